Background: an optimization exercise with open tools, aiming at small area, a short achievable clock period and few clock cycles. Do not read the settings as production practice.
RTL that was checked went through simulation tests only; none was proved equivalent to the original.
Runs are listed by start time; runs that overlapped did not see each other's results, and the first one shown may already differ from the original design.
The series may have gaps, and a smaller design here may also do less where the tests do not look.
The RTL of runs 4 to 7, 9, 15, 17, 20, 21 and 25 was laid out without a check of its function.

## run.sh

```bash
#!/bin/bash
# synth_recipe.tcl (not shown) runs the flow's synth.tcl, then flattens the netlist and writes it again
# the make line also repeats each setting of config.mk as NAME=value (left out here)
make -C /OpenROAD-flow-scripts/flow DESIGN_CONFIG=/design/flow/config.mk WORK_HOME=/design/flow/orfs CLKGATE_MAP_FILE= SYNTH_SCRIPT=/design/flow/synth_recipe.tcl finish
```

## config.mk

```make
export PLATFORM = sky130hd
export DESIGN_NAME = passende_enc
export DESIGN_NICKNAME = passende_enc
export VERILOG_FILES = /design/flow/design.v
export SDC_FILE = /design/flow/constraint.sdc
export NUM_CORES = 4
export LEC_CHECK = 0
export CAP_MARGIN = 20
export CORE_MARGIN = 2
export CORE_UTILIZATION = 25
export PLACE_DENSITY = 0.5
export SLEW_MARGIN = 20
```

## constraint.sdc

```tcl
create_clock -name core_clock -period 10.0 [get_ports {clk}]
set_input_delay 2.0000 -clock core_clock [delete_from_list [all_inputs] [get_ports {clk}]]
set_output_delay 2.0000 -clock core_clock [all_outputs]
set_load 0.01 [all_outputs]
```

## design.v

```verilog
module passende_enc (
    input  wire        clk,
    input  wire        rst,             
    input  wire [6:0]  cfg_dpg,
    input  wire [1:0]  cfg_round,       
    input  wire [5:0]  cfg_mask_len,
    input  wire [62:0] cfg_mask,
    input  wire        cmd_valid,
    output wire        cmd_ready,
    input  wire [7:0]  cmd,
    input  wire [31:0] op_min,
    input  wire [31:0] op_max,
    input  wire [31:0] op_val,
    input  wire [31:0] op_n,
    output wire        rsp_valid,
    input  wire        rsp_ready,
    output wire [1:0]  rsp_kind,
    output wire [31:0] rsp_cnt,
    output wire        out_valid,
    input  wire        out_ready,
    output wire [7:0]  out_char
);
    localparam [1:0] RSP_DONE    = 2'd0;
    localparam [1:0] RSP_ILLEGAL = 2'd1;
    localparam [2:0] S_IDLE = 3'd0;
    localparam [2:0] S_PREP = 3'd1;    
    localparam [2:0] S_BIT  = 3'd2;    
    localparam [2:0] S_SEP  = 3'd3;    
    localparam [2:0] S_SYM  = 3'd4;    
    localparam [2:0] S_RSP  = 3'd5;    
    localparam [1:0] M_DATA  = 2'd0;   
    localparam [1:0] M_CHECK = 2'd1;   
    localparam [1:0] M_PAD   = 2'd2;   
    reg [31:0] crc;
    reg [31:0] latch;
    reg [5:0]  latch_rem;
    reg [5:0]  cursor;
    reg [3:0]  acc;             
    reg [2:0]  nbits;
    reg [6:0]  rem_in_group;
    reg        out_started;     
    reg [31:0] check_count;
    reg [62:0] mask;
    reg [5:0]  mask_len;
    reg [6:0]  dpg;
    reg        pad_group;
    reg        pad_checks;
    reg [2:0]  state;
    reg [1:0]  mode;
    reg [31:0] cnt;
    reg [31:0] d;
    reg [4:0]  sym;
    reg [1:0]  kind;
    reg        s_flag;
    reg [31:0] a_min, a_max, a_val;
    wire       s_bit    = cmd[5];
    wire       b_bit    = cmd[4];
    wire is_init   = (cmd == 8'h00);
    wire is_wbit   = ((cmd & 8'hEF) == 8'h01);
    wire is_wint   = ((cmd & 8'hDF) == 8'h02);
    wire is_wchk   = (cmd == 8'h03);
    wire is_wchkn  = (cmd == 8'h04);
    wire is_result = (cmd == 8'h05);
    wire is_nchk   = (cmd == 8'h06);
    wire legal     = is_init | is_wbit | is_wint | is_wchk | is_wchkn | is_result | is_nchk;
    wire signed [32:0] min0 = {s_flag & a_min[31], a_min};
    wire signed [32:0] max0 = {s_flag & a_max[31], a_max};
    wire signed [32:0] val0 = {s_flag & a_val[31], a_val};
    wire signed [32:0] lo   = (max0 < min0) ? max0 : min0;
    wire signed [32:0] hi   = (max0 < min0) ? min0 : max0;
    wire signed [32:0] vc   = (val0 < lo) ? lo : ((val0 > hi) ? hi : val0);
    wire [32:0] span_full   = hi - lo;
    wire [32:0] off_full    = vc - lo;
    wire [31:0] span        = span_full[31:0];
    wire [31:0] offset      = off_full[31:0];
    reg [5:0] span_w;
    integer i;
    always @* begin
        span_w = 6'd0;
        for (i = 0; i < 32; i = i + 1)
            if (span[i]) span_w = i[5:0] + 6'd1;
    end
    wire need_snap = (latch_rem == 6'd0);
    wire [31:0] latch_now = need_snap ? crc : latch;
    wire check_bit = latch_now[0];
    wire is_data_bit  = (mode == M_DATA);
    wire is_check_bit = (mode == M_CHECK) | ((mode == M_PAD) & pad_checks);
    wire log_bit = is_data_bit ? d[cnt - 32'd1] : (is_check_bit ? check_bit : 1'b0);
    wire mask_on  = (mask_len != 6'd0);
    wire wire_bit = log_bit ^ (mask_on & mask[cursor]);
    wire [5:0] cursor_inc  = cursor + 6'd1;
    wire [5:0] cursor_next = !mask_on ? 6'd0 : ((cursor_inc == mask_len) ? 6'd0 : cursor_inc);
    wire [31:0] crc_next = (log_bit ? 32'hEDB88320 : 32'h0) ^ (crc >> 1);
    wire        sym_done = (nbits == 3'd4);
    wire [6:0]  rem_base = (rem_in_group == 7'd0) ? dpg : rem_in_group;
    wire        need_sep = (dpg != 7'd0) && (rem_in_group == 7'd0) && out_started;
    wire pad_more = (nbits != 3'd0) || (pad_group && (rem_in_group != 7'd0));
    wire [31:0] cnt_after = (mode == M_PAD) ? cnt : cnt - 32'd1;
    function [7:0] sym_char;
        input [4:0] v;
        begin
            if (v < 5'd26)
                sym_char = 8'h41 + {3'b000, v};
            else case (v)
                5'd26:   sym_char = "2";
                5'd27:   sym_char = "3";
                5'd28:   sym_char = "6";
                5'd29:   sym_char = "7";
                5'd30:   sym_char = "8";
                default: sym_char = "9";
            endcase
        end
    endfunction
    assign cmd_ready = (state == S_IDLE);
    assign rsp_valid = (state == S_RSP);
    assign rsp_kind  = kind;
    assign rsp_cnt   = check_count;
    assign out_valid = (state == S_SEP) || (state == S_SYM);
    assign out_char  = (state == S_SEP) ? 8'h20 : sym_char(sym);
    function more_work;
        input [1:0]  m;
        input [31:0] c;
        input        pm;
        begin
            more_work = (m == M_PAD) ? pm : (c != 32'd0);
        end
    endfunction
    always @(posedge clk) begin
        if (rst) begin
            state        <= S_IDLE;
            crc          <= 32'hFFFFFFFF;
            latch_rem    <= 6'd0;
            cursor       <= 6'd0;
            nbits        <= 3'd0;
            rem_in_group <= 7'd0;
            out_started  <= 1'b0;
            check_count  <= 32'd0;
            mask_len     <= 6'd0;
            dpg          <= 7'd0;
            pad_group    <= 1'b0;
            pad_checks   <= 1'b0;
        end else begin
            case (state)
            S_IDLE: if (cmd_valid) begin
                kind <= RSP_DONE;
                if (!legal) begin
                    kind  <= RSP_ILLEGAL;
                    state <= S_RSP;
                end else if (is_init) begin
                    mask         <= cfg_mask;
                    mask_len     <= cfg_mask_len;
                    dpg          <= cfg_dpg;
                    pad_group    <= cfg_round[0];
                    pad_checks   <= cfg_round[1];
                    crc          <= 32'hFFFFFFFF;
                    latch_rem    <= 6'd0;
                    cursor       <= 6'd0;
                    nbits        <= 3'd0;
                    rem_in_group <= 7'd0;
                    out_started  <= 1'b0;
                    check_count  <= 32'd0;
                    state        <= S_RSP;
                end else if (is_wbit) begin
                    mode  <= M_DATA;
                    d     <= {31'd0, b_bit};
                    cnt   <= 32'd1;
                    state <= S_BIT;
                end else if (is_wint) begin
                    s_flag <= s_bit;
                    a_min  <= op_min;
                    a_max  <= op_max;
                    a_val  <= op_val;
                    state  <= S_PREP;
                end else if (is_wchk) begin
                    mode  <= M_CHECK;
                    cnt   <= 32'd1;
                    state <= S_BIT;
                end else if (is_wchkn) begin
                    mode  <= M_CHECK;
                    cnt   <= op_n;
                    state <= (op_n == 32'd0) ? S_RSP : S_BIT;
                end else if (is_result) begin
                    mode  <= M_PAD;
                    state <= pad_more ? S_BIT : S_RSP;
                end else begin
                    state <= S_RSP;
                end
            end
            S_PREP: begin
                mode  <= M_DATA;
                d     <= offset;
                cnt   <= {26'd0, span_w};
                state <= (span_w == 6'd0) ? S_RSP : S_BIT;
            end
            S_BIT: begin
                if (is_data_bit) begin
                    crc       <= crc_next;
                    latch_rem <= 6'd0;
                end else if (is_check_bit) begin
                    latch       <= latch_now >> 1;
                    latch_rem   <= (need_snap ? 6'd32 : latch_rem) - 6'd1;
                    check_count <= check_count + 32'd1;
                end
                cursor <= cursor_next;
                cnt    <= cnt_after;
                if (sym_done) begin
                    sym   <= {acc, wire_bit};
                    nbits <= 3'd0;
                    if (dpg != 7'd0)
                        rem_in_group <= rem_base - 7'd1;
                    state <= need_sep ? S_SEP : S_SYM;
                end else begin
                    acc   <= {acc[2:0], wire_bit};
                    nbits <= nbits + 3'd1;
                    if (mode == M_PAD)
                        state <= S_BIT;    
                    else
                        state <= (cnt_after != 32'd0) ? S_BIT : S_RSP;
                end
            end
            S_SEP: if (out_ready) state <= S_SYM;
            S_SYM: if (out_ready) begin
                out_started <= 1'b1;
                state <= more_work(mode, cnt, pad_more) ? S_BIT : S_RSP;
            end
            S_RSP: if (rsp_ready) state <= S_IDLE;
            default: state <= S_IDLE;
            endcase
        end
    end
endmodule
```

==> qor.txt, run 1 <==
Status: timing/DRC/antenna clean
IO Count: 264
Met3 wire len: 4240 µm
Fin nets: 3,095
CP max FO: 67
TNS Setup: 0 ns
Fin crit share: 91.9%
Post-synth ARST share: 0%
Chip width: 313 µm
HP Class: reg2reg
Filler cell count: 9,963
Cells after synthesis: 2,503
Main synth FF type: edfxtp_1
Post-synthesis sequential area ratio: 42.3%
Worst Setup End Kind: register
Synth Cell Area: 0.0239 mm²
Overall routed net length: 75,500 µm
CP max stage delay: 0.51 ns
DRC viols: 0
Library cells used by synthesis: 97
First-pass GRT wire length: 115,000 µm
CTS root buf: clkbuf_16
Core box area: 0.0950 mm²
Clock latency on the worst-skew pair: 0.64 ns
Synthesis-stage register bit count: 372
GRT Util Overall: 15.0%
Die area: 0.0983 mm²
Post-CTS Setup Repair Bufs: 0
MaxCap Viol Count: 0
Clock slew at reported path FFs: 0.08 ns
Share of post-route cells with drive strength above 1: 8.37%
Largest net degree at the start of global routing: 76
Hold Buf Count CTS: 0
Final hold violation count: 0
Post-Syn Area per Cell: 9.56 µm²
Drt pass-1 iters: 5
Starting Density: 25.2%
Rows: 113
Ys Warns: 1
Final min period: 9.19 ns
DRT iter0 DRCs: 1,431
Top achievable clock speed: 109 MHz
Grt ovf: 0
Crit path launch type: register
Clk sinks: 372
Relative slew slack: 35.3%
DR vias: 19,654
Slowest-stage cell, CP: ha_1
Setup Skew: 0.0238 ns
Setup violators final: 0
Vias/cell: 4.86
Max Buffers Root-to-Sink: 3
Number of synthesized flops with an enable pin: 267
Crit path kind: reg2reg
Max layer used: met5
# H-tree levels: 2
WL met2: 33,500 µm
Commonest non-fill, non-tap cells in the layout: nand2_1 (270), edfxtp_1 (267), clkdlybuf4s50_1 (260)
RSZ-0062 raised after global routing: false
Post-DP HPWL: 57,400 µm
Most common cell after layout, fill and taps aside: nand2_1
Final slew viol count: 0
Die Span Y: 313 µm
Initial antenna violation count: 5
Arr. time, crit path: 9.55 ns
Worst-margin pin slew: 0.946 ns
I/O Buffers: 261
Wirelength per Cell: 18.7 µm
Utilization after layout: 31.2%
P&R area growth vs syn: 23.8%
Vias in the first global route: 19,055
Final Wtd Congestion: 0.904
CTS tree: built
TritonCTS Buffers: 47
M1 wire length: 35,300 µm
ANT nets after route: 0
Critical Path RT: 10.37 ns
==> synth_stat cells (all sizes together), types with 26 or more instances <==
master	count	area, µm²
nor3	82	420
ha	139	1740
nand2	271	1020
edfxtp	267	8020
nor2b	34	213
clkbuf	82	309
xor2	70	621
mux2	37	417
o21a	26	195
nor2	221	830
nand2b	49	307
o211ai	26	219
mux2i	51	510
buf	31	160
o22ai	28	188
dfxtp	105	2100
o21ai	197	993
a21oi	153	777
nand3	50	250
mux4	29	653
inv	87	327
and3	30	188
or3	33	206
xnor2	55	482
==> path summary, 6_finish.rpt <==
check                            from             endpoint  slack (ns)  depth (start not counted)
setup / recovery  a_max[16]$_DFFE_PP_  d[30]$_SDFFCE_PN0P_        0.81                         45
hold / removal       acc[3]$_DFFE_PP_     sym[4]$_DFFE_PP_        0.41                          0
setup reg to reg  a_max[16]$_DFFE_PP_  d[30]$_SDFFCE_PN0P_        0.81                         45
hold reg to reg      acc[3]$_DFFE_PP_     sym[4]$_DFFE_PP_        0.41                          0
==> critical path, delay by kind of cell, from the launching register on <==
family,cells,cell delay (ns)
compound gates,25,4.80
xor+xnor,1,0.19
fa+ha+maj,4,1.44
buf+inv,3,0.61
flops,1,0.45
simple gates,12,1.40
==> kinds of logic after synthesis <==
kind of cell / Yosys count / share of synthesized area [%]
muxes: 117 / 6.60
buffers and inverters: 200 / 3.32
xor gates and xnor gates: 125 / 4.60
and+or+nand+nor: 888 / 17.8
adders and majority gates: 140 / 7.35
other: 1 / 0.0157
AOI/OAI and AO/OA: 660 / 18.0
DFF: 372 / 42.3
==> cell type report <==
cell class / count / area [µm²] / share of cell area (%)
clock inverters: 23 / 283 / 0.954
flip-flops and latches: 372 / 10100 / 34.1
diodes: 3 / 7.51 / 0.0253
clock buffers: 62 / 1300 / 4.40
well taps: 1265 / 1580 / 5.34
multi-input cells: 1932 / 13100 / 44.3
inverters: 87 / 327 / 1.10
repair buffers: 296 / 2880 / 9.73
==> layer usage <==
metal  track usage [%]  vias up
met5                 0        -
met4              5.47        4
met3              2.94      105
met2              23.3      497
met1              20.7     9275
li1                  -     9773
==> stage by stage <==
stage          worst slack (ns)  hold slack (ns)  instances  instance area [µm²]
2_1_floorplan             0.326            0.400       2504                23900
3_3_place_gp              0.822            0.401       3952                28000
3_5_place_dp              0.722            0.406       3952                28000
4_1_cts                   0.680            0.416       4037                29600
5_1_grt                  0.0889            0.428       4039                29600
6_report                  0.814            0.413       4040                29600
==> state kept, by name, summed over array words and instances (netlist names), 7 cells and up <==
| name | count |
|---|---|
| mask | 63 |
| a_max | 32 |
| a_min | 32 |
| a_val | 32 |
| check_count | 32 |
| cnt | 32 |
| crc | 32 |
| d | 32 |
| latch | 31 |
| dpg | 7 |
| rem_in_group | 7 |
==> repair_timing <==
| action | CTS | global route |
|---|---|---|
| endpoints found under the hold margin | 0 | 0 |
| endpoints found under the setup margin | 0 | 7 |
| gates resized for setup | 0 | 3 |
Testbench counts, summed over its fixed seeds: cycles 36,479.
Power of run 1 is not shown: the default activity estimate is doubtful for this run.
==> inputs of run 2 (changes only) <==
==> design.v (replaced) <==
module passende_enc (
    input  wire        clk,
    input  wire        rst,             
    input  wire [6:0]  cfg_dpg,
    input  wire [1:0]  cfg_round,       
    input  wire [5:0]  cfg_mask_len,
    input  wire [62:0] cfg_mask,
    input  wire        cmd_valid,
    output wire        cmd_ready,
    input  wire [7:0]  cmd,
    input  wire [31:0] op_min,
    input  wire [31:0] op_max,
    input  wire [31:0] op_val,
    input  wire [31:0] op_n,
    output wire        rsp_valid,
    input  wire        rsp_ready,
    output wire [1:0]  rsp_kind,
    output wire [31:0] rsp_cnt,
    output wire        out_valid,
    input  wire        out_ready,
    output wire [7:0]  out_char
);
    localparam [31:0] POLY = 32'hEDB88320;
    localparam [1:0] S_IDLE = 2'd0;
    localparam [1:0] S_PREP = 2'd1;    
    localparam [1:0] S_RUN  = 2'd2;    
    localparam [1:0] S_RSP  = 2'd3;    
    localparam [1:0] M_DATA  = 2'd0;
    localparam [1:0] M_CHECK = 2'd1;
    localparam [1:0] M_PAD   = 2'd2;
    reg [62:0] mask;
    reg [5:0]  mlen;
    reg [6:0]  dpg;
    reg        pg;              
    reg        pc;              
    reg [31:0] crc;
    reg [4:0]  ptr;             
    reg [31:0] ccount;          
    reg [5:0]  cursor;
    reg [4:0]  sacc;            
    reg [2:0]  nbits;
    reg [6:0]  rem;             
    reg        started;         
    reg [1:0]  state;
    reg [1:0]  mode;
    reg [31:0] cnt;             
    reg [31:0] dreg;            
    reg [4:0]  dix;             
    reg        dvalid;          
    reg [31:0] span;
    reg [31:0] vlow;
    reg        vneg;
    reg        kind;
    reg        ov;
    reg        osep;
    reg [7:0]  ochar;
    function [7:0] sym_char;
        input [4:0] v;
        begin
            if (v < 5'd26)
                sym_char = 8'h41 + {3'b000, v};
            else case (v)
                5'd26:   sym_char = "2";
                5'd27:   sym_char = "3";
                5'd28:   sym_char = "6";
                5'd29:   sym_char = "7";
                5'd30:   sym_char = "8";
                default: sym_char = "9";
            endcase
        end
    endfunction
    function [31:0] crc_g;
        input [4:0] x;
        begin
            crc_g = (x[0] ? POLY : 32'd0) ^ (x[1] ? (POLY >> 1) : 32'd0) ^
                    (x[2] ? (POLY >> 2) : 32'd0) ^ (x[3] ? (POLY >> 3) : 32'd0) ^
                    (x[4] ? (POLY >> 4) : 32'd0);
        end
    endfunction
    function [2:0] qmod;
        input [2:0] q;
        input [5:0] len;
        begin
            if (len == 6'd1)       qmod = 3'd0;
            else if (len == 6'd2)  qmod = {2'b00, q[0]};
            else if (len == 6'd3)  qmod = (q >= 3'd3) ? q - 3'd3 : q;
            else if (len == 6'd4)  qmod = (q == 3'd4) ? 3'd0 : q;
            else                   qmod = q;
        end
    endfunction
    wire is_init   = (cmd == 8'h00);
    wire is_wbit   = ((cmd & 8'hEF) == 8'h01);
    wire is_wint   = ((cmd & 8'hDF) == 8'h02);
    wire is_wchk   = (cmd == 8'h03);
    wire is_wchkn  = (cmd == 8'h04);
    wire is_result = (cmd == 8'h05);
    wire is_nchk   = (cmd == 8'h06);
    wire legal     = is_init | is_wbit | is_wint | is_wchk | is_wchkn | is_result | is_nchk;
    wire idle   = (state == S_IDLE);
    wire run    = (state == S_RUN);
    wire accept = idle & cmd_valid;
    wire        mask_on = (mlen != 6'd0);
    wire [66:0] mext    = {4'b0000, mask} >> cursor;
    reg  [4:0]  mw;
    reg  [5:0]  idx [0:5];
    integer j;
    reg  [6:0]  sj;
    reg  [2:0]  qj;
    always @* begin
        for (j = 0; j < 6; j = j + 1) begin
            sj = {1'b0, cursor} + j;
            qj = sj - {1'b0, mlen};
            if (sj >= {1'b0, mlen}) begin
                idx[j] = {3'b000, qmod(qj, mlen)};
                if (j < 5) mw[j] = mask_on & mask[qmod(qj, mlen)];
            end else begin
                idx[j] = sj[5:0];
                if (j < 5) mw[j] = mask_on & mext[j];
            end
        end
    end
    wire [4:0] MW = {mw[0], mw[1], mw[2], mw[3], mw[4]};
    wire [35:0] cext = {crc[3:0], crc} >> ptr;
    wire [4:0]  RWc  = {cext[0], cext[1], cext[2], cext[3], cext[4]};
    wire [35:0] dext = {dreg, 4'b0000} >> dix;
    wire [4:0]  RWd  = dext[4:0];
    wire [1:0] emode   = idle ? M_PAD : mode;
    wire       src_dat = (emode == M_DATA);
    wire       src_chk = (emode == M_CHECK) | ((emode == M_PAD) & pc);
    wire [2:0] need = 3'd5 - nbits;
    wire       rem_nz = (rem != 7'd0);
    wire       cnt_nz = (cnt != 32'd0);
    reg        ge;
    reg        has_work;
    reg  [2:0] t;
    reg        last;
    always @* begin
        case (emode)
        M_DATA: begin
            ge       = ({1'b0, dix} >= (6'd4 - {3'b000, nbits}));
            t        = ge ? need : (dix[2:0] + 3'd1);
            has_work = dvalid;
            last     = ({1'b0, dix} <= (6'd4 - {3'b000, nbits}));
        end
        M_CHECK: begin
            ge       = (cnt >= {29'd0, need});
            t        = ge ? need : cnt[2:0];
            has_work = cnt_nz;
            last     = (cnt <= {29'd0, need});
        end
        default: begin
            ge       = 1'b1;
            t        = need;
            has_work = (nbits != 3'd0) | (pg & rem_nz);
            last     = 1'b0;    
        end
        endcase
    end
    wire [4:0] RW = src_dat ? RWd : (src_chk ? RWc : 5'd0);
    wire [4:0] W  = RW ^ MW;
    wire [4:0] Wn = W >> nbits;
    wire [4:0] sym = sacc | Wn;
    wire [2:0] nsum = nbits + t;
    wire [4:0] keep = ~(5'b11111 >> nsum);
    wire [4:0] sacc_p = sym & keep;
    wire       dpg_on  = (dpg != 7'd0);
    wire       sep_c   = dpg_on & ~rem_nz & started;
    wire [6:0] rem_c   = dpg_on ? ((rem_nz ? rem : dpg) - 7'd1) : rem;
    wire       pad_last = ~(pg & (rem_c != 7'd0));
    wire [4:0] xd = RW >> (3'd5 - t);
    reg  [31:0] crc_sh;
    always @* begin
        case (t)
        3'd1:    crc_sh = crc >> 1;
        3'd2:    crc_sh = crc >> 2;
        3'd3:    crc_sh = crc >> 3;
        3'd4:    crc_sh = crc >> 4;
        default: crc_sh = crc >> 5;
        endcase
    end
    wire [31:0] crc_step = crc_sh ^ crc_g(xd);
    wire [7:0] char_e = sym_char(sym);
    wire       b_chk  = RWc[4];
    wire       b_in   = is_wbit ? cmd[4] : b_chk;
    wire       w1     = b_in ^ mw[0];
    wire [4:0] one_n  = 5'b10000 >> nbits;
    wire [7:0] char_0 = sym_char(sacc);
    wire [7:0] char_1 = sym_char(sacc | 5'd1);
    wire       full1  = (nbits == 3'd4);
    wire [32:0] A = {cmd[5] & op_min[31], op_min};
    wire [32:0] B = {cmd[5] & op_max[31], op_max};
    wire [32:0] V = {cmd[5] & op_val[31], op_val};
    wire [32:0] dBA = B - A;
    wire [32:0] dAB = A - B;
    wire [32:0] dVA = V - A;
    wire [32:0] dVB = V - B;
    wire        swp = dBA[32];
    wire [31:0] span_a = swp ? dAB[31:0] : dBA[31:0];
    wire [32:0] vm_a   = swp ? dVB : dVA;
    wire [31:0] offset = vneg ? 32'd0 : ((vlow > span) ? span : vlow);
    reg  [4:0]  top;
    integer k;
    always @* begin
        top = 5'd0;
        for (k = 0; k < 32; k = k + 1)
            if (span[k]) top = k[4:0];
    end
    wire can_push = ~ov | (out_ready & ~osep);
    wire fire     = run & has_work & can_push;
    wire step_res = accept & is_result & has_work;    
    wire step     = fire | step_res;
    wire step_one = accept & (is_wbit | is_wchk);
    assign cmd_ready = idle;
    assign rsp_valid = (state == S_RSP);
    assign rsp_kind  = {1'b0, kind};
    assign rsp_cnt   = ccount;
    assign out_valid = ov;
    assign out_char  = osep ? 8'h20 : ochar;
    always @(posedge clk) begin
        if (rst) begin
            state   <= S_IDLE;
            crc     <= 32'hFFFFFFFF;
            ptr     <= 5'd0;
            cursor  <= 6'd0;
            sacc    <= 5'd0;
            nbits   <= 3'd0;
            rem     <= 7'd0;
            started <= 1'b0;
            ccount  <= 32'd0;
            mlen    <= 6'd0;
            dpg     <= 7'd0;
            pg      <= 1'b0;
            pc      <= 1'b0;
            ov      <= 1'b0;
        end else begin
            if (ov & out_ready) begin
                if (osep) osep <= 1'b0;
                else      ov   <= 1'b0;
            end
            if (step) begin
                if (src_dat) begin
                    crc <= crc_step;
                    ptr <= 5'd0;
                end else if (src_chk) begin
                    ptr    <= ptr + {2'b00, t};
                    ccount <= ccount + {29'd0, t};
                end
                if (mask_on) cursor <= idx[t];
                if (emode == M_CHECK) cnt <= cnt - {29'd0, t};
                if (emode == M_DATA) begin
                    dix    <= dix - {2'b00, t};
                    dvalid <= ({1'b0, dix} >= {3'b000, t});
                end
                if (ge) begin
                    sacc  <= 5'd0;
                    nbits <= 3'd0;
                    if (dpg_on) rem <= rem_c;
                    started <= 1'b1;
                    ov    <= 1'b1;
                    osep  <= sep_c;
                    ochar <= char_e;
                end else begin
                    sacc  <= sacc_p;
                    nbits <= nsum;
                end
            end
            if (step_one) begin
                if (is_wbit) begin
                    crc <= (crc >> 1) ^ (cmd[4] ? POLY : 32'd0);
                    ptr <= 5'd0;
                end else begin
                    ptr    <= ptr + 5'd1;
                    ccount <= ccount + 32'd1;
                end
                if (mask_on) cursor <= idx[1];
                if (full1) begin
                    sacc  <= 5'd0;
                    nbits <= 3'd0;
                    if (dpg_on) rem <= rem_c;
                    started <= 1'b1;
                    ov    <= 1'b1;
                    osep  <= sep_c;
                    ochar <= w1 ? char_1 : char_0;
                end else begin
                    sacc  <= w1 ? (sacc | one_n) : sacc;
                    nbits <= nbits + 3'd1;
                end
            end
            case (state)
            S_IDLE: if (cmd_valid) begin
                kind <= ~legal;
                mode <= M_PAD;
                state <= S_RSP;
                if (is_init) begin
                    mask    <= cfg_mask;
                    mlen    <= cfg_mask_len;
                    dpg     <= cfg_dpg;
                    pg      <= cfg_round[0];
                    pc      <= cfg_round[1];
                    crc     <= 32'hFFFFFFFF;
                    ptr     <= 5'd0;
                    cursor  <= 6'd0;
                    sacc    <= 5'd0;
                    nbits   <= 3'd0;
                    rem     <= 7'd0;
                    started <= 1'b0;
                    ccount  <= 32'd0;
                end
                if ((is_wbit | is_wchk) & full1) begin
                    mode  <= M_DATA;
                    dvalid <= 1'b0;
                    state <= S_RUN;
                end
                if (is_wchkn) begin
                    mode <= M_CHECK;
                    cnt  <= op_n;
                    if (op_n != 32'd0) state <= S_RUN;
                end
                if (is_result & has_work) begin
                    state <= S_RUN;
                end
                if (is_wint) begin
                    span  <= span_a;
                    vlow  <= vm_a[31:0];
                    vneg  <= vm_a[32];
                    state <= S_PREP;
                end
            end
            S_PREP: begin
                mode   <= M_DATA;
                dreg   <= offset;
                dix    <= top;
                dvalid <= (span != 32'd0);
                state  <= (span != 32'd0) ? S_RUN : S_RSP;
            end
            S_RUN: begin
                if ((~has_work & can_push) |
                    (fire & ~ge & last) |
                    (fire & ge & last & 1'b0))
                    state <= S_RSP;
            end
            S_RSP: if (rsp_ready) state <= S_IDLE;
            endcase
        end
    end
endmodule
==> run 2 against run 1 <==
  * Still clean
  * Maximum frequency is 5.1% higher
  * Worst setup slack better by 0.44 ns
  * Flip-flop and latch count is 53 lower
  * Sequential share of layout area is 10 points lower
  * Utilization is 1.3 points lower
  * Die area is 25% higher
  * Via count is 35% higher
  * Non-clock buffer count is 16 higher
==> qor.txt, run 2 <==
Crit-path most repeated cell: o21ai_0
CTS root buf: clkbuf_16
Post-CTS Resized: 0 (unchanged)
Slowest-stage cell, CP: a2111oi_0
Share of post-route cells with drive strength above 1: 9.49% (+1.1 points)
# H-tree levels: 2 (unchanged)
TNS Setup: 0 ns (unchanged)
Top achievable clock speed: 114 MHz (+5.1%)
Chip width: 351 µm (+12%)
Area leader, netlist: edfxtp_1
Synth top cells by count: a21oi_1 (255), nand2_1 (252), nor2_1 (231)
Core box area: 0.120 mm² (+26%)
DR vias: 26,510 (+35%)
Simple-gate portion of the synthesized area: 15.5% (-2.3 points)
Synthesis-stage register bit count: 319 (-14%)
Worst reg-to-reg setup slack: 2.81 ns (+2.00 ns)
DRC viols: 0 (unchanged)
CP startpoint: op_min[0]
Fin crit share: 87.4% (-4.4 points)
HP Class: reg2reg
MaxCap Viol Count: 0 (unchanged)
Main synth FF type: edfxtp_1
ANT nets after route: 0 (unchanged)
Max Buffers Root-to-Sink: 3 (unchanged)
Cells after synthesis: 3,342 (+34%)
Overall routed net length: 100,000 µm (+33%)
Initial antenna violation count: 5 (unchanged)
Most frequent cell after synthesis: a21oi_1
Most common cell after layout, fill and taps aside: clkdlybuf4s50_1
Crit path launch type: input pin
CP Capture Point: vlow[28]$_DFFE_PP_
CTS tree: built
Vias/cell: 5.18 (+6.4%)
Hold Buf Count CTS: 0 (unchanged)
IO Count: 264 (unchanged)
Largest family of logic cells by synthesized area: compound AO/OA/AOI/OAI gates
Top-area cell type share of the netlist area: 21.0% (-13 points)
Synth Cell Area: 0.0301 mm² (+26%)
Die area: 0.123 mm² (+25%)
Clock latency on the worst-skew pair: 0.58 ns (-0.06 ns)
Setup violators final: 0 (unchanged)
TritonCTS Buffers: 40 (-15%)
Wirelength per Cell: 19.6 µm (+4.9%)
Final slew viol count: 0 (unchanged)
Xor/xnor share of the synthesized area: 6.11% (+1.5 points)
Fin nets: 3,938 (+27%)
Commonest non-fill, non-tap cells in the layout: clkdlybuf4s50_1 (262), a21oi_1 (255), nand2_1 (252)
Die Span Y: 351 µm (+12%)
P&R area growth vs syn: 18.9%
Worst Setup End Kind: register
Clock slew at reported path FFs: 0.06 ns (-0.02 ns)
Relative slew slack: 26.3% (-9.1 points)
Vias in the first global route: 25,987 (+36%)
Library cells used by synthesis: 94 (-3.1%)
Setup Skew: 0.0303 ns (+0.00649 ns)
Number of synthesized flops with an enable pin: 210 (-21%)
First-pass GRT wire length: 154,000 µm (+34%)
Largest register FFs: 63 (unchanged)
DRT iter0 DRCs: 1,777 (+24%)
Rows: 127 (+12%)
I/O Buffers: 262 (+0.38%)
RSZ-0062 raised after global routing: false
Final min period: 8.74 ns (-0.444 ns)
Post-synth ARST share: 0% (unchanged)
Reg-to-Reg End: ochar[1]$_DFFE_PN_
Ant diodes: 0 (-3)
Post-synthesis sequential area ratio: 28.2% (-14 points)
Worst-margin pin slew: 1.10 ns (+0.159 ns)
Final hold violation count: 0 (unchanged)
Post-DP HPWL: 77,100 µm (+34%)
Post-Syn Area per Cell: 9.00 µm² (-5.9%)
RR Startpoint: mlen[1]$_SDFFE_PP0P_
Adder-cell share of the synthesized area: 10.3% (+2.9 points)
Arr. time, crit path: 9.06 ns (-0.49 ns)
Grt ovf: 0 (unchanged)
Crit path kind: in2reg
Worst Reg-to-Reg Cells: 17 (-62%)
Critical Path RT: 10.31 ns (-0.06 ns)
Largest net degree at the start of global routing: 66 (-13%)
Clk sinks: 319 (-14%)
CP max FO: 10 (-85%)
Drt pass-1 iters: 5 (unchanged)
Status: timing/DRC/antenna clean
CP max stage delay: 0.67 ns (+0.16 ns)
Post-CTS Setup Repair Bufs: 0 (unchanged)
Synth area leaders: edfxtp_1 (21%), mux4_2 (9.7%), ha_1 (9.5%), dfxtp_1 (7.3%), a21oi_1 (4.2%)
Mux cell area share after synthesis: 14.5% (+7.9 points)
Final Wtd Congestion: 0.873 (-3.4%)
Largest Register: mask
Ys Warns: 2 (+1)
GRT Util Overall: 15.9% (+0.85 points)
Compound-Gate Fraction of Synth Area: 20.0% (+1.9 points)
Starting Density: 25.1% (-0.048 points)
==> run 2: changes by cell type in the layout (fill, tap and decap cells not counted), sizes merged, moves of 19 or more <==
cell	change
xnor2	+59
a21o	+59
inv	+116
nand3	+49
edfxtp	-57
xor2	+25
a21oi	+102
nand2b	-19
a31oi	+22
ha	+89
nand2	-19
mux4	+100
mux2i	+69
==> run 2: worst max-delay path, delay by kind of cell <==
family | cells | cell delay (ns)
AO/OA/AOI/OAI | 15 | 3.81
XOR/XNOR | 2 | 0.39
adder cells (fa/ha/maj) | 3 | 0.89
buffers and inverters | 3 | 0.84
AND/OR/NAND/NOR | 6 | 1.11
==> run 2: how the worst min path moves through the flow <==
stage / start / endpoint / slack [ns] / cells past startpoint
floorplan: started$_SDFF_PP0_ / started$_SDFF_PP0_ / 0.43 / 2
global placement: started$_SDFF_PP0_ / started$_SDFF_PP0_ / 0.44 / 2
detailed placement: started$_SDFF_PP0_ / started$_SDFF_PP0_ / 0.45 / 2
CTS: started$_SDFF_PP0_ / started$_SDFF_PP0_ / 0.46 / 2
global route: started$_SDFF_PP0_ / started$_SDFF_PP0_ / 0.49 / 2
finish: started$_SDFF_PP0_ / started$_SDFF_PP0_ / 0.46 / 2
==> run 2: layout make-up <==
class | count | area [µm²]
inverters | 206 | 773
flip-flops and latches | 319 | 8500
clock inverters | 25 | 363
multi-input cells | 2600 | 20100
clock buffers | 47 | 1060
well taps | 1612 | 2020
fillers | 12539 | 83900
repair buffers | 312 | 3000
==> run 2: cells by family after synthesis <==
logic type	Yosys count
xor+xnor	209
fa+ha+maj	240
mux	271
other cells	1
flops	319
simple gates	959
compound gates	920
buf+inv	423
==> run 2: metal layers <==
| layer | vias up | routed length, µm | global-route usage [%] |
|---|---|---|---|
| li1 | 12779 | - | - |
| met1 | 12813 | 44300 | 21.0 |
| met2 | 796 | 48200 | 27.2 |
| met3 | 118 | 5670 | 2.09 |
| met4 | 4 | 2170 | 3.83 |
| met5 | - | 29 | 0 |
==> run 2: stage by stage <==
stage / util, % / hold slack (ns) / setup WS (ns) / instances / instance area [µm²]
global placement: 28.7 / 0.440 / 0.677 / 5049 / 34300
global route: 29.9 / 0.490 / 0.581 / 5121 / 35800
floorplan: - / 0.432 / 0.720 / 3342 / 30100
detailed placement: 28.7 / 0.449 / 0.676 / 5049 / 34300
CTS: 29.9 / 0.459 / 1.25 / 5121 / 35800
finish: 29.9 / 0.458 / 1.26 / 5121 / 35800
Testbench counts for the RTL of run 2, summed over its fixed seeds: cycles 16,110.
Power of run 2 is not shown: the default activity estimate is doubtful for this run.
==> inputs of run 3 (changes only) <==
--- a/config.mk
+++ b/config.mk
@@ -7,2 +7,3 @@
 export LEC_CHECK = 0
+export ABC_CLOCK_PERIOD_IN_PS = 4000
 export CAP_MARGIN = 20
@@ -11,2 +12,3 @@
 export PLACE_DENSITY = 0.5
+export SETUP_SLACK_MARGIN = 5
 export SLEW_MARGIN = 20
==> run 3 against run 2 <==
  * Flip-flop and latch count unchanged
  * Worst hold slack got worse by 0.0020 ns
  * Sequential share of layout area decreased by 1.8 points
  * Worst setup slack improved by 1.9 ns
  * Cell area increased by 8.5%
  * Global-route usage increased by 0.57 points
  * Largest cell class unchanged
  * Utilization increased by 2.5 points
  * Die area unchanged
  * Still clean on timing, DRC and antenna
  * Via count increased by 3.8%
  * Cell count increased by 2.8%
  * Critical path depth unchanged
==> qor.txt, run 3 <==
Status: timing/DRC/antenna clean
Hold wc startpoint: started$_SDFF_PP0_
Number of synthesized flops with an enable pin: 210 (unchanged)
Worst Setup End Kind: register
Die area: 0.123 mm² (unchanged)
Post-Syn Area per Cell: 9.00 µm² (unchanged)
Die Span Y: 351 µm (unchanged)
Placed Cells: 5,047 (-0.040%)
Max Buffers Root-to-Sink: 3 (unchanged)
Commonest non-fill, non-tap cells in the layout: nand2_1 (249), clkdlybuf4s50_1 (230), a21oi_1 (226)
Arr. time, crit path: 7.18 ns (-1.88 ns)
Non-Filler Instances: 5,264 (+2.8%)
IO Count: 264 (unchanged)
Largest Register: mask
GRT Util Overall: 16.4% (+0.57 points)
Top achievable clock speed: 146 MHz (+28%)
# H-tree levels: 2 (unchanged)
Worst Hold Path Cells: 2 (unchanged)
Grt ovf: 0 (unchanged)
Worst reg-to-reg setup slack: 4.68 ns (+1.87 ns)
P&R area growth vs syn: 29.0%
Initial antenna violation count: 5 (unchanged)
Hold Path Sink: started$_SDFF_PP0_
Synth top cells by count: a21oi_1 (255), nand2_1 (252), nor2_1 (231)
CTS tree: built
Post-synth ARST share: 0% (unchanged)
Crit-path leading delay family: compound AO/OA/AOI/OAI gates
Relative slew slack: 28.8% (+2.5 points)
Share of post-route cells with drive strength above 1: 19.7% (+10 points)
Clock slew at reported path FFs: 0.06 ns (about the same)
Worst Reg-to-Reg Cells: 20 (+3)
Starting Density: 25.1% (unchanged)
Setup Skew: 0.0470 ns (+0.0167 ns)
Final hold violation count: 0 (unchanged)
First-pass GRT wire length: 160,000 µm (+3.5%)
ANT nets after route: 0 (unchanged)
Library cells used by synthesis: 94 (unchanged)
DRT iter0 DRCs: 1,860 (+4.7%)
Synthesis-stage register bit count: 319 (unchanged)
Slowest-stage cell, CP: a2111oi_4
Reg-to-Reg End: ccount[31]$_SDFF_PP0_
Crit-path most repeated cell: o21ai_2
CP max FO: 4 (-6)
Most frequent cell after synthesis: a21oi_1
Critical Path RT: 10.33 ns (+0.02 ns)
Largest register FFs: 63 (unchanged)
DR vias: 27,520 (+3.8%)
Vias/cell: 5.23 (+0.99%)
Most common cell after layout, fill and taps aside: nand2_1
I/O Buffers: 262 (unchanged)
Vias in the first global route: 26,998 (+3.9%)
RR Startpoint: nbits[1]$_SDFF_PP0_
Core box area: 0.120 mm² (unchanged)
Crit path launch type: input pin
MaxCap Viol Count: 0 (unchanged)
Final slew viol count: 0 (unchanged)
Cells after synthesis: 3,342 (unchanged)
Post-DP HPWL: 76,400 µm (-0.81%)
Chip width: 351 µm (unchanged)
Rows: 127 (unchanged)
Worst-margin pin slew: 1.07 ns (-0.0366 ns)
Synth Cell Area: 0.0301 mm² (unchanged)
Overall routed net length: 106,000 µm (+5.5%)
Top-area cell type share of the netlist area: 21.0% (unchanged)
Wirelength per Cell: 20.1 µm (+2.6%)
Synth area leaders: edfxtp_1 (21%), mux4_2 (9.7%), ha_1 (9.5%), dfxtp_1 (7.3%), a21oi_1 (4.2%)
Clock latency on the worst-skew pair: 0.62 ns (+0.04 ns)
Hold Buf Count CTS: 0 (unchanged)
Largest net degree at the start of global routing: 70 (+6.1%)
Final min period: 6.85 ns (-1.89 ns)
Fin nets: 4,080 (+3.6%)
Clk sinks: 319 (unchanged)
Post-synthesis sequential area ratio: 28.2% (unchanged)
Final Wtd Congestion: 0.886 (+1.5%)
Main synth FF type: edfxtp_1
TNS Setup: 0 ns (unchanged)
CP bufs+invs: 3 (unchanged)
Fin crit share: 68.5% (-19 points)
Drt pass-1 iters: 5 (unchanged)
TritonCTS Buffers: 41 (+2.5%)
HP Class: reg2reg
CTS root buf: clkbuf_16
Ys Warns: 2 (unchanged)
DRC viols: 0 (unchanged)
RSZ-0062 raised after global routing: true
Crit path kind: in2reg
Area leader, netlist: edfxtp_1
Setup violators final: 0 (unchanged)
CP max stage delay: 0.41 ns (-0.26 ns)
## run 3: cell count changes in the layout (fill, tap and decap cells not counted), moves of 22 or more
cell	before	now
a21oi_2	0	28
clkdlybuf4s50_1	262	230
buf_4	50	151
ha_4	0	31
inv_1	196	174
a21oi_1	255	226
ha_1	228	182
## run 3: worst register-to-register path, stage by stage, from the launching register on
cell        delay [ns]
dfxtp_2           0.41
clkinvlp_4        0.19
ha_1              0.25
ha_1              0.31
ha_1              0.29
o21ai_1           0.08
o21ai_2           0.21
a21oi_1           0.18
or3_1             0.44
nand2_1           0.14
buf_4             0.48
ha_1              0.26
a21o_1            0.09
a21oi_1           0.06
o31ai_1           0.47
nand3_1           0.36
nor2_1            0.26
and2_1            0.37
nand3_1           0.15
xor2_1            0.15
nor2_1            0.05
## run 3: cell families after synthesis
logic type      after synthesis  synth area share, %
simple gates                959                 15.5
fa+ha+maj                   240                 10.3
buf+inv                     423                 5.47
other cells                   1               0.0125
xor+xnor                    209                 6.11
compound gates              920                 20.0
mux                         271                 14.5
flops                       319                 28.2
## run 3: routing by layer
| layer | share of wire, % | routed length [µm] | track usage (%) |
|---|---|---|---|
| met4 | 3.1 | 3270 | 4.59 |
| met1 | 42 | 44700 | 21.1 |
| met5 | 0.024 | 25 | 0 |
| met2 | 48 | 51300 | 28.3 |
| met3 | 6.2 | 6570 | 2.67 |
## run 3: cell type report
cell class | instances | area, µm²
Antenna cell | 1 | 2.50
Timing Repair Buffer | 452 | 4430
Clock buffer | 48 | 1050
Fill cell | 12312 | 80800
Tap cell | 1612 | 2020
Inverter | 206 | 827
Multi-Input combinational cell | 2601 | 21700
Sequential cell | 319 | 8510
Clock inverter | 25 | 284
## run 3: worst max-delay path by stage
| stage | start | cells after the start | slack, ns | endpoint |
|---|---|---|---|---|
| finish | op_max[0] | 29 | 3.15 | vneg$_DFFE_PP_ |
| global route | op_min[11] | 27 | 2.97 | vlow[31]$_DFFE_PP_ |
| CTS | op_max[0] | 31 | 3.04 | vneg$_DFFE_PP_ |
| detailed placement | op_max[0] | 27 | 1.27 | vlow[28]$_DFFE_PP_ |
| global placement | op_max[0] | 27 | 1.25 | vlow[28]$_DFFE_PP_ |
| floorplan | op_max[0] | 29 | 2.97 | vneg$_DFFE_PP_ |
## run 3: repair_timing
item / 4_1_cts / 5_1_grt
setup endpoints to repair: 262 / 255
resized for setup: 232 / 154
setup buffers: 69 / 64
gates cloned: 6 / 4
pin swaps: 71 / 66
## run 3: per-stage QoR
stage | hold slack (ns) | utilization, % | area (µm²) | setup slack [ns]
after floorplan | 0.432 | - | 30700 | 2.97
after global placement | 0.441 | 29.0 | 34700 | 1.25
after detailed placement | 0.451 | 29.0 | 34700 | 1.27
after CTS | 0.459 | 31.3 | 37500 | 3.04
after global routing | 0.487 | 32.4 | 38800 | 2.97
final | 0.456 | 32.4 | 38800 | 3.15
Power of run 3 is not shown: the default activity estimate is doubtful for this run.
==> inputs of run 4 (changes only) <==
--- a/design.v
+++ b/design.v
@@ -31,3 +31,3 @@
     reg [62:0] mask;
-    reg [5:0]  mlen;
+    reg [5:0]  mlen;            
     reg [6:0]  dpg;
@@ -46,8 +46,7 @@
     reg [31:0] cnt;             
-    reg [31:0] dreg;            
+    reg [31:0] vlow;            
+    reg        vneg;            
+    reg        vgt;             
     reg [4:0]  dix;             
     reg        dvalid;          
-    reg [31:0] span;
-    reg [31:0] vlow;
-    reg        vneg;
     reg        kind;
@@ -79,11 +78,49 @@
     endfunction
-    function [2:0] qmod;
-        input [2:0] q;
-        input [5:0] len;
+    function [4:0] win36;
+        input [35:0] v;
+        input [4:0]  s;
+        reg [19:0] a;
+        reg [11:0] b;
+        reg [7:0]  c;
+        reg [5:0]  d;
         begin
-            if (len == 6'd1)       qmod = 3'd0;
-            else if (len == 6'd2)  qmod = {2'b00, q[0]};
-            else if (len == 6'd3)  qmod = (q >= 3'd3) ? q - 3'd3 : q;
-            else if (len == 6'd4)  qmod = (q == 3'd4) ? 3'd0 : q;
-            else                   qmod = q;
+            a = s[4] ? v[35:16] : v[19:0];
+            b = s[3] ? a[19:8]  : a[11:0];
+            c = s[2] ? b[11:4]  : b[7:0];
+            d = s[1] ? c[7:2]   : c[5:0];
+            win36 = s[0] ? d[5:1] : d[4:0];
+        end
+    endfunction
+    function [4:0] win68;
+        input [67:0] v;
+        input [5:0]  s;
+        reg [35:0] a;
+        begin
+            a = s[5] ? v[67:32] : v[35:0];
+            win68 = win36(a, s[4:0]);
+        end
+    endfunction
+    function [33:0] add33;
+        input [32:0] a;
+        input [32:0] b;
+        input        ci;
+        reg [33:0] g, p, gn, pn;
+        integer i, l, m;
+        begin
+            g = {a & b, ci};
+            p = {a ^ b, 1'b0};
+            for (l = 0; l < 6; l = l + 1) begin
+                gn = g;
+                pn = p;
+                for (i = 0; i < 34; i = i + 1) begin
+                    if ((i >> l) & 1) begin
+                        m = ((i >> l) << l) - 1;
+                        gn[i] = g[i] | (p[i] & g[m]);
+                        pn[i] = p[i] & p[m];
+                    end
+                end
+                g = gn;
+                p = pn;
+            end
+            add33 = {g[33], (a ^ b) ^ g[32:0]};
         end
@@ -101,20 +138,15 @@
     wire accept = idle & cmd_valid;
-    wire        mask_on = (mlen != 6'd0);
-    wire [66:0] mext    = {4'b0000, mask} >> cursor;
-    reg  [4:0]  mw;
-    reg  [5:0]  idx [0:5];
+    wire       mask_on = (mlen != 6'd0);
+    wire [4:0] mfun    = win68({5'd0, mask}, cursor);
+    wire [5:0] mr      = mlen - cursor;           
+    reg  [4:0] mw;
     integer j;
-    reg  [6:0]  sj;
-    reg  [2:0]  qj;
+    reg  [2:0] wj;
     always @* begin
-        for (j = 0; j < 6; j = j + 1) begin
-            sj = {1'b0, cursor} + j;
-            qj = sj - {1'b0, mlen};
-            if (sj >= {1'b0, mlen}) begin
-                idx[j] = {3'b000, qmod(qj, mlen)};
-                if (j < 5) mw[j] = mask_on & mask[qmod(qj, mlen)];
-            end else begin
-                idx[j] = sj[5:0];
-                if (j < 5) mw[j] = mask_on & mext[j];
-            end
+        for (j = 0; j < 5; j = j + 1) begin
+            wj = j[2:0] - mr[2:0];
+            if ((mr > j) || !mask_on)
+                mw[j] = mask_on & mfun[j];
+            else
+                mw[j] = mask[wj[1:0]];
         end
@@ -122,12 +154,11 @@
     wire [4:0] MW = {mw[0], mw[1], mw[2], mw[3], mw[4]};
-    wire [35:0] cext = {crc[3:0], crc} >> ptr;
-    wire [4:0]  RWc  = {cext[0], cext[1], cext[2], cext[3], cext[4]};
-    wire [35:0] dext = {dreg, 4'b0000} >> dix;
-    wire [4:0]  RWd  = dext[4:0];
-    wire [1:0] emode   = idle ? M_PAD : mode;
-    wire       src_dat = (emode == M_DATA);
-    wire       src_chk = (emode == M_CHECK) | ((emode == M_PAD) & pc);
-    wire [2:0] need = 3'd5 - nbits;
+    wire [4:0] cwin = win36({crc[3:0], crc}, ptr);
+    wire [4:0] RWc  = {cwin[0], cwin[1], cwin[2], cwin[3], cwin[4]};
+    wire [31:0] dreg = vneg ? 32'd0 : (vgt ? cnt : vlow);
+    wire [4:0]  RWd  = win36({dreg, 4'b0000}, dix);
+    wire [2:0] need   = 3'd5 - nbits;
     wire       rem_nz = (rem != 7'd0);
     wire       cnt_nz = (cnt != 32'd0);
+    wire       cnt_ge = (cnt[31:3] != 29'd0) | (cnt[2:0] >= need);
+    wire       pad_work = (nbits != 3'd0) | (pg & rem_nz);
     reg        ge;
@@ -136,4 +167,20 @@
     reg        last;
+    reg  [4:0] RW;
+    reg        src_dat;
+    reg        src_chk;
     always @* begin
-        case (emode)
+        ge       = 1'b1;
+        t        = need;
+        has_work = 1'b0;
+        last     = 1'b0;
+        RW       = 5'd0;
+        src_dat  = 1'b0;
+        src_chk  = 1'b0;
+        if (idle) begin
+            ge       = (nbits == 3'd4);
+            t        = 3'd1;
+            RW       = {is_wbit ? cmd[4] : RWc[4], 4'b0000};
+            src_dat  = is_wbit;
+            src_chk  = ~is_wbit;
+        end else case (mode)
         M_DATA: begin
@@ -143,14 +190,17 @@
             last     = ({1'b0, dix} <= (6'd4 - {3'b000, nbits}));
+            RW       = RWd;
+            src_dat  = 1'b1;
         end
         M_CHECK: begin
-            ge       = (cnt >= {29'd0, need});
+            ge       = cnt_ge;
             t        = ge ? need : cnt[2:0];
             has_work = cnt_nz;
-            last     = (cnt <= {29'd0, need});
+            last     = ~cnt_ge | (cnt == {29'd0, need});
+            RW       = RWc;
+            src_chk  = 1'b1;
         end
         default: begin
-            ge       = 1'b1;
-            t        = need;
-            has_work = (nbits != 3'd0) | (pg & rem_nz);
-            last     = 1'b0;    
+            has_work = pad_work;
+            RW       = pc ? RWc : 5'd0;
+            src_chk  = pc;
         end
@@ -158,13 +208,10 @@
     end
-    wire [4:0] RW = src_dat ? RWd : (src_chk ? RWc : 5'd0);
-    wire [4:0] W  = RW ^ MW;
-    wire [4:0] Wn = W >> nbits;
-    wire [4:0] sym = sacc | Wn;
-    wire [2:0] nsum = nbits + t;
-    wire [4:0] keep = ~(5'b11111 >> nsum);
+    wire [4:0] W   = RW ^ MW;
+    wire [4:0] sym = sacc | (W >> nbits);
+    wire [2:0] nsum   = nbits + t;
+    wire [4:0] keep   = ~(5'b11111 >> nsum);
     wire [4:0] sacc_p = sym & keep;
-    wire       dpg_on  = (dpg != 7'd0);
-    wire       sep_c   = dpg_on & ~rem_nz & started;
-    wire [6:0] rem_c   = dpg_on ? ((rem_nz ? rem : dpg) - 7'd1) : rem;
-    wire       pad_last = ~(pg & (rem_c != 7'd0));
+    wire       dpg_on = (dpg != 7'd0);
+    wire       sep_c  = dpg_on & ~rem_nz & started;
+    wire [6:0] rem_c  = (rem_nz ? rem : dpg) - 7'd1;
     wire [4:0] xd = RW >> (3'd5 - t);
@@ -181,10 +228,10 @@
     wire [31:0] crc_step = crc_sh ^ crc_g(xd);
+    wire [28:0] cc_hi1  = ccount[31:3] + 29'd1;
+    wire [3:0]  cc_lo   = {1'b0, ccount[2:0]} + {1'b0, t};
+    wire [31:0] cc_next = {cc_lo[3] ? cc_hi1 : ccount[31:3], cc_lo[2:0]};
+    wire [28:0] cn_hi1  = cnt[31:3] - 29'd1;
+    wire [3:0]  cn_lo   = {1'b0, cnt[2:0]} - {1'b0, t};
+    wire [31:0] cn_next = {cn_lo[3] ? cn_hi1 : cnt[31:3], cn_lo[2:0]};
+    wire [5:0] cur_next = ({3'b000, t} < mr) ? (cursor + {3'b000, t}) : ({3'b000, t} - mr);
     wire [7:0] char_e = sym_char(sym);
-    wire       b_chk  = RWc[4];
-    wire       b_in   = is_wbit ? cmd[4] : b_chk;
-    wire       w1     = b_in ^ mw[0];
-    wire [4:0] one_n  = 5'b10000 >> nbits;
-    wire [7:0] char_0 = sym_char(sacc);
-    wire [7:0] char_1 = sym_char(sacc | 5'd1);
-    wire       full1  = (nbits == 3'd4);
     wire [32:0] A = {cmd[5] & op_min[31], op_min};
@@ -192,10 +239,12 @@
     wire [32:0] V = {cmd[5] & op_val[31], op_val};
-    wire [32:0] dBA = B - A;
-    wire [32:0] dAB = A - B;
-    wire [32:0] dVA = V - A;
-    wire [32:0] dVB = V - B;
-    wire        swp = dBA[32];
-    wire [31:0] span_a = swp ? dAB[31:0] : dBA[31:0];
-    wire [32:0] vm_a   = swp ? dVB : dVA;
-    wire [31:0] offset = vneg ? 32'd0 : ((vlow > span) ? span : vlow);
+    wire [33:0] sBA = add33(B, ~A, 1'b1);
+    wire [33:0] sAB = add33(A, ~B, 1'b1);
+    wire [33:0] sVA = add33(V, ~A, 1'b1);
+    wire [33:0] sVB = add33(V, ~B, 1'b1);
+    wire        swp = sBA[32];
+    wire [31:0] span_a = swp ? sAB[31:0] : sBA[31:0];
+    wire [32:0] vm_a   = swp ? sVB[32:0] : sVA[32:0];
+    wire [31:0] span = cnt;
+    wire [33:0] cmpv = add33({1'b0, vlow}, {1'b0, ~span}, 1'b0);
+    wire        gt_p = cmpv[32];                   
     reg  [4:0]  top;
@@ -207,7 +256,19 @@
     end
+    reg [62:0] mask_i;
+    reg [5:0]  mlen_i;
+    integer q;
+    always @* begin
+        mask_i = cfg_mask;
+        mlen_i = cfg_mask_len;
+        case (cfg_mask_len)
+        6'd1: begin mlen_i = 6'd5; for (q = 0; q < 8; q = q + 1) mask_i[q] = cfg_mask[0];     end
+        6'd2: begin mlen_i = 6'd6; for (q = 0; q < 8; q = q + 1) mask_i[q] = cfg_mask[q % 2]; end
+        6'd3: begin mlen_i = 6'd6; for (q = 0; q < 8; q = q + 1) mask_i[q] = cfg_mask[q % 3]; end
+        6'd4: begin mlen_i = 6'd8; for (q = 0; q < 8; q = q + 1) mask_i[q] = cfg_mask[q % 4]; end
+        default: ;
+        endcase
+    end
     wire can_push = ~ov | (out_ready & ~osep);
     wire fire     = run & has_work & can_push;
-    wire step_res = accept & is_result & has_work;    
-    wire step     = fire | step_res;
-    wire step_one = accept & (is_wbit | is_wchk);
+    wire step     = fire | (accept & (is_wbit | is_wchk));
     assign cmd_ready = idle;
@@ -243,9 +304,10 @@
                     ptr <= 5'd0;
-                end else if (src_chk) begin
+                end
+                if (src_chk) begin
                     ptr    <= ptr + {2'b00, t};
-                    ccount <= ccount + {29'd0, t};
+                    ccount <= cc_next;
                 end
-                if (mask_on) cursor <= idx[t];
-                if (emode == M_CHECK) cnt <= cnt - {29'd0, t};
-                if (emode == M_DATA) begin
+                if (mask_on) cursor <= cur_next;
+                if (run & (mode == M_CHECK)) cnt <= cn_next;
+                if (run & (mode == M_DATA)) begin
                     dix    <= dix - {2'b00, t};
@@ -266,32 +328,9 @@
             end
-            if (step_one) begin
-                if (is_wbit) begin
-                    crc <= (crc >> 1) ^ (cmd[4] ? POLY : 32'd0);
-                    ptr <= 5'd0;
-                end else begin
-                    ptr    <= ptr + 5'd1;
-                    ccount <= ccount + 32'd1;
-                end
-                if (mask_on) cursor <= idx[1];
-                if (full1) begin
-                    sacc  <= 5'd0;
-                    nbits <= 3'd0;
-                    if (dpg_on) rem <= rem_c;
-                    started <= 1'b1;
-                    ov    <= 1'b1;
-                    osep  <= sep_c;
-                    ochar <= w1 ? char_1 : char_0;
-                end else begin
-                    sacc  <= w1 ? (sacc | one_n) : sacc;
-                    nbits <= nbits + 3'd1;
-                end
-            end
             case (state)
             S_IDLE: if (cmd_valid) begin
-                kind <= ~legal;
-                mode <= M_PAD;
+                kind  <= ~legal;
                 state <= S_RSP;
                 if (is_init) begin
-                    mask    <= cfg_mask;
-                    mlen    <= cfg_mask_len;
+                    mask    <= mask_i;
+                    mlen    <= mlen_i;
                     dpg     <= cfg_dpg;
@@ -308,5 +347,5 @@
                 end
-                if ((is_wbit | is_wchk) & full1) begin
-                    mode  <= M_DATA;
-                    dvalid <= 1'b0;
+                if ((is_wbit | is_wchk) & (nbits == 3'd4)) begin
+                    mode  <= M_CHECK;
+                    cnt   <= 32'd0;
                     state <= S_RUN;
@@ -318,7 +357,8 @@
                 end
-                if (is_result & has_work) begin
-                    state <= S_RUN;
+                if (is_result) begin
+                    mode <= M_PAD;
+                    if (pad_work) state <= S_RUN;
                 end
                 if (is_wint) begin
-                    span  <= span_a;
+                    cnt   <= span_a;
                     vlow  <= vm_a[31:0];
@@ -330,3 +370,3 @@
                 mode   <= M_DATA;
-                dreg   <= offset;
+                vgt    <= gt_p;
                 dix    <= top;
@@ -336,5 +376,3 @@
             S_RUN: begin
-                if ((~has_work & can_push) |
-                    (fire & ~ge & last) |
-                    (fire & ge & last & 1'b0))
+                if ((~has_work & can_push) | (fire & ~ge & last))
                     state <= S_RSP;
--- a/config.mk
+++ b/config.mk
@@ -7,3 +7,2 @@
 export LEC_CHECK = 0
-export ABC_CLOCK_PERIOD_IN_PS = 4000
 export CAP_MARGIN = 20
==> run 4 against run 3 <==
  * Still clean
  * Count of clock-buffer cells in the layout down 11
  * Flip-flop and latch count decreased by 64
  * Die area fell by 22%
  * Maximum frequency up 18%
  * Clock skew down 0.019 ns
  * Worst hold slack got worse by 0.0098 ns
  * Cell area decreased by 18%
==> qor.txt, run 4 <==
Status: timing/DRC/antenna clean
ANT nets after route: 0 (unchanged)
Filler cell count: 9,655 (-22%)
Post-synthesis sequential area ratio: 27.9% (-0.31 points)
Area leader, netlist: edfxtp_1
Vias/cell: 5.13 (-1.9%)
Clock latency on the worst-skew pair: 0.56 ns (-0.06 ns)
Arr. time, crit path: 6.21 ns (-0.97 ns)
Most frequent cell after synthesis: nor2_1
DRC viols: 0 (unchanged)
Largest Register: mask
Synthesis-stage register bit count: 255 (-20%)
Worst Hold Path Cells: 2 (unchanged)
Worst Reg-to-Reg Cells: 16 (-20%)
Starting Density: 25.2% (+0.066 points)
Post-Syn Area per Cell: 8.67 µm² (-3.7%)
Main synth FF type: edfxtp_1
Die Span Y: 311 µm (-11%)
Drt pass-1 iters: 5 (unchanged)
Hold Path Sink: started$_SDFF_PP0_
IO Count: 264 (unchanged)
MaxCap Viol Count: 0 (unchanged)
Slowest-stage cell, CP: or4b_4
First-pass GRT wire length: 130,000 µm (-19%)
Synth area leaders: edfxtp_1 (19%), ha_1 (11%), dfxtp_1 (9.3%), mux2i_1 (4.0%), a21oi_1 (3.8%)
Final slew viol count: 0 (unchanged)
Overall routed net length: 85,700 µm (-19%)
CP bufs+invs: 5 (+2)
DR vias: 22,280 (-19%)
Wirelength per Cell: 19.7 µm (-1.9%)
CTS root buf: clkbuf_16
Post-DP HPWL: 61,700 µm (-19%)
Initial antenna violation count: 6 (+1)
Crit-path leading delay family: compound AO/OA/AOI/OAI gates
Max Buffers Root-to-Sink: 3 (unchanged)
CP max FO: 4 (unchanged)
Post-synth ARST share: 0% (unchanged)
CTS tree: built
Crit path launch type: input pin
Critical Path RT: 10.40 ns (+0.07 ns)
Top-area cell type share of the netlist area: 18.6% (-2.3 points)
Ys Warns: 1 (-1)
Largest net degree at the start of global routing: 79 (+13%)
Synth top cells by count: nor2_1 (217), ha_1 (207), nand2_1 (207)
Crit path kind: in2reg
Relative slew slack: 32.2% (+3.4 points)
GRT Util Overall: 16.9% (+0.48 points)
# H-tree levels: 2 (unchanged)
Clk sinks: 255 (-20%)
Chip width: 311 µm (-11%)
Most common cell after layout, fill and taps aside: clkdlybuf4s50_1
Grt ovf: 0 (unchanged)
Commonest non-fill, non-tap cells in the layout: clkdlybuf4s50_1 (219), nor2_1 (205), nand2_1 (192)
Library cells used by synthesis: 99 (+5.3%)
Final Wtd Congestion: 0.882 (-0.47%)
Die area: 0.0966 mm² (-22%)
TNS Setup: 0 ns (unchanged)
Rows: 112 (-12%)
Worst Setup End Kind: register
Fin nets: 3,515 (-14%)
P&R area growth vs syn: 35.5%
Final hold violation count: 0 (unchanged)
Synth Cell Area: 0.0235 mm² (-22%)
Largest register FFs: 63 (unchanged)
Number of synthesized flops with an enable pin: 146 (-30%)
Hold wc startpoint: started$_SDFF_PP0_
RSZ-0062 raised after global routing: true
Clock slew at reported path FFs: 0.06 ns (about the same)
Final min period: 5.81 ns (-1.04 ns)
I/O Buffers: 261 (-0.38%)
Share of post-route cells with drive strength above 1: 20.2% (+0.55 points)
Vias in the first global route: 21,853 (-19%)
Reg-to-Reg End: cnt[30]$_DFFE_PN_
TritonCTS Buffers: 34 (-17%)
Top achievable clock speed: 172 MHz (+18%)
Worst reg-to-reg setup slack: 4.63 ns (-0.05 ns)
Worst-margin pin slew: 1.01 ns (-0.0591 ns)
HP Class: reg2reg
Hold Buf Count CTS: 0 (unchanged)
Core box area: 0.0933 mm² (-22%)
Cells after synthesis: 2,715 (-19%)
Crit-path most repeated cell: o21ai_2
Fin crit share: 58.1% (-10 points)
CP max stage delay: 0.51 ns (+0.10 ns)
Setup Skew: 0.0278 ns (-0.0192 ns)
Setup violators final: 0 (unchanged)
RR Startpoint: cnt[7]$_DFFE_PN_
DRT iter0 DRCs: 1,493 (-20%)
run 4: logic make-up (layout without fill, tap and decap cells):
group                    Yosys count  in the layout  share of synthesized area, %
flip-flops                       255            255                          27.9
other                              1              5                        0.0159
AO/OA/AOI/OAI                    739            739                          20.9
buffers and inverters            333            702                          5.47
AND/OR/NAND/NOR                  830            830                          17.2
XOR/XNOR                         160            162                          6.22
adder cells (fa/ha/maj)          234            234                          13.3
multiplexers                     163            163                          9.02
run 4: cell type report:
type                            instances  area (µm²)  area share [%]
Inverter                              180         723            2.27
Timing Repair Buffer                  461        4560            14.3
Sequential cell                       255        6580            20.6
Multi-Input combinational cell       2130       17300            54.2
Clock buffer                           37         872            2.74
Antenna cell                            3        7.51          0.0235
Clock inverter                         24         298           0.934
Tap cell                             1254        1570            4.92
run 4: how the worst max path moves through the flow:
| stage | start | endpoint | slack, ns | cells after the start |
|---|---|---|---|---|
| after global routing | op_min[21] | cnt[20]$_DFFE_PN_ | 4.05 | 21 |
| after CTS | op_min[1] | cnt[20]$_DFFE_PN_ | 4.27 | 25 |
| final | op_min[1] | cnt[20]$_DFFE_PN_ | 4.19 | 25 |
| after detailed placement | op_min[1] | cnt[22]$_DFFE_PN_ | 2.18 | 23 |
| after global placement | op_min[1] | cnt[20]$_DFFE_PN_ | 2.23 | 23 |
| after floorplan | op_min[1] | cnt[20]$_DFFE_PN_ | 4.26 | 22 |
run 4: per-stage QoR:
step	instance area, µm²	util [%]	setup WS (ns)	cells	hold slack (ns)
5_1_grt	31900	34.2	4.05	4342	0.492
3_5_place_dp	27600	29.6	2.18	4106	0.440
3_3_place_gp	27600	29.6	2.23	4106	0.434
4_1_cts	30500	32.7	4.27	4261	0.450
6_report	31900	34.2	4.19	4344	0.446
2_1_floorplan	23800	-	4.26	2716	0.426
run 4: what timing repair did:
| action | in CTS | in global routing |
|---|---|---|
| gates cloned | 9 | 2 |
| setup endpoints to repair | 147 | 105 |
| gates resized for setup | 298 | 174 |
| pin swaps | 77 | 97 |
| setup buffers | 85 | 78 |
run 4: tightest hold or removal path: cells and delay by family, from the launching register on:
family | cells | cell delay, ns
AOI/OAI and AO/OA | 1 | 0.05
buffers and inverters | 1 | 0.05
DFF | 1 | 0.31
run 4: metal layers:
layer,up-vias,routed length (µm),track usage (%)
met4,4,2640,5.57
met1,10705,36900,21.7
li1,10746,-,-
met5,-,22,0
met2,677,41500,29.2
met3,148,4640,2.29
Power of run 4 is not shown: the default activity estimate is doubtful for this run.
==> inputs of run 5 (changes only) <==
--- a/design.v
+++ b/design.v
@@ -49,2 +49,3 @@
     reg        vgt;             
+    reg        vswp;            
     reg [4:0]  dix;             
@@ -102,25 +103,49 @@
     endfunction
-    function [33:0] add33;
+    function [33:0] sub33;
         input [32:0] a;
         input [32:0] b;
-        input        ci;
-        reg [33:0] g, p, gn, pn;
+        reg [32:0] g, p, h;
+        reg [31:0] G, P, Gn, Pn;
+        reg [32:0] c;
         integer i, l, m;
         begin
-            g = {a & b, ci};
-            p = {a ^ b, 1'b0};
-            for (l = 0; l < 6; l = l + 1) begin
-                gn = g;
-                pn = p;
-                for (i = 0; i < 34; i = i + 1) begin
+            h = a ^ ~b;
+            g = a & ~b;
+            p = h;
+            G = g[31:0];
+            P = p[31:0];
+            for (l = 0; l < 5; l = l + 1) begin
+                Gn = G;
+                Pn = P;
+                for (i = 0; i < 32; i = i + 1) begin
                     if ((i >> l) & 1) begin
                         m = ((i >> l) << l) - 1;
-                        gn[i] = g[i] | (p[i] & g[m]);
-                        pn[i] = p[i] & p[m];
+                        Gn[i] = G[i] | (P[i] & G[m]);
+                        Pn[i] = P[i] & P[m];
                     end
                 end
-                g = gn;
-                p = pn;
+                G = Gn;
+                P = Pn;
             end
-            add33 = {g[33], (a ^ b) ^ g[32:0]};
+            c = {G | P, 1'b1};
+            sub33 = {~(h[32] ^ G[31]), h ^ c};
+        end
+    endfunction
+    function [31:0] below_or;
+        input [31:0] x;
+        reg [31:0] o, on;
+        integer i, l, m;
+        begin
+            o = x;
+            for (l = 0; l < 5; l = l + 1) begin
+                on = o;
+                for (i = 0; i < 32; i = i + 1) begin
+                    if ((i >> l) & 1) begin
+                        m = ((i >> l) << l) - 1;
+                        on[i] = o[i] | o[m];
+                    end
+                end
+                o = on;
+            end
+            below_or = {o[30:0], 1'b0};
         end
@@ -239,12 +264,9 @@
     wire [32:0] V = {cmd[5] & op_val[31], op_val};
-    wire [33:0] sBA = add33(B, ~A, 1'b1);
-    wire [33:0] sAB = add33(A, ~B, 1'b1);
-    wire [33:0] sVA = add33(V, ~A, 1'b1);
-    wire [33:0] sVB = add33(V, ~B, 1'b1);
-    wire        swp = sBA[32];
-    wire [31:0] span_a = swp ? sAB[31:0] : sBA[31:0];
-    wire [32:0] vm_a   = swp ? sVB[32:0] : sVA[32:0];
-    wire [31:0] span = cnt;
-    wire [33:0] cmpv = add33({1'b0, vlow}, {1'b0, ~span}, 1'b0);
-    wire        gt_p = cmpv[32];                   
+    wire [33:0] sBA = sub33(B, A);
+    wire [33:0] sVA = sub33(V, A);
+    wire [33:0] sVB = sub33(V, B);
+    wire        swp = sBA[32];                     
+    wire [32:0] vm_a = swp ? sVB[32:0] : sVA[32:0];
+    wire        gt_a = swp ? sVA[33] : sVB[33];   
+    wire [31:0] span = cnt ^ ({32{vswp}} & below_or(cnt));
     reg  [4:0]  top;
@@ -362,5 +384,7 @@
                 if (is_wint) begin
-                    cnt   <= span_a;
+                    cnt   <= sBA[31:0];
+                    vswp  <= swp;
                     vlow  <= vm_a[31:0];
                     vneg  <= vm_a[32];
+                    vgt   <= gt_a;
                     state <= S_PREP;
@@ -370,6 +394,6 @@
                 mode   <= M_DATA;
-                vgt    <= gt_p;
+                cnt    <= span;
                 dix    <= top;
-                dvalid <= (span != 32'd0);
-                state  <= (span != 32'd0) ? S_RUN : S_RSP;
+                dvalid <= cnt_nz;
+                state  <= cnt_nz ? S_RUN : S_RSP;
             end
==> flow/run.sh (new file) <==
#!/bin/bash
set -euo pipefail
bash standard.sh SETUP_SLACK_MARGIN=6 finish > standard_flow.log 2>&1
==> standard.sh (new file) <==
#!/bin/bash
# synth_recipe.tcl (not shown) runs the flow's synth.tcl, then flattens the netlist and writes it again
# the make line also repeats each setting of config.mk as NAME=value (left out here)
make -C /OpenROAD-flow-scripts/flow DESIGN_CONFIG=/design/flow/config.mk WORK_HOME=/design/flow/orfs CLKGATE_MAP_FILE= SYNTH_SCRIPT=/design/flow/synth_recipe.tcl "${@:-finish}"
removed: run.sh
==> run 5 against run 4 <==
  * Via count up 2.6%
  * Global-route usage grew 1.3 points
  * Worst hold slack improved by 0.029 ns
  * First-iteration DRC count is 40% higher
  * Non-clock buffer count is 36 higher
  * Critical path depth shrank 1
  * Worst setup slack gained 0.93 ns
  * Synthesized cell count decreased by 0.74%
  * Utilization grew 1.0 points
  * Sequential share of layout area decreased by 0.15 points
  * Cell count barely moved
  * Die area fell by 1.2%
==> qor.txt, run 5 <==
Status: timing/DRC/antenna clean
Fin Hold WS: 0.475 ns (+0.0290 ns)
Critical Path RT: 10.29 ns (-0.11 ns)
Reg-to-Reg End: cnt[28]$_DFFE_PN_
P&R area growth vs syn: 39.1%
Hold Buf Count CTS: 0 (unchanged)
Cells after synthesis: 2,695 (-0.74%)
Area leader, netlist: edfxtp_1
Clk sinks: 256 (+0.39%)
Relative slew slack: 26.8% (-5.4 points)
M1 wire length: 39,900 µm (+8.1%)
Die Span Y: 309 µm (-0.62%)
Main synth FF type: edfxtp_1
Worst Setup End Kind: register
Top-area cell type share of the netlist area: 19.0% (+0.36 points)
Largest register FFs: 63 (unchanged)
Grt ovf: 0 (unchanged)
DRC viols: 0 (unchanged)
Share of post-route cells with drive strength above 1: 22.7% (+2.5 points)
RSZ-0062 raised after global routing: true
TNS Setup: 0 ns (unchanged)
Ant diodes: 0 (-3)
GRT Util Overall: 18.2% (+1.3 points)
Arr. time, crit path: 5.16 ns (-1.05 ns)
Clock slew at reported path FFs: 0.06 ns (about the same)
Commonest non-fill, non-tap cells in the layout: nand2_1 (243), clkdlybuf4s50_1 (209), nor2_1 (193)
Wirelength per Cell: 20.9 µm (+6.1%)
Final Wtd Congestion: 0.912 (+3.5%)
Fin nets: 3,454 (-1.7%)
TritonCTS Buffers: 35 (+2.9%)
DR vias: 22,866 (+2.6%)
Max Buffers Root-to-Sink: 3 (unchanged)
CP max FO: 4 (unchanged)
First-pass GRT wire length: 135,000 µm (+3.7%)
Crit path kind: reg2reg
Most common cell after layout, fill and taps aside: nand2_1
Overall routed net length: 91,000 µm (+6.2%)
Setup violators final: 0 (unchanged)
Non-Filler Instances: 4,347 (+0.069%)
Final slew viol count: 0 (unchanged)
Synth area leaders: edfxtp_1 (19%), dfxtp_1 (9.4%), ha_1 (8.0%), xnor2_1 (4.6%), nand2_1 (4.3%)
Worst-margin pin slew: 1.10 ns (+0.0879 ns)
CTS tree: built
RR Startpoint: nbits[1]$_SDFF_PP0_
Largest Register: mask
Crit path launch type: register
Synth Cell Area: 0.0232 mm² (-1.2%)
Drt pass-1 iters: 6 (+1)
IO Count: 264 (unchanged)
# H-tree levels: 2 (unchanged)
HP Class: reg2reg
Met3 wire len: 6680 µm (+44%)
Hold Path Sink: started$_SDFF_PP0_
Synthesis-stage register bit count: 256 (+0.39%)
CTS root buf: clkbuf_16
Ys Warns: 1 (unchanged)
Clock latency on the worst-skew pair: 0.57 ns (about the same)
I/O Buffers: 261 (unchanged)
Number of synthesized flops with an enable pin: 147 (+0.68%)
Core box area: 0.0919 mm² (-1.5%)
Vias/cell: 5.26 (+2.6%)
Vias in the first global route: 21,908 (+0.25%)
Rows: 111 (-0.89%)
Worst Hold Path Cells: 2 (unchanged)
Worst Reg-to-Reg Cells: 24 (+8)
Post-Syn Area per Cell: 8.62 µm² (-0.51%)
MaxCap Viol Count: 0 (unchanged)
Setup Skew: 0.0350 ns (+0.00723 ns)
DRT iter0 DRCs: 2,092 (+40%)
Post-synth ARST share: 0% (unchanged)
Filler cell count: 9,520 (-1.4%)
Most frequent cell after synthesis: nand2_1
Post-DP HPWL: 64,300 µm (+4.3%)
Synth top cells by count: nand2_1 (266), nor2_1 (220), o21ai_0 (191)
ANT nets after route: 0 (unchanged)
Die area: 0.0954 mm² (-1.2%)
Utilization after layout: 35.2% (+1.0 points)
Initial antenna violation count: 6 (unchanged)
Largest net degree at the start of global routing: 57 (-28%)
Final min period: 4.87 ns (-0.934 ns)
Fin crit share: 48.7% (-9.3 points)
Chip width: 309 µm (-0.62%)
WL met2: 41,800 µm (+0.61%)
Post-synthesis sequential area ratio: 28.4% (+0.48 points)
Max layer used: met5
Worst reg-to-reg setup slack: 5.13 ns (+0.50 ns)
Starting Density: 25.3% (+0.062 points)
Placed Cells: 4,074 (-0.78%)
Final hold violation count: 0 (unchanged)
Top achievable clock speed: 205 MHz (+19%)
Library cells used by synthesis: 102 (+3.0%)
Hold wc startpoint: started$_SDFF_PP0_
run 5: cell count changes in the layout (fill, tap and decap cells not counted), moves of 17 or more:
cell      before  now
ha_1         173  104
o22ai_1       81   21
o21ai_0       95  149
inv_1        148   97
nand2_1      192  243
buf_4        145  174
a222oi_1       5   30
xor2_1        52   76
nor3_1        68   45
fa_1          24    6
nand3_1       65   48
o221ai_1       4   21
run 5: worst max-delay path, stage by stage, from the launching register on:
cell        delay [ns]
dfxtp_4           0.36
clkinvlp_4        0.15
ha_4              0.21
ha_4              0.24
ha_4              0.26
nand2_2           0.06
o21ai_4           0.17
a211oi_2          0.09
or2_4             0.29
o211ai_4          0.20
buf_12            0.13
ha_4              0.11
inv_2             0.03
a21o_1            0.14
a21o_1            0.23
a2111oi_4         0.22
buf_6             0.18
buf_6             0.10
nand3_4           0.10
nor4_4            0.36
nand2_1           0.15
xnor2_2           0.16
a22o_1            0.19
a222oi_1          0.33
o21ai_1           0.11
run 5: cell families after synthesis:
family | count (synthesis) | synth area share, %
and+or+nand+nor | 820 | 16.8
buffers and inverters | 290 | 5.40
DFF | 256 | 28.4
muxes | 162 | 9.43
AOI/OAI and AO/OA | 801 | 23.2
xor gates and xnor gates | 208 | 8.08
adders and majority gates | 157 | 8.71
other | 1 | 0.0161
run 5: layout make-up:
cell class	instances	area (µm²)	share of cell area (%)
Timing Repair Buffer	497	4890	15.1
Inverter	134	577	1.78
Clock buffer	42	912	2.82
Timing Repair inverter	1	8.76	0.0271
Tap cell	1243	1560	4.81
Sequential cell	256	6620	20.5
Multi-Input combinational cell	2153	17400	54.0
Clock inverter	21	319	0.987
run 5: worst max path at each step:
stage | slack, ns | end | from | cells past startpoint
after floorplan | 4.85 | cnt[19]$_DFFE_PN_ | nbits[1]$_SDFF_PP0_ | 23
after global placement | 3.40 | vlow[28]$_DFFE_PP_ | op_min[1] | 16
after detailed placement | 3.31 | vlow[28]$_DFFE_PP_ | op_min[1] | 16
after CTS | 5.23 | cnt[19]$_DFFE_PN_ | nbits[1]$_SDFF_PP0_ | 20
after global routing | 4.90 | cnt[28]$_DFFE_PN_ | nbits[1]$_SDFF_PP0_ | 22
final | 5.13 | cnt[28]$_DFFE_PN_ | nbits[1]$_SDFF_PP0_ | 24
run 5: metal layers:
layer / global-route usage, % / vias to the layer above
met4: 5.16 / 6
met1: 24.4 / 10974
met3: 3.16 / 135
met2: 29.8 / 911
li1: - / 10840
met5: 0 / -
run 5: what timing repair did:
action,in CTS,in global routing
pin swaps,89,80
cloned,10,5
setup buffers,108,87
resized for setup,323,188
setup endpoints to repair,237,220
run 5: stage by stage:
stage	area, µm²	worst slack, ns
floorplan	24000	4.85
global placement	27500	3.40
detailed placement	27500	3.31
CTS	30700	5.23
global route	32300	4.90
finish	32300	5.13
Power of run 5 is not shown: the default activity estimate is doubtful for this run.
==> inputs of run 6 (changes only) <==
--- a/design.v
+++ b/design.v
@@ -50,2 +50,5 @@
     reg        vswp;            
+    reg [31:0] vlowb;           
+    reg        negA, negB;      
+    reg        gtA, gtB;        
     reg [4:0]  dix;             
@@ -183,2 +186,3 @@
     wire [4:0]  RWd  = win36({dreg, 4'b0000}, dix);
+    wire [1:0] emode  = idle ? M_PAD : mode;
     wire [2:0] need   = 3'd5 - nbits;
@@ -188,6 +192,5 @@
     wire       pad_work = (nbits != 3'd0) | (pg & rem_nz);
-    reg        ge;
+    reg        ge;              
+    reg  [2:0] tp;              
     reg        has_work;
-    reg  [2:0] t;
-    reg        last;
     reg  [4:0] RW;
@@ -197,5 +200,4 @@
         ge       = 1'b1;
-        t        = need;
+        tp       = 3'd0;
         has_work = 1'b0;
-        last     = 1'b0;
         RW       = 5'd0;
@@ -203,14 +205,7 @@
         src_chk  = 1'b0;
-        if (idle) begin
-            ge       = (nbits == 3'd4);
-            t        = 3'd1;
-            RW       = {is_wbit ? cmd[4] : RWc[4], 4'b0000};
-            src_dat  = is_wbit;
-            src_chk  = ~is_wbit;
-        end else case (mode)
+        case (emode)
         M_DATA: begin
-            ge       = ({1'b0, dix} >= (6'd4 - {3'b000, nbits}));
-            t        = ge ? need : (dix[2:0] + 3'd1);
+            ge       = ({1'b0, dix} + {3'b000, nbits} >= 6'd4);
+            tp       = dix[2:0] + 3'd1;
             has_work = dvalid;
-            last     = ({1'b0, dix} <= (6'd4 - {3'b000, nbits}));
             RW       = RWd;
@@ -220,5 +215,4 @@
             ge       = cnt_ge;
-            t        = ge ? need : cnt[2:0];
+            tp       = cnt[2:0];
             has_work = cnt_nz;
-            last     = ~cnt_ge | (cnt == {29'd0, need});
             RW       = RWc;
@@ -233,5 +227,6 @@
     end
+    wire [2:0] t = ge ? need : tp;
     wire [4:0] W   = RW ^ MW;
     wire [4:0] sym = sacc | (W >> nbits);
-    wire [2:0] nsum   = nbits + t;
+    wire [2:0] nsum   = nbits + tp;
     wire [4:0] keep   = ~(5'b11111 >> nsum);
@@ -254,9 +249,19 @@
     wire [28:0] cc_hi1  = ccount[31:3] + 29'd1;
-    wire [3:0]  cc_lo   = {1'b0, ccount[2:0]} + {1'b0, t};
-    wire [31:0] cc_next = {cc_lo[3] ? cc_hi1 : ccount[31:3], cc_lo[2:0]};
+    wire [3:0]  cc_loe  = {1'b0, ccount[2:0]} + {1'b0, t};
+    wire [31:0] cc_e    = {cc_loe[3] ? cc_hi1 : ccount[31:3], cc_loe[2:0]};
+    wire [3:0]  cc_lo1  = {1'b0, ccount[2:0]} + 4'd1;
+    wire [31:0] cc_1    = {cc_lo1[3] ? cc_hi1 : ccount[31:3], cc_lo1[2:0]};
     wire [28:0] cn_hi1  = cnt[31:3] - 29'd1;
-    wire [3:0]  cn_lo   = {1'b0, cnt[2:0]} - {1'b0, t};
-    wire [31:0] cn_next = {cn_lo[3] ? cn_hi1 : cnt[31:3], cn_lo[2:0]};
-    wire [5:0] cur_next = ({3'b000, t} < mr) ? (cursor + {3'b000, t}) : ({3'b000, t} - mr);
+    wire [3:0]  cn_lo   = {1'b0, cnt[2:0]} - {1'b0, need};
+    wire [31:0] cn_e    = {cn_lo[3] ? cn_hi1 : cnt[31:3], cn_lo[2:0]};
+    wire [5:0] cur_e = ({3'b000, t} < mr) ? (cursor + {3'b000, t}) : ({3'b000, t} - mr);
+    wire [5:0] cur_1 = (mr == 6'd1) ? 6'd0 : cursor + 6'd1;
     wire [7:0] char_e = sym_char(sym);
+    wire       b_in   = is_wbit ? cmd[4] : RWc[4];
+    wire       w1     = b_in ^ mw[0];
+    wire       full1  = (nbits == 3'd4);
+    wire [7:0] char_0 = sym_char(sacc);
+    wire [7:0] char_1 = sym_char(sacc | 5'd1);
+    wire [4:0] one_n  = 5'b10000 >> nbits;
+    wire [31:0] crc_1 = (crc >> 1) ^ (cmd[4] ? POLY : 32'd0);
     wire [32:0] A = {cmd[5] & op_min[31], op_min};
@@ -267,5 +272,2 @@
     wire [33:0] sVB = sub33(V, B);
-    wire        swp = sBA[32];                     
-    wire [32:0] vm_a = swp ? sVB[32:0] : sVA[32:0];
-    wire        gt_a = swp ? sVA[33] : sVB[33];   
     wire [31:0] span = cnt ^ ({32{vswp}} & below_or(cnt));
@@ -294,3 +296,4 @@
     wire fire     = run & has_work & can_push;
-    wire step     = fire | (accept & (is_wbit | is_wchk));
+    wire step_e   = fire | (accept & is_result & pad_work);
+    wire step_1   = accept & (is_wbit | is_wchk);
     assign cmd_ready = idle;
@@ -322,3 +325,3 @@
             end
-            if (step) begin
+            if (step_e) begin
                 if (src_dat) begin
@@ -329,9 +332,9 @@
                     ptr    <= ptr + {2'b00, t};
-                    ccount <= cc_next;
+                    ccount <= cc_e;
                 end
-                if (mask_on) cursor <= cur_next;
-                if (run & (mode == M_CHECK)) cnt <= cn_next;
-                if (run & (mode == M_DATA)) begin
-                    dix    <= dix - {2'b00, t};
-                    dvalid <= ({1'b0, dix} >= {3'b000, t});
+                if (mask_on) cursor <= cur_e;
+                if (emode == M_CHECK) cnt <= cn_e;
+                if (emode == M_DATA) begin
+                    dix    <= dix - {2'b00, need};
+                    dvalid <= ge & ({1'b0, dix} >= {3'b000, need});
                 end
@@ -350,2 +353,24 @@
             end
+            if (step_1) begin
+                if (is_wbit) begin
+                    crc <= crc_1;
+                    ptr <= 5'd0;
+                end else begin
+                    ptr    <= ptr + 5'd1;
+                    ccount <= cc_1;
+                end
+                if (mask_on) cursor <= cur_1;
+                if (full1) begin
+                    sacc  <= 5'd0;
+                    nbits <= 3'd0;
+                    if (dpg_on) rem <= rem_c;
+                    started <= 1'b1;
+                    ov    <= 1'b1;
+                    osep  <= sep_c;
+                    ochar <= w1 ? char_1 : char_0;
+                end else begin
+                    sacc  <= w1 ? (sacc | one_n) : sacc;
+                    nbits <= nbits + 3'd1;
+                end
+            end
             case (state)
@@ -369,3 +394,3 @@
                 end
-                if ((is_wbit | is_wchk) & (nbits == 3'd4)) begin
+                if ((is_wbit | is_wchk) & full1) begin
                     mode  <= M_CHECK;
@@ -385,6 +410,9 @@
                     cnt   <= sBA[31:0];
-                    vswp  <= swp;
-                    vlow  <= vm_a[31:0];
-                    vneg  <= vm_a[32];
-                    vgt   <= gt_a;
+                    vswp  <= sBA[32];
+                    vlow  <= sVA[31:0];
+                    vlowb <= sVB[31:0];
+                    negA  <= sVA[32];
+                    negB  <= sVB[32];
+                    gtA   <= sVA[33];
+                    gtB   <= sVB[33];
                     state <= S_PREP;
@@ -395,2 +423,5 @@
                 cnt    <= span;
+                if (vswp) vlow <= vlowb;
+                vneg   <= vswp ? negB : negA;
+                vgt    <= vswp ? gtA : gtB;
                 dix    <= top;
@@ -400,3 +431,3 @@
             S_RUN: begin
-                if ((~has_work & can_push) | (fire & ~ge & last))
+                if ((~has_work & can_push) | (fire & ~ge))
                     state <= S_RSP;
==> run 6 against run 5 <==
  * First-iteration DRC count is 23% higher
  * Die area is 9.5% higher
  * Non-clock buffer count is 187 higher
  * Clock skew is 0.015 ns higher
  * Critical endpoint is now ccount[30]$_SDFF_PP0_
==> qor.txt, run 6 <==
Status: timing/DRC/antenna clean
Synth area leaders: edfxtp_1 (22%), dfxtp_1 (8.6%), ha_1 (7.8%), xnor2_1 (4.7%), o21ai_0 (4.4%)
Hold Path Sink: rem[0]$_SDFF_PP0_
DR vias: 26,309 (+15%)
Final min period: 4.87 ns (-0.00337 ns)
HP Class: reg2reg
Largest Register: mask
Relative slew slack: 42.7% (+16 points)
Top-area cell type share of the netlist area: 21.7% (+2.7 points)
Die area: 0.105 mm² (+9.5%)
IO Count: 264 (unchanged)
Clock slew at reported path FFs: 0.06 ns (about the same)
Clock latency on the worst-skew pair: 0.64 ns (+0.07 ns)
Core box area: 0.101 mm² (+10%)
Worst reg-to-reg setup slack: 5.13 ns (about the same)
Chip width: 323 µm (+4.7%)
DRT iter0 DRCs: 2,568 (+23%)
Crit-path cells: inv_2 -> ha_4 -> inv_4 -> fa_2 -> fa_2 -> nor4bb_1 -> nand3_1 -> or4_4 -> nand2_8 -> mux2i_4 -> buf_12 -> inv_16 -> ha_4 -> a21o_1 -> a21oi_2 -> o41a_1 -> or4_4 -> or2_4 -> or3_1 -> a21oi_1
Ys Warns: 1 (unchanged)
Grt ovf: 0 (unchanged)
Placed Cells: 4,460 (+9.5%)
Setup Skew: 0.0504 ns (+0.0153 ns)
WL met2: 50,400 µm (+21%)
Top achievable clock speed: 205 MHz (about the same)
Critical Path RT: 10.54 ns (+0.25 ns)
Ant diodes: 0 (unchanged)
CTS root buf: clkbuf_16
FF+latch area: 0.00775 mm² (+17%)
TNS Setup: 0 ns (unchanged)
Library cells used by synthesis: 90 (-12%)
Hold wc startpoint: rem[0]$_SDFF_PP0_
RSZ-0062 raised after global routing: true
Worst Hold Path Cells: 2 (unchanged)
Reg-to-Reg End: ccount[30]$_SDFF_PP0_
Post-synth ARST share: 0% (unchanged)
I/O Buffers: 262 (+0.38%)
Starting Density: 25.1% (-0.16 points)
Vias in the first global route: 24,890 (+14%)
Overall routed net length: 105,000 µm (+16%)
Placement Cell Area: 0.0303 mm² (+10%)
Crit path launch type: register
Main synth FF type: edfxtp_1
Synth Cell Area: 0.0255 mm² (+9.6%)
# H-tree levels: 2 (unchanged)
Initial antenna violation count: 1 (-5)
M1 wire length: 43,700 µm (+9.7%)
Crit path kind: reg2reg
Met3 wire len: 7430 µm (+11%)
Design area: 0.0383 mm² (+18%)
Multi-input logic area: 0.0202 mm² (+16%)
Post-Syn Area per Cell: 8.54 µm² (-0.97%)
RR Startpoint: cnt[0]$_DFFE_PP_
CP max FO: 6 (+2)
ANT nets after route: 0 (unchanged)
First-pass GRT wire length: 154,000 µm (+14%)
CTS tree: built
Post-synthesis sequential area ratio: 30.2% (+1.9 points)
Final hold violation count: 0 (unchanged)
GRT Util Overall: 18.9% (+0.76 points)
Fin nets: 3,915 (+13%)
Wirelength per Cell: 21.4 µm (+2.1%)
Share of post-route cells with drive strength above 1: 32.3% (+9.6 points)
Drt pass-1 iters: 6 (unchanged)
Most common cell after layout, fill and taps aside: buf_4
Max layer used: met4
Final Wtd Congestion: 0.906 (-0.66%)
Fin crit share: 48.7% (about the same)
P&R area growth vs syn: 50.3%
Vias/cell: 5.34 (+1.6%)
Synthesis-stage register bit count: 293 (+14%)
Number of synthesized flops with an enable pin: 184 (+25%)
Filler cell count: 10,098 (+6.1%)
Arr. time, crit path: 5.41 ns (+0.25 ns)
Hold Buf Count CTS: 0 (unchanged)
DRC viols: 0 (unchanged)
Largest register FFs: 63 (unchanged)
Worst Setup End Kind: register
Die Span Y: 323 µm (+4.7%)
Commonest non-fill, non-tap cells in the layout: buf_4 (300), nor2_1 (246), nand2_1 (235)
Worst Reg-to-Reg Cells: 20 (-17%)
Worst-margin pin slew: 0.851 ns (-0.247 ns)
Max Buffers Root-to-Sink: 3 (unchanged)
Most frequent cell after synthesis: nor2_1
Slowest-stage cell, CP: or4_4
CP max stage delay: 0.50 ns (+0.14 ns)
MaxCap Viol Count: 0 (unchanged)
Non-Filler Instances: 4,925 (+13%)
Largest net degree at the start of global routing: 79 (+39%)
Post-DP HPWL: 69,600 µm (+8.3%)
Synth top cells by count: nor2_1 (274), nand2_1 (255), o21ai_0 (224)
Cells after synthesis: 2,984 (+11%)
Area leader, netlist: edfxtp_1
Rows: 117 (+5.4%)
Clk sinks: 293 (+14%)
Final slew viol count: 0 (unchanged)
Setup violators final: 0 (unchanged)
TritonCTS Buffers: 41 (+17%)
[run 6: timing repair]
action,in CTS,in global routing
setup endpoints to repair,310,262
setup buffers,240,139
pin swaps,217,278
resized for setup,597,330
cloned,11,2
[run 6: worst max path at each step]
stage                     startpoint               endpoint  slack (ns)
floorplan           cnt[0]$_DFFE_PP_  ccount[30]$_SDFF_PP0_        4.89
global placement              cmd[5]  ccount[31]$_SDFF_PP0_        3.33
detailed placement            cmd[5]  ccount[23]$_SDFF_PP0_        3.26
CTS                 cnt[0]$_DFFE_PP_  ccount[30]$_SDFF_PP0_        4.89
global route        cnt[0]$_DFFE_PP_  ccount[14]$_SDFF_PP0_        4.93
finish              cnt[0]$_DFFE_PP_  ccount[30]$_SDFF_PP0_        5.13
[run 6: through the flow]
stage	util [%]	setup WS (ns)	hold slack, ns
floorplan	-	4.89	0.440
global placement	29.9	3.33	0.451
detailed placement	29.9	3.26	0.468
finish	37.8	5.13	0.476
global route	37.8	4.93	0.515
CTS	35.3	4.89	0.480
[run 6: logic make-up after synthesis]
kind of cell | share of synthesized area (%)
compound gates | 23.7
xor+xnor | 8.32
fa+ha+maj | 8.59
buf+inv | 4.88
flops | 30.2
mux | 7.94
other cells | 0.0147
simple gates | 16.3
[run 6: layout make-up]
| cell class | count | area share (%) |
|---|---|---|
| tap | 1368 | 4.47 |
| sequential | 293 | 20.2 |
| clock inverter | 17 | 0.699 |
| timing repair inverter | 1 | 0.0229 |
| multi-input combinational | 2371 | 52.7 |
| timing repair buffer | 684 | 17.2 |
| inverter | 135 | 1.67 |
| clock buffer | 56 | 3.01 |
[run 6: critical path, delay by kind of cell, from the launching register on]
family / cells / cell delay (ns)
buffers and inverters: 4 / 0.33
DFF: 1 / 0.42
and+or+nand+nor: 7 / 2.05
adders and majority gates: 4 / 1.02
AOI/OAI and AO/OA: 4 / 0.68
muxes: 1 / 0.28
[run 6: layer usage]
layer | GRT usage, % | vias to the layer above
li1 | - | 12219
met1 | 24.7 | 12732
met2 | 32.0 | 1099
met3 | 3.16 | 259
met4 | 5.40 | 0
met5 | 0 | -
Power of run 6 is not shown: the default activity estimate is doubtful for this run.
==> inputs of run 7 (changes only) <==
--- a/config.mk
+++ b/config.mk
@@ -9,4 +9,4 @@
 export CORE_MARGIN = 2
-export CORE_UTILIZATION = 25
-export PLACE_DENSITY = 0.5
+export CORE_UTILIZATION = 55
+export PLACE_DENSITY = 0.75
 export SETUP_SLACK_MARGIN = 5
==> run 7 against run 6 <==
  * Flip-flop and latch count unchanged
  * Sequential share of layout area increased by 0.65 points
  * Still clean on timing, DRC and antenna
  * Area after synthesis unchanged
  * Worst hold slack improved by 0.014 ns
  * Count of clock-buffer cells in the layout decreased by 8
  * Maximum frequency decreased by 5.0%
  * Critical path depth decreased by 3
  * First-iteration DRC count increased by 65%
  * Worst setup slack got worse by 0.26 ns
  * Critical path type unchanged
==> qor.txt, run 7 <==
Chip width: 219 µm (-32%)
Post-synthesis sequential area ratio: 30.2% (unchanged)
Clock latency on the worst-skew pair: 0.58 ns (-0.06 ns)
RSZ-0062 raised after global routing: true
Placed Cells: 3,685 (-17%)
HP Class: reg2reg
P&R area growth vs syn: 45.5%
Setup violators final: 0 (unchanged)
DRT iter0 DRCs: 4,249 (+65%)
Crit path launch type: register
Most common cell after layout, fill and taps aside: buf_4
DR vias: 28,591 (+8.7%)
Crit path kind: reg2reg
Arr. time, crit path: 5.62 ns (+0.21 ns)
Crit-path cells: or3_1 -> or4_4 -> or4_4 -> nand2_8 -> mux2i_4 -> inv_6 -> buf_6 -> buf_12 -> buf_8 -> buf_8 -> nand3_2 -> nor2_1 -> a221oi_2 -> xor2_1 -> xnor2_2 -> a211o_1 -> o211ai_1
Commonest non-fill, non-tap cells in the layout: buf_4 (275), nand2_1 (237), nor2_1 (231)
Top-area cell type share of the netlist area: 21.7% (unchanged)
CP Capture Point: crc[15]$_SDFF_PP1_
Cell count along the critical path: 17 (-15%)
Final min period: 5.12 ns (+0.255 ns)
Largest net degree at the start of global routing: 57 (-28%)
Share of post-route cells with drive strength above 1: 32.0% (-0.30 points)
Worst Reg-to-Reg Cells: 17 (-15%)
Final slew viol count: 0 (unchanged)
Placement Cell Area: 0.0293 mm² (-3.4%)
Filler cell count: 2,687 (-73%)
CP max stage delay: 0.65 ns (+0.15 ns)
Post-DP HPWL: 61,400 µm (-12%)
Post-Syn Area per Cell: 8.54 µm² (unchanged)
Rows: 78 (-33%)
Max Buffers Root-to-Sink: 3 (unchanged)
Ys Warns: 1 (unchanged)
ANT nets after route: 0 (unchanged)
Crit-path leading delay family: simple AND/OR/NAND/NOR gates
Drt pass-1 iters: 8 (+2)
Synth Cell Area: 0.0255 mm² (unchanged)
Worst-margin pin slew: 1.32 ns (+0.471 ns)
TNS Setup: 0 ns (unchanged)
Wirelength per Cell: 25.7 µm (+20%)
Clk sinks: 293 (unchanged)
Critical Path RT: 10.49 ns (-0.05 ns)
Final hold violation count: 0 (unchanged)
Status: timing/DRC/antenna clean
# H-tree levels: 2 (unchanged)
Grt ovf: 0 (unchanged)
CTS root buf: clkbuf_16
CP bufs+invs: 5 (+1)
RR Startpoint: cnt[26]$_DFFE_PN_
Slowest-stage cell, CP: or4_4
DRC viols: 0 (unchanged)
IO Count: 264 (unchanged)
Overall routed net length: 106,000 µm (+1.1%)
Setup WS post-layout: 4.88 ns (-0.255 ns)
Vias/cell: 6.90 (+29%)
Main synth FF type: edfxtp_1
Relative slew slack: 11.2% (-31 points)
Worst reg-to-reg setup slack: 4.88 ns (-0.26 ns)
CTS tree: built
Starting Density: 55.9% (+31 points)
Final Wtd Congestion: 1.01 (+11%)
TritonCTS Buffers: 37 (-9.8%)
CP startpoint: cnt[26]$_DFFE_PN_
Worst Setup End Kind: register
Setup Skew: 0.0212 ns (-0.0292 ns)
Die Span Y: 219 µm (-32%)
Post-Place Setup Slack: 3.78 ns (+0.516 ns)
Synth top cells by count: nor2_1 (274), nand2_1 (255), o21ai_0 (224)
Die area: 0.0481 mm² (-54%)
Post-synth ARST share: 0% (unchanged)
Largest Register: mask
Number of synthesized flops with an enable pin: 184 (unchanged)
Library cells used by synthesis: 90 (unchanged)
I/O Buffers: 262 (unchanged)
Initial antenna violation count: 2 (+1)
Synth area leaders: edfxtp_1 (22%), dfxtp_1 (8.6%), ha_1 (7.8%), xnor2_1 (4.7%), o21ai_0 (4.4%)
Design area: 0.0371 mm² (-3.2%)
Most frequent cell after synthesis: nor2_1
Synthesis-stage register bit count: 293 (unchanged)
Fin crit share: 51.2% (+2.6 points)
Top achievable clock speed: 195 MHz (-5.0%)
Cells after synthesis: 2,984 (unchanged)
Non-Filler Instances: 4,142 (-16%)
GRT Util Overall: 39.4% (+20 points)
Core box area: 0.0456 mm² (-55%)
CP max FO: 11 (+5)
Clock slew at reported path FFs: 0.06 ns (about the same)
Reg-to-Reg End: crc[15]$_SDFF_PP1_
Hold Buf Count CTS: 0 (unchanged)
Fin nets: 3,900 (-0.38%)
First-pass GRT wire length: 149,000 µm (-3.2%)
Vias in the first global route: 27,007 (+8.5%)
Area leader, netlist: edfxtp_1
MaxCap Viol Count: 0 (unchanged)
Largest register FFs: 63 (unchanged)
[run 7: changes by cell type in the layout (fill, tap and decap cells not counted), sizes merged, moves of 2 or more]
cell	previous run	this run
buf	440	426
clkbuf	66	56
dlygate4sd2	22	24
dlymetal6s2s	4	2
clkinv	15	17
bufinv	5	2
diode	0	2
and3	23	26
bufbuf	6	3
inv	128	130
clkdlybuf4s15	4	10
[run 7: logic make-up (layout without fill, tap and decap cells)]
group / count (synthesis) / count (layout) / synth area share (%)
mux: 151 / 153 / 7.94
xor+xnor: 238 / 238 / 8.32
buf+inv: 323 / 873 / 4.88
fa+ha+maj: 169 / 169 / 8.59
compound gates: 922 / 922 / 23.7
other cells: 1 / 3 / 0.0147
simple gates: 887 / 891 / 16.3
flops: 293 / 293 / 30.2
[run 7: repair_timing]
item | 4_1_cts | 5_1_grt
setup buffers | 255 | 118
endpoints found under the setup margin | 306 | 203
cloned | 13 | 2
pin swaps | 256 | 218
gates resized for setup | 652 | 278
[run 7: tightest hold or removal path: cells and delay by family (launching register included)]
| family | cells | cell delay, ns |
|---|---|---|
| AOI/OAI and AO/OA | 1 | 0.06 |
| and+or+nand+nor | 1 | 0.06 |
| DFF | 1 | 0.33 |
[run 7: routing by layer]
metal | part of all wire [%] | global-route usage (%) | up-vias
met5 | 0 | 0 | -
met4 | 8.1 | 24.1 | 0
met3 | 10 | 7.01 | 721
met2 | 46 | 66.7 | 2145
met1 | 35 | 46.6 | 13525
li1 | - | - | 12200
[run 7: final cells by class]
type | count | area, µm² | area share (%)
Antenna cell | 2 | 5.00 | 0.0135
Timing Repair inverter | 1 | 8.76 | 0.0236
Timing Repair Buffer | 670 | 6460 | 17.4
Clock buffer | 48 | 1050 | 2.83
Sequential cell | 293 | 7750 | 20.9
Clock inverter | 19 | 168 | 0.452
Tap cell | 600 | 751 | 2.02
Inverter | 135 | 631 | 1.70
Multi-Input combinational cell | 2374 | 20300 | 54.6
[run 7: worst min path at each step]
stage                                   from            endpoint  slack, ns  cells past startpoint
after floorplan           started$_SDFF_PP0_  started$_SDFF_PP0_       0.44                      2
after global placement    started$_SDFF_PP0_  started$_SDFF_PP0_       0.45                      2
after detailed placement  started$_SDFF_PP0_  started$_SDFF_PP0_       0.47                      2
after CTS                 started$_SDFF_PP0_  started$_SDFF_PP0_       0.48                      2
after global routing       rem[0]$_SDFF_PP0_   rem[0]$_SDFF_PP0_       0.52                      2
final                      rem[0]$_SDFF_PP0_   rem[0]$_SDFF_PP0_       0.49                      2
[run 7: per-stage QoR]
step | hold WS [ns] | utilization (%)
floorplan | 0.440 | -
global placement | 0.455 | 64.3
detailed placement | 0.468 | 64.3
CTS | 0.483 | 76.6
global route | 0.518 | 81.4
finish | 0.490 | 81.4
Power of run 7 is not shown: the default activity estimate is doubtful for this run.
==> inputs of run 8 (changes only) <==
--- a/design.v
+++ b/design.v
@@ -50,5 +50,2 @@
     reg        vswp;            
-    reg [31:0] vlowb;           
-    reg        negA, negB;      
-    reg        gtA, gtB;        
     reg [4:0]  dix;             
@@ -186,3 +183,2 @@
     wire [4:0]  RWd  = win36({dreg, 4'b0000}, dix);
-    wire [1:0] emode  = idle ? M_PAD : mode;
     wire [2:0] need   = 3'd5 - nbits;
@@ -192,5 +188,6 @@
     wire       pad_work = (nbits != 3'd0) | (pg & rem_nz);
-    reg        ge;              
-    reg  [2:0] tp;              
+    reg        ge;
     reg        has_work;
+    reg  [2:0] t;
+    reg        last;
     reg  [4:0] RW;
@@ -200,4 +197,5 @@
         ge       = 1'b1;
-        tp       = 3'd0;
+        t        = need;
         has_work = 1'b0;
+        last     = 1'b0;
         RW       = 5'd0;
@@ -205,7 +203,17 @@
         src_chk  = 1'b0;
-        case (emode)
+        if (idle & is_result) begin
+            RW       = pc ? RWc : 5'd0;
+            src_chk  = pc;
+        end else if (idle) begin
+            ge       = (nbits == 3'd4);
+            t        = 3'd1;
+            RW       = {is_wbit ? cmd[4] : RWc[4], 4'b0000};
+            src_dat  = is_wbit;
+            src_chk  = ~is_wbit;
+        end else case (mode)
         M_DATA: begin
-            ge       = ({1'b0, dix} + {3'b000, nbits} >= 6'd4);
-            tp       = dix[2:0] + 3'd1;
+            ge       = ({1'b0, dix} >= (6'd4 - {3'b000, nbits}));
+            t        = ge ? need : (dix[2:0] + 3'd1);
             has_work = dvalid;
+            last     = ({1'b0, dix} <= (6'd4 - {3'b000, nbits}));
             RW       = RWd;
@@ -215,4 +223,5 @@
             ge       = cnt_ge;
-            tp       = cnt[2:0];
+            t        = ge ? need : cnt[2:0];
             has_work = cnt_nz;
+            last     = ~cnt_ge | (cnt == {29'd0, need});
             RW       = RWc;
@@ -227,6 +236,5 @@
     end
-    wire [2:0] t = ge ? need : tp;
     wire [4:0] W   = RW ^ MW;
     wire [4:0] sym = sacc | (W >> nbits);
-    wire [2:0] nsum   = nbits + tp;
+    wire [2:0] nsum   = nbits + t;
     wire [4:0] keep   = ~(5'b11111 >> nsum);
@@ -236,6 +244,7 @@
     wire [6:0] rem_c  = (rem_nz ? rem : dpg) - 7'd1;
-    wire [4:0] xd = RW >> (3'd5 - t);
+    wire [2:0] tc = idle ? 3'd1 : t;
+    wire [4:0] xd = RW >> (3'd5 - tc);
     reg  [31:0] crc_sh;
     always @* begin
-        case (t)
+        case (tc)
         3'd1:    crc_sh = crc >> 1;
@@ -249,19 +258,9 @@
     wire [28:0] cc_hi1  = ccount[31:3] + 29'd1;
-    wire [3:0]  cc_loe  = {1'b0, ccount[2:0]} + {1'b0, t};
-    wire [31:0] cc_e    = {cc_loe[3] ? cc_hi1 : ccount[31:3], cc_loe[2:0]};
-    wire [3:0]  cc_lo1  = {1'b0, ccount[2:0]} + 4'd1;
-    wire [31:0] cc_1    = {cc_lo1[3] ? cc_hi1 : ccount[31:3], cc_lo1[2:0]};
+    wire [3:0]  cc_lo   = {1'b0, ccount[2:0]} + {1'b0, t};
+    wire [31:0] cc_next = {cc_lo[3] ? cc_hi1 : ccount[31:3], cc_lo[2:0]};
     wire [28:0] cn_hi1  = cnt[31:3] - 29'd1;
-    wire [3:0]  cn_lo   = {1'b0, cnt[2:0]} - {1'b0, need};
-    wire [31:0] cn_e    = {cn_lo[3] ? cn_hi1 : cnt[31:3], cn_lo[2:0]};
-    wire [5:0] cur_e = ({3'b000, t} < mr) ? (cursor + {3'b000, t}) : ({3'b000, t} - mr);
-    wire [5:0] cur_1 = (mr == 6'd1) ? 6'd0 : cursor + 6'd1;
+    wire [3:0]  cn_lo   = {1'b0, cnt[2:0]} - {1'b0, t};
+    wire [31:0] cn_next = {cn_lo[3] ? cn_hi1 : cnt[31:3], cn_lo[2:0]};
+    wire [5:0] cur_next = ({3'b000, t} < mr) ? (cursor + {3'b000, t}) : ({3'b000, t} - mr);
     wire [7:0] char_e = sym_char(sym);
-    wire       b_in   = is_wbit ? cmd[4] : RWc[4];
-    wire       w1     = b_in ^ mw[0];
-    wire       full1  = (nbits == 3'd4);
-    wire [7:0] char_0 = sym_char(sacc);
-    wire [7:0] char_1 = sym_char(sacc | 5'd1);
-    wire [4:0] one_n  = 5'b10000 >> nbits;
-    wire [31:0] crc_1 = (crc >> 1) ^ (cmd[4] ? POLY : 32'd0);
     wire [32:0] A = {cmd[5] & op_min[31], op_min};
@@ -272,2 +271,5 @@
     wire [33:0] sVB = sub33(V, B);
+    wire        swp = sBA[32];                     
+    wire [32:0] vm_a = swp ? sVB[32:0] : sVA[32:0];
+    wire        gt_a = swp ? sVA[33] : sVB[33];   
     wire [31:0] span = cnt ^ ({32{vswp}} & below_or(cnt));
@@ -296,4 +298,3 @@
     wire fire     = run & has_work & can_push;
-    wire step_e   = fire | (accept & is_result & pad_work);
-    wire step_1   = accept & (is_wbit | is_wchk);
+    wire step     = fire | (accept & (is_wbit | is_wchk | (is_result & pad_work)));
     assign cmd_ready = idle;
@@ -325,3 +326,3 @@
             end
-            if (step_e) begin
+            if (step) begin
                 if (src_dat) begin
@@ -332,9 +333,9 @@
                     ptr    <= ptr + {2'b00, t};
-                    ccount <= cc_e;
+                    ccount <= cc_next;
                 end
-                if (mask_on) cursor <= cur_e;
-                if (emode == M_CHECK) cnt <= cn_e;
-                if (emode == M_DATA) begin
-                    dix    <= dix - {2'b00, need};
-                    dvalid <= ge & ({1'b0, dix} >= {3'b000, need});
+                if (mask_on) cursor <= cur_next;
+                if (run & (mode == M_CHECK)) cnt <= cn_next;
+                if (run & (mode == M_DATA)) begin
+                    dix    <= dix - {2'b00, t};
+                    dvalid <= ({1'b0, dix} >= {3'b000, t});
                 end
@@ -353,24 +354,2 @@
             end
-            if (step_1) begin
-                if (is_wbit) begin
-                    crc <= crc_1;
-                    ptr <= 5'd0;
-                end else begin
-                    ptr    <= ptr + 5'd1;
-                    ccount <= cc_1;
-                end
-                if (mask_on) cursor <= cur_1;
-                if (full1) begin
-                    sacc  <= 5'd0;
-                    nbits <= 3'd0;
-                    if (dpg_on) rem <= rem_c;
-                    started <= 1'b1;
-                    ov    <= 1'b1;
-                    osep  <= sep_c;
-                    ochar <= w1 ? char_1 : char_0;
-                end else begin
-                    sacc  <= w1 ? (sacc | one_n) : sacc;
-                    nbits <= nbits + 3'd1;
-                end
-            end
             case (state)
@@ -394,3 +373,3 @@
                 end
-                if ((is_wbit | is_wchk) & full1) begin
+                if ((is_wbit | is_wchk) & (nbits == 3'd4)) begin
                     mode  <= M_CHECK;
@@ -410,9 +389,6 @@
                     cnt   <= sBA[31:0];
-                    vswp  <= sBA[32];
-                    vlow  <= sVA[31:0];
-                    vlowb <= sVB[31:0];
-                    negA  <= sVA[32];
-                    negB  <= sVB[32];
-                    gtA   <= sVA[33];
-                    gtB   <= sVB[33];
+                    vswp  <= swp;
+                    vlow  <= vm_a[31:0];
+                    vneg  <= vm_a[32];
+                    vgt   <= gt_a;
                     state <= S_PREP;
@@ -423,5 +399,2 @@
                 cnt    <= span;
-                if (vswp) vlow <= vlowb;
-                vneg   <= vswp ? negB : negA;
-                vgt    <= vswp ? gtA : gtB;
                 dix    <= top;
@@ -431,3 +404,3 @@
             S_RUN: begin
-                if ((~has_work & can_push) | (fire & ~ge))
+                if ((~has_work & can_push) | (fire & ~ge & last))
                     state <= S_RSP;
--- a/config.mk
+++ b/config.mk
@@ -9,4 +9,4 @@
 export CORE_MARGIN = 2
-export CORE_UTILIZATION = 55
-export PLACE_DENSITY = 0.75
+export CORE_UTILIZATION = 25
+export PLACE_DENSITY = 0.5
 export SETUP_SLACK_MARGIN = 5
==> run 8 against run 7 <==
  * Die area up 100%
  * Highest routed layer unchanged
  * Sequential share of layout area down 1.3 points
  * Maximum frequency down 1.2%
  * Clock skew up 0.0038 ns
  * Still clean
  * Critical path depth down 2
==> qor.txt, run 8 <==
Non-Filler Instances: 4,428 (+6.9%)
Overall routed net length: 97,100 µm (-8.8%)
Synth Cell Area: 0.0234 mm² (-8.3%)
Post-synthesis sequential area ratio: 28.2% (-2.0 points)
Worst Setup End Kind: register
Post-Syn Area per Cell: 8.70 µm² (+1.9%)
Clk sinks: 256 (-13%)
Vias in the first global route: 22,952 (-15%)
Rows: 112 (+44%)
TNS Setup: 0 ns (unchanged)
Fin nets: 3,519 (-9.8%)
DR vias: 23,460 (-18%)
Setup violators final: 0 (unchanged)
Largest net degree at the start of global routing: 74 (+30%)
I/O Buffers: 261 (-0.38%)
Most common cell after layout, fill and taps aside: clkdlybuf4s50_1
Library cells used by synthesis: 94 (+4.4%)
Max Buffers Root-to-Sink: 3 (unchanged)
Multi-input logic area: 0.0181 mm² (-11%)
Chip width: 310 µm (+41%)
Clock slew at reported path FFs: 0.06 ns (about the same)
HP Class: reg2reg
Wirelength per Cell: 21.9 µm (-15%)
Worst reg-to-reg setup slack: 4.88 ns (about the same)
Relative slew slack: 38.3% (+27 points)
Cells after synthesis: 2,686 (-10%)
Area leader, netlist: edfxtp_1
Starting Density: 25.2% (-31 points)
Setup Skew: 0.0250 ns (+0.00380 ns)
Crit path kind: in2reg
Arr. time, crit path: 5.52 ns (-0.10 ns)
Grt peak-use layer: met2
DRC viols: 0 (unchanged)
Final Wtd Congestion: 0.913 (-9.3%)
RSZ-0062 raised after global routing: true
Placed Cells: 4,083 (+11%)
RR Startpoint: cnt[18]$_DFFE_PN_
P&R area growth vs syn: 44.1%
Clock latency on the worst-skew pair: 0.59 ns (about the same)
Filler cell count: 9,330 (+250%)
Ys Warns: 1 (unchanged)
CP max FO: 4 (-7)
Drt pass-1 iters: 7 (-1)
Post-synth ARST share: 0% (unchanged)
DRT iter0 DRCs: 1,998 (-53%)
Met3 Resource Use GR: 3.76% (-3.3 points)
Synth area leaders: edfxtp_1 (19%), dfxtp_1 (9.3%), ha_1 (8.0%), mux2i_1 (4.4%), xnor2_1 (4.3%)
Worst Hold Path Cells: 2 (unchanged)
GRT Util Overall: 19.6% (-20 points)
Status: timing/DRC/antenna clean
Reg-to-Reg End: dix[4]$_DFFE_PP_
Most frequent cell after synthesis: nor2_1
Initial antenna violation count: 1 (-1)
Final slew viol count: 0 (unchanged)
Met1 usage: 24.5% (-22 points)
Die area: 0.0959 mm² (+100%)
Crit path launch type: input pin
Grt ovf: 0 (unchanged)
Vias/cell: 5.30 (-23%)
CTS root buf: clkbuf_16
First-pass GRT wire length: 144,000 µm (-3.0%)
Main synth FF type: edfxtp_1
Placement Cell Area: 0.0280 mm² (-4.4%)
Post-DP HPWL: 68,800 µm (+12%)
ANT nets after route: 0 (unchanged)
Design area: 0.0337 mm² (-9.2%)
Core box area: 0.0929 mm² (+100%)
Utilization after layout: 36.3% (-45 points)
Grt met2 use: 33.5% (-33 points)
# H-tree levels: 2 (unchanged)
Largest Register: mask
MaxCap Viol Count: 0 (unchanged)
TritonCTS Buffers: 37 (unchanged)
Top-area cell type share of the netlist area: 18.9% (-2.8 points)
CTS tree: built
FF+latch area: 0.00661 mm² (-15%)
Synth top cells by count: nor2_1 (215), nand2_1 (209), a21oi_1 (166)
Synthesis-stage register bit count: 256 (-13%)
Die Span Y: 310 µm (+41%)
Critical Path RT: 10.33 ns (-0.16 ns)
Worst-margin pin slew: 0.924 ns (-0.397 ns)
Number of synthesized flops with an enable pin: 147 (-20%)
Final hold violation count: 0 (unchanged)
Share of post-route cells with drive strength above 1: 26.7% (-5.2 points)
Top achievable clock speed: 193 MHz (-1.2%)
Fin crit share: 51.9% (+0.61 points)
Worst Reg-to-Reg Cells: 23 (+6)
Hold Path Sink: mlen[0]$_SDFFE_PP0P_
Commonest non-fill, non-tap cells in the layout: clkdlybuf4s50_1 (224), nor2_1 (198), buf_4 (189)
Final min period: 5.19 ns (+0.0611 ns)
IO Count: 264 (unchanged)
Largest register FFs: 63 (unchanged)
Hold wc startpoint: mlen[0]$_SDFFE_PP0P_
[run 8: cells by family (layout without fill, tap and decap cells)]
| kind of cell | Yosys count | count (layout) | share of synthesized area (%) |
|---|---|---|---|
| and+or+nand+nor | 789 | 791 | 16.4 |
| AOI/OAI and AO/OA | 770 | 771 | 22.5 |
| buffers and inverters | 300 | 781 | 4.98 |
| DFF | 256 | 256 | 28.2 |
| xor gates and xnor gates | 227 | 228 | 8.87 |
| muxes | 186 | 186 | 10.3 |
| adders and majority gates | 157 | 157 | 8.66 |
| other | 1 | 4 | 0.0160 |
[run 8: critical path, stage by stage]
cell and delay, ns:
buf_6 0.09, buf_12 0.14, nor4_4 0.19, buf_4 0.17
nand4_1 0.12, buf_6 0.16, a211oi_4 0.29, a22oi_1 0.21
o211ai_1 0.26, xor2_1 0.16, a221o_1 0.34, a311o_2 0.43
ha_4 0.19, or4_4 0.50, a31o_2 0.24
[run 8: repair_timing]
action / in CTS / in global routing
cloned: 10 / 1
pin swaps: 166 / 94
setup buffers: 187 / 77
setup endpoints to repair: 294 / 258
resized for setup: 427 / 161
hold buffers: 0 / 0
[run 8: final cells by class]
class,count,share of cell area (%)
clock inverter,23,0.706
antenna,2,0.0149
inverter,146,1.78
clock buffer,45,2.93
sequential,256,19.6
multi-input combinational,2135,53.6
tap,1254,4.66
timing repair buffer,567,16.6
[run 8: worst max path at each step]
stage                    from            endpoint  slack [ns]  cells after the start
floorplan              cmd[4]   cnt[30]$_DFFE_PN_        4.63                     18
global placement    op_min[1]   vlow[0]$_DFFE_PP_        2.73                     15
detailed placement  op_min[1]  vlow[13]$_DFFE_PP_        2.65                     15
CTS                    cmd[5]  ochar[2]$_DFFE_PP_        4.86                     15
global route           cmd[5]  ochar[2]$_DFFE_PP_        4.73                     16
finish                 cmd[5]  ochar[2]$_DFFE_PP_        4.81                     15
[run 8: through the flow]
step           hold slack [ns]  setup slack [ns]
2_1_floorplan            0.436              4.63
3_3_place_gp             0.451              2.73
3_5_place_dp             0.460              2.65
4_1_cts                  0.469              4.86
5_1_grt                  0.505              4.73
6_report                 0.465              4.81
[run 8: layer usage]
layer | vias up | wire (µm) | part of all wire, %
met5 | - | 0 | 0
met4 | 0 | 3590 | 3.7
met3 | 192 | 6710 | 6.9
met2 | 870 | 46800 | 48
met1 | 11419 | 40000 | 41
li1 | 10979 | - | -
Testbench counts for the RTL of run 8, summed over its fixed seeds: cycles 16,110.
Power of run 8 is not shown: the default activity estimate is doubtful for this run.
==> inputs of run 9 (changes only) <==
--- a/design.v
+++ b/design.v
@@ -23,6 +23,6 @@
     localparam [31:0] POLY = 32'hEDB88320;
-    localparam [1:0] S_IDLE = 2'd0;
-    localparam [1:0] S_PREP = 2'd1;    
-    localparam [1:0] S_RUN  = 2'd2;    
-    localparam [1:0] S_RSP  = 2'd3;    
+    localparam [3:0] S_IDLE = 4'b0001;    
+    localparam [3:0] S_PREP = 4'b0010;    
+    localparam [3:0] S_RUN  = 4'b0100;    
+    localparam [3:0] S_RSP  = 4'b1000;    
     localparam [1:0] M_DATA  = 2'd0;
@@ -38,8 +38,8 @@
     reg [31:0] ccount;          
-    reg [5:0]  cursor;
+    reg [5:0]  cs;              
     reg [4:0]  sacc;            
-    reg [2:0]  nbits;
+    reg [4:0]  nb;              
     reg [6:0]  rem;             
     reg        started;         
-    reg [1:0]  state;
+    reg [3:0]  state;
     reg [1:0]  mode;
@@ -50,2 +50,4 @@
     reg        vswp;            
+    reg        negA;            
+    reg        gtA;             
     reg [4:0]  dix;             
@@ -160,8 +162,8 @@
     wire legal     = is_init | is_wbit | is_wint | is_wchk | is_wchkn | is_result | is_nchk;
-    wire idle   = (state == S_IDLE);
-    wire run    = (state == S_RUN);
+    wire idle   = state[0];
+    wire run    = state[2];
     wire accept = idle & cmd_valid;
     wire       mask_on = (mlen != 6'd0);
-    wire [4:0] mfun    = win68({5'd0, mask}, cursor);
-    wire [5:0] mr      = mlen - cursor;           
+    wire [4:0] mfun    = win68({5'd0, mask}, cs);
+    wire [5:0] mr      = mlen - cs;               
     reg  [4:0] mw;
@@ -179,15 +181,29 @@
     wire [4:0] MW = {mw[0], mw[1], mw[2], mw[3], mw[4]};
-    wire [4:0] cwin = win36({crc[3:0], crc}, ptr);
+    wire [4:0] pa   = ({5{nb[0]}} & ptr)          | ({5{nb[1]}} & (ptr - 5'd1)) |
+                      ({5{nb[2]}} & (ptr - 5'd2)) | ({5{nb[3]}} & (ptr - 5'd3)) |
+                      ({5{nb[4]}} & (ptr - 5'd4));
+    wire [4:0] cwin = win36({crc[3:0], crc}, pa);
     wire [4:0] RWc  = {cwin[0], cwin[1], cwin[2], cwin[3], cwin[4]};
     wire [31:0] dreg = vneg ? 32'd0 : (vgt ? cnt : vlow);
-    wire [4:0]  RWd  = win36({dreg, 4'b0000}, dix);
-    wire [2:0] need   = 3'd5 - nbits;
+    wire [5:0]  dix6 = {1'b0, dix};
+    wire [5:0]  dia  = ({6{nb[0]}} & dix6)          | ({6{nb[1]}} & (dix6 + 6'd1)) |
+                       ({6{nb[2]}} & (dix6 + 6'd2)) | ({6{nb[3]}} & (dix6 + 6'd3)) |
+                       ({6{nb[4]}} & (dix6 + 6'd4));
+    wire [4:0]  RWd  = win68({28'd0, dreg, 4'b0000}, dia);
+    wire [1:0] emode  = idle ? M_PAD : mode;
+    wire [5:1] nd     = {nb[0], nb[1], nb[2], nb[3], nb[4]};   
     wire       rem_nz = (rem != 7'd0);
     wire       cnt_nz = (cnt != 32'd0);
-    wire       cnt_ge = (cnt[31:3] != 29'd0) | (cnt[2:0] >= need);
-    wire       pad_work = (nbits != 3'd0) | (pg & rem_nz);
-    reg        ge;
+    wire       cnt_big = (cnt[31:3] != 29'd0);
+    wire [2:0] c3     = cnt[2:0];
+    wire       cnt_ge = cnt_big | (nb[4] & (c3 != 3'd0)) | (nb[3] & (c3[2] | c3[1])) |
+                        (nb[2] & (c3[2] | (c3[1] & c3[0]))) | (nb[1] & c3[2]) |
+                        (nb[0] & c3[2] & (c3[1] | c3[0]));
+    wire       dix_ge = nb[4] | (nb[3] & (dix != 5'd0)) | (nb[2] & (dix[4:1] != 4'd0)) |
+                        (nb[1] & ((dix[4:2] != 3'd0) | (dix[1] & dix[0]))) |
+                        (nb[0] & (dix[4:2] != 3'd0));
+    wire       pad_work = ~nb[0] | (pg & rem_nz);
+    reg        ge;              
+    reg  [5:1] tph;             
     reg        has_work;
-    reg  [2:0] t;
-    reg        last;
     reg  [4:0] RW;
@@ -197,5 +213,4 @@
         ge       = 1'b1;
-        t        = need;
+        tph      = 5'd0;
         has_work = 1'b0;
-        last     = 1'b0;
         RW       = 5'd0;
@@ -203,17 +218,7 @@
         src_chk  = 1'b0;
-        if (idle & is_result) begin
-            RW       = pc ? RWc : 5'd0;
-            src_chk  = pc;
-        end else if (idle) begin
-            ge       = (nbits == 3'd4);
-            t        = 3'd1;
-            RW       = {is_wbit ? cmd[4] : RWc[4], 4'b0000};
-            src_dat  = is_wbit;
-            src_chk  = ~is_wbit;
-        end else case (mode)
+        case (emode)
         M_DATA: begin
-            ge       = ({1'b0, dix} >= (6'd4 - {3'b000, nbits}));
-            t        = ge ? need : (dix[2:0] + 3'd1);
+            ge       = dix_ge;
+            tph      = {1'b0, dix[1:0] == 2'd3, dix[1:0] == 2'd2, dix[1:0] == 2'd1, dix[1:0] == 2'd0};
             has_work = dvalid;
-            last     = ({1'b0, dix} <= (6'd4 - {3'b000, nbits}));
             RW       = RWd;
@@ -223,5 +228,4 @@
             ge       = cnt_ge;
-            t        = ge ? need : cnt[2:0];
+            tph      = {1'b0, c3 == 3'd4, c3 == 3'd3, c3 == 3'd2, c3 == 3'd1};
             has_work = cnt_nz;
-            last     = ~cnt_ge | (cnt == {29'd0, need});
             RW       = RWc;
@@ -236,7 +240,14 @@
     end
-    wire [4:0] W   = RW ^ MW;
-    wire [4:0] sym = sacc | (W >> nbits);
-    wire [2:0] nsum   = nbits + t;
-    wire [4:0] keep   = ~(5'b11111 >> nsum);
-    wire [4:0] sacc_p = sym & keep;
+    wire [5:1] th = ge ? nd : tph;                
+    wire [4:0] lmn = {nb[0], nb[0] | nb[1], nb[0] | nb[1] | nb[2], ~nb[4], 1'b1};
+    wire [4:0] W   = (RW ^ MW) & lmn;
+    wire [4:0] sym = sacc | W;
+    wire [4:0] nbp;
+    assign nbp[0] = 1'b0;
+    assign nbp[1] = nb[0] & tph[1];
+    assign nbp[2] = (nb[0] & tph[2]) | (nb[1] & tph[1]);
+    assign nbp[3] = (nb[0] & tph[3]) | (nb[1] & tph[2]) | (nb[2] & tph[1]);
+    assign nbp[4] = (nb[0] & tph[4]) | (nb[1] & tph[3]) | (nb[2] & tph[2]) | (nb[3] & tph[1]);
+    wire [4:0] lmp    = {nbp[0], nbp[0] | nbp[1], nbp[0] | nbp[1] | nbp[2], ~nbp[4], 1'b1};
+    wire [4:0] sacc_p = sacc | (W & ~lmp);
     wire       dpg_on = (dpg != 7'd0);
@@ -244,23 +255,43 @@
     wire [6:0] rem_c  = (rem_nz ? rem : dpg) - 7'd1;
-    wire [2:0] tc = idle ? 3'd1 : t;
-    wire [4:0] xd = RW >> (3'd5 - tc);
-    reg  [31:0] crc_sh;
-    always @* begin
-        case (tc)
-        3'd1:    crc_sh = crc >> 1;
-        3'd2:    crc_sh = crc >> 2;
-        3'd3:    crc_sh = crc >> 3;
-        3'd4:    crc_sh = crc >> 4;
-        default: crc_sh = crc >> 5;
-        endcase
-    end
+    wire [4:0] xd  = ge ? (RW & lmn) : (dreg[4:0] & {1'b0, tph[4], tph[4] | tph[3],
+                                                     tph[4] | tph[3] | tph[2], 1'b1});
+    wire [31:0] crc_sh = ({32{th[1]}} & (crc >> 1)) | ({32{th[2]}} & (crc >> 2)) |
+                         ({32{th[3]}} & (crc >> 3)) | ({32{th[4]}} & (crc >> 4)) |
+                         ({32{th[5]}} & (crc >> 5));
     wire [31:0] crc_step = crc_sh ^ crc_g(xd);
     wire [28:0] cc_hi1  = ccount[31:3] + 29'd1;
-    wire [3:0]  cc_lo   = {1'b0, ccount[2:0]} + {1'b0, t};
-    wire [31:0] cc_next = {cc_lo[3] ? cc_hi1 : ccount[31:3], cc_lo[2:0]};
+    wire [3:0]  cc0     = {1'b0, ccount[2:0]};
+    wire [3:0]  cc_loe  = ({4{th[1]}} & (cc0 + 4'd1)) | ({4{th[2]}} & (cc0 + 4'd2)) |
+                          ({4{th[3]}} & (cc0 + 4'd3)) | ({4{th[4]}} & (cc0 + 4'd4)) |
+                          ({4{th[5]}} & (cc0 + 4'd5));
+    wire [31:0] cc_e    = {cc_loe[3] ? cc_hi1 : ccount[31:3], cc_loe[2:0]};
+    wire [3:0]  cc_lo1  = cc0 + 4'd1;
+    wire [31:0] cc_1    = {cc_lo1[3] ? cc_hi1 : ccount[31:3], cc_lo1[2:0]};
+    wire [4:0]  ptr_e   = ({5{th[1]}} & (ptr + 5'd1)) | ({5{th[2]}} & (ptr + 5'd2)) |
+                          ({5{th[3]}} & (ptr + 5'd3)) | ({5{th[4]}} & (ptr + 5'd4)) |
+                          ({5{th[5]}} & (ptr + 5'd5));
     wire [28:0] cn_hi1  = cnt[31:3] - 29'd1;
-    wire [3:0]  cn_lo   = {1'b0, cnt[2:0]} - {1'b0, t};
-    wire [31:0] cn_next = {cn_lo[3] ? cn_hi1 : cnt[31:3], cn_lo[2:0]};
-    wire [5:0] cur_next = ({3'b000, t} < mr) ? (cursor + {3'b000, t}) : ({3'b000, t} - mr);
+    wire [3:0]  cn0     = {1'b0, c3};
+    wire [3:0]  cn_lo   = ({4{nd[1]}} & (cn0 - 4'd1)) | ({4{nd[2]}} & (cn0 - 4'd2)) |
+                          ({4{nd[3]}} & (cn0 - 4'd3)) | ({4{nd[4]}} & (cn0 - 4'd4)) |
+                          ({4{nd[5]}} & (cn0 - 4'd5));
+    wire [31:0] cn_e    = {cn_lo[3] ? cn_hi1 : cnt[31:3], cn_lo[2:0]};
+    wire [4:0]  dix_e   = ({5{nd[1]}} & (dix - 5'd1)) | ({5{nd[2]}} & (dix - 5'd2)) |
+                          ({5{nd[3]}} & (dix - 5'd3)) | ({5{nd[4]}} & (dix - 5'd4)) |
+                          ({5{nd[5]}} & (dix - 5'd5));
+    wire        dvl_e   = (nd[1] & (dix != 5'd0)) | (nd[2] & (dix[4:1] != 4'd0)) |
+                          (nd[3] & ((dix[4:2] != 3'd0) | (dix[1] & dix[0]))) |
+                          (nd[4] & (dix[4:2] != 3'd0)) |
+                          (nd[5] & ((dix[4:3] != 2'd0) | (dix[2] & (dix[1] | dix[0]))));
+    wire [5:0] cs_5 = (mr > 6'd5) ? (cs + 6'd5) : (6'd5 - mr);
     wire [7:0] char_e = sym_char(sym);
+    wire       c_1    = |({nb[0], nb[1], nb[2], nb[3], nb[4]} & RWc);
+    wire       m_1    = |({nb[0], nb[1], nb[2], nb[3], nb[4]} & MW);
+    wire       b_in   = is_wbit ? cmd[4] : c_1;
+    wire       w1     = b_in ^ m_1;
+    wire       full1  = nb[4];
+    wire [7:0] char_0 = sym_char(sacc);
+    wire [7:0] char_1 = sym_char(sacc | 5'd1);
+    wire [4:0] one_n  = {nb[0], nb[1], nb[2], nb[3], nb[4]};
+    wire [31:0] crc_1 = (crc >> 1) ^ (cmd[4] ? POLY : 32'd0);
     wire [32:0] A = {cmd[5] & op_min[31], op_min};
@@ -270,6 +301,3 @@
     wire [33:0] sVA = sub33(V, A);
-    wire [33:0] sVB = sub33(V, B);
-    wire        swp = sBA[32];                     
-    wire [32:0] vm_a = swp ? sVB[32:0] : sVA[32:0];
-    wire        gt_a = swp ? sVA[33] : sVB[33];   
+    wire [33:0] sVB = sub33({negA, vlow}, {vswp, cnt});
     wire [31:0] span = cnt ^ ({32{vswp}} & below_or(cnt));
@@ -298,5 +326,6 @@
     wire fire     = run & has_work & can_push;
-    wire step     = fire | (accept & (is_wbit | is_wchk | (is_result & pad_work)));
+    wire step_e   = fire | (accept & is_result & pad_work);
+    wire step_1   = accept & (is_wbit | is_wchk);
     assign cmd_ready = idle;
-    assign rsp_valid = (state == S_RSP);
+    assign rsp_valid = state[3];
     assign rsp_kind  = {1'b0, kind};
@@ -310,5 +339,5 @@
             ptr     <= 5'd0;
-            cursor  <= 6'd0;
+            cs      <= 6'd0;
             sacc    <= 5'd0;
-            nbits   <= 3'd0;
+            nb      <= 5'b00001;
             rem     <= 7'd0;
@@ -326,3 +355,3 @@
             end
-            if (step) begin
+            if (step_e) begin
                 if (src_dat) begin
@@ -332,14 +361,14 @@
                 if (src_chk) begin
-                    ptr    <= ptr + {2'b00, t};
-                    ccount <= cc_next;
+                    ptr    <= ptr_e;
+                    ccount <= cc_e;
                 end
-                if (mask_on) cursor <= cur_next;
-                if (run & (mode == M_CHECK)) cnt <= cn_next;
-                if (run & (mode == M_DATA)) begin
-                    dix    <= dix - {2'b00, t};
-                    dvalid <= ({1'b0, dix} >= {3'b000, t});
+                if (emode == M_CHECK) cnt <= cn_e;
+                if (emode == M_DATA) begin
+                    dix    <= dix_e;
+                    dvalid <= ge & dvl_e;
                 end
                 if (ge) begin
+                    if (mask_on) cs <= cs_5;
                     sacc  <= 5'd0;
-                    nbits <= 3'd0;
+                    nb    <= 5'b00001;
                     if (dpg_on) rem <= rem_c;
@@ -351,7 +380,29 @@
                     sacc  <= sacc_p;
-                    nbits <= nsum;
+                    nb    <= nbp;
+                end
+            end
+            if (step_1) begin
+                if (is_wbit) begin
+                    crc <= crc_1;
+                    ptr <= 5'd0;
+                end else begin
+                    ptr    <= ptr + 5'd1;
+                    ccount <= cc_1;
+                end
+                if (full1) begin
+                    if (mask_on) cs <= cs_5;
+                    sacc  <= 5'd0;
+                    nb    <= 5'b00001;
+                    if (dpg_on) rem <= rem_c;
+                    started <= 1'b1;
+                    ov    <= 1'b1;
+                    osep  <= sep_c;
+                    ochar <= w1 ? char_1 : char_0;
+                end else begin
+                    sacc  <= w1 ? (sacc | one_n) : sacc;
+                    nb    <= {nb[3:0], 1'b0};
                 end
             end
-            case (state)
-            S_IDLE: if (cmd_valid) begin
+            case (1'b1)
+            state[0]: if (cmd_valid) begin
                 kind  <= ~legal;
@@ -366,5 +417,5 @@
                     ptr     <= 5'd0;
-                    cursor  <= 6'd0;
+                    cs      <= 6'd0;
                     sacc    <= 5'd0;
-                    nbits   <= 3'd0;
+                    nb      <= 5'b00001;
                     rem     <= 7'd0;
@@ -373,3 +424,3 @@
                 end
-                if ((is_wbit | is_wchk) & (nbits == 3'd4)) begin
+                if ((is_wbit | is_wchk) & full1) begin
                     mode  <= M_CHECK;
@@ -389,6 +440,6 @@
                     cnt   <= sBA[31:0];
-                    vswp  <= swp;
-                    vlow  <= vm_a[31:0];
-                    vneg  <= vm_a[32];
-                    vgt   <= gt_a;
+                    vswp  <= sBA[32];
+                    vlow  <= sVA[31:0];
+                    negA  <= sVA[32];
+                    gtA   <= sVA[33];
                     state <= S_PREP;
@@ -396,5 +447,8 @@
             end
-            S_PREP: begin
+            state[1]: begin
                 mode   <= M_DATA;
                 cnt    <= span;
+                if (vswp) vlow <= sVB[31:0];
+                vneg   <= vswp ? sVB[32] : negA;
+                vgt    <= vswp ? gtA : sVB[33];
                 dix    <= top;
@@ -403,7 +457,7 @@
             end
-            S_RUN: begin
-                if ((~has_work & can_push) | (fire & ~ge & last))
+            state[2]: begin
+                if ((~has_work & can_push) | (fire & ~ge))
                     state <= S_RSP;
             end
-            S_RSP: if (rsp_ready) state <= S_IDLE;
+            state[3]: if (rsp_ready) state <= S_IDLE;
             endcase
==> run 9 against run 8 <==
  * Maximum frequency is 13% higher
  * Cell count is 9.7% higher
  * Synthesized cell count is 14% higher
  * Non-clock buffer count is 58 higher
  * Global-route usage hardly changed
  * Wire length is 10% higher
  * Highest routed layer is now met5
  * Area after synthesis is 7.2% higher
  * Largest cell class unchanged
  * Count of clock-buffer cells in the layout is 6 higher
  * Clock skew is 0.020 ns higher
  * Worst setup slack better by 0.61 ns
  * Critical path depth is 5 higher
==> qor.txt, run 9 <==
Synth area leaders: edfxtp_1 (18%), dfxtp_1 (9.0%), ha_1 (8.3%), xnor2_1 (4.7%), nand2_1 (4.5%)
CTS tree: built
CTS root buf: clkbuf_16
Commonest non-fill, non-tap cells in the layout: nand2_1 (274), buf_4 (246), nor2_1 (228)
P&R area growth vs syn: 45.2%
Grt ovf: 0 (unchanged)
Synthesis-stage register bit count: 263 (+2.7%)
Post-DP HPWL: 71,800 µm (+4.4%)
MaxCap Viol Count: 0 (unchanged)
Crit-path cells: buf_8 -> inv_6 -> ha_4 -> o21a_1 -> o21a_1 -> o2111a_1 -> o211ai_1 -> buf_4 -> a211oi_4 -> o211ai_1 -> nand2_1 -> o211ai_1 -> o311ai_2 -> buf_4 -> buf_6 -> buf_6 -> and3_4 -> o21bai_1 -> nand2_1 -> nand2_1
Area leader, netlist: edfxtp_1
DRC viols: 0 (unchanged)
Hold Path Sink: mlen[3]$_SDFFE_PP0P_
Crit path launch type: input pin
Critical Path RT: 10.34 ns (about the same)
Clk sinks: 263 (+2.7%)
Drt pass-1 iters: 7 (unchanged)
Most frequent cell after synthesis: nand2_1
Main synth FF type: edfxtp_1
ANT nets after route: 0 (unchanged)
TNS Setup: 0 ns (unchanged)
Rows: 116 (+3.6%)
Clock latency on the worst-skew pair: 0.59 ns (about the same)
Worst reg-to-reg setup slack: 5.47 ns (+0.59 ns)
Setup Skew: 0.0447 ns (+0.0197 ns)
Post-Syn Area per Cell: 8.21 µm² (-5.7%)
Final Wtd Congestion: 0.940 (+2.9%)
# H-tree levels: 2 (unchanged)
Clock slew at reported path FFs: 0.06 ns (about the same)
HP Class: reg2reg
Cells after synthesis: 3,051 (+14%)
GRT Util Overall: 19.6% (about the same)
Vias in the first global route: 25,494 (+11%)
Fin crit share: 45.7% (-6.1 points)
Post-synthesis sequential area ratio: 27.0% (-1.2 points)
DRT iter0 DRCs: 2,651 (+33%)
Hold wc startpoint: mlen[3]$_SDFFE_PP0P_
Die Span Y: 321 µm (+3.5%)
Fin Hold WS: 0.480 ns (+0.0151 ns)
Most common cell after layout, fill and taps aside: nand2_1
Starting Density: 25.1% (-0.037 points)
Library cells used by synthesis: 105 (+12%)
RR Startpoint: dix[1]$_DFFE_PN_
Design area: 0.0364 mm² (+7.9%)
Arr. time, crit path: 4.91 ns (-0.61 ns)
Share of post-route cells with drive strength above 1: 26.6% (-0.15 points)
Final slew viol count: 0 (unchanged)
Status: timing/DRC/antenna clean
Placement Cell Area: 0.0295 mm² (+5.3%)
Final min period: 4.57 ns (-0.615 ns)
Die area: 0.103 mm² (+7.1%)
Ys Warns: 1 (unchanged)
Top-area cell type share of the netlist area: 18.0% (-0.90 points)
Vias/cell: 5.52 (+4.1%)
Relative slew slack: 17.7% (-21 points)
I/O Buffers: 262 (+0.38%)
Initial antenna violation count: 6 (+5)
Synth Cell Area: 0.0250 mm² (+7.2%)
Worst Reg-to-Reg Cells: 20 (-13%)
Post-synth ARST share: 0% (unchanged)
Slowest-stage cell, CP: o2111a_1
Synth top cells by count: nand2_1 (298), nor2_1 (260), o21ai_0 (219)
Worst Hold Path Cells: 2 (unchanged)
Wirelength per Cell: 22.0 µm (+0.33%)
Placed Cells: 4,453 (+9.1%)
Final hold violation count: 0 (unchanged)
CP bufs+invs: 6 (+2)
Crit-path leading delay family: compound AO/OA/AOI/OAI gates
CP max FO: 3 (-1)
Non-Filler Instances: 4,858 (+9.7%)
Largest Register: mask
RSZ-0062 raised after global routing: true
Largest register FFs: 63 (unchanged)
Worst Setup End Kind: register
Number of synthesized flops with an enable pin: 150 (+2.0%)
First-pass GRT wire length: 158,000 µm (+9.6%)
Reg-to-Reg End: ochar[1]$_DFFE_PN_
Largest net degree at the start of global routing: 79 (+6.8%)
CP max stage delay: 0.29 ns (-0.21 ns)
Overall routed net length: 107,000 µm (+10%)
DR vias: 26,805 (+14%)
TritonCTS Buffers: 37 (unchanged)
Core box area: 0.0997 mm² (+7.3%)
Crit path kind: in2reg
Chip width: 321 µm (+3.5%)
Top achievable clock speed: 219 MHz (+13%)
Setup violators final: 0 (unchanged)
Filler cell count: 9,987 (+7.0%)
IO Count: 264 (unchanged)
Fin nets: 3,917 (+11%)
Worst-margin pin slew: 1.23 ns (+0.308 ns)
Max Buffers Root-to-Sink: 3 (unchanged)
-- run 9: cell count changes after synthesis, sizes merged, moves of 17 or more --
cell and change:
a21oi +29, xor2 -23, mux2 -24, a31oi +18, clkbuf +29, nor2 +45
o21ai +72, xnor2 +21, ha +17, buf +17, nand3 +27, nand2 +89
a22oi +29
-- run 9: routing by layer --
metal | share of wire (%) | global-route usage [%]
met4 | 3.9 | 7.31
met3 | 7.5 | 3.08
met5 | 0.024 | 0
met1 | 42 | 25.9
met2 | 47 | 32.1
-- run 9: cell type report --
type,instances,area [µm²],area share (%)
timing repair buffer,625,6130,16.9
sequential,263,6810,18.7
tap,1298,1620,4.47
inverter,145,603,1.66
antenna,2,5.00,0.0138
clock inverter,15,159,0.437
multi-input combinational,2459,20000,54.9
clock buffer,51,1080,2.97
-- run 9: how the worst max path moves through the flow --
stage                      startpoint            endpoint  slack (ns)  depth (start not counted)
floorplan                   op_min[1]  vlow[31]$_DFFE_PP_        5.27                         16
global placement    ptr[0]$_SDFF_PP0_  ochar[4]$_DFFE_PN_        3.87                         15
detailed placement  ptr[0]$_SDFF_PP0_  ochar[4]$_DFFE_PN_        3.81                         15
CTS                         op_min[1]   cnt[30]$_DFFE_PN_        5.39                         18
global route                op_min[1]   cnt[30]$_DFFE_PN_        5.28                         18
finish                      op_min[0]   cnt[29]$_DFFE_PN_        5.43                         20
-- run 9: worst min-delay path: stages (launching register included) --
cell	delay [ns]
dfxtp_1	0.34
nand2_1	0.06
nand2_1	0.04
-- run 9: cells by family after synthesis --
family                   synth area share, %
adder cells (fa/ha/maj)                 8.37
flip-flops                              27.0
multiplexers                            7.42
buffers and inverters                   5.39
AO/OA/AOI/OAI                           25.5
XOR/XNOR                                7.93
other                                 0.0150
AND/OR/NAND/NOR                         18.4
-- run 9: stage by stage --
stage / utilization [%] / setup WS (ns)
floorplan: - / 5.27
global placement: 29.5 / 3.87
detailed placement: 29.5 / 3.81
CTS: 34.3 / 5.39
global route: 36.5 / 5.28
finish: 36.5 / 5.43
-- run 9: timing repair --
item / CTS / global route
setup endpoints to repair: 288 / 146
cloned: 15 / 8
hold buffers: 0 / 0
pin swaps: 191 / 172
setup buffers: 213 / 101
gates resized for setup: 438 / 265
Power of run 9 is not shown: the default activity estimate is doubtful for this run.
==> inputs of run 10 (changes only) <==
--- a/design.v
+++ b/design.v
@@ -36,3 +36,3 @@
     reg [31:0] crc;
-    reg [4:0]  ptr;             
+    reg [4:0]  pa;              
     reg [31:0] ccount;          
@@ -53,2 +53,3 @@
     reg [4:0]  dix;             
+    reg [5:0]  da;              
     reg        dvalid;          
@@ -181,5 +182,2 @@
     wire [4:0] MW = {mw[0], mw[1], mw[2], mw[3], mw[4]};
-    wire [4:0] pa   = ({5{nb[0]}} & ptr)          | ({5{nb[1]}} & (ptr - 5'd1)) |
-                      ({5{nb[2]}} & (ptr - 5'd2)) | ({5{nb[3]}} & (ptr - 5'd3)) |
-                      ({5{nb[4]}} & (ptr - 5'd4));
     wire [4:0] cwin = win36({crc[3:0], crc}, pa);
@@ -187,6 +185,3 @@
     wire [31:0] dreg = vneg ? 32'd0 : (vgt ? cnt : vlow);
-    wire [5:0]  dix6 = {1'b0, dix};
-    wire [5:0]  dia  = ({6{nb[0]}} & dix6)          | ({6{nb[1]}} & (dix6 + 6'd1)) |
-                       ({6{nb[2]}} & (dix6 + 6'd2)) | ({6{nb[3]}} & (dix6 + 6'd3)) |
-                       ({6{nb[4]}} & (dix6 + 6'd4));
+    wire [5:0]  dia  = da;
     wire [4:0]  RWd  = win68({28'd0, dreg, 4'b0000}, dia);
@@ -269,5 +264,12 @@
     wire [31:0] cc_1    = {cc_lo1[3] ? cc_hi1 : ccount[31:3], cc_lo1[2:0]};
-    wire [4:0]  ptr_e   = ({5{th[1]}} & (ptr + 5'd1)) | ({5{th[2]}} & (ptr + 5'd2)) |
-                          ({5{th[3]}} & (ptr + 5'd3)) | ({5{th[4]}} & (ptr + 5'd4)) |
-                          ({5{th[5]}} & (ptr + 5'd5));
+    wire [4:0]  pa_z    = ({5{nb[0]}} & pa)          | ({5{nb[1]}} & (pa + 5'd1)) |
+                          ({5{nb[2]}} & (pa + 5'd2)) | ({5{nb[3]}} & (pa + 5'd3)) |
+                          ({5{nb[4]}} & (pa + 5'd4));
+    wire [4:0]  pa_dp   = ({5{nbp[1]}} & 5'd31) | ({5{nbp[2]}} & 5'd30) |
+                          ({5{nbp[3]}} & 5'd29) | ({5{nbp[4]}} & 5'd28);
+    wire [4:0]  pa_d1   = ({5{nb[0]}} & 5'd31) | ({5{nb[1]}} & 5'd30) |
+                          ({5{nb[2]}} & 5'd29) | ({5{nb[3]}} & 5'd28);
+    wire [5:0]  top_a   = ({6{nb[0]}} & {1'b0, top})          | ({6{nb[1]}} & ({1'b0, top} + 6'd1)) |
+                          ({6{nb[2]}} & ({1'b0, top} + 6'd2)) | ({6{nb[3]}} & ({1'b0, top} + 6'd3)) |
+                          ({6{nb[4]}} & ({1'b0, top} + 6'd4));
     wire [28:0] cn_hi1  = cnt[31:3] - 29'd1;
@@ -338,3 +340,3 @@
             crc     <= 32'hFFFFFFFF;
-            ptr     <= 5'd0;
+            pa      <= 5'd0;
             cs      <= 6'd0;
@@ -358,7 +360,8 @@
                     crc <= crc_step;
-                    ptr <= 5'd0;
-                end
-                if (src_chk) begin
-                    ptr    <= ptr_e;
+                    pa  <= ge ? 5'd0 : pa_dp;
+                end else if (src_chk) begin
+                    if (ge) pa <= pa + 5'd5;
                     ccount <= cc_e;
+                end else begin
+                    pa  <= pa_z;
                 end
@@ -367,2 +370,3 @@
                     dix    <= dix_e;
+                    da     <= da - 6'd5;
                     dvalid <= ge & dvl_e;
@@ -386,5 +390,5 @@
                     crc <= crc_1;
-                    ptr <= 5'd0;
+                    pa  <= full1 ? 5'd0 : pa_d1;
                 end else begin
-                    ptr    <= ptr + 5'd1;
+                    if (full1) pa <= pa + 5'd5;
                     ccount <= cc_1;
@@ -416,3 +420,3 @@
                     crc     <= 32'hFFFFFFFF;
-                    ptr     <= 5'd0;
+                    pa      <= 5'd0;
                     cs      <= 6'd0;
@@ -454,2 +458,3 @@
                 dix    <= top;
+                da     <= top_a;
                 dvalid <= cnt_nz;
--- a/config.mk
+++ b/config.mk
@@ -13 +13,2 @@
 export SLEW_MARGIN = 20
+export TNS_END_PERCENT = 5
==> run 10 against run 9 <==
  * Wire length grew 2.3%
  * Synthesized cell count rose by 2.2%
  * First-iteration DRC count up 12%
  * Clock skew shrank 0.0089 ns
  * Register-to-register slack improved by 0.23 ns
  * Via count increased by 0.38%
  * Utilization down 2.0 points
  * Worst setup slack better by 0.18 ns
  * Die area rose by 2.3%
  * Maximum frequency rose by 4.2%
==> qor.txt, run 10 <==
RSZ-0062 raised after global routing: true
Max Buffers Root-to-Sink: 3 (unchanged)
Adder-cell share of the synthesized area: 8.28% (-0.089 points)
Area leader, netlist: edfxtp_1
Library cells used by synthesis: 100 (-4.8%)
Synth Cell Area: 0.0256 mm² (+2.3%)
MaxCap Viol Count: 0 (unchanged)
Chip width: 324 µm (+1.1%)
Crit-path leading delay family: compound AO/OA/AOI/OAI gates
Final min period: 4.39 ns (-0.183 ns)
Reg-to-Reg End: da[5]$_DFFE_PN_
Commonest non-fill, non-tap cells in the layout: nor2_1 (261), nand2_1 (259), buf_4 (246)
Die area: 0.105 mm² (+2.3%)
HP Class: reg2reg
Grt ovf: 0 (unchanged)
Main synth FF type: edfxtp_1
Setup violators final: 0 (unchanged)
Largest net degree at the start of global routing: 79 (unchanged)
Slowest-stage cell, CP: clkdlybuf4s50_1
Final hold violation count: 0 (unchanged)
CP max FO: 4 (+1)
Initial antenna violation count: 6 (unchanged)
Die Span Y: 324 µm (+1.1%)
Critical Path RT: 10.33 ns (about the same)
TritonCTS Buffers: 38 (+2.7%)
Largest Register: mask
CP max stage delay: 0.45 ns (+0.16 ns)
Status: timing/DRC/antenna clean
Final Wtd Congestion: 0.942 (+0.29%)
Synthesis-stage register bit count: 269 (+2.3%)
Worst Hold Path Cells: 2 (unchanged)
Ys Warns: 1 (unchanged)
Synth top cells by count: nor2_1 (282), nand2_1 (274), a21oi_1 (209)
Synth area leaders: edfxtp_1 (18%), dfxtp_1 (8.8%), ha_1 (8.2%), xnor2_1 (5.1%), nor2_1 (4.1%)
Hold wc startpoint: started$_SDFF_PP0_
Rows: 117 (+0.86%)
Compound-Gate Fraction of Synth Area: 25.6% (+0.15 points)
Simple-gate portion of the synthesized area: 18.4% (about the same)
Drt pass-1 iters: 6 (-1)
Worst Reg-to-Reg Cells: 18 (-10%)
CTS root buf: clkbuf_16
Core box area: 0.102 mm² (+2.0%)
Relative slew slack: 27.6% (+9.9 points)
ANT nets after route: 0 (unchanged)
P&R area growth vs syn: 37.1%
Post-DP HPWL: 76,500 µm (+6.5%)
Worst-margin pin slew: 1.09 ns (-0.146 ns)
I/O Buffers: 262 (unchanged)
Setup Skew: 0.0357 ns (-0.00894 ns)
Clk sinks: 269 (+2.3%)
Hold Path Sink: started$_SDFF_PP0_
Clock slew at reported path FFs: 0.06 ns (about the same)
Fin crit share: 43.9% (-1.8 points)
Crit path kind: in2reg
# H-tree levels: 2 (unchanged)
Arr. time, crit path: 4.71 ns (-0.20 ns)
Share of post-route cells with drive strength above 1: 22.0% (-4.6 points)
Overall routed net length: 109,000 µm (+2.3%)
Top achievable clock speed: 228 MHz (+4.2%)
Largest family of logic cells by synthesized area: compound AO/OA/AOI/OAI gates
TNS Setup: 0 ns (unchanged)
IO Count: 264 (unchanged)
First-pass GRT wire length: 160,000 µm (+1.5%)
RR Startpoint: cnt[1]$_DFFE_PN_
Fin nets: 3,880 (-0.94%)
Starting Density: 25.2% (+0.061 points)
Final slew viol count: 0 (unchanged)
Vias/cell: 5.50 (-0.27%)
Mux cell area share after synthesis: 7.33% (-0.087 points)
Vias in the first global route: 24,920 (-2.3%)
Cells after synthesis: 3,118 (+2.2%)
DRC viols: 0 (unchanged)
Top-area cell type share of the netlist area: 18.3% (+0.30 points)
Crit-path cells: clkdlybuf4s50_1 -> ha_4 -> nand4_1 -> or2_4 -> a211oi_2 -> buf_4 -> o2111ai_4 -> a31oi_4 -> o211ai_1 -> buf_4 -> a31oi_4 -> nor2_2 -> o21ai_2 -> o211ai_1
Clock latency on the worst-skew pair: 0.61 ns (+0.02 ns)
Post-synthesis sequential area ratio: 27.1% (+0.10 points)
Crit path launch type: input pin
Most common cell after layout, fill and taps aside: nor2_1
Worst Setup End Kind: register
CTS tree: built
DR vias: 26,908 (+0.38%)
Number of synthesized flops with an enable pin: 156 (+4.0%)
Xor/xnor share of the synthesized area: 7.72% (-0.22 points)
DRT iter0 DRCs: 2,961 (+12%)
GRT Util Overall: 19.8% (+0.23 points)
Most frequent cell after synthesis: nor2_1
Largest register FFs: 63 (unchanged)
CP bufs+invs: 3 (-3)
Post-synth ARST share: 0% (unchanged)
Post-Syn Area per Cell: 8.22 µm² (about the same)
Worst reg-to-reg setup slack: 5.70 ns (+0.23 ns)
Wirelength per Cell: 22.4 µm (+1.6%)
CP startpoint: op_max[8]
==> run 10: cell types whose count changed in the layout (fill, tap and decap cells not counted), sizes merged, moves of 15 or more <==
cell	before	now
a21oi	195	210
buf	369	278
nand2	298	274
nand3	87	62
nor2	262	283
nor3	67	96
o21ai	237	214
o22ai	25	40
xnor2	135	150
==> run 10: stage by stage <==
step                cell area (µm²)  hold slack, ns  setup slack, ns  instances  utilization (%)
floorplan                     25900           0.436             5.55       3118                -
global placement              29700           0.455             3.93       4571             29.2
detailed placement            29700           0.465             3.88       4571             29.2
CTS                           33300           0.474             5.58       4778             32.7
global route                  35100           0.525             5.48       4890             34.5
finish                        35100           0.480             5.61       4890             34.5
==> run 10: worst register-to-register path, cell delays in order (launching register included) <==
cell and delay, ns:
edfxtp_1 0.45, inv_4 0.16, ha_4 0.18, buf_4 0.11, nor3b_4 0.32, nand3_2 0.23, nand2_1 0.22, a21o_1 0.17
o311ai_2 0.13, a22oi_1 0.33, o221ai_1 0.17, a31oi_2 0.33, o41ai_4 0.14, buf_4 0.20, ha_4 0.15, a21o_1 0.19
a22o_1 0.25, o31ai_1 0.24, a31oi_1 0.06
==> run 10: worst max path at each step <==
stage                                  to  depth (start not counted)  slack [ns]
finish                  cnt[31]$_DFFE_PN_                         14        5.61
global route               vswp$_DFFE_PP_                         15        5.48
CTS                    vlow[28]$_DFFE_PP_                         17        5.58
detailed placement  ccount[10]$_SDFF_PP0_                         10        3.88
global placement        rem[4]$_SDFF_PP0_                         12        3.93
floorplan               cnt[28]$_DFFE_PN_                         13        5.55
==> run 10: timing repair <==
| item | CTS | global route |
|---|---|---|
| gates cloned | 8 | 5 |
| pin swaps | 97 | 89 |
| endpoints found under the setup margin | 301 | 237 |
| setup buffers | 130 | 106 |
| hold buffers | 0 | 0 |
| resized for setup | 317 | 203 |
==> run 10: final cells by class <==
cell class,instances,area (µm²)
fill,10501,66600
multi-input combinational,2496,19400
sequential,269,6980
timing repair buffer,543,5060
tap,1368,1710
clock buffer,51,1090
inverter,144,586
clock inverter,18,245
antenna,1,2.50
==> run 10: kinds of logic (layout without fill, tap and decap cells) <==
family	count (synthesis)	count (layout)
compound gates	965	965
xor+xnor	221	222
fa+ha+maj	169	169
buf+inv	358	756
flops	269	269
mux	151	154
other cells	1	2
simple gates	984	985
==> run 10: layer usage <==
layer | wire, µm | global-route usage (%) | share of wire (%) | up-vias
li1 | - | - | - | 12418
met1 | 48700 | 27.5 | 45 | 13050
met2 | 47600 | 30.2 | 44 | 1185
met3 | 8450 | 3.60 | 7.7 | 245
met4 | 4520 | 7.98 | 4.1 | 10
met5 | 77 | 0 | 0.070 | -
Testbench counts for the RTL of run 10, summed over its fixed seeds: cycles 16,110.
Power of run 10 is not shown: the default activity estimate is doubtful for this run.
==> inputs of run 11 (changes only) <==
==> flow/run.sh (replaced) <==
#!/bin/bash
set -euo pipefail
bash standard.sh SETUP_SLACK_MARGIN=5.5 finish > standard_flow.log 2>&1
==> run 11 against run 10 <==
  * Area after synthesis unchanged
  * Clock skew down 0.0050 ns
  * Worst hold slack better by 0.0025 ns
  * Maximum frequency down 3.3%
  * Synthesized cell count unchanged
  * Utilization down 2.3 points
  * Critical path depth unchanged
  * Largest cell class unchanged
  * Cell count down 3.0%
  * Global-route usage down 0.27 points
  * Count of clock-buffer cells in the layout up 6
==> qor.txt, run 11 <==
Status: timing/DRC/antenna clean
Vias in the first global route: 24,493 (-1.7%)
Cells after synthesis: 3,118 (unchanged)
Rows: 117 (unchanged)
Post-DP HPWL: 79,400 µm (+3.9%)
Max Buffers Root-to-Sink: 3 (unchanged)
Final slew viol count: 0 (unchanged)
Area leader, netlist: edfxtp_1
Hold Buf Count CTS: 0 (unchanged)
Number of synthesized flops with an enable pin: 156 (unchanged)
TNS Setup: 0 ns (unchanged)
Largest net degree at the start of global routing: 79 (unchanged)
Met3 wire len: 8790 µm (+4.1%)
CTS tree: built
I/O Buffers: 262 (unchanged)
Top-area cell type share of the netlist area: 18.3% (unchanged)
P&R area growth vs syn: 28.1%
Top achievable clock speed: 220 MHz (-3.3%)
Most frequent cell after synthesis: nor2_1
RR Startpoint: cnt[11]$_DFFE_PN_
Max layer used: met5
Synth area leaders: edfxtp_1 (18%), dfxtp_1 (8.8%), ha_1 (8.2%), xnor2_1 (5.1%), nor2_1 (4.1%)
Final min period: 4.54 ns (+0.152 ns)
Post-synthesis sequential area ratio: 27.1% (unchanged)
Most common cell after layout, fill and taps aside: nand2_1
Fin crit share: 45.4% (+1.5 points)
MaxCap Viol Count: 0 (unchanged)
Starting Density: 25.2% (unchanged)
Worst reg-to-reg setup slack: 5.54 ns (-0.16 ns)
Main synth FF type: edfxtp_1
Filler cell count: 10,715 (+2.0%)
Crit path kind: in2reg
Drt pass-1 iters: 6 (unchanged)
Critical Path RT: 10.31 ns (-0.02 ns)
CP max FO: 8 (+4)
Die Span Y: 324 µm (unchanged)
Relative slew slack: 31.8% (+4.2 points)
RSZ-0062 raised after global routing: true
Largest register FFs: 63 (unchanged)
Hold Path Sink: started$_SDFF_PP0_
GRT Util Overall: 19.6% (-0.27 points)
Overall routed net length: 107,000 µm (-2.1%)
Vias/cell: 5.49 (-0.28%)
Arr. time, crit path: 4.85 ns (+0.14 ns)
Synth top cells by count: nor2_1 (282), nand2_1 (274), a21oi_1 (209)
Hold wc startpoint: started$_SDFF_PP0_
Largest Register: mask
DRC viols: 0 (unchanged)
Final hold violation count: 0 (unchanged)
Fin nets: 3,732 (-3.8%)
DR vias: 26,036 (-3.2%)
Setup Skew: 0.0308 ns (-0.00495 ns)
Clock slew at reported path FFs: 0.06 ns (about the same)
Worst Reg-to-Reg Cells: 12 (-6)
CP max stage delay: 0.41 ns (-0.04 ns)
Worst-margin pin slew: 1.02 ns (-0.0628 ns)
Commonest non-fill, non-tap cells in the layout: nand2_1 (268), nor2_1 (266), clkdlybuf4s50_1 (242)
Grt ovf: 0 (unchanged)
Setup violators final: 0 (unchanged)
Worst Setup End Kind: register
WL met2: 46,300 µm (-2.6%)
DRT iter0 DRCs: 2,771 (-6.4%)
Wirelength per Cell: 22.6 µm (+0.93%)
Clock latency on the worst-skew pair: 0.61 ns (about the same)
Worst Hold Path Cells: 2 (unchanged)
ANT nets after route: 0 (unchanged)
Reg-to-Reg End: da[5]$_DFFE_PN_
Ys Warns: 1 (unchanged)
First-pass GRT wire length: 158,000 µm (-1.6%)
Slowest-stage cell, CP: clkdlybuf4s50_1
# H-tree levels: 2 (unchanged)
Library cells used by synthesis: 100 (unchanged)
Post-synth ARST share: 0% (unchanged)
Initial antenna violation count: 7 (+1)
Core box area: 0.102 mm² (unchanged)
CTS root buf: clkbuf_16
Chip width: 324 µm (unchanged)
Die area: 0.105 mm² (unchanged)
Clk sinks: 269 (unchanged)
IO Count: 264 (unchanged)
Crit-path cells: clkdlybuf4s50_1 -> nor3_2 -> buf_6 -> and3_4 -> a32o_1 -> nand2_1 -> a21oi_4 -> nand3_2 -> nor2_4 -> nand4_1 -> xnor2_1 -> o21ai_0 -> o211ai_1 -> o221ai_1
Synthesis-stage register bit count: 269 (unchanged)
HP Class: reg2reg
Synth Cell Area: 0.0256 mm² (unchanged)
Final Wtd Congestion: 0.929 (-1.4%)
Post-Syn Area per Cell: 8.22 µm² (unchanged)
M1 wire length: 48,300 µm (-0.67%)
Share of post-route cells with drive strength above 1: 14.1% (-7.8 points)
Crit path launch type: input pin
TritonCTS Buffers: 39 (+2.6%)
==> run 11: cell counts after synthesis <==
Identical to the previous run, type by type.
==> run 11: cell families (layout without fill, tap and decap cells) <==
family	count (synthesis)	after routing	share of synthesized area, %
buffers and inverters	358	613	5.53
multiplexers	151	151	7.33
other	1	3	0.0146
adder cells (fa/ha/maj)	169	169	8.28
AO/OA/AOI/OAI	965	966	25.6
XOR/XNOR	221	221	7.72
AND/OR/NAND/NOR	984	985	18.4
flip-flops	269	269	27.1
==> run 11: worst max path at each step <==
stage / start / endpoint / slack [ns]
floorplan: cnt[1]$_DFFE_PN_ / da[5]$_DFFE_PN_ / 5.16
global placement: op_min[0] / cnt[20]$_DFFE_PN_ / 3.84
detailed placement: cmd[5] / rem[4]$_SDFF_PP0_ / 3.77
CTS: op_min[1] / vlow[15]$_DFFE_PP_ / 5.32
global route: op_min[12] / cnt[28]$_DFFE_PN_ / 5.39
finish: cmd[3] / cnt[29]$_DFFE_PN_ / 5.46
==> run 11: per-layer routing <==
metal	vias up	global-route usage [%]
li1	12093	-
met1	12639	27.9
met2	1096	29.3
met3	200	3.75
met4	8	6.68
met5	-	0
==> run 11: final cells by class <==
cell class | instances | area (µm²) | share of cell area (%)
inverter | 144 | 558 | 1.70
sequential | 269 | 6970 | 21.2
tap | 1368 | 1710 | 5.22
antenna | 2 | 5.00 | 0.0153
timing repair buffer | 397 | 3850 | 11.8
clock inverter | 15 | 189 | 0.576
clock buffer | 57 | 1100 | 3.37
multi-input combinational | 2493 | 18400 | 56.1
==> run 11: worst max-delay path, delay by kind of cell <==
kind / cells / cell delay, ns
AO/OA/AOI/OAI: 5 / 0.77
XOR/XNOR: 1 / 0.26
buffers and inverters: 2 / 0.58
AND/OR/NAND/NOR: 6 / 1.24
==> run 11: what timing repair did <==
action | 4_1_cts | 5_1_grt
setup endpoints to repair | 167 | 125
cloned | 0 | 5
setup buffers | 37 | 48
gates resized for setup | 118 | 165
pin swaps | 26 | 49
==> run 11: stage by stage <==
| step | util (%) | instance area (µm²) | setup WS (ns) | std cells | hold slack [ns] |
|---|---|---|---|---|---|
| after CTS | 31.0 | 31600 | 5.32 | 4690 | 0.487 |
| after global routing | 32.2 | 32800 | 5.39 | 4745 | 0.515 |
| after global placement | 29.0 | 29500 | 3.84 | 4581 | 0.467 |
| after floorplan | - | 25600 | 5.16 | 3118 | 0.436 |
| final | 32.2 | 32800 | 5.46 | 4745 | 0.483 |
| after detailed placement | 29.0 | 29500 | 3.77 | 4581 | 0.473 |
Power of run 11 is not shown: the default activity estimate is doubtful for this run.
==> inputs of run 12 (changes only) <==
--- a/config.mk
+++ b/config.mk
@@ -7,3 +7,3 @@
 export LEC_CHECK = 0
-export CAP_MARGIN = 20
+export CAP_MARGIN = 0
 export CORE_MARGIN = 2
@@ -12,3 +12,3 @@
 export SETUP_SLACK_MARGIN = 5
-export SLEW_MARGIN = 20
+export SLEW_MARGIN = 0
 export TNS_END_PERCENT = 5
==> run 12 against run 11 <==
  * Still clean
  * Cell count up 0.19%
  * Synthesized cell count unchanged
  * Wire length down 0.21%
  * Via count about the same
  * Utilization about the same
  * Worst hold slack worse by 0.00078 ns
  * Flip-flop and latch count unchanged
  * Area after synthesis unchanged
==> qor.txt, run 12 <==
GRT Util Overall: 19.7% (+0.10 points)
Initial antenna violation count: 7 (unchanged)
Post-synthesis sequential area ratio: 27.1% (unchanged)
Vias/cell: 5.48 (-0.14%)
Synth top cells by count: nor2_1 (282), nand2_1 (274), a21oi_1 (209)
Commonest non-fill, non-tap cells in the layout: nor2_1 (268), nand2_1 (268), clkdlybuf4s50_1 (248)
Top achievable clock speed: 217 MHz (-1.4%)
Largest register FFs: 63 (unchanged)
Setup violators final: 0 (unchanged)
Final Wtd Congestion: 0.929 (unchanged)
Worst-margin pin slew: 1.27 ns (+0.249 ns)
Setup Skew: 0.0283 ns (-0.00244 ns)
Max Buffers Root-to-Sink: 3 (unchanged)
Grt ovf: 0 (unchanged)
CTS root buf: clkbuf_16
Fin nets: 3,741 (+0.24%)
Core box area: 0.102 mm² (unchanged)
Vias in the first global route: 24,539 (+0.19%)
Number of synthesized flops with an enable pin: 156 (unchanged)
DRT iter0 DRCs: 2,729 (-1.5%)
Overall routed net length: 107,000 µm (-0.21%)
Arr. time, crit path: 4.90 ns (+0.05 ns)
Synth area leaders: edfxtp_1 (18%), dfxtp_1 (8.8%), ha_1 (8.2%), xnor2_1 (5.1%), nor2_1 (4.1%)
Crit path kind: in2reg
ANT nets after route: 0 (unchanged)
Crit path launch type: input pin
Drt pass-1 iters: 8 (+2)
Post-DP HPWL: 79,400 µm (about the same)
Critical Path RT: 10.30 ns (about the same)
Clock latency on the worst-skew pair: 0.60 ns (about the same)
Starting Density: 25.2% (unchanged)
Filler cell count: 10,686 (-0.27%)
Clock slew at reported path FFs: 0.06 ns (about the same)
# H-tree levels: 2 (unchanged)
HP Class: reg2reg
Wirelength per Cell: 22.5 µm (-0.40%)
CTS tree: built
First-pass GRT wire length: 159,000 µm (+0.56%)
DR vias: 26,049 (+0.050%)
IO Count: 264 (unchanged)
Main synth FF type: edfxtp_1
Post-Syn Area per Cell: 8.22 µm² (unchanged)
Chip width: 324 µm (unchanged)
Most frequent cell after synthesis: nor2_1
Rows: 117 (unchanged)
Final hold violation count: 0 (unchanged)
Die area: 0.105 mm² (unchanged)
Post-synth ARST share: 0% (unchanged)
RSZ-0062 raised after global routing: true
TNS Setup: 0 ns (unchanged)
CP max FO: 9 (+1)
Fin crit share: 46.0% (+0.62 points)
Final slew viol count: 0 (unchanged)
TritonCTS Buffers: 39 (unchanged)
Largest Register: mask
Die Span Y: 324 µm (unchanged)
Hold Buf Count CTS: 0 (unchanged)
Ys Warns: 1 (unchanged)
Relative slew slack: 14.9% (-17 points)
DRC viols: 0 (unchanged)
Synth Cell Area: 0.0256 mm² (unchanged)
Library cells used by synthesis: 100 (unchanged)
Synthesis-stage register bit count: 269 (unchanged)
Clk sinks: 269 (unchanged)
Worst Setup End Kind: register
I/O Buffers: 262 (unchanged)
Largest net degree at the start of global routing: 79 (unchanged)
Cells after synthesis: 3,118 (unchanged)
Final min period: 4.60 ns (+0.0621 ns)
Share of post-route cells with drive strength above 1: 14.4% (+0.26 points)
MaxCap Viol Count: 0 (unchanged)
Status: timing/DRC/antenna clean
Area leader, netlist: edfxtp_1
P&R area growth vs syn: 28.0% (about the same)
Top-area cell type share of the netlist area: 18.3% (unchanged)
## run 12: cell counts after synthesis
No cell type changed its count.
## run 12: final cells by class
| cell class | instances | area (µm²) | share of cell area [%] |
|---|---|---|---|
| diodes | 2 | 5.00 | 0.0153 |
| clock buffers | 50 | 1090 | 3.32 |
| clock inverters | 22 | 205 | 0.626 |
| inverters | 144 | 562 | 1.71 |
| multi-input cells | 2492 | 18400 | 56.1 |
| flip-flops and latches | 269 | 6970 | 21.3 |
| well taps | 1368 | 1710 | 5.22 |
| repair buffers | 407 | 3840 | 11.7 |
## run 12: per-layer routing
metal | global-route usage, % | up-vias | wire, µm
li1 | - | 12130 | -
met3 | 3.44 | 207 | 8400
met2 | 29.5 | 1096 | 46000
met1 | 28.1 | 12608 | 48600
met5 | 0 | - | 52
met4 | 6.85 | 8 | 3770
## run 12: worst paths after layout
check / cells after the start / startpoint / end / slack, ns
worst max-delay path: 15 / cmd[3] / cnt[12]$_DFFE_PN_ / 5.40
worst min-delay path: 2 / started$_SDFF_PP0_ / started$_SDFF_PP0_ / 0.48
worst max register to register: 14 / cnt[12]$_DFFE_PN_ / crc[23]$_SDFF_PP1_ / 5.56
worst min register to register: 2 / started$_SDFF_PP0_ / started$_SDFF_PP0_ / 0.48
## run 12: kinds of logic after synthesis
family,after synthesis,synth area share (%)
buffers and inverters,358,5.53
multiplexers,151,7.33
flip-flops,269,27.1
other,1,0.0146
XOR/XNOR,221,7.72
adder cells (fa/ha/maj),169,8.28
AO/OA/AOI/OAI,965,25.6
AND/OR/NAND/NOR,984,18.4
## run 12: metrics by stage
| stage | hold WS [ns] | util, % | area [µm²] | worst slack (ns) | instances |
|---|---|---|---|---|---|
| floorplan | 0.436 | - | 25600 | 5.16 | 3118 |
| global placement | 0.467 | 29.0 | 29500 | 3.84 | 4581 |
| detailed placement | 0.473 | 29.0 | 29500 | 3.78 | 4581 |
| CTS | 0.487 | 31.2 | 31700 | 5.42 | 4702 |
| global route | 0.515 | 32.2 | 32800 | 5.31 | 4754 |
| finish | 0.482 | 32.2 | 32800 | 5.40 | 4754 |
## run 12: worst max-delay path, stage by stage
cell	delay (ns)
clkdlybuf4s50_1	0.42
nor3_2	0.22
buf_4	0.20
nand2_1	0.10
a2111oi_4	0.36
buf_4	0.19
and2_2	0.25
nor2_2	0.19
a21oi_4	0.21
buf_4	0.22
nor2_1	0.07
a21oi_1	0.13
a21oi_1	0.12
a21oi_1	0.12
o21ai_0	0.10
## run 12: what timing repair did
item / CTS / global route
setup buffers: 48 / 48
endpoints found under the setup margin: 168 / 110
pin swaps: 36 / 42
cloned: 1 / 2
resized for setup: 137 / 135
Power of run 12 is not shown: the default activity estimate is doubtful for this run.
==> inputs of run 13 (changes only) <==
==> run.sh (new file) <==
#!/bin/bash
# synth_recipe.tcl (not shown) runs the flow's synth.tcl, then flattens the netlist and writes it again
# the make line also repeats each setting of config.mk as NAME=value (left out here)
make -C /OpenROAD-flow-scripts/flow DESIGN_CONFIG=/design/flow/config.mk WORK_HOME=/design/flow/orfs CLKGATE_MAP_FILE= SYNTH_SCRIPT=/design/flow/synth_recipe.tcl finish
--- a/config.mk
+++ b/config.mk
@@ -7,3 +7,3 @@
 export LEC_CHECK = 0
-export CAP_MARGIN = 0
+export CAP_MARGIN = 20
 export CORE_MARGIN = 2
@@ -12,3 +12,3 @@
 export SETUP_SLACK_MARGIN = 5
-export SLEW_MARGIN = 0
+export SLEW_MARGIN = 20
 export TNS_END_PERCENT = 5
removed: flow/run.sh
removed: standard.sh
==> run 13 against run 12 <==
  * Still clean
  * First-iteration DRC count fell by 6.8%
  * Wire length fell by 2.5%
  * Flip-flop and latch count unchanged
  * Die area unchanged
  * Synthesized cell count did not move
  * Register-to-register slack worse by 0.45 ns
  * Largest cell class unchanged
  * Highest routed layer unchanged
==> qor.txt, run 13 <==
Top-area cell type share of the netlist area: 18.3% (unchanged)
Fin crit share: 49.7% (+3.7 points)
TNS Setup: 0 ns (unchanged)
IO Count: 264 (unchanged)
Slowest-stage cell, CP: clkdlybuf4s50_1
Crit-path cells: clkdlybuf4s50_1 -> buf_4 -> nor4b_1 -> and3_1 -> a32o_1 -> nand2_1 -> a21oi_1 -> buf_4 -> nor3b_4 -> nand2_2 -> nor2_2 -> nand4_1 -> xnor2_1 -> a222oi_1 -> nand2_1
Worst Setup End Kind: register
Crit path kind: in2reg
Clock latency on the worst-skew pair: 0.59 ns (about the same)
Crit-path leading delay family: simple AND/OR/NAND/NOR gates
Share of post-route cells with drive strength above 1: 9.24% (-5.2 points)
Relative slew slack: 28.1% (+13 points)
Initial antenna violation count: 9 (+2)
RSZ-0062 raised after global routing: true
CP bufs+invs: 3 (-1)
Critical Path RT: 10.32 ns (+0.02 ns)
Core box area: 0.102 mm² (unchanged)
Final hold violation count: 0 (unchanged)
Vias in the first global route: 23,906 (-2.6%)
CP max FO: 20 (+11)
DR vias: 25,367 (-2.6%)
Vias/cell: 5.43 (-0.91%)
DRC viols: 0 (unchanged)
Setup violators final: 0 (unchanged)
Post-synth ARST share: 0% (unchanged)
Arr. time, crit path: 5.29 ns (+0.39 ns)
Wirelength per Cell: 22.3 µm (-0.79%)
Die area: 0.105 mm² (unchanged)
Number of synthesized flops with an enable pin: 156 (unchanged)
Crit path launch type: input pin
Grt ovf: 0 (unchanged)
Max Buffers Root-to-Sink: 3 (unchanged)
Final Wtd Congestion: 0.947 (+1.9%)
Most frequent cell after synthesis: nor2_1
ANT nets after route: 0 (unchanged)
HP Class: reg2reg
Setup Skew: 0.0286 ns (+0.000235 ns)
Overall routed net length: 104,000 µm (-2.5%)
Die Span Y: 324 µm (unchanged)
Worst-margin pin slew: 1.07 ns (-0.198 ns)
Largest register FFs: 63 (unchanged)
Drt pass-1 iters: 7 (-1)
Starting Density: 25.2% (unchanged)
Commonest non-fill, non-tap cells in the layout: nor2_1 (269), nand2_1 (269), clkdlybuf4s50_1 (260)
Top achievable clock speed: 201 MHz (-7.4%)
# H-tree levels: 2 (unchanged)
Cells after synthesis: 3,118 (unchanged)
Post-Syn Area per Cell: 8.22 µm² (unchanged)
TritonCTS Buffers: 37 (-5.1%)
Library cells used by synthesis: 100 (unchanged)
Fin nets: 3,661 (-2.1%)
Synth area leaders: edfxtp_1 (18%), dfxtp_1 (8.8%), ha_1 (8.2%), xnor2_1 (5.1%), nor2_1 (4.1%)
Largest net degree at the start of global routing: 79 (unchanged)
CP max stage delay: 0.40 ns (-0.02 ns)
Area leader, netlist: edfxtp_1
Post-DP HPWL: 78,700 µm (-0.87%)
Final min period: 4.97 ns (+0.370 ns)
GRT Util Overall: 19.3% (-0.41 points)
Clk sinks: 269 (unchanged)
Synthesis-stage register bit count: 269 (unchanged)
Largest Register: mask
DRT iter0 DRCs: 2,543 (-6.8%)
Rows: 117 (unchanged)
Main synth FF type: edfxtp_1
Filler cell count: 10,782 (+0.90%)
FF+latch area: 0.00696 mm² (-0.27%)
Chip width: 324 µm (unchanged)
Ys Warns: 1 (unchanged)
CTS tree: built
P&R area growth vs syn: 22.1%
First-pass GRT wire length: 155,000 µm (-2.0%)
CTS root buf: clkbuf_16
Hold Buf Count CTS: 0 (unchanged)
I/O Buffers: 262 (unchanged)
Post-synthesis sequential area ratio: 27.1% (unchanged)
Clock slew at reported path FFs: 0.06 ns (about the same)
Final slew viol count: 0 (unchanged)
Status: timing/DRC/antenna clean
Synth top cells by count: nor2_1 (282), nand2_1 (274), a21oi_1 (209)
MaxCap Viol Count: 0 (unchanged)
Multi-input logic area: 0.0176 mm² (-4.2%)
Synth Cell Area: 0.0256 mm² (unchanged)
==> run 13: changes by cell type in the layout (fill, tap and decap cells not counted), sizes merged <==
cell,change
buf,-75
clkbuf,-6
diode,+1
clkdlybuf4s15,-1
clkinvlp,-1
dlymetal6s2s,-4
bufinv,+5
nor2,-1
inv,-1
dlygate4sd2,-8
clkdlybuf4s50,+12
clkinv,-3
==> run 13: final timing paths <==
check	start	to	slack [ns]	cells past startpoint
setup / recovery	cmd[4]	cnt[30]$_DFFE_PN_	5.03	15
hold / removal	mlen[2]$_SDFFE_PP0P_	mlen[2]$_SDFFE_PP0P_	0.48	2
setup reg to reg	cnt[14]$_DFFE_PN_	crc[26]$_SDFF_PP1_	5.11	13
hold reg to reg	mlen[2]$_SDFFE_PP0P_	mlen[2]$_SDFFE_PP0P_	0.48	2
==> run 13: timing repair <==
item / CTS / global route
resized for setup: 22 / 65
pin swaps: 2 / 11
hold endpoints to repair: 0 / 0
setup buffers: 2 / 21
setup endpoints to repair: 100 / 105
==> run 13: final cells by class <==
cell class | instances | area share [%]
repair buffers | 330 | 10.0
well taps | 1368 | 5.47
inverters | 144 | 1.77
flip-flops and latches | 269 | 22.2
multi-input cells | 2491 | 56.3
diodes | 3 | 0.0240
clock inverters | 22 | 1.01
clock buffers | 45 | 3.12
==> run 13: kinds of logic after synthesis <==
logic type      count (synthesis)  synth area share (%)
buf+inv                       358                  5.53
xor+xnor                      221                  7.72
compound gates                965                  25.6
other cells                     1                0.0146
mux                           151                  7.33
flops                         269                  27.1
simple gates                  984                  18.4
fa+ha+maj                     169                  8.28
==> run 13: metal layers <==
metal / vias to the layer above / global-route usage, % / share of wire (%)
met1: 12168 / 27.8 / 46
li1: 11968 / - / -
met4: 6 / 5.95 / 3.3
met5: - / 0 / 0.035
met2: 1042 / 28.9 / 43
met3: 183 / 3.27 / 7.6
==> run 13: metrics by stage <==
stage	setup slack [ns]	hold WS [ns]	utilization, %	cells	cell area [µm²]
finish	5.03	0.481	30.7	4672	31300
global placement	3.61	0.460	29.0	4579	29500
global route	4.90	0.509	30.7	4671	31300
CTS	4.77	0.484	30.3	4648	30900
floorplan	4.40	0.436	-	3118	25600
detailed placement	3.64	0.473	29.0	4579	29500
==> run 13: worst reg2reg max path: stages (launching register included) <==
cell and delay [ns]:
edfxtp_1 0.64, or4_4 0.62, nor3_4 0.36, nand3_4 0.27
o41ai_4 0.33, buf_4 0.40, nor2_2 0.05, buf_4 0.25
and2_1 0.46, xnor2_1 0.71, xnor2_2 0.21, xor2_1 0.21
o21ai_0 0.17, nand2_1 0.07
Power of run 13 is not shown: the default activity estimate is doubtful for this run.
==> inputs of run 14 (changes only) <==
==> flow/run.sh (new file) <==
#!/bin/bash
set -euo pipefail
bash standard.sh SETUP_SLACK_MARGIN=5.75 finish > standard_flow.log 2>&1
==> standard.sh (new file) <==
#!/bin/bash
# synth_recipe.tcl (not shown) runs the flow's synth.tcl, then flattens the netlist and writes it again
# the make line also repeats each setting of config.mk as NAME=value (left out here)
make -C /OpenROAD-flow-scripts/flow DESIGN_CONFIG=/design/flow/config.mk WORK_HOME=/design/flow/orfs CLKGATE_MAP_FILE= SYNTH_SCRIPT=/design/flow/synth_recipe.tcl "${@:-finish}"
removed: run.sh
==> run 14 against run 13 <==
  * Non-clock buffer count is 131 higher
  * Sequential share of layout area is 1.6 points lower
  * Utilization is 2.5 points higher
  * Highest routed layer unchanged
==> qor.txt, run 14 <==
Status: timing/DRC/antenna clean
IO Count: 264 (unchanged)
Setup violators final: 0 (unchanged)
Clock latency on the worst-skew pair: 0.59 ns (about the same)
Crit path launch type: input pin
Simple-gate portion of the synthesized area: 18.4% (unchanged)
Number of synthesized flops with an enable pin: 156 (unchanged)
Wirelength per Cell: 22.1 µm (-0.78%)
Compound-Gate Fraction of Synth Area: 25.6% (unchanged)
Main synth FF type: edfxtp_1
Top-area cell type share of the netlist area: 18.3% (unchanged)
Cells after synthesis: 3,118 (unchanged)
Rows: 117 (unchanged)
Ys Warns: 1 (unchanged)
Fin Hold WS: 0.475 ns (-0.00565 ns)
Worst Hold Path Cells: 2 (unchanged)
Hold wc startpoint: started$_SDFF_PP0_
Synthesis-stage register bit count: 269 (unchanged)
Vias in the first global route: 24,559 (+2.7%)
First-pass GRT wire length: 156,000 µm (+0.31%)
Largest register FFs: 63 (unchanged)
Grt ovf: 0 (unchanged)
Synth area leaders: edfxtp_1 (18%), dfxtp_1 (8.8%), ha_1 (8.2%), xnor2_1 (5.1%), nor2_1 (4.1%)
Crit path kind: in2reg
Slowest-stage cell, CP: nand2_1
Xor/xnor share of the synthesized area: 7.72% (unchanged)
Placement Cell Area: 0.0296 mm² (+0.49%)
# H-tree levels: 2 (unchanged)
Post-Syn Area per Cell: 8.22 µm² (unchanged)
Fin nets: 3,798 (+3.7%)
Final hold violation count: 0 (unchanged)
TritonCTS Buffers: 37 (unchanged)
CP max FO: 11 (-45%)
Reg-to-Reg End: da[2]$_DFFE_PN_
Critical Path RT: 10.32 ns (about the same)
Area leader, netlist: edfxtp_1
Library cells used by synthesis: 100 (unchanged)
Worst Reg-to-Reg Cells: 14 (+1)
Post-DP HPWL: 76,100 µm (-3.3%)
Worst reg-to-reg setup slack: 5.64 ns (+0.53 ns)
HP Class: reg2reg
Commonest non-fill, non-tap cells in the layout: nand2_1 (264), nor2_1 (263), clkdlybuf4s50_1 (213)
Largest Register: mask
CTS tree: built
Filler cell count: 10,569 (-2.0%)
Clk sinks: 269 (unchanged)
Largest net degree at the start of global routing: 79 (unchanged)
GRT Util Overall: 19.2% (-0.059 points)
Worst-margin pin slew: 1.07 ns (-0.00761 ns)
CP max stage delay: 0.76 ns (+0.36 ns)
Post-synthesis sequential area ratio: 27.1% (unchanged)
I/O Buffers: 262 (unchanged)
MaxCap Viol Count: 0 (unchanged)
Relative slew slack: 28.9% (+0.77 points)
Setup Skew: 0.0149 ns (-0.0137 ns)
Top achievable clock speed: 221 MHz (+9.9%)
P&R area growth vs syn: 32.0%
Max Buffers Root-to-Sink: 3 (unchanged)
Starting Density: 25.2% (unchanged)
DRT iter0 DRCs: 3,202 (+26%)
Fin crit share: 45.3% (-4.5 points)
Largest family of logic cells by synthesized area: compound AO/OA/AOI/OAI gates
Most common cell after layout, fill and taps aside: nand2_1
Share of post-route cells with drive strength above 1: 17.9% (+8.6 points)
Design area: 0.0338 mm² (+8.1%)
Final Wtd Congestion: 0.948 (+0.16%)
Overall routed net length: 106,000 µm (+2.1%)
RR Startpoint: cnt[11]$_DFFE_PN_
Vias/cell: 5.46 (+0.55%)
Crit-path leading delay family: simple AND/OR/NAND/NOR gates
Post-synth ARST share: 0% (unchanged)
Final min period: 4.53 ns (-0.446 ns)
Adder-cell share of the synthesized area: 8.28% (unchanged)
DR vias: 26,250 (+3.5%)
RSZ-0062 raised after global routing: true
CP bufs+invs: 2 (-1)
CTS root buf: clkbuf_16
Final slew viol count: 0 (unchanged)
Most frequent cell after synthesis: nor2_1
Clock slew at reported path FFs: 0.06 ns (about the same)
Core box area: 0.102 mm² (unchanged)
Hold Path Sink: started$_SDFF_PP0_
Utilization after layout: 33.2% (+2.5 points)
Arr. time, crit path: 4.84 ns (-0.45 ns)
ANT nets after route: 0 (unchanged)
Mux cell area share after synthesis: 7.33% (unchanged)
Synth Cell Area: 0.0256 mm² (unchanged)
DRC viols: 0 (unchanged)
Initial antenna violation count: 5 (-4)
TNS Setup: 0 ns (unchanged)
Drt pass-1 iters: 9 (+2)
Die Span Y: 324 µm (unchanged)
Synth top cells by count: nor2_1 (282), nand2_1 (274), a21oi_1 (209)
Die area: 0.105 mm² (unchanged)
Crit-path cells: clkdlybuf4s50_1 -> nand2_1 -> nand2_1 -> o21ai_1 -> buf_4 -> a211oi_1 -> a21oi_1 -> a21oi_1 -> o21ai_1
Chip width: 324 µm (unchanged)
Worst Setup End Kind: register
-- run 14: cell counts after synthesis --
No cell type changed its count.
-- run 14: stage by stage --
step           cells  worst slack [ns]
2_1_floorplan   3118              5.55
3_5_place_dp    4567              3.88
6_report        4808              5.47
5_1_grt         4808              5.42
3_3_place_gp    4567              3.88
4_1_cts         4718              5.58
-- run 14: area by class of cell --
cell class | count | area, µm² | area share, %
well taps | 1368 | 1710 | 5.06
diodes | 1 | 2.50 | 0.00740
inverters | 144 | 562 | 1.66
flip-flops and latches | 269 | 6970 | 20.6
clock buffers | 43 | 948 | 2.80
repair buffers | 461 | 4340 | 12.8
clock inverters | 25 | 370 | 1.10
multi-input cells | 2497 | 18900 | 55.9
-- run 14: worst reg2reg max path: stages (launching register included) --
cell and delay [ns]:
edfxtp_1 0.57, or2_2 0.44, or4_4 0.59, or4_4 0.47, a211oi_1 0.26, o31a_1 0.22
nand2_1 0.13, a211o_1 0.31, nand3b_1 0.18, inv_1 0.14, ha_1 0.21, a21oi_1 0.14
o21ai_0 0.12, mux2i_1 0.20, a31oi_1 0.10
-- run 14: cells by family (layout without fill, tap and decap cells) --
kind of cell | Yosys count | in the layout
adders and majority gates | 169 | 169
and+or+nand+nor | 984 | 985
muxes | 151 | 155
xor gates and xnor gates | 221 | 222
other | 1 | 2
AOI/OAI and AO/OA | 965 | 965
buffers and inverters | 358 | 673
DFF | 269 | 269
-- run 14: how the worst max path moves through the flow --
stage | start | end | slack, ns | cells past startpoint
3_5_place_dp | cmd_valid | rem[4]$_SDFF_PP0_ | 3.88 | 11
3_3_place_gp | cmd_valid | rem[4]$_SDFF_PP0_ | 3.88 | 11
6_report | cmd_valid | cnt[28]$_DFFE_PN_ | 5.47 | 9
2_1_floorplan | op_min[1] | cnt[28]$_DFFE_PN_ | 5.55 | 13
5_1_grt | op_min[1] | vlow[23]$_DFFE_PP_ | 5.42 | 17
4_1_cts | op_min[1] | vlow[31]$_DFFE_PP_ | 5.58 | 17
-- run 14: metal layers --
layer  vias up  GRT usage, %  share of wire (%)
met3       231          3.61                8.6
met1     12605          26.9                 44
met4         6          5.84                3.4
met2      1155          29.6                 44
met5         -             0              0.039
li1      12253             -                  -
-- run 14: timing repair --
action,CTS,global route
pin swaps,76,73
cloned,3,8
setup endpoints to repair,252,214
gates resized for setup,224,141
hold buffers,0,0
setup buffers,80,81
endpoints found under the hold margin,0,0
Power of run 14 is not shown: the default activity estimate is doubtful for this run.
==> inputs of run 15 (changes only) <==
--- a/design.v
+++ b/design.v
@@ -256,3 +256,4 @@
     wire [31:0] crc_step = crc_sh ^ crc_g(xd);
-    wire [28:0] cc_hi1  = ccount[31:3] + 29'd1;
+    wire [31:0] cc_lz   = below_or({3'b000, ~ccount[31:3]});
+    wire [28:0] cc_hi1  = ccount[31:3] ^ ~cc_lz[28:0];      
     wire [3:0]  cc0     = {1'b0, ccount[2:0]};
@@ -274,3 +275,4 @@
                           ({6{nb[4]}} & ({1'b0, top} + 6'd4));
-    wire [28:0] cn_hi1  = cnt[31:3] - 29'd1;
+    wire [31:0] cn_lz   = below_or({3'b000, cnt[31:3]});
+    wire [28:0] cn_hi1  = cnt[31:3] ^ ~cn_lz[28:0];         
     wire [3:0]  cn0     = {1'b0, c3};
==> flow/run.sh (replaced) <==
#!/bin/bash
set -euo pipefail
bash standard.sh SETUP_SLACK_MARGIN=5.5 finish > standard_flow.log 2>&1
==> run 15 against run 14 <==
  * Via count shrank 0.23%
  * Die area up 1.4%
  * Maximum frequency decreased by 2.4%
  * Worst hold slack worse by 0.00077 ns
  * Register-to-register slack got worse by 0.14 ns
  * Area after synthesis increased by 1.4%
  * Non-clock buffer count is 57 lower
  * Flip-flop and latch count unchanged
  * Critical path depth is 3 higher
  * First-iteration DRC count is 18% lower
  * Wire length decreased by 4.1%
  * Count of clock-buffer cells in the layout increased by 6
  * Critical endpoint is now cnt[30]$_DFFE_PN_
==> qor.txt, run 15 <==
Worst-margin pin slew: 1.20 ns (+0.132 ns)
Worst Reg-to-Reg Cells: 16 (+2)
Final hold violation count: 0 (unchanged)
Initial antenna violation count: 12 (+7)
Reg-to-Reg End: crc[24]$_SDFF_PP1_
Area leader, netlist: edfxtp_1
Status: timing/DRC/antenna clean
CP max FO: 4 (-7)
Post-synthesis sequential area ratio: 26.7% (-0.38 points)
P&R area growth vs syn: 27.1%
HP Class: reg2reg
TritonCTS Buffers: 35 (-5.4%)
CTS tree: built
Crit path launch type: input pin
First-pass GRT wire length: 153,000 µm (-1.6%)
DRC viols: 0 (unchanged)
Filler cell count: 10,966 (+3.8%)
Design area: 0.0330 mm² (-2.4%)
Final slew viol count: 0 (unchanged)
Core box area: 0.103 mm² (+1.6%)
Top-area cell type share of the netlist area: 18.0% (-0.26 points)
GRT Util Overall: 18.2% (-0.95 points)
Starting Density: 25.1% (-0.038 points)
RR Startpoint: cnt[1]$_DFFE_PN_
Utilization after layout: 31.9% (-1.3 points)
Largest Register: mask
Hold wc startpoint: pg$_SDFFE_PP0P_
DRT iter0 DRCs: 2,616 (-18%)
Placement Cell Area: 0.0298 mm² (+0.69%)
Top achievable clock speed: 216 MHz (-2.4%)
# H-tree levels: 2 (unchanged)
Clock slew at reported path FFs: 0.06 ns (about the same)
Critical Path RT: 10.39 ns (+0.07 ns)
Main synth FF type: edfxtp_1
Synth area leaders: edfxtp_1 (18%), dfxtp_1 (8.7%), ha_1 (8.4%), nand2_1 (4.4%), xnor2_1 (4.4%)
Synthesis-stage register bit count: 269 (unchanged)
I/O Buffers: 262 (unchanged)
Ys Warns: 1 (unchanged)
Share of post-route cells with drive strength above 1: 14.3% (-3.6 points)
Arr. time, crit path: 5.03 ns (+0.19 ns)
Max Buffers Root-to-Sink: 3 (unchanged)
Largest register FFs: 63 (unchanged)
Library cells used by synthesis: 97 (-3.0%)
Final min period: 4.64 ns (+0.113 ns)
Worst Hold Path Cells: 2 (unchanged)
Largest net degree at the start of global routing: 64 (-19%)
Clock latency on the worst-skew pair: 0.58 ns (about the same)
Wirelength per Cell: 21.2 µm (-3.9%)
Vias in the first global route: 24,718 (+0.65%)
Most frequent cell after synthesis: nand2_1
Grt ovf: 0 (unchanged)
Fin nets: 3,784 (-0.37%)
RSZ-0062 raised after global routing: true
Fin crit share: 46.4% (+1.1 points)
Commonest non-fill, non-tap cells in the layout: nand2_1 (304), nor2_1 (262), clkdlybuf4s50_1 (231)
Setup Skew: 0.0310 ns (+0.0161 ns)
Vias/cell: 5.46 (about the same)
MaxCap Viol Count: 0 (unchanged)
ANT nets after route: 0 (unchanged)
Cells after synthesis: 3,171 (+1.7%)
Clk sinks: 269 (unchanged)
FF+latch area: 0.00696 mm² (-0.20%)
Overall routed net length: 102,000 µm (-4.1%)
Fin Hold WS: 0.474 ns (-0.000773 ns)
Final Wtd Congestion: 0.932 (-1.7%)
Synth Cell Area: 0.0260 mm² (+1.4%)
TNS Setup: 0 ns (unchanged)
CTS root buf: clkbuf_16
Slowest-stage cell, CP: or4b_4
Die Span Y: 326 µm (+0.70%)
Number of synthesized flops with an enable pin: 156 (unchanged)
Multi-input logic area: 0.0186 mm² (-1.4%)
Most common cell after layout, fill and taps aside: nand2_1
Post-synth ARST share: 0% (unchanged)
Chip width: 326 µm (+0.70%)
Post-Syn Area per Cell: 8.19 µm² (-0.27%)
Worst Setup End Kind: register
Worst reg-to-reg setup slack: 5.50 ns (-0.14 ns)
Setup violators final: 0 (unchanged)
CP max stage delay: 0.56 ns (-0.20 ns)
Drt pass-1 iters: 10 (+1)
DR vias: 26,190 (-0.23%)
Crit path kind: in2reg
Relative slew slack: 19.3% (-9.6 points)
Die area: 0.107 mm² (+1.4%)
Post-DP HPWL: 73,000 µm (-4.2%)
Hold Buf Count CTS: 0 (unchanged)
IO Count: 264 (unchanged)
Crit-path cells: clkdlybuf4s50_1 -> ha_4 -> nand3_2 -> or4b_4 -> a21oi_4 -> o21ai_2 -> o211ai_1 -> a41oi_2 -> o21ai_4 -> a31oi_4 -> or4_1 -> o311ai_1
Hold Path Sink: pg$_SDFFE_PP0P_
Synth top cells by count: nand2_1 (306), nor2_1 (274), a21oi_1 (221)
Rows: 118 (+0.85%)
run 15: cell count changes after synthesis, sizes merged, moves of 16 or more:
cell / change
xnor2: -19
nand2: +32
mux2: +25
mux4: +16
nand3: +17
mux2i: -28
a22o: -18
run 15: critical path, delay by kind of cell:
kind	cells	cell delay (ns)
fa+ha+maj	1	0.29
compound gates	7	1.20
buf+inv	1	0.45
simple gates	3	1.08
run 15: per-layer routing:
layer / global-route usage, % / vias up / part of all wire (%)
li1: - / 12323 / -
met1: 25.3 / 12717 / 45
met2: 28.7 / 993 / 46
met3: 3.75 / 145 / 7.6
met4: 4.67 / 12 / 2.2
met5: 0 / - / 0.068
run 15: how the worst max path moves through the flow:
stage / start / end / slack, ns / depth (start not counted)
5_1_grt: cnt[4]$_DFFE_PN_ / da[4]$_DFFE_PN_ / 5.21 / 18
4_1_cts: cmd[3] / ccount[24]$_SDFF_PP0_ / 5.00 / 12
3_5_place_dp: op_min[0] / cnt[30]$_DFFE_PN_ / 3.60 / 15
2_1_floorplan: cmd[3] / mask[0]$_DFFE_PP_ / 5.18 / 7
3_3_place_gp: op_min[0] / cnt[30]$_DFFE_PN_ / 3.67 / 15
6_report: op_max[10] / cnt[30]$_DFFE_PN_ / 5.36 / 12
run 15: per-stage QoR:
stage,instances,setup slack (ns)
CTS,4754,5.00
global placement,4630,3.67
global route,4800,5.21
detailed placement,4630,3.60
floorplan,3171,5.18
finish,4800,5.36
run 15: layout make-up:
type	count	share of cell area, %
Multi-Input combinational cell	2529	56.5
Timing Repair inverter	1	0.0227
Antenna cell	4	0.0303
Inverter	149	1.76
Sequential cell	269	21.1
Timing Repair Buffer	404	11.6
Tap cell	1380	5.23
Clock buffer	49	3.04
Clock inverter	15	0.815
run 15: kinds of logic (layout without fill, tap and decap cells):
family / count (synthesis) / after routing / synth area share, %
multiplexers: 164 / 164 / 8.64
flip-flops: 269 / 269 / 26.7
adder cells (fa/ha/maj): 176 / 176 / 8.51
buffers and inverters: 373 / 618 / 5.63
AND/OR/NAND/NOR: 1021 / 1021 / 18.7
other: 1 / 5 / 0.0144
AO/OA/AOI/OAI: 958 / 958 / 24.7
XOR/XNOR: 209 / 209 / 7.07
run 15: repair_timing:
item	in CTS	in global routing
pin swaps	38	41
setup buffers	59	40
hold endpoints to repair	0	0
endpoints found under the setup margin	251	248
gates cloned	1	2
gates resized for setup	124	134
Power of run 15 is not shown: the default activity estimate is doubtful for this run.
==> inputs of run 16 (changes only) <==
--- a/design.v
+++ b/design.v
@@ -52,3 +52,2 @@
     reg        gtA;             
-    reg [4:0]  dix;             
     reg [5:0]  da;              
@@ -196,5 +195,10 @@
                         (nb[0] & c3[2] & (c3[1] | c3[0]));
-    wire       dix_ge = nb[4] | (nb[3] & (dix != 5'd0)) | (nb[2] & (dix[4:1] != 4'd0)) |
-                        (nb[1] & ((dix[4:2] != 3'd0) | (dix[1] & dix[0]))) |
-                        (nb[0] & (dix[4:2] != 3'd0));
+    wire       dix_ge = (da[5:2] != 4'd0);       
+    wire [1:0] d2     = da[1:0];
+    wire [5:1] tpd    = {1'b0,
+                         nb[0] & (d2 == 2'd3),
+                         (nb[0] & (d2 == 2'd2)) | (nb[1] & (d2 == 2'd3)),
+                         (nb[0] & (d2 == 2'd1)) | (nb[1] & (d2 == 2'd2)) | (nb[2] & (d2 == 2'd3)),
+                         (nb[0] & (d2 == 2'd0)) | (nb[1] & (d2 == 2'd1)) | (nb[2] & (d2 == 2'd2)) |
+                         (nb[3] & (d2 == 2'd3))};
     wire       pad_work = ~nb[0] | (pg & rem_nz);
@@ -216,3 +220,3 @@
             ge       = dix_ge;
-            tph      = {1'b0, dix[1:0] == 2'd3, dix[1:0] == 2'd2, dix[1:0] == 2'd1, dix[1:0] == 2'd0};
+            tph      = tpd;
             has_work = dvalid;
@@ -256,4 +260,3 @@
     wire [31:0] crc_step = crc_sh ^ crc_g(xd);
-    wire [31:0] cc_lz   = below_or({3'b000, ~ccount[31:3]});
-    wire [28:0] cc_hi1  = ccount[31:3] ^ ~cc_lz[28:0];      
+    wire [28:0] cc_hi1  = ccount[31:3] + 29'd1;
     wire [3:0]  cc0     = {1'b0, ccount[2:0]};
@@ -275,4 +278,3 @@
                           ({6{nb[4]}} & ({1'b0, top} + 6'd4));
-    wire [31:0] cn_lz   = below_or({3'b000, cnt[31:3]});
-    wire [28:0] cn_hi1  = cnt[31:3] ^ ~cn_lz[28:0];         
+    wire [28:0] cn_hi1  = cnt[31:3] - 29'd1;
     wire [3:0]  cn0     = {1'b0, c3};
@@ -282,9 +284,3 @@
     wire [31:0] cn_e    = {cn_lo[3] ? cn_hi1 : cnt[31:3], cn_lo[2:0]};
-    wire [4:0]  dix_e   = ({5{nd[1]}} & (dix - 5'd1)) | ({5{nd[2]}} & (dix - 5'd2)) |
-                          ({5{nd[3]}} & (dix - 5'd3)) | ({5{nd[4]}} & (dix - 5'd4)) |
-                          ({5{nd[5]}} & (dix - 5'd5));
-    wire        dvl_e   = (nd[1] & (dix != 5'd0)) | (nd[2] & (dix[4:1] != 4'd0)) |
-                          (nd[3] & ((dix[4:2] != 3'd0) | (dix[1] & dix[0]))) |
-                          (nd[4] & (dix[4:2] != 3'd0)) |
-                          (nd[5] & ((dix[4:3] != 2'd0) | (dix[2] & (dix[1] | dix[0]))));
+    wire        dvl_e   = (da[5:3] != 3'd0) | (da[2] & (da[1] | da[0]));    
     wire [5:0] cs_5 = (mr > 6'd5) ? (cs + 6'd5) : (6'd5 - mr);
@@ -371,3 +367,2 @@
                 if (emode == M_DATA) begin
-                    dix    <= dix_e;
                     da     <= da - 6'd5;
@@ -459,3 +454,2 @@
                 vgt    <= vswp ? gtA : sVB[33];
-                dix    <= top;
                 da     <= top_a;
==> run 16 against run 15 <==
  * Flip-flop and latch count fell by 5
  * Sequential share of layout area rose by 0.40 points
  * Register-to-register slack improved by 0.06 ns
  * Worst hold slack got worse by 0.0077 ns
  * Critical path type unchanged
  * Critical endpoint is now vlow[30]$_DFFE_PP_
==> qor.txt, run 16 <==
Ys Warns: 1 (unchanged)
CTS root buf: clkbuf_16
Worst reg-to-reg setup slack: 5.56 ns (+0.06 ns)
Final slew viol count: 0 (unchanged)
Area leader, netlist: edfxtp_1
Die Span Y: 318 µm (-2.5%)
Mux cell area share after synthesis: 7.37% (-1.3 points)
Synth Cell Area: 0.0247 mm² (-4.9%)
TNS Setup: 0 ns (unchanged)
Crit path kind: in2reg
Initial antenna violation count: 1 (-11)
Top achievable clock speed: 217 MHz (+0.82%)
Synth area leaders: edfxtp_1 (18%), dfxtp_1 (9.2%), ha_1 (8.1%), xnor2_1 (5.5%), nand2_1 (4.4%)
ANT nets after route: 0 (unchanged)
I/O Buffers: 262 (unchanged)
Largest register FFs: 63 (unchanged)
Clock latency on the worst-skew pair: 0.56 ns (-0.02 ns)
Die area: 0.101 mm² (-4.9%)
Cells after synthesis: 3,025 (-4.6%)
Setup Skew: 0.0115 ns (-0.0195 ns)
Synthesis-stage register bit count: 264 (-1.9%)
Adder-cell share of the synthesized area: 8.19% (-0.32 points)
Worst Setup End Kind: register
CP max FO: 4 (unchanged)
Filler cell count: 10,330 (-5.8%)
CP bufs+invs: 2 (+1)
Chip width: 318 µm (-2.5%)
CP startpoint: op_val[13]
MaxCap Viol Count: 0 (unchanged)
First-pass GRT wire length: 145,000 µm (-5.6%)
Fin crit share: 46.0% (-0.38 points)
FF+latch area: 0.00682 mm² (-2.0%)
Largest net degree at the start of global routing: 67 (+4.7%)
IO Count: 264 (unchanged)
Max Buffers Root-to-Sink: 3 (unchanged)
Synth top cells by count: nand2_1 (291), nor2_1 (291), a21oi_1 (208)
Number of synthesized flops with an enable pin: 151 (-3.2%)
Setup violators final: 0 (unchanged)
Cell count along the critical path: 12 (unchanged)
Arr. time, crit path: 4.92 ns (-0.11 ns)
Final Wtd Congestion: 0.913 (-2.0%)
Library cells used by synthesis: 90 (-7.2%)
Commonest non-fill, non-tap cells in the layout: nand2_1 (282), nor2_1 (279), clkdlybuf4s50_1 (232)
Post-synth ARST share: 0% (unchanged)
Status: timing/DRC/antenna clean
Drt pass-1 iters: 9 (-1)
Top-area cell type share of the netlist area: 18.4% (+0.33 points)
Slowest-stage cell, CP: clkdlybuf4s50_1
Core box area: 0.0981 mm² (-5.0%)
Crit path launch type: input pin
DR vias: 24,733 (-5.6%)
TritonCTS Buffers: 36 (+2.9%)
Relative slew slack: 17.9% (-1.4 points)
Simple-gate portion of the synthesized area: 18.8% (+0.056 points)
CTS tree: built
Starting Density: 25.2% (+0.028 points)
Multi-input logic area: 0.0177 mm² (-5.1%)
Most common cell after layout, fill and taps aside: nand2_1
P&R area growth vs syn: 28.6%
GRT Util Overall: 18.2% (about the same)
Wirelength per Cell: 21.3 µm (+0.40%)
Crit-path most repeated cell: o21ai_2
Reg-to-Reg End: cs[0]$_SDFF_PP0_
Largest Register: mask
Xor/xnor share of the synthesized area: 8.23% (+1.2 points)
Worst-margin pin slew: 1.22 ns (+0.0254 ns)
Crit-path leading delay family: compound AO/OA/AOI/OAI gates
RR Startpoint: cnt[24]$_DFFE_PN_
Main synth FF type: edfxtp_1
Largest family of logic cells by synthesized area: compound AO/OA/AOI/OAI gates
# H-tree levels: 2 (unchanged)
Post-synthesis sequential area ratio: 27.5% (+0.78 points)
Vias in the first global route: 23,157 (-6.3%)
CP Capture Point: vlow[30]$_DFFE_PP_
DRT iter0 DRCs: 2,399 (-8.3%)
CP max stage delay: 0.51 ns (-0.05 ns)
Critical Path RT: 10.32 ns (-0.07 ns)
HP Class: reg2reg
Rows: 115 (-2.5%)
Hold Buf Count CTS: 0 (unchanged)
Worst Reg-to-Reg Cells: 11 (-5)
Utilization after layout: 32.4% (+0.41 points)
Fin Hold WS: 0.467 ns (-0.00765 ns)
Post-Syn Area per Cell: 8.16 µm² (-0.35%)
RSZ-0062 raised after global routing: true
Final hold violation count: 0 (unchanged)
Overall routed net length: 98,100 µm (-3.8%)
Final min period: 4.60 ns (-0.0379 ns)
Clk sinks: 264 (-1.9%)
Clock slew at reported path FFs: 0.06 ns (about the same)
Crit-path cells: clkdlybuf4s50_1 -> ha_4 -> a21oi_2 -> o21ai_2 -> a211oi_4 -> buf_6 -> o21ai_2 -> a41o_1 -> o41a_1 -> a22o_1 -> or3_1 -> a31o_2
Compound-Gate Fraction of Synth Area: 24.4% (-0.24 points)
Fin nets: 3,665 (-3.1%)
Vias/cell: 5.38 (-1.4%)
Post-DP HPWL: 70,000 µm (-4.0%)
Share of post-route cells with drive strength above 1: 15.5% (+1.2 points)
DRC viols: 0 (unchanged)
Grt ovf: 0 (unchanged)
-- run 16: metrics by stage --
| step | std cells | setup WS [ns] | instance area (µm²) |
|---|---|---|---|
| after floorplan | 3025 | 5.14 | 24800 |
| after global placement | 4414 | 3.34 | 28500 |
| after detailed placement | 4414 | 3.45 | 28500 |
| after CTS | 4532 | 5.37 | 30700 |
| after global routing | 4596 | 5.33 | 31700 |
| final | 4598 | 5.40 | 31700 |
-- run 16: timing repair --
action / in CTS / in global routing
endpoints found under the setup margin: 226 / 109
cloned: 3 / 2
setup buffers: 53 / 62
pin swaps: 51 / 61
gates resized for setup: 177 / 125
-- run 16: layout make-up --
cell class              count  share of cell area [%]
diodes                      2                  0.0158
clock buffers              50                    3.20
clock inverters            12                   0.441
inverters                 148                    1.80
multi-input cells        2418                    55.7
flip-flops and latches    264                    21.5
well taps                1287                    5.07
repair buffers            417                    12.3
-- run 16: kinds of logic (layout without fill, tap and decap cells) --
| family | after synthesis | after routing |
|---|---|---|
| and+or+nand+nor | 978 | 979 |
| muxes | 139 | 139 |
| AOI/OAI and AO/OA | 907 | 908 |
| adders and majority gates | 161 | 161 |
| DFF | 264 | 264 |
| other | 1 | 3 |
| xor gates and xnor gates | 230 | 230 |
| buffers and inverters | 345 | 627 |
-- run 16: worst min-delay path, delay by kind of cell (launching register included) --
family	cells	cell delay, ns
AO/OA/AOI/OAI	1	0.05
flip-flops	1	0.31
AND/OR/NAND/NOR	1	0.05
-- run 16: worst min-delay path by stage --
stage,startpoint,endpoint,slack (ns),cells past startpoint
floorplan,pg$_SDFFE_PP0P_,pg$_SDFFE_PP0P_,0.44,2
global placement,started$_SDFF_PP0_,started$_SDFF_PP0_,0.45,2
detailed placement,pg$_SDFFE_PP0P_,pg$_SDFFE_PP0P_,0.45,2
CTS,pg$_SDFFE_PP0P_,pg$_SDFFE_PP0P_,0.46,2
global route,pg$_SDFFE_PP0P_,pg$_SDFFE_PP0P_,0.47,2
finish,pg$_SDFFE_PP0P_,pg$_SDFFE_PP0P_,0.47,2
-- run 16: metal layers --
metal / global-route usage [%] / routed length (µm)
met5: 0 / 0
met4: 5.51 / 3090
met3: 2.93 / 7210
met2: 29.9 / 45100
met1: 24.5 / 42700
Testbench counts for the RTL of run 16, summed over its fixed seeds: cycles 16,110.
Power of run 16 is not shown: the default activity estimate is doubtful for this run.
==> inputs of run 17 (changes only) <==
--- a/design.v
+++ b/design.v
@@ -265,5 +265,3 @@
                           ({4{th[5]}} & (cc0 + 4'd5));
-    wire [31:0] cc_e    = {cc_loe[3] ? cc_hi1 : ccount[31:3], cc_loe[2:0]};
     wire [3:0]  cc_lo1  = cc0 + 4'd1;
-    wire [31:0] cc_1    = {cc_lo1[3] ? cc_hi1 : ccount[31:3], cc_lo1[2:0]};
     wire [4:0]  pa_z    = ({5{nb[0]}} & pa)          | ({5{nb[1]}} & (pa + 5'd1)) |
@@ -286,3 +284,2 @@
     wire [5:0] cs_5 = (mr > 6'd5) ? (cs + 6'd5) : (6'd5 - mr);
-    wire [7:0] char_e = sym_char(sym);
     wire       c_1    = |({nb[0], nb[1], nb[2], nb[3], nb[4]} & RWc);
@@ -292,4 +289,2 @@
     wire       full1  = nb[4];
-    wire [7:0] char_0 = sym_char(sacc);
-    wire [7:0] char_1 = sym_char(sacc | 5'd1);
     wire [4:0] one_n  = {nb[0], nb[1], nb[2], nb[3], nb[4]};
@@ -328,2 +323,5 @@
     wire step_1   = accept & (is_wbit | is_wchk);
+    wire [7:0]  char_e  = sym_char(step_1 ? {sacc[4:1], w1} : sym);
+    wire [3:0]  cc_lo   = step_1 ? cc_lo1 : cc_loe;
+    wire [31:0] cc_next = {cc_lo[3] ? cc_hi1 : ccount[31:3], cc_lo[2:0]};
     assign cmd_ready = idle;
@@ -361,3 +359,3 @@
                     if (ge) pa <= pa + 5'd5;
-                    ccount <= cc_e;
+                    ccount <= cc_next;
                 end else begin
@@ -390,3 +388,3 @@
                     if (full1) pa <= pa + 5'd5;
-                    ccount <= cc_1;
+                    ccount <= cc_next;
                 end
@@ -400,3 +398,3 @@
                     osep  <= sep_c;
-                    ochar <= w1 ? char_1 : char_0;
+                    ochar <= char_e;
                 end else begin
==> run 17 against run 16 <==
  * Cell count is 2.0% lower
  * Synthesized cell count is 2.0% lower
  * Sequential share of layout area is 0.43 points higher
  * Worst setup slack better by 0.0025 ns
  * Area after synthesis is 0.30% lower
  * Worst hold slack worse by 0.024 ns
  * Die area is 0.30% lower
  * Register-to-register slack worse by 0.12 ns
  * Utilization is 0.60 points lower
  * Flip-flop and latch count stayed put
  * Still clean on timing, DRC and antenna
==> qor.txt, run 17 <==
Crit-path most repeated cell: a21o_1
Rows: 115 (unchanged)
Compound-Gate Fraction of Synth Area: 26.5% (+2.1 points)
Share of post-route cells with drive strength above 1: 12.4% (-3.1 points)
Placement Cell Area: 0.0284 mm² (-0.36%)
Die area: 0.101 mm² (-0.30%)
Top-area cell type share of the netlist area: 18.4% (+0.055 points)
Most common cell after layout, fill and taps aside: clkdlybuf4s50_1
Overall routed net length: 99,600 µm (+1.5%)
M1 wire length: 43,600 µm (+2.2%)
CP bufs+invs: 2 (unchanged)
Number of synthesized flops with an enable pin: 151 (unchanged)
Crit-path leading delay family: compound AO/OA/AOI/OAI gates
Max layer used: met5
Max Buffers Root-to-Sink: 3 (unchanged)
Worst Setup End Kind: register
MaxCap Viol Count: 0 (unchanged)
Hold Buf Count CTS: 0 (unchanged)
CTS root buf: clkbuf_16
CTS tree: built
Met3 wire len: 7660 µm (+6.2%)
Clock latency on the worst-skew pair: 0.58 ns (+0.02 ns)
Fin crit share: 46.0% (about the same)
Synthesis-stage register bit count: 264 (unchanged)
Synth Cell Area: 0.0246 mm² (-0.30%)
Design area: 0.0311 mm² (-2.0%)
Slowest-stage cell, CP: clkdlybuf4s50_1
Adder-cell share of the synthesized area: 7.81% (-0.38 points)
IO Count: 264 (unchanged)
# H-tree levels: 2 (unchanged)
Largest Register: mask
Critical Path RT: 10.32 ns (about the same)
HP Class: reg2reg
Arr. time, crit path: 4.92 ns (about the same)
DRT iter0 DRCs: 2,494 (+4.0%)
Chip width: 318 µm (-0.15%)
Final min period: 4.60 ns (-0.00245 ns)
Clk sinks: 264 (unchanged)
Main synth FF type: edfxtp_1
Area leader, netlist: edfxtp_1
Relative slew slack: 24.0% (+6.2 points)
Status: timing/DRC/antenna clean
CP max stage delay: 0.44 ns (-0.07 ns)
Fin nets: 3,563 (-2.8%)
Mux cell area share after synthesis: 7.20% (-0.17 points)
Crit path kind: in2reg
Vias/cell: 5.52 (+2.6%)
DRC viols: 0 (unchanged)
Grt ovf: 0 (unchanged)
RR Startpoint: mlen[0]$_SDFFE_PP0P_
Library cells used by synthesis: 102 (+13%)
Simple-gate portion of the synthesized area: 17.7% (-1.1 points)
Filler cell count: 10,288 (-0.41%)
Crit-path cells: clkdlybuf4s50_1 -> ha_1 -> a21o_1 -> a21o_1 -> a21o_1 -> a21oi_1 -> o211ai_1 -> buf_4 -> nand3b_1 -> a21bo_2 -> a21boi_2 -> nor4_1 -> a41o_1 -> or3_1
Ys Warns: 1 (unchanged)
Worst Hold Path Cells: 2 (unchanged)
CP max FO: 5 (+1)
Vias in the first global route: 23,498 (+1.5%)
Final hold violation count: 0 (unchanged)
Largest net degree at the start of global routing: 79 (+18%)
WL met2: 44,300 µm (-1.9%)
Xor/xnor share of the synthesized area: 7.75% (-0.48 points)
Most frequent cell after synthesis: nand2_1
First-pass GRT wire length: 149,000 µm (+3.0%)
Hold Path Sink: sacc[0]$_SDFF_PP0_
Worst reg-to-reg setup slack: 5.44 ns (-0.12 ns)
Post-synth ARST share: 0% (unchanged)
I/O Buffers: 262 (unchanged)
Cells after synthesis: 2,964 (-2.0%)
Largest register FFs: 63 (unchanged)
Commonest non-fill, non-tap cells in the layout: clkdlybuf4s50_1 (245), nand2_1 (242), nor2_1 (224)
Largest family of logic cells by synthesized area: compound AO/OA/AOI/OAI gates
GRT Util Overall: 18.8% (+0.59 points)
Drt pass-1 iters: 8 (-1)
Top achievable clock speed: 218 MHz (about the same)
Post-synthesis sequential area ratio: 27.6% (+0.083 points)
Crit path launch type: input pin
Starting Density: 25.1% (-0.038 points)
Final slew viol count: 0 (unchanged)
DR vias: 24,875 (+0.57%)
ANT nets after route: 0 (unchanged)
Clock slew at reported path FFs: 0.06 ns (about the same)
Synth area leaders: edfxtp_1 (18%), dfxtp_1 (9.2%), ha_1 (7.7%), xnor2_1 (5.2%), a21oi_1 (4.1%)
Setup violators final: 0 (unchanged)
TNS Setup: 0 ns (unchanged)
Post-DP HPWL: 73,400 µm (+4.8%)
Synth top cells by count: nand2_1 (247), nor2_1 (233), a21oi_1 (204)
RSZ-0062 raised after global routing: true
Worst Reg-to-Reg Cells: 18 (+7)
Final Wtd Congestion: 0.940 (+3.0%)
Hold wc startpoint: sacc[0]$_SDFF_PP0_
Wirelength per Cell: 22.1 µm (+3.6%)
Worst-margin pin slew: 1.12 ns (-0.0989 ns)
TritonCTS Buffers: 36 (unchanged)
Post-Syn Area per Cell: 8.31 µm² (+1.8%)
Core box area: 0.0980 mm² (-0.15%)
Initial antenna violation count: 6 (+5)
Setup Skew: 0.0277 ns (+0.0161 ns)
Reg-to-Reg End: ochar[0]$_DFFE_PN_
P&R area growth vs syn: 26.4%
Die Span Y: 318 µm (-0.15%)
run 17: changes by cell type after synthesis, moves of 13 or more:
| cell | before | now |
|---|---|---|
| nor2_1 | 291 | 233 |
| nand2_1 | 291 | 247 |
| or3_1 | 26 | 49 |
| mux2_2 | 32 | 13 |
| o22ai_1 | 40 | 25 |
| a31oi_1 | 25 | 39 |
| clkbuf_1 | 160 | 146 |
| mux2i_1 | 76 | 89 |
| nand2b_1 | 40 | 27 |
run 17: stage by stage:
step	std cells	hold WS [ns]	setup WS, ns	utilization, %
global placement	4360	0.445	3.59	29.0
CTS	4488	0.445	5.41	31.5
detailed placement	4360	0.436	3.51	29.0
floorplan	2964	0.409	4.61	-
global route	4507	0.457	5.24	31.8
finish	4507	0.443	5.40	31.8
run 17: tightest hold or removal path: cells and delay by family, from the launching register on:
family | cells | cell delay, ns
buf+inv | 1 | 0.05
simple gates | 1 | 0.03
flops | 1 | 0.32
run 17: worst max-delay path by stage:
stage | start | to | slack (ns) | cells past startpoint
2_1_floorplan | cmd[3] | ochar[0]$_DFFE_PN_ | 4.61 | 12
3_3_place_gp | cmd[3] | ochar[0]$_DFFE_PN_ | 3.59 | 12
3_5_place_dp | cmd[3] | ochar[0]$_DFFE_PN_ | 3.51 | 12
4_1_cts | op_min[6] | vlow[31]$_DFFE_PP_ | 5.41 | 11
5_1_grt | cnt[19]$_DFFE_PN_ | da[4]$_DFFE_PN_ | 5.24 | 15
6_report | op_val[1] | vlow[15]$_DFFE_PP_ | 5.40 | 14
run 17: cell type report:
| class | count | area (µm²) | share of cell area [%] |
|---|---|---|---|
| multi-input cells | 2357 | 17200 | 55.4 |
| flip-flops and latches | 264 | 6820 | 21.9 |
| repair buffers | 384 | 3630 | 11.7 |
| well taps | 1287 | 1610 | 5.18 |
| clock buffers | 58 | 1150 | 3.68 |
| inverters | 147 | 558 | 1.79 |
| clock inverters | 7 | 106 | 0.342 |
| repair inverters | 1 | 5.00 | 0.0161 |
| diodes | 2 | 5.00 | 0.0161 |
run 17: repair_timing:
| item | 4_1_cts | 5_1_grt |
|---|---|---|
| setup endpoints to repair | 186 | 76 |
| gates resized for setup | 162 | 29 |
| hold endpoints to repair | 0 | 0 |
| pin swaps | 49 | 19 |
| cloned | 0 | 1 |
| setup buffers | 63 | 16 |
run 17: cell families (layout without fill, tap and decap cells):
family | after synthesis | count (layout)
compound gates | 959 | 959
xor+xnor | 213 | 213
fa+ha+maj | 153 | 153
buf+inv | 343 | 597
flops | 264 | 264
mux | 135 | 135
other cells | 1 | 3
simple gates | 896 | 896
run 17: layer usage:
metal,global-route usage [%],vias up
met1,25.4,12012
met5,0,-
li1,-,11650
met4,7.40,6
met2,29.4,1014
met3,3.80,193
Power of run 17 is not shown: the default activity estimate is doubtful for this run.
==> inputs of run 18 (changes only) <==
--- a/design.v
+++ b/design.v
@@ -265,3 +265,5 @@
                           ({4{th[5]}} & (cc0 + 4'd5));
+    wire [31:0] cc_e    = {cc_loe[3] ? cc_hi1 : ccount[31:3], cc_loe[2:0]};
     wire [3:0]  cc_lo1  = cc0 + 4'd1;
+    wire [31:0] cc_1    = {cc_lo1[3] ? cc_hi1 : ccount[31:3], cc_lo1[2:0]};
     wire [4:0]  pa_z    = ({5{nb[0]}} & pa)          | ({5{nb[1]}} & (pa + 5'd1)) |
@@ -284,2 +286,3 @@
     wire [5:0] cs_5 = (mr > 6'd5) ? (cs + 6'd5) : (6'd5 - mr);
+    wire [7:0] char_e = sym_char(sym);
     wire       c_1    = |({nb[0], nb[1], nb[2], nb[3], nb[4]} & RWc);
@@ -289,2 +292,4 @@
     wire       full1  = nb[4];
+    wire [7:0] char_0 = sym_char(sacc);
+    wire [7:0] char_1 = sym_char(sacc | 5'd1);
     wire [4:0] one_n  = {nb[0], nb[1], nb[2], nb[3], nb[4]};
@@ -323,5 +328,2 @@
     wire step_1   = accept & (is_wbit | is_wchk);
-    wire [7:0]  char_e  = sym_char(step_1 ? {sacc[4:1], w1} : sym);
-    wire [3:0]  cc_lo   = step_1 ? cc_lo1 : cc_loe;
-    wire [31:0] cc_next = {cc_lo[3] ? cc_hi1 : ccount[31:3], cc_lo[2:0]};
     assign cmd_ready = idle;
@@ -359,3 +361,3 @@
                     if (ge) pa <= pa + 5'd5;
-                    ccount <= cc_next;
+                    ccount <= cc_e;
                 end else begin
@@ -388,3 +390,3 @@
                     if (full1) pa <= pa + 5'd5;
-                    ccount <= cc_next;
+                    ccount <= cc_1;
                 end
@@ -398,3 +400,3 @@
                     osep  <= sep_c;
-                    ochar <= char_e;
+                    ochar <= w1 ? char_1 : char_0;
                 end else begin
--- a/config.mk
+++ b/config.mk
@@ -9,4 +9,4 @@
 export CORE_MARGIN = 2
-export CORE_UTILIZATION = 25
-export PLACE_DENSITY = 0.5
+export CORE_UTILIZATION = 40
+export PLACE_DENSITY = 0.6
 export SETUP_SLACK_MARGIN = 5
==> run 18 against run 17 <==
  * Still clean on timing, DRC and antenna
  * Wire length decreased by 6.0%
  * Maximum frequency shrank 2.5%
  * Cell count fell by 9.0%
  * Global-route usage increased by 9.3 points
  * Worst hold slack improved by 0.035 ns
  * Clock skew fell by 0.0047 ns
  * Register-to-register slack better by 0.03 ns
  * Critical path depth up 11
  * Worst setup slack worse by 0.12 ns
==> qor.txt, run 18 <==
Synthesis-stage register bit count: 264 (unchanged)
RSZ-0062 raised after global routing: true
Vias/cell: 6.18 (+12%)
DRC viols: 0 (unchanged)
Top-area cell type share of the netlist area: 18.4% (-0.055 points)
Top achievable clock speed: 212 MHz (-2.5%)
First-pass GRT wire length: 141,000 µm (-5.4%)
Compound-Gate Fraction of Synth Area: 24.4% (-2.1 points)
Clock slew at reported path FFs: 0.06 ns (about the same)
Largest net degree at the start of global routing: 64 (-19%)
DR vias: 25,343 (+1.9%)
Worst Hold Path Cells: 2 (unchanged)
Filler cell count: 5,762 (-44%)
Worst Reg-to-Reg Cells: 20 (+2)
Final slew viol count: 0 (unchanged)
Synth top cells by count: nand2_1 (291), nor2_1 (291), a21oi_1 (208)
CTS root buf: clkbuf_16
Chip width: 252 µm (-21%)
Share of post-route cells with drive strength above 1: 15.6% (+3.2 points)
Crit path launch type: input pin
Number of synthesized flops with an enable pin: 151 (unchanged)
FF+latch area: 0.00682 mm² (unchanged)
Clock latency on the worst-skew pair: 0.56 ns (-0.02 ns)
Synth area leaders: edfxtp_1 (18%), dfxtp_1 (9.2%), ha_1 (8.1%), xnor2_1 (5.5%), nand2_1 (4.4%)
Post-DP HPWL: 66,400 µm (-9.5%)
Drt pass-1 iters: 9 (+1)
Mux cell area share after synthesis: 7.37% (+0.17 points)
Starting Density: 40.2% (+15 points)
Arr. time, crit path: 5.01 ns (+0.09 ns)
Largest family of logic cells by synthesized area: compound AO/OA/AOI/OAI gates
Post-synth ARST share: 0% (unchanged)
Reg-to-Reg End: da[4]$_DFFE_PN_
Overall routed net length: 93,600 µm (-6.0%)
M1 wire length: 38,600 µm (-11%)
Fin nets: 3,665 (+2.9%)
Area leader, netlist: edfxtp_1
ANT nets after route: 0 (unchanged)
Simple-gate portion of the synthesized area: 18.8% (+1.1 points)
GRT Util Overall: 28.1% (+9.3 points)
Core box area: 0.0614 mm² (-37%)
Library cells used by synthesis: 90 (-12%)
I/O Buffers: 262 (unchanged)
Setup violators final: 0 (unchanged)
Largest Register: mask
Design area: 0.0312 mm² (+0.35%)
# H-tree levels: 2 (unchanged)
Met3 wire len: 7470 µm (-2.5%)
Clk sinks: 264 (unchanged)
Initial antenna violation count: 3 (-3)
Hold wc startpoint: dpg[0]$_SDFFE_PP0P_
MaxCap Viol Count: 0 (unchanged)
RR Startpoint: cnt[0]$_DFFE_PP_
Largest register FFs: 63 (unchanged)
TNS Setup: 0 ns (unchanged)
Max layer used: met5
Synth Cell Area: 0.0247 mm² (+0.30%)
Xor/xnor share of the synthesized area: 8.23% (+0.48 points)
Main synth FF type: edfxtp_1
Final min period: 4.72 ns (+0.118 ns)
Rows: 91 (-21%)
HP Class: reg2reg
IO Count: 264 (unchanged)
Max Buffers Root-to-Sink: 3 (unchanged)
CTS tree: built
Worst reg-to-reg setup slack: 5.47 ns (+0.03 ns)
Die Span Y: 252 µm (-21%)
Worst-margin pin slew: 1.17 ns (+0.0490 ns)
Crit path kind: in2reg
DRT iter0 DRCs: 2,739 (+9.8%)
WL met2: 43,600 µm (-1.5%)
CP max FO: 3 (-2)
Vias in the first global route: 23,857 (+1.5%)
Setup Skew: 0.0230 ns (-0.00468 ns)
Final Wtd Congestion: 0.957 (+1.7%)
TritonCTS Buffers: 36 (unchanged)
Critical Path RT: 10.29 ns (-0.03 ns)
Status: timing/DRC/antenna clean
Ys Warns: 1 (unchanged)
Wirelength per Cell: 22.8 µm (+3.2%)
Final hold violation count: 0 (unchanged)
P&R area growth vs syn: 26.4% (about the same)
Adder-cell share of the synthesized area: 8.19% (+0.38 points)
Post-synthesis sequential area ratio: 27.5% (-0.083 points)
Relative slew slack: 21.7% (-2.4 points)
Post-Syn Area per Cell: 8.16 µm² (-1.7%)
Commonest non-fill, non-tap cells in the layout: nand2_1 (279), nor2_1 (279), clkdlybuf4s50_1 (220)
Grt ovf: 0 (unchanged)
Cells after synthesis: 3,025 (+2.1%)
Hold Path Sink: dpg[0]$_SDFFE_PP0P_
Fin crit share: 47.2% (+1.2 points)
Multi-input logic area: 0.0177 mm² (+2.9%)
Placement Cell Area: 0.0279 mm² (-1.8%)
Worst Setup End Kind: register
Die area: 0.0637 mm² (-37%)
run 18: cell types whose count changed in the layout (fill, tap and decap cells not counted), sizes merged, moves of 13 or more:
cell	delta
nor2	+57
nand2	+44
buf	+33
clkdlybuf4s50	-25
or3	-24
dlymetal6s2s	+21
mux2	+18
a31oi	-14
o22ai	+14
nand2b	+13
run 18: cell type report:
class,instances,share of cell area [%]
inverter,148,1.82
multi-input combinational,2418,56.8
tap,790,3.17
clock buffer,51,3.20
antenna,2,0.0160
sequential,264,21.8
clock inverter,12,0.521
timing repair buffer,417,12.7
run 18: metrics by stage:
step | hold slack (ns) | setup slack (ns) | instances | util [%]
6_report | 0.478 | 5.28 | 4102 | 50.9
5_1_grt | 0.504 | 5.25 | 4101 | 50.9
3_3_place_gp | 0.454 | 3.34 | 3916 | 45.5
4_1_cts | 0.478 | 5.27 | 4048 | 49.2
3_5_place_dp | 0.464 | 3.45 | 3916 | 45.5
2_1_floorplan | 0.436 | 5.14 | 3025 | -
run 18: per-layer routing:
layer  up-vias  global-route usage, %
li1      11744                      -
met1     12154                   37.0
met2      1224                   46.6
met3       219                   4.16
met4         2                   10.4
met5         -                      0
run 18: critical path, stage by stage:
cell,delay [ns]
buf_6,0.07
inv_4,0.03
ha_4,0.26
a21o_1,0.12
a21o_1,0.19
a21oi_4,0.08
buf_4,0.13
buf_6,0.10
buf_4,0.13
buf_4,0.12
buf_4,0.12
buf_4,0.12
buf_4,0.13
buf_6,0.11
buf_4,0.13
buf_4,0.13
buf_4,0.13
buf_6,0.10
buf_6,0.11
o31ai_4,0.06
a21o_1,0.19
a21o_1,0.21
xor2_1,0.10
nand2_1,0.07
o21ai_1,0.06
run 18: timing repair:
| item | 4_1_cts | 5_1_grt |
|---|---|---|
| hold buffers | 0 | 0 |
| setup endpoints to repair | 214 | 193 |
| cloned | 3 | 1 |
| pin swaps | 40 | 75 |
| setup buffers | 66 | 51 |
| gates resized for setup | 147 | 176 |
run 18: how the worst max path moves through the flow:
stage	startpoint	endpoint	slack, ns
after global placement	cmd[3]	cnt[31]$_DFFE_PN_	3.34
after CTS	op_min[11]	vlow[30]$_DFFE_PP_	5.27
after global routing	op_min[9]	vlow[14]$_DFFE_PP_	5.25
after detailed placement	cmd[3]	cnt[30]$_DFFE_PN_	3.45
final	op_min[9]	vlow[14]$_DFFE_PP_	5.28
after floorplan	op_min[1]	vlow[30]$_DFFE_PP_	5.14
run 18: cell families after synthesis:
kind of cell / Yosys count
and+or+nand+nor: 978
AOI/OAI and AO/OA: 907
buffers and inverters: 345
DFF: 264
xor gates and xnor gates: 230
adders and majority gates: 161
muxes: 139
other: 1
Testbench counts for the RTL of run 18, summed over its fixed seeds: cycles 16,110.
Power of run 18 is not shown: the default activity estimate is doubtful for this run.
==> inputs of run 19 (changes only) <==
--- a/design.v
+++ b/design.v
@@ -47,4 +47,2 @@
     reg [31:0] vlow;            
-    reg        vneg;            
-    reg        vgt;             
     reg        vswp;            
@@ -183,3 +181,3 @@
     wire [4:0] RWc  = {cwin[0], cwin[1], cwin[2], cwin[3], cwin[4]};
-    wire [31:0] dreg = vneg ? 32'd0 : (vgt ? cnt : vlow);
+    wire [31:0] dreg = vlow;
     wire [5:0]  dia  = da;
@@ -303,2 +301,5 @@
     wire [31:0] span = cnt ^ ({32{vswp}} & below_or(cnt));
+    wire        v_neg = vswp ? sVB[32] : negA;
+    wire        v_gt  = vswp ? gtA : sVB[33];
+    wire [31:0] v_off = v_neg ? 32'd0 : (v_gt ? span : (vswp ? sVB[31:0] : vlow));
     reg  [4:0]  top;
@@ -426,4 +427,4 @@
                 if ((is_wbit | is_wchk) & full1) begin
-                    mode  <= M_CHECK;
-                    cnt   <= 32'd0;
+                    mode   <= M_DATA;
+                    dvalid <= 1'b0;
                     state <= S_RUN;
@@ -450,6 +451,3 @@
                 mode   <= M_DATA;
-                cnt    <= span;
-                if (vswp) vlow <= sVB[31:0];
-                vneg   <= vswp ? sVB[32] : negA;
-                vgt    <= vswp ? gtA : sVB[33];
+                vlow   <= v_off;
                 da     <= top_a;
--- a/config.mk
+++ b/config.mk
@@ -9,4 +9,4 @@
 export CORE_MARGIN = 2
-export CORE_UTILIZATION = 40
-export PLACE_DENSITY = 0.6
+export CORE_UTILIZATION = 25
+export PLACE_DENSITY = 0.5
 export SETUP_SLACK_MARGIN = 5
==> run 19 against run 18 <==
  * Area after synthesis increased by 1.2%
  * Worst hold slack got worse by 0.020 ns
  * Register-to-register slack improved by 0.09 ns
  * Flip-flop and latch count decreased by 2
  * Non-clock buffer count decreased by 33
  * Synthesized cell count decreased by 0.43%
  * Clock skew about the same
  * Maximum frequency increased by 4.8%
==> qor.txt, run 19 <==
Status: timing/DRC/antenna clean
Crit path kind: in2reg
Commonest non-fill, non-tap cells in the layout: nand2_1 (276), clkdlybuf4s50_1 (240), nor2_1 (220)
DRT iter0 DRCs: 2,766 (+0.99%)
Synth top cells by count: nand2_1 (283), nor2_1 (235), a21oi_1 (197)
Worst-margin pin slew: 1.02 ns (-0.159 ns)
Final slew viol count: 0 (unchanged)
Design area: 0.0315 mm² (+1.0%)
Cells after synthesis: 3,012 (-0.43%)
Synthesis-stage register bit count: 262 (-0.76%)
Crit-path cells: dlygate4sd2_1 -> or3_4 -> buf_4 -> a2111oi_4 -> nand2_2 -> nor2_4 -> a32oi_4 -> nand3b_2 -> or4_1 -> nand2_1
HP Class: reg2reg
Number of synthesized flops with an enable pin: 149 (-1.3%)
Final Wtd Congestion: 0.900 (-5.9%)
Largest register FFs: 63 (unchanged)
Main synth FF type: edfxtp_1
Ant diodes: 0 (-2)
Reg-to-Reg End: ccount[12]$_SDFF_PP0_
I/O Buffers: 262 (unchanged)
Utilization after layout: 32.0% (-19 points)
Slowest-stage cell, CP: or4_1
Post-Syn Area per Cell: 8.30 µm² (+1.7%)
Chip width: 320 µm (+27%)
DRC viols: 0 (unchanged)
Fin crit share: 45.0% (-2.2 points)
Post-DP HPWL: 70,400 µm (+6.0%)
Clock slew at reported path FFs: 0.06 ns (about the same)
Largest net degree at the start of global routing: 64 (unchanged)
CP bufs+invs: 2 (-13)
Crit-path leading delay family: simple AND/OR/NAND/NOR gates
Die area: 0.103 mm² (+61%)
MaxCap Viol Count: 0 (unchanged)
CTS tree: built
CTS root buf: clkbuf_16
Multi-input logic area: 0.0179 mm² (+0.80%)
Largest Register: mask
Grt ovf: 0 (unchanged)
CP max FO: 13 (+10)
Most frequent cell after synthesis: nand2_1
TNS Setup: 0 ns (unchanged)
# H-tree levels: 2 (unchanged)
Post-synth ARST share: 0% (unchanged)
Core box area: 0.0987 mm² (+61%)
Placement Cell Area: 0.0287 mm² (+2.8%)
Wirelength per Cell: 21.6 µm (-5.4%)
Drt pass-1 iters: 11 (+2)
IO Count: 264 (unchanged)
Vias in the first global route: 23,375 (-2.0%)
Clk sinks: 262 (-0.76%)
CP max stage delay: 0.50 ns (+0.24 ns)
Synth area leaders: edfxtp_1 (18%), dfxtp_1 (9.0%), ha_1 (8.0%), xnor2_1 (5.1%), nand2_1 (4.2%)
Library cells used by synthesis: 108 (+20%)
Worst Setup End Kind: register
RSZ-0062 raised after global routing: true
P&R area growth vs syn: 26.2%
Rows: 115 (+26%)
DR vias: 24,993 (-1.4%)
Most common cell after layout, fill and taps aside: nand2_1
First-pass GRT wire length: 148,000 µm (+5.1%)
Setup Skew: 0.0227 ns (-0.000276 ns)
Top-area cell type share of the netlist area: 17.9% (-0.46 points)
RR Startpoint: cnt[7]$_DFFE_PN_
Synth Cell Area: 0.0250 mm² (+1.2%)
Cell count along the critical path: 10 (-60%)
Area leader, netlist: edfxtp_1
FF+latch area: 0.00676 mm² (-0.81%)
Initial antenna violation count: 0 (-3)
CP startpoint: cmd[7]
Worst reg-to-reg setup slack: 5.56 ns (+0.09 ns)
Final hold violation count: 0 (unchanged)
Ys Warns: 1 (unchanged)
Final min period: 4.50 ns (-0.215 ns)
Hold Buf Count CTS: 0 (unchanged)
CP Capture Point: ccount[14]$_SDFF_PP0_
Arr. time, crit path: 5.02 ns (about the same)
Overall routed net length: 98,200 µm (+4.9%)
ANT nets after route: 0 (unchanged)
GRT Util Overall: 18.4% (-9.7 points)
Fin Hold WS: 0.458 ns (-0.0201 ns)
Starting Density: 25.3% (-15 points)
TritonCTS Buffers: 37 (+2.8%)
Clock latency on the worst-skew pair: 0.58 ns (+0.02 ns)
Setup violators final: 0 (unchanged)
Relative slew slack: 31.8% (+10 points)
Share of post-route cells with drive strength above 1: 13.4% (-2.2 points)
Critical Path RT: 10.52 ns (+0.23 ns)
Crit path launch type: input pin
Die Span Y: 320 µm (+27%)
Vias/cell: 5.49 (-11%)
Fin nets: 3,617 (-1.3%)
Top achievable clock speed: 222 MHz (+4.8%)
Worst Reg-to-Reg Cells: 12 (-40%)
Max Buffers Root-to-Sink: 3 (unchanged)
Filler cell count: 10,459 (+82%)
Post-synthesis sequential area ratio: 26.9% (-0.57 points)
-- run 19: cell count changes in the layout (fill, tap and decap cells not counted), sizes merged, moves of 12 or more --
cell / previous run / this run
a211oi: 14 / 35
a22oi: 57 / 74
and3: 19 / 34
buf: 155 / 123
clkdlybuf4s50: 220 / 240
nand2b: 40 / 25
nand3: 71 / 92
nor2: 291 / 236
nor4: 24 / 38
o21ai: 214 / 189
o22ai: 40 / 52
-- run 19: metrics by stage --
step	worst slack (ns)	cells
3_5_place_dp	3.57	4398
6_report	5.50	4552
4_1_cts	5.45	4515
3_3_place_gp	3.72	4398
2_1_floorplan	5.21	3012
5_1_grt	5.36	4552
-- run 19: worst min-delay path by stage --
stage	startpoint	to	slack, ns	cells after the start
after detailed placement	pg$_SDFFE_PP0P_	pg$_SDFFE_PP0P_	0.45	2
after floorplan	pc$_SDFFE_PP0P_	pc$_SDFFE_PP0P_	0.43	2
after global placement	pg$_SDFFE_PP0P_	pg$_SDFFE_PP0P_	0.45	2
after CTS	pg$_SDFFE_PP0P_	pg$_SDFFE_PP0P_	0.46	2
final	pg$_SDFFE_PP0P_	pg$_SDFFE_PP0P_	0.46	2
after global routing	pg$_SDFFE_PP0P_	pg$_SDFFE_PP0P_	0.50	2
-- run 19: logic make-up (layout without fill, tap and decap cells) --
logic type,Yosys count,after routing,synth area share [%]
muxes,134,135,7.61
other,1,1,0.0150
AOI/OAI and AO/OA,910,911,24.4
DFF,262,262,26.9
adders and majority gates,161,161,8.09
xor gates and xnor gates,222,222,8.03
buffers and inverters,344,591,5.87
and+or+nand+nor,978,982,19.1
-- run 19: layout make-up --
type	instances	share of cell area (%)
Inverter	140	1.71
Tap cell	1287	5.11
Sequential cell	262	21.4
Clock buffer	53	3.28
Multi-Input combinational cell	2412	56.7
Clock inverter	14	0.294
Timing Repair Buffer	384	11.5
-- run 19: worst min-delay path, stage by stage, from the launching register on --
cell and delay (ns):
dfxtp_1 0.31, nand2_1 0.05, a21oi_1 0.05
-- run 19: per-layer routing --
| metal | GRT usage (%) | up-vias | share of wire [%] |
|---|---|---|---|
| li1 | - | 11788 | - |
| met1 | 26.3 | 12080 | 46 |
| met2 | 29.6 | 1001 | 45 |
| met3 | 2.44 | 124 | 6.4 |
| met4 | 3.83 | 0 | 2.2 |
| met5 | 0 | - | 0 |
-- run 19: what timing repair did --
action | CTS | global route
gates cloned | 5 | 1
gates resized for setup | 130 | 106
endpoints found under the setup margin | 205 | 138
pin swaps | 35 | 47
setup buffers | 45 | 36
Testbench counts for the RTL of run 19, summed over its fixed seeds: cycles 16,110.
Power of run 19 is not shown: the default activity estimate is doubtful for this run.
==> inputs of run 20 (changes only) <==
--- a/design.v
+++ b/design.v
@@ -263,5 +263,3 @@
                           ({4{th[5]}} & (cc0 + 4'd5));
-    wire [31:0] cc_e    = {cc_loe[3] ? cc_hi1 : ccount[31:3], cc_loe[2:0]};
     wire [3:0]  cc_lo1  = cc0 + 4'd1;
-    wire [31:0] cc_1    = {cc_lo1[3] ? cc_hi1 : ccount[31:3], cc_lo1[2:0]};
     wire [4:0]  pa_z    = ({5{nb[0]}} & pa)          | ({5{nb[1]}} & (pa + 5'd1)) |
@@ -284,3 +282,2 @@
     wire [5:0] cs_5 = (mr > 6'd5) ? (cs + 6'd5) : (6'd5 - mr);
-    wire [7:0] char_e = sym_char(sym);
     wire       c_1    = |({nb[0], nb[1], nb[2], nb[3], nb[4]} & RWc);
@@ -290,4 +287,2 @@
     wire       full1  = nb[4];
-    wire [7:0] char_0 = sym_char(sacc);
-    wire [7:0] char_1 = sym_char(sacc | 5'd1);
     wire [4:0] one_n  = {nb[0], nb[1], nb[2], nb[3], nb[4]};
@@ -329,2 +324,5 @@
     wire step_1   = accept & (is_wbit | is_wchk);
+    wire [7:0]  char_e  = sym_char(step_1 ? {sacc[4:1], w1} : sym);
+    wire [3:0]  cc_lo   = step_1 ? cc_lo1 : cc_loe;
+    wire [31:0] cc_next = {cc_lo[3] ? cc_hi1 : ccount[31:3], cc_lo[2:0]};
     assign cmd_ready = idle;
@@ -362,3 +360,3 @@
                     if (ge) pa <= pa + 5'd5;
-                    ccount <= cc_e;
+                    ccount <= cc_next;
                 end else begin
@@ -391,3 +389,3 @@
                     if (full1) pa <= pa + 5'd5;
-                    ccount <= cc_1;
+                    ccount <= cc_next;
                 end
@@ -401,3 +399,3 @@
                     osep  <= sep_c;
-                    ochar <= w1 ? char_1 : char_0;
+                    ochar <= char_e;
                 end else begin
==> run 20 against run 19 <==
  * Cell area fell by 2.0%
  * Area after synthesis fell by 2.8%
  * Sequential share of layout area rose by 0.39 points
  * Worst setup slack got worse by 0.19 ns
  * Flip-flop and latch count did not move
  * Cell count fell by 1.8%
  * Largest cell class unchanged
==> qor.txt, run 20 <==
Post-synth ARST share: 0% (unchanged)
First-pass GRT wire length: 148,000 µm (-0.35%)
Ys Warns: 1 (unchanged)
Main synth FF type: edfxtp_1
Worst Setup End Kind: register
Die area: 0.0997 mm² (-2.8%)
Starting Density: 25.2% (-0.14 points)
Drt pass-1 iters: 7 (-4)
Vias in the first global route: 23,089 (-1.2%)
Grt ovf: 0 (unchanged)
GRT Util Overall: 19.2% (+0.73 points)
Setup violators final: 0 (unchanged)
Overall routed net length: 98,600 µm (+0.39%)
Number of synthesized flops with an enable pin: 149 (unchanged)
Fin Hold WS: 0.456 ns (-0.00163 ns)
Crit path launch type: input pin
Setup Skew: 0.0213 ns (-0.00144 ns)
Clock latency on the worst-skew pair: 0.57 ns (about the same)
CP startpoint: op_val[0]
Status: timing/DRC/antenna clean
Initial antenna violation count: 2 (+2)
Synth area leaders: edfxtp_1 (18%), dfxtp_1 (9.3%), ha_1 (7.8%), xnor2_1 (5.5%), nand2_1 (4.5%)
IO Count: 264 (unchanged)
Max Buffers Root-to-Sink: 3 (unchanged)
MaxCap Viol Count: 0 (unchanged)
Rows: 114 (-0.87%)
Die Span Y: 316 µm (-1.4%)
Ant diodes: 0 (unchanged)
Fin crit share: 46.9% (+1.9 points)
P&R area growth vs syn: 27.3%
Synthesis-stage register bit count: 262 (unchanged)
DRT iter0 DRCs: 2,567 (-7.2%)
Library cells used by synthesis: 95 (-12%)
RSZ-0062 raised after global routing: true
Hold wc startpoint: pg$_SDFFE_PP0P_
Crit path kind: in2reg
Chip width: 316 µm (-1.4%)
Synth top cells by count: nand2_1 (294), nor2_1 (229), a21oi_1 (213)
Hold Buf Count CTS: 0 (unchanged)
CP max FO: 3 (-10)
Vias/cell: 5.42 (-1.3%)
Post-DP HPWL: 72,200 µm (+2.6%)
Largest Register: mask
Worst-margin pin slew: 0.910 ns (-0.105 ns)
Most common cell after layout, fill and taps aside: nand2_1
Fin nets: 3,540 (-2.1%)
Most frequent cell after synthesis: nand2_1
DR vias: 24,234 (-3.0%)
DRC viols: 0 (unchanged)
RR Startpoint: cnt[21]$_DFFE_PN_
Clk sinks: 262 (unchanged)
Final slew viol count: 0 (unchanged)
Core box area: 0.0964 mm² (-2.3%)
Filler cell count: 10,160 (-2.9%)
Top achievable clock speed: 213 MHz (-4.0%)
ANT nets after route: 0 (unchanged)
CTS root buf: clkbuf_16
Wirelength per Cell: 22.0 µm (+2.2%)
HP Class: reg2reg
Largest net degree at the start of global routing: 64 (unchanged)
Relative slew slack: 39.2% (+7.4 points)
Area leader, netlist: edfxtp_1
Final hold violation count: 0 (unchanged)
Final min period: 4.69 ns (+0.188 ns)
Synth Cell Area: 0.0243 mm² (-2.8%)
Commonest non-fill, non-tap cells in the layout: nand2_1 (290), clkdlybuf4s50_1 (246), nor2_1 (220)
I/O Buffers: 262 (unchanged)
Final Wtd Congestion: 0.908 (+0.94%)
TritonCTS Buffers: 36 (-2.7%)
Share of post-route cells with drive strength above 1: 13.8% (+0.42 points)
Arr. time, crit path: 5.01 ns (about the same)
TNS Setup: 0 ns (unchanged)
Top-area cell type share of the netlist area: 18.4% (+0.52 points)
CTS tree: built
Post-synthesis sequential area ratio: 27.7% (+0.79 points)
Post-Syn Area per Cell: 8.24 µm² (-0.73%)
Clock slew at reported path FFs: 0.05 ns (about the same)
Cells after synthesis: 2,948 (-2.1%)
# H-tree levels: 2 (unchanged)
Critical Path RT: 10.32 ns (-0.20 ns)
Largest register FFs: 63 (unchanged)
[run 20: cells by family (layout without fill, tap and decap cells)]
| kind of cell | count (synthesis) | after routing | share of synthesized area, % |
|---|---|---|---|
| buffers and inverters | 354 | 598 | 5.63 |
| AO/OA/AOI/OAI | 895 | 896 | 24.7 |
| XOR/XNOR | 232 | 232 | 8.49 |
| AND/OR/NAND/NOR | 920 | 921 | 18.0 |
| flip-flops | 262 | 262 | 27.7 |
| other | 1 | 1 | 0.0154 |
| adder cells (fa/ha/maj) | 154 | 154 | 7.95 |
| multiplexers | 130 | 131 | 7.51 |
[run 20: layout make-up]
type | instances | area, µm² | area share [%]
inverter | 145 | 559 | 1.81
tap | 1276 | 1600 | 5.16
multi-input combinational | 2335 | 17100 | 55.4
clock inverter | 19 | 251 | 0.814
timing repair buffer | 388 | 3630 | 11.8
sequential | 262 | 6750 | 21.8
clock buffer | 46 | 988 | 3.20
[run 20: path summary, 6_finish.rpt]
kind / end / slack [ns] / cells after the start
worst max-delay path: vlow[23]$_DFFE_PP_ / 5.31 / 13
worst min-delay path: pg$_SDFFE_PP0P_ / 0.46 / 2
worst min register to register: pg$_SDFFE_PP0P_ / 0.46 / 2
worst max register to register: da[4]$_DFFE_PN_ / 5.45 / 16
[run 20: repair_timing]
item	in CTS	in global routing
gates cloned	4	0
setup endpoints to repair	153	96
resized for setup	189	52
setup buffers	53	25
pin swaps	44	20
[run 20: stage by stage]
step	instances	util (%)	area [µm²]	setup slack (ns)
2_1_floorplan	2948	-	24300	4.82
3_3_place_gp	4324	29.2	28100	3.55
3_5_place_dp	4324	29.2	28100	3.43
4_1_cts	4446	31.6	30500	5.42
5_1_grt	4471	32.1	30900	5.23
6_report	4471	32.1	30900	5.31
[run 20: metal layers]
metal / GRT usage [%] / wire, µm / vias to the layer above
li1: - / - / 11453
met1: 27.3 / 44700 / 11835
met2: 30.0 / 44500 / 811
met3: 3.32 / 7140 / 131
met4: 4.57 / 2210 / 4
met5: 0 / 25 / -
[run 20: worst max-delay path, cell delays in order]
cell and delay, ns:
clkdlybuf4s50_1 0.44, ha_1 0.20, a21o_1 0.18, a21o_1 0.20, a21o_4 0.23, a2111oi_4 0.39, o21a_1 0.24, o21a_1 0.20
o21a_1 0.18, o21bai_2 0.11, a31oi_2 0.25, xnor2_2 0.18, a22o_1 0.21
Power of run 20 is not shown: the default activity estimate is doubtful for this run.
==> inputs of run 21 (changes only) <==
==> flow/run.sh (replaced) <==
#!/bin/bash
set -euo pipefail
bash standard.sh SETUP_SLACK_MARGIN=5.35 finish > standard_flow.log 2>&1
==> run 21 against run 20 <==
  * Flip-flop and latch count is the same
  * Global-route usage shrank 0.22 points
  * Utilization shrank 0.11 points
  * Worst setup slack lost 0.053 ns
  * Via count grew 0.89%
  * Cell count grew 0.18%
  * Worst hold slack lost 0.0084 ns
  * Highest routed layer unchanged
  * Register-to-register slack lost 0.03 ns
  * Still clean
  * Clock skew is essentially flat
  * Non-clock buffer count grew 6
==> qor.txt, run 21 <==
Status: timing/DRC/antenna clean
Setup violators final: 0 (unchanged)
Placement Cell Area: 0.0281 mm² (about the same)
Placed Cells: 4,327 (+0.069%)
Non-Filler Instances: 4,479 (+0.18%)
TritonCTS Buffers: 36 (unchanged)
Synth area leaders: edfxtp_1 (18%), dfxtp_1 (9.3%), ha_1 (7.8%), xnor2_1 (5.5%), nand2_1 (4.5%)
Share of post-route cells with drive strength above 1: 13.4% (-0.37 points)
First-pass GRT wire length: 147,000 µm (-0.58%)
IO Count: 264 (unchanged)
Overall routed net length: 98,000 µm (-0.58%)
I/O Buffers: 262 (unchanged)
Vias/cell: 5.46 (+0.71%)
GRT Util Overall: 18.9% (-0.22 points)
Reg-to-Reg End: vlow[31]$_DFFE_PP_
Rows: 114 (unchanged)
Drt pass-1 iters: 9 (+2)
Post-synth ARST share: 0% (unchanged)
DRT iter0 DRCs: 2,505 (-2.4%)
# H-tree levels: 2 (unchanged)
DR vias: 24,449 (+0.89%)
Worst Setup End Kind: register
RR Startpoint: cnt[18]$_DFFE_PN_
Crit-path most repeated cell: or4b_4
Arr. time, crit path: 5.07 ns (+0.06 ns)
Worst Hold Path Cells: 2 (unchanged)
Wirelength per Cell: 21.9 µm (-0.76%)
Slowest-stage cell, CP: or4b_4
Crit path launch type: input pin
Final hold violation count: 0 (unchanged)
Final slew viol count: 0 (unchanged)
Hold Path Sink: sacc[1]$_SDFF_PP0_
Grt ovf: 0 (unchanged)
Number of synthesized flops with an enable pin: 149 (unchanged)
Main synth FF type: edfxtp_1
P&R area growth vs syn: 26.9%
Crit-path cells: buf_6 -> or4b_4 -> or3_4 -> a41o_4 -> or4b_4 -> o311ai_4 -> nor2_4 -> inv_2 -> ha_4 -> nor2_2 -> a2111o_1 -> o211a_1
HP Class: reg2reg
Post-Syn Area per Cell: 8.24 µm² (unchanged)
Synth Cell Area: 0.0243 mm² (unchanged)
Commonest non-fill, non-tap cells in the layout: nand2_1 (290), clkdlybuf4s50_1 (248), nor2_1 (220)
CP max stage delay: 0.54 ns (+0.10 ns)
Hold Buf Count CTS: 0 (unchanged)
Largest net degree at the start of global routing: 64 (unchanged)
Relative slew slack: 28.6% (-11 points)
CTS tree: built
Design area: 0.0308 mm² (-0.33%)
RSZ-0062 raised after global routing: true
Top-area cell type share of the netlist area: 18.4% (unchanged)
Most common cell after layout, fill and taps aside: nand2_1
ANT nets after route: 0 (unchanged)
Die area: 0.0997 mm² (unchanged)
Vias in the first global route: 22,913 (-0.76%)
Final min period: 4.74 ns (+0.0527 ns)
Max Buffers Root-to-Sink: 3 (unchanged)
MaxCap Viol Count: 0 (unchanged)
Synthesis-stage register bit count: 262 (unchanged)
Die Span Y: 316 µm (unchanged)
TNS Setup: 0 ns (unchanged)
Final Wtd Congestion: 0.926 (+2.0%)
Hold wc startpoint: sacc[1]$_SDFF_PP0_
Clock latency on the worst-skew pair: 0.57 ns (about the same)
Most frequent cell after synthesis: nand2_1
Top achievable clock speed: 211 MHz (-1.1%)
Chip width: 316 µm (unchanged)
Setup Skew: 0.0214 ns (+0.000138 ns)
Largest register FFs: 63 (unchanged)
Synth top cells by count: nand2_1 (294), nor2_1 (229), a21oi_1 (213)
Worst-margin pin slew: 1.06 ns (+0.151 ns)
Crit path kind: in2reg
Clk sinks: 262 (unchanged)
Starting Density: 25.2% (unchanged)
Area leader, netlist: edfxtp_1
DRC viols: 0 (unchanged)
Largest Register: mask
Clock slew at reported path FFs: 0.06 ns (about the same)
Fin Hold WS: 0.448 ns (-0.00842 ns)
CP max FO: 5 (+2)
Worst Reg-to-Reg Cells: 13 (-3)
Post-DP HPWL: 72,000 µm (-0.32%)
Worst reg-to-reg setup slack: 5.42 ns (-0.03 ns)
Fin crit share: 47.4% (+0.53 points)
Ys Warns: 1 (unchanged)
Cells after synthesis: 2,948 (unchanged)
Library cells used by synthesis: 95 (unchanged)
Critical Path RT: 10.33 ns (about the same)
Core box area: 0.0964 mm² (unchanged)
Fin nets: 3,546 (+0.17%)
Post-synthesis sequential area ratio: 27.7% (unchanged)
Initial antenna violation count: 4 (+2)
CTS root buf: clkbuf_16
==> run 21: cell types whose count changed in the layout (fill, tap and decap cells not counted), moves of 4 or more <==
| cell | previous run | this run |
|---|---|---|
| ha_2 | 4 | 0 |
| buf_4 | 114 | 123 |
| bufinv_16 | 5 | 1 |
| a21oi_2 | 13 | 8 |
| a21oi_1 | 199 | 204 |
| o21ai_1 | 15 | 10 |
| clkbuf_1 | 5 | 9 |
| o21ai_0 | 164 | 170 |
==> run 21: stage by stage <==
stage,util (%),setup slack (ns)
finish,32.0,5.26
CTS,31.3,5.27
detailed placement,29.2,3.43
floorplan,-,4.82
global placement,29.2,3.44
global route,32.0,5.19
==> run 21: cell type report <==
cell class | instances | area, µm²
Multi-Input combinational cell | 2335 | 17100
Antenna cell | 2 | 5.00
Fill cell | 10276 | 65600
Clock inverter | 14 | 125
Clock buffer | 51 | 1040
Sequential cell | 262 | 6750
Inverter | 145 | 554
Tap cell | 1276 | 1600
Timing Repair Buffer | 394 | 3630
==> run 21: timing repair <==
item / 4_1_cts / 5_1_grt
endpoints found under the setup margin: 138 / 91
gates resized for setup: 117 / 98
gates cloned: 4 / 0
setup buffers: 41 / 40
pin swaps: 36 / 30
==> run 21: layer usage <==
layer | vias to the layer above | part of all wire, % | global-route usage [%]
li1 | 11465 | - | -
met1 | 11990 | 46 | 27.4
met2 | 874 | 45 | 29.4
met3 | 116 | 6.9 | 2.76
met4 | 4 | 2.3 | 4.74
met5 | - | 0.026 | 0
==> run 21: kinds of logic (layout without fill, tap and decap cells) <==
| family | count (synthesis) | in the layout | synth area share, % |
|---|---|---|---|
| fa+ha+maj | 154 | 154 | 7.95 |
| compound gates | 895 | 896 | 24.7 |
| other cells | 1 | 3 | 0.0154 |
| buf+inv | 354 | 604 | 5.63 |
| simple gates | 920 | 921 | 18.0 |
| mux | 130 | 131 | 7.51 |
| xor+xnor | 232 | 232 | 8.49 |
| flops | 262 | 262 | 27.7 |
==> run 21: worst max path at each step <==
stage                startpoint                 end  slack (ns)
5_1_grt        cnt[0]$_DFFE_PN_     da[4]$_DFFE_PN_        5.19
3_3_place_gp          op_min[0]   cnt[31]$_DFFE_PN_        3.44
6_report                 cmd[2]  ochar[3]$_DFFE_PN_        5.26
4_1_cts        cnt[0]$_DFFE_PN_     da[4]$_DFFE_PN_        5.27
3_5_place_dp          op_min[0]   cnt[31]$_DFFE_PN_        3.43
2_1_floorplan            cmd[0]  ochar[3]$_DFFE_PN_        4.82
==> run 21: critical path, delay by kind of cell <==
kind                     cells  cell delay [ns]
buffers and inverters        2             0.22
adder cells (fa/ha/maj)      1             0.15
AND/OR/NAND/NOR              5             1.66
AO/OA/AOI/OAI                4             1.03
Power of run 21 is not shown: the default activity estimate is doubtful for this run.
==> inputs of run 22 (changes only) <==
--- a/design.v
+++ b/design.v
@@ -263,3 +263,5 @@
                           ({4{th[5]}} & (cc0 + 4'd5));
+    wire [31:0] cc_e    = {cc_loe[3] ? cc_hi1 : ccount[31:3], cc_loe[2:0]};
     wire [3:0]  cc_lo1  = cc0 + 4'd1;
+    wire [31:0] cc_1    = {cc_lo1[3] ? cc_hi1 : ccount[31:3], cc_lo1[2:0]};
     wire [4:0]  pa_z    = ({5{nb[0]}} & pa)          | ({5{nb[1]}} & (pa + 5'd1)) |
@@ -282,2 +284,3 @@
     wire [5:0] cs_5 = (mr > 6'd5) ? (cs + 6'd5) : (6'd5 - mr);
+    wire [7:0] char_e = sym_char(sym);
     wire       c_1    = |({nb[0], nb[1], nb[2], nb[3], nb[4]} & RWc);
@@ -287,2 +290,4 @@
     wire       full1  = nb[4];
+    wire [7:0] char_0 = sym_char(sacc);
+    wire [7:0] char_1 = sym_char(sacc | 5'd1);
     wire [4:0] one_n  = {nb[0], nb[1], nb[2], nb[3], nb[4]};
@@ -324,5 +329,2 @@
     wire step_1   = accept & (is_wbit | is_wchk);
-    wire [7:0]  char_e  = sym_char(step_1 ? {sacc[4:1], w1} : sym);
-    wire [3:0]  cc_lo   = step_1 ? cc_lo1 : cc_loe;
-    wire [31:0] cc_next = {cc_lo[3] ? cc_hi1 : ccount[31:3], cc_lo[2:0]};
     assign cmd_ready = idle;
@@ -360,3 +362,3 @@
                     if (ge) pa <= pa + 5'd5;
-                    ccount <= cc_next;
+                    ccount <= cc_e;
                 end else begin
@@ -389,3 +391,3 @@
                     if (full1) pa <= pa + 5'd5;
-                    ccount <= cc_next;
+                    ccount <= cc_1;
                 end
@@ -399,3 +401,3 @@
                     osep  <= sep_c;
-                    ochar <= char_e;
+                    ochar <= w1 ? char_1 : char_0;
                 end else begin
==> flow/run.sh (replaced) <==
#!/bin/bash
set -euo pipefail
bash standard.sh SETUP_SLACK_MARGIN=5.5 finish > standard_flow.log 2>&1
--- a/config.mk
+++ b/config.mk
@@ -13,2 +13,2 @@
 export SLEW_MARGIN = 20
-export TNS_END_PERCENT = 5
+export TNS_END_PERCENT = 0
==> run 22 against run 21 <==
  * Cell count rose by 1.1%
  * Non-clock buffer count down 32
  * Critical endpoint is now vlow[31]$_DFFE_PP_
  * Via count is 1.2% higher
  * Cell area increased by 0.93%
  * Register-to-register slack improved by 0.05 ns
==> qor.txt, run 22 <==
Status: timing/DRC/antenna clean
Starting Density: 25.3% (+0.14 points)
DRC viols: 0 (unchanged)
Wirelength per Cell: 21.3 µm (-2.5%)
Ys Warns: 1 (unchanged)
Crit path launch type: input pin
Setup Skew: 0.0221 ns (+0.000736 ns)
MaxCap Viol Count: 0 (unchanged)
Largest Register: mask
Largest register FFs: 63 (unchanged)
Share of post-route cells with drive strength above 1: 11.7% (-1.7 points)
HP Class: reg2reg
Top-area cell type share of the netlist area: 17.9% (-0.52 points)
Final Wtd Congestion: 0.892 (-3.7%)
TritonCTS Buffers: 37 (+2.8%)
Final min period: 4.62 ns (-0.117 ns)
Initial antenna violation count: 2 (-2)
DR vias: 24,749 (+1.2%)
TNS Setup: 0 ns (unchanged)
Worst Setup End Kind: register
Drt pass-1 iters: 7 (-2)
Post-DP HPWL: 70,000 µm (-2.7%)
Max Buffers Root-to-Sink: 3 (unchanged)
Non-Filler Instances: 4,530 (+1.1%)
CP max FO: 4 (-1)
CTS root buf: clkbuf_16
RSZ-0062 raised after global routing: true
Fin nets: 3,594 (+1.4%)
Post-synthesis sequential area ratio: 26.9% (-0.79 points)
Worst-margin pin slew: 1.06 ns (+0.00176 ns)
Crit path kind: in2reg
First-pass GRT wire length: 146,000 µm (-0.98%)
Synth area leaders: edfxtp_1 (18%), dfxtp_1 (9.0%), ha_1 (8.0%), xnor2_1 (5.1%), nand2_1 (4.2%)
Chip width: 320 µm (+1.4%)
Core box area: 0.0987 mm² (+2.4%)
Area leader, netlist: edfxtp_1
IO Count: 264 (unchanged)
Main synth FF type: edfxtp_1
DRT iter0 DRCs: 2,390 (-4.6%)
Vias in the first global route: 23,451 (+2.3%)
CTS tree: built
Fin crit share: 46.2% (-1.2 points)
Final hold violation count: 0 (unchanged)
Critical Path RT: 10.31 ns (-0.02 ns)
Rows: 115 (+0.88%)
Clock latency on the worst-skew pair: 0.58 ns (about the same)
Library cells used by synthesis: 108 (+14%)
Post-synth ARST share: 0% (unchanged)
Cells after synthesis: 3,012 (+2.2%)
Vias/cell: 5.46 (about the same)
Setup violators final: 0 (unchanged)
Die Span Y: 320 µm (+1.4%)
Clk sinks: 262 (unchanged)
Arr. time, crit path: 4.93 ns (-0.14 ns)
Overall routed net length: 96,700 µm (-1.4%)
Relative slew slack: 28.6% (about the same)
Most common cell after layout, fill and taps aside: nand2_1
Clock slew at reported path FFs: 0.06 ns (about the same)
# H-tree levels: 2 (unchanged)
Number of synthesized flops with an enable pin: 149 (unchanged)
Die area: 0.103 mm² (+2.9%)
I/O Buffers: 262 (unchanged)
Multi-input logic area: 0.0176 mm² (+3.1%)
Commonest non-fill, non-tap cells in the layout: nand2_1 (279), clkdlybuf4s50_1 (250), nor2_1 (224)
Final slew viol count: 0 (unchanged)
ANT nets after route: 0 (unchanged)
FF+latch area: 0.00676 mm² (+0.15%)
Synth Cell Area: 0.0250 mm² (+2.9%)
Post-Syn Area per Cell: 8.30 µm² (+0.74%)
Filler cell count: 10,486 (+2.0%)
Placed Cells: 4,399 (+1.7%)
P&R area growth vs syn: 24.4%
Hold Buf Count CTS: 0 (unchanged)
Synth top cells by count: nand2_1 (283), nor2_1 (235), a21oi_1 (197)
Largest net degree at the start of global routing: 64 (unchanged)
Grt ovf: 0 (unchanged)
GRT Util Overall: 18.0% (-0.95 points)
Most frequent cell after synthesis: nand2_1
Synthesis-stage register bit count: 262 (unchanged)
Top achievable clock speed: 216 MHz (+2.5%)
run 22: changes by cell type in the layout (fill, tap and decap cells not counted), moves of 11 or more:
cell / before / now
nand2_1: 290 / 279
nand3_1: 70 / 88
and3_1: 20 / 32
o22ai_1: 38 / 52
buf_4: 123 / 97
a21oi_1: 204 / 186
a211oi_1: 16 / 31
mux4_2: 39 / 28
run 22: metrics by stage:
step	hold WS (ns)	setup WS [ns]	util, %	area, µm²
6_report	0.458	5.38	31.5	31100
5_1_grt	0.493	5.31	31.5	31100
4_1_cts	0.463	4.99	30.5	30100
3_5_place_dp	0.456	3.56	29.1	28700
3_3_place_gp	0.448	3.71	29.1	28700
2_1_floorplan	0.431	5.21	-	25100
run 22: cells by family after synthesis:
kind of cell | Yosys count | synth area share, %
buf+inv | 344 | 5.87
xor+xnor | 222 | 8.03
flops | 262 | 26.9
other cells | 1 | 0.0150
fa+ha+maj | 161 | 8.09
simple gates | 978 | 19.1
mux | 134 | 7.61
compound gates | 910 | 24.4
run 22: metal layers:
metal  routed length, µm  share of wire (%)  global-route usage, %  vias up
met3                6460                6.7                   2.63      135
li1                    -                  -                      -    11746
met4                2050                2.1                   4.01        0
met1               44000                 46                   25.4    11867
met2               44200                 46                   28.8     1001
met5                   0                  0                      0        -
run 22: critical path, stage by stage:
cell and delay (ns):
clkdlybuf4s50_1 0.47, inv_2 0.06, ha_4 0.25, a21o_1 0.17, a21o_1 0.18, a21oi_2 0.15, o21ai_1 0.08, a221o_1 0.33
a21o_1 0.19, a211oi_4 0.28, o2111ai_2 0.18, a21oi_2 0.20, xor2_2 0.24, o221ai_2 0.14
run 22: timing repair:
item                       CTS  global route
setup buffers               15            43
cloned                       3             2
pin swaps                    7            36
setup endpoints to repair  204           191
resized for setup           34           139
run 22: area by class of cell:
cell class	count	share of cell area [%]
flip-flops and latches	262	21.7
diodes	2	0.0161
clock buffers	47	3.13
multi-input cells	2411	56.7
clock inverters	19	0.567
inverters	140	1.72
well taps	1287	5.18
repair buffers	362	11.0
run 22: final timing paths:
check                           slack, ns  cells after the start                     to        startpoint
worst max register to register       5.47                     13  ccount[12]$_SDFF_PP0_  cnt[7]$_DFFE_PN_
worst min register to register       0.46                      2        pg$_SDFFE_PP0P_   pg$_SDFFE_PP0P_
worst max-delay path                 5.38                     14     vlow[31]$_DFFE_PP_        op_min[17]
worst min-delay path                 0.46                      2        pg$_SDFFE_PP0P_   pg$_SDFFE_PP0P_
Testbench counts for the RTL of run 22, summed over its fixed seeds: cycles 16,110.
Power of run 22 is not shown: the default activity estimate is doubtful for this run.
==> inputs of run 23 (changes only) <==
--- a/config.mk
+++ b/config.mk
@@ -10,2 +10,4 @@
 export CORE_UTILIZATION = 25
+export CTS_CLUSTER_DIAMETER = 60
+export CTS_CLUSTER_SIZE = 25
 export PLACE_DENSITY = 0.5
@@ -13,2 +15,2 @@
 export SLEW_MARGIN = 20
-export TNS_END_PERCENT = 0
+export TNS_END_PERCENT = 5
==> run 23 against run 22 <==
  * Still clean
  * Register-to-register slack improved by 0.05 ns
  * Flip-flop and latch count unchanged
  * Wire length increased by 1.3%
  * Synthesized cell count unchanged
  * Utilization increased by 0.61 points
  * Maximum frequency increased by 1.5%
  * Critical path depth decreased by 1
  * Worst setup slack improved by 0.068 ns
  * Critical path type unchanged
  * Critical endpoint is now cnt[27]$_DFFE_PN_
  * Largest cell class unchanged
==> qor.txt, run 23 <==
Status: timing/DRC/antenna clean
Largest Register: mask
Adder-cell share of the synthesized area: 8.09% (unchanged)
CP Capture Point: cnt[27]$_DFFE_PN_
Largest family of logic cells by synthesized area: compound AO/OA/AOI/OAI gates
Placement Cell Area: 0.0287 mm² (about the same)
Met1 usage: 25.4% (-0.076 points)
Clk sinks: 262 (unchanged)
Number of synthesized flops with an enable pin: 149 (unchanged)
First-pass GRT wire length: 147,000 µm (+1.1%)
Chip width: 320 µm (unchanged)
Fin crit share: 45.6% (-0.68 points)
Most common cell after layout, fill and taps aside: nand2_1
Filler cell count: 10,421 (-0.62%)
IO Count: 264 (unchanged)
Synth top cells by count: nand2_1 (283), nor2_1 (235), a21oi_1 (197)
RR Startpoint: cnt[16]$_DFFE_PN_
Starting Density: 25.3% (unchanged)
Synth Cell Area: 0.0250 mm² (unchanged)
DR vias: 24,900 (+0.61%)
Met3 Resource Use GR: 3.13% (+0.51 points)
Post-DP HPWL: 70,400 µm (+0.47%)
Drt pass-1 iters: 12 (+5)
Post-Syn Area per Cell: 8.30 µm² (unchanged)
Rows: 115 (unchanged)
Die area: 0.103 mm² (unchanged)
Vias/cell: 5.46 (about the same)
Relative slew slack: 21.2% (-7.4 points)
Main synth FF type: edfxtp_1
Final Wtd Congestion: 0.900 (+0.86%)
Crit path kind: in2reg
Design area: 0.0317 mm² (+1.9%)
Cells after synthesis: 3,012 (unchanged)
Commonest non-fill, non-tap cells in the layout: nand2_1 (276), clkdlybuf4s50_1 (242), nor2_1 (221)
Most frequent cell after synthesis: nand2_1
Die Span Y: 320 µm (unchanged)
Mux cell area share after synthesis: 7.61% (unchanged)
Worst Setup End Kind: register
CP startpoint: cmd[6]
Share of post-route cells with drive strength above 1: 13.7% (+2.0 points)
Setup violators final: 0 (unchanged)
Area leader, netlist: edfxtp_1
Clock slew at reported path FFs: 0.06 ns (about the same)
Arr. time, crit path: 4.87 ns (-0.06 ns)
Wirelength per Cell: 21.5 µm (+0.66%)
# H-tree levels: 2 (unchanged)
Largest register FFs: 63 (unchanged)
HP Class: reg2reg
CP max FO: 5 (+1)
Synth area leaders: edfxtp_1 (18%), dfxtp_1 (9.0%), ha_1 (8.0%), xnor2_1 (5.1%), nand2_1 (4.2%)
TritonCTS Buffers: 41 (+11%)
Xor/xnor share of the synthesized area: 8.03% (unchanged)
Worst reg-to-reg setup slack: 5.52 ns (+0.05 ns)
Final slew viol count: 0 (unchanged)
Critical Path RT: 10.31 ns (about the same)
I/O Buffers: 262 (unchanged)
Crit path launch type: input pin
Library cells used by synthesis: 108 (unchanged)
Largest net degree at the start of global routing: 64 (unchanged)
Synthesis-stage register bit count: 262 (unchanged)
Vias in the first global route: 23,427 (-0.10%)
Core box area: 0.0987 mm² (unchanged)
P&R area growth vs syn: 26.8%
Setup Skew: 0.0266 ns (+0.00445 ns)
Ys Warns: 1 (unchanged)
MaxCap Viol Count: 0 (unchanged)
DRT iter0 DRCs: 2,721 (+14%)
DRC viols: 0 (unchanged)
Compound-Gate Fraction of Synth Area: 24.4% (unchanged)
Hold Buf Count CTS: 0 (unchanged)
Grt ovf: 0 (unchanged)
Worst-margin pin slew: 1.17 ns (+0.110 ns)
Clock latency on the worst-skew pair: 0.59 ns (about the same)
CTS root buf: clkbuf_16
TNS Setup: 0 ns (unchanged)
Top achievable clock speed: 219 MHz (+1.5%)
Initial antenna violation count: 6 (+4)
Utilization after layout: 32.1% (+0.61 points)
Grt met2 use: 29.0% (+0.13 points)
Overall routed net length: 97,900 µm (+1.3%)
RSZ-0062 raised after global routing: true
CTS tree: built
Post-synthesis sequential area ratio: 26.9% (unchanged)
GRT Util Overall: 18.3% (+0.35 points)
ANT nets after route: 0 (unchanged)
Final min period: 4.56 ns (-0.0678 ns)
Simple-gate portion of the synthesized area: 19.1% (unchanged)
Top-area cell type share of the netlist area: 17.9% (unchanged)
Fin nets: 3,619 (+0.70%)
Reg-to-Reg End: ccount[8]$_SDFF_PP0_
Max Buffers Root-to-Sink: 3 (unchanged)
Grt peak-use layer: met2
Post-synth ARST share: 0% (unchanged)
Final hold violation count: 0 (unchanged)
Worst Reg-to-Reg Cells: 11 (-2)
[run 23: cell count changes in the layout (fill, tap and decap cells not counted), sizes merged, moves of 5 or more]
cell           delta
buf              +20
clkbuf            -7
clkdlybuf4s50     -8
clkinv            +5
dlygate4sd2       +6
dlymetal6s2s      +5
inv               +6
[run 23: cell type report]
type / count / area [µm²] / share of cell area (%)
timing repair buffer: 383 / 3590 / 11.3
multi-input combinational: 2411 / 17800 / 56.2
tap: 1287 / 1610 / 5.08
clock inverter: 32 / 359 / 1.13
antenna: 2 / 5.00 / 0.0158
sequential: 262 / 6760 / 21.3
clock buffer: 42 / 1030 / 3.25
inverter: 140 / 539 / 1.70
[run 23: kinds of logic after synthesis]
logic type | Yosys count
adder cells (fa/ha/maj) | 161
other | 1
AO/OA/AOI/OAI | 910
XOR/XNOR | 222
flip-flops | 262
multiplexers | 134
AND/OR/NAND/NOR | 978
buffers and inverters | 344
[run 23: worst min-delay path by stage]
stage / from / endpoint / depth (start not counted)
6_report: pg$_SDFFE_PP0P_ / pg$_SDFFE_PP0P_ / 2
3_3_place_gp: pg$_SDFFE_PP0P_ / pg$_SDFFE_PP0P_ / 2
2_1_floorplan: pc$_SDFFE_PP0P_ / pc$_SDFFE_PP0P_ / 2
4_1_cts: pg$_SDFFE_PP0P_ / pg$_SDFFE_PP0P_ / 2
5_1_grt: pg$_SDFFE_PP0P_ / pg$_SDFFE_PP0P_ / 2
3_5_place_dp: pg$_SDFFE_PP0P_ / pg$_SDFFE_PP0P_ / 2
[run 23: repair_timing]
action	4_1_cts	5_1_grt
setup buffers	40	40
gates resized for setup	121	99
pin swaps	34	50
setup endpoints to repair	205	147
gates cloned	5	0
[run 23: critical path, stage by stage]
cell and delay, ns:
dlygate4sd2_1 0.24, or3_4 0.46, nor4_4 0.19, nand2_2 0.12, nor4b_4 0.27, buf_6 0.16
o2111a_2 0.30, nand3_4 0.13, or3_4 0.44, nor4_4 0.23, xnor2_1 0.12, o22ai_1 0.13
a21oi_1 0.06
[run 23: routing by layer]
| layer | vias to the layer above | share of wire (%) |
|---|---|---|
| li1 | 11803 | - |
| met1 | 11942 | 45 |
| met4 | 8 | 3.1 |
| met5 | - | 0.046 |
| met2 | 1001 | 45 |
| met3 | 146 | 7.6 |
[run 23: stage by stage]
step,hold slack [ns],setup WS (ns),std cells
finish,0.458,5.44,4559
floorplan,0.431,5.21,3012
CTS,0.462,5.44,4517
global route,0.500,5.34,4559
detailed placement,0.453,3.57,4398
global placement,0.449,3.72,4398
Power of run 23 is not shown: the default activity estimate is doubtful for this run.
==> inputs of run 24 (changes only) <==
--- a/config.mk
+++ b/config.mk
@@ -10,4 +10,4 @@
 export CORE_UTILIZATION = 25
-export CTS_CLUSTER_DIAMETER = 60
-export CTS_CLUSTER_SIZE = 25
+export CTS_CLUSTER_DIAMETER = 80
+export CTS_CLUSTER_SIZE = 30
 export PLACE_DENSITY = 0.5
==> run 24 against run 23 <==
  * Cell area shrank 0.97%
  * Worst hold slack gained 0.0025 ns
  * Still clean
  * Cell count is 0.26% lower
  * Flip-flop and latch count unchanged
  * Critical path depth fell by 4
  * Maximum frequency is 2.6% higher
  * Die area is the same
  * Worst setup slack gained 0.12 ns
  * Clock skew rose by 0.0085 ns
  * Critical path type unchanged
  * Via count about the same
  * Synthesized cell count unchanged
  * Wire length up 0.20%
==> qor.txt, run 24 <==
CP max stage delay: 0.51 ns (+0.05 ns)
TritonCTS Buffers: 29 (-29%)
Relative slew slack: 27.6% (+6.4 points)
ANT nets after route: 0 (unchanged)
Synth area leaders: edfxtp_1 (18%), dfxtp_1 (9.0%), ha_1 (8.0%), xnor2_1 (5.1%), nand2_1 (4.2%)
HP Class: reg2reg
Vias/cell: 5.47 (+0.23%)
Top-area cell type share of the netlist area: 17.9% (unchanged)
Clock slew at reported path FFs: 0.07 ns (about the same)
Commonest non-fill, non-tap cells in the layout: nand2_1 (278), clkdlybuf4s50_1 (242), nor2_1 (219)
Synthesis-stage register bit count: 262 (unchanged)
First-pass GRT wire length: 146,000 µm (-0.80%)
IO Count: 264 (unchanged)
Core box area: 0.0987 mm² (unchanged)
Share of post-route cells with drive strength above 1: 13.4% (-0.35 points)
Vias in the first global route: 23,151 (-1.2%)
TNS Setup: 0 ns (unchanged)
Post-synthesis sequential area ratio: 26.9% (unchanged)
Chip width: 320 µm (unchanged)
Number of synthesized flops with an enable pin: 149 (unchanged)
Starting Density: 25.3% (unchanged)
CTS tree: built
DRT iter0 DRCs: 2,679 (-1.5%)
Synth Cell Area: 0.0250 mm² (unchanged)
Final Wtd Congestion: 0.900 (unchanged)
Most frequent cell after synthesis: nand2_1
Most common cell after layout, fill and taps aside: nand2_1
Final min period: 4.44 ns (-0.116 ns)
Cells after synthesis: 3,012 (unchanged)
Main synth FF type: edfxtp_1
DRC viols: 0 (unchanged)
Worst Setup End Kind: register
Final slew viol count: 0 (unchanged)
Post-Syn Area per Cell: 8.30 µm² (unchanged)
Rows: 115 (unchanged)
Largest register FFs: 63 (unchanged)
Fin nets: 3,615 (-0.11%)
Largest Register: mask
Clk sinks: 262 (unchanged)
I/O Buffers: 262 (unchanged)
Post-synth ARST share: 0% (unchanged)
Crit path launch type: input pin
GRT Util Overall: 18.1% (-0.23 points)
Crit path kind: in2reg
Setup Skew: 0.0350 ns (+0.00845 ns)
Wirelength per Cell: 21.6 µm (+0.46%)
Setup violators final: 0 (unchanged)
Largest net degree at the start of global routing: 64 (unchanged)
Critical Path RT: 10.35 ns (+0.04 ns)
Initial antenna violation count: 7 (+1)
Die area: 0.103 mm² (unchanged)
Status: timing/DRC/antenna clean
Grt ovf: 0 (unchanged)
RSZ-0062 raised after global routing: true
Arr. time, crit path: 4.79 ns (-0.08 ns)
Non-Filler Instances: 4,547 (-0.26%)
Drt pass-1 iters: 8 (-4)
CTS root buf: clkbuf_16
Synth top cells by count: nand2_1 (283), nor2_1 (235), a21oi_1 (197)
Library cells used by synthesis: 108 (unchanged)
Fin crit share: 44.4% (-1.2 points)
Post-DP HPWL: 70,400 µm (unchanged)
Placed Cells: 4,398 (unchanged)
Area leader, netlist: edfxtp_1
Overall routed net length: 98,100 µm (+0.20%)
Worst-margin pin slew: 1.08 ns (-0.0952 ns)
Final hold violation count: 0 (unchanged)
Clock latency on the worst-skew pair: 0.62 ns (+0.03 ns)
Ys Warns: 1 (unchanged)
DR vias: 24,892 (-0.032%)
CP max FO: 10 (+5)
P&R area growth vs syn: 25.6%
Slowest-stage cell, CP: clkdlybuf4s50_1
MaxCap Viol Count: 0 (unchanged)
Die Span Y: 320 µm (unchanged)
Max Buffers Root-to-Sink: 3 (unchanged)
# H-tree levels: 1 (-1)
Top achievable clock speed: 225 MHz (+2.6%)
Crit-path cells: clkdlybuf4s50_1 -> nand2b_1 -> nor3_1 -> nand2_1 -> a41oi_2 -> a21boi_2 -> nor2_2 -> o32a_1 -> o221a_2
## run 24: cell counts after synthesis
No cell type changed its count.
## run 24: through the flow
step	instance area [µm²]	setup WS, ns	util, %	hold slack (ns)
floorplan	25100	5.21	-	0.431
global placement	28700	3.72	29.1	0.449
detailed placement	28700	3.57	29.1	0.453
CTS	30300	5.23	30.7	0.463
global route	31400	5.43	31.8	0.501
finish	31400	5.56	31.8	0.460
## run 24: cell families (layout without fill, tap and decap cells)
kind of cell	after synthesis	after routing	synth area share (%)
DFF	262	262	26.9
xor gates and xnor gates	222	222	8.03
other	1	3	0.0150
and+or+nand+nor	978	982	19.1
muxes	134	136	7.61
AOI/OAI and AO/OA	910	911	24.4
buffers and inverters	344	583	5.87
adders and majority gates	161	161	8.09
## run 24: worst paths after layout
| kind | from | to | slack, ns | depth (start not counted) |
|---|---|---|---|---|
| max | cmd[2] | ochar[0]$_DFFE_PN_ | 5.56 | 9 |
| min | pg$_SDFFE_PP0P_ | pg$_SDFFE_PP0P_ | 0.46 | 2 |
| max reg2reg | cs[1]$_SDFF_PP0_ | ochar[1]$_DFFE_PN_ | 5.59 | 13 |
| min reg2reg | pg$_SDFFE_PP0P_ | pg$_SDFFE_PP0P_ | 0.46 | 2 |
## run 24: area by class of cell
type / count / area, µm²
inverter: 140 / 539
multi-input combinational: 2413 / 17800
fill: 10461 / 67300
tap: 1287 / 1610
antenna: 2 / 5.00
clock inverter: 24 / 298
timing repair buffer: 389 / 3670
clock buffer: 30 / 729
sequential: 262 / 6760
## run 24: what timing repair did
| item | CTS | global route |
|---|---|---|
| hold buffers | 0 | 0 |
| setup buffers | 24 | 62 |
| gates resized for setup | 78 | 139 |
| setup endpoints to repair | 204 | 165 |
| gates cloned | 6 | 1 |
| pin swaps | 15 | 52 |
## run 24: worst max-delay path: cells and delay by family
kind	cells	cell delay, ns
buf+inv	1	0.51
compound gates	4	1.32
simple gates	4	0.95
## run 24: routing by layer
metal	GRT usage, %	part of all wire, %
met2	28.7	45
met1	25.3	45
met4	5.12	3.0
met3	2.86	7.4
met5	0	0.063
Power of run 24 is not shown: the default activity estimate is doubtful for this run.
==> inputs of run 25 (changes only) <==
--- a/design.v
+++ b/design.v
@@ -263,5 +263,3 @@
                           ({4{th[5]}} & (cc0 + 4'd5));
-    wire [31:0] cc_e    = {cc_loe[3] ? cc_hi1 : ccount[31:3], cc_loe[2:0]};
     wire [3:0]  cc_lo1  = cc0 + 4'd1;
-    wire [31:0] cc_1    = {cc_lo1[3] ? cc_hi1 : ccount[31:3], cc_lo1[2:0]};
     wire [4:0]  pa_z    = ({5{nb[0]}} & pa)          | ({5{nb[1]}} & (pa + 5'd1)) |
@@ -284,3 +282,2 @@
     wire [5:0] cs_5 = (mr > 6'd5) ? (cs + 6'd5) : (6'd5 - mr);
-    wire [7:0] char_e = sym_char(sym);
     wire       c_1    = |({nb[0], nb[1], nb[2], nb[3], nb[4]} & RWc);
@@ -290,4 +287,2 @@
     wire       full1  = nb[4];
-    wire [7:0] char_0 = sym_char(sacc);
-    wire [7:0] char_1 = sym_char(sacc | 5'd1);
     wire [4:0] one_n  = {nb[0], nb[1], nb[2], nb[3], nb[4]};
@@ -329,2 +324,5 @@
     wire step_1   = accept & (is_wbit | is_wchk);
+    wire [7:0]  char_e  = sym_char(step_1 ? {sacc[4:1], w1} : sym);
+    wire [3:0]  cc_lo   = step_1 ? cc_lo1 : cc_loe;
+    wire [31:0] cc_next = {cc_lo[3] ? cc_hi1 : ccount[31:3], cc_lo[2:0]};
     assign cmd_ready = idle;
@@ -362,3 +360,3 @@
                     if (ge) pa <= pa + 5'd5;
-                    ccount <= cc_e;
+                    ccount <= cc_next;
                 end else begin
@@ -391,3 +389,3 @@
                     if (full1) pa <= pa + 5'd5;
-                    ccount <= cc_1;
+                    ccount <= cc_next;
                 end
@@ -401,3 +399,3 @@
                     osep  <= sep_c;
-                    ochar <= w1 ? char_1 : char_0;
+                    ochar <= char_e;
                 end else begin
==> run 25 against run 24 <==
  * First-iteration DRC count down 6.9%
  * Largest cell class unchanged
  * Area after synthesis down 2.8%
  * Still clean on timing, DRC and antenna
  * Global-route usage up 0.91 points
  * Die area down 2.8%
  * Cell area down 2.0%
==> qor.txt, run 25 <==
Overall routed net length: 98,500 µm (+0.39%)
Drt pass-1 iters: 8 (unchanged)
Setup violators final: 0 (unchanged)
Critical Path RT: 10.38 ns (+0.03 ns)
Post-synthesis sequential area ratio: 27.7% (+0.79 points)
Reg-to-Reg End: da[4]$_DFFE_PN_
Filler cell count: 10,178 (-2.7%)
Synthesis-stage register bit count: 262 (unchanged)
HP Class: reg2reg
GRT Util Overall: 19.0% (+0.91 points)
Synth top cells by count: nand2_1 (294), nor2_1 (229), a21oi_1 (213)
Hold Path Sink: pg$_SDFFE_PP0P_
Largest Register: mask
Worst-margin pin slew: 0.937 ns (-0.140 ns)
Post-DP HPWL: 72,200 µm (+2.6%)
Largest net degree at the start of global routing: 64 (unchanged)
Relative slew slack: 37.4% (+9.8 points)
DR vias: 24,252 (-2.6%)
Starting Density: 25.2% (-0.14 points)
Grt ovf: 0 (unchanged)
Final slew viol count: 0 (unchanged)
TNS Setup: 0 ns (unchanged)
Top-area cell type share of the netlist area: 18.4% (+0.52 points)
Worst Hold Path Cells: 2 (unchanged)
Arr. time, crit path: 5.03 ns (+0.24 ns)
Library cells used by synthesis: 95 (-12%)
Synth area leaders: edfxtp_1 (18%), dfxtp_1 (9.3%), ha_1 (7.8%), xnor2_1 (5.5%), nand2_1 (4.5%)
Post-synth ARST share: 0% (unchanged)
Core box area: 0.0964 mm² (-2.3%)
Final min period: 4.65 ns (+0.214 ns)
Cells after synthesis: 2,948 (-2.1%)
RR Startpoint: cnt[21]$_DFFE_PN_
CP max FO: 5 (-5)
Status: timing/DRC/antenna clean
Clk sinks: 262 (unchanged)
Hold wc startpoint: pg$_SDFFE_PP0P_
Largest register FFs: 63 (unchanged)
Post-Syn Area per Cell: 8.24 µm² (-0.73%)
I/O Buffers: 262 (unchanged)
Met1 usage: 27.5% (+2.1 points)
Ant diodes: 0 (-2)
Grt met2 use: 30.0% (+1.3 points)
Worst Setup End Kind: register
DRT iter0 DRCs: 2,495 (-6.9%)
CTS tree: built
Final Wtd Congestion: 0.908 (+0.94%)
Number of synthesized flops with an enable pin: 149 (unchanged)
Ys Warns: 1 (unchanged)
P&R area growth vs syn: 26.6%
Grt peak-use layer: met2
Die Span Y: 316 µm (-1.4%)
Main synth FF type: edfxtp_1
# H-tree levels: 1 (unchanged)
DRC viols: 0 (unchanged)
MaxCap Viol Count: 0 (unchanged)
Fin nets: 3,541 (-2.0%)
Initial antenna violation count: 2 (-5)
Final hold violation count: 0 (unchanged)
Vias/cell: 5.43 (-0.80%)
RSZ-0062 raised after global routing: true
Vias in the first global route: 22,898 (-1.1%)
Commonest non-fill, non-tap cells in the layout: nand2_1 (291), clkdlybuf4s50_1 (244), nor2_1 (223)
Rows: 114 (-0.87%)
Max Buffers Root-to-Sink: 3 (unchanged)
Area leader, netlist: edfxtp_1
Wirelength per Cell: 22.1 µm (+2.2%)
Worst reg-to-reg setup slack: 5.48 ns (-0.11 ns)
TritonCTS Buffers: 27 (-6.9%)
Crit path kind: in2reg
Synth Cell Area: 0.0243 mm² (-2.8%)
Met3 Resource Use GR: 2.83% (-0.033 points)
Crit path launch type: input pin
Most common cell after layout, fill and taps aside: nand2_1
Clock slew at reported path FFs: 0.08 ns (about the same)
Share of post-route cells with drive strength above 1: 13.7% (+0.32 points)
Worst Reg-to-Reg Cells: 16 (+3)
Chip width: 316 µm (-1.4%)
Hold Buf Count CTS: 0 (unchanged)
Most frequent cell after synthesis: nand2_1
First-pass GRT wire length: 147,000 µm (+0.95%)
Top achievable clock speed: 215 MHz (-4.6%)
Clock latency on the worst-skew pair: 0.62 ns (about the same)
IO Count: 264 (unchanged)
Fin crit share: 46.5% (+2.1 points)
Die area: 0.0997 mm² (-2.8%)
ANT nets after route: 0 (unchanged)
Setup Skew: 0.0372 ns (+0.00215 ns)
CTS root buf: clkbuf_16
[run 25: cell count changes in the layout (fill, tap and decap cells not counted), moves of 11 or more]
cell / change
o21ai_0: -11
a21oi_1: +12
o22ai_1: -13
nand3_1: -17
a211oi_1: -15
and3_1: -12
nand2_1: +13
dlymetal6s2s_1: -14
[run 25: what timing repair did]
action / in CTS / in global routing
setup buffers: 49 / 39
endpoints found under the setup margin: 150 / 92
resized for setup: 159 / 87
cloned: 4 / 0
pin swaps: 44 / 40
[run 25: layer usage]
| layer | wire (µm) | part of all wire (%) | up-vias |
|---|---|---|---|
| met2 | 44700 | 45 | 789 |
| met1 | 45500 | 46 | 11901 |
| met3 | 6400 | 6.5 | 105 |
| met5 | 26 | 0.026 | - |
| li1 | - | - | 11453 |
| met4 | 1890 | 1.9 | 4 |
[run 25: how the worst max path moves through the flow]
stage | from | endpoint | slack (ns) | cells past startpoint
global placement | op_min[0] | cnt[31]$_DFFE_PN_ | 3.55 | 14
floorplan | cmd[0] | ochar[3]$_DFFE_PN_ | 4.82 | 13
finish | cmd[2] | ochar[0]$_DFFE_PN_ | 5.35 | 13
detailed placement | cmd[5] | cnt[28]$_DFFE_PN_ | 3.43 | 13
global route | op_max[0] | vswp$_DFFE_PP_ | 5.26 | 13
CTS | cnt[4]$_DFFE_PN_ | da[4]$_DFFE_PN_ | 5.42 | 17
[run 25: critical path: stages]
cell	delay, ns
buf_8	0.09
or4b_4	0.56
or3_4	0.40
a41o_4	0.25
or4b_4	0.53
o311ai_4	0.08
nor2_2	0.07
buf_6	0.14
ha_1	0.22
o21bai_1	0.16
mux2i_1	0.16
mux2i_1	0.09
mux2_2	0.26
[run 25: final cells by class]
type                       count  area [µm²]  share of cell area [%]
multi-input combinational   2335       17200                    55.8
sequential                   262        6750                    22.0
timing repair buffer         398        3730                    12.1
tap                         1276        1600                    5.19
clock buffer                  29         683                    2.22
inverter                     145         559                    1.82
clock inverter                21         285                   0.927
[run 25: stage by stage]
step | hold slack (ns) | setup WS [ns] | instance area, µm² | utilization, % | cells
after floorplan | 0.425 | 4.82 | 24300 | - | 2948
after global placement | 0.436 | 3.55 | 28100 | 29.2 | 4324
after detailed placement | 0.439 | 3.43 | 28100 | 29.2 | 4324
after CTS | 0.458 | 5.42 | 30100 | 31.2 | 4427
after global routing | 0.464 | 5.26 | 30800 | 31.9 | 4466
final | 0.461 | 5.35 | 30800 | 31.9 | 4466
[run 25: logic make-up (layout without fill, tap and decap cells)]
| logic type | Yosys count | count (layout) | synth area share [%] |
|---|---|---|---|
| AND/OR/NAND/NOR | 920 | 921 | 18.0 |
| XOR/XNOR | 232 | 232 | 8.49 |
| AO/OA/AOI/OAI | 895 | 896 | 24.7 |
| other | 1 | 1 | 0.0154 |
| adder cells (fa/ha/maj) | 154 | 154 | 7.95 |
| buffers and inverters | 354 | 593 | 5.63 |
| flip-flops | 262 | 262 | 27.7 |
| multiplexers | 130 | 131 | 7.51 |
Power of run 25 is not shown: the default activity estimate is doubtful for this run.
==> inputs of run 26 (changes only) <==
--- a/design.v
+++ b/design.v
@@ -263,3 +263,5 @@
                           ({4{th[5]}} & (cc0 + 4'd5));
+    wire [31:0] cc_e    = {cc_loe[3] ? cc_hi1 : ccount[31:3], cc_loe[2:0]};
     wire [3:0]  cc_lo1  = cc0 + 4'd1;
+    wire [31:0] cc_1    = {cc_lo1[3] ? cc_hi1 : ccount[31:3], cc_lo1[2:0]};
     wire [4:0]  pa_z    = ({5{nb[0]}} & pa)          | ({5{nb[1]}} & (pa + 5'd1)) |
@@ -282,2 +284,3 @@
     wire [5:0] cs_5 = (mr > 6'd5) ? (cs + 6'd5) : (6'd5 - mr);
+    wire [7:0] char_e = sym_char(sym);
     wire       c_1    = |({nb[0], nb[1], nb[2], nb[3], nb[4]} & RWc);
@@ -287,2 +290,4 @@
     wire       full1  = nb[4];
+    wire [7:0] char_0 = sym_char(sacc);
+    wire [7:0] char_1 = sym_char(sacc | 5'd1);
     wire [4:0] one_n  = {nb[0], nb[1], nb[2], nb[3], nb[4]};
@@ -324,5 +329,2 @@
     wire step_1   = accept & (is_wbit | is_wchk);
-    wire [7:0]  char_e  = sym_char(step_1 ? {sacc[4:1], w1} : sym);
-    wire [3:0]  cc_lo   = step_1 ? cc_lo1 : cc_loe;
-    wire [31:0] cc_next = {cc_lo[3] ? cc_hi1 : ccount[31:3], cc_lo[2:0]};
     assign cmd_ready = idle;
@@ -360,3 +362,3 @@
                     if (ge) pa <= pa + 5'd5;
-                    ccount <= cc_next;
+                    ccount <= cc_e;
                 end else begin
@@ -389,3 +391,3 @@
                     if (full1) pa <= pa + 5'd5;
-                    ccount <= cc_next;
+                    ccount <= cc_1;
                 end
@@ -399,3 +401,3 @@
                     osep  <= sep_c;
-                    ochar <= char_e;
+                    ochar <= w1 ? char_1 : char_0;
                 end else begin
==> flow/run.sh (replaced) <==
#!/bin/bash
set -euo pipefail
bash standard.sh SETUP_SLACK_MARGIN=5.6 finish > standard_flow.log 2>&1
==> run 26 against run 25 <==
  * Count of clock-buffer cells in the layout up 1
  * Critical path depth increased by 1
  * First-iteration DRC count fell by 5.6%
  * Largest cell class unchanged
  * Highest routed layer is now met4
==> qor.txt, run 26 <==
Status: timing/DRC/antenna clean
Library cells used by synthesis: 108 (+14%)
Post-Syn Area per Cell: 8.30 µm² (+0.74%)
Commonest non-fill, non-tap cells in the layout: nand2_1 (275), clkdlybuf4s50_1 (241), nor2_1 (218)
Placement Cell Area: 0.0287 mm² (+2.1%)
Vias in the first global route: 23,157 (+1.1%)
Cells after synthesis: 3,012 (+2.2%)
Overall routed net length: 98,100 µm (-0.41%)
Crit-path leading delay family: compound AO/OA/AOI/OAI gates
Starting Density: 25.3% (+0.14 points)
CP max FO: 4 (-1)
Worst Setup End Kind: register
Placed Cells: 4,397 (+1.7%)
GRT Util Overall: 18.0% (-1.1 points)
RR Startpoint: pa[4]$_SDFF_PP0_
Critical Path RT: 10.37 ns (about the same)
Largest Register: mask
CTS root buf: clkbuf_16
HP Class: reg2reg
Crit path launch type: input pin
Synth top cells by count: nand2_1 (283), nor2_1 (235), a21oi_1 (197)
Post-synth ARST share: 0% (unchanged)
Crit-path cells: clkdlybuf4s50_1 -> inv_1 -> ha_4 -> a21o_1 -> a21oi_4 -> nor4b_4 -> a21o_1 -> o221ai_2 -> nand2_2 -> a211oi_2 -> o31a_1 -> o21ai_1 -> nand2b_1 -> xor2_1
Final hold violation count: 0 (unchanged)
Reg-to-Reg End: ochar[3]$_DFFE_PN_
Design area: 0.0320 mm² (+4.1%)
Wirelength per Cell: 21.4 µm (-2.9%)
Ys Warns: 1 (unchanged)
Final slew viol count: 0 (unchanged)
Post-synthesis sequential area ratio: 26.9% (-0.79 points)
Clock slew at reported path FFs: 0.09 ns (about the same)
CP startpoint: op_min[4]
ANT nets after route: 0 (unchanged)
Area leader, netlist: edfxtp_1
Vias/cell: 5.48 (+0.84%)
DRT iter0 DRCs: 2,356 (-5.6%)
Cell count along the critical path: 14 (+1)
Synth area leaders: edfxtp_1 (18%), dfxtp_1 (9.0%), ha_1 (8.0%), xnor2_1 (5.1%), nand2_1 (4.2%)
Relative slew slack: 30.4% (-7.0 points)
Max Buffers Root-to-Sink: 3 (unchanged)
Chip width: 320 µm (+1.4%)
MaxCap Viol Count: 0 (unchanged)
Largest net degree at the start of global routing: 64 (unchanged)
Setup violators final: 0 (unchanged)
Die Span Y: 320 µm (+1.4%)
Fin crit share: 44.4% (-2.2 points)
Non-Filler Instances: 4,580 (+2.6%)
Clk sinks: 262 (unchanged)
Die area: 0.103 mm² (+2.9%)
Synth Cell Area: 0.0250 mm² (+2.9%)
Worst-margin pin slew: 1.04 ns (+0.0986 ns)
CP bufs+invs: 2 (unchanged)
IO Count: 264 (unchanged)
Most frequent cell after synthesis: nand2_1
Core box area: 0.0987 mm² (+2.4%)
Main synth FF type: edfxtp_1
Final Wtd Congestion: 0.890 (-2.0%)
Arr. time, crit path: 4.81 ns (-0.22 ns)
Share of post-route cells with drive strength above 1: 15.0% (+1.3 points)
DR vias: 25,081 (+3.4%)
Crit path kind: in2reg
Rows: 115 (+0.88%)
# H-tree levels: 1 (unchanged)
Slowest-stage cell, CP: clkdlybuf4s50_1
Worst reg-to-reg setup slack: 5.59 ns (+0.11 ns)
P&R area growth vs syn: 28.1%
RSZ-0062 raised after global routing: true
Drt pass-1 iters: 8 (unchanged)
Initial antenna violation count: 2 (unchanged)
Post-DP HPWL: 70,300 µm (-2.7%)
CP max stage delay: 0.46 ns (-0.10 ns)
Synthesis-stage register bit count: 262 (unchanged)
TNS Setup: 0 ns (unchanged)
Top achievable clock speed: 225 MHz (+4.9%)
TritonCTS Buffers: 28 (+3.7%)
CTS tree: built
Most common cell after layout, fill and taps aside: nand2_1
CP Capture Point: vswp$_DFFE_PP_
I/O Buffers: 262 (unchanged)
Number of synthesized flops with an enable pin: 149 (unchanged)
Crit-path most repeated cell: a21o_1
Top-area cell type share of the netlist area: 17.9% (-0.52 points)
Fin nets: 3,650 (+3.1%)
Worst Reg-to-Reg Cells: 14 (-2)
Final min period: 4.44 ns (-0.219 ns)
Clock latency on the worst-skew pair: 0.62 ns (about the same)
Setup Skew: 0.0365 ns (-0.000697 ns)
Grt ovf: 0 (unchanged)
Largest register FFs: 63 (unchanged)
DRC viols: 0 (unchanged)
Hold Buf Count CTS: 0 (unchanged)
First-pass GRT wire length: 146,000 µm (-1.1%)
[run 26: metrics by stage]
stage               utilization (%)  worst slack [ns]  hold WS (ns)
floorplan                         -              5.24         0.431
global placement               29.1              3.71         0.449
detailed placement             29.1              3.57         0.454
CTS                            31.2              5.49         0.464
global route                   32.4              5.48         0.476
finish                         32.4              5.56         0.460
[run 26: repair_timing]
action	in CTS	in global routing
pin swaps	38	57
gates cloned	4	3
endpoints found under the hold margin	0	0
setup endpoints to repair	267	221
gates resized for setup	137	138
setup buffers	37	86
[run 26: worst min path at each step]
stage / from / to / slack (ns) / cells after the start
2_1_floorplan: pc$_SDFFE_PP0P_ / pc$_SDFFE_PP0P_ / 0.43 / 2
3_3_place_gp: pg$_SDFFE_PP0P_ / pg$_SDFFE_PP0P_ / 0.45 / 2
3_5_place_dp: pg$_SDFFE_PP0P_ / pg$_SDFFE_PP0P_ / 0.45 / 2
4_1_cts: pg$_SDFFE_PP0P_ / pg$_SDFFE_PP0P_ / 0.46 / 2
5_1_grt: pg$_SDFFE_PP0P_ / pg$_SDFFE_PP0P_ / 0.48 / 2
6_report: pg$_SDFFE_PP0P_ / pg$_SDFFE_PP0P_ / 0.46 / 2
[run 26: cells by family after synthesis]
| group | synth area share [%] |
|---|---|
| adders and majority gates | 8.09 |
| and+or+nand+nor | 19.1 |
| DFF | 26.9 |
| xor gates and xnor gates | 8.03 |
| buffers and inverters | 5.87 |
| AOI/OAI and AO/OA | 24.4 |
| other | 0.0150 |
| muxes | 7.61 |
[run 26: layout make-up]
cell class / count / area, µm²
Fill cell: 10382 / 66700
Clock inverter: 22 / 402
Inverter: 140 / 541
Sequential cell: 262 / 6760
Tap cell: 1287 / 1610
Timing Repair Buffer: 425 / 3940
Antenna cell: 1 / 2.50
Clock buffer: 30 / 739
Multi-Input combinational cell: 2413 / 18000
[run 26: worst register-to-register path, cell delays in order (launching register included)]
cell	delay (ns)
dfxtp_4	0.41
buf_4	0.13
mux4_1	0.56
mux4_2	0.49
mux2_4	0.31
and2_4	0.16
o41a_1	0.49
and3_4	0.25
o21ai_4	0.25
inv_2	0.10
ha_4	0.18
or2_4	0.22
mux2_4	0.27
o32ai_4	0.27
a211oi_2	0.06
[run 26: routing by layer]
metal	track usage [%]	wire (µm)
met3	1.95	6330
met2	29.2	44500
met4	3.74	2410
met1	25.6	44800
met5	0	0
Testbench counts for the RTL of run 26, summed over its fixed seeds: cycles 16,110.
Power of run 26 is not shown: the default activity estimate is doubtful for this run.

==> port drivers added, routing unchanged <==
No port has a modelled driver above. Below, the same layouts with a new extraction and two added sets of constraints.
Step 1: set_driving_cell puts a clkbuf_16 on clk and a buf_2 on each other input, an assumption about the parent block.
Step 2 adds t to the input delays and takes it off the output delays; t is the mean of the earliest and latest rising clock arrival at the registers after step 1. Input paths then give back, and output paths get back, about the clock's delay inside the block.
a / b / c = ideal / step 1 / step 2; a / b = the first two.
run	t (ns)	setup slack, ns	worst slew at a driven data input, ns
run 1	0.690	0.814 / 0.814 / 0.814	0.13
run 2	0.637	1.258 / 1.304 / 0.667	0.14
run 3	0.659	3.150 / 3.157 / 2.498	0.14
run 4	0.615	4.194 / 4.193 / 3.578	0.15
run 5	0.621	5.127 / 5.127 / 4.542	0.16
run 6	0.671	5.131 / 5.131 / 4.692	0.08
run 7	0.633	4.876 / 4.876 / 4.693	0.08
run 8	0.635	4.815 / 4.847 / 4.212	0.09
run 9	0.641	5.429 / 5.457 / 4.816	0.08
run 10	0.661	5.612 / 5.623 / 4.962	0.13
run 11	0.663	5.460 / 5.442 / 4.779	0.13
run 12	0.660	5.398 / 5.420 / 4.760	0.13
run 13	0.645	5.029 / 5.029 / 4.384	0.13
run 14	0.645	5.475 / 5.457 / 4.811	0.14
run 15	0.629	5.362 / 5.399 / 4.771	0.10
run 16	0.615	5.400 / 5.318 / 4.703	0.16
run 17	0.638	5.402 / 5.431 / 4.793	0.10
run 18	0.611	5.284 / 5.307 / 4.696	0.13
run 19	0.635	5.500 / 5.513 / 4.878	0.09
run 20	0.634	5.312 / 5.361 / 4.727	0.10
run 21	0.627	5.259 / 5.295 / 4.667	0.12
run 22	0.625	5.376 / 5.410 / 4.785	0.10
run 23	0.638	5.443 / 5.484 / 4.846	0.10
run 24	0.669	5.559 / 5.534 / 4.865	0.11
run 25	0.680	5.345 / 5.381 / 4.700	0.10
run 26	0.661	5.564 / 5.586 / 4.937	0.09
After both steps setup and hold are still met in every run listed. For run 16, which loses most, drivers alone change the setup slack by -0.082 ns; drivers and shift together by -0.697 ns.
